This is an optimization exercise on Yosys and OpenROAD, whose aim is a short achievable clock period, not a production implementation.
RTL that was checked went through simulation tests only; none was proved equivalent to the original.
Order is by start time. A run may have started before the one above it ended, and the first run may already hold edits.
The series may have gaps, and a smaller design here may also do less where the tests do not look.
For runs 2 to 8, 12 to 15, 17, 18, 20, 21, 24, 25, 29 and 31 to 37, only the layout was checked, not whether the RTL still works.
The clock cells of runs 10 and 12 to 38 come from the design's own scripts or RTL, not from TritonCTS.
No driver is modelled on the clock port, so clock power and skew are understated where the tree is cut down; a real chip needs a root buffer or a tree.
Power is estimated from default activity; no workload was simulated.

==> flow/design.v <==
module ts0710_crc_step (
    input  wire [7:0] crc_in,
    input  wire [7:0] data,
    output reg  [7:0] crc_out
);
    integer k;
    always @* begin
        crc_out = crc_in ^ data;
        for (k = 0; k < 8; k = k + 1) begin
            if (crc_out[0])
                crc_out = (crc_out >> 1) ^ 8'hE0;
            else
                crc_out = crc_out >> 1;
        end
    end
endmodule
module ts0710_rx #(
    parameter [15:0] ACC_CAP = 16'd32774
) (
    input  wire        clk,
    input  wire        rst,
    input  wire        compat,      
    input  wire        flush,       
    input  wire        rx_valid,
    input  wire [7:0]  rx_data,
    output reg         code_valid,
    output reg  [3:0]  code,
    output reg  [7:0]  frm_addr,
    output reg  [7:0]  frm_ctrl,
    output reg  [15:0] frm_len,
    output reg  [7:0]  frm_fcs,
    output reg         pay_valid,
    output reg  [7:0]  pay_data,
    output reg         in_frame,
    output reg  [15:0] acc_len
);
    localparam [7:0] FLAG = 8'hF9;
    localparam [3:0] C_DROPPED      = 4'd0,
                     C_STARTED      = 4'd1,
                     C_APPENDED     = 4'd2,
                     C_COLLAPSED    = 4'd3,
                     C_FRAME_OK     = 4'd4,
                     C_FRAME_BAD    = 4'd5,
                     C_FRAME_CSUM   = 4'd6,
                     C_OVF_DROPPED  = 4'd7,
                     C_OVF_RESTART  = 4'd8;
    reg  [7:0]  addr_r;
    reg  [7:0]  ctrl_r;
    reg  [7:0]  len0_r;      
    reg  [14:0] len_r;       
    reg         long_r;      
    reg  [7:0]  crc_r;       
    reg  [7:0]  prev1;       
    reg  [7:0]  prev2;       
    wire [7:0] crc_next;
    ts0710_crc_step u_crc (.crc_in(crc_r), .data(rx_data), .crc_out(crc_next));
    wire        cur_in_frame = in_frame & ~flush;
    wire [15:0] idx          = flush ? 16'd0 : acc_len;    
    wire        is_flag  = (rx_data == FLAG);
    wire        overflow = cur_in_frame && (idx == ACC_CAP);
    wire        idle     = !cur_in_frame || overflow;
    wire [1:0]  hlen     = long_r ? 2'd2 : 2'd1;
    wire        ctrl_uih = ((ctrl_r & 8'hEF) == 8'hEF);
    wire        ctrl_ua  = ((ctrl_r & 8'hEF) == 8'h63);
    wire        quirk_len = (len0_r == 8'hFF);
    wire [16:0] hdr_end = 17'd2 + {15'd0, hlen};
    wire [16:0] pay_end = hdr_end + {2'd0, len_r};
    wire [16:0] last_idx = pay_end + 17'd2;
    wire [16:0] idx17 = {1'b0, idx};
    wire covered = (idx <= 16'd3) || (idx17 <= hdr_end) ||
                   (!ctrl_uih && (idx17 <= pay_end));
    wire complete  = is_flag && (idx >= 16'd5) && (idx17 >= last_idx);
    wire exact     = (idx17 == last_idx);
    wire quirk     = compat && quirk_len;
    wire fcs_ok    = (compat && ctrl_ua) || ((~crc_r) == prev1);
    wire std_payload = !quirk_len && (idx >= 16'd4) &&
                       (idx17 > hdr_end) && (idx17 <= pay_end);
    wire qrk_payload = quirk_len && (idx >= 16'd6);
    always @(posedge clk) begin
        if (rst) begin
            code_valid <= 1'b0;
            code       <= 4'd0;
            frm_addr   <= 8'd0;
            frm_ctrl   <= 8'd0;
            frm_len    <= 16'd0;
            frm_fcs    <= 8'd0;
            pay_valid  <= 1'b0;
            pay_data   <= 8'd0;
            in_frame   <= 1'b0;
            acc_len    <= 16'd0;
            addr_r     <= 8'd0;
            ctrl_r     <= 8'd0;
            len0_r     <= 8'd0;
            len_r      <= 15'd0;
            long_r     <= 1'b0;
            crc_r      <= 8'hFF;
            prev1      <= 8'd0;
            prev2      <= 8'd0;
        end else begin
            code_valid <= 1'b0;
            pay_valid  <= 1'b0;
            if (flush) begin
                in_frame <= 1'b0;
                acc_len  <= 16'd0;
            end
            if (rx_valid) begin
                code_valid <= 1'b1;
                if (idle) begin
                    if (is_flag) begin
                        in_frame <= 1'b1;
                        acc_len  <= 16'd1;
                        crc_r    <= 8'hFF;
                        long_r   <= 1'b0;
                        len_r    <= 15'd0;
                        len0_r   <= 8'd0;
                        code     <= overflow ? C_OVF_RESTART : C_STARTED;
                    end else begin
                        in_frame <= 1'b0;
                        acc_len  <= 16'd0;
                        code     <= overflow ? C_OVF_DROPPED : C_DROPPED;
                    end
                end else if (is_flag && idx == 16'd1) begin
                    code <= C_COLLAPSED;
                end else begin
                    acc_len <= idx + 16'd1;
                    prev1   <= rx_data;
                    prev2   <= prev1;
                    case (idx)
                        16'd1: addr_r <= rx_data;
                        16'd2: ctrl_r <= rx_data;
                        16'd3: begin
                            len0_r <= rx_data;
                            long_r <= ~rx_data[0];
                            len_r  <= {8'd0, rx_data[7:1]};
                        end
                        16'd4: if (long_r) len_r <= {rx_data, len0_r[7:1]};
                        default: ;
                    endcase
                    if (covered)
                        crc_r <= crc_next;
                    if (std_payload) begin
                        pay_valid <= 1'b1;
                        pay_data  <= rx_data;
                    end else if (qrk_payload) begin
                        pay_valid <= 1'b1;
                        pay_data  <= prev2;
                    end
                    if (complete) begin
                        in_frame <= 1'b0;
                        acc_len  <= 16'd0;
                        frm_addr <= addr_r;
                        frm_ctrl <= ctrl_r;
                        frm_fcs  <= prev1;
                        frm_len  <= quirk ? (idx - 16'd5) : {1'b0, len_r};
                        if (quirk)
                            code <= C_FRAME_OK;
                        else if (!exact)
                            code <= C_FRAME_BAD;
                        else if (fcs_ok)
                            code <= C_FRAME_OK;
                        else
                            code <= C_FRAME_CSUM;
                    end else begin
                        code <= C_APPENDED;
                    end
                end
            end
        end
    end
endmodule
module ts0710_tx (
    input  wire        clk,
    input  wire        rst,
    input  wire        tx_start,
    input  wire [7:0]  tx_addr,
    input  wire [7:0]  tx_ctrl,
    input  wire [15:0] tx_len,
    output wire        tx_ready,
    input  wire        tx_pl_valid,
    input  wire [7:0]  tx_pl_data,
    output wire        tx_pl_ready,
    output reg         tx_valid,
    output reg  [7:0]  tx_data,
    output reg         len_err      
);
    localparam [7:0] FLAG = 8'hF9;
    localparam [2:0] S_IDLE  = 3'd0,
                     S_ADDR  = 3'd1,
                     S_CTRL  = 3'd2,
                     S_LEN0  = 3'd3,
                     S_LEN1  = 3'd4,
                     S_PAY   = 3'd5,
                     S_FCS   = 3'd6,
                     S_CLOSE = 3'd7;
    reg [2:0]  state;
    reg [7:0]  addr_r;
    reg [7:0]  ctrl_r;
    reg [14:0] len_r;
    reg [14:0] cnt;         
    reg [7:0]  crc_r;
    wire       ctrl_uih = ((ctrl_r & 8'hEF) == 8'hEF);
    wire       short_len = (len_r <= 15'd127);
    wire [7:0] len_b0 = short_len ? {len_r[6:0], 1'b1} : {len_r[6:0], 1'b0};
    wire [7:0] len_b1 = len_r[14:7];
    assign tx_ready    = (state == S_IDLE);
    assign tx_pl_ready = (state == S_PAY);
    reg  [7:0] out_byte;
    reg        out_en;
    reg        out_cov;
    always @* begin
        out_byte = 8'd0;
        out_en   = 1'b0;
        out_cov  = 1'b0;
        case (state)
            S_ADDR:  begin out_byte = addr_r; out_en = 1'b1; out_cov = 1'b1; end
            S_CTRL:  begin out_byte = ctrl_r; out_en = 1'b1; out_cov = 1'b1; end
            S_LEN0:  begin out_byte = len_b0; out_en = 1'b1; out_cov = 1'b1; end
            S_LEN1:  begin out_byte = len_b1; out_en = 1'b1; out_cov = 1'b1; end
            S_PAY:   begin out_byte = tx_pl_data; out_en = tx_pl_valid; out_cov = !ctrl_uih; end
            S_FCS:   begin out_byte = ~crc_r; out_en = 1'b1; end
            S_CLOSE: begin out_byte = FLAG; out_en = 1'b1; end
            default: ;
        endcase
    end
    wire [7:0] crc_next;
    ts0710_crc_step u_crc (.crc_in(crc_r), .data(out_byte), .crc_out(crc_next));
    always @(posedge clk) begin
        if (rst) begin
            state    <= S_IDLE;
            addr_r   <= 8'd0;
            ctrl_r   <= 8'd0;
            len_r    <= 15'd0;
            cnt      <= 15'd0;
            crc_r    <= 8'hFF;
            tx_valid <= 1'b0;
            tx_data  <= 8'd0;
            len_err  <= 1'b0;
        end else begin
            tx_valid <= out_en;
            tx_data  <= out_byte;
            len_err  <= 1'b0;
            if (out_en && out_cov)
                crc_r <= crc_next;
            case (state)
                S_IDLE: begin
                    if (tx_start) begin
                        if (tx_len > 16'd32767) begin
                            len_err <= 1'b1;
                        end else begin
                            addr_r   <= tx_addr | 8'h01;
                            ctrl_r   <= tx_ctrl;
                            len_r    <= tx_len[14:0];
                            cnt      <= 15'd0;
                            crc_r    <= 8'hFF;
                            tx_valid <= 1'b1;
                            tx_data  <= FLAG;
                            state    <= S_ADDR;
                        end
                    end
                end
                S_ADDR: state <= S_CTRL;
                S_CTRL: state <= S_LEN0;
                S_LEN0: state <= short_len ? ((len_r == 15'd0) ? S_FCS : S_PAY) : S_LEN1;
                S_LEN1: state <= S_PAY;
                S_PAY: begin
                    if (tx_pl_valid) begin
                        cnt <= cnt + 15'd1;
                        if (cnt + 15'd1 == len_r)
                            state <= S_FCS;
                    end
                end
                S_FCS:   state <= S_CLOSE;
                S_CLOSE: state <= S_IDLE;
                default: state <= S_IDLE;
            endcase
        end
    end
endmodule
module ts0710_codec (
    input  wire        clk,
    input  wire        rst,           
    input  wire        compat,        
    input  wire        stat_clr,      
    input  wire        rx_valid,
    input  wire [7:0]  rx_data,
    input  wire        rx_flush,      
    output wire        rx_code_valid,
    output wire [3:0]  rx_code,
    output wire [7:0]  frm_addr,
    output wire [7:0]  frm_ctrl,
    output wire [15:0] frm_len,
    output wire [7:0]  frm_fcs,
    output wire        pay_valid,
    output wire [7:0]  pay_data,
    output wire        in_frame,
    output wire [15:0] acc_len,
    input  wire        tx_start,
    input  wire [7:0]  tx_addr,
    input  wire [7:0]  tx_ctrl,
    input  wire [15:0] tx_len,
    output wire        tx_ready,
    input  wire        tx_pl_valid,
    input  wire [7:0]  tx_pl_data,
    output wire        tx_pl_ready,
    output wire        tx_valid,
    output wire [7:0]  tx_data,
    output reg  [31:0] cnt_ok,
    output reg  [31:0] cnt_framing,
    output reg  [31:0] cnt_checksum,
    output reg  [31:0] cnt_overflow,
    output reg  [3:0]  err_flags      
);
    wire tx_len_err;
    ts0710_rx u_rx (
        .clk        (clk),
        .rst        (rst),
        .compat     (compat),
        .flush      (rx_flush),
        .rx_valid   (rx_valid),
        .rx_data    (rx_data),
        .code_valid (rx_code_valid),
        .code       (rx_code),
        .frm_addr   (frm_addr),
        .frm_ctrl   (frm_ctrl),
        .frm_len    (frm_len),
        .frm_fcs    (frm_fcs),
        .pay_valid  (pay_valid),
        .pay_data   (pay_data),
        .in_frame   (in_frame),
        .acc_len    (acc_len)
    );
    ts0710_tx u_tx (
        .clk         (clk),
        .rst         (rst),
        .tx_start    (tx_start),
        .tx_addr     (tx_addr),
        .tx_ctrl     (tx_ctrl),
        .tx_len      (tx_len),
        .tx_ready    (tx_ready),
        .tx_pl_valid (tx_pl_valid),
        .tx_pl_data  (tx_pl_data),
        .tx_pl_ready (tx_pl_ready),
        .tx_valid    (tx_valid),
        .tx_data     (tx_data),
        .len_err     (tx_len_err)
    );
    wire ev_ok   = rx_code_valid && (rx_code == 4'd4);
    wire ev_bad  = rx_code_valid && (rx_code == 4'd5);
    wire ev_csum = rx_code_valid && (rx_code == 4'd6);
    wire ev_ovf  = rx_code_valid && ((rx_code == 4'd7) || (rx_code == 4'd8));
    reg clr_d;
    always @(posedge clk) begin
        if (rst) clr_d <= 1'b0;
        else     clr_d <= stat_clr;
    end
    wire [31:0] ok_base   = clr_d ? 32'd0 : cnt_ok;
    wire [31:0] bad_base  = clr_d ? 32'd0 : cnt_framing;
    wire [31:0] csum_base = clr_d ? 32'd0 : cnt_checksum;
    wire [31:0] ovf_base  = clr_d ? 32'd0 : cnt_overflow;
    wire [3:0]  err_base  = clr_d ? 4'd0  : err_flags;
    always @(posedge clk) begin
        if (rst) begin
            cnt_ok       <= 32'd0;
            cnt_framing  <= 32'd0;
            cnt_checksum <= 32'd0;
            cnt_overflow <= 32'd0;
            err_flags    <= 4'd0;
        end else begin
            cnt_ok       <= ok_base   + {31'd0, ev_ok};
            cnt_framing  <= bad_base  + {31'd0, ev_bad};
            cnt_checksum <= csum_base + {31'd0, ev_csum};
            cnt_overflow <= ovf_base  + {31'd0, ev_ovf};
            err_flags    <= err_base  | {tx_len_err, ev_ovf, ev_csum, ev_bad};
        end
    end
endmodule
==> flow/run.sh <==
#!/bin/bash
# synth_recipe.tcl (not shown) runs the flow's synth.tcl, then flattens the netlist and writes it again
# the make line also repeats each setting of config.mk as NAME=value (left out here)
make -C /OpenROAD-flow-scripts/flow DESIGN_CONFIG=/design/flow/config.mk WORK_HOME=/design/flow/orfs CLKGATE_MAP_FILE= SYNTH_SCRIPT=/design/flow/synth_recipe.tcl finish
==> flow/config.mk <==
export PLATFORM = sky130hd
export DESIGN_NAME = ts0710_codec
export DESIGN_NICKNAME = ts0710_codec
export VERILOG_FILES = /design/flow/design.v
export SDC_FILE = /design/flow/constraint.sdc
export NUM_CORES = 4
export LEC_CHECK = 0
export CAP_MARGIN = 20
export CORE_MARGIN = 2
export CORE_UTILIZATION = 40
export SLEW_MARGIN = 20
==> flow/constraint.sdc <==
create_clock -name core_clock -period 5.5 [get_ports {clk}]
set_input_delay 1.1000 -clock core_clock [delete_from_list [all_inputs] [get_ports {clk}]]
set_output_delay 1.1000 -clock core_clock [all_outputs]
set_load 0.01 [all_outputs]
==> results of run 1 <==
-- critical path, stage by stage (launching register included) --
cell	delay (ps)
dfxtp_1	360
inv_2	160
ha_1	190
inv_1	60
fa_1	390
nand2b_1	190
a21oi_1	260
nand2_1	100
xor2_1	200
or3_1	470
nor3_4	210
nand3_1	120
xnor2_1	150
ha_1	300
nand4_1	160
nor4_2	370
a2111oi_0	110
buf_4	160
a211oi_4	260
buf_12	260
mux2i_1	230
nor2_1	60
-- registers in the layout, indices dropped and copies added (netlist names), 8 cells and up --
signal / count
u_rx.frm_len: 16
u_tx.addr_r: 8
u_tx.ctrl_r: 8
u_rx.addr_r: 8
cnt_overflow: 32
u_rx.frm_addr: 8
u_tx.tx_data: 8
u_rx.frm_ctrl: 8
u_rx.crc_r: 8
u_rx.prev1: 8
u_rx.frm_fcs: 8
u_rx.len0_r: 8
cnt_checksum: 32
u_rx.pay_data: 8
u_rx.len_r: 15
cnt_framing: 32
u_tx.crc_r: 8
u_tx.cnt: 15
u_rx.prev2: 8
u_rx.ctrl_r: 8
cnt_ok: 32
u_tx.len_r: 15
u_rx.acc_len: 16
-- per-stage QoR --
step,hold WS (ps),worst slack (ps)
3_5_place_dp,429,194
5_1_grt,464,70.1
6_report,439,534
3_3_place_gp,424,411
4_1_cts,442,161
2_1_floorplan,413,540
-- layer usage --
layer	up-vias	part of all wire, %
met5	-	0
met4	0	2.6
met3	88	6.5
met2	431	44
met1	7447	46
li1	7702	-
-- kinds of logic after synthesis --
kind of cell / share of synthesized area, %
muxes: 3.95
AOI/OAI and AO/OA: 13.4
DFF: 38.9
buffers and inverters: 3.40
adders and majority gates: 3.96
xor gates and xnor gates: 9.99
and+or+nand+nor: 26.4
-- power by group --
group | leakage, nW | total, mW | switching (mW) | internal, mW
sequential | 2.70 | 2.53 | 0.0581 | 2.47
combinational | 4.37 | 0.507 | 0.290 | 0.217
clock | 0.667 | 2.76 | 1.07 | 1.69
-- synth_stat cells, drive strengths merged (6+ instances only) --
cell type / number
o21ai: 78
or3: 38
nand2b: 25
nor3b: 10
nor3: 44
dfxtp: 335
nor2: 245
nand2: 246
mux2: 16
a22o: 10
nand3b: 14
or4: 9
nand4: 46
a211oi: 22
xnor2: 112
mux2i: 50
o211ai: 19
nand3: 93
ha: 53
and4: 6
o221ai: 6
buf: 21
and2: 10
nor2b: 65
inv: 30
clkbuf: 88
or2: 9
a31oi: 7
a21o: 20
and3: 21
xor2: 82
nor4: 15
nand4b: 7
a21oi: 145
o31ai: 12
-- final cells by class --
type / instances / area (µm²)
fill: 4080 / 21000
multi-input combinational: 1597 / 9980
sequential: 335 / 6710
timing repair buffer: 304 / 2970
clock buffer: 55 / 1150
tap: 546 / 683
clock inverter: 15 / 213
inverter: 32 / 120
-- repair_timing --
item                                    4_1_cts  5_1_grt
endpoints found under the setup margin        0       49
resized for setup                             0        6
hold endpoints to repair                      0        0
-- worst max path at each step --
stage,start,to,slack (ps),cells past startpoint
global placement,u_rx.long_r$_SDFFE_PP0P_,u_rx.acc_len[7]$_SDFF_PP0_,410,22
CTS,u_rx.long_r$_SDFFE_PP0P_,u_rx.acc_len[14]$_SDFF_PP0_,160,21
detailed placement,u_rx.long_r$_SDFFE_PP0P_,u_rx.acc_len[14]$_SDFF_PP0_,190,21
floorplan,u_rx.long_r$_SDFFE_PP0P_,u_rx.code[1]$_SDFFE_PP0P_,540,20
finish,u_rx.long_r$_SDFFE_PP0P_,u_rx.frm_addr[7]$_SDFFE_PP0P_,530,21
global route,u_rx.long_r$_SDFFE_PP0P_,u_rx.acc_len[14]$_SDFF_PP0_,70,20
-- cell usage in the layout (no fill, tap or decap), types with 53 or more instances in the layout --
master,instances
ha_1,53
xnor2_1,112
nor2b_1,65
nand2_1,245
a21oi_1,144
o21ai_0,77
xor2_1,82
nor2_1,241
dfxtp_1,334
clkdlybuf4s50_1,267
nand3_1,90
==> reports/results.tsv, run 1 <==
metric	value	unit
arrival	5380	ps
total_power	5.80	mW
min_from	u_tx.len_err$_SDFF_PP0_	
period_needed	4970	ps
r2r-end	u_rx.frm_addr[7]$_SDFFE_PP0P_	
synthArstFlopShare	0	%
busiest_layer	met2	
instances_no_fill	2884	
synth.distinct_cells	84	
drv_slew	0	
grt_pass1_wl	82.2	mm
tns	0	ps
wl	52.6	mm
die_x	212	µm
cp-end-kind	flop	
rr_worst_depth	21	
worstMarginPinSlew	953	ps
post-cts-setup-buffers	0	
globalRouteMet2Util	36.5	%
ys_seq_area_share	38.9	%
core	42800	µm²
cp.required	5910	ps
drc	0	
cts-buffers-inserted	40	
synth_top_area_cell	dfxtp_1	
timing.final.crit_share	90.3	%
synth-seq-cells	335	
insertion_delay	560	ps
ff2ff_setup_slack	530	ps
synth-edff-count	0	
setup_viol	0	
min_path_type	flop to flop	
htreeDepth	2	
grt_max_degree	83	
hold_end	err_flags[3]$_SDFF_PP0_	
rsz0062_at_grt	false	
cts_root_buf	clkbuf_16	
critPathLaunchType	flop	
synth.area.top_cells	dfxtp_1 39%, xnor2_1 5.7%, nand2_1 5.4%, nor2_1 5.3%, a21oi_1 4.2%	
grt_overflow	0	
final_core_util	51.0	%
avgSynthCellArea	8.32	µm²
place_inst	2814	
port_buffers	268	
cts_sinks	335	
cts_tree	done	
drive_gt1_share	6.67	%
worstPathMaxFanout	29	
vias	15700	
initial_core_util	40.3	%
hold_viol_final	0	
hold_path_depth	2	
first_pass_iters	5	
max_freq	201	MHz
avgRoutedWirePerCell	18.2	µm
final_area	21800	µm²
yosysWarnings	4	
syn_area	17200	µm²
via_per_inst	5.43	
netlist.area_leader.share	38.9	%
p_leak	7.74	nW
rows	76	
ir_drop	0.000222	V
dpl_cell_area	20400	µm²
syn_inst	2073	
fin_skew	18.7	ps
n_antenna_cell	0	
grt_util_met3	5.33	%
outcome	timing/DRC/antenna clean	
antenna_left	0	
die_h	212	µm
grt_pass1_vias	15000	
ios	270	
worstSetupPathType	flop to flop	
path_clk_slew	60	ps
nets	2420	
die_area	44800	µm²
antenna_found_initial	0	
drt_iter0_drc	949	
grtUsageMet1	31.2	%
cap_violations	0	
cts_buffer_depth	3	
p_per_area	266	nW/µm²
rr_startpoint	u_rx.long_r$_SDFFE_PP0P_	
dpl.hpwl	37.7	mm
area_delta_synth_final	26.5	%
ctsHoldBuffers	0	
synthFlopType	dfxtp_1	
track_usage	23.1	%
slew_headroom	36.0	%
gp_congestion	0.956	
==> inputs of run 2 (changes only) <==
==> flow/design.v (replaced) <==
module ts0710_crc_step (
    input  wire [7:0] crc_in,
    input  wire [7:0] data,
    output reg  [7:0] crc_out
);
    integer k;
    always @* begin
        crc_out = crc_in ^ data;
        for (k = 0; k < 8; k = k + 1) begin
            if (crc_out[0])
                crc_out = (crc_out >> 1) ^ 8'hE0;
            else
                crc_out = crc_out >> 1;
        end
    end
endmodule
module ts0710_rx #(
    parameter [15:0] ACC_CAP = 16'd32774
) (
    input  wire        clk,
    input  wire        rst,
    input  wire        compat,      
    input  wire        flush,       
    input  wire        rx_valid,
    input  wire [7:0]  rx_data,
    output reg         code_valid,
    output reg  [3:0]  code,
    output reg  [7:0]  frm_addr,
    output reg  [7:0]  frm_ctrl,
    output reg  [15:0] frm_len,
    output reg  [7:0]  frm_fcs,
    output reg         pay_valid,
    output reg  [7:0]  pay_data,
    output reg         in_frame,
    output reg  [15:0] acc_len
);
    localparam [7:0] FLAG = 8'hF9;
    localparam [3:0] C_DROPPED      = 4'd0,
                     C_STARTED      = 4'd1,
                     C_APPENDED     = 4'd2,
                     C_COLLAPSED    = 4'd3,
                     C_FRAME_OK     = 4'd4,
                     C_FRAME_BAD    = 4'd5,
                     C_FRAME_CSUM   = 4'd6,
                     C_OVF_DROPPED  = 4'd7,
                     C_OVF_RESTART  = 4'd8;
    reg  [15:0] accp1;       
    reg         at_cap;      
    reg         is1;         
    reg         ph1;         
    reg         ph2;         
    reg         ph3;         
    reg         ph4;         
    reg         post;        
    reg  [14:0] rem;         
    reg         ge;          
    reg         ex;          
    reg  [7:0]  len0_r;      
    reg  [14:0] len_r;       
    reg  [7:0]  prev1;       
    reg  [7:0]  crc_r;       
    reg         pend;        
    wire        ctrl_uih  = ((frm_ctrl & 8'hEF) == 8'hEF);
    wire        ctrl_ua   = ((frm_ctrl & 8'hEF) == 8'h63);
    wire        quirk_len = (len0_r == 8'hFF);
    wire        rem_nz    = (rem != 15'd0);
    wire        std_pay   = post & ~ge & rem_nz;
    wire        qrk_pay   = (rem[6:1] != 6'h3F);    
    wire        pay_here  = quirk_len ? qrk_pay : std_pay;
    wire        covered   = ~post | (std_pay & ~ctrl_uih);
    wire [7:0]  crc_fold;
    ts0710_crc_step u_crc (.crc_in(crc_r), .data(prev1), .crc_out(crc_fold));
    wire        fcs_match = ((~crc_r) == prev1);
    wire [3:0]  cmpl_code_c0 = ~ex ? C_FRAME_BAD : (fcs_match ? C_FRAME_OK : C_FRAME_CSUM);
    wire [3:0]  cmpl_code_c1 = quirk_len ? C_FRAME_OK :
                               (~ex ? C_FRAME_BAD :
                                ((fcs_match | ctrl_ua) ? C_FRAME_OK : C_FRAME_CSUM));
    wire [15:0] accp2     = accp1 + 16'd1;
    wire        accp1_cap = (accp1 == ACC_CAP);
    wire [15:0] accm5     = acc_len - 16'd5;
    wire        is_flag = (rx_data == FLAG);
    wire        idle    = ~in_frame | flush | at_cap;
    wire        ovf     = in_frame & ~flush & at_cap;
    wire        start   = rx_valid & idle & is_flag;
    wire        app     = rx_valid & ~idle & ~(is_flag & is1);
    wire        cmpl    = app & is_flag & ge;
    wire        sel_one  = rx_valid & is_flag & (idle | is1);
    wire        sel_inc  = rx_valid & ~idle & ~(is_flag & (is1 | ge));
    wire        sel_hold = ~rx_valid & ~flush;
    reg  [3:0]  code_n;
    always @* begin
        if (idle)
            code_n = is_flag ? (ovf ? C_OVF_RESTART : C_STARTED)
                             : (ovf ? C_OVF_DROPPED : C_DROPPED);
        else if (is_flag & is1)
            code_n = C_COLLAPSED;
        else if (is_flag & ge)
            code_n = compat ? cmpl_code_c1 : cmpl_code_c0;
        else
            code_n = C_APPENDED;
    end
    always @(posedge clk) begin
        if (rst) begin
            code_valid <= 1'b0;
            pay_valid  <= 1'b0;
            in_frame   <= 1'b0;
            acc_len    <= 16'd0;
            accp1      <= 16'd1;
            at_cap     <= 1'b0;
            is1        <= 1'b0;
        end else begin
            code_valid <= rx_valid;
            pay_valid  <= app & pay_here;
            if (rx_valid)
                in_frame <= idle ? is_flag : ~(is_flag & ge);
            else if (flush)
                in_frame <= 1'b0;
            if (sel_one) begin
                acc_len <= 16'd1;
                accp1   <= 16'd2;
            end else if (sel_inc) begin
                acc_len <= accp1;
                accp1   <= accp2;
            end else if (!sel_hold) begin
                acc_len <= 16'd0;
                accp1   <= 16'd1;
            end
            at_cap <= (sel_inc & accp1_cap) | (sel_hold & at_cap);
            is1    <= sel_one | (sel_hold & is1);
        end
    end
    always @(posedge clk) begin
        code     <= code_n;
        pay_data <= quirk_len ? frm_fcs : rx_data;
        frm_len  <= (compat & quirk_len) ? accm5 : {1'b0, len_r};
        pend     <= app & covered;
        if (start)
            crc_r <= 8'hFF;
        else if (pend)
            crc_r <= crc_fold;
        if (start) begin
            ph1    <= 1'b1;
            ph2    <= 1'b0;
            ph3    <= 1'b0;
            ph4    <= 1'b0;
            post   <= 1'b0;
            ge     <= 1'b0;
            ex     <= 1'b0;
            len0_r <= 8'd0;
        end else if (app) begin
            ph1   <= 1'b0;
            ph2   <= ph1;
            ph3   <= ph2;
            ph4   <= ph3 & ~rx_data[0];
            post  <= post | ph4 | (ph3 & rx_data[0]);
            prev1   <= rx_data;
            frm_fcs <= prev1;
            if (ph1) frm_addr <= rx_data;
            if (ph2) frm_ctrl <= rx_data;
            if (ph3) begin
                len0_r <= rx_data;
                len_r  <= {8'd0, rx_data[7:1]};
                rem    <= {8'd0, rx_data[7:1]};
            end
            if (ph4) begin
                len_r <= {rx_data, len0_r[7:1]};
                rem   <= {rx_data, len0_r[7:1]};
            end
            if (post & ~ge) begin
                if (rem_nz)
                    rem <= rem - 15'd1;
                else begin
                    ge <= 1'b1;
                    ex <= 1'b1;
                end
            end
            if (ge)
                ex <= 1'b0;
        end
    end
endmodule
module ts0710_tx (
    input  wire        clk,
    input  wire        rst,
    input  wire        tx_start,
    input  wire [7:0]  tx_addr,
    input  wire [7:0]  tx_ctrl,
    input  wire [15:0] tx_len,
    output reg         tx_ready,    
    input  wire        tx_pl_valid,
    input  wire [7:0]  tx_pl_data,
    output reg         tx_pl_ready,  
    output reg         tx_valid,
    output reg  [7:0]  tx_data,
    output reg         len_err      
);
    localparam [7:0] FLAG = 8'hF9;
    reg        st_addr, st_ctrl, st_len0, st_len1, st_fcs, st_close;
    reg [7:0]  addr_r;
    reg [7:0]  ctrl_r;
    reg [14:0] len_r;
    reg [14:0] rem;         
    reg [7:0]  crc_r;       
    reg        pend;        
    wire       ctrl_uih  = ((ctrl_r & 8'hEF) == 8'hEF);
    wire       short_len = (len_r[14:7] == 8'd0);
    wire       zero_len  = short_len & (len_r[6:0] == 7'd0);
    wire [7:0] len_b0    = {len_r[6:0], short_len};
    wire [7:0] len_b1    = len_r[14:7];
    wire       last      = (rem == 15'd1);
    wire [7:0] crc_fold;
    ts0710_crc_step u_crc (.crc_in(crc_r), .data(tx_data), .crc_out(crc_fold));
    wire [7:0] crc_cur = pend ? crc_fold : crc_r;
    wire       go   = tx_start & tx_ready & ~tx_len[15];
    wire       take = tx_pl_ready & tx_pl_valid;
    always @(posedge clk) begin
        if (rst) begin
            tx_ready    <= 1'b1;
            tx_pl_ready <= 1'b0;
            st_addr     <= 1'b0;
            st_ctrl     <= 1'b0;
            st_len0     <= 1'b0;
            st_len1     <= 1'b0;
            st_fcs      <= 1'b0;
            st_close    <= 1'b0;
            tx_valid    <= 1'b0;
            len_err     <= 1'b0;
        end else begin
            len_err     <= tx_start & tx_ready & tx_len[15];
            tx_ready    <= (tx_ready & ~go) | st_close;
            st_addr     <= go;
            st_ctrl     <= st_addr;
            st_len0     <= st_ctrl;
            st_len1     <= st_len0 & ~short_len;
            tx_pl_ready <= (st_len0 & short_len & ~zero_len) | st_len1 |
                           (tx_pl_ready & ~(tx_pl_valid & last));
            st_fcs      <= (st_len0 & zero_len) | (take & last);
            st_close    <= st_fcs;
            tx_valid    <= go | st_addr | st_ctrl | st_len0 | st_len1 |
                           take | st_fcs | st_close;
        end
    end
    always @(posedge clk) begin
        if (tx_ready) begin
            addr_r <= tx_addr | 8'h01;
            ctrl_r <= tx_ctrl;
            len_r  <= tx_len[14:0];
            rem    <= tx_len[14:0];
        end else if (take) begin
            rem <= rem - 15'd1;
        end
        if (tx_ready)
            crc_r <= 8'hFF;
        else if (pend)
            crc_r <= crc_fold;
        pend <= st_addr | st_ctrl | st_len0 | st_len1 | (take & ~ctrl_uih);
        tx_data <= ({8{st_addr}}     & addr_r)     |
                   ({8{st_ctrl}}     & ctrl_r)     |
                   ({8{st_len0}}     & len_b0)     |
                   ({8{st_len1}}     & len_b1)     |
                   ({8{tx_pl_ready}} & tx_pl_data) |
                   ({8{st_fcs}}      & ~crc_cur)   |
                   ({8{tx_ready | st_close}} & FLAG);
    end
endmodule
module ts0710_codec (
    input  wire        clk,
    input  wire        rst,           
    input  wire        compat,        
    input  wire        stat_clr,      
    input  wire        rx_valid,
    input  wire [7:0]  rx_data,
    input  wire        rx_flush,      
    output wire        rx_code_valid,
    output wire [3:0]  rx_code,
    output wire [7:0]  frm_addr,
    output wire [7:0]  frm_ctrl,
    output wire [15:0] frm_len,
    output wire [7:0]  frm_fcs,
    output wire        pay_valid,
    output wire [7:0]  pay_data,
    output wire        in_frame,
    output wire [15:0] acc_len,
    input  wire        tx_start,
    input  wire [7:0]  tx_addr,
    input  wire [7:0]  tx_ctrl,
    input  wire [15:0] tx_len,
    output wire        tx_ready,
    input  wire        tx_pl_valid,
    input  wire [7:0]  tx_pl_data,
    output wire        tx_pl_ready,
    output wire        tx_valid,
    output wire [7:0]  tx_data,
    output reg  [31:0] cnt_ok,
    output reg  [31:0] cnt_framing,
    output reg  [31:0] cnt_checksum,
    output reg  [31:0] cnt_overflow,
    output reg  [3:0]  err_flags      
);
    wire tx_len_err;
    ts0710_rx u_rx (
        .clk        (clk),
        .rst        (rst),
        .compat     (compat),
        .flush      (rx_flush),
        .rx_valid   (rx_valid),
        .rx_data    (rx_data),
        .code_valid (rx_code_valid),
        .code       (rx_code),
        .frm_addr   (frm_addr),
        .frm_ctrl   (frm_ctrl),
        .frm_len    (frm_len),
        .frm_fcs    (frm_fcs),
        .pay_valid  (pay_valid),
        .pay_data   (pay_data),
        .in_frame   (in_frame),
        .acc_len    (acc_len)
    );
    ts0710_tx u_tx (
        .clk         (clk),
        .rst         (rst),
        .tx_start    (tx_start),
        .tx_addr     (tx_addr),
        .tx_ctrl     (tx_ctrl),
        .tx_len      (tx_len),
        .tx_ready    (tx_ready),
        .tx_pl_valid (tx_pl_valid),
        .tx_pl_data  (tx_pl_data),
        .tx_pl_ready (tx_pl_ready),
        .tx_valid    (tx_valid),
        .tx_data     (tx_data),
        .len_err     (tx_len_err)
    );
    wire ev_ok   = rx_code_valid && (rx_code == 4'd4);
    wire ev_bad  = rx_code_valid && (rx_code == 4'd5);
    wire ev_csum = rx_code_valid && (rx_code == 4'd6);
    wire ev_ovf  = rx_code_valid && ((rx_code == 4'd7) || (rx_code == 4'd8));
    reg clr_d;
    always @(posedge clk) begin
        if (rst) clr_d <= 1'b0;
        else     clr_d <= stat_clr;
    end
    wire [31:0] ok_base   = clr_d ? 32'd0 : cnt_ok;
    wire [31:0] bad_base  = clr_d ? 32'd0 : cnt_framing;
    wire [31:0] csum_base = clr_d ? 32'd0 : cnt_checksum;
    wire [31:0] ovf_base  = clr_d ? 32'd0 : cnt_overflow;
    wire [3:0]  err_base  = clr_d ? 4'd0  : err_flags;
    always @(posedge clk) begin
        if (rst) begin
            cnt_ok       <= 32'd0;
            cnt_framing  <= 32'd0;
            cnt_checksum <= 32'd0;
            cnt_overflow <= 32'd0;
            err_flags    <= 4'd0;
        end else begin
            cnt_ok       <= ok_base   + {31'd0, ev_ok};
            cnt_framing  <= bad_base  + {31'd0, ev_bad};
            cnt_checksum <= csum_base + {31'd0, ev_csum};
            cnt_overflow <= ovf_base  + {31'd0, ev_ovf};
            err_flags    <= err_base  | {tx_len_err, ev_ovf, ev_csum, ev_bad};
        end
    end
endmodule
==> run 2 against run 1 <==
  * Clock skew is 6.8 ps lower
  * Utilization grew 0.53 points
  * Combinational power fell by about 50%
  * Die area fell by 7.2%
  * Routed wire length is 17% lower
  * Non-clock buffer count decreased by 21
  * Critical path type is now primary input to flop
  * Critical path depth decreased by 14
==> reports/results.tsv, run 2 <==
metric	value	unit	change
outcome	timing/DRC/antenna clean		unchanged
cts_sinks	356		was 335
yosysWarnings	4		unchanged
avgSynthCellArea	9.65	µm²	was 8.32 µm²
synth_top_area_cell	dfxtp_1		unchanged
max_freq	283	MHz	was 201 MHz
synth-edff-count	107		was 0
cts_root_buf	clkbuf_16		unchanged
syn_area	16000	µm²	was 17200 µm²
area_delta_synth_final	27.6	%	was 26.5%
grt_pass1_wl	68.9	mm	was 82.2 mm
htreeDepth	2		unchanged
synth_most_common_cell	dfxtp_1		unchanged
gp_congestion	0.847		was 0.956
timing.final.crit_share	64.2	%	was 90.3%
cap_violations	0		unchanged
whs	440	ps	was 439 ps
die_h	204	µm	was 212 µm
vias	13100		was 15700
port_buffers	268		unchanged
synthArstFlopShare	0	%	unchanged
cts-buffers-inserted	40		unchanged
antenna_left	0		unchanged
critPathLaunchType	primary input		was flop
synth_comb_area_leader	simple AND/OR/NAND/NOR gates		unchanged
drt_iter0_drc	823		was 949
worstMarginPinSlew	1040	ps	was 953 ps
rsz0062_at_grt	false		unchanged
setup_viol	0		unchanged
ir_drop	0.000304	V	was 0.000222 V
p_leak	7.19	nW	was 7.74 nW
grt_max_degree	78		was 83
grt_overflow	0		unchanged
cts_resized	0		unchanged
ctsHoldBuffers	0		unchanged
via_per_inst	5.29		was 5.43
n_antenna_cell	0		unchanged
worstSetupPathType	primary input to flop		was flop to flop
synth_fa_ha_area_share	1.49	%	was 3.96%
arrival	3730	ps	was 5380 ps
avgRoutedWirePerCell	17.7	µm	was 18.2 µm
cts_tree	done		unchanged
die_area	41500	µm²	was 44800 µm²
slew_headroom	30.4	%	was 36.0%
hold_viol_final	0		unchanged
tns	0	ps	unchanged
final_common_cell	clkdlybuf4s50_1		was dfxtp_1
ios	270		unchanged
worstPathMaxFanout	21		was 29
initial_core_util	40.4	%	was 40.3%
first_pass_iters	5		unchanged
track_usage	20.8	%	was 23.1%
yosys.area_share.simple	23.9	%	was 26.4%
drv_slew	0		unchanged
cp-end-kind	flop		unchanged
synth-seq-cells	356		was 335
period_needed	3530	ps	was 4970 ps
min_path_type	flop to flop		unchanged
synth_xor_area_share	10.3	%	was 9.99%
synth-compound-area-share	9.14	%	was 13.4%
cts_buffer_depth	3		unchanged
synth_common_cells	249 x dfxtp_1, 181 x nand2_1, 180 x nor2_1		was 335 x dfxtp_1, 246 x nand2_1, 243 x nor2_1
synthFlopType	dfxtp_1		unchanged
path_clk_slew	60	ps	about the same
drive_gt1_share	5.05	%	was 6.67%
p_per_area	274	nW/µm²	was 266 nW/µm²
grt_pass1_vias	12600		was 15000
n_fill_cell	3664		was 4080
insertion_delay	550	ps	was 560 ps
cp.required	5700	ps	was 5910 ps
synth.distinct_cells	73		was 84
drc	0		unchanged
final_cell_mix	267 x clkdlybuf4s50_1, 247 x dfxtp_1, 180 x nand2_1, 180 x nor2_1, 107 x edfxtp_1		was 334 x dfxtp_1, 267 x clkdlybuf4s50_1, 245 x nand2_1, 241 x nor2_1, 144 x a21oi_1
synthMuxAreaShare	1.21	%	was 3.95%
netlist.area_leader.share	31.2	%	was 38.9%
syn_inst	1655		was 2073
wl	43.8	mm	was 52.6 mm
die_x	204	µm	was 212 µm
rows	73		was 76
antenna_found_initial	0		unchanged
post-cts-setup-buffers	0		unchanged
core	39500	µm²	was 42800 µm²
ys_seq_area_share	51.3	%	was 38.9%
fin_skew	11.9	ps	was 18.7 ps
dpl.hpwl	30.9	mm	was 37.7 mm
nets	1987		was 2420
synth.area.top_cells	dfxtp_1 31%, edfxtp_1 20%, xnor2_1 5.5%, nand2_1 4.3%, nor2_1 4.2%		was dfxtp_1 39%, xnor2_1 5.7%, nand2_1 5.4%, nor2_1 5.3%, a21oi_1 4.2%
-- run 2: cell types whose count changed in the layout (fill, tap and decap cells not counted), sizes merged, moves of 34 or more --
| cell | delta |
|---|---|
| edfxtp | +107 |
| a21oi | -87 |
| dfxtp | -86 |
| nand2 | -65 |
| nor2 | -64 |
| ha | -34 |
| mux2i | -34 |
-- run 2: kinds of logic after synthesis --
| family | count (synthesis) |
|---|---|
| adder cells (fa/ha/maj) | 19 |
| flip-flops | 356 |
| AND/OR/NAND/NOR | 741 |
| AO/OA/AOI/OAI | 237 |
| multiplexers | 19 |
| XOR/XNOR | 177 |
| buffers and inverters | 106 |
-- run 2: area by class of cell --
cell class	count	area [µm²]	area share, %
clock buffers	55	1140	5.59
clock inverters	17	82.6	0.405
inverters	38	143	0.700
multi-input cells	1193	7360	36.1
flip-flops and latches	356	8200	40.2
well taps	525	657	3.22
repair buffers	283	2790	13.7
-- run 2: worst paths after layout --
kind	start	endpoint	slack, ps	cells after the start
worst min register to register	u_tx.len_err$_SDFF_PP0_	err_flags[3]$_SDFF_PP0_	440	2
worst min-delay path	u_tx.len_err$_SDFF_PP0_	err_flags[3]$_SDFF_PP0_	440	2
worst max-delay path	rx_data[0]	u_rx.frm_addr[3]$_DFFE_PP_	1970	7
worst max register to register	u_rx.code[2]$_DFF_P_	cnt_checksum[24]$_SDFF_PP0_	2260	11
-- run 2: stage by stage --
step | cells | total power, mW | setup slack (ps) | area (µm²) | utilization, %
6_report | 2467 | 5.57 | 1970 | 20400 | 51.5
5_1_grt | 2467 | 5.77 | 1860 | 20400 | 51.5
4_1_cts | 2467 | 5.65 | 1980 | 20400 | 51.5
3_5_place_dp | 2395 | 3.11 | 1360 | 19200 | 48.4
3_3_place_gp | 2395 | 3.10 | 1490 | 19200 | 48.4
2_1_floorplan | 1655 | 2.98 | 2090 | 16000 | -
-- run 2: report_power, final --
group	total, mW	switching (mW)	internal [mW]
registers	2.80	0.0439	2.75
logic	0.255	0.136	0.120
clock network	2.52	1.08	1.44
total	5.57	1.26	4.32
-- run 2: worst max-delay path, cell delays in order --
cell	delay, ps
clkdlybuf4s50_1	690
and4bb_2	430
and2_1	240
a211o_1	450
inv_1	120
buf_4	270
and2_1	440
-- run 2: routing by layer --
layer  routed length [µm]  vias to the layer above  part of all wire (%)  GRT usage [%]
met3                 2660                       70                   6.1           3.95
met4                 1080                        0                   2.5           6.99
met2                20000                      411                    46           32.9
li1                     -                     6369                     -              -
met5                    0                        -                     0              0
met1                20100                     6209                    46           28.5
==> inputs of run 3 (changes only) <==
--- a/flow/config.mk
+++ b/flow/config.mk
@@ -6,6 +6,9 @@
 export NUM_CORES = 4
 export LEC_CHECK = 0
+export ABC_CLOCK_PERIOD_IN_PS = 1800
 export CAP_MARGIN = 20
 export CORE_MARGIN = 2
 export CORE_UTILIZATION = 40
+export SETUP_SLACK_MARGIN = 3.6
 export SLEW_MARGIN = 20
+export TNS_END_PERCENT = 100
==> run 3 against run 2 <==
  * Clock skew up 19 ps
  * Count of clock-buffer cells in the layout is 1 higher
  * Via count up 15%
  * Register-to-register slack better by 720 ps
  * Synthesized area is the same
  * Critical path depth increased by 5
  * Setup slack improved by 1000 ps
  * Sequential share of layout area decreased by 7.0 points
  * Combinational power grew 24%
  * Still clean
  * Largest cell class is now multi-input combinational cells
  * Sequential power about the same
  * Clock power is 8.7% higher
==> reports/results.tsv, run 3 <==
metric	value	unit	change
first_pass_iters	5		unchanged
syn_inst	1655		unchanged
initial_core_util	40.4	%	unchanged
crit_family	simple AND/OR/NAND/NOR gates		unchanged
core	39500	µm²	unchanged
drt_iter0_drc	893		was 823
track_usage	24.2	%	was 20.8%
avgSynthCellArea	9.65	µm²	unchanged
slowest_delay	360	ps	was 690 ps
antenna_found_initial	2		was 0
outcome	timing/DRC/antenna clean		unchanged
crit_path_cell_trace	nor2b_4, nand2_4, nor3b_4, ha_4, ha_4, nand3_4, nor4bb_4, buf_4, nand4_1, buf_6, or3_1, a21oi_1		was clkdlybuf4s50_1, and4bb_2, and2_1, a211o_1, inv_1, buf_4, and2_1
area_delta_synth_final	61.9	%	was 27.6%
min_from	u_tx.len_err$_SDFF_PP0_		unchanged
cp.required	5990	ps	was 5700 ps
ir_drop	0.000224	V	was 0.000304 V
avgRoutedWirePerCell	19.2	µm	was 17.7 µm
fin_skew	30.4	ps	was 11.9 ps
syn_area	16000	µm²	unchanged
final_cell_mix	257 x buf_4, 245 x buf_6, 158 x nand2_1, 150 x nor2_1, 113 x dfxtp_2		was 267 x clkdlybuf4s50_1, 247 x dfxtp_1, 180 x nand2_1, 180 x nor2_1, 107 x edfxtp_1
p_per_area	225	nW/µm²	was 274 nW/µm²
drc	0		unchanged
critPathLaunchType	flop		was primary input
period_needed	2520	ps	was 3530 ps
min_path_type	flop to flop		unchanged
synth-compound-area-share	9.14	%	unchanged
worstSetupPathType	flop to flop		was primary input to flop
cts_tree	done		unchanged
seqCellArea	8600	µm²	was 8200 µm²
netlist.area_leader.share	31.2	%	unchanged
wl	53.6	mm	was 43.8 mm
setup_viol	0		unchanged
synth.area.top_cells	dfxtp_1 31%, edfxtp_1 20%, xnor2_1 5.5%, nand2_1 4.3%, nor2_1 4.2%		unchanged
synth_most_common_cell	dfxtp_1		unchanged
worst-path-buf-inv	2		was 3
cts_sinks	356		unchanged
via_per_inst	5.39		was 5.29
rows	73		unchanged
hold_end	err_flags[3]$_SDFF_PP0_		unchanged
crit_path_top_delay_cell	dfxtp_2		was clkdlybuf4s50_1
cts-buffers-inserted	40		unchanged
r2r-end	cnt_checksum[28]$_SDFF_PP0_		was cnt_checksum[24]$_SDFF_PP0_
p_leak	10.4	nW	was 7.19 nW
timing.final.crit_share	45.8	%	was 64.2%
path_clk_slew	60	ps	about the same
max_freq	397	MHz	was 283 MHz
drv_slew	0		unchanged
synth_fa_ha_area_share	1.49	%	unchanged
grt_pass1_wl	79.1	mm	was 68.9 mm
ios	270		unchanged
cts_buffer_depth	3		unchanged
rr_worst_depth	12		was 11
insertion_delay	570	ps	was 550 ps
dpl_cell_area	19600	µm²	was 19200 µm²
synth-seq-cells	356		unchanged
final_core_util	65.4	%	was 51.5%
synth_common_cells	249 x dfxtp_1, 181 x nand2_1, 180 x nor2_1		unchanged
yosys.area_share.simple	23.9	%	unchanged
gp_congestion	0.891		was 0.847
multi_input_area	9230	µm²	was 7360 µm²
grt_max_degree	76		was 78
ff2ff_setup_slack	2980	ps	was 2260 ps
drive_gt1_share	48.3	%	was 5.05%
instances_no_fill	2797		was 2467
path_common_cell	ha_4		was and2_1
grt_overflow	0		unchanged
ctsHoldBuffers	0		unchanged
final_common_cell	buf_4		was clkdlybuf4s50_1
ys_seq_area_share	51.3	%	unchanged
rsz0062_at_grt	true		was false
hold_viol_final	0		unchanged
vias	15100		was 13100
slew_headroom	32.5	%	was 30.4%
cp-end-kind	flop		unchanged
synthMuxAreaShare	1.21	%	unchanged
synthFlopType	dfxtp_1		unchanged
n_fill_cell	3047		was 3664
worstPathMaxFanout	7		was 21
hold_path_depth	2		unchanged
whs	439	ps	was 440 ps
place_inst	2401		was 2395
grt_pass1_vias	14300		was 12600
rr_startpoint	u_rx.code[2]$_DFF_P_		unchanged
port_buffers	268		unchanged
cap_violations	0		unchanged
layout_setup_ws	2980	ps	was 1970 ps
die_x	204	µm	unchanged
synth_comb_area_leader	simple AND/OR/NAND/NOR gates		unchanged
yosysWarnings	4		unchanged
synth.distinct_cells	73		unchanged
tns	0	ps	unchanged
dpl.hpwl	31.5	mm	was 30.9 mm
cts_root_buf	clkbuf_16		unchanged
antenna_left	0		unchanged
synth-edff-count	107		unchanged
synth_xor_area_share	10.3	%	unchanged
dp_slack	1640	ps	was 1360 ps
worstMarginPinSlew	1010	ps	was 1040 ps
arrival	3010	ps	was 3730 ps
nets	2315		was 1987
synth_top_area_cell	dfxtp_1		unchanged
total_power	5.82	mW	was 5.57 mW
htreeDepth	2		unchanged
synthArstFlopShare	0	%	unchanged
die_h	204	µm	unchanged
final_area	25900	µm²	was 20400 µm²
die_area	41500	µm²	unchanged
run 3: worst max path at each step:
stage,to,depth (start not counted),start
after global routing,cnt_checksum[28]$_SDFF_PP0_,12,u_rx.code[2]$_DFF_P_
after detailed placement,u_rx.frm_addr[5]$_DFFE_PP_,6,rx_data[2]
after floorplan,u_rx.frm_ctrl[0]$_DFFE_PP_,8,rx_data[1]
after CTS,cnt_checksum[24]$_SDFF_PP0_,12,u_rx.code[2]$_DFF_P_
after global placement,u_rx.frm_addr[5]$_DFFE_PP_,6,rx_data[2]
final,cnt_checksum[28]$_SDFF_PP0_,12,u_rx.code[2]$_DFF_P_
run 3: kinds of logic (layout without fill, tap and decap cells):
logic type | count (synthesis) | in the layout
other | 0 | 2
AND/OR/NAND/NOR | 741 | 744
adder cells (fa/ha/maj) | 19 | 19
buffers and inverters | 106 | 718
flip-flops | 356 | 356
multiplexers | 19 | 19
XOR/XNOR | 177 | 177
AO/OA/AOI/OAI | 237 | 237
run 3: power breakdown:
part	switching, mW	internal (mW)	leakage (nW)
Clock	1.12	1.62	0.665
Combinational	0.166	0.151	6.53
Sequential	0.0481	2.72	3.16
Total	1.33	4.49	10.4
run 3: tightest hold or removal path: cells and delay by family, from the launching register on:
family / cells / cell delay (ps)
AOI/OAI and AO/OA: 1 / 30
DFF: 1 / 300
and+or+nand+nor: 1 / 70
run 3: repair_timing:
item,4_1_cts,5_1_grt
cloned,15,3
setup endpoints to repair,510,477
resized for setup,1567,229
setup buffers,235,69
pin swaps,97,129
run 3: routing by layer:
metal / part of all wire [%] / global-route usage, % / up-vias
met3: 6.7 / 4.40 / 122
met1: 42 / 32.1 / 7351
met5: 0 / 0 / -
met4: 3.8 / 11.3 / 0
met2: 48 / 38.3 / 546
li1: - / - / 7048
run 3: cell type report:
cell class / count / area share (%)
diodes: 2 / 0.0193
clock buffers: 56 / 4.66
clock inverters: 16 / 0.561
inverters: 38 / 0.701
multi-input cells: 1196 / 35.7
flip-flops and latches: 356 / 33.3
well taps: 525 / 2.54
repair buffers: 601 / 22.1
repair inverters: 7 / 0.455
==> inputs of run 4 (changes only) <==
--- a/flow/design.v
+++ b/flow/design.v
@@ -63,5 +63,5 @@
     wire        ctrl_uih  = ((frm_ctrl & 8'hEF) == 8'hEF);
     wire        ctrl_ua   = ((frm_ctrl & 8'hEF) == 8'h63);
-    wire        quirk_len = (len0_r == 8'hFF);
+    wire        quirk_len = post & (len0_r == 8'hFF);
     wire        rem_nz    = (rem != 15'd0);
     wire        std_pay   = post & ~ge & rem_nz;
@@ -69,4 +69,5 @@
     wire        pay_here  = quirk_len ? qrk_pay : std_pay;
     wire        covered   = ~post | (std_pay & ~ctrl_uih);
+    wire        live      = in_frame & ~at_cap;     
     wire [7:0]  crc_fold;
     ts0710_crc_step u_crc (.crc_in(crc_r), .data(prev1), .crc_out(crc_fold));
@@ -76,13 +77,12 @@
                                (~ex ? C_FRAME_BAD :
                                 ((fcs_match | ctrl_ua) ? C_FRAME_OK : C_FRAME_CSUM));
+    wire [3:0]  code_live_flag = is1 ? C_COLLAPSED : C_APPENDED;
     wire [15:0] accp2     = accp1 + 16'd1;
     wire        accp1_cap = (accp1 == ACC_CAP);
     wire [15:0] accm5     = acc_len - 16'd5;
     wire        is_flag = (rx_data == FLAG);
-    wire        idle    = ~in_frame | flush | at_cap;
-    wire        ovf     = in_frame & ~flush & at_cap;
+    wire        idle    = ~live | flush;
+    wire        ovf     = in_frame & at_cap & ~flush;
     wire        start   = rx_valid & idle & is_flag;
-    wire        app     = rx_valid & ~idle & ~(is_flag & is1);
-    wire        cmpl    = app & is_flag & ge;
     wire        sel_one  = rx_valid & is_flag & (idle | is1);
     wire        sel_inc  = rx_valid & ~idle & ~(is_flag & (is1 | ge));
@@ -93,10 +93,10 @@
             code_n = is_flag ? (ovf ? C_OVF_RESTART : C_STARTED)
                              : (ovf ? C_OVF_DROPPED : C_DROPPED);
-        else if (is_flag & is1)
-            code_n = C_COLLAPSED;
-        else if (is_flag & ge)
+        else if (!is_flag)
+            code_n = C_APPENDED;
+        else if (ge)
             code_n = compat ? cmpl_code_c1 : cmpl_code_c0;
         else
-            code_n = C_APPENDED;
+            code_n = code_live_flag;
     end
     always @(posedge clk) begin
@@ -111,5 +111,5 @@
         end else begin
             code_valid <= rx_valid;
-            pay_valid  <= app & pay_here;
+            pay_valid  <= rx_valid & ~flush & live & pay_here;
             if (rx_valid)
                 in_frame <= idle ? is_flag : ~(is_flag & ge);
@@ -134,44 +134,43 @@
         pay_data <= quirk_len ? frm_fcs : rx_data;
         frm_len  <= (compat & quirk_len) ? accm5 : {1'b0, len_r};
-        pend     <= app & covered;
-        if (start)
+        if (ph1) frm_addr <= rx_data;
+        if (ph2) frm_ctrl <= rx_data;
+        if (ph3) len0_r   <= rx_data;
+        if (ph3)
+            len_r <= {8'd0, rx_data[7:1]};
+        else if (ph4)
+            len_r <= {rx_data, len0_r[7:1]};
+        if (ph3)
+            rem <= {8'd0, rx_data[7:1]};
+        else if (ph4)
+            rem <= {rx_data, len0_r[7:1]};
+        else if (rx_valid & std_pay)
+            rem <= rem - 15'd1;
+        if (rx_valid) begin
+            prev1   <= rx_data;
+            frm_fcs <= prev1;
+        end
+        pend <= rx_valid & covered;
+        if (ph1)
             crc_r <= 8'hFF;
         else if (pend)
             crc_r <= crc_fold;
         if (start) begin
-            ph1    <= 1'b1;
-            ph2    <= 1'b0;
-            ph3    <= 1'b0;
-            ph4    <= 1'b0;
-            post   <= 1'b0;
-            ge     <= 1'b0;
-            ex     <= 1'b0;
-            len0_r <= 8'd0;
-        end else if (app) begin
-            ph1   <= 1'b0;
-            ph2   <= ph1;
-            ph3   <= ph2;
-            ph4   <= ph3 & ~rx_data[0];
-            post  <= post | ph4 | (ph3 & rx_data[0]);
-            prev1   <= rx_data;
-            frm_fcs <= prev1;
-            if (ph1) frm_addr <= rx_data;
-            if (ph2) frm_ctrl <= rx_data;
-            if (ph3) begin
-                len0_r <= rx_data;
-                len_r  <= {8'd0, rx_data[7:1]};
-                rem    <= {8'd0, rx_data[7:1]};
-            end
-            if (ph4) begin
-                len_r <= {rx_data, len0_r[7:1]};
-                rem   <= {rx_data, len0_r[7:1]};
-            end
-            if (post & ~ge) begin
-                if (rem_nz)
-                    rem <= rem - 15'd1;
-                else begin
-                    ge <= 1'b1;
-                    ex <= 1'b1;
-                end
+            ph1 <= 1'b1;
+            ph2 <= 1'b0;
+            ph3 <= 1'b0;
+            ph4 <= 1'b0;
+            post <= 1'b0;
+            ge  <= 1'b0;
+            ex  <= 1'b0;
+        end else if (rx_valid) begin
+            ph1  <= ph1 & is_flag;
+            ph2  <= ph1 & ~is_flag;
+            ph3  <= ph2;
+            ph4  <= ph3 & ~rx_data[0];
+            post <= post | ph4 | (ph3 & rx_data[0]);
+            if (post & ~ge & ~rem_nz) begin
+                ge <= 1'b1;
+                ex <= 1'b1;
             end
             if (ge)
==> run 4 against run 3 <==
  * Clock skew fell by 8.4 ps
  * Largest cell class is now sequential cells
  * Critical path type unchanged
  * Cell area fell by 6.7%
  * Routed wire length fell by 11%
  * Critical path depth rose by 1
  * Non-clock buffer count fell by 56
  * Register-to-register slack improved by 180 ps
  * First-iteration DRC count fell by 8.0%
  * Synthesized area fell by 3.0%
  * Count of clock-buffer cells in the layout did not move
  * Still clean on timing, DRC and antenna
==> reports/results.tsv, run 4 <==
metric	value	unit	change
track_usage	22.6	%	was 24.2%
synth_common_cells	257 x dfxtp_1, 206 x nor2_1, 137 x nand2_1		was 249 x dfxtp_1, 181 x nand2_1, 180 x nor2_1
crit_path_cell_trace	nor2b_4, nand2_4, buf_6, nor3_4, ha_4, buf_6, ha_4, nand2_4, nor4_4, buf_6, nand4_1, xor2_1, nor2_1		was nor2b_4, nand2_4, nor3b_4, ha_4, ha_4, nand3_4, nor4bb_4, buf_4, nand4_1, buf_6, or3_1, a21oi_1
die_x	201	µm	was 204 µm
avgRoutedWirePerCell	18.0	µm	was 19.2 µm
synth-edff-count	99		was 107
synth-compound-area-share	7.73	%	was 9.14%
grt_max_degree	75		was 76
area_delta_synth_final	55.7	%	was 61.9%
synthMuxAreaShare	1.57	%	was 1.21%
syn_area	15500	µm²	was 16000 µm²
synth-seq-cells	356		unchanged
ios	270		unchanged
yosysWarnings	4		unchanged
syn_inst	1578		was 1655
worstPathMaxFanout	5		was 7
slew_headroom	47.5	%	was 32.5%
via_per_inst	5.23		was 5.39
ctsHoldBuffers	0		unchanged
insertion_delay	560	ps	was 570 ps
first_pass_iters	5		unchanged
avgSynthCellArea	9.82	µm²	was 9.65 µm²
ys_seq_area_share	52.4	%	was 51.3%
path_clk_slew	60	ps	about the same
cts_sinks	356		unchanged
cts_root_buf	clkbuf_16		unchanged
dpl.hpwl	28.3	mm	was 31.5 mm
slowest_delay	350	ps	was 360 ps
grt_pass1_vias	13400		was 14300
synth_fa_ha_area_share	1.45	%	was 1.49%
synth.distinct_cells	71		was 73
drv_slew	0		unchanged
antenna_found_initial	0		was 2
drc	0		unchanged
worstSetupPathType	flop to flop		unchanged
synth_comb_area_leader	simple AND/OR/NAND/NOR gates		unchanged
worstMarginPinSlew	787	ps	was 1010 ps
critPathLaunchType	flop		unchanged
setup_viol	0		unchanged
rsz0062_at_grt	true		unchanged
outcome	timing/DRC/antenna clean		unchanged
final_cell_mix	235 x buf_4, 219 x buf_6, 182 x nor2_1, 123 x nand2_1, 118 x dfxtp_2		was 257 x buf_4, 245 x buf_6, 158 x nand2_1, 150 x nor2_1, 113 x dfxtp_2
fin_skew	22.0	ps	was 30.4 ps
nets	2177		was 2315
synth.area.top_cells	dfxtp_1 33%, edfxtp_1 19%, xnor2_1 5.4%, xor2_1 5.3%, nor2_1 5.0%		was dfxtp_1 31%, edfxtp_1 20%, xnor2_1 5.5%, nand2_1 4.3%, nor2_1 4.2%
final_common_cell	buf_4		unchanged
grt_overflow	0		unchanged
die_h	201	µm	was 204 µm
crit_path_top_delay_cell	dfxtp_2		unchanged
initial_core_util	40.3	%	was 40.4%
synthArstFlopShare	0	%	unchanged
instances_no_fill	2653		was 2797
timing.final.crit_share	42.5	%	was 45.8%
p_per_area	277	nW/µm²	was 225 nW/µm²
arrival	2760	ps	was 3010 ps
n_fill_cell	3096		was 3047
tns	0	ps	unchanged
cts_tree	done		unchanged
max_freq	428	MHz	was 397 MHz
netlist.area_leader.share	33.2	%	was 31.2%
wl	47.7	mm	was 53.6 mm
min_path_type	flop to flop		unchanged
grt_pass1_wl	73.8	mm	was 79.1 mm
gp_congestion	0.818		was 0.891
port_buffers	268		unchanged
rows	72		was 73
cts-buffers-inserted	40		unchanged
cap_violations	0		unchanged
synth_xor_area_share	11.7	%	was 10.3%
synth_top_area_cell	dfxtp_1		unchanged
drive_gt1_share	46.3	%	was 48.3%
period_needed	2340	ps	was 2520 ps
drt_iter0_drc	822		was 893
die_area	40300	µm²	was 41500 µm²
cp.required	5920	ps	was 5990 ps
place_inst	2305		was 2401
n_antenna_cell	0		was 2
p_leak	9.65	nW	was 10.4 nW
synth_most_common_cell	dfxtp_1		unchanged
core	38500	µm²	was 39500 µm²
cts_buffer_depth	3		unchanged
antenna_left	0		unchanged
path_common_cell	buf_6		was ha_4
synthFlopType	dfxtp_1		unchanged
cp-end-kind	flop		unchanged
vias	13900		was 15100
yosys.area_share.simple	22.8	%	was 23.9%
ir_drop	0.000242	V	was 0.000224 V
hold_viol_final	0		unchanged
htreeDepth	2		unchanged
[run 4: critical path, delay by kind of cell (launching register included)]
family / cells / cell delay, ps
buf+inv: 3 / 390
xor+xnor: 1 / 260
simple gates: 7 / 850
flops: 1 / 350
fa+ha+maj: 2 / 320
[run 4: path summary, 6_finish.rpt]
kind	to	startpoint	cells after the start	slack (ps)
setup / recovery	cnt_ok[30]$_SDFF_PP0_	u_rx.code[2]$_DFF_P_	13	3160
hold / removal	err_flags[3]$_SDFF_PP0_	u_tx.len_err$_SDFF_PP0_	2	440
setup reg to reg	cnt_ok[30]$_SDFF_PP0_	u_rx.code[2]$_DFF_P_	13	3160
hold reg to reg	err_flags[3]$_SDFF_PP0_	u_tx.len_err$_SDFF_PP0_	2	440
[run 4: timing repair]
action                      CTS  global route
pin swaps                    62           119
resized for setup          1472           188
hold endpoints to repair      0             0
gates cloned                  9             1
setup endpoints to repair   436           409
setup buffers               194            70
[run 4: cells by family after synthesis]
kind of cell,count (synthesis)
fa+ha+maj,18
buf+inv,100
flops,356
xor+xnor,195
mux,23
compound gates,195
simple gates,691
[run 4: layer usage]
| metal | vias to the layer above | share of wire, % | global-route usage, % |
|---|---|---|---|
| met2 | 481 | 48 | 37.9 |
| met5 | - | 0 | 0 |
| met4 | 0 | 2.0 | 5.37 |
| met3 | 76 | 6.4 | 5.00 |
| met1 | 6721 | 43 | 30.0 |
| li1 | 6603 | - | - |
[run 4: per-stage QoR]
step	cell area [µm²]	setup WS (ps)	power, mW	hold slack, ps	utilization [%]
after global routing	24100	3040	6.98	473	62.7
after floorplan	16100	3130	3.61	413	-
after detailed placement	19000	1910	3.86	442	49.4
final	24100	3160	6.69	440	62.7
after CTS	22800	3090	6.66	445	59.2
after global placement	19000	1910	3.84	425	49.4
[run 4: area by class of cell]
class	instances	area, µm²	area share, %
Timing Repair inverter	1	7.51	0.0311
Timing Repair Buffer	545	5060	21.0
Multi-Input combinational cell	1127	8400	34.8
Tap cell	518	648	2.69
Sequential cell	356	8510	35.3
Clock buffer	56	1190	4.94
Clock inverter	18	181	0.752
Inverter	32	129	0.534
[run 4: power breakdown]
part,switching [mW],internal [mW],leakage (nW)
sequential,0.162,2.86,3.18
clock,1.11,1.66,0.682
combinational,0.443,0.454,5.79
total,1.71,4.98,9.65
==> inputs of run 5 (changes only) <==
--- a/flow/design.v
+++ b/flow/design.v
@@ -340,9 +340,10 @@
         else     clr_d <= stat_clr;
     end
-    wire [31:0] ok_base   = clr_d ? 32'd0 : cnt_ok;
-    wire [31:0] bad_base  = clr_d ? 32'd0 : cnt_framing;
-    wire [31:0] csum_base = clr_d ? 32'd0 : cnt_checksum;
-    wire [31:0] ovf_base  = clr_d ? 32'd0 : cnt_overflow;
-    wire [3:0]  err_base  = clr_d ? 4'd0  : err_flags;
+    wire [31:0] ok_next, bad_next, csum_next, ovf_next;
+    ts0710_counter u_cnt_ok   (.clk(clk), .rst(rst), .clr(clr_d), .ev(ev_ok),   .cnt(cnt_ok),       .cnt_next(ok_next));
+    ts0710_counter u_cnt_bad  (.clk(clk), .rst(rst), .clr(clr_d), .ev(ev_bad),  .cnt(cnt_framing),  .cnt_next(bad_next));
+    ts0710_counter u_cnt_csum (.clk(clk), .rst(rst), .clr(clr_d), .ev(ev_csum), .cnt(cnt_checksum), .cnt_next(csum_next));
+    ts0710_counter u_cnt_ovf  (.clk(clk), .rst(rst), .clr(clr_d), .ev(ev_ovf),  .cnt(cnt_overflow), .cnt_next(ovf_next));
+    wire [3:0] err_base = clr_d ? 4'd0 : err_flags;
     always @(posedge clk) begin
         if (rst) begin
@@ -353,10 +354,42 @@
             err_flags    <= 4'd0;
         end else begin
-            cnt_ok       <= ok_base   + {31'd0, ev_ok};
-            cnt_framing  <= bad_base  + {31'd0, ev_bad};
-            cnt_checksum <= csum_base + {31'd0, ev_csum};
-            cnt_overflow <= ovf_base  + {31'd0, ev_ovf};
-            err_flags    <= err_base  | {tx_len_err, ev_ovf, ev_csum, ev_bad};
+            cnt_ok       <= ok_next;
+            cnt_framing  <= bad_next;
+            cnt_checksum <= csum_next;
+            cnt_overflow <= ovf_next;
+            err_flags    <= err_base | {tx_len_err, ev_ovf, ev_csum, ev_bad};
         end
     end
 endmodule
+module ts0710_counter (
+    input  wire        clk,
+    input  wire        rst,
+    input  wire        clr,
+    input  wire        ev,
+    input  wire [31:0] cnt,
+    output wire [31:0] cnt_next
+);
+    reg  [2:0]  ones;       
+    wire [31:0] base   = clr ? 32'd0 : cnt;
+    wire [2:0]  bones  = clr ? 3'd0 : ones;
+    wire [3:0]  inc;
+    assign inc[0] = ev;
+    assign inc[1] = ev & bones[0];
+    assign inc[2] = ev & bones[0] & bones[1];
+    assign inc[3] = ev & bones[0] & bones[1] & bones[2];
+    assign cnt_next[7:0]   = base[7:0]   + {7'd0, inc[0]};
+    assign cnt_next[15:8]  = base[15:8]  + {7'd0, inc[1]};
+    assign cnt_next[23:16] = base[23:16] + {7'd0, inc[2]};
+    assign cnt_next[31:24] = base[31:24] + {7'd0, inc[3]};
+    wire [2:0] ones_next;
+    genvar k;
+    generate
+        for (k = 0; k < 3; k = k + 1) begin : g_ones
+            assign ones_next[k] = inc[k] ? (base[8*k+7:8*k] == 8'hFE) : bones[k];
+        end
+    endgenerate
+    always @(posedge clk) begin
+        if (rst) ones <= 3'd0;
+        else     ones <= ones_next;
+    end
+endmodule
==> run 5 against run 4 <==
  * Still clean
  * Synthesized area increased by 2.9%
  * Utilization decreased by 0.31 points
  * Global-route usage decreased by 0.58 points
  * Combinational power increased by about 10%
  * Sequential cell count increased by 12
  * Clock skew decreased by 5.0 ps
  * Total power increased by 3.0%
  * Critical endpoint is now rx_code[0]
==> reports/results.tsv, run 5 <==
metric	value	unit	change
outcome	timing/DRC/antenna clean		unchanged
avgRoutedWirePerCell	17.8	µm	was 18.0 µm
drc	0		unchanged
yosysWarnings	5		was 4
final_core_util	62.4	%	was 62.7%
p_per_area	279	nW/µm²	was 277 nW/µm²
final_area	24700	µm²	was 24100 µm²
area_delta_synth_final	54.8	%	was 55.7%
cp.required	4400	ps	was 5920 ps
via_per_inst	5.10		was 5.23
die_x	204	µm	was 201 µm
arrival	1170	ps	was 2760 ps
grt_max_degree	54		was 75
htreeDepth	2		unchanged
dpl.hpwl	28.1	mm	was 28.3 mm
crit_path_top_delay_cell	dfxtp_4		was dfxtp_2
cts_buffer_depth	3		unchanged
dp_slack	1670	ps	was 1910 ps
setup_viol	0		unchanged
drt_iter0_drc	724		was 822
synth.area.top_cells	dfxtp_1 34%, edfxtp_1 19%, xor2_1 5.5%, nor2_1 4.3%, nor2b_1 4.1%		was dfxtp_1 33%, edfxtp_1 19%, xnor2_1 5.4%, xor2_1 5.3%, nor2_1 5.0%
worstSetupPathType	flop to output port		was flop to flop
insertion_delay	560	ps	about the same
max_freq	441	MHz	was 428 MHz
tns	0	ps	unchanged
die_h	204	µm	was 201 µm
nets	2208		was 2177
cts_tree	done		unchanged
drv_slew	0		unchanged
total_power	6.89	mW	was 6.69 mW
synthArstFlopShare	0	%	unchanged
grt_pass1_vias	13400		about the same
cts_sinks	368		was 356
cap_violations	0		unchanged
ys_seq_area_share	52.4	%	about the same
timing.final.crit_share	41.2	%	was 42.5%
ctsHoldBuffers	0		unchanged
path_clk_slew	60	ps	about the same
slowest_delay	340	ps	was 350 ps
worstMarginPinSlew	721	ps	was 787 ps
cts-buffers-inserted	41		was 40
hold_end	u_rx.frm_len[9]$_DFF_P_		was err_flags[3]$_SDFF_PP0_
netlist.area_leader.share	33.8	%	was 33.2%
layout_setup_ws	3230	ps	was 3160 ps
synth_most_common_cell	dfxtp_1		unchanged
core	39500	µm²	was 38500 µm²
final_common_cell	buf_4		unchanged
min_from	u_rx.len_r[9]$_SDFFE_PP0P_		was u_tx.len_err$_SDFF_PP0_
place_inst	2307		was 2305
ir_drop	0.000265	V	was 0.000242 V
cp-end-kind	output port		was flop
syn_area	15900	µm²	was 15500 µm²
instances_no_fill	2669		was 2653
p_leak	9.88	nW	was 9.65 nW
synth_top_area_cell	dfxtp_1		unchanged
final_cell_mix	242 x buf_4, 222 x buf_6, 168 x nor2_1, 128 x dfxtp_2, 101 x nand2_1		was 235 x buf_4, 219 x buf_6, 182 x nor2_1, 123 x nand2_1, 118 x dfxtp_2
slew_headroom	51.9	%	was 47.5%
synth-edff-count	99		unchanged
synthFlopType	dfxtp_1		unchanged
avgSynthCellArea	10.2	µm²	was 9.82 µm²
fin_skew	17.0	ps	was 22.0 ps
gp_congestion	0.820		was 0.818
rows	73		was 72
dpl_cell_area	19400	µm²	was 19000 µm²
wl	47.5	mm	was 47.7 mm
drive_gt1_share	45.8	%	was 46.3%
antenna_found_initial	0		unchanged
min_path_type	flop to flop		unchanged
ff2ff_setup_slack	3280	ps	was 3160 ps
rr_startpoint	u_rx.code[0]$_DFF_P_		was u_rx.code[2]$_DFF_P_
whs	450	ps	was 440 ps
r2r-end	cnt_overflow[13]$_SDFF_PP0_		was cnt_ok[30]$_SDFF_PP0_
first_pass_iters	5		unchanged
worstPathMaxFanout	3		was 5
hold_path_depth	2		unchanged
grt_overflow	0		unchanged
ios	270		unchanged
track_usage	22.1	%	was 22.6%
grt_pass1_wl	72.8	mm	was 73.8 mm
die_area	41500	µm²	was 40300 µm²
hold_viol_final	0		unchanged
synth_common_cells	269 x dfxtp_1, 183 x nor2_1, 108 x nand2_1		was 257 x dfxtp_1, 206 x nor2_1, 137 x nand2_1
synth.distinct_cells	72		was 71
rr_worst_depth	8		was 13
initial_core_util	40.3	%	about the same
cts_root_buf	clkbuf_16		unchanged
critPathLaunchType	flop		unchanged
antenna_left	0		unchanged
rsz0062_at_grt	true		unchanged
crit_path_cell_trace	buf_4, buf_6		was nor2b_4, nand2_4, buf_6, nor3_4, ha_4, buf_6, ha_4, nand2_4, nor4_4, buf_6, nand4_1, xor2_1, nor2_1
port_buffers	268		unchanged
n_antenna_cell	0		unchanged
vias	13600		was 13900
period_needed	2270	ps	was 2340 ps
syn_inst	1571		was 1578
synth-seq-cells	368		was 356
[run 5: cell count changes in the layout (fill, tap and decap cells not counted), moves of 18 or more]
| cell | previous run | this run |
|---|---|---|
| xnor2_1 | 72 | 54 |
| nand4_1 | 55 | 14 |
| ha_4 | 7 | 31 |
| nor2b_1 | 43 | 98 |
| nand2_1 | 123 | 101 |
[run 5: power by group]
| group | switching, mW | internal (mW) |
|---|---|---|
| sequential | 0.184 | 2.97 |
| combinational | 0.483 | 0.507 |
| clock | 1.12 | 1.62 |
| total | 1.79 | 5.10 |
[run 5: area by class of cell]
cell class                      instances  area, µm²
Clock buffer                           59       1170
Inverter                               36        149
Clock inverter                         17        168
Multi-Input combinational cell       1106       8630
Timing Repair Buffer                  558       5200
Tap cell                              525        657
Fill cell                            3205      14900
Sequential cell                       368       8720
[run 5: kinds of logic (layout without fill, tap and decap cells)]
group           count (synthesis)  after routing  share of synthesized area (%)
compound gates                195            196                           7.74
xor+xnor                      180            180                           10.7
fa+ha+maj                      41             41                           3.22
buf+inv                       101            670                           2.43
flops                         368            368                           52.4
mux                            32             32                           2.12
simple gates                  654            657                           21.4
[run 5: metal layers]
metal | wire [µm] | GRT usage [%] | part of all wire [%]
met5 | 0 | 0 | 0
met4 | 1290 | 7.35 | 2.7
met3 | 2210 | 3.36 | 4.7
met2 | 23000 | 37.4 | 48
met1 | 21000 | 28.7 | 44
[run 5: worst max-delay path, delay by kind of cell (launching register included)]
family / cells / cell delay (ps)
buffers and inverters: 2 / 260
DFF: 1 / 340
[run 5: worst max-delay path by stage]
stage | startpoint | end | slack (ps)
finish | u_rx.code[0]$_DFF_P_ | rx_code[0] | 3230
global route | u_rx.code[0]$_DFF_P_ | cnt_overflow[29]$_SDFF_PP0_ | 3170
CTS | u_rx.frm_fcs[3]$_DFFE_PP_ | frm_fcs[3] | 3220
detailed placement | rx_data[5] | u_rx.accp1[15]$_SDFFE_PP0P_ | 1670
global placement | rx_data[5] | u_rx.accp1[3]$_SDFFE_PP0P_ | 1730
floorplan | rx_data[1] | u_rx.accp1[14]$_SDFFE_PP0P_ | 3160
[run 5: timing repair]
item,4_1_cts,5_1_grt
cloned,6,0
setup endpoints to repair,452,432
setup buffers,217,63
pin swaps,101,92
gates resized for setup,1501,133
==> inputs of run 6 (changes only) <==
--- a/flow/design.v
+++ b/flow/design.v
@@ -56,11 +56,15 @@
     reg         ge;          
     reg         ex;          
+    reg         nf;          
+    reg  [7:0]  addr_r;      
+    reg  [7:0]  ctrl_r;      
     reg  [7:0]  len0_r;      
     reg  [14:0] len_r;       
     reg  [7:0]  prev1;       
+    reg  [7:0]  prev2;       
     reg  [7:0]  crc_r;       
     reg         pend;        
-    wire        ctrl_uih  = ((frm_ctrl & 8'hEF) == 8'hEF);
-    wire        ctrl_ua   = ((frm_ctrl & 8'hEF) == 8'h63);
+    wire        ctrl_uih  = ((ctrl_r & 8'hEF) == 8'hEF);
+    wire        ctrl_ua   = ((ctrl_r & 8'hEF) == 8'h63);
     wire        quirk_len = post & (len0_r == 8'hFF);
     wire        rem_nz    = (rem != 15'd0);
@@ -69,5 +73,5 @@
     wire        pay_here  = quirk_len ? qrk_pay : std_pay;
     wire        covered   = ~post | (std_pay & ~ctrl_uih);
-    wire        live      = in_frame & ~at_cap;     
+    wire        live      = ~nf & ~at_cap;     
     wire [7:0]  crc_fold;
     ts0710_crc_step u_crc (.crc_in(crc_r), .data(prev1), .crc_out(crc_fold));
@@ -80,8 +84,8 @@
     wire [15:0] accp2     = accp1 + 16'd1;
     wire        accp1_cap = (accp1 == ACC_CAP);
-    wire [15:0] accm5     = acc_len - 16'd5;
+    wire [15:0] accm5     = accp1 - 16'd6;     
     wire        is_flag = (rx_data == FLAG);
     wire        idle    = ~live | flush;
-    wire        ovf     = in_frame & at_cap & ~flush;
+    wire        ovf     = at_cap & ~flush;    
     wire        start   = rx_valid & idle & is_flag;
     wire        sel_one  = rx_valid & is_flag & (idle | is1);
@@ -100,4 +104,9 @@
             code_n = code_live_flag;
     end
+    wire        in_frame_n = (rx_valid & (idle ? is_flag : ~(is_flag & ge))) |
+                             (~rx_valid & ~flush & ~nf);
+    wire [15:0] acc_len_n  = ({16{sel_inc}}  & accp1)   |
+                             ({16{sel_hold}} & acc_len) |
+                             {15'd0, sel_one};
     always @(posedge clk) begin
         if (rst) begin
@@ -105,4 +114,5 @@
             pay_valid  <= 1'b0;
             in_frame   <= 1'b0;
+            nf         <= 1'b1;
             acc_len    <= 16'd0;
             accp1      <= 16'd1;
@@ -112,18 +122,13 @@
             code_valid <= rx_valid;
             pay_valid  <= rx_valid & ~flush & live & pay_here;
-            if (rx_valid)
-                in_frame <= idle ? is_flag : ~(is_flag & ge);
-            else if (flush)
-                in_frame <= 1'b0;
-            if (sel_one) begin
-                acc_len <= 16'd1;
-                accp1   <= 16'd2;
-            end else if (sel_inc) begin
-                acc_len <= accp1;
-                accp1   <= accp2;
-            end else if (!sel_hold) begin
-                acc_len <= 16'd0;
-                accp1   <= 16'd1;
-            end
+            in_frame   <= in_frame_n;
+            nf         <= ~in_frame_n;
+            acc_len    <= acc_len_n;
+            if (sel_one)
+                accp1 <= 16'd2;
+            else if (sel_inc)
+                accp1 <= accp2;
+            else if (!sel_hold)
+                accp1 <= 16'd1;
             at_cap <= (sel_inc & accp1_cap) | (sel_hold & at_cap);
             is1    <= sel_one | (sel_hold & is1);
@@ -132,8 +137,10 @@
     always @(posedge clk) begin
         code     <= code_n;
-        pay_data <= quirk_len ? frm_fcs : rx_data;
+        pay_data <= quirk_len ? prev2 : rx_data;
         frm_len  <= (compat & quirk_len) ? accm5 : {1'b0, len_r};
-        if (ph1) frm_addr <= rx_data;
-        if (ph2) frm_ctrl <= rx_data;
+        if (ph1) addr_r <= rx_data;
+        if (ph2) ctrl_r <= rx_data;
+        frm_addr <= addr_r;
+        frm_ctrl <= ctrl_r;
         if (ph3) len0_r   <= rx_data;
         if (ph3)
@@ -148,7 +155,8 @@
             rem <= rem - 15'd1;
         if (rx_valid) begin
-            prev1   <= rx_data;
-            frm_fcs <= prev1;
+            prev1 <= rx_data;
+            prev2 <= prev1;
         end
+        frm_fcs <= prev1;
         pend <= rx_valid & covered;
         if (ph1)
@@ -201,4 +209,10 @@
     reg [14:0] rem;         
     reg [7:0]  crc_r;       
+    reg        idle_n;
+    reg        pay_n;
+    reg [7:0]  txb_n;
+    wire       idle = ~idle_n;
+    wire       pay  = ~pay_n;
+    wire [7:0] txb  = ~txb_n;
     reg        pend;        
     wire       ctrl_uih  = ((ctrl_r & 8'hEF) == 8'hEF);
@@ -209,12 +223,24 @@
     wire       last      = (rem == 15'd1);
     wire [7:0] crc_fold;
-    ts0710_crc_step u_crc (.crc_in(crc_r), .data(tx_data), .crc_out(crc_fold));
+    ts0710_crc_step u_crc (.crc_in(crc_r), .data(txb), .crc_out(crc_fold));
     wire [7:0] crc_cur = pend ? crc_fold : crc_r;
-    wire       go   = tx_start & tx_ready & ~tx_len[15];
-    wire       take = tx_pl_ready & tx_pl_valid;
+    wire       go   = tx_start & idle & ~tx_len[15];
+    wire       take = pay & tx_pl_valid;
+    wire       ready_n = (idle & ~go) | st_close;
+    wire       pl_n    = (st_len0 & short_len & ~zero_len) | st_len1 |
+                         (pay & ~(tx_pl_valid & last));
+    wire [7:0] data_n  = ({8{st_addr}} & addr_r)     |
+                         ({8{st_ctrl}} & ctrl_r)     |
+                         ({8{st_len0}} & len_b0)     |
+                         ({8{st_len1}} & len_b1)     |
+                         ({8{pay}}     & tx_pl_data) |
+                         ({8{st_fcs}}  & ~crc_cur)   |
+                         ({8{idle | st_close}} & FLAG);
     always @(posedge clk) begin
         if (rst) begin
             tx_ready    <= 1'b1;
+            idle_n      <= 1'b0;
             tx_pl_ready <= 1'b0;
+            pay_n       <= 1'b1;
             st_addr     <= 1'b0;
             st_ctrl     <= 1'b0;
@@ -226,12 +252,13 @@
             len_err     <= 1'b0;
         end else begin
-            len_err     <= tx_start & tx_ready & tx_len[15];
-            tx_ready    <= (tx_ready & ~go) | st_close;
+            len_err     <= tx_start & idle & tx_len[15];
+            tx_ready    <= ready_n;
+            idle_n      <= ~ready_n;
             st_addr     <= go;
             st_ctrl     <= st_addr;
             st_len0     <= st_ctrl;
             st_len1     <= st_len0 & ~short_len;
-            tx_pl_ready <= (st_len0 & short_len & ~zero_len) | st_len1 |
-                           (tx_pl_ready & ~(tx_pl_valid & last));
+            tx_pl_ready <= pl_n;
+            pay_n       <= ~pl_n;
             st_fcs      <= (st_len0 & zero_len) | (take & last);
             st_close    <= st_fcs;
@@ -241,5 +268,5 @@
     end
     always @(posedge clk) begin
-        if (tx_ready) begin
+        if (idle) begin
             addr_r <= tx_addr | 8'h01;
             ctrl_r <= tx_ctrl;
@@ -249,16 +276,11 @@
             rem <= rem - 15'd1;
         end
-        if (tx_ready)
+        if (idle)
             crc_r <= 8'hFF;
         else if (pend)
             crc_r <= crc_fold;
         pend <= st_addr | st_ctrl | st_len0 | st_len1 | (take & ~ctrl_uih);
-        tx_data <= ({8{st_addr}}     & addr_r)     |
-                   ({8{st_ctrl}}     & ctrl_r)     |
-                   ({8{st_len0}}     & len_b0)     |
-                   ({8{st_len1}}     & len_b1)     |
-                   ({8{tx_pl_ready}} & tx_pl_data) |
-                   ({8{st_fcs}}      & ~crc_cur)   |
-                   ({8{tx_ready | st_close}} & FLAG);
+        tx_data <= data_n;
+        txb_n   <= ~data_n;
     end
 endmodule
==> run 6 against run 5 <==
  * Sequential cell count is 35 higher
  * Still clean
  * Clock skew grew 12 ps
  * Non-clock buffer count fell by 28
  * Sequential share of layout area increased by 1.7 points
  * Highest routed layer unchanged
  * First-iteration DRC count is 34% higher
  * Critical endpoint is now cnt_overflow[21]$_SDFF_PP0_
==> reports/results.tsv, run 6 <==
metric	value	unit	change
first_pass_iters	5		unchanged
worstMarginPinSlew	776	ps	was 721 ps
area_delta_synth_final	53.3	%	was 54.8%
whs	336	ps	was 450 ps
fin_skew	29.2	ps	was 17.0 ps
layout_setup_ws	3190	ps	was 3230 ps
nets	2217		was 2208
hold_path_depth	0		was 2
clkPwrFrac	40.3	%	was 39.8%
cts-buffers-inserted	44		was 41
p_int	5.27	mW	was 5.10 mW
core	40800	µm²	was 39500 µm²
cts_tree	done		unchanged
total_power	7.05	mW	was 6.89 mW
antenna_left	0		unchanged
slew_headroom	48.2	%	was 51.9%
outcome	timing/DRC/antenna clean		unchanged
die_h	207	µm	was 204 µm
final_core_util	62.0	%	was 62.4%
worstSetupPathType	flop to flop		was flop to output port
synth_common_cells	304 x dfxtp_1, 193 x nor2_1, 112 x nand2_1		was 269 x dfxtp_1, 183 x nor2_1, 108 x nand2_1
track_usage	21.4	%	was 22.1%
rows	74		was 73
synth_most_common_cell	dfxtp_1		unchanged
cts_buffer_depth	3		unchanged
die_area	42900	µm²	was 41500 µm²
met2_length	24.8	mm	was 23.0 mm
synth-seq-cells	403		was 368
ir_drop	0.000190	V	was 0.000265 V
critPathLaunchType	flop		unchanged
setup_viol	0		unchanged
timing.final.crit_share	42.1	%	was 41.2%
pwr-share-seq	47.5	%	was 45.8%
dpl_cell_area	20100	µm²	was 19400 µm²
antenna_found_initial	0		unchanged
synth.area.top_cells	dfxtp_1 37%, edfxtp_1 18%, xor2_1 4.6%, nor2_1 4.4%, xnor2_1 3.9%		was dfxtp_1 34%, edfxtp_1 19%, xor2_1 5.5%, nor2_1 4.3%, nor2b_1 4.1%
grt_overflow	0		unchanged
slowest_delay	530	ps	was 340 ps
wl_met3	1.87	mm	was 2.21 mm
wl_met1	21.4	mm	was 21.0 mm
sw_frac_of_total	25.2	%	was 26.0%
final_area	25300	µm²	was 24700 µm²
rr_worst_depth	9		was 8
cp.required	6000	ps	was 4400 ps
netlist.area_leader.share	36.8	%	was 33.8%
synthFlopType	dfxtp_1		unchanged
initial_core_util	40.5	%	was 40.3%
min_path_type	flop to flop		unchanged
gp_congestion	0.824		was 0.820
max_freq	432	MHz	was 441 MHz
routed.top_layer	met4		unchanged
drc	0		unchanged
p_per_area	278	nW/µm²	was 279 nW/µm²
synth_top_area_cell	dfxtp_1		unchanged
vias	13700		was 13600
pwr-share-comb	12.2	%	was 14.4%
place_inst	2353		was 2307
via_per_inst	5.11		was 5.10
rsz0062_at_grt	true		unchanged
synth.distinct_cells	69		was 72
yosysWarnings	5		unchanged
cap_violations	0		unchanged
insertion_delay	590	ps	was 560 ps
port_buffers	268		unchanged
cts_root_buf	clkbuf_16		unchanged
instances_no_fill	2686		was 2669
syn_area	16500	µm²	was 15900 µm²
grt_max_degree	81		was 54
n_antenna_cell	0		unchanged
dpl.hpwl	29.4	mm	was 28.1 mm
worstPathMaxFanout	4		was 3
die_x	207	µm	was 204 µm
ys_seq_area_share	54.8	%	was 52.4%
wl	49.0	mm	was 47.5 mm
power_switching	1.78	mW	was 1.79 mW
cts_sinks	403		was 368
final_common_cell	buf_6		was buf_4
final_cell_mix	236 x buf_6, 218 x buf_4, 172 x dfxtp_2, 170 x nor2_1, 103 x dfxtp_1		was 242 x buf_4, 222 x buf_6, 168 x nor2_1, 128 x dfxtp_2, 101 x nand2_1
arrival	2810	ps	was 1170 ps
cp-end-kind	flop		was output port
drive_gt1_share	46.9	%	was 45.8%
synth-edff-count	99		unchanged
path_clk_slew	60	ps	about the same
hold_viol_final	0		unchanged
crit_path_cell_trace	or4b_4, a21boi_4, nand3_2, inv_2, buf_4, ha_4, nand2_2, or3_4, a21oi_2		was buf_4, buf_6
avgSynthCellArea	10.3	µm²	was 10.2 µm²
syn_inst	1609		was 1571
avgRoutedWirePerCell	18.3	µm	was 17.8 µm
grt_pass1_wl	73.8	mm	was 72.8 mm
ios	270		unchanged
grt_pass1_vias	13400		about the same
period_needed	2310	ps	was 2270 ps
drt_iter0_drc	971		was 724
dp_slack	1730	ps	was 1670 ps
tns	0	ps	unchanged
p_leak	10.0	nW	was 9.88 nW
synthArstFlopShare	0	%	unchanged
htreeDepth	2		unchanged
drv_slew	0		unchanged
crit_path_top_delay_cell	or4b_4		was dfxtp_4
## run 6: cell types whose count changed after synthesis, sizes merged, moves of 8 or more
cell   delta
xor2     -15
nand4    +10
o21ai     -8
dfxtp    +35
nand3    -13
a21oi    +14
nor2     +10
or3       +8
## run 6: worst max-delay path, delay by kind of cell, from the launching register on
family | cells | cell delay (ps)
adder cells (fa/ha/maj) | 1 | 150
buffers and inverters | 2 | 210
AND/OR/NAND/NOR | 4 | 1070
flip-flops | 1 | 370
AO/OA/AOI/OAI | 2 | 420
## run 6: path summary, 6_finish.rpt
kind	from	endpoint	slack [ps]
setup reg to reg	u_rx.code[1]$_DFF_P_	cnt_overflow[21]$_SDFF_PP0_	3190
hold / removal	u_rx.addr_r[0]$_DFFE_PP_	u_rx.frm_addr[0]$_DFF_P_	340
setup / recovery	u_rx.code[1]$_DFF_P_	cnt_overflow[21]$_SDFF_PP0_	3190
hold reg to reg	u_rx.addr_r[0]$_DFFE_PP_	u_rx.frm_addr[0]$_DFF_P_	340
## run 6: layer usage
layer,track usage (%),vias to the layer above
met5,0,-
met4,6.72,0
met3,3.40,63
met1,27.5,6750
met2,36.9,308
li1,-,6609
## run 6: layout make-up
class	count	area, µm²
clock buffers	67	1290
flip-flops and latches	403	9380
fillers	3264	15500
well taps	532	666
inverters	40	171
multi-input cells	1101	8620
clock inverters	13	91.3
repair buffers	530	5100
## run 6: what timing repair did
item,in CTS,in global routing
setup buffers,167,79
gates resized for setup,1489,151
endpoints found under the setup margin,459,375
cloned,6,1
pin swaps,86,88
hold buffers,0,0
## run 6: logic make-up (layout without fill, tap and decap cells)
group / count (synthesis) / count (layout) / share of synthesized area, %
adders and majority gates: 41 / 41 / 3.11
AOI/OAI and AO/OA: 203 / 205 / 7.73
DFF: 403 / 403 / 54.8
and+or+nand+nor: 654 / 656 / 20.2
buffers and inverters: 109 / 650 / 2.49
xor gates and xnor gates: 170 / 170 / 9.78
muxes: 29 / 29 / 1.87
## run 6: power by group through the flow
stage | combinational [mW] | clock, mW | sequential [mW]
2_1_floorplan | 0.522 | 0 | 3.38
3_3_place_gp | 0.720 | 0 | 3.40
3_5_place_dp | 0.740 | 0 | 3.40
4_1_cts | 0.810 | 2.89 | 3.34
5_1_grt | 0.937 | 3.02 | 3.36
6_report | 0.856 | 2.84 | 3.35
==> inputs of run 7 (changes only) <==
--- a/flow/config.mk
+++ b/flow/config.mk
@@ -9,5 +9,5 @@
 export CAP_MARGIN = 20
 export CORE_MARGIN = 2
-export CORE_UTILIZATION = 40
+export CORE_UTILIZATION = 65
 export SETUP_SLACK_MARGIN = 3.6
 export SLEW_MARGIN = 20
==> run 7 against run 6 <==
  * The run now fails in global routing (5_1_grt)
  * Synthesized cell count unchanged
  * Synthesized area unchanged
==> reports/results.tsv, run 7 <==
metric	value	unit	change
synth-edff-count	99		unchanged
avgSynthCellArea	10.3	µm²	unchanged
yosys.area_share.simple	20.2	%	unchanged
syn_area	16500	µm²	unchanged
synth_top_area_cell	dfxtp_1		unchanged
cts_root_buf	clkbuf_16		unchanged
synth_most_common_cell	dfxtp_1		unchanged
rows	58		was 74
yosysWarnings	5		unchanged
ys_seq_area_share	54.8	%	unchanged
synth.area.top_cells	dfxtp_1 37%, edfxtp_1 18%, xor2_1 4.6%, nor2_1 4.4%, xnor2_1 3.9%		unchanged
error	[ERROR DPL-0038] Utilization greater than 100%, impossible to legalize		
synth_common_cells	304 x dfxtp_1, 193 x nor2_1, 112 x nand2_1		unchanged
synthFlopType	dfxtp_1		unchanged
cts_buffer_depth	3		unchanged
htreeDepth	2		unchanged
syn_inst	1609		unchanged
synthMuxAreaShare	1.87	%	unchanged
synth_xor_area_share	9.78	%	unchanged
failed_stage	global routing (5_1_grt)		
gp_congestion	0.891		was 0.824
die_x	163	µm	was 207 µm
grt_max_degree	86		
die_h	163	µm	was 207 µm
synth-compound-area-share	7.73	%	unchanged
synth.distinct_cells	69		unchanged
ios	270		unchanged
dpl.hpwl	26.7	mm	was 29.4 mm
port_buffers	268		unchanged
outcome	stopped before the end		was timing/DRC/antenna clean
synth_comb_area_leader	simple AND/OR/NAND/NOR gates		unchanged
worst_endpoint_kind	register input		
synth-seq-cells	403		unchanged
synthArstFlopShare	0	%	unchanged
initial_core_util	66.0	%	was 40.5%
synth_fa_ha_area_share	3.11	%	unchanged
cts_sinks	403		unchanged
grt-worst-endpoint	cnt_overflow[28]$_SDFF_PP0_/D		
netlist.area_leader.share	36.8	%	unchanged
ctsHoldBuffers	0		unchanged
cts-buffers-inserted	41		was 44
-- run 7: through the flow --
| stage | instances | cell area, µm² | hold slack [ps] | worst slack (ps) | utilization, % |
|---|---|---|---|---|---|
| after CTS | 2410 | 23600 | 339 | 3310 | 94.1 |
| after detailed placement | 2146 | 19800 | 327 | 1820 | 79.3 |
| after global placement | 2146 | 19800 | 325 | 1830 | 79.3 |
| after floorplan | 1609 | 17100 | 323 | 3310 | - |
-- run 7: power by group through the flow --
stage	combinational, mW	clock [mW]	sequential (mW)
after CTS	0.831	2.85	3.34
after detailed placement	0.722	0	3.40
after global placement	0.694	0	3.40
after floorplan	0.522	0	3.38
-- run 7: kinds of logic after synthesis --
family,Yosys count
AND/OR/NAND/NOR,654
flip-flops,403
adder cells (fa/ha/maj),41
buffers and inverters,109
XOR/XNOR,170
multiplexers,29
AO/OA/AOI/OAI,203
-- run 7: worst max path at each step --
stage | cells past startpoint | endpoint
CTS | 9 | cnt_overflow[28]$_SDFF_PP0_
detailed placement | 5 | u_rx.accp1[13]$_SDFFE_PP0P_
global placement | 5 | u_rx.accp1[10]$_SDFFE_PP0P_
floorplan | 6 | u_rx.acc_len[7]$_SDFF_PP0_
-- run 7: timing repair --
action	CTS
setup endpoints to repair	480
resized for setup	1433
setup buffers	183
pin swaps	67
cloned	5
==> inputs of run 8 (changes only) <==
--- a/flow/design.v
+++ b/flow/design.v
@@ -33,5 +33,9 @@
     output reg  [7:0]  pay_data,
     output reg         in_frame,
-    output reg  [15:0] acc_len
+    output reg  [15:0] acc_len,
+    output reg         ev_ok,
+    output reg         ev_bad,
+    output reg         ev_csum,
+    output reg         ev_ovf
 );
     localparam [7:0] FLAG = 8'hF9;
@@ -46,4 +50,5 @@
                      C_OVF_RESTART  = 4'd8;
     reg  [15:0] accp1;       
+    reg  [15:0] accm5;       
     reg         at_cap;      
     reg         is1;         
@@ -82,7 +87,27 @@
                                 ((fcs_match | ctrl_ua) ? C_FRAME_OK : C_FRAME_CSUM));
     wire [3:0]  code_live_flag = is1 ? C_COLLAPSED : C_APPENDED;
-    wire [15:0] accp2     = accp1 + 16'd1;
+    wire [15:0] accp2;       
+    wire [15:0] accm4;       
+    wire [14:0] rem_m1;      
+    genvar gi;
+    generate
+        for (gi = 0; gi < 16; gi = gi + 1) begin : g_inc
+            if (gi == 0) begin : g0
+                assign accp2[0] = ~accp1[0];
+                assign accm4[0] = ~accm5[0];
+            end else begin : gn
+                assign accp2[gi] = accp1[gi] ^ (&accp1[gi-1:0]);
+                assign accm4[gi] = accm5[gi] ^ (&accm5[gi-1:0]);
+            end
+        end
+        for (gi = 0; gi < 15; gi = gi + 1) begin : g_dec
+            if (gi == 0) begin : g0
+                assign rem_m1[0] = ~rem[0];
+            end else begin : gn
+                assign rem_m1[gi] = rem[gi] ^ ~(|rem[gi-1:0]);
+            end
+        end
+    endgenerate
     wire        accp1_cap = (accp1 == ACC_CAP);
-    wire [15:0] accm5     = accp1 - 16'd6;     
     wire        is_flag = (rx_data == FLAG);
     wire        idle    = ~live | flush;
@@ -104,4 +129,10 @@
             code_n = code_live_flag;
     end
+    wire        cmpl_now = rx_valid & ~idle & is_flag & ge;
+    wire        qrk_ok   = compat & quirk_len;
+    wire        sum_ok   = fcs_match | (compat & ctrl_ua);
+    wire        ok_c     = qrk_ok | (ex & sum_ok);
+    wire        bad_c    = ~qrk_ok & ~ex;
+    wire        csum_c   = ~qrk_ok & ex & ~sum_ok;
     wire        in_frame_n = (rx_valid & (idle ? is_flag : ~(is_flag & ge))) |
                              (~rx_valid & ~flush & ~nf);
@@ -119,5 +150,13 @@
             at_cap     <= 1'b0;
             is1        <= 1'b0;
+            ev_ok      <= 1'b0;
+            ev_bad     <= 1'b0;
+            ev_csum    <= 1'b0;
+            ev_ovf     <= 1'b0;
         end else begin
+            ev_ok      <= cmpl_now & ok_c;
+            ev_bad     <= cmpl_now & bad_c;
+            ev_csum    <= cmpl_now & csum_c;
+            ev_ovf     <= rx_valid & ovf;
             code_valid <= rx_valid;
             pay_valid  <= rx_valid & ~flush & live & pay_here;
@@ -137,4 +176,8 @@
     always @(posedge clk) begin
         code     <= code_n;
+        if (sel_one)
+            accm5 <= 16'hFFFC;
+        else if (sel_inc)
+            accm5 <= accm4;
         pay_data <= quirk_len ? prev2 : rx_data;
         frm_len  <= (compat & quirk_len) ? accm5 : {1'b0, len_r};
@@ -153,5 +196,5 @@
             rem <= {rx_data, len0_r[7:1]};
         else if (rx_valid & std_pay)
-            rem <= rem - 15'd1;
+            rem <= rem_m1;
         if (rx_valid) begin
             prev1 <= rx_data;
@@ -222,4 +265,15 @@
     wire [7:0] len_b1    = len_r[14:7];
     wire       last      = (rem == 15'd1);
+    wire [14:0] rem_m1;
+    genvar gi;
+    generate
+        for (gi = 0; gi < 15; gi = gi + 1) begin : g_dec
+            if (gi == 0) begin : g0
+                assign rem_m1[0] = ~rem[0];
+            end else begin : gn
+                assign rem_m1[gi] = rem[gi] ^ ~(|rem[gi-1:0]);
+            end
+        end
+    endgenerate
     wire [7:0] crc_fold;
     ts0710_crc_step u_crc (.crc_in(crc_r), .data(txb), .crc_out(crc_fold));
@@ -274,5 +328,5 @@
             rem    <= tx_len[14:0];
         end else if (take) begin
-            rem <= rem - 15'd1;
+            rem <= rem_m1;
         end
         if (idle)
@@ -320,4 +374,5 @@
 );
     wire tx_len_err;
+    wire ev_ok, ev_bad, ev_csum, ev_ovf;
     ts0710_rx u_rx (
         .clk        (clk),
@@ -336,5 +391,9 @@
         .pay_data   (pay_data),
         .in_frame   (in_frame),
-        .acc_len    (acc_len)
+        .acc_len    (acc_len),
+        .ev_ok      (ev_ok),
+        .ev_bad     (ev_bad),
+        .ev_csum    (ev_csum),
+        .ev_ovf     (ev_ovf)
     );
     ts0710_tx u_tx (
@@ -353,8 +412,4 @@
         .len_err     (tx_len_err)
     );
-    wire ev_ok   = rx_code_valid && (rx_code == 4'd4);
-    wire ev_bad  = rx_code_valid && (rx_code == 4'd5);
-    wire ev_csum = rx_code_valid && (rx_code == 4'd6);
-    wire ev_ovf  = rx_code_valid && ((rx_code == 4'd7) || (rx_code == 4'd8));
     reg clr_d;
     always @(posedge clk) begin
@@ -400,8 +455,16 @@
     assign inc[2] = ev & bones[0] & bones[1];
     assign inc[3] = ev & bones[0] & bones[1] & bones[2];
-    assign cnt_next[7:0]   = base[7:0]   + {7'd0, inc[0]};
-    assign cnt_next[15:8]  = base[15:8]  + {7'd0, inc[1]};
-    assign cnt_next[23:16] = base[23:16] + {7'd0, inc[2]};
-    assign cnt_next[31:24] = base[31:24] + {7'd0, inc[3]};
+    genvar b, i;
+    generate
+        for (b = 0; b < 4; b = b + 1) begin : g_byte
+            for (i = 0; i < 8; i = i + 1) begin : g_bit
+                if (i == 0) begin : g0
+                    assign cnt_next[8*b] = base[8*b] ^ inc[b];
+                end else begin : gn
+                    assign cnt_next[8*b+i] = base[8*b+i] ^ (inc[b] & (&base[8*b+i-1:8*b]));
+                end
+            end
+        end
+    endgenerate
     wire [2:0] ones_next;
     genvar k;
--- a/flow/config.mk
+++ b/flow/config.mk
@@ -9,5 +9,5 @@
 export CAP_MARGIN = 20
 export CORE_MARGIN = 2
-export CORE_UTILIZATION = 65
+export CORE_UTILIZATION = 40
 export SETUP_SLACK_MARGIN = 3.6
 export SLEW_MARGIN = 20
==> run 8 against run 7 <==
  * The run now finishes clean
  * Synthesized area rose by 3.4%
  * Synthesized cell count up 4.4%
==> reports/results.tsv, run 8 <==
metric	value	unit	change
avgSynthCellArea	10.2	µm²	was 10.3 µm²
min_path_type	flop to flop		
instances_no_fill	2754		
drc	0		
antenna_left	0		
crit_path_top_delay_cell	edfxtp_1		
n_antenna_cell	0		
grt_pass1_vias	13800		
final_core_util	60.3	%	
clkPwrFrac	41.1	%	
synth-seq-cells	423		was 403
worstSetupPathType	flop to flop		
max_freq	446	MHz	
worstMarginPinSlew	926	ps	
antenna_found_initial	0		
gp_congestion	0.849		was 0.891
total_power	7.76	mW	
cts_root_buf	clkbuf_16		unchanged
synthArstFlopShare	0	%	unchanged
insertion_delay	590	ps	
worstPathMaxFanout	3		
ff2ff_setup_slack	3260	ps	
dpl_cell_area	20600	µm²	was 19800 µm²
grt_overflow	0		
drv_slew	0		
synth.area.top_cells	dfxtp_1 38%, edfxtp_1 17%, nor2_1 4.7%, xnor2_1 3.9%, xor2_1 2.9%		was dfxtp_1 37%, edfxtp_1 18%, xor2_1 4.6%, nor2_1 4.4%, xnor2_1 3.9%
p_per_area	306	nW/µm²	
arrival	2750	ps	
rows	75		was 58
hold_end	u_rx.frm_addr[1]$_DFF_P_		
place_inst	2428		was 2146
period_needed	2240	ps	
initial_core_util	40.6	%	was 66.0%
critPathLaunchType	flop		
rsz0062_at_grt	true		
fin_skew	22.5	ps	
pwr-share-comb	12.7	%	
synth_common_cells	324 x dfxtp_1, 216 x nor2_1, 126 x nand2_1		was 304 x dfxtp_1, 193 x nor2_1, 112 x nand2_1
min_from	u_rx.addr_r[1]$_DFFE_PP_		
timing.final.crit_share	40.8	%	
synth_most_common_cell	dfxtp_1		unchanged
synth_top_area_cell	dfxtp_1		unchanged
outcome	timing/DRC/antenna clean		was stopped before the end
r2r-end	u_rx.rem[8]$_SDFFE_PP0P_		
rr_startpoint	u_rx.rem[0]$_DFFE_PP_		
dpl.hpwl	30.0	mm	was 26.7 mm
final_area	25300	µm²	
yosysWarnings	5		unchanged
track_usage	21.6	%	
drt_iter0_drc	974		
tns	0	ps	
final_common_cell	buf_4		
grt_pass1_wl	76.3	mm	
sw_frac_of_total	25.0	%	
ys_seq_area_share	55.4	%	was 54.8%
nets	2272		
netlist.area_leader.share	38.0	%	was 36.8%
slew_headroom	38.2	%	
htreeDepth	2		unchanged
final_cell_mix	217 x buf_4, 212 x buf_6, 207 x nor2_1, 166 x dfxtp_2, 121 x nand2_1		
core	42000	µm²	
via_per_inst	5.20		
dp_slack	1680	ps	was 1820 ps
ios	270		unchanged
die_h	211	µm	was 163 µm
ir_drop	0.000245	V	
vias	14300		
wl	49.9	mm	
synthFlopType	dfxtp_1		unchanged
area_delta_synth_final	48.3	%	
die_area	44400	µm²	
avgRoutedWirePerCell	18.1	µm	
cp.required	6010	ps	
cts_buffer_depth	3		unchanged
pwr-share-seq	46.1	%	
p_int	5.81	mW	
port_buffers	268		unchanged
synth.distinct_cells	76		was 69
die_x	211	µm	was 163 µm
slowest_delay	400	ps	
grt_max_degree	66		
cts-buffers-inserted	47		was 41
hold_viol_final	0		
layout_setup_ws	3260	ps	
setup_viol	0		
path_clk_slew	60	ps	
syn_inst	1679		was 1609
cts_sinks	423		was 403
cap_violations	0		
syn_area	17100	µm²	was 16500 µm²
synth-edff-count	99		unchanged
whs	340	ps	
ctsHoldBuffers	0		unchanged
first_pass_iters	5		
crit_path_cell_trace	inv_1, ha_2, or3b_4, or3_4, nor2_4, ha_1, or3_1, o211ai_1		
cp-end-kind	flop		
worst-path-buf-inv	1		
p_leak	10.4	nW	
drive_gt1_share	41.9	%	
hold_path_depth	0		
power_switching	1.94	mW	
rr_worst_depth	8		
cts_tree	done		
crit_family	simple AND/OR/NAND/NOR gates		
==> run 8: layer usage <==
layer	GRT usage (%)	up-vias	routed length, µm
li1	-	6894	-
met1	27.5	6915	21500
met2	35.9	430	23800
met3	4.76	94	3170
met4	8.60	0	1520
met5	0	-	0
==> run 8: timing repair <==
action / in CTS / in global routing
cloned: 7 / 5
gates resized for setup: 1448 / 134
pin swaps: 28 / 40
setup endpoints to repair: 534 / 369
setup buffers: 175 / 54
==> run 8: cell type report <==
cell class                      count  area, µm²
Clock buffer                       67       1320
Clock inverter                     18        238
Fill cell                        3466      16700
Inverter                           57        228
Multi-Input combinational cell   1141       8190
Sequential cell                   423       9810
Tap cell                          539        674
Timing Repair Buffer              508       4870
Timing Repair inverter              1       5.00
==> run 8: how the worst max path moves through the flow <==
stage / start / endpoint / depth (start not counted)
floorplan: rx_valid / u_rx.rem[12]$_SDFFE_PP0P_ / 6
global placement: rx_data[4] / u_rx.accm5[15]$_SDFFE_PP1P_ / 6
detailed placement: rx_data[4] / u_rx.accm5[15]$_SDFFE_PP1P_ / 6
CTS: u_rx.rem[0]$_DFFE_PP_ / u_rx.rem[8]$_SDFFE_PP0P_ / 8
global route: u_rx.rem[0]$_DFFE_PP_ / u_rx.rem[8]$_SDFFE_PP0P_ / 8
finish: u_rx.rem[0]$_DFFE_PP_ / u_rx.rem[8]$_SDFFE_PP0P_ / 8
==> run 8: power groups by stage <==
stage	Combinational [mW]	Sequential [mW]	Clock [mW]
2_1_floorplan	0.589	3.60	0
3_3_place_gp	0.832	3.63	0
3_5_place_dp	0.844	3.64	0
4_1_cts	0.928	3.57	3.27
5_1_grt	1.08	3.60	3.39
6_report	0.986	3.58	3.19
==> run 8: worst register-to-register path, cell delays in order (launching register included) <==
cell and delay (ps):
edfxtp_1 400, inv_1 80, ha_2 170, or3b_4 400, or3_4 360, nor2_4 90
ha_1 230, or3_1 370, o211ai_1 80
==> run 8: kinds of logic (layout without fill, tap and decap cells) <==
logic type | after synthesis | after routing | share of synthesized area (%)
compound gates | 237 | 243 | 8.44
xor+xnor | 145 | 145 | 8.29
fa+ha+maj | 37 | 37 | 2.71
buf+inv | 125 | 651 | 2.78
flops | 423 | 423 | 55.4
mux | 39 | 39 | 2.52
simple gates | 673 | 677 | 19.9
==> inputs of run 9 (changes only) <==
--- a/flow/design.v
+++ b/flow/design.v
@@ -49,4 +49,5 @@
                      C_OVF_DROPPED  = 4'd7,
                      C_OVF_RESTART  = 4'd8;
+    reg         nf;          
     reg  [15:0] accp1;       
     reg  [15:0] accm5;       
@@ -59,7 +60,7 @@
     reg         post;        
     reg  [14:0] rem;         
+    reg         remnz;       
     reg         ge;          
     reg         ex;          
-    reg         nf;          
     reg  [7:0]  addr_r;      
     reg  [7:0]  ctrl_r;      
@@ -73,10 +74,11 @@
     wire        ctrl_ua   = ((ctrl_r & 8'hEF) == 8'h63);
     wire        quirk_len = post & (len0_r == 8'hFF);
-    wire        rem_nz    = (rem != 15'd0);
-    wire        std_pay   = post & ~ge & rem_nz;
+    wire        std_pay   = post & ~ge & remnz;
     wire        qrk_pay   = (rem[6:1] != 6'h3F);    
     wire        pay_here  = quirk_len ? qrk_pay : std_pay;
     wire        covered   = ~post | (std_pay & ~ctrl_uih);
-    wire        live      = ~nf & ~at_cap;     
+    wire        live      = ~nf & ~at_cap;          
+    wire        kill      = is1 | ge;               
+    wire        rem_is1   = (rem == 15'd1);
     wire [7:0]  crc_fold;
     ts0710_crc_step u_crc (.crc_in(crc_r), .data(prev1), .crc_out(crc_fold));
@@ -112,9 +114,7 @@
     wire        is_flag = (rx_data == FLAG);
     wire        idle    = ~live | flush;
-    wire        ovf     = at_cap & ~flush;    
+    wire        ovf     = at_cap & ~nf & ~flush;
+    wire        kf      = is_flag & kill;           
     wire        start   = rx_valid & idle & is_flag;
-    wire        sel_one  = rx_valid & is_flag & (idle | is1);
-    wire        sel_inc  = rx_valid & ~idle & ~(is_flag & (is1 | ge));
-    wire        sel_hold = ~rx_valid & ~flush;
     reg  [3:0]  code_n;
     always @* begin
@@ -135,9 +135,9 @@
     wire        bad_c    = ~qrk_ok & ~ex;
     wire        csum_c   = ~qrk_ok & ex & ~sum_ok;
-    wire        in_frame_n = (rx_valid & (idle ? is_flag : ~(is_flag & ge))) |
-                             (~rx_valid & ~flush & ~nf);
-    wire [15:0] acc_len_n  = ({16{sel_inc}}  & accp1)   |
-                             ({16{sel_hold}} & acc_len) |
-                             {15'd0, sel_one};
+    wire        in_frame_n = rx_valid ? (idle ? is_flag : ~(is_flag & ge))
+                                      : (~flush & ~nf);
+    wire [15:0] acc_len_app = {accp1[15:1] & {15{~kf}}, kf ? is1 : accp1[0]};
+    wire [15:0] acc_len_n   = rx_valid ? (idle ? {15'd0, is_flag} : acc_len_app)
+                                       : (flush ? 16'd0 : acc_len);
     always @(posedge clk) begin
         if (rst) begin
@@ -147,7 +147,4 @@
             nf         <= 1'b1;
             acc_len    <= 16'd0;
-            accp1      <= 16'd1;
-            at_cap     <= 1'b0;
-            is1        <= 1'b0;
             ev_ok      <= 1'b0;
             ev_bad     <= 1'b0;
@@ -155,8 +152,4 @@
             ev_ovf     <= 1'b0;
         end else begin
-            ev_ok      <= cmpl_now & ok_c;
-            ev_bad     <= cmpl_now & bad_c;
-            ev_csum    <= cmpl_now & csum_c;
-            ev_ovf     <= rx_valid & ovf;
             code_valid <= rx_valid;
             pay_valid  <= rx_valid & ~flush & live & pay_here;
@@ -164,37 +157,44 @@
             nf         <= ~in_frame_n;
             acc_len    <= acc_len_n;
-            if (sel_one)
-                accp1 <= 16'd2;
-            else if (sel_inc)
-                accp1 <= accp2;
-            else if (!sel_hold)
-                accp1 <= 16'd1;
-            at_cap <= (sel_inc & accp1_cap) | (sel_hold & at_cap);
-            is1    <= sel_one | (sel_hold & is1);
+            ev_ok      <= cmpl_now & ok_c;
+            ev_bad     <= cmpl_now & bad_c;
+            ev_csum    <= cmpl_now & csum_c;
+            ev_ovf     <= rx_valid & ovf;
         end
     end
     always @(posedge clk) begin
         code     <= code_n;
-        if (sel_one)
-            accm5 <= 16'hFFFC;
-        else if (sel_inc)
-            accm5 <= accm4;
         pay_data <= quirk_len ? prev2 : rx_data;
         frm_len  <= (compat & quirk_len) ? accm5 : {1'b0, len_r};
+        if (rx_valid) begin
+            if (idle) begin
+                accp1 <= 16'd2;
+                accm5 <= 16'hFFFC;
+            end else begin
+                accp1 <= {accp2[15:1], is1 ? ~is_flag : accp2[0]};
+                accm5 <= {accm4[15:1], is1 ? ~is_flag : accm4[0]};
+            end
+            at_cap <= ~idle & accp1_cap;
+            is1    <= is_flag & (idle | is1);
+        end
         if (ph1) addr_r <= rx_data;
         if (ph2) ctrl_r <= rx_data;
+        if (ph3) len0_r <= rx_data;
         frm_addr <= addr_r;
         frm_ctrl <= ctrl_r;
-        if (ph3) len0_r   <= rx_data;
         if (ph3)
             len_r <= {8'd0, rx_data[7:1]};
         else if (ph4)
             len_r <= {rx_data, len0_r[7:1]};
-        if (ph3)
-            rem <= {8'd0, rx_data[7:1]};
-        else if (ph4)
-            rem <= {rx_data, len0_r[7:1]};
-        else if (rx_valid & std_pay)
-            rem <= rem_m1;
+        if (ph3) begin
+            rem   <= {8'd0, rx_data[7:1]};
+            remnz <= |rx_data[7:1];
+        end else if (ph4) begin
+            rem   <= {rx_data, len0_r[7:1]};
+            remnz <= |{rx_data, len0_r[7:1]};
+        end else if (rx_valid & std_pay) begin
+            rem   <= rem_m1;
+            remnz <= ~rem_is1;
+        end
         if (rx_valid) begin
             prev1 <= rx_data;
@@ -221,5 +221,5 @@
             ph4  <= ph3 & ~rx_data[0];
             post <= post | ph4 | (ph3 & rx_data[0]);
-            if (post & ~ge & ~rem_nz) begin
+            if (post & ~ge & ~remnz) begin
                 ge <= 1'b1;
                 ex <= 1'b1;
@@ -264,5 +264,5 @@
     wire [7:0] len_b0    = {len_r[6:0], short_len};
     wire [7:0] len_b1    = len_r[14:7];
-    wire       last      = (rem == 15'd1);
+    reg        last;        
     wire [14:0] rem_m1;
     genvar gi;
@@ -322,4 +322,5 @@
     end
     always @(posedge clk) begin
+        last <= take ? (rem == 15'd2) : (rem == 15'd1);
         if (idle) begin
             addr_r <= tx_addr | 8'h01;
--- a/flow/config.mk
+++ b/flow/config.mk
@@ -6,9 +6,9 @@
 export NUM_CORES = 4
 export LEC_CHECK = 0
-export ABC_CLOCK_PERIOD_IN_PS = 1800
+export ABC_CLOCK_PERIOD_IN_PS = 1000
 export CAP_MARGIN = 20
 export CORE_MARGIN = 2
 export CORE_UTILIZATION = 40
-export SETUP_SLACK_MARGIN = 3.6
+export SETUP_SLACK_MARGIN = 3.8
 export SLEW_MARGIN = 20
 export TNS_END_PERCENT = 100
==> run 9 against run 8 <==
  * Combinational power shrank 6.9%
  * Setup slack gained 85 ps
  * Highest routed layer unchanged
  * Non-clock buffer count grew 81
  * Die area grew 1.7%
  * Largest cell class unchanged
  * Final cell count grew 4.4%
  * Clock power grew 1%
  * Sequential share of layout area shrank 1.1 points
  * Synthesized cell count shrank 0.18%
  * Cell area grew 7.4%
==> reports/results.tsv, run 9 <==
metric	value	unit	change
worstSetupPathType	flop to output port		was flop to flop
area_delta_synth_final	56.6	%	was 48.3%
ir_drop	0.000217	V	was 0.000245 V
die_h	212	µm	was 211 µm
rsz0062_at_grt	true		unchanged
port_buffers	268		unchanged
final_cell_mix	258 x buf_6, 248 x buf_4, 189 x nor2_1, 168 x dfxtp_2, 134 x edfxtp_1		was 217 x buf_4, 212 x buf_6, 207 x nor2_1, 166 x dfxtp_2, 121 x nand2_1
ff2ff_setup_slack	3550	ps	was 3260 ps
crit_path_cell_trace	buf_6		was inv_1, ha_2, or3b_4, or3_4, nor2_4, ha_1, or3_1, o211ai_1
cts_tree	done		unchanged
htreeDepth	2		unchanged
layout_setup_ws	3340	ps	was 3260 ps
antenna_left	0		unchanged
n_fill_cell	3382		was 3466
arrival	1060	ps	was 2750 ps
n_antenna_cell	0		unchanged
grt_pass1_wl	76.3	mm	about the same
synth_top_area_cell	dfxtp_1		unchanged
cts_root_buf	clkbuf_16		unchanged
netlist.area_leader.share	33.5	%	was 38.0%
die_area	45100	µm²	was 44400 µm²
cap_violations	0		unchanged
p_leak	11.0	nW	was 10.4 nW
synthFlopType	dfxtp_1		unchanged
slew_headroom	42.1	%	was 38.2%
setup_viol	0		unchanged
synthArstFlopShare	0	%	unchanged
slowest_delay	350	ps	was 400 ps
wl	52.8	mm	was 49.9 mm
core	43000	µm²	was 42000 µm²
hold_end	u_rx.frm_ctrl[4]$_DFF_P_		was u_rx.frm_addr[1]$_DFF_P_
multi_input_area	8540	µm²	was 8190 µm²
min_path_type	flop to flop		unchanged
ctsHoldBuffers	0		unchanged
drv_slew	0		unchanged
drt_iter0_drc	895		was 974
cp.required	4400	ps	was 6010 ps
nets	2349		was 2272
outcome	timing/DRC/antenna clean		unchanged
critPathLaunchType	flop		unchanged
worstMarginPinSlew	868	ps	was 926 ps
hold_viol_final	0		unchanged
syn_area	17400	µm²	was 17100 µm²
seqCellArea	10200	µm²	was 9810 µm²
synth.distinct_cells	62		was 76
timing.final.crit_share	39.3	%	was 40.8%
whs	341	ps	was 340 ps
gp_congestion	0.830		was 0.849
worstPathMaxFanout	2		was 3
cp-end-kind	output port		was flop
die_x	212	µm	was 211 µm
period_needed	2160	ps	was 2240 ps
synth-seq-cells	425		was 423
final_core_util	63.3	%	was 60.3%
cts_sinks	425		was 423
worst-path-buf-inv	1		unchanged
crit_path_top_delay_cell	dfxtp_4		was edfxtp_1
synth.area.top_cells	dfxtp_1 34%, edfxtp_1 23%, xnor2_1 4.6%, nor2_1 4.6%, nand2_1 2.9%		was dfxtp_1 38%, edfxtp_1 17%, nor2_1 4.7%, xnor2_1 3.9%, xor2_1 2.9%
track_usage	21.5	%	was 21.6%
rr_startpoint	u_tx.rem[5]$_DFFE_PP_		was u_rx.rem[0]$_DFFE_PP_
antenna_found_initial	0		unchanged
rows	76		was 75
r2r-end	u_tx.rem[14]$_DFFE_PP_		was u_rx.rem[8]$_SDFFE_PP0P_
via_per_inst	5.08		was 5.20
dpl.hpwl	29.7	mm	was 30.0 mm
tns	0	ps	unchanged
synth-edff-count	134		was 99
grt_pass1_vias	14000		was 13800
grt_overflow	0		unchanged
syn_inst	1676		was 1679
vias	14600		was 14300
dp_slack	2090	ps	was 1680 ps
yosysWarnings	5		unchanged
synth_common_cells	291 x dfxtp_1, 212 x nor2_1, 135 x nand2_1		was 324 x dfxtp_1, 216 x nor2_1, 126 x nand2_1
initial_core_util	40.4	%	was 40.6%
rr_worst_depth	5		was 8
p_per_area	283	nW/µm²	was 306 nW/µm²
avgSynthCellArea	10.4	µm²	was 10.2 µm²
min_from	u_rx.ctrl_r[4]$_DFFE_PP_		was u_rx.addr_r[1]$_DFFE_PP_
ys_seq_area_share	56.7	%	was 55.4%
crit_family	flip-flops		was simple AND/OR/NAND/NOR gates
drc	0		unchanged
ios	270		unchanged
grt_max_degree	64		was 66
cts_buffer_depth	3		unchanged
path_clk_slew	60	ps	about the same
hold_path_depth	0		unchanged
synth_most_common_cell	dfxtp_1		unchanged
avgRoutedWirePerCell	18.4	µm	was 18.1 µm
fin_skew	21.2	ps	was 22.5 ps
max_freq	463	MHz	was 446 MHz
final_common_cell	buf_6		was buf_4
cts-buffers-inserted	46		was 47
insertion_delay	580	ps	was 590 ps
drive_gt1_share	47.9	%	was 41.9%
first_pass_iters	5		unchanged
-- run 9: area by class of cell --
cell class	count	share of cell area, %
tap	585	2.69
multi-input combinational	1136	31.4
timing repair buffer	589	21.7
clock buffer	58	4.74
sequential	425	37.6
clock inverter	24	1.03
inverter	58	0.901
-- run 9: how the worst max path moves through the flow --
| stage | start | endpoint | slack, ps | cells past startpoint |
|---|---|---|---|---|
| floorplan | rx_data[3] | u_rx.code[1]$_DFF_P_ | 3220 | 6 |
| global placement | rx_data[4] | u_rx.acc_len[13]$_SDFFE_PP0P_ | 2130 | 7 |
| detailed placement | rx_data[4] | u_rx.acc_len[8]$_SDFFE_PP0P_ | 2090 | 7 |
| CTS | cnt_ok[17]$_SDFF_PP0_ | cnt_ok[17] | 3300 | 1 |
| global route | cnt_framing[1]$_SDFF_PP0_ | cnt_framing[1] | 3310 | 1 |
| finish | cnt_framing[1]$_SDFF_PP0_ | cnt_framing[1] | 3340 | 1 |
-- run 9: kinds of logic after synthesis --
logic type | count (synthesis) | synth area share [%]
compound gates | 217 | 7.34
xor+xnor | 154 | 8.49
fa+ha+maj | 37 | 2.66
buf+inv | 123 | 2.72
flops | 425 | 56.7
mux | 35 | 2.20
simple gates | 685 | 19.9
-- run 9: what timing repair did --
item | CTS | global route
resized for setup | 1522 | 271
setup buffers | 208 | 91
setup endpoints to repair | 511 | 406
hold endpoints to repair | 0 | 0
pin swaps | 59 | 144
cloned | 10 | 8
-- run 9: where the power goes --
| group | internal (mW) | switching (mW) | leakage (nW) | total, mW |
|---|---|---|---|---|
| clock | 1.94 | 1.29 | 0.769 | 3.23 |
| combinational | 0.507 | 0.411 | 6.51 | 0.918 |
| sequential | 3.39 | 0.159 | 3.74 | 3.55 |
| total | 5.83 | 1.86 | 11.0 | 7.69 |
-- run 9: worst register-to-register path, cell delays in order, from the launching register on --
cell	delay [ps]
edfxtp_1	460
nor3_2	470
nand4_1	250
nor3_2	290
xnor2_1	150
a21oi_1	80
-- run 9: per-stage QoR --
stage,power [mW],instance area (µm²),instances
2_1_floorplan,4.08,17800,1676
3_3_place_gp,4.29,20900,2476
4_1_cts,7.61,25300,2776
6_report,7.69,27200,2875
3_5_place_dp,4.31,20900,2476
5_1_grt,7.97,27200,2875
-- run 9: routing by layer --
layer	vias to the layer above	GRT usage, %	part of all wire [%]
met5	-	0	0
met4	0	7.09	2.2
met3	74	5.16	6.7
met2	389	35.2	48
met1	7135	28.0	43
li1	7010	-	-
==> inputs of run 10 (changes only) <==
==> flow/flow/run.sh (new file) <==
#!/bin/bash
# Layout flow: the standard ORFS flow, with the clock tree built by
# flow/cts_tree.tcl (a balanced two-stage buffer tree) in place of TritonCTS.
set -euo pipefail
here=$(pwd)
export PRE_CTS_TCL="$here/flow/cts_tree.tcl"
bash standard.sh > "$here/standard_flow.log" 2>&1
==> flow/flow/cts_tree.tcl (new file) <==
# Sourced by ORFS's cts.tcl before clock_tree_synthesis (PRE_CTS_TCL).
# Replaces TritonCTS with a balanced two-stage clock tree: the clock port
# feeds a few root buffers, one per group of sinks, and each root buffer
# feeds leaf buffers that each drive a tight cluster of flip-flops. Every
# flip-flop sees the same number of buffer stages.

set ::ct_buf   sky130_fd_sc_hd__clkbuf_16
set ::ct_roots 4
set ::ct_leaf_size 24

proc ct_kmeans { pts k iters } {
  # pts: list of {x y item}; returns a list of k lists of points
  set n [llength $pts]
  if { $k >= $n } {
    set out {}
    foreach p $pts { lappend out [list $p] }
    return $out
  }
  # seed centres with points spread along the sorted x+y order
  set sorted [lsort -real -index 0 [lmap p $pts { list [expr {[lindex $p 0] + [lindex $p 1]}] $p }]]
  set cs {}
  for { set i 0 } { $i < $k } { incr i } {
    set p [lindex [lindex $sorted [expr {int(($i + 0.5) * $n / $k)}]] 1]
    lappend cs [list [lindex $p 0] [lindex $p 1]]
  }
  # cap on cluster size so no leaf is overloaded
  set cap [expr {int(ceil(double($n) / $k * 1.15))}]
  for { set it 0 } { $it < $iters } { incr it } {
    # assign points, nearest centre first, respecting the cap
    set pairs {}
    set pi 0
    foreach p $pts {
      set ci 0
      foreach c $cs {
        set d [expr {abs([lindex $p 0] - [lindex $c 0]) + abs([lindex $p 1] - [lindex $c 1])}]
        lappend pairs [list $d $pi $ci]
        incr ci
      }
      incr pi
    }
    set pairs [lsort -real -index 0 $pairs]
    set assigned [lrepeat $n -1]
    set counts [lrepeat $k 0]
    foreach pr $pairs {
      lassign $pr d pi ci
      if { [lindex $assigned $pi] >= 0 } { continue }
      if { [lindex $counts $ci] >= $cap } { continue }
      lset assigned $pi $ci
      lset counts $ci [expr {[lindex $counts $ci] + 1}]
    }
    set groups [lrepeat $k {}]
    set pi 0
    foreach p $pts {
      set ci [lindex $assigned $pi]
      lset groups $ci [concat [lindex $groups $ci] [list $p]]
      incr pi
    }
    set ncs {}
    set ci 0
    foreach g $groups {
      if { [llength $g] == 0 } {
        lappend ncs [lindex $cs $ci]
      } else {
        set sx 0.0; set sy 0.0
        foreach p $g { set sx [expr {$sx + [lindex $p 0]}]; set sy [expr {$sy + [lindex $p 1]}] }
        lappend ncs [list [expr {$sx / [llength $g]}] [expr {$sy / [llength $g]}]]
      }
      incr ci
    }
    set cs $ncs
  }
  set out {}
  foreach g $groups { if { [llength $g] > 0 } { lappend out $g } }
  return $out
}

proc ct_centre { g } {
  set sx 0.0; set sy 0.0
  foreach p $g { set sx [expr {$sx + [lindex $p 0]}]; set sy [expr {$sy + [lindex $p 1]}] }
  return [list [expr {int($sx / [llength $g])}] [expr {int($sy / [llength $g])}]]
}

proc ct_place_buf { block master name xy } {
  set inst [odb::dbInst_create $block $master $name]
  # keep the buffer inside the core
  set core [$block getCoreArea]
  set x [expr {max([$core xMin], min([lindex $xy 0], [$core xMax] - [$master getWidth]))}]
  set y [expr {max([$core yMin], min([lindex $xy 1], [$core yMax] - [$master getHeight]))}]
  $inst setLocation $x $y
  $inst setPlacementStatus PLACED
  return $inst
}

proc ct_build {} {
  set db [ord::get_db]
  set block [ord::get_db_block]
  set master [$db findMaster $::ct_buf]
  set clk_port [$block findBTerm clk]
  set clk_net [$clk_port getNet]

  # sinks: every instance pin on the clock net
  set pts {}
  foreach it [$clk_net getITerms] {
    set inst [$it getInst]
    set loc [$inst getLocation]
    lappend pts [list [lindex $loc 0] [lindex $loc 1] $it]
  }
  set nsinks [llength $pts]
  puts "ct: $nsinks sinks"

  set groups [ct_kmeans $pts $::ct_roots 30]
  set ri 0
  foreach g $groups {
    set nleaf [expr {int(ceil(double([llength $g]) / $::ct_leaf_size))}]
    set leaves [ct_kmeans $g $nleaf 30]
    set root [ct_place_buf $block $master "ctroot_$ri" [ct_centre $g]]
    set rnet [odb::dbNet_create $block "ct_rootnet_$ri"]
    $rnet setSigType CLOCK
    [$root findITerm X] connect $rnet
    [$root findITerm A] connect $clk_net
    set li 0
    foreach lg $leaves {
      set leaf [ct_place_buf $block $master "ctleaf_${ri}_$li" [ct_centre $lg]]
      set lnet [odb::dbNet_create $block "ct_leafnet_${ri}_$li"]
      $lnet setSigType CLOCK
      [$leaf findITerm A] connect $rnet
      [$leaf findITerm X] connect $lnet
      foreach p $lg {
        set it [lindex $p 2]
        $it disconnect
        $it connect $lnet
      }
      puts "ct: root $ri leaf $li drives [llength $lg] sinks"
      incr li
    }
    incr ri
  }
  $clk_net setSigType CLOCK
}

if { [info commands ct_orig_cts] eq "" } {
  rename clock_tree_synthesis ct_orig_cts
}
proc clock_tree_synthesis { args } {
  puts "ct: custom two-stage clock tree instead of clock_tree_synthesis $args"
  ct_build
}
==> flow/standard.sh (new file) <==
#!/bin/bash
# synth_recipe.tcl (not shown) runs the flow's synth.tcl, then flattens the netlist and writes it again
# the make line also repeats each setting of config.mk as NAME=value (left out here)
make -C /OpenROAD-flow-scripts/flow DESIGN_CONFIG=/design/flow/config.mk WORK_HOME=/design/flow/orfs CLKGATE_MAP_FILE= SYNTH_SCRIPT=/design/flow/synth_recipe.tcl "${@:-finish}"
--- a/flow/config.mk
+++ b/flow/config.mk
@@ -6,9 +6,9 @@
 export NUM_CORES = 4
 export LEC_CHECK = 0
-export ABC_CLOCK_PERIOD_IN_PS = 1000
+export ABC_CLOCK_PERIOD_IN_PS = 1800
 export CAP_MARGIN = 20
 export CORE_MARGIN = 2
 export CORE_UTILIZATION = 40
-export SETUP_SLACK_MARGIN = 3.8
+export SETUP_SLACK_MARGIN = 3.6
 export SLEW_MARGIN = 20
 export TNS_END_PERCENT = 100
removed: flow/run.sh
==> run 10 against run 9 <==
  * Register-to-register slack better by 60 ps
  * Synthesized area did not move
  * Clock skew increased by 4.2 ps
  * Sequential cell count did not move
  * Utilization is 4.1 points lower
  * Maximum frequency rose by 1.1%
  * Synthesized cell count is the same
  * Critical path depth increased by 9
  * Die area is the same
  * Via count fell by 3.4%
  * Critical path type is now primary input to flop
==> reports/results.tsv, run 10 <==
metric	value	unit	change
outcome	timing/DRC/antenna clean		unchanged
synthFlopType	dfxtp_1		unchanged
avgSynthCellArea	10.4	µm²	unchanged
rows	76		unchanged
n_antenna_cell	0		unchanged
drv_slew	0		unchanged
antenna_left	0		unchanged
dpl_cell_area	20800	µm²	was 20900 µm²
hold_viol_final	0		unchanged
period_needed	2130	ps	was 2160 ps
path_common_cell	buf_12		
worstPathMaxFanout	8		was 2
insertion_delay	340	ps	was 580 ps
timing.final.crit_share	38.8	%	was 39.3%
ys_seq_area_share	56.7	%	unchanged
syn_inst	1676		unchanged
pwr-share-comb	14.1	%	was 11.9%
tns	0	ps	unchanged
clkPwrFrac	29.0	%	was 42.0%
power_switching	1.50	mW	was 1.86 mW
area_delta_synth_final	46.4	%	was 56.6%
core	43000	µm²	unchanged
antenna_found_initial	0		unchanged
crit_path_cell_trace	buf_12, nand4_1, nor4_4, buf_4, buf_12, buf_12, a21oi_4, buf_12, a22oi_2, nor2_1		was buf_6
drive_gt1_share	41.5	%	was 47.9%
synth_most_common_cell	dfxtp_1		unchanged
yosysWarnings	5		unchanged
initial_core_util	40.4	%	unchanged
arrival	2410	ps	was 1060 ps
die_area	45100	µm²	unchanged
grt_pass1_wl	74.4	mm	was 76.3 mm
grt_max_degree	51		was 64
cp.required	5780	ps	was 4400 ps
die_h	212	µm	unchanged
rsz0062_at_grt	true		unchanged
ios	270		unchanged
min_path_type	flop to flop		unchanged
gp_congestion	0.855		was 0.830
dpl.hpwl	29.7	mm	about the same
layout_setup_ws	3370	ps	was 3340 ps
slew_headroom	44.9	%	was 42.1%
grt_overflow	0		unchanged
netlist.area_leader.share	33.5	%	unchanged
syn_area	17400	µm²	unchanged
nets	2270		was 2349
sw_frac_of_total	24.3	%	was 24.2%
final_area	25400	µm²	was 27200 µm²
slowest_delay	230	ps	was 350 ps
final_cell_mix	216 x buf_6, 202 x nor2_1, 202 x buf_4, 138 x dfxtp_2, 134 x edfxtp_1		was 258 x buf_6, 248 x buf_4, 189 x nor2_1, 168 x dfxtp_2, 134 x edfxtp_1
cp-end-kind	flop		was output port
synthArstFlopShare	0	%	unchanged
grt_pass1_vias	13000		was 14000
p_int	4.67	mW	was 5.83 mW
cap_violations	0		unchanged
synth.area.top_cells	dfxtp_1 34%, edfxtp_1 23%, xnor2_1 4.6%, nor2_1 4.6%, nand2_1 2.9%		unchanged
synth-edff-count	134		unchanged
first_pass_iters	5		unchanged
track_usage	20.8	%	was 21.5%
worstMarginPinSlew	827	ps	was 868 ps
worstSetupPathType	primary input to flop		was flop to output port
vias	14100		was 14600
fin_skew	25.4	ps	was 21.2 ps
synth-seq-cells	425		unchanged
ir_drop	0.000255	V	was 0.000217 V
max_freq	469	MHz	was 463 MHz
drt_iter0_drc	945		was 895
drc	0		unchanged
crit_path_top_delay_cell	a21oi_4		was dfxtp_4
via_per_inst	5.11		was 5.08
synth_common_cells	291 x dfxtp_1, 212 x nor2_1, 135 x nand2_1		unchanged
port_buffers	268		unchanged
n_fill_cell	3593		was 3382
setup_viol	0		unchanged
die_x	212	µm	unchanged
path_clk_slew	90	ps	was 60 ps
p_leak	10.2	nW	was 11.0 nW
synth_top_area_cell	dfxtp_1		unchanged
wl	50.5	mm	was 52.8 mm
p_per_area	242	nW/µm²	was 283 nW/µm²
final_common_cell	buf_6		unchanged
pwr-share-seq	57.0	%	was 46.1%
dp_slack	2170	ps	was 2090 ps
synth.distinct_cells	62		unchanged
critPathLaunchType	primary input		was flop
avgRoutedWirePerCell	18.3	µm	was 18.4 µm
## run 10: cell counts after synthesis
No cell type changed its count.
## run 10: per-stage QoR
| step | utilization [%] | std cells | hold slack [ps] | power (mW) |
|---|---|---|---|---|
| 2_1_floorplan | - | 1676 | 323 | 4.06 |
| 3_3_place_gp | 48.4 | 2477 | 325 | 4.28 |
| 3_5_place_dp | 48.4 | 2477 | 327 | 4.29 |
| 4_1_cts | 53.7 | 2582 | 327 | 5.80 |
| 5_1_grt | 59.2 | 2760 | 353 | 6.44 |
| 6_report | 59.2 | 2760 | 347 | 6.17 |
## run 10: power by group through the flow
| stage | clock, mW | combinational, mW | sequential [mW] |
|---|---|---|---|
| final | 1.79 | 0.868 | 3.51 |
| after global routing | 1.96 | 0.943 | 3.54 |
| after CTS | 1.38 | 0.822 | 3.60 |
| after detailed placement | 0 | 0.699 | 3.59 |
| after global placement | 0 | 0.686 | 3.59 |
| after floorplan | 0 | 0.495 | 3.56 |
## run 10: routing by layer
metal / up-vias / share of wire (%) / GRT usage [%]
met4: 0 / 2.5 / 4.63
met5: - / 0 / 0
li1: 6818 / - / -
met1: 6822 / 43 / 28.2
met3: 80 / 5.5 / 2.56
met2: 392 / 49 / 35.5
## run 10: path summary, 6_finish.rpt
check | start | to | slack [ps] | cells after the start
setup reg to reg | u_rx.accm5[0]$_SDFFCE_PN0P_ | u_rx.accm5[15]$_SDFFCE_PN1P_ | 3610 | 7
hold reg to reg | u_rx.addr_r[7]$_DFFE_PP_ | u_rx.frm_addr[7]$_DFF_P_ | 350 | 0
setup / recovery | rx_data[6] | u_rx.acc_len[8]$_SDFFE_PP0P_ | 3370 | 10
hold / removal | u_rx.addr_r[7]$_DFFE_PP_ | u_rx.frm_addr[7]$_DFF_P_ | 350 | 0
## run 10: cell type report
class / instances / area [µm²] / area share, %
inverter: 58 / 234 / 0.920
buffer: 25 / 626 / 2.46
tap: 585 / 732 / 2.88
timing repair buffer: 537 / 5710 / 22.4
sequential: 425 / 10200 / 40.3
multi-input combinational: 1130 / 7900 / 31.0
## run 10: worst max-delay path, delay by kind of cell
kind,cells,cell delay (ps)
AO/OA/AOI/OAI,2,300
buffers and inverters,5,680
AND/OR/NAND/NOR,3,310
## run 10: kinds of logic after synthesis
logic type / share of synthesized area, %
buffers and inverters: 2.72
flip-flops: 56.7
adder cells (fa/ha/maj): 2.66
XOR/XNOR: 8.49
multiplexers: 2.20
AND/OR/NAND/NOR: 19.9
AO/OA/AOI/OAI: 7.34
## run 10: repair_timing
action                                  CTS  global route
resized for setup                       542          1180
hold buffers                              0             0
endpoints found under the setup margin  635           315
pin swaps                                88            36
setup buffers                            56           178
cloned                                   24             0
==> inputs of run 11 (changes only) <==
==> flow/run.sh (new file) <==
#!/bin/bash
# synth_recipe.tcl (not shown) runs the flow's synth.tcl, then flattens the netlist and writes it again
# the make line also repeats each setting of config.mk as NAME=value (left out here)
make -C /OpenROAD-flow-scripts/flow DESIGN_CONFIG=/design/flow/config.mk WORK_HOME=/design/flow/orfs CLKGATE_MAP_FILE= SYNTH_SCRIPT=/design/flow/synth_recipe.tcl finish
removed: flow/flow/run.sh
removed: flow/flow/cts_tree.tcl
removed: flow/standard.sh
==> run 11 against run 10 <==
  * Largest power group unchanged
  * Critical path depth fell by 9
  * Highest routed layer unchanged
  * Critical path type is now flop to output port
  * Hold slack got worse by 11 ps
  * Setup slack got worse by 23 ps
==> reports/results.tsv, run 11 <==
metric	value	unit	change
outcome	timing/DRC/antenna clean		unchanged
wl_met3	2.59	mm	was 2.77 mm
n_fill_cell	3686		was 3593
worstMarginPinSlew	763	ps	was 827 ps
period_needed	2160	ps	was 2130 ps
rows	76		unchanged
wl	47.8	mm	was 50.5 mm
min_path_type	flop to flop		unchanged
core	43000	µm²	unchanged
cp.required	4400	ps	was 5780 ps
synthArstFlopShare	0	%	unchanged
synthFlopType	dfxtp_1		unchanged
synth-seq-cells	425		unchanged
drv_slew	0		unchanged
routed.top_layer	met4		unchanged
p_per_area	299	nW/µm²	was 242 nW/µm²
drt_iter0_drc	1084		was 945
cp-end-kind	output port		was flop
grt_overflow	0		unchanged
max_freq	464	MHz	was 469 MHz
critPathLaunchType	flop		was primary input
synth-edff-count	134		unchanged
ys_seq_area_share	56.7	%	unchanged
hold_viol_final	0		unchanged
p_leak	10.1	nW	was 10.2 nW
worstPathMaxFanout	5		was 8
yosysWarnings	5		unchanged
wl_met1	20.8	mm	was 21.6 mm
met2_length	23.3	mm	was 24.9 mm
vias	13900		was 14100
setup_viol	0		unchanged
tns	0	ps	unchanged
initial_core_util	40.4	%	unchanged
timing.final.crit_share	39.2	%	was 38.8%
dpl.hpwl	29.7	mm	unchanged
cts_buffer_depth	3		
fin_skew	21.5	ps	was 25.4 ps
antenna_found_initial	0		unchanged
path_clk_slew	60	ps	was 90 ps
cts_tree	done		
arrival	1060	ps	was 2410 ps
slew_headroom	49.1	%	was 44.9%
cts_sinks	425		
gp_congestion	0.855		unchanged
drive_gt1_share	38.1	%	was 41.5%
first_pass_iters	6		was 5
cts-buffers-inserted	48		
synth_common_cells	291 x dfxtp_1, 212 x nor2_1, 135 x nand2_1		unchanged
drc	0		unchanged
synth_most_common_cell	dfxtp_1		unchanged
cts_root_buf	clkbuf_16		
avgRoutedWirePerCell	17.2	µm	was 18.3 µm
track_usage	20.6	%	was 20.8%
via_per_inst	5.01		was 5.11
die_x	212	µm	unchanged
grt_max_degree	69		was 51
port_buffers	268		unchanged
slowest_delay	360	ps	was 230 ps
ctsHoldBuffers	0		unchanged
die_h	212	µm	unchanged
worstSetupPathType	flop to output port		was primary input to flop
syn_inst	1676		unchanged
n_antenna_cell	0		unchanged
insertion_delay	590	ps	was 340 ps
synth.distinct_cells	62		unchanged
ios	270		unchanged
die_area	45100	µm²	unchanged
synth.area.top_cells	dfxtp_1 34%, edfxtp_1 23%, xnor2_1 4.6%, nor2_1 4.6%, nand2_1 2.9%		unchanged
antenna_left	0		unchanged
instances_no_fill	2781		was 2760
netlist.area_leader.share	33.5	%	unchanged
synth_top_area_cell	dfxtp_1		unchanged
htreeDepth	2		
cap_violations	0		unchanged
crit_path_cell_trace	buf_6		was buf_12, nand4_1, nor4_4, buf_4, buf_12, buf_12, a21oi_4, buf_12, a22oi_2, nor2_1
worst-path-buf-inv	1		was 5
crit_path_top_delay_cell	dfxtp_4		was a21oi_4
area_delta_synth_final	44.4	%	was 46.4%
syn_area	17400	µm²	unchanged
grt_pass1_vias	13500		was 13000
crit_family	flip-flops		was buffers and inverters
final_cell_mix	208 x nor2_1, 208 x buf_4, 206 x buf_6, 165 x dfxtp_2, 134 x edfxtp_1		was 216 x buf_6, 202 x nor2_1, 202 x buf_4, 138 x dfxtp_2, 134 x edfxtp_1
avgSynthCellArea	10.4	µm²	unchanged
place_inst	2477		unchanged
nets	2250		was 2270
grt_pass1_wl	73.5	mm	was 74.4 mm
ff2ff_setup_slack	3600	ps	was 3610 ps
ir_drop	0.000266	V	was 0.000255 V
rsz0062_at_grt	true		unchanged
==> run 11: per-layer routing <==
layer | up-vias | track usage, %
met1 | 6714 | 26.3
li1 | 6800 | -
met2 | 361 | 35.1
met4 | 0 | 6.41
met3 | 70 | 3.99
met5 | - | 0
==> run 11: final timing paths <==
| check | from | to | depth (start not counted) |
|---|---|---|---|
| worst max-delay path | cnt_checksum[12]$_SDFF_PP0_ | cnt_checksum[12] | 1 |
| worst min-delay path | u_rx.addr_r[2]$_DFFE_PP_ | u_rx.frm_addr[2]$_DFF_P_ | 0 |
| worst max register to register | u_rx.rem[1]$_DFFE_PP_ | u_rx.rem[11]$_SDFFE_PP0P_ | 7 |
| worst min register to register | u_rx.addr_r[2]$_DFFE_PP_ | u_rx.frm_addr[2]$_DFF_P_ | 0 |
==> run 11: final cells by class <==
| class | count | area [µm²] | share of cell area (%) |
|---|---|---|---|
| clock inverters | 19 | 235 | 0.937 |
| multi-input cells | 1131 | 7580 | 30.2 |
| repair buffers | 493 | 4760 | 19.0 |
| well taps | 585 | 732 | 2.92 |
| clock buffers | 70 | 1340 | 5.36 |
| inverters | 58 | 234 | 0.932 |
| flip-flops and latches | 425 | 10200 | 40.7 |
==> run 11: cells by family (layout without fill, tap and decap cells) <==
logic type / after synthesis / after routing / share of synthesized area, %
simple gates: 685 / 687 / 19.9
flops: 425 / 425 / 56.7
compound gates: 217 / 218 / 7.34
xor+xnor: 154 / 154 / 8.49
buf+inv: 123 / 640 / 2.72
fa+ha+maj: 37 / 37 / 2.66
mux: 35 / 35 / 2.20
==> run 11: stage by stage <==
stage / area, µm² / hold slack [ps] / power [mW] / worst slack (ps) / util, %
after floorplan: 17600 / 323 / 4.06 / 3220 / -
after global placement: 20800 / 325 / 4.28 / 2200 / 48.4
after detailed placement: 20800 / 327 / 4.29 / 2170 / 48.4
after CTS: 24100 / 337 / 7.51 / 3300 / 56.1
after global routing: 25100 / 342 / 7.79 / 3310 / 58.4
final: 25100 / 336 / 7.49 / 3340 / 58.4
==> run 11: where the power goes <==
part	switching [mW]	leakage, nW	total (mW)	internal (mW)
clock network	1.30	0.770	3.20	1.89
registers	0.138	3.74	3.53	3.39
logic	0.359	5.62	0.772	0.413
==> run 11: timing repair <==
action                     in CTS  in global routing
setup endpoints to repair     514                307
setup buffers                 141                 67
resized for setup            1409                114
gates cloned                    5                  2
pin swaps                      13                 27
==> inputs of run 12 (changes only) <==
--- a/flow/design.v
+++ b/flow/design.v
@@ -50,6 +50,7 @@
                      C_OVF_RESTART  = 4'd8;
     reg         nf;          
-    reg  [15:0] accp1;       
-    reg  [15:0] accm5;       
+    reg  [15:1] accp1_hi;    
+    reg         accp1_lo;    
+    wire [15:0] accp1 = {accp1_hi, accp1_lo};
     reg         at_cap;      
     reg         is1;         
@@ -90,5 +91,4 @@
     wire [3:0]  code_live_flag = is1 ? C_COLLAPSED : C_APPENDED;
     wire [15:0] accp2;       
-    wire [15:0] accm4;       
     wire [14:0] rem_m1;      
     genvar gi;
@@ -97,8 +97,6 @@
             if (gi == 0) begin : g0
                 assign accp2[0] = ~accp1[0];
-                assign accm4[0] = ~accm5[0];
             end else begin : gn
                 assign accp2[gi] = accp1[gi] ^ (&accp1[gi-1:0]);
-                assign accm4[gi] = accm5[gi] ^ (&accm5[gi-1:0]);
             end
         end
@@ -112,22 +110,17 @@
     endgenerate
     wire        accp1_cap = (accp1 == ACC_CAP);
+    wire [15:0] accm5;
+    assign accm5[0] = accp1[0];
+    assign accm5[1] = ~accp1[1];
+    assign accm5[2] = accp1[2] ^ accp1[1];
+    assign accm5[3] = ~(accp1[3] ^ (accp1[1] & accp1[2]));
+    generate
+        for (gi = 4; gi < 16; gi = gi + 1) begin : g_m6
+            assign accm5[gi] = ~(accp1[gi] ^ ((|accp1[gi-1:3]) | (accp1[1] & accp1[2])));
+        end
+    endgenerate
     wire        is_flag = (rx_data == FLAG);
     wire        idle    = ~live | flush;
     wire        ovf     = at_cap & ~nf & ~flush;
-    wire        kf      = is_flag & kill;           
-    wire        start   = rx_valid & idle & is_flag;
-    reg  [3:0]  code_n;
-    always @* begin
-        if (idle)
-            code_n = is_flag ? (ovf ? C_OVF_RESTART : C_STARTED)
-                             : (ovf ? C_OVF_DROPPED : C_DROPPED);
-        else if (!is_flag)
-            code_n = C_APPENDED;
-        else if (ge)
-            code_n = compat ? cmpl_code_c1 : cmpl_code_c0;
-        else
-            code_n = code_live_flag;
-    end
-    wire        cmpl_now = rx_valid & ~idle & is_flag & ge;
     wire        qrk_ok   = compat & quirk_len;
     wire        sum_ok   = fcs_match | (compat & ctrl_ua);
@@ -135,46 +128,66 @@
     wire        bad_c    = ~qrk_ok & ~ex;
     wire        csum_c   = ~qrk_ok & ex & ~sum_ok;
-    wire        in_frame_n = rx_valid ? (idle ? is_flag : ~(is_flag & ge))
-                                      : (~flush & ~nf);
-    wire [15:0] acc_len_app = {accp1[15:1] & {15{~kf}}, kf ? is1 : accp1[0]};
-    wire [15:0] acc_len_n   = rx_valid ? (idle ? {15'd0, is_flag} : acc_len_app)
-                                       : (flush ? 16'd0 : acc_len);
+    wire        cmpl_c   = ~rst & rx_valid & ~idle & ge;
+    wire [3:0]  cmpl_code = compat ? cmpl_code_c1 : cmpl_code_c0;
+    wire        adv      = post & ~ge & ~remnz;     
+    localparam NXW = 33;
+    wire [NXW-1:0] nx_f1, nx_f0, nx;
+    genvar fl;
+    generate
+        for (fl = 0; fl < 2; fl = fl + 1) begin : g_nx
+            wire        f     = (fl == 1);
+            wire        start = rx_valid & idle & f;
+            wire [3:0]  c_n   = idle ? (f ? (ovf ? C_OVF_RESTART : C_STARTED)
+                                          : (ovf ? C_OVF_DROPPED : C_DROPPED))
+                                     : (~f ? C_APPENDED : (ge ? cmpl_code : code_live_flag));
+            wire        in_n  = ~rst & (rx_valid ? (idle ? f : ~(f & ge)) : (~flush & ~nf));
+            wire [15:0] al_n  = rst ? 16'd0 :
+                                rx_valid ? (idle ? {15'd0, f} :
+                                            ((f & kill) ? {15'd0, is1} : accp1))
+                                         : (flush ? 16'd0 : acc_len);
+            wire        a0_n  = rx_valid ? (idle ? 1'b0 : (is1 ? ~f : accp2[0])) : accp1[0];
+            wire        is1_n = rx_valid ? (f & (idle | is1)) : is1;
+            wire        ph1_n = start | (~rx_valid & ph1) | (rx_valid & ~idle & ph1 & f);
+            wire        ph2_n = ~start & (rx_valid ? (ph1 & ~f) : ph2);
+            wire        ph3_n = ~start & (rx_valid ? ph2 : ph3);
+            wire        ph4_n = ~start & (rx_valid ? (ph3 & ~rx_data[0]) : ph4);
+            wire        pst_n = ~start & (rx_valid ? (post | ph4 | (ph3 & rx_data[0])) : post);
+            wire        ge_n  = ~start & (rx_valid ? (ge | adv) : ge);
+            wire        ex_n  = ~start & (rx_valid ? (adv | (ex & ~ge)) : ex);
+            wire [NXW-1:0] v  = {c_n,
+                                 cmpl_c & f & ok_c, cmpl_c & f & bad_c, cmpl_c & f & csum_c,
+                                 in_n, al_n, a0_n, is1_n,
+                                 ph1_n, ph2_n, ph3_n, ph4_n, pst_n, ge_n, ex_n};
+            if (fl == 1) begin : g1
+                assign nx_f1 = v;
+            end else begin : g0
+                assign nx_f0 = v;
+            end
+        end
+    endgenerate
+    ts0710_fsel #(.W(NXW)) u_fsel (.s(is_flag), .a(nx_f1), .b(nx_f0), .y(nx));
+    always @(posedge clk) begin
+        {code, ev_ok, ev_bad, ev_csum, in_frame, acc_len} <= nx[32:9];
+        nf       <= ~nx[25];
+        accp1_lo <= nx[8];
+        {is1, ph1, ph2, ph3, ph4, post, ge, ex} <= nx[7:0];
+    end
     always @(posedge clk) begin
         if (rst) begin
             code_valid <= 1'b0;
             pay_valid  <= 1'b0;
-            in_frame   <= 1'b0;
-            nf         <= 1'b1;
-            acc_len    <= 16'd0;
-            ev_ok      <= 1'b0;
-            ev_bad     <= 1'b0;
-            ev_csum    <= 1'b0;
             ev_ovf     <= 1'b0;
         end else begin
             code_valid <= rx_valid;
             pay_valid  <= rx_valid & ~flush & live & pay_here;
-            in_frame   <= in_frame_n;
-            nf         <= ~in_frame_n;
-            acc_len    <= acc_len_n;
-            ev_ok      <= cmpl_now & ok_c;
-            ev_bad     <= cmpl_now & bad_c;
-            ev_csum    <= cmpl_now & csum_c;
             ev_ovf     <= rx_valid & ovf;
         end
     end
     always @(posedge clk) begin
-        code     <= code_n;
         pay_data <= quirk_len ? prev2 : rx_data;
         frm_len  <= (compat & quirk_len) ? accm5 : {1'b0, len_r};
         if (rx_valid) begin
-            if (idle) begin
-                accp1 <= 16'd2;
-                accm5 <= 16'hFFFC;
-            end else begin
-                accp1 <= {accp2[15:1], is1 ? ~is_flag : accp2[0]};
-                accm5 <= {accm4[15:1], is1 ? ~is_flag : accm4[0]};
-            end
-            at_cap <= ~idle & accp1_cap;
-            is1    <= is_flag & (idle | is1);
+            accp1_hi <= idle ? 15'd1 : accp2[15:1];
+            at_cap      <= ~idle & accp1_cap;
         end
         if (ph1) addr_r <= rx_data;
@@ -207,27 +220,16 @@
         else if (pend)
             crc_r <= crc_fold;
-        if (start) begin
-            ph1 <= 1'b1;
-            ph2 <= 1'b0;
-            ph3 <= 1'b0;
-            ph4 <= 1'b0;
-            post <= 1'b0;
-            ge  <= 1'b0;
-            ex  <= 1'b0;
-        end else if (rx_valid) begin
-            ph1  <= ph1 & is_flag;
-            ph2  <= ph1 & ~is_flag;
-            ph3  <= ph2;
-            ph4  <= ph3 & ~rx_data[0];
-            post <= post | ph4 | (ph3 & rx_data[0]);
-            if (post & ~ge & ~remnz) begin
-                ge <= 1'b1;
-                ex <= 1'b1;
-            end
-            if (ge)
-                ex <= 1'b0;
-        end
     end
 endmodule
+module ts0710_fsel #(
+    parameter W = 1
+) (
+    input  wire         s,
+    input  wire [W-1:0] a,
+    input  wire [W-1:0] b,
+    output wire [W-1:0] y
+);
+    assign y = s ? a : b;
+endmodule
 module ts0710_tx (
     input  wire        clk,
==> flow/flow/run.sh (new file) <==
#!/bin/bash
# Layout flow: the standard ORFS flow, with the clock tree built by
# flow/cts_tree.tcl (a balanced two-stage buffer tree) in place of TritonCTS.
set -euo pipefail
here=$(pwd)
export PRE_CTS_TCL="$here/flow/cts_tree.tcl"
bash standard.sh > "$here/standard_flow.log" 2>&1
==> flow/flow/cts_tree.tcl: back to that of run 10 <==
==> flow/standard.sh (new file) <==
#!/bin/bash
# synth_recipe.tcl (not shown) runs the flow's synth.tcl, then flattens the netlist and writes it again
# the make line also repeats each setting of config.mk as NAME=value (left out here)
make -C /OpenROAD-flow-scripts/flow DESIGN_CONFIG=/design/flow/config.mk WORK_HOME=/design/flow/orfs CLKGATE_MAP_FILE= SYNTH_SCRIPT=/design/flow/synth_recipe.tcl "${@:-finish}"
removed: flow/run.sh
==> run 12 against run 11 <==
  * Global-route usage shrank 0.34 points
  * Via count down 2.2%
  * Sequential share of layout area up 0.54 points
  * Largest power group unchanged
  * Largest cell class unchanged
  * Clock skew is 12 ps higher
  * Setup slack got worse by 120 ps
  * Routed wire length rose by 1.9%
==> reports/results.tsv, run 12 <==
metric	value	unit	change
pwr-share-comb	14.8	%	was 10.3%
core	41700	µm²	was 43000 µm²
hold_viol_final	0		unchanged
drt_iter0_drc	935		was 1084
netlist.area_leader.share	34.6	%	was 33.5%
final_core_util	56.9	%	was 58.4%
grt_max_degree	70		was 69
wl	48.7	mm	was 47.8 mm
grt_pass1_wl	70.9	mm	was 73.5 mm
ctsHoldBuffers	0		unchanged
die_h	209	µm	was 212 µm
worstMarginPinSlew	849	ps	was 763 ps
synth_common_cells	290 x dfxtp_1, 216 x nor2_1, 136 x nand2_1		was 291 x dfxtp_1, 212 x nor2_1, 135 x nand2_1
p_int	4.44	mW	was 5.70 mW
ys_seq_area_share	55.8	%	was 56.7%
antenna_found_initial	0		unchanged
port_buffers	268		unchanged
tns	0	ps	unchanged
p_leak	9.41	nW	was 10.1 nW
nets	2194		was 2250
worstPathMaxFanout	10		was 5
worstSetupPathType	primary input to flop		was flop to output port
fin_skew	33.3	ps	was 21.5 ps
path_clk_slew	90	ps	was 60 ps
gp_congestion	0.839		was 0.855
syn_area	16800	µm²	was 17400 µm²
cp.required	5730	ps	was 4400 ps
rr_worst_depth	5		was 7
outcome	timing/DRC/antenna clean		unchanged
final_cell_mix	213 x buf_6, 208 x nor2_1, 193 x buf_4, 139 x dfxtp_2, 126 x nand2_1		was 208 x nor2_1, 208 x buf_4, 206 x buf_6, 165 x dfxtp_2, 134 x edfxtp_1
rows	75		was 76
pwr-share-seq	57.5	%	was 47.1%
ir_drop	0.000269	V	was 0.000266 V
synthArstFlopShare	0	%	unchanged
drc	0		unchanged
timing.final.crit_share	41.3	%	was 39.2%
via_per_inst	5.17		was 5.01
final_common_cell	buf_6		
syn_inst	1665		was 1676
clkPwrFrac	27.7	%	was 42.6%
synth-edff-count	119		was 134
synth.area.top_cells	dfxtp_1 35%, edfxtp_1 21%, xnor2_1 5.0%, nor2_1 4.8%, nand2_1 3.0%		was dfxtp_1 34%, edfxtp_1 23%, xnor2_1 4.6%, nor2_1 4.6%, nand2_1 2.9%
area_delta_synth_final	41.2	%	was 44.4%
setup_viol	0		unchanged
track_usage	20.2	%	was 20.6%
cp-end-kind	flop		was output port
sw_frac_of_total	25.4	%	was 24.0%
synth-seq-cells	409		was 425
max_freq	440	MHz	was 464 MHz
ios	270		unchanged
synthFlopType	dfxtp_1		unchanged
insertion_delay	350	ps	was 590 ps
min_path_type	flop to flop		unchanged
vias	13600		was 13900
period_needed	2270	ps	was 2160 ps
avgRoutedWirePerCell	18.4	µm	was 17.2 µm
arrival	2510	ps	was 1060 ps
synth_top_area_cell	dfxtp_1		unchanged
avgSynthCellArea	10.1	µm²	was 10.4 µm²
power_switching	1.51	mW	was 1.80 mW
slew_headroom	43.3	%	was 49.1%
synth_most_common_cell	dfxtp_1		unchanged
die_area	43700	µm²	was 45100 µm²
grt_pass1_vias	12400		was 13500
dpl.hpwl	29.9	mm	was 29.7 mm
yosysWarnings	5		unchanged
grt_overflow	0		unchanged
die_x	209	µm	was 212 µm
critPathLaunchType	primary input		was flop
drv_slew	0		unchanged
first_pass_iters	5		was 6
rsz0062_at_grt	true		unchanged
drive_gt1_share	39.2	%	was 38.1%
n_antenna_cell	0		unchanged
synth.distinct_cells	65		was 62
p_per_area	251	nW/µm²	was 299 nW/µm²
initial_core_util	40.3	%	was 40.4%
antenna_left	0		unchanged
hold_path_depth	0		unchanged
cap_violations	0		unchanged
-- run 12: cell types whose count changed in the layout (fill, tap and decap cells not counted), sizes merged, moves of 8 or more --
cell / delta
mux2: -9
inv: -18
clkdlybuf4s50: -26
clkbuf: -44
o21ai: +8
edfxtp: -15
clkinv: -13
dlygate4sd2: +16
-- run 12: cells by family after synthesis --
family                   count (synthesis)  synth area share [%]
AND/OR/NAND/NOR                        685                  20.1
flip-flops                             409                  55.8
AO/OA/AOI/OAI                          216                  7.54
XOR/XNOR                               162                  9.15
buffers and inverters                  128                  2.88
adder cells (fa/ha/maj)                 34                  2.53
multiplexers                            31                  1.97
-- run 12: cell type report --
cell class,instances,area (µm²)
inverters,43,169
well taps,539,674
plain buffers,22,551
flip-flops and latches,409,9770
repair inverters,1,5.00
repair buffers,495,4830
fillers,3621,17900
multi-input cells,1132,7720
-- run 12: timing repair --
| action | 4_1_cts | 5_1_grt |
|---|---|---|
| endpoints found under the setup margin | 612 | 380 |
| setup buffers | 50 | 163 |
| gates resized for setup | 465 | 1221 |
| pin swaps | 69 | 54 |
| cloned | 7 | 3 |
-- run 12: path summary, 6_finish.rpt --
kind / to / slack (ps) / startpoint
hold reg to reg: u_rx.frm_addr[6]$_DFF_P_ / 350 / u_rx.addr_r[6]$_DFFE_PP_
setup reg to reg: u_rx.crc_r[5]$_SDFFE_PP1P_ / 3620 / u_rx.prev1[6]$_DFFE_PP_
hold / removal: u_rx.frm_addr[6]$_DFF_P_ / 350 / u_rx.addr_r[6]$_DFFE_PP_
setup / recovery: u_rx.code[2]$_DFF_P_ / 3230 / rx_data[1]
-- run 12: stage by stage --
stage	setup slack [ps]	hold WS (ps)	total power, mW	instance area, µm²	cells
finish	3230	348	5.95	23700	2641
global route	3180	355	6.19	23700	2641
CTS	2890	328	5.54	21400	2475
detailed placement	1920	328	4.21	20000	2396
global placement	1890	326	4.20	20000	2396
floorplan	3040	323	3.95	17000	1665
-- run 12: power groups by stage --
stage / logic (mW) / clock network (mW) / registers, mW
2_1_floorplan: 0.499 / 0 / 3.45
3_3_place_gp: 0.708 / 0 / 3.49
3_5_place_dp: 0.721 / 0 / 3.49
4_1_cts: 0.790 / 1.25 / 3.50
5_1_grt: 0.958 / 1.79 / 3.44
6_report: 0.878 / 1.65 / 3.42
-- run 12: worst max-delay path, cell delays in order --
cell and delay, ps:
buf_12 130, or4_4 620, buf_6 170, nor3b_4 190
a21oi_1 80, nor3_2 210
-- run 12: per-layer routing --
metal / part of all wire [%] / routed length, µm / vias up / track usage [%]
met2: 49 / 23800 / 350 / 34.9
met4: 2.5 / 1230 / 0 / 4.24
met5: 0 / 0 / - / 0
met1: 43 / 21200 / 6638 / 27.3
met3: 5.1 / 2480 / 58 / 2.52
li1: - / - / 6597 / -
==> inputs of run 13 (changes only) <==
--- a/flow/config.mk
+++ b/flow/config.mk
@@ -12,3 +12,5 @@
 export SETUP_SLACK_MARGIN = 3.6
 export SLEW_MARGIN = 20
+export SYNTH_HIERARCHICAL = 1
+export SYNTH_MINIMUM_KEEP_SIZE = 0
 export TNS_END_PERCENT = 100
==> run 13 against run 12 <==
  * Cell area is 13% higher
  * Utilization is 0.98 points higher
  * Sequential power about the same
  * Via count grew 17%
  * Synthesized area is 11% higher
  * Clock skew hardly changed
  * Routed wire length grew 15%
  * Critical endpoint is now u_rx.rem[13]$_SDFFE_PP0P_
  * Largest cell class unchanged
==> reports/results.tsv, run 13 <==
metric	value	unit	change
dp_slack	1850	ps	was 1920 ps
ys_seq_area_share	49.9	%	was 55.8%
initial_core_util	40.4	%	was 40.3%
avgRoutedWirePerCell	18.7	µm	was 18.4 µm
period_needed	2160	ps	was 2270 ps
synth-seq-cells	409		unchanged
wl	55.8	mm	was 48.7 mm
worstPathMaxFanout	3		was 10
total_power	6.03	mW	was 5.95 mW
worstSetupPathType	primary input to flop		unchanged
worstMarginPinSlew	848	ps	was 849 ps
dpl.hpwl	31.9	mm	was 29.9 mm
final_cell_mix	226 x buf_4, 213 x buf_6, 180 x nor2b_1, 136 x dfxtp_2, 119 x nor2_1		was 213 x buf_6, 208 x nor2_1, 193 x buf_4, 139 x dfxtp_2, 126 x nand2_1
ff2ff_setup_slack	3340	ps	was 3620 ps
timing.final.crit_share	39.2	%	was 41.3%
rsz0062_at_grt	true		unchanged
place_inst	2665		was 2396
max_freq	464	MHz	was 440 MHz
synth_most_common_cell	dfxtp_1		unchanged
antenna_left	0		unchanged
whs	345	ps	was 348 ps
n_fill_cell	3895		was 3621
antenna_found_initial	0		unchanged
grt_pass1_wl	80.5	mm	was 70.9 mm
port_buffers	268		unchanged
synth.distinct_cells	65		unchanged
min_path_type	flop to flop		unchanged
ios	270		unchanged
drive_gt1_share	41.1	%	was 39.2%
first_pass_iters	5		unchanged
grt_overflow	0		unchanged
synth_common_cells	293 x dfxtp_1, 189 x nor2b_1, 125 x nand2_1, 125 x nor2_1, 116 x edfxtp_1		was 290 x dfxtp_1, 216 x nor2_1, 136 x nand2_1
cp.required	5760	ps	was 5730 ps
p_per_area	225	nW/µm²	was 251 nW/µm²
rows	79		was 75
grt_pass1_vias	14700		was 12400
n_antenna_cell	0		unchanged
path_clk_slew	90	ps	about the same
yosysWarnings	11		was 5
cp-end-kind	flop		unchanged
die_x	220	µm	was 209 µm
die_area	48600	µm²	was 43700 µm²
syn_inst	1873		was 1665
synth_top_area_cell	dfxtp_1		unchanged
tns	0	ps	unchanged
core	46400	µm²	was 41700 µm²
final_common_cell	buf_4		was buf_6
insertion_delay	350	ps	about the same
layout_setup_ws	3340	ps	was 3230 ps
track_usage	20.6	%	was 20.2%
drc	0		unchanged
setup_viol	0		unchanged
synthArstFlopShare	0	%	unchanged
p_leak	10.5	nW	was 9.41 nW
final_area	26900	µm²	was 23700 µm²
area_delta_synth_final	43.3	%	was 41.2%
instances_no_fill	2987		was 2641
netlist.area_leader.share	31.3	%	was 34.6%
drt_iter0_drc	1026		was 935
drv_slew	0		unchanged
syn_area	18700	µm²	was 16800 µm²
gp_congestion	0.796		was 0.839
hold_viol_final	0		unchanged
ir_drop	0.000287	V	was 0.000269 V
slew_headroom	43.4	%	was 43.3%
grt_max_degree	58		was 70
synth.area.top_cells	dfxtp_1 31%, edfxtp_1 19%, nor2b_1 6.3%, xnor2_1 4.5%, nand2_1 2.5%		was dfxtp_1 35%, edfxtp_1 21%, xnor2_1 5.0%, nor2_1 4.8%, nand2_1 3.0%
die_h	220	µm	was 209 µm
fin_skew	33.1	ps	was 33.3 ps
final_core_util	57.9	%	was 56.9%
arrival	2410	ps	was 2510 ps
critPathLaunchType	primary input		unchanged
outcome	timing/DRC/antenna clean		unchanged
via_per_inst	5.34		was 5.17
synthFlopType	dfxtp_1		unchanged
vias	15900		was 13600
avgSynthCellArea	10.0	µm²	was 10.1 µm²
dpl_cell_area	21900	µm²	was 20000 µm²
cap_violations	0		unchanged
nets	2467		was 2194
synth-edff-count	116		was 119
==> run 13: changes by cell type in the layout (fill, tap and decap cells not counted), moves of 22 or more <==
cell | previous run | this run
a21oi_1 | 89 | 67
buf_4 | 193 | 226
inv_1 | 38 | 73
mux2_4 | 0 | 37
nand2b_1 | 9 | 54
nor2_1 | 208 | 119
nor2b_1 | 68 | 180
o31ai_1 | 1 | 42
or4_1 | 2 | 35
xor2_1 | 58 | 29
==> run 13: cell families after synthesis <==
logic type                 after synthesis  share of synthesized area [%]
muxes                                   88                           5.77
DFF                                    409                           49.9
xor gates and xnor gates               129                           6.19
buffers and inverters                  177                           4.42
and+or+nand+nor                        789                           23.5
other                                    1                         0.0200
adders and majority gates               29                           1.94
AOI/OAI and AO/OA                      251                           8.28
==> run 13: critical path, cell delays in order <==
cell and delay [ps]:
buf_16 100, buf_16 110, nand4b_1 120, or3_4 360, or4_4 430, a311oi_2 200
==> run 13: path summary, 6_finish.rpt <==
check	start	endpoint	cells past startpoint
worst min register to register	u_rx.addr_r[4]$_DFFE_PP_	u_rx.frm_addr[4]$_DFF_P_	0
worst min-delay path	u_rx.addr_r[4]$_DFFE_PP_	u_rx.frm_addr[4]$_DFF_P_	0
worst max-delay path	rx_valid	u_rx.rem[13]$_SDFFE_PP0P_	6
worst max register to register	u_rx.rem[0]$_DFFE_PP_	u_rx.rem[13]$_SDFFE_PP0P_	6
==> run 13: layout make-up <==
class	count	area (µm²)	area share (%)
Sequential cell	409	9740	36.3
Multi-Input combinational cell	1296	9430	35.1
Timing Repair Buffer	573	6030	22.4
Tap cell	607	759	2.83
Buffer	23	576	2.14
Inverter	79	312	1.16
==> run 13: routing by layer <==
metal	routed length, µm	share of wire [%]	GRT usage, %	vias to the layer above
li1	-	-	-	7590
met1	23700	43	27.6	7796
met2	27600	49	35.5	467
met3	2840	5.1	2.08	89
met4	1630	2.9	5.82	0
met5	0	0	0	-
==> run 13: modules after synthesis, one instance, submodules excluded, excerpt <==
module	cells	cell area [µm²]
ts0710_rx	628	7030
ts0710_codec	288	3620
ts0710_tx	284	3250
ts0710_counter	148	966
ts0710_crc_step	22	208
==> run 13: timing repair <==
| action | in CTS | in global routing |
|---|---|---|
| setup endpoints to repair | 577 | 354 |
| hold buffers | 0 | 0 |
| setup buffers | 94 | 178 |
| gates cloned | 23 | 4 |
| gates resized for setup | 522 | 1218 |
| pin swaps | 50 | 50 |
==> run 13: report_power, final <==
group          total [mW]  internal [mW]  switching, mW  leakage (nW)
clock                1.68          0.754          0.923         0.283
sequential           3.41           3.24          0.163          3.62
combinational       0.948          0.519          0.430          6.56
==> inputs of run 14 (changes only) <==
--- a/flow/design.v
+++ b/flow/design.v
@@ -421,8 +421,8 @@
     end
     wire [31:0] ok_next, bad_next, csum_next, ovf_next;
-    ts0710_counter u_cnt_ok   (.clk(clk), .rst(rst), .clr(clr_d), .ev(ev_ok),   .cnt(cnt_ok),       .cnt_next(ok_next));
-    ts0710_counter u_cnt_bad  (.clk(clk), .rst(rst), .clr(clr_d), .ev(ev_bad),  .cnt(cnt_framing),  .cnt_next(bad_next));
-    ts0710_counter u_cnt_csum (.clk(clk), .rst(rst), .clr(clr_d), .ev(ev_csum), .cnt(cnt_checksum), .cnt_next(csum_next));
-    ts0710_counter u_cnt_ovf  (.clk(clk), .rst(rst), .clr(clr_d), .ev(ev_ovf),  .cnt(cnt_overflow), .cnt_next(ovf_next));
+    ts0710_counter u_cnt_ok   (.clk(clk), .rst(rst), .clr(clr_d), .ev(ev_ok),   .cnt_next(ok_next));
+    ts0710_counter u_cnt_bad  (.clk(clk), .rst(rst), .clr(clr_d), .ev(ev_bad),  .cnt_next(bad_next));
+    ts0710_counter u_cnt_csum (.clk(clk), .rst(rst), .clr(clr_d), .ev(ev_csum), .cnt_next(csum_next));
+    ts0710_counter u_cnt_ovf  (.clk(clk), .rst(rst), .clr(clr_d), .ev(ev_ovf),  .cnt_next(ovf_next));
     wire [3:0] err_base = clr_d ? 4'd0 : err_flags;
     always @(posedge clk) begin
@@ -447,9 +447,9 @@
     input  wire        clr,
     input  wire        ev,
-    input  wire [31:0] cnt,
     output wire [31:0] cnt_next
 );
+    reg  [31:0] ncnt;       
     reg  [2:0]  ones;       
-    wire [31:0] base   = clr ? 32'd0 : cnt;
+    wire [31:0] base   = clr ? 32'd0 : ~ncnt;
     wire [2:0]  bones  = clr ? 3'd0 : ones;
     wire [3:0]  inc;
@@ -478,6 +478,11 @@
     endgenerate
     always @(posedge clk) begin
-        if (rst) ones <= 3'd0;
-        else     ones <= ones_next;
+        if (rst) begin
+            ones <= 3'd0;
+            ncnt <= 32'hFFFFFFFF;
+        end else begin
+            ones <= ones_next;
+            ncnt <= ~cnt_next;
+        end
     end
 endmodule
--- a/flow/config.mk
+++ b/flow/config.mk
@@ -6,5 +6,5 @@
 export NUM_CORES = 4
 export LEC_CHECK = 0
-export ABC_CLOCK_PERIOD_IN_PS = 1800
+export ABC_CLOCK_PERIOD_IN_PS = 1000
 export CAP_MARGIN = 20
 export CORE_MARGIN = 2
==> run 14 against run 13 <==
  * Still clean
  * Utilization fell by 4.5 points
  * Maximum frequency fell by 2.0%
  * Setup slack got worse by 45 ps
  * Register-to-register slack got worse by 50 ps
  * Via count rose by 11%
  * Cell area rose by 12%
  * Sequential share of layout area rose by 4.2 points
  * Clock skew fell by 4.3 ps
  * Critical path depth did not move
  * Global-route usage fell by 0.44 points
  * Total power rose by 23%
==> reports/results.tsv, run 14 <==
metric	value	unit	change
hold_path_depth	0		unchanged
port_buffers	268		unchanged
die_area	58400	µm²	was 48600 µm²
dp_slack	1780	ps	was 1850 ps
final_cell_mix	253 x dfxtp_1, 192 x nor2_1, 192 x buf_6, 158 x dfxtp_2, 152 x nor2b_1		was 226 x buf_4, 213 x buf_6, 180 x nor2b_1, 136 x dfxtp_2, 119 x nor2_1
track_usage	20.2	%	was 20.6%
cp.required	5770	ps	was 5760 ps
yosys.area_share.simple	24.0	%	was 23.5%
worstMarginPinSlew	791	ps	was 848 ps
avgSynthCellArea	10.3	µm²	was 10.0 µm²
timing.final.crit_share	40.0	%	was 39.2%
first_pass_iters	5		unchanged
antenna_left	0		unchanged
drv_slew	0		unchanged
cap_violations	0		unchanged
synth_xor_area_share	4.67	%	was 6.19%
hold_viol_final	0		unchanged
synth.area.top_cells	dfxtp_1 37%, edfxtp_1 15%, nor2b_1 4.6%, nor2_1 3.3%, xnor2_1 2.5%		was dfxtp_1 31%, edfxtp_1 19%, nor2b_1 6.3%, xnor2_1 4.5%, nand2_1 2.5%
drive_gt1_share	35.7	%	was 41.1%
netlist.area_leader.share	37.3	%	was 31.3%
period_needed	2200	ps	was 2160 ps
outcome	timing/DRC/antenna clean		unchanged
instances_no_fill	3330		was 2987
synth-seq-cells	537		was 409
final_area	30000	µm²	was 26900 µm²
dpl_cell_area	25900	µm²	was 21900 µm²
max_freq	454	MHz	was 464 MHz
syn_inst	2193		was 1873
ir_drop	0.000334	V	was 0.000287 V
critPathLaunchType	flop		was primary input
n_antenna_cell	0		unchanged
fin_skew	28.8	ps	was 33.1 ps
synthFlopType	dfxtp_1		unchanged
min_from	u_rx.addr_r[4]$_DFFE_PP_		unchanged
vias	17600		was 15900
syn_area	22600	µm²	was 18700 µm²
via_per_inst	5.29		was 5.34
final_core_util	53.5	%	was 57.9%
ios	270		unchanged
avgRoutedWirePerCell	18.9	µm	was 18.7 µm
rr_startpoint	u_rx.rem[1]$_DFFE_PP_		was u_rx.rem[0]$_DFFE_PP_
ff2ff_setup_slack	3300	ps	was 3340 ps
yosysWarnings	11		unchanged
power_switching	1.82	mW	was 1.52 mW
ys_seq_area_share	52.8	%	was 49.9%
die_h	242	µm	was 220 µm
drc	0		unchanged
total_power	7.43	mW	was 6.03 mW
whs	349	ps	was 345 ps
synth_top_area_cell	dfxtp_1		unchanged
hold_end	u_rx.frm_addr[4]$_DFF_P_		unchanged
setup_viol	0		unchanged
nets	2657		was 2467
tns	0	ps	unchanged
worstSetupPathType	flop to flop		was primary input to flop
dpl.hpwl	37.4	mm	was 31.9 mm
die_x	242	µm	was 220 µm
cp-end-kind	flop		unchanged
synth_comb_area_leader	simple AND/OR/NAND/NOR gates		unchanged
initial_core_util	40.3	%	was 40.4%
arrival	2470	ps	was 2410 ps
grt_overflow	0		unchanged
gp_congestion	0.877		was 0.796
synthArstFlopShare	0	%	unchanged
synthMuxAreaShare	5.30	%	was 5.77%
r2r-end	u_rx.rem[14]$_SDFFE_PP0P_		was u_rx.rem[13]$_SDFFE_PP0P_
p_per_area	248	nW/µm²	was 225 nW/µm²
slew_headroom	47.2	%	was 43.4%
p_leak	11.9	nW	was 10.5 nW
place_inst	3109		was 2665
area_delta_synth_final	32.7	%	was 43.3%
path_clk_slew	80	ps	was 90 ps
synth-edff-count	116		unchanged
rows	87		was 79
insertion_delay	360	ps	was 350 ps
pwr-share-comb	13.3	%	was 15.7%
grt_max_degree	50		was 58
grt_pass1_wl	96.0	mm	was 80.5 mm
synth_common_cells	421 x dfxtp_1, 201 x nor2_1, 165 x nor2b_1		was 293 x dfxtp_1, 189 x nor2b_1, 125 x nand2_1, 125 x nor2_1, 116 x edfxtp_1
drt_iter0_drc	1051		was 1026
rr_worst_depth	6		unchanged
p_int	5.61	mW	was 4.51 mW
rsz0062_at_grt	true		unchanged
synth_fa_ha_area_share	1.39	%	was 1.94%
wl	63.0	mm	was 55.8 mm
synth.distinct_cells	74		was 65
antenna_found_initial	0		unchanged
layout_setup_ws	3300	ps	was 3340 ps
grt_pass1_vias	17100		was 14700
clkPwrFrac	28.0	%	was 27.8%
worstPathMaxFanout	4		was 3
synth_most_common_cell	dfxtp_1		unchanged
sw_frac_of_total	24.5	%	was 25.1%
core	56100	µm²	was 46400 µm²
final_common_cell	dfxtp_1		was buf_4
synth-compound-area-share	8.11	%	was 8.28%
pwr-share-seq	58.7	%	was 56.5%
min_path_type	flop to flop		unchanged
-- run 14: logic make-up (layout without fill, tap and decap cells) --
logic type / Yosys count / count (layout)
compound gates: 263 / 263
xor+xnor: 117 / 117
fa+ha+maj: 25 / 25
buf+inv: 185 / 552
flops: 537 / 537
mux: 100 / 100
other cells: 1 / 4
simple gates: 965 / 976
-- run 14: layer usage --
layer	GRT usage [%]	wire length [µm]	vias to the layer above
li1	-	-	8467
met1	25.6	26700	8556
met2	35.8	31000	490
met3	2.69	3310	108
met4	5.85	1970	0
met5	0	0	-
-- run 14: worst max-delay path by stage --
stage,end,from
after floorplan,u_rx.rem[13]$_SDFFE_PP0P_,rx_valid
after global placement,u_rx.acc_len[2]$_DFF_P_,rx_flush
after detailed placement,u_rx.acc_len[6]$_DFF_P_,rx_flush
after CTS,u_rx.ev_csum$_DFF_P_,rx_data[5]
after global routing,u_rx.rem[14]$_SDFFE_PP0P_,u_rx.rem[1]$_DFFE_PP_
final,u_rx.rem[14]$_SDFFE_PP0P_,u_rx.rem[1]$_DFFE_PP_
-- run 14: power groups by stage --
stage	logic (mW)	clock network, mW	registers, mW
finish	0.989	2.08	4.36
CTS	0.944	1.58	4.44
floorplan	0.576	0	4.39
global route	1.07	2.27	4.38
global placement	0.786	0	4.44
detailed placement	0.802	0	4.44
-- run 14: cell type report --
| type | instances | area [µm²] |
|---|---|---|
| plain buffers | 27 | 676 |
| repair buffers | 465 | 5000 |
| inverters | 59 | 251 |
| multi-input cells | 1485 | 10900 |
| repair inverters | 1 | 7.51 |
| flip-flops and latches | 537 | 12100 |
| well taps | 756 | 946 |
| fillers | 4861 | 26100 |
-- run 14: critical path, stage by stage, from the launching register on --
cell and delay, ps:
edfxtp_1 430, inv_2 110, ha_4 130, or3b_4 390
or3_4 420, or3_4 380, a311oi_2 260
-- run 14: per-module statistics from Yosys, one instance, submodules excluded, excerpt --
module | cell area (µm²) | cells | copies in the design | flops+latches
ts0710_codec | 3620 | 288 | 1 | 133
ts0710_counter | 1930 | 228 | 4 | 35
ts0710_crc_step | 208 | 22 | 2 | 0
ts0710_rx | 7030 | 628 | 1 | 181
ts0710_tx | 3250 | 284 | 1 | 83
-- run 14: repair_timing --
item                       4_1_cts  5_1_grt
hold buffers                     0        0
resized for setup              551     1091
setup endpoints to repair      724      404
setup buffers                  101       63
pin swaps                       58       46
cloned                          26        4
==> inputs of run 15 (changes only) <==
--- a/flow/design.v
+++ b/flow/design.v
@@ -421,8 +421,8 @@
     end
     wire [31:0] ok_next, bad_next, csum_next, ovf_next;
-    ts0710_counter u_cnt_ok   (.clk(clk), .rst(rst), .clr(clr_d), .ev(ev_ok),   .cnt_next(ok_next));
-    ts0710_counter u_cnt_bad  (.clk(clk), .rst(rst), .clr(clr_d), .ev(ev_bad),  .cnt_next(bad_next));
-    ts0710_counter u_cnt_csum (.clk(clk), .rst(rst), .clr(clr_d), .ev(ev_csum), .cnt_next(csum_next));
-    ts0710_counter u_cnt_ovf  (.clk(clk), .rst(rst), .clr(clr_d), .ev(ev_ovf),  .cnt_next(ovf_next));
+    ts0710_counter u_cnt_ok   (.clk(clk), .rst(rst), .clr(clr_d), .ev(ev_ok),   .cnt(cnt_ok),       .cnt_next(ok_next));
+    ts0710_counter u_cnt_bad  (.clk(clk), .rst(rst), .clr(clr_d), .ev(ev_bad),  .cnt(cnt_framing),  .cnt_next(bad_next));
+    ts0710_counter u_cnt_csum (.clk(clk), .rst(rst), .clr(clr_d), .ev(ev_csum), .cnt(cnt_checksum), .cnt_next(csum_next));
+    ts0710_counter u_cnt_ovf  (.clk(clk), .rst(rst), .clr(clr_d), .ev(ev_ovf),  .cnt(cnt_overflow), .cnt_next(ovf_next));
     wire [3:0] err_base = clr_d ? 4'd0 : err_flags;
     always @(posedge clk) begin
@@ -447,9 +447,9 @@
     input  wire        clr,
     input  wire        ev,
+    input  wire [31:0] cnt,
     output wire [31:0] cnt_next
 );
-    reg  [31:0] ncnt;       
     reg  [2:0]  ones;       
-    wire [31:0] base   = clr ? 32'd0 : ~ncnt;
+    wire [31:0] base   = clr ? 32'd0 : cnt;
     wire [2:0]  bones  = clr ? 3'd0 : ones;
     wire [3:0]  inc;
@@ -478,11 +478,6 @@
     endgenerate
     always @(posedge clk) begin
-        if (rst) begin
-            ones <= 3'd0;
-            ncnt <= 32'hFFFFFFFF;
-        end else begin
-            ones <= ones_next;
-            ncnt <= ~cnt_next;
-        end
+        if (rst) ones <= 3'd0;
+        else     ones <= ones_next;
     end
 endmodule
==> run 15 against run 14 <==
  * Critical path type is now primary input to flop
  * Largest cell class unchanged
  * Still clean on timing, DRC and antenna
  * Critical endpoint is now u_rx.rem[13]$_SDFFE_PP0P_
  * Utilization rose by 4.5 points
  * Sequential power fell by 22%
  * Critical path depth unchanged
==> reports/results.tsv, run 15 <==
metric	value	unit	change
outcome	timing/DRC/antenna clean		unchanged
tns	0	ps	unchanged
nets	2467		was 2657
syn_inst	1873		was 2193
dpl.hpwl	31.9	mm	was 37.4 mm
drive_gt1_share	41.1	%	was 35.7%
layout_setup_ws	3340	ps	was 3300 ps
synthFlopType	dfxtp_1		unchanged
setup_viol	0		unchanged
slew_headroom	43.4	%	was 47.2%
p_int	4.51	mW	was 5.61 mW
power_switching	1.52	mW	was 1.82 mW
synth_common_cells	293 x dfxtp_1, 189 x nor2b_1, 125 x nand2_1, 125 x nor2_1, 116 x edfxtp_1		was 421 x dfxtp_1, 201 x nor2_1, 165 x nor2b_1
antenna_left	0		unchanged
grt_overflow	0		unchanged
avgSynthCellArea	10.0	µm²	was 10.3 µm²
drc	0		unchanged
via_per_inst	5.34		was 5.29
timing.final.crit_share	39.2	%	was 40.0%
hold_path_depth	0		unchanged
rsz0062_at_grt	true		unchanged
min_from	u_rx.addr_r[4]$_DFFE_PP_		unchanged
cp-end-kind	flop		unchanged
p_leak	10.5	nW	was 11.9 nW
pwr-share-seq	56.5	%	was 58.7%
avgRoutedWirePerCell	18.7	µm	was 18.9 µm
path_clk_slew	90	ps	was 80 ps
worstMarginPinSlew	848	ps	was 791 ps
antenna_found_initial	0		unchanged
worstSetupPathType	primary input to flop		was flop to flop
synth-edff-count	116		unchanged
fin_skew	33.1	ps	was 28.8 ps
min_path_type	flop to flop		unchanged
initial_core_util	40.4	%	was 40.3%
port_buffers	268		unchanged
dp_slack	1850	ps	was 1780 ps
rr_worst_depth	6		unchanged
track_usage	20.6	%	was 20.2%
hold_viol_final	0		unchanged
final_cell_mix	226 x buf_4, 213 x buf_6, 180 x nor2b_1, 136 x dfxtp_2, 119 x nor2_1		was 253 x dfxtp_1, 192 x nor2_1, 192 x buf_6, 158 x dfxtp_2, 152 x nor2b_1
vias	15900		was 17600
clkPwrFrac	27.8	%	was 28.0%
die_area	48600	µm²	was 58400 µm²
synth_most_common_cell	dfxtp_1		unchanged
core	46400	µm²	was 56100 µm²
ff2ff_setup_slack	3340	ps	was 3300 ps
netlist.area_leader.share	31.3	%	was 37.3%
ys_seq_area_share	49.9	%	was 52.8%
hold_end	u_rx.frm_addr[4]$_DFF_P_		unchanged
synthArstFlopShare	0	%	unchanged
p_per_area	225	nW/µm²	was 248 nW/µm²
final_common_cell	buf_4		was dfxtp_1
ir_drop	0.000287	V	was 0.000334 V
n_antenna_cell	0		unchanged
worstPathMaxFanout	3		was 4
synth_top_area_cell	dfxtp_1		unchanged
period_needed	2160	ps	was 2200 ps
cp.required	5760	ps	was 5770 ps
grt_pass1_wl	80.5	mm	was 96.0 mm
area_delta_synth_final	43.3	%	was 32.7%
gp_congestion	0.796		was 0.877
critPathLaunchType	primary input		was flop
sw_frac_of_total	25.1	%	was 24.5%
pwr-share-comb	15.7	%	was 13.3%
die_x	220	µm	was 242 µm
arrival	2410	ps	was 2470 ps
max_freq	464	MHz	was 454 MHz
synth.area.top_cells	dfxtp_1 31%, edfxtp_1 19%, nor2b_1 6.3%, xnor2_1 4.5%, nand2_1 2.5%		was dfxtp_1 37%, edfxtp_1 15%, nor2b_1 4.6%, nor2_1 3.3%, xnor2_1 2.5%
first_pass_iters	5		unchanged
grt_max_degree	58		was 50
yosysWarnings	11		unchanged
insertion_delay	350	ps	was 360 ps
ctsHoldBuffers	0		unchanged
rr_startpoint	u_rx.rem[0]$_DFFE_PP_		was u_rx.rem[1]$_DFFE_PP_
synth-seq-cells	409		was 537
drt_iter0_drc	1026		was 1051
syn_area	18700	µm²	was 22600 µm²
drv_slew	0		unchanged
wl	55.8	mm	was 63.0 mm
die_h	220	µm	was 242 µm
synth.distinct_cells	65		was 74
cap_violations	0		unchanged
rows	79		was 87
r2r-end	u_rx.rem[13]$_SDFFE_PP0P_		was u_rx.rem[14]$_SDFFE_PP0P_
ios	270		unchanged
grt_pass1_vias	14700		was 17100
[run 15: what timing repair did]
| item | 4_1_cts | 5_1_grt |
|---|---|---|
| resized for setup | 522 | 1218 |
| gates cloned | 23 | 4 |
| setup endpoints to repair | 577 | 354 |
| setup buffers | 94 | 178 |
| pin swaps | 50 | 50 |
[run 15: power groups by stage]
stage	Clock [mW]	Sequential, mW	Combinational (mW)
finish	1.68	3.41	0.948
global route	1.84	3.42	1.03
CTS	1.28	3.49	0.869
detailed placement	0	3.49	0.756
global placement	0	3.48	0.742
floorplan	0	3.44	0.545
[run 15: logic make-up (layout without fill, tap and decap cells)]
kind of cell | Yosys count | in the layout | share of synthesized area [%]
compound gates | 251 | 251 | 8.28
xor+xnor | 129 | 129 | 6.19
fa+ha+maj | 29 | 29 | 1.94
buf+inv | 177 | 675 | 4.42
flops | 409 | 409 | 49.9
mux | 88 | 88 | 5.77
other cells | 1 | 4 | 0.0200
simple gates | 789 | 795 | 23.5
[run 15: per-module statistics from Yosys, one instance, submodules excluded, excerpt]
module / cell area (µm²) / times used / cells inside / flip-flops and latches
ts0710_rx: 7030 / 1 / 628 / 181
ts0710_crc_step: 208 / 2 / 22 / 0
ts0710_codec: 3620 / 1 / 288 / 133
ts0710_counter: 966 / 4 / 148 / 3
ts0710_tx: 3250 / 1 / 284 / 83
[run 15: cell type report]
class                      count  area (µm²)
fill                        3895       19500
sequential                   409        9740
multi-input combinational   1296        9430
timing repair buffer         573        6030
tap                          607         759
buffer                        23         576
inverter                      79         312
[run 15: how the worst max path moves through the flow]
stage,endpoint,slack (ps),start,cells past startpoint
6_report,u_rx.rem[13]$_SDFFE_PP0P_,3340,rx_valid,6
5_1_grt,u_rx.rem[13]$_SDFFE_PP0P_,3300,u_rx.rem[0]$_DFFE_PP_,6
4_1_cts,u_rx.rem[13]$_SDFFE_PP0P_,2900,rx_valid,6
3_5_place_dp,u_rx.acc_len[15]$_DFF_P_,1850,rx_flush,6
3_3_place_gp,u_rx.acc_len[1]$_DFF_P_,1940,rx_flush,6
2_1_floorplan,u_rx.rem[13]$_SDFFE_PP0P_,3130,rx_valid,5
[run 15: worst max-delay path, stage by stage]
cell and delay [ps]:
buf_16 100, buf_16 110, nand4b_1 120, or3_4 360
or4_4 430, a311oi_2 200
[run 15: through the flow]
stage          utilization (%)  hold WS (ps)  area, µm²  power [mW]  std cells
2_1_floorplan                -           323      18900        3.99       1876
3_3_place_gp              47.2           332      21900        4.22       2665
3_5_place_dp              47.2           327      21900        4.24       2665
4_1_cts                   52.5           327      24300        5.64       2805
5_1_grt                   57.9           357      26900        6.30       2987
6_report                  57.9           345      26900        6.03       2987
[run 15: metal layers]
layer	up-vias	part of all wire, %	track usage (%)
met4	0	2.9	5.82
li1	7590	-	-
met3	89	5.1	2.08
met1	7796	43	27.6
met2	467	49	35.5
met5	-	0	0
==> inputs of run 16 (changes only) <==
--- a/flow/design.v
+++ b/flow/design.v
@@ -53,4 +53,5 @@
     reg         accp1_lo;    
     wire [15:0] accp1 = {accp1_hi, accp1_lo};
+    reg         lof;         
     reg         at_cap;      
     reg         is1;         
@@ -61,5 +62,7 @@
     reg         post;        
     reg  [14:0] rem;         
-    reg         remnz;       
+    reg         loz;         
+    reg         hiz;         
+    wire        remnz = ~(loz & hiz);
     reg         ge;          
     reg         ex;          
@@ -81,5 +84,5 @@
     wire        live      = ~nf & ~at_cap;          
     wire        kill      = is1 | ge;               
-    wire        rem_is1   = (rem == 15'd1);
+    wire        rem_is1   = (rem[3:0] == 4'd1) & hiz;
     wire [7:0]  crc_fold;
     ts0710_crc_step u_crc (.crc_in(crc_r), .data(prev1), .crc_out(crc_fold));
@@ -97,6 +100,10 @@
             if (gi == 0) begin : g0
                 assign accp2[0] = ~accp1[0];
-            end else begin : gn
+            end else if (gi < 4) begin : gl
                 assign accp2[gi] = accp1[gi] ^ (&accp1[gi-1:0]);
+            end else if (gi == 4) begin : g4
+                assign accp2[4] = accp1[4] ^ lof;
+            end else begin : gh
+                assign accp2[gi] = accp1[gi] ^ (lof & (&accp1[gi-1:4]));
             end
         end
@@ -104,6 +111,10 @@
             if (gi == 0) begin : g0
                 assign rem_m1[0] = ~rem[0];
-            end else begin : gn
+            end else if (gi < 4) begin : gl
                 assign rem_m1[gi] = rem[gi] ^ ~(|rem[gi-1:0]);
+            end else if (gi == 4) begin : g4
+                assign rem_m1[4] = rem[4] ^ loz;
+            end else begin : gh
+                assign rem_m1[gi] = rem[gi] ^ (loz & ~(|rem[gi-1:4]));
             end
         end
@@ -123,12 +134,27 @@
     wire        idle    = ~live | flush;
     wire        ovf     = at_cap & ~nf & ~flush;
-    wire        qrk_ok   = compat & quirk_len;
-    wire        sum_ok   = fcs_match | (compat & ctrl_ua);
-    wire        ok_c     = qrk_ok | (ex & sum_ok);
-    wire        bad_c    = ~qrk_ok & ~ex;
-    wire        csum_c   = ~qrk_ok & ex & ~sum_ok;
     wire        cmpl_c   = ~rst & rx_valid & ~idle & ge;
-    wire [3:0]  cmpl_code = compat ? cmpl_code_c1 : cmpl_code_c0;
     wire        adv      = post & ~ge & ~remnz;     
+    wire [6:0]  flg_c1, flg_c0, flg;
+    genvar cp;
+    generate
+        for (cp = 0; cp < 2; cp = cp + 1) begin : g_cp
+            wire       c      = (cp == 1);
+            wire       qrk_ok = c & quirk_len;
+            wire       sum_ok = fcs_match | (c & ctrl_ua);
+            wire       ok_c   = qrk_ok | (ex & sum_ok);
+            wire       bad_c  = ~qrk_ok & ~ex;
+            wire       csum_c = ~qrk_ok & ex & ~sum_ok;
+            wire [3:0] c_n    = idle ? (ovf ? C_OVF_RESTART : C_STARTED)
+                                     : (ge ? (c ? cmpl_code_c1 : cmpl_code_c0) : code_live_flag);
+            wire [6:0] v      = {c_n, cmpl_c & ok_c, cmpl_c & bad_c, cmpl_c & csum_c};
+            if (cp == 1) begin : g1
+                assign flg_c1 = v;
+            end else begin : g0
+                assign flg_c0 = v;
+            end
+        end
+    endgenerate
+    ts0710_fsel #(.W(7)) u_csel (.s(compat), .a(flg_c1), .b(flg_c0), .y(flg));
     localparam NXW = 33;
     wire [NXW-1:0] nx_f1, nx_f0, nx;
@@ -138,7 +164,5 @@
             wire        f     = (fl == 1);
             wire        start = rx_valid & idle & f;
-            wire [3:0]  c_n   = idle ? (f ? (ovf ? C_OVF_RESTART : C_STARTED)
-                                          : (ovf ? C_OVF_DROPPED : C_DROPPED))
-                                     : (~f ? C_APPENDED : (ge ? cmpl_code : code_live_flag));
+            wire [6:0]  nfl   = {idle ? (ovf ? C_OVF_DROPPED : C_DROPPED) : C_APPENDED, 3'b000};
             wire        in_n  = ~rst & (rx_valid ? (idle ? f : ~(f & ge)) : (~flush & ~nf));
             wire [15:0] al_n  = rst ? 16'd0 :
@@ -155,6 +179,5 @@
             wire        ge_n  = ~start & (rx_valid ? (ge | adv) : ge);
             wire        ex_n  = ~start & (rx_valid ? (adv | (ex & ~ge)) : ex);
-            wire [NXW-1:0] v  = {c_n,
-                                 cmpl_c & f & ok_c, cmpl_c & f & bad_c, cmpl_c & f & csum_c,
+            wire [NXW-1:0] v  = {f ? flg : nfl,
                                  in_n, al_n, a0_n, is1_n,
                                  ph1_n, ph2_n, ph3_n, ph4_n, pst_n, ge_n, ex_n};
@@ -189,4 +212,5 @@
         if (rx_valid) begin
             accp1_hi <= idle ? 15'd1 : accp2[15:1];
+            lof      <= ~idle & ~is1 & (accp1[3:0] == 4'hE);
             at_cap      <= ~idle & accp1_cap;
         end
@@ -202,11 +226,14 @@
         if (ph3) begin
             rem   <= {8'd0, rx_data[7:1]};
-            remnz <= |rx_data[7:1];
+            loz   <= (rx_data[4:1] == 4'd0);
+            hiz   <= (rx_data[7:5] == 3'd0);
         end else if (ph4) begin
             rem   <= {rx_data, len0_r[7:1]};
-            remnz <= |{rx_data, len0_r[7:1]};
+            loz   <= (len0_r[4:1] == 4'd0);
+            hiz   <= ({rx_data, len0_r[7:5]} == 11'd0);
         end else if (rx_valid & std_pay) begin
             rem   <= rem_m1;
-            remnz <= ~rem_is1;
+            loz   <= (rem[3:0] == 4'd1);
+            hiz   <= loz ? (rem[14:4] == 11'd1) : hiz;
         end
         if (rx_valid) begin
@@ -253,4 +280,5 @@
     reg [14:0] len_r;
     reg [14:0] rem;         
+    reg        loz;         
     reg [7:0]  crc_r;       
     reg        idle_n;
@@ -273,6 +301,10 @@
             if (gi == 0) begin : g0
                 assign rem_m1[0] = ~rem[0];
-            end else begin : gn
+            end else if (gi < 4) begin : gl
                 assign rem_m1[gi] = rem[gi] ^ ~(|rem[gi-1:0]);
+            end else if (gi == 4) begin : g4
+                assign rem_m1[4] = rem[4] ^ loz;
+            end else begin : gh
+                assign rem_m1[gi] = rem[gi] ^ (loz & ~(|rem[gi-1:4]));
             end
         end
@@ -330,6 +362,8 @@
             len_r  <= tx_len[14:0];
             rem    <= tx_len[14:0];
+            loz    <= (tx_len[3:0] == 4'd0);
         end else if (take) begin
             rem <= rem_m1;
+            loz <= (rem[3:0] == 4'd1);
         end
         if (idle)
@@ -421,8 +455,8 @@
     end
     wire [31:0] ok_next, bad_next, csum_next, ovf_next;
-    ts0710_counter u_cnt_ok   (.clk(clk), .rst(rst), .clr(clr_d), .ev(ev_ok),   .cnt(cnt_ok),       .cnt_next(ok_next));
-    ts0710_counter u_cnt_bad  (.clk(clk), .rst(rst), .clr(clr_d), .ev(ev_bad),  .cnt(cnt_framing),  .cnt_next(bad_next));
-    ts0710_counter u_cnt_csum (.clk(clk), .rst(rst), .clr(clr_d), .ev(ev_csum), .cnt(cnt_checksum), .cnt_next(csum_next));
-    ts0710_counter u_cnt_ovf  (.clk(clk), .rst(rst), .clr(clr_d), .ev(ev_ovf),  .cnt(cnt_overflow), .cnt_next(ovf_next));
+    ts0710_counter u_cnt_ok   (.clk(clk), .rst(rst), .clr(clr_d), .ev(ev_ok),   .cnt_next(ok_next));
+    ts0710_counter u_cnt_bad  (.clk(clk), .rst(rst), .clr(clr_d), .ev(ev_bad),  .cnt_next(bad_next));
+    ts0710_counter u_cnt_csum (.clk(clk), .rst(rst), .clr(clr_d), .ev(ev_csum), .cnt_next(csum_next));
+    ts0710_counter u_cnt_ovf  (.clk(clk), .rst(rst), .clr(clr_d), .ev(ev_ovf),  .cnt_next(ovf_next));
     wire [3:0] err_base = clr_d ? 4'd0 : err_flags;
     always @(posedge clk) begin
@@ -447,9 +481,9 @@
     input  wire        clr,
     input  wire        ev,
-    input  wire [31:0] cnt,
     output wire [31:0] cnt_next
 );
+    reg  [31:0] ncnt;       
     reg  [2:0]  ones;       
-    wire [31:0] base   = clr ? 32'd0 : cnt;
+    wire [31:0] base   = clr ? 32'd0 : ~ncnt;
     wire [2:0]  bones  = clr ? 3'd0 : ones;
     wire [3:0]  inc;
@@ -478,6 +512,11 @@
     endgenerate
     always @(posedge clk) begin
-        if (rst) ones <= 3'd0;
-        else     ones <= ones_next;
+        if (rst) begin
+            ones <= 3'd0;
+            ncnt <= 32'hFFFFFFFF;
+        end else begin
+            ones <= ones_next;
+            ncnt <= ~cnt_next;
+        end
     end
 endmodule
--- a/flow/config.mk
+++ b/flow/config.mk
@@ -10,5 +10,5 @@
 export CORE_MARGIN = 2
 export CORE_UTILIZATION = 40
-export SETUP_SLACK_MARGIN = 3.6
+export SETUP_SLACK_MARGIN = 4.0
 export SLEW_MARGIN = 20
 export SYNTH_HIERARCHICAL = 1
==> run 16 against run 15 <==
  * Maximum frequency is 0.26% higher
  * Largest cell class is now multi-input combinational cells
  * Critical endpoint is now u_rx.acc_len[3]$_DFF_P_
  * Global-route usage up 1.9 points
  * Still clean on timing, DRC and antenna
  * Sequential cell count up 131
  * Sequential power rose by 29%
  * Largest power group unchanged
  * Register-to-register slack improved by 80 ps
  * Critical path type unchanged
==> reports/results.tsv, run 16 <==
metric	value	unit	change
critPathLaunchType	primary input		unchanged
drc	0		unchanged
n_antenna_cell	0		unchanged
min_path_type	flop to flop		unchanged
sw_frac_of_total	25.3	%	was 25.1%
max_freq	465	MHz	was 464 MHz
synth_common_cells	421 x dfxtp_1, 213 x nor2_1, 160 x nor2b_1		was 293 x dfxtp_1, 189 x nor2b_1, 125 x nand2_1, 125 x nor2_1, 116 x edfxtp_1
clkPwrFrac	27.1	%	was 27.8%
antenna_left	0		unchanged
nets	2853		was 2467
core	56300	µm²	was 46400 µm²
syn_area	22800	µm²	was 18700 µm²
via_per_inst	5.44		was 5.34
cp.required	5720	ps	was 5760 ps
port_buffers	268		unchanged
worstMarginPinSlew	850	ps	was 848 ps
drive_gt1_share	53.4	%	was 41.1%
final_area	35400	µm²	was 26900 µm²
syn_inst	2166		was 1873
die_x	242	µm	was 220 µm
timing.final.crit_share	39.1	%	was 39.2%
n_fill_cell	4249		was 3895
rows	87		was 79
first_pass_iters	8		was 5
synth.distinct_cells	74		was 65
fin_skew	62.3	ps	was 33.1 ps
hold_viol_final	0		unchanged
final_core_util	62.8	%	was 57.9%
worstSetupPathType	primary input to flop		unchanged
dpl_cell_area	26400	µm²	was 21900 µm²
cap_violations	0		unchanged
drt_iter0_drc	1369		was 1026
insertion_delay	380	ps	was 350 ps
slowest_delay	290	ps	was 430 ps
tns	0	ps	unchanged
crit_path_cell_trace	buf_6, buf_6, nand4_1, nor4_4, buf_6, buf_12, buf_16, mux2_4		was buf_16, buf_16, nand4b_1, or3_4, or4_4, a311oi_2
die_area	58800	µm²	was 48600 µm²
instances_no_fill	3526		was 2987
slew_headroom	43.2	%	was 43.4%
path_common_cell	buf_6		was buf_16
netlist.area_leader.share	37.0	%	was 31.3%
final_common_cell	buf_6		was buf_4
wl	75.3	mm	was 55.8 mm
synth-edff-count	119		was 116
avgRoutedWirePerCell	21.3	µm	was 18.7 µm
power_switching	1.98	mW	was 1.52 mW
gp_congestion	0.852		was 0.796
rr_worst_depth	7		was 6
arrival	2370	ps	was 2410 ps
pwr-share-comb	16.8	%	was 15.7%
path_clk_slew	90	ps	about the same
total_power	7.84	mW	was 6.03 mW
cp-end-kind	flop		unchanged
grt_overflow	0		unchanged
synth_top_area_cell	dfxtp_1		unchanged
synthArstFlopShare	0	%	unchanged
vias	19200		was 15900
outcome	timing/DRC/antenna clean		unchanged
grt_max_degree	58		unchanged
ys_seq_area_share	52.8	%	was 49.9%
area_delta_synth_final	55.4	%	was 43.3%
dp_slack	1880	ps	was 1850 ps
rsz0062_at_grt	true		unchanged
avgSynthCellArea	10.5	µm²	was 10.0 µm²
layout_setup_ws	3350	ps	was 3340 ps
grt_pass1_wl	106	mm	was 80.5 mm
pwr-share-seq	56.1	%	was 56.5%
place_inst	3081		was 2665
synth_most_common_cell	dfxtp_1		unchanged
seqCellArea	12300	µm²	was 9740 µm²
synth-seq-cells	540		was 409
synth.area.top_cells	dfxtp_1 37%, edfxtp_1 16%, nor2b_1 4.4%, nor2_1 3.5%, xor2_1 2.6%		was dfxtp_1 31%, edfxtp_1 19%, nor2b_1 6.3%, xnor2_1 4.5%, nand2_1 2.5%
die_h	242	µm	was 220 µm
multi_input_area	13400	µm²	was 9430 µm²
period_needed	2150	ps	was 2160 ps
yosysWarnings	11		unchanged
p_per_area	222	nW/µm²	was 225 nW/µm²
ir_drop	0.000241	V	was 0.000287 V
antenna_found_initial	1		was 0
drv_slew	0		unchanged
track_usage	22.5	%	was 20.6%
final_cell_mix	274 x buf_6, 244 x dfxtp_1, 182 x buf_4, 179 x nor2_1, 159 x dfxtp_2		was 226 x buf_4, 213 x buf_6, 180 x nor2b_1, 136 x dfxtp_2, 119 x nor2_1
synthFlopType	dfxtp_1		unchanged
setup_viol	0		unchanged
crit_path_top_delay_cell	mux2_4		was or4_4
ios	270		unchanged
hold_path_depth	0		unchanged
grt_pass1_vias	18300		was 14700
worstPathMaxFanout	8		was 3
initial_core_util	40.4	%	about the same
dpl.hpwl	37.9	mm	was 31.9 mm
p_leak	14.9	nW	was 10.5 nW
p_int	5.86	mW	was 4.51 mW
whs	350	ps	was 345 ps
run 16: cell count changes in the layout (fill, tap and decap cells not counted), moves of 37 or more:
| cell | change |
|---|---|
| o31ai_1 | -37 |
| dfxtp_4 | -42 |
| dfxtp_1 | +147 |
| buf_2 | +70 |
| xnor2_1 | -51 |
| nor3_2 | +50 |
| nor2_1 | +60 |
| buf_4 | -44 |
| a21oi_1 | -47 |
| nor2b_1 | -56 |
| nand2b_1 | -38 |
| buf_6 | +61 |
| nand2_1 | -57 |
run 16: repair_timing:
item	CTS	global route
hold buffers	0	0
setup buffers	180	176
hold endpoints to repair	0	0
cloned	56	5
pin swaps	144	212
gates resized for setup	1825	525
endpoints found under the setup margin	808	659
run 16: cell type report:
cell class,count,area share [%]
Multi-Input combinational cell,1457,37.9
Timing Repair inverter,1,0.0142
Tap cell,756,2.67
Inverter,65,0.916
Buffer,28,1.98
Sequential cell,540,34.7
Timing Repair Buffer,679,21.8
run 16: metal layers:
metal | part of all wire, % | wire length (µm) | global-route usage (%) | vias up
met3 | 4.7 | 3510 | 2.28 | 173
met5 | 0 | 0 | 0 | -
met1 | 40 | 30400 | 28.5 | 9554
met4 | 3.4 | 2570 | 5.50 | 0
li1 | - | - | - | 8879
met2 | 52 | 38800 | 40.9 | 591
run 16: logic make-up after synthesis:
kind of cell / Yosys count / share of synthesized area [%]
XOR/XNOR: 133 / 5.25
other: 1 / 0.0165
multiplexers: 106 / 5.62
adder cells (fa/ha/maj): 25 / 1.37
flip-flops: 540 / 52.8
AND/OR/NAND/NOR: 930 / 23.3
buffers and inverters: 188 / 3.93
AO/OA/AOI/OAI: 243 / 7.76
run 16: final timing paths:
check,startpoint,end,slack (ps)
max,rx_data[5],u_rx.acc_len[3]$_DFF_P_,3350
min,u_rx.addr_r[2]$_DFFE_PP_,u_rx.frm_addr[2]$_DFF_P_,350
max reg2reg,clr_d$_SDFF_PP0_,u_cnt_ovf.ncnt[23]$_SDFF_PP1_,3420
min reg2reg,u_rx.addr_r[2]$_DFFE_PP_,u_rx.frm_addr[2]$_DFF_P_,350
run 16: per-module statistics from Yosys, one instance, submodules excluded, a selection:
module	area, µm²	flip-flops and latches	times used	cells inside
ts0710_tx	3350	84	1	278
ts0710_counter	1900	35	4	218
ts0710_rx	7080	183	1	639
ts0710_codec	3620	133	1	288
ts0710_crc_step	208	0	2	22
run 16: critical path, delay by kind of cell:
kind	cells	cell delay (ps)
muxes	1	290
and+or+nand+nor	2	330
buffers and inverters	5	630
run 16: power groups by stage:
stage / Combinational, mW / Sequential [mW] / Clock [mW]
floorplan: 0.593 / 4.42 / 0
global placement: 0.782 / 4.46 / 0
detailed placement: 0.800 / 4.46 / 0
CTS: 1.12 / 4.47 / 1.62
global route: 1.40 / 4.42 / 2.31
finish: 1.32 / 4.40 / 2.13
==> inputs of run 17 (changes only) <==
--- a/flow/design.v
+++ b/flow/design.v
@@ -131,5 +131,4 @@
         end
     endgenerate
-    wire        is_flag = (rx_data == FLAG);
     wire        idle    = ~live | flush;
     wire        ovf     = at_cap & ~nf & ~flush;
@@ -189,5 +188,8 @@
         end
     endgenerate
-    ts0710_fsel #(.W(NXW)) u_fsel (.s(is_flag), .a(nx_f1), .b(nx_f0), .y(nx));
+    ts0710_flagsel #(.W(8)) u_fsel3 (.d(rx_data), .a(nx_f1[32:25]), .b(nx_f0[32:25]), .y(nx[32:25]));
+    ts0710_flagsel #(.W(8)) u_fsel2 (.d(rx_data), .a(nx_f1[24:17]), .b(nx_f0[24:17]), .y(nx[24:17]));
+    ts0710_flagsel #(.W(8)) u_fsel1 (.d(rx_data), .a(nx_f1[16:9]),  .b(nx_f0[16:9]),  .y(nx[16:9]));
+    ts0710_flagsel #(.W(9)) u_fsel0 (.d(rx_data), .a(nx_f1[8:0]),   .b(nx_f0[8:0]),   .y(nx[8:0]));
     always @(posedge clk) begin
         {code, ev_ok, ev_bad, ev_csum, in_frame, acc_len} <= nx[32:9];
@@ -259,4 +261,14 @@
     assign y = s ? a : b;
 endmodule
+module ts0710_flagsel #(
+    parameter W = 1
+) (
+    input  wire [7:0]   d,
+    input  wire [W-1:0] a,
+    input  wire [W-1:0] b,
+    output wire [W-1:0] y
+);
+    assign y = (d == 8'hF9) ? a : b;
+endmodule
 module ts0710_tx (
     input  wire        clk,
--- a/flow/config.mk
+++ b/flow/config.mk
@@ -10,5 +10,5 @@
 export CORE_MARGIN = 2
 export CORE_UTILIZATION = 40
-export SETUP_SLACK_MARGIN = 4.0
+export SETUP_SLACK_MARGIN = 3.6
 export SLEW_MARGIN = 20
 export SYNTH_HIERARCHICAL = 1
==> run 17 against run 16 <==
  * Sequential power is 0.9% lower
  * Largest cell class is now sequential cells
  * Setup slack worse by 45 ps
  * Register-to-register slack worse by 120 ps
  * Critical path depth is 2 lower
  * Highest routed layer unchanged
  * Still clean
  * Utilization is 8.0 points lower
==> reports/results.tsv, run 17 <==
metric	value	unit	change
outcome	timing/DRC/antenna clean		unchanged
ios	270		unchanged
path_clk_slew	100	ps	was 90 ps
final_cell_mix	249 x dfxtp_1, 196 x buf_6, 194 x nor2_1, 164 x dfxtp_2, 155 x nor2b_1		was 274 x buf_6, 244 x dfxtp_1, 182 x buf_4, 179 x nor2_1, 159 x dfxtp_2
arrival	2430	ps	was 2370 ps
cap_violations	0		unchanged
gp_congestion	0.836		was 0.852
r2r-end	u_rx.code[1]$_DFF_P_		was u_cnt_ovf.ncnt[23]$_SDFF_PP1_
ctsHoldBuffers	0		unchanged
grt_max_degree	53		was 58
n_antenna_cell	0		unchanged
layout_setup_ws	3300	ps	was 3350 ps
via_per_inst	5.31		was 5.44
met2_length	32.8	mm	was 38.8 mm
synth_common_cells	421 x dfxtp_1, 205 x nor2_1, 165 x nor2b_1		was 421 x dfxtp_1, 213 x nor2_1, 160 x nor2b_1
routed.top_layer	met4		unchanged
sw_frac_of_total	24.7	%	was 25.3%
wl_met3	2.76	mm	was 3.51 mm
die_h	243	µm	was 242 µm
antenna_left	0		unchanged
final_common_cell	dfxtp_1		was buf_6
synth.area.top_cells	dfxtp_1 37%, edfxtp_1 16%, nor2b_1 4.5%, nor2_1 3.4%, mux2_2 2.6%		was dfxtp_1 37%, edfxtp_1 16%, nor2b_1 4.4%, nor2_1 3.5%, xor2_1 2.6%
netlist.area_leader.share	36.8	%	was 37.0%
rows	87		unchanged
grt_overflow	0		unchanged
min_from	u_rx.addr_r[1]$_DFFE_PP_		was u_rx.addr_r[2]$_DFFE_PP_
power_switching	1.86	mW	was 1.98 mW
wl	65.0	mm	was 75.3 mm
grt_pass1_wl	97.0	mm	was 106 mm
core	56500	µm²	was 56300 µm²
insertion_delay	380	ps	about the same
ys_seq_area_share	52.4	%	was 52.8%
nets	2718		was 2853
p_int	5.69	mW	was 5.86 mW
hold_path_depth	0		unchanged
dpl.hpwl	38.6	mm	was 37.9 mm
drive_gt1_share	37.1	%	was 53.4%
die_x	243	µm	was 242 µm
syn_inst	2207		was 2166
avgRoutedWirePerCell	19.2	µm	was 21.3 µm
cp-end-kind	flop		unchanged
port_buffers	268		unchanged
ff2ff_setup_slack	3300	ps	was 3420 ps
tns	0	ps	unchanged
synthFlopType	dfxtp_1		unchanged
antenna_found_initial	0		was 1
initial_core_util	40.6	%	was 40.4%
synth-seq-cells	540		unchanged
synth_most_common_cell	dfxtp_1		unchanged
hold_viol_final	0		unchanged
dp_slack	2110	ps	was 1880 ps
max_freq	455	MHz	was 465 MHz
p_per_area	244	nW/µm²	was 222 nW/µm²
syn_area	22900	µm²	was 22800 µm²
ir_drop	0.000322	V	was 0.000241 V
place_inst	3124		was 3081
area_delta_synth_final	35.1	%	was 55.4%
worstPathMaxFanout	4		was 8
p_leak	12.6	nW	was 14.9 nW
n_fill_cell	4796		was 4249
die_area	59200	µm²	was 58800 µm²
instances_no_fill	3391		was 3526
synth_top_area_cell	dfxtp_1		unchanged
yosysWarnings	11		unchanged
clkPwrFrac	28.2	%	was 27.1%
rsz0062_at_grt	true		unchanged
first_pass_iters	5		was 8
drt_iter0_drc	1030		was 1369
timing.final.crit_share	39.9	%	was 39.1%
cp.required	5730	ps	was 5720 ps
critPathLaunchType	flop		was primary input
avgSynthCellArea	10.4	µm²	was 10.5 µm²
rr_startpoint	u_rx.prev1[5]$_DFFE_PP_		was clr_d$_SDFF_PP0_
fin_skew	61.4	ps	was 62.3 ps
min_path_type	flop to flop		unchanged
hold_end	u_rx.frm_addr[1]$_DFF_P_		was u_rx.frm_addr[2]$_DFF_P_
synth-edff-count	119		unchanged
vias	18000		was 19200
grt_pass1_vias	17400		was 18300
pwr-share-comb	14.0	%	was 16.8%
synthArstFlopShare	0	%	unchanged
period_needed	2200	ps	was 2150 ps
rr_worst_depth	6		was 7
slew_headroom	46.4	%	was 43.2%
drc	0		unchanged
wl_met1	27.2	mm	was 30.4 mm
setup_viol	0		unchanged
track_usage	20.1	%	was 22.5%
worstSetupPathType	flop to flop		was primary input to flop
final_core_util	54.8	%	was 62.8%
drv_slew	0		unchanged
worstMarginPinSlew	802	ps	was 850 ps
synth.distinct_cells	82		was 74
pwr-share-seq	57.8	%	was 56.1%
run 17: routing by layer:
| metal | global-route usage, % | up-vias |
|---|---|---|
| li1 | - | 8695 |
| met1 | 25.1 | 8745 |
| met2 | 36.8 | 457 |
| met3 | 2.12 | 103 |
| met4 | 5.23 | 0 |
| met5 | 0 | - |
run 17: logic make-up after synthesis:
| group | count (synthesis) | synth area share (%) |
|---|---|---|
| AO/OA/AOI/OAI | 285 | 8.74 |
| multiplexers | 104 | 5.02 |
| flip-flops | 540 | 52.4 |
| XOR/XNOR | 116 | 4.56 |
| adder cells (fa/ha/maj) | 25 | 1.36 |
| other | 1 | 0.0164 |
| buffers and inverters | 180 | 3.44 |
| AND/OR/NAND/NOR | 956 | 24.5 |
run 17: what timing repair did:
item,4_1_cts,5_1_grt
gates cloned,26,9
pin swaps,68,61
endpoints found under the setup margin,735,343
setup buffers,101,103
gates resized for setup,555,1081
run 17: modules after synthesis, one instance, submodules excluded, a selection:
module | cell area [µm²] | times used | flip-flops and latches
ts0710_rx | 7060 | 1 | 183
ts0710_counter | 1930 | 4 | 35
ts0710_crc_step | 208 | 2 | 0
ts0710_tx | 3350 | 1 | 84
ts0710_codec | 3620 | 1 | 133
run 17: how the worst max path moves through the flow:
stage / depth (start not counted) / start / to
after floorplan: 5 / rx_flush / u_rx.ph1$_DFF_P_
after global placement: 5 / rx_data[3] / u_rx.hiz$_DFFE_PP_
after detailed placement: 3 / compat / u_rx.frm_len[2]$_DFF_P_
after CTS: 7 / rx_flush / u_rx.ev_ok$_DFF_P_
after global routing: 6 / u_rx.prev1[2]$_DFFE_PP_ / u_rx.code[1]$_DFF_P_
final: 6 / u_rx.prev1[5]$_DFFE_PP_ / u_rx.code[1]$_DFF_P_
run 17: critical path, stage by stage, from the launching register on:
cell	delay (ps)
edfxtp_1	460
xor2_1	200
nand2_2	110
or4_4	550
a32o_1	240
mux2_4	250
mux2_4	250
run 17: layout make-up:
class	instances	area [µm²]	area share [%]
timing repair inverter	2	15.0	0.0485
multi-input combinational	1501	11400	36.8
timing repair buffer	507	5450	17.6
buffer	28	701	2.26
tap	756	946	3.05
inverter	57	238	0.768
sequential	540	12200	39.5
run 17: power by group through the flow:
stage	sequential, mW	clock, mW	combinational [mW]
after CTS	4.44	1.62	0.965
after global placement	4.44	0	0.787
after global routing	4.39	2.31	1.13
after floorplan	4.40	0	0.574
after detailed placement	4.45	0	0.802
final	4.36	2.13	1.06
run 17: through the flow:
step	area (µm²)	power (mW)	hold WS, ps
final	31000	7.55	355
after global routing	31000	7.83	368
after CTS	29200	7.03	336
after detailed placement	26400	5.25	336
after global placement	26400	5.23	336
after floorplan	23400	4.98	323
==> inputs of run 18 (changes only) <==
==> flow/flow/run.sh (replaced) <==
#!/bin/bash
# Layout flow: the standard ORFS flow, with
#  - the clock tree built by flow/cts_tree.tcl (a balanced two-stage buffer
#    tree) in place of TritonCTS;
#  - the slow wide OR/NOR gates added to the platform's don't-use list, so
#    synthesis and repair map wide ORs to faster NAND/NOR trees.
set -euo pipefail
here=$(pwd)
export PRE_CTS_TCL="$here/flow/cts_tree.tcl"
slow=""
for c in or3_1 or3_2 or3_4 or3b_1 or3b_2 or3b_4 or4_1 or4_2 or4_4 or4b_1 or4b_2 or4b_4 \
         or4bb_1 or4bb_2 or4bb_4 nor4_1 nor4_2 nor4_4 nor4b_1 nor4b_2 nor4b_4 \
         nor4bb_1 nor4bb_2 nor4bb_4 a2111o_1 a2111o_2 a2111o_4 a2111oi_0 a2111oi_1 \
         a2111oi_2 a2111oi_4 o2111a_1 o2111a_2 o2111a_4 o2111ai_1 o2111ai_2 o2111ai_4; do
  slow="$slow sky130_fd_sc_hd__$c"
done
export DONT_USE_CELLS="$slow"
bash standard.sh > "$here/standard_flow.log" 2>&1
==> run 18 against run 17 <==
  * Global-route usage is the same
  * Via count is the same
  * Die area is the same
  * Sequential power is essentially flat
  * Critical path depth is the same
  * First-iteration DRC count is the same
  * Synthesized area is the same
  * Largest power group unchanged
  * Highest routed layer unchanged
==> reports/results.tsv, run 18 <==
metric	value	unit	change
final_common_cell	dfxtp_1		unchanged
die_area	59200	µm²	unchanged
place_inst	3124		unchanged
drc	0		unchanged
avgRoutedWirePerCell	19.2	µm	unchanged
syn_inst	2207		unchanged
final_cell_mix	249 x dfxtp_1, 196 x buf_6, 194 x nor2_1, 164 x dfxtp_2, 155 x nor2b_1		unchanged
synth_common_cells	421 x dfxtp_1, 205 x nor2_1, 165 x nor2b_1		unchanged
syn_area	22900	µm²	unchanged
tns	0	ps	unchanged
period_needed	2200	ps	unchanged
cp-end-kind	flop		unchanged
busiest_layer	met2		unchanged
synth.distinct_cells	82		unchanged
ios	270		unchanged
antenna_found_initial	0		unchanged
track_usage	20.1	%	unchanged
instances_no_fill	3391		unchanged
ir_drop	0.000322	V	unchanged
synth_most_common_cell	dfxtp_1		unchanged
drv_slew	0		unchanged
outcome	timing/DRC/antenna clean		unchanged
path_clk_slew	100	ps	about the same
ff2ff_setup_slack	3300	ps	about the same
hold_viol_final	0		unchanged
die_h	243	µm	unchanged
rr_worst_depth	6		unchanged
wl	65.0	mm	unchanged
die_x	243	µm	unchanged
rr_startpoint	u_rx.prev1[5]$_DFFE_PP_		unchanged
rows	87		unchanged
min_path_type	flop to flop		unchanged
hold_end	u_rx.frm_addr[1]$_DFF_P_		unchanged
grt_pass1_wl	97.0	mm	unchanged
avgSynthCellArea	10.4	µm²	unchanged
area_delta_synth_final	35.1	%	unchanged
grt_max_degree	53		unchanged
cap_violations	0		unchanged
p_per_area	244	nW/µm²	unchanged
setup_viol	0		unchanged
yosysWarnings	11		unchanged
synth-edff-count	119		unchanged
grt_overflow	0		unchanged
worstPathMaxFanout	4		unchanged
min_from	u_rx.addr_r[1]$_DFFE_PP_		unchanged
gp_congestion	0.836		unchanged
dpl.hpwl	38.6	mm	unchanged
port_buffers	268		unchanged
globalRouteMet2Util	36.8	%	unchanged
vias	18000		unchanged
rsz0062_at_grt	true		unchanged
max_freq	455	MHz	unchanged
insertion_delay	380	ps	about the same
fin_skew	61.4	ps	unchanged
grtUsageMet1	25.1	%	unchanged
arrival	2430	ps	about the same
grt_util_met3	2.12	%	unchanged
drt_iter0_drc	1030		unchanged
cp.required	5730	ps	about the same
via_per_inst	5.31		unchanged
layout_setup_ws	3300	ps	unchanged
final_core_util	54.8	%	unchanged
n_antenna_cell	0		unchanged
synth.area.top_cells	dfxtp_1 37%, edfxtp_1 16%, nor2b_1 4.5%, nor2_1 3.4%, mux2_2 2.6%		unchanged
grt_pass1_vias	17400		unchanged
nets	2718		unchanged
critPathLaunchType	flop		unchanged
p_leak	12.6	nW	unchanged
netlist.area_leader.share	36.8	%	unchanged
r2r-end	u_rx.code[1]$_DFF_P_		unchanged
synth_top_area_cell	dfxtp_1		unchanged
slew_headroom	46.4	%	unchanged
worstMarginPinSlew	802	ps	unchanged
worstSetupPathType	flop to flop		unchanged
final_area	31000	µm²	unchanged
synth-seq-cells	540		unchanged
drive_gt1_share	37.1	%	unchanged
antenna_left	0		unchanged
initial_core_util	40.6	%	unchanged
timing.final.crit_share	39.9	%	unchanged
core	56500	µm²	unchanged
ys_seq_area_share	52.4	%	unchanged
cp-startpoint	u_rx.prev1[5]$_DFFE_PP_		unchanged
first_pass_iters	5		unchanged
synthFlopType	dfxtp_1		unchanged
hold_path_depth	0		unchanged
ctsHoldBuffers	0		unchanged
synthArstFlopShare	0	%	unchanged
dp_slack	2110	ps	unchanged
dpl_cell_area	26400	µm²	unchanged
## run 18: where the power goes
| part | switching [mW] | leakage, nW | internal, mW |
|---|---|---|---|
| combinational | 0.504 | 7.60 | 0.553 |
| clock | 1.21 | 0.345 | 0.919 |
| sequential | 0.149 | 4.65 | 4.21 |
| total | 1.86 | 12.6 | 5.69 |
## run 18: worst max-delay path, cell delays in order (launching register included)
cell and delay, ps:
edfxtp_1 460, xor2_1 200, nand2_2 110, or4_4 550, a32o_1 240, mux2_4 250, mux2_4 250
## run 18: metal layers
layer | up-vias | wire length [µm]
li1 | 8695 | -
met1 | 8745 | 27200
met2 | 457 | 32800
met3 | 103 | 2760
met4 | 0 | 2150
met5 | - | 0
## run 18: cells by family (layout without fill, tap and decap cells)
family,count (synthesis),in the layout,share of synthesized area (%)
adder cells (fa/ha/maj),25,25,1.36
other,1,4,0.0164
XOR/XNOR,116,116,4.56
flip-flops,540,540,52.4
multiplexers,104,104,5.02
AO/OA/AOI/OAI,285,285,8.74
AND/OR/NAND/NOR,956,967,24.5
buffers and inverters,180,594,3.44
## run 18: per-module statistics from Yosys (local to each module, per instance), excerpt
module           times used  cells inside
ts0710_codec              1           288
ts0710_rx                 1           632
ts0710_counter            4           228
ts0710_tx                 1           278
ts0710_crc_step           2            22
## run 18: final cells by class
class	count	area, µm²
Timing Repair Buffer	507	5450
Inverter	57	238
Timing Repair inverter	2	15.0
Buffer	28	701
Multi-Input combinational cell	1501	11400
Sequential cell	540	12200
Tap cell	756	946
Fill cell	4796	25500
## run 18: repair_timing
item	4_1_cts	5_1_grt
setup endpoints to repair	735	343
endpoints found under the hold margin	0	0
setup buffers	101	103
gates cloned	26	9
pin swaps	68	61
gates resized for setup	555	1081
## run 18: how the worst max path moves through the flow
stage	slack, ps	endpoint
after CTS	3140	u_rx.ev_ok$_DFF_P_
final	3300	u_rx.code[1]$_DFF_P_
after global routing	3230	u_rx.code[1]$_DFF_P_
after global placement	2130	u_rx.hiz$_DFFE_PP_
after floorplan	3180	u_rx.ph1$_DFF_P_
after detailed placement	2110	u_rx.frm_len[2]$_DFF_P_
## run 18: through the flow
stage	power, mW	hold WS, ps
after floorplan	4.98	323
after CTS	7.03	336
after global routing	7.83	368
after detailed placement	5.25	336
after global placement	5.23	336
final	7.55	355
==> inputs of run 19 (changes only) <==
--- a/flow/design.v
+++ b/flow/design.v
@@ -131,4 +131,5 @@
         end
     endgenerate
+    wire        is_flag = (rx_data == FLAG);
     wire        idle    = ~live | flush;
     wire        ovf     = at_cap & ~nf & ~flush;
@@ -188,8 +189,5 @@
         end
     endgenerate
-    ts0710_flagsel #(.W(8)) u_fsel3 (.d(rx_data), .a(nx_f1[32:25]), .b(nx_f0[32:25]), .y(nx[32:25]));
-    ts0710_flagsel #(.W(8)) u_fsel2 (.d(rx_data), .a(nx_f1[24:17]), .b(nx_f0[24:17]), .y(nx[24:17]));
-    ts0710_flagsel #(.W(8)) u_fsel1 (.d(rx_data), .a(nx_f1[16:9]),  .b(nx_f0[16:9]),  .y(nx[16:9]));
-    ts0710_flagsel #(.W(9)) u_fsel0 (.d(rx_data), .a(nx_f1[8:0]),   .b(nx_f0[8:0]),   .y(nx[8:0]));
+    ts0710_fsel #(.W(NXW)) u_fsel (.s(is_flag), .a(nx_f1), .b(nx_f0), .y(nx));
     always @(posedge clk) begin
         {code, ev_ok, ev_bad, ev_csum, in_frame, acc_len} <= nx[32:9];
@@ -261,14 +259,4 @@
     assign y = s ? a : b;
 endmodule
-module ts0710_flagsel #(
-    parameter W = 1
-) (
-    input  wire [7:0]   d,
-    input  wire [W-1:0] a,
-    input  wire [W-1:0] b,
-    output wire [W-1:0] y
-);
-    assign y = (d == 8'hF9) ? a : b;
-endmodule
 module ts0710_tx (
     input  wire        clk,
==> flow/flow/run.sh (replaced) <==
#!/bin/bash
# Layout flow: the standard ORFS flow, with the clock tree built by
# flow/cts_tree.tcl (a balanced two-stage buffer tree) in place of TritonCTS.
set -euo pipefail
here=$(pwd)
export PRE_CTS_TCL="$here/flow/cts_tree.tcl"
bash standard.sh > "$here/standard_flow.log" 2>&1
==> run 19 against run 18 <==
  * Still clean
  * Register-to-register slack gained 190 ps
  * Final cell count shrank 2.1%
  * Routed wire length grew 0.34%
  * Setup slack gained 97 ps
  * Total power is 0.40% higher
  * Synthesized cell count fell by 1.9%
  * Die area is 0.73% lower
  * Sequential share of layout area increased by 0.36 points
==> reports/results.tsv, run 19 <==
metric	value	unit	change
fin_skew	48.4	ps	was 61.4 ps
antenna_found_initial	0		unchanged
rsz0062_at_grt	true		unchanged
path_clk_slew	90	ps	was 100 ps
core	56300	µm²	was 56500 µm²
p_per_area	247	nW/µm²	was 244 nW/µm²
synth_most_common_cell	dfxtp_1		unchanged
worstMarginPinSlew	838	ps	was 802 ps
cp-end-kind	flop		unchanged
p_int	5.71	mW	was 5.69 mW
final_common_cell	dfxtp_1		unchanged
total_power	7.58	mW	was 7.55 mW
insertion_delay	380	ps	about the same
gp_congestion	0.828		was 0.836
tns	0	ps	unchanged
initial_core_util	40.4	%	was 40.6%
die_h	242	µm	was 243 µm
n_antenna_cell	0		unchanged
first_pass_iters	7		was 5
synthFlopType	dfxtp_1		unchanged
syn_area	22800	µm²	was 22900 µm²
ios	270		unchanged
slew_headroom	44.0	%	was 46.4%
outcome	timing/DRC/antenna clean		unchanged
die_area	58800	µm²	was 59200 µm²
wl	65.2	mm	was 65.0 mm
hold_viol_final	0		unchanged
rr_startpoint	clr_d$_SDFF_PP0_		was u_rx.prev1[5]$_DFFE_PP_
setup_viol	0		unchanged
power_switching	1.87	mW	was 1.86 mW
max_freq	476	MHz	was 455 MHz
vias	17900		was 18000
period_needed	2100	ps	was 2200 ps
area_delta_synth_final	34.7	%	was 35.1%
arrival	2350	ps	was 2430 ps
synth-edff-count	119		unchanged
ir_drop	0.000270	V	was 0.000322 V
dpl.hpwl	36.6	mm	was 38.6 mm
drv_slew	0		unchanged
critPathLaunchType	primary input		was flop
grt_overflow	0		unchanged
dp_slack	1910	ps	was 2110 ps
antenna_left	0		unchanged
synth_common_cells	421 x dfxtp_1, 213 x nor2_1, 160 x nor2b_1		was 421 x dfxtp_1, 205 x nor2_1, 165 x nor2b_1
worstSetupPathType	primary input to flop		was flop to flop
pwr-share-seq	57.7	%	was 57.8%
ys_seq_area_share	52.8	%	was 52.4%
layout_setup_ws	3400	ps	was 3300 ps
synth.area.top_cells	dfxtp_1 37%, edfxtp_1 16%, nor2b_1 4.4%, nor2_1 3.5%, xor2_1 2.6%		was dfxtp_1 37%, edfxtp_1 16%, nor2b_1 4.5%, nor2_1 3.4%, mux2_2 2.6%
pwr-share-comb	13.6	%	was 14.0%
avgRoutedWirePerCell	19.6	µm	was 19.2 µm
final_cell_mix	262 x dfxtp_1, 195 x nor2_1, 191 x buf_6, 153 x dfxtp_2, 147 x nor2b_1		was 249 x dfxtp_1, 196 x buf_6, 194 x nor2_1, 164 x dfxtp_2, 155 x nor2b_1
cap_violations	0		unchanged
min_path_type	flop to flop		unchanged
drt_iter0_drc	1134		was 1030
nets	2647		was 2718
timing.final.crit_share	38.2	%	was 39.9%
netlist.area_leader.share	37.0	%	was 36.8%
drc	0		unchanged
p_leak	12.6	nW	about the same
synth.distinct_cells	74		was 82
synthArstFlopShare	0	%	unchanged
drive_gt1_share	36.3	%	was 37.1%
synth-seq-cells	540		unchanged
yosysWarnings	11		unchanged
via_per_inst	5.40		was 5.31
clkPwrFrac	28.6	%	was 28.2%
die_x	242	µm	was 243 µm
worstPathMaxFanout	8		was 4
ctsHoldBuffers	0		unchanged
synth_top_area_cell	dfxtp_1		unchanged
port_buffers	268		unchanged
avgSynthCellArea	10.5	µm²	was 10.4 µm²
cp.required	5750	ps	was 5730 ps
n_fill_cell	4822		was 4796
min_from	u_rx.addr_r[7]$_DFFE_PP_		was u_rx.addr_r[1]$_DFFE_PP_
syn_inst	2166		was 2207
track_usage	20.7	%	was 20.1%
grt_pass1_vias	17600		was 17400
rows	87		unchanged
sw_frac_of_total	24.6	%	was 24.7%
grt_pass1_wl	98.7	mm	was 97.0 mm
grt_max_degree	52		was 53
cp-startpoint	rx_data[1]		was u_rx.prev1[5]$_DFFE_PP_
==> run 19: cell families (layout without fill, tap and decap cells) <==
| family | after synthesis | in the layout | share of synthesized area (%) |
|---|---|---|---|
| AO/OA/AOI/OAI | 243 | 243 | 7.76 |
| XOR/XNOR | 133 | 133 | 5.25 |
| AND/OR/NAND/NOR | 930 | 943 | 23.3 |
| flip-flops | 540 | 540 | 52.8 |
| buffers and inverters | 188 | 570 | 3.93 |
| other | 1 | 4 | 0.0165 |
| adder cells (fa/ha/maj) | 25 | 25 | 1.37 |
| multiplexers | 106 | 106 | 5.62 |
==> run 19: worst max-delay path, stage by stage <==
cell    delay (ps)
buf_6           90
buf_6          120
nor4_4         300
buf_6          190
buf_12         110
buf_16         120
mux2_4         290
==> run 19: final timing paths <==
check / slack [ps] / to / depth (start not counted)
worst max register to register: 3490 / cnt_checksum[22]$_SDFF_PP0_ / 7
worst max-delay path: 3400 / u_rx.acc_len[14]$_DFF_P_ / 7
worst min register to register: 350 / u_rx.frm_addr[7]$_DFF_P_ / 0
worst min-delay path: 350 / u_rx.frm_addr[7]$_DFF_P_ / 0
==> run 19: timing repair <==
| action | CTS | global route |
|---|---|---|
| cloned | 37 | 7 |
| pin swaps | 86 | 55 |
| gates resized for setup | 568 | 1049 |
| setup buffers | 111 | 53 |
| endpoints found under the setup margin | 733 | 346 |
==> run 19: per-module statistics from Yosys (local to each module, per instance), a selection <==
| module | cells inside | cell area, µm² | flip-flops and latches | times used |
|---|---|---|---|---|
| ts0710_tx | 278 | 3350 | 84 | 1 |
| ts0710_codec | 288 | 3620 | 133 | 1 |
| ts0710_rx | 639 | 7080 | 183 | 1 |
| ts0710_counter | 218 | 1900 | 35 | 4 |
| ts0710_crc_step | 22 | 208 | 0 | 2 |
==> run 19: routing by layer <==
layer  part of all wire [%]  global-route usage (%)  vias up
met3                    4.9                    3.20       95
met2                     50                    36.4      475
met1                     43                    26.4     8863
li1                       -                       -     8481
met5                      0                       0        -
met4                    2.7                    5.48        0
==> run 19: area by class of cell <==
class / instances / area, µm² / area share (%)
Timing Repair Buffer: 475 / 5380 / 17.5
Multi-Input combinational cell: 1454 / 11100 / 36.2
Buffer: 29 / 726 / 2.37
Timing Repair inverter: 1 / 5.00 / 0.0163
Sequential cell: 540 / 12200 / 39.9
Inverter: 65 / 270 / 0.882
Tap cell: 756 / 946 / 3.09
==> run 19: through the flow <==
stage                     hold slack [ps]  cell area (µm²)  std cells  util [%]
after floorplan                       323            22900       2169         -
after global placement                329            26000       3083      46.2
after detailed placement              328            26000       3083      46.2
after CTS                             328            29400       3260      52.2
after global routing                  366            30600       3320      54.4
final                                 347            30600       3320      54.4
==> run 19: power by group through the flow <==
stage	Clock (mW)	Sequential [mW]	Combinational, mW
after CTS	1.65	4.45	0.982
after global routing	2.35	4.39	1.12
after global placement	0	4.45	0.774
final	2.17	4.37	1.03
after detailed placement	0	4.45	0.790
after floorplan	0	4.41	0.562
==> inputs of run 20 (changes only) <==
--- a/flow/design.v
+++ b/flow/design.v
@@ -75,7 +75,9 @@
     reg  [7:0]  crc_r;       
     reg         pend;        
-    wire        ctrl_uih  = ((ctrl_r & 8'hEF) == 8'hEF);
-    wire        ctrl_ua   = ((ctrl_r & 8'hEF) == 8'h63);
-    wire        quirk_len = post & (len0_r == 8'hFF);
+    reg         ctrl_uih;    
+    reg         ctrl_ua;     
+    reg         len0_ff;     
+    reg         fcs_match;   
+    wire        quirk_len = post & len0_ff;
     wire        std_pay   = post & ~ge & remnz;
     wire        qrk_pay   = (rem[6:1] != 6'h3F);    
@@ -87,5 +89,5 @@
     wire [7:0]  crc_fold;
     ts0710_crc_step u_crc (.crc_in(crc_r), .data(prev1), .crc_out(crc_fold));
-    wire        fcs_match = ((~crc_r) == prev1);
+    wire [7:0]  crc_n     = ph1 ? 8'hFF : (pend ? crc_fold : crc_r);
     wire [3:0]  cmpl_code_c0 = ~ex ? C_FRAME_BAD : (fcs_match ? C_FRAME_OK : C_FRAME_CSUM);
     wire [3:0]  cmpl_code_c1 = quirk_len ? C_FRAME_OK :
@@ -131,5 +133,4 @@
         end
     endgenerate
-    wire        is_flag = (rx_data == FLAG);
     wire        idle    = ~live | flush;
     wire        ovf     = at_cap & ~nf & ~flush;
@@ -189,5 +190,8 @@
         end
     endgenerate
-    ts0710_fsel #(.W(NXW)) u_fsel (.s(is_flag), .a(nx_f1), .b(nx_f0), .y(nx));
+    ts0710_flagsel #(.W(8)) u_fsel3 (.d(rx_data), .a(nx_f1[32:25]), .b(nx_f0[32:25]), .y(nx[32:25]));
+    ts0710_flagsel #(.W(8)) u_fsel2 (.d(rx_data), .a(nx_f1[24:17]), .b(nx_f0[24:17]), .y(nx[24:17]));
+    ts0710_flagsel #(.W(8)) u_fsel1 (.d(rx_data), .a(nx_f1[16:9]),  .b(nx_f0[16:9]),  .y(nx[16:9]));
+    ts0710_flagsel #(.W(9)) u_fsel0 (.d(rx_data), .a(nx_f1[8:0]),   .b(nx_f0[8:0]),   .y(nx[8:0]));
     always @(posedge clk) begin
         {code, ev_ok, ev_bad, ev_csum, in_frame, acc_len} <= nx[32:9];
@@ -216,6 +220,13 @@
         end
         if (ph1) addr_r <= rx_data;
-        if (ph2) ctrl_r <= rx_data;
-        if (ph3) len0_r <= rx_data;
+        if (ph2) begin
+            ctrl_r   <= rx_data;
+            ctrl_uih <= ((rx_data & 8'hEF) == 8'hEF);
+            ctrl_ua  <= ((rx_data & 8'hEF) == 8'h63);
+        end
+        if (ph3) begin
+            len0_r  <= rx_data;
+            len0_ff <= (rx_data == 8'hFF);
+        end
         frm_addr <= addr_r;
         frm_ctrl <= ctrl_r;
@@ -243,8 +254,6 @@
         frm_fcs <= prev1;
         pend <= rx_valid & covered;
-        if (ph1)
-            crc_r <= 8'hFF;
-        else if (pend)
-            crc_r <= crc_fold;
+        crc_r     <= crc_n;
+        fcs_match <= rx_valid ? ((~crc_n) == rx_data) : ((~crc_n) == prev1);
     end
 endmodule
@@ -259,4 +268,14 @@
     assign y = s ? a : b;
 endmodule
+module ts0710_flagsel #(
+    parameter W = 1
+) (
+    input  wire [7:0]   d,
+    input  wire [W-1:0] a,
+    input  wire [W-1:0] b,
+    output wire [W-1:0] y
+);
+    assign y = (d == 8'hF9) ? a : b;
+endmodule
 module ts0710_tx (
     input  wire        clk,
@@ -485,11 +504,13 @@
     reg  [31:0] ncnt;       
     reg  [2:0]  ones;       
-    wire [31:0] base   = clr ? 32'd0 : ~ncnt;
-    wire [2:0]  bones  = clr ? 3'd0 : ones;
+    wire [31:0] base   = ~ncnt;
+    wire [2:0]  bones  = ones;
     wire [3:0]  inc;
+    wire [31:0] sum;
     assign inc[0] = ev;
     assign inc[1] = ev & bones[0];
     assign inc[2] = ev & bones[0] & bones[1];
     assign inc[3] = ev & bones[0] & bones[1] & bones[2];
+    assign cnt_next = clr ? {31'd0, ev} : sum;
     genvar b, i;
     generate
@@ -497,7 +518,7 @@
             for (i = 0; i < 8; i = i + 1) begin : g_bit
                 if (i == 0) begin : g0
-                    assign cnt_next[8*b] = base[8*b] ^ inc[b];
+                    assign sum[8*b] = base[8*b] ^ inc[b];
                 end else begin : gn
-                    assign cnt_next[8*b+i] = base[8*b+i] ^ (inc[b] & (&base[8*b+i-1:8*b]));
+                    assign sum[8*b+i] = base[8*b+i] ^ (inc[b] & (&base[8*b+i-1:8*b]));
                 end
             end
@@ -508,5 +529,5 @@
     generate
         for (k = 0; k < 3; k = k + 1) begin : g_ones
-            assign ones_next[k] = inc[k] ? (base[8*k+7:8*k] == 8'hFE) : bones[k];
+            assign ones_next[k] = ~clr & (inc[k] ? (base[8*k+7:8*k] == 8'hFE) : bones[k]);
         end
     endgenerate
==> run 20 against run 19 <==
  * Still clean on timing, DRC and antenna
  * Via count shrank 1.1%
  * Die area is 1.7% higher
  * Cell area down 1.0%
  * Critical path depth fell by 2
  * Final cell count grew 0.93%
  * Synthesized area is 1.7% higher
  * Sequential power increased by 2%
  * Total power up 2.9%
  * Sequential share of layout area grew 0.67 points
  * First-iteration DRC count decreased by 14%
  * Combinational power rose by 19%
  * Utilization is 1.7 points lower
  * Critical path type unchanged
  * Largest cell class unchanged
==> reports/results.tsv, run 20 <==
metric	value	unit	change
cap_violations	0		unchanged
synth_top_area_cell	dfxtp_1		unchanged
path_clk_slew	90	ps	about the same
insertion_delay	360	ps	was 380 ps
dpl.hpwl	37.1	mm	was 36.6 mm
fin_skew	33.1	ps	was 48.4 ps
die_h	245	µm	was 242 µm
worst-path-buf-inv	1		was 5
synth_most_common_cell	dfxtp_1		unchanged
p_leak	11.9	nW	was 12.6 nW
avgRoutedWirePerCell	18.5	µm	was 19.6 µm
via_per_inst	5.28		was 5.40
slowest_delay	430	ps	was 300 ps
min_path_type	flop to flop		unchanged
grt_pass1_wl	95.6	mm	was 98.7 mm
first_pass_iters	6		was 7
worstPathMaxFanout	6		was 8
globalRouteMet2Util	33.1	%	was 36.4%
rsz0062_at_grt	true		unchanged
hold_viol_final	0		unchanged
cp.required	5780	ps	was 5750 ps
cp.depth	5		was 7
busiest_layer	met2		unchanged
max_freq	470	MHz	was 476 MHz
grt_max_degree	65		was 52
crit_family	simple AND/OR/NAND/NOR gates		was buffers and inverters
initial_core_util	40.3	%	was 40.4%
drive_gt1_share	34.3	%	was 36.3%
final_cell_mix	274 x dfxtp_1, 181 x buf_6, 171 x nor2b_1, 162 x nor2_1, 138 x dfxtp_2		was 262 x dfxtp_1, 195 x nor2_1, 191 x buf_6, 153 x dfxtp_2, 147 x nor2b_1
ir_drop	0.000314	V	was 0.000270 V
synth-seq-cells	543		was 540
ios	270		unchanged
crit_path_top_delay_cell	or4_1		was nor4_4
antenna_found_initial	1		was 0
drt_iter0_drc	973		was 1134
outcome	timing/DRC/antenna clean		unchanged
final_area	30300	µm²	was 30600 µm²
core	57500	µm²	was 56300 µm²
tns	0	ps	unchanged
synthFlopType	dfxtp_1		unchanged
synth_common_cells	422 x dfxtp_1, 181 x nor2_1, 174 x nor2b_1		was 421 x dfxtp_1, 213 x nor2_1, 160 x nor2b_1
p_per_area	257	nW/µm²	was 247 nW/µm²
antenna_left	0		unchanged
final_core_util	52.8	%	was 54.4%
worstMarginPinSlew	633	ps	was 838 ps
grt_util_met3	2.22	%	was 3.20%
dpl_cell_area	26500	µm²	was 26000 µm²
wl	61.9	mm	was 65.2 mm
nets	2673		was 2647
gp_congestion	0.820		was 0.828
setup_viol	0		unchanged
syn_inst	2218		was 2166
hold_path_depth	0		unchanged
synth-edff-count	121		was 119
critPathLaunchType	primary input		unchanged
crit_path_cell_trace	buf_16, nand3_4, or3_4, or4_1, a311oi_2		was buf_6, buf_6, nor4_4, buf_6, buf_12, buf_16, mux2_4
ys_seq_area_share	52.2	%	was 52.8%
synth.area.top_cells	dfxtp_1 36%, edfxtp_1 16%, nor2b_1 4.7%, nor2_1 2.9%, mux2_2 2.6%		was dfxtp_1 37%, edfxtp_1 16%, nor2b_1 4.4%, nor2_1 3.5%, xor2_1 2.6%
rr_worst_depth	8		was 7
grt_pass1_vias	17200		was 17600
synth.distinct_cells	78		was 74
total_power	7.80	mW	was 7.58 mW
vias	17700		was 17900
drv_slew	0		unchanged
final_common_cell	dfxtp_1		unchanged
n_fill_cell	5069		was 4822
yosysWarnings	11		unchanged
syn_area	23100	µm²	was 22800 µm²
drc	0		unchanged
synthArstFlopShare	0	%	unchanged
slew_headroom	57.8	%	was 44.0%
die_x	245	µm	was 242 µm
grt_overflow	0		unchanged
die_area	59800	µm²	was 58800 µm²
avgSynthCellArea	10.4	µm²	was 10.5 µm²
area_delta_synth_final	31.0	%	was 34.7%
worstSetupPathType	primary input to flop		unchanged
netlist.area_leader.share	36.5	%	was 37.0%
seqCellArea	12300	µm²	was 12200 µm²
grtUsageMet1	26.8	%	was 26.4%
arrival	2410	ps	was 2350 ps
port_buffers	268		unchanged
timing.final.crit_share	38.7	%	was 38.2%
rows	88		was 87
period_needed	2130	ps	was 2100 ps
n_antenna_cell	0		unchanged
track_usage	19.7	%	was 20.7%
multi_input_area	11500	µm²	was 11100 µm²
cp-end-kind	flop		unchanged
-- run 20: cell types whose count changed after synthesis, moves of 19 or more --
cell	previous run	this run
xor2_1	67	46
or3_1	55	77
and2_1	22	49
mux2_2	26	54
nor2_1	213	181
clkbuf_1	67	86
mux2_4	37	7
nor4_1	30	60
o31a_1	4	46
nand3_1	51	19
nand2b_1	22	41
-- run 20: Yosys stat by module (local to each module, per instance), excerpt --
module,flops+latches,cells inside,times used,area [µm²]
ts0710_rx,186,659,1,7220
ts0710_tx,84,278,1,3350
ts0710_counter,35,224,4,1950
ts0710_crc_step,0,22,2,208
ts0710_codec,133,288,1,3620
-- run 20: worst reg2reg max path: stages (launching register included) --
cell and delay, ps:
edfxtp_1 470, xnor2_2 250, buf_4 160, xor2_1 170, xnor2_1 70, and2_1 180, nor4_1 310, o22ai_1 170
nor4_4 260
-- run 20: layout make-up --
class,instances,share of cell area (%)
Tap cell,765,3.16
Sequential cell,543,40.5
Buffer,28,2.31
Timing Repair Buffer,446,15.3
Inverter,68,0.879
Multi-Input combinational cell,1501,37.8
-- run 20: where the power goes --
part           internal [mW]  switching [mW]
registers               4.26           0.177
clock network          0.919            1.21
logic                  0.651           0.584
total                   5.83            1.97
-- run 20: per-layer routing --
layer  routed length, µm  vias up
met1               28100     8627
met5                   0        -
met3                2630       99
met4                1870        0
li1                    -     8606
met2               29300      378
-- run 20: cells by family after synthesis --
kind of cell	after synthesis	synth area share (%)
AO/OA/AOI/OAI	263	8.09
XOR/XNOR	98	3.84
adder cells (fa/ha/maj)	29	1.57
buffers and inverters	195	3.69
flip-flops	543	52.2
multiplexers	128	6.02
other	1	0.0162
AND/OR/NAND/NOR	961	24.6
-- run 20: worst paths after layout --
path	start	endpoint	slack, ps
hold / removal	u_rx.addr_r[5]$_DFFE_PP_	u_rx.frm_addr[5]$_DFF_P_	340
setup reg to reg	u_rx.prev1[0]$_DFFE_PP_	u_rx.fcs_match$_DFF_P_	3380
setup / recovery	rx_valid	u_rx.rem[13]$_SDFFE_PP0P_	3370
hold reg to reg	u_rx.addr_r[5]$_DFFE_PP_	u_rx.frm_addr[5]$_DFF_P_	340
-- run 20: repair_timing --
item / 4_1_cts / 5_1_grt
hold buffers: 0 / 0
setup buffers: 91 / 54
cloned: 32 / 1
setup endpoints to repair: 736 / 302
pin swaps: 71 / 49
resized for setup: 599 / 1015
hold endpoints to repair: 0 / 0
-- run 20: stage by stage --
stage | hold WS [ps] | std cells | setup WS, ps
2_1_floorplan | 323 | 2221 | 3110
5_1_grt | 338 | 3351 | 3180
6_report | 340 | 3351 | 3370
3_3_place_gp | 326 | 3145 | 2130
3_5_place_dp | 327 | 3145 | 2010
4_1_cts | 327 | 3296 | 2970
==> inputs of run 21 (changes only) <==
--- a/flow/design.v
+++ b/flow/design.v
@@ -53,5 +53,5 @@
     reg         accp1_lo;    
     wire [15:0] accp1 = {accp1_hi, accp1_lo};
-    reg         lof;         
+    reg  [2:0]  af;          
     reg         at_cap;      
     reg         is1;         
@@ -62,7 +62,6 @@
     reg         post;        
     reg  [14:0] rem;         
-    reg         loz;         
-    reg         hiz;         
-    wire        remnz = ~(loz & hiz);
+    reg  [3:0]  rz;          
+    wire        remnz = ~(&rz);
     reg         ge;          
     reg         ex;          
@@ -86,8 +85,11 @@
     wire        live      = ~nf & ~at_cap;          
     wire        kill      = is1 | ge;               
-    wire        rem_is1   = (rem[3:0] == 4'd1) & hiz;
+    wire        rem_is1   = (rem[3:0] == 4'd1) & rz[1] & rz[2] & rz[3];
     wire [7:0]  crc_fold;
     ts0710_crc_step u_crc (.crc_in(crc_r), .data(prev1), .crc_out(crc_fold));
     wire [7:0]  crc_n     = ph1 ? 8'hFF : (pend ? crc_fold : crc_r);
+    wire        fm_byte, fm_prev;
+    ts0710_eq8 u_fm_byte (.a(~crc_n), .b(rx_data), .eq(fm_byte));
+    ts0710_eq8 u_fm_prev (.a(~crc_n), .b(prev1),   .eq(fm_prev));
     wire [3:0]  cmpl_code_c0 = ~ex ? C_FRAME_BAD : (fcs_match ? C_FRAME_OK : C_FRAME_CSUM);
     wire [3:0]  cmpl_code_c1 = quirk_len ? C_FRAME_OK :
@@ -97,29 +99,27 @@
     wire [15:0] accp2;       
     wire [14:0] rem_m1;      
+    wire [3:0]  acy = {&af[2:0], &af[1:0], af[0], 1'b1};    
+    wire [3:0]  rbw = {&rz[2:0], &rz[1:0], rz[0], 1'b1};    
     genvar gi;
     generate
         for (gi = 0; gi < 16; gi = gi + 1) begin : g_inc
-            if (gi == 0) begin : g0
-                assign accp2[0] = ~accp1[0];
-            end else if (gi < 4) begin : gl
-                assign accp2[gi] = accp1[gi] ^ (&accp1[gi-1:0]);
-            end else if (gi == 4) begin : g4
-                assign accp2[4] = accp1[4] ^ lof;
-            end else begin : gh
-                assign accp2[gi] = accp1[gi] ^ (lof & (&accp1[gi-1:4]));
+            if (gi % 4 == 0) begin : g0
+                assign accp2[gi] = accp1[gi] ^ acy[gi/4];
+            end else begin : gn
+                assign accp2[gi] = accp1[gi] ^ (acy[gi/4] & (&accp1[gi-1:gi-gi%4]));
             end
         end
         for (gi = 0; gi < 15; gi = gi + 1) begin : g_dec
-            if (gi == 0) begin : g0
-                assign rem_m1[0] = ~rem[0];
-            end else if (gi < 4) begin : gl
-                assign rem_m1[gi] = rem[gi] ^ ~(|rem[gi-1:0]);
-            end else if (gi == 4) begin : g4
-                assign rem_m1[4] = rem[4] ^ loz;
-            end else begin : gh
-                assign rem_m1[gi] = rem[gi] ^ (loz & ~(|rem[gi-1:4]));
+            if (gi % 4 == 0) begin : g0
+                assign rem_m1[gi] = rem[gi] ^ rbw[gi/4];
+            end else begin : gn
+                assign rem_m1[gi] = rem[gi] ^ (rbw[gi/4] & ~(|rem[gi-1:gi-gi%4]));
             end
         end
     endgenerate
+    wire [2:0]  a_e = {accp1[11:8] == 4'hE, accp1[7:4] == 4'hE, accp1[3:0] == 4'hE};
+    wire [3:0]  r_1 = {rem[14:12] == 3'd1, rem[11:8] == 4'd1, rem[7:4] == 4'd1, rem[3:0] == 4'd1};
+    wire [14:0] rem_ld3   = {8'd0, rx_data[7:1]};
+    wire [14:0] rem_ld4   = {rx_data, len0_r[7:1]};
     wire        accp1_cap = (accp1 == ACC_CAP);
     wire [15:0] accm5;
@@ -216,5 +216,5 @@
         if (rx_valid) begin
             accp1_hi <= idle ? 15'd1 : accp2[15:1];
-            lof      <= ~idle & ~is1 & (accp1[3:0] == 4'hE);
+            af       <= {3{~idle & ~is1}} & ((acy[2:0] & a_e) | (~acy[2:0] & af));
             at_cap      <= ~idle & accp1_cap;
         end
@@ -236,15 +236,14 @@
             len_r <= {rx_data, len0_r[7:1]};
         if (ph3) begin
-            rem   <= {8'd0, rx_data[7:1]};
-            loz   <= (rx_data[4:1] == 4'd0);
-            hiz   <= (rx_data[7:5] == 3'd0);
+            rem   <= rem_ld3;
+            rz    <= {rem_ld3[14:12] == 3'd0, rem_ld3[11:8] == 4'd0,
+                      rem_ld3[7:4] == 4'd0, rem_ld3[3:0] == 4'd0};
         end else if (ph4) begin
-            rem   <= {rx_data, len0_r[7:1]};
-            loz   <= (len0_r[4:1] == 4'd0);
-            hiz   <= ({rx_data, len0_r[7:5]} == 11'd0);
+            rem   <= rem_ld4;
+            rz    <= {rem_ld4[14:12] == 3'd0, rem_ld4[11:8] == 4'd0,
+                      rem_ld4[7:4] == 4'd0, rem_ld4[3:0] == 4'd0};
         end else if (rx_valid & std_pay) begin
             rem   <= rem_m1;
-            loz   <= (rem[3:0] == 4'd1);
-            hiz   <= loz ? (rem[14:4] == 11'd1) : hiz;
+            rz    <= (rbw & r_1) | (~rbw & rz);
         end
         if (rx_valid) begin
@@ -255,5 +254,5 @@
         pend <= rx_valid & covered;
         crc_r     <= crc_n;
-        fcs_match <= rx_valid ? ((~crc_n) == rx_data) : ((~crc_n) == prev1);
+        fcs_match <= rx_valid ? fm_byte : fm_prev;
     end
 endmodule
@@ -278,4 +277,11 @@
     assign y = (d == 8'hF9) ? a : b;
 endmodule
+module ts0710_eq8 (
+    input  wire [7:0] a,
+    input  wire [7:0] b,
+    output wire       eq
+);
+    assign eq = (a == b);
+endmodule
 module ts0710_tx (
     input  wire        clk,
@@ -299,5 +305,5 @@
     reg [14:0] len_r;
     reg [14:0] rem;         
-    reg        loz;         
+    reg [3:0]  rz;          
     reg [7:0]  crc_r;       
     reg        idle_n;
@@ -315,15 +321,13 @@
     reg        last;        
     wire [14:0] rem_m1;
+    wire [3:0]  rbw = {&rz[2:0], &rz[1:0], rz[0], 1'b1};
+    wire [3:0]  r_1 = {rem[14:12] == 3'd1, rem[11:8] == 4'd1, rem[7:4] == 4'd1, rem[3:0] == 4'd1};
     genvar gi;
     generate
         for (gi = 0; gi < 15; gi = gi + 1) begin : g_dec
-            if (gi == 0) begin : g0
-                assign rem_m1[0] = ~rem[0];
-            end else if (gi < 4) begin : gl
-                assign rem_m1[gi] = rem[gi] ^ ~(|rem[gi-1:0]);
-            end else if (gi == 4) begin : g4
-                assign rem_m1[4] = rem[4] ^ loz;
-            end else begin : gh
-                assign rem_m1[gi] = rem[gi] ^ (loz & ~(|rem[gi-1:4]));
+            if (gi % 4 == 0) begin : g0
+                assign rem_m1[gi] = rem[gi] ^ rbw[gi/4];
+            end else begin : gn
+                assign rem_m1[gi] = rem[gi] ^ (rbw[gi/4] & ~(|rem[gi-1:gi-gi%4]));
             end
         end
@@ -381,8 +385,9 @@
             len_r  <= tx_len[14:0];
             rem    <= tx_len[14:0];
-            loz    <= (tx_len[3:0] == 4'd0);
+            rz     <= {tx_len[14:12] == 3'd0, tx_len[11:8] == 4'd0,
+                       tx_len[7:4] == 4'd0, tx_len[3:0] == 4'd0};
         end else if (take) begin
             rem <= rem_m1;
-            loz <= (rem[3:0] == 4'd1);
+            rz  <= (rbw & r_1) | (~rbw & rz);
         end
         if (idle)
@@ -503,36 +508,34 @@
 );
     reg  [31:0] ncnt;       
-    reg  [2:0]  ones;       
-    wire [31:0] base   = ~ncnt;
-    wire [2:0]  bones  = ones;
-    wire [3:0]  inc;
+    reg  [6:0]  ones;       
+    wire [31:0] base = ~ncnt;
     wire [31:0] sum;
-    assign inc[0] = ev;
-    assign inc[1] = ev & bones[0];
-    assign inc[2] = ev & bones[0] & bones[1];
-    assign inc[3] = ev & bones[0] & bones[1] & bones[2];
+    wire [7:0]  inc;        
+    wire [6:0]  nib_e;      
     assign cnt_next = clr ? {31'd0, ev} : sum;
-    genvar b, i;
+    genvar k, i;
     generate
-        for (b = 0; b < 4; b = b + 1) begin : g_byte
-            for (i = 0; i < 8; i = i + 1) begin : g_bit
-                if (i == 0) begin : g0
-                    assign sum[8*b] = base[8*b] ^ inc[b];
-                end else begin : gn
-                    assign sum[8*b+i] = base[8*b+i] ^ (inc[b] & (&base[8*b+i-1:8*b]));
+        for (k = 0; k < 8; k = k + 1) begin : g_nib
+            if (k == 0) begin : g0
+                assign inc[0] = ev;
+            end else begin : gn
+                assign inc[k] = ev & (&ones[k-1:0]);
+            end
+            for (i = 0; i < 4; i = i + 1) begin : g_bit
+                if (i == 0) begin : b0
+                    assign sum[4*k] = base[4*k] ^ inc[k];
+                end else begin : bn
+                    assign sum[4*k+i] = base[4*k+i] ^ (inc[k] & (&base[4*k+i-1:4*k]));
                 end
             end
+            if (k < 7) begin : g_e
+                assign nib_e[k] = (base[4*k+3:4*k] == 4'hE);
+            end
         end
     endgenerate
-    wire [2:0] ones_next;
-    genvar k;
-    generate
-        for (k = 0; k < 3; k = k + 1) begin : g_ones
-            assign ones_next[k] = ~clr & (inc[k] ? (base[8*k+7:8*k] == 8'hFE) : bones[k]);
-        end
-    endgenerate
+    wire [6:0] ones_next = {7{~clr}} & ((inc[6:0] & nib_e) | (~inc[6:0] & ones));
     always @(posedge clk) begin
         if (rst) begin
-            ones <= 3'd0;
+            ones <= 7'd0;
             ncnt <= 32'hFFFFFFFF;
         end else begin
==> run 21 against run 20 <==
  * Setup slack got worse by 2.1 ps
  * Synthesized area rose by 1.4%
  * Cell area rose by 0.95%
  * Combinational power rose by 12%
  * Maximum frequency barely moved
  * Sequential share of layout area rose by 1.1 points
  * Routed wire length fell by 0.89%
  * Register-to-register slack barely moved
  * Clock skew rose by 19 ps
  * Clock power rose by 4%
  * Critical path type is now flop to flop
  * Largest cell class unchanged
==> reports/results.tsv, run 21 <==
metric	value	unit	change
path_common_cell	xnor2_2		
nets	2726		was 2673
dpl_cell_area	27000	µm²	was 26500 µm²
ios	270		unchanged
synth_most_common_cell	dfxtp_1		unchanged
synthFlopType	dfxtp_1		unchanged
syn_area	23500	µm²	was 23100 µm²
n_fill_cell	5155		was 5069
insertion_delay	380	ps	was 360 ps
netlist.area_leader.share	37.5	%	was 36.5%
yosys.area_share.simple	23.2	%	was 24.6%
core	57800	µm²	was 57500 µm²
vias	17500		was 17700
cp-end-kind	flop		unchanged
synth_common_cells	440 x dfxtp_1, 189 x nor2b_1, 172 x nor2_1		was 422 x dfxtp_1, 181 x nor2_1, 174 x nor2b_1
synth.area.top_cells	dfxtp_1 38%, edfxtp_1 16%, nor2b_1 5.0%, nor2_1 2.8%, ha_1 2.7%		was dfxtp_1 36%, edfxtp_1 16%, nor2b_1 4.7%, nor2_1 2.9%, mux2_2 2.6%
slowest_delay	460	ps	was 430 ps
path_clk_slew	100	ps	was 90 ps
wl	61.4	mm	was 61.9 mm
synth.distinct_cells	75		was 78
synth-seq-cells	565		was 543
synthMuxAreaShare	4.33	%	was 6.02%
layout_setup_ws	3370	ps	about the same
sw_frac_of_total	25.6	%	was 25.2%
avgRoutedWirePerCell	18.1	µm	was 18.5 µm
rsz0062_at_grt	true		unchanged
final_common_cell	dfxtp_1		unchanged
setup_viol	0		unchanged
ir_drop	0.000316	V	was 0.000314 V
critPathLaunchType	flop		was primary input
tns	0	ps	unchanged
antenna_found_initial	3		was 1
total_power	8.24	mW	was 7.80 mW
hold_viol_final	0		unchanged
yosysWarnings	11		unchanged
die_x	246	µm	was 245 µm
syn_inst	2225		was 2218
first_pass_iters	5		was 6
p_leak	12.4	nW	was 11.9 nW
worst-path-buf-inv	2		was 1
rows	88		unchanged
synth_xor_area_share	5.21	%	was 3.84%
synth_top_area_cell	dfxtp_1		unchanged
final_cell_mix	296 x dfxtp_1, 187 x buf_6, 184 x nor2b_1, 153 x nor2_1, 138 x dfxtp_2		was 274 x dfxtp_1, 181 x buf_6, 171 x nor2b_1, 162 x nor2_1, 138 x dfxtp_2
final_area	30600	µm²	was 30300 µm²
clkPwrFrac	26.7	%	was 27.3%
fin_skew	52.4	ps	was 33.1 ps
p_int	6.13	mW	was 5.83 mW
gp_congestion	0.834		was 0.820
grt_max_degree	106		was 65
synth_comb_area_leader	simple AND/OR/NAND/NOR gates		unchanged
crit_path_top_delay_cell	edfxtp_1		was or4_1
grt_overflow	0		unchanged
synth-edff-count	125		was 121
arrival	2360	ps	was 2410 ps
pwr-share-seq	56.6	%	was 56.9%
drc	0		unchanged
grt_pass1_vias	17300		was 17200
power_switching	2.11	mW	was 1.97 mW
worstSetupPathType	flop to flop		was primary input to flop
outcome	timing/DRC/antenna clean		unchanged
timing.final.crit_share	38.7	%	about the same
dp_slack	2050	ps	was 2010 ps
worstMarginPinSlew	890	ps	was 633 ps
via_per_inst	5.17		was 5.28
synth-compound-area-share	7.25	%	was 8.09%
cp.required	5730	ps	was 5780 ps
drt_iter0_drc	839		was 973
track_usage	19.2	%	was 19.7%
drive_gt1_share	32.9	%	was 34.3%
grt_pass1_wl	94.1	mm	was 95.6 mm
crit_path_cell_trace	xnor2_2, buf_4, xnor2_2, xnor2_1, a211o_1, inv_2, xnor2_2, nand4_1, nor2_1, mux2_4		was buf_16, nand3_4, or3_4, or4_1, a311oi_2
antenna_left	0		unchanged
period_needed	2130	ps	about the same
initial_core_util	40.6	%	was 40.3%
max_freq	469	MHz	was 470 MHz
min_path_type	flop to flop		unchanged
avgSynthCellArea	10.5	µm²	was 10.4 µm²
ys_seq_area_share	53.5	%	was 52.2%
place_inst	3168		was 3145
worstPathMaxFanout	2		was 6
die_area	60600	µm²	was 59800 µm²
cap_violations	0		unchanged
drv_slew	0		unchanged
port_buffers	268		unchanged
synthArstFlopShare	0	%	unchanged
instances_no_fill	3385		was 3351
final_core_util	53.0	%	was 52.8%
slew_headroom	40.6	%	was 57.8%
whs	341	ps	was 340 ps
p_per_area	269	nW/µm²	was 257 nW/µm²
die_h	246	µm	was 245 µm
synth_fa_ha_area_share	2.72	%	was 1.57%
crit_family	XOR/XNOR gates		was simple AND/OR/NAND/NOR gates
pwr-share-comb	16.8	%	was 15.8%
area_delta_synth_final	30.5	%	was 31.0%
dpl.hpwl	37.9	mm	was 37.1 mm
-- run 21: worst paths after layout --
check	startpoint	end	slack [ps]	depth (start not counted)
worst max-delay path	u_rx.prev1[3]$_DFFE_PP_	u_rx.fcs_match$_DFF_P_	3370	10
worst min-delay path	u_rx.ctrl_r[6]$_DFFE_PP_	u_rx.frm_ctrl[6]$_DFF_P_	340	0
worst max register to register	u_rx.prev1[3]$_DFFE_PP_	u_rx.fcs_match$_DFF_P_	3370	10
worst min register to register	u_rx.ctrl_r[6]$_DFFE_PP_	u_rx.frm_ctrl[6]$_DFF_P_	340	0
-- run 21: logic make-up after synthesis --
group / after synthesis
other: 1
buffers and inverters: 204
xor gates and xnor gates: 136
and+or+nand+nor: 933
muxes: 91
AOI/OAI and AO/OA: 244
adders and majority gates: 51
DFF: 565
-- run 21: power groups by stage --
stage	clock network (mW)	logic, mW	registers (mW)
CTS	1.68	1.27	4.74
floorplan	0	0.809	4.67
detailed placement	0	1.08	4.73
global placement	0	1.05	4.73
global route	2.41	1.50	4.68
finish	2.20	1.38	4.66
-- run 21: per-module statistics from Yosys (local to each module, per instance), excerpt --
module,cells,flip-flops and latches
ts0710_counter,222,39
ts0710_crc_step,22,0
ts0710_tx,289,86
ts0710_eq8,11,0
ts0710_rx,641,190
ts0710_codec,288,133
-- run 21: repair_timing --
action,CTS,global route
setup buffers,107,55
resized for setup,556,1002
pin swaps,94,44
endpoints found under the setup margin,764,351
hold buffers,0,0
cloned,21,2
-- run 21: area by class of cell --
| cell class | count | area, µm² | area share (%) |
|---|---|---|---|
| multi-input combinational | 1473 | 11200 | 36.6 |
| antenna | 3 | 7.51 | 0.0245 |
| buffer | 29 | 726 | 2.37 |
| sequential | 565 | 12800 | 41.7 |
| inverter | 98 | 372 | 1.21 |
| tap | 765 | 957 | 3.13 |
| timing repair buffer | 452 | 4580 | 15.0 |
-- run 21: worst reg2reg max path: cells and delay by family (launching register included) --
family	cells	cell delay, ps
muxes	1	260
and+or+nand+nor	2	160
xor gates and xnor gates	4	540
buffers and inverters	2	280
DFF	1	460
AOI/OAI and AO/OA	1	300
-- run 21: metal layers --
metal / GRT usage, % / part of all wire (%)
met5: 0 / 0
met4: 5.31 / 3.0
met3: 2.18 / 4.3
met2: 31.6 / 47
met1: 26.6 / 46
==> inputs of run 22 (changes only) <==
--- a/flow/design.v
+++ b/flow/design.v
@@ -77,5 +77,6 @@
     reg         ctrl_ua;     
     reg         len0_ff;     
-    reg         fcs_match;   
+    reg  [7:0]  fmx;         
+    wire        fcs_match = &fmx;
     wire        quirk_len = post & len0_ff;
     wire        std_pay   = post & ~ge & remnz;
@@ -89,7 +90,7 @@
     ts0710_crc_step u_crc (.crc_in(crc_r), .data(prev1), .crc_out(crc_fold));
     wire [7:0]  crc_n     = ph1 ? 8'hFF : (pend ? crc_fold : crc_r);
-    wire        fm_byte, fm_prev;
-    ts0710_eq8 u_fm_byte (.a(~crc_n), .b(rx_data), .eq(fm_byte));
-    ts0710_eq8 u_fm_prev (.a(~crc_n), .b(prev1),   .eq(fm_prev));
+    wire [7:0]  fm_byte, fm_prev;
+    ts0710_xeq8 u_fm_byte (.a(~crc_n), .b(rx_data), .eq(fm_byte));
+    ts0710_xeq8 u_fm_prev (.a(~crc_n), .b(prev1),   .eq(fm_prev));
     wire [3:0]  cmpl_code_c0 = ~ex ? C_FRAME_BAD : (fcs_match ? C_FRAME_OK : C_FRAME_CSUM);
     wire [3:0]  cmpl_code_c1 = quirk_len ? C_FRAME_OK :
@@ -135,5 +136,6 @@
     wire        idle    = ~live | flush;
     wire        ovf     = at_cap & ~nf & ~flush;
-    wire        cmpl_c   = ~rst & rx_valid & ~idle & ge;
+    wire        cmpl_c   = live & ge;                   
+    wire        ev_gate  = ~rst & rx_valid & ~flush;    
     wire        adv      = post & ~ge & ~remnz;     
     wire [6:0]  flg_c1, flg_c0, flg;
@@ -195,5 +197,8 @@
     ts0710_flagsel #(.W(9)) u_fsel0 (.d(rx_data), .a(nx_f1[8:0]),   .b(nx_f0[8:0]),   .y(nx[8:0]));
     always @(posedge clk) begin
-        {code, ev_ok, ev_bad, ev_csum, in_frame, acc_len} <= nx[32:9];
+        {code, in_frame, acc_len} <= {nx[32:29], nx[25:9]};
+        ev_ok    <= nx[28] & ev_gate;
+        ev_bad   <= nx[27] & ev_gate;
+        ev_csum  <= nx[26] & ev_gate;
         nf       <= ~nx[25];
         accp1_lo <= nx[8];
@@ -254,5 +259,5 @@
         pend <= rx_valid & covered;
         crc_r     <= crc_n;
-        fcs_match <= rx_valid ? fm_byte : fm_prev;
+        fmx       <= rx_valid ? fm_byte : fm_prev;
     end
 endmodule
@@ -277,10 +282,10 @@
     assign y = (d == 8'hF9) ? a : b;
 endmodule
-module ts0710_eq8 (
+module ts0710_xeq8 (
     input  wire [7:0] a,
     input  wire [7:0] b,
-    output wire       eq
+    output wire [7:0] eq
 );
-    assign eq = (a == b);
+    assign eq = ~(a ^ b);
 endmodule
 module ts0710_tx (
==> run 22 against run 21 <==
  * Via count increased by 1.2%
  * Largest power group unchanged
  * Clock skew fell by 11 ps
  * Clock power about the same
  * Maximum frequency up 4.9%
  * Synthesized cell count is 1.2% higher
  * Critical path depth shrank 5
  * Sequential share of layout area shrank 0.16 points
  * Critical path type is now primary input to flop
==> reports/results.tsv, run 22 <==
metric	value	unit	change
arrival	2270	ps	was 2360 ps
period_needed	2030	ps	was 2130 ps
crit_path_top_delay_cell	or3_4		was edfxtp_1
whs	349	ps	was 341 ps
avgSynthCellArea	10.5	µm²	about the same
avgRoutedWirePerCell	18.4	µm	was 18.1 µm
path_clk_slew	90	ps	was 100 ps
p_per_area	273	nW/µm²	was 269 nW/µm²
drc	0		unchanged
cap_violations	0		unchanged
drt_iter0_drc	1168		was 839
insertion_delay	370	ps	was 380 ps
total_power	8.48	mW	was 8.24 mW
n_antenna_cell	0		was 3
drv_slew	0		unchanged
synth_most_common_cell	dfxtp_1		unchanged
core	58800	µm²	was 57800 µm²
area_delta_synth_final	31.2	%	was 30.5%
max_freq	492	MHz	was 469 MHz
ctsHoldBuffers	0		unchanged
synth.distinct_cells	78		was 75
ios	270		unchanged
ir_drop	0.000232	V	was 0.000316 V
syn_inst	2252		was 2225
via_per_inst	5.22		was 5.17
die_area	61300	µm²	was 60600 µm²
place_inst	3199		was 3168
slowest_delay	410	ps	was 460 ps
worstPathMaxFanout	5		was 2
worstSetupPathType	primary input to flop		was flop to flop
synthArstFlopShare	0	%	unchanged
synthFlopType	dfxtp_1		unchanged
worstMarginPinSlew	814	ps	was 890 ps
synth_top_area_cell	dfxtp_1		unchanged
netlist.area_leader.share	37.7	%	was 37.5%
synth_common_cells	447 x dfxtp_1, 190 x nor2b_1, 172 x nor2_1		was 440 x dfxtp_1, 189 x nor2b_1, 172 x nor2_1
final_cell_mix	290 x dfxtp_1, 193 x buf_6, 183 x nor2b_1, 156 x nor2_1, 148 x dfxtp_2		was 296 x dfxtp_1, 187 x buf_6, 184 x nor2b_1, 153 x nor2_1, 138 x dfxtp_2
tns	0	ps	unchanged
antenna_found_initial	0		was 3
gp_congestion	0.836		was 0.834
drive_gt1_share	33.5	%	was 32.9%
p_leak	12.6	nW	was 12.4 nW
wl	62.7	mm	was 61.4 mm
grt_pass1_vias	17400		was 17300
n_fill_cell	5108		was 5155
grt_pass1_wl	96.2	mm	was 94.1 mm
dpl.hpwl	39.0	mm	was 37.9 mm
critPathLaunchType	primary input		was flop
rsz0062_at_grt	true		unchanged
seqCellArea	12900	µm²	was 12800 µm²
cp-end-kind	flop		unchanged
die_h	247	µm	was 246 µm
rows	89		was 88
vias	17700		was 17500
yosysWarnings	11		unchanged
ys_seq_area_share	53.6	%	was 53.5%
synth-seq-cells	572		was 565
final_common_cell	dfxtp_1		unchanged
min_path_type	flop to flop		unchanged
multi_input_area	11300	µm²	was 11200 µm²
track_usage	19.5	%	was 19.2%
dpl_cell_area	27200	µm²	was 27000 µm²
grt_overflow	0		unchanged
crit_path_cell_trace	buf_12, or3_4, and2_4, or2_4, mux2_4		was xnor2_2, buf_4, xnor2_2, xnor2_1, a211o_1, inv_2, xnor2_2, nand4_1, nor2_1, mux2_4
cp.required	5740	ps	was 5730 ps
first_pass_iters	5		unchanged
syn_area	23700	µm²	was 23500 µm²
instances_no_fill	3399		was 3385
outcome	timing/DRC/antenna clean		unchanged
initial_core_util	40.3	%	was 40.6%
timing.final.crit_share	36.9	%	was 38.7%
synth.area.top_cells	dfxtp_1 38%, edfxtp_1 16%, nor2b_1 5.0%, nor2_1 2.7%, ha_1 2.7%		was dfxtp_1 38%, edfxtp_1 16%, nor2b_1 5.0%, nor2_1 2.8%, ha_1 2.7%
hold_viol_final	0		unchanged
synth-edff-count	125		unchanged
grt_max_degree	161		was 106
slew_headroom	45.8	%	was 40.6%
fin_skew	41.6	ps	was 52.4 ps
nets	2735		was 2726
antenna_left	0		unchanged
die_x	247	µm	was 246 µm
port_buffers	268		unchanged
setup_viol	0		unchanged
final_area	31100	µm²	was 30600 µm²
run 22: path summary, 6_finish.rpt:
check	endpoint	from	depth (start not counted)	slack, ps
setup reg to reg	u_rx.fmx[4]$_DFF_P_	u_rx.prev1[5]$_DFFE_PP_	7	3530
setup / recovery	u_rx.is1$_DFF_P_	rx_flush	5	3470
hold reg to reg	u_rx.frm_ctrl[6]$_DFF_P_	u_rx.ctrl_r[6]$_DFFE_PP_	0	350
hold / removal	u_rx.frm_ctrl[6]$_DFF_P_	u_rx.ctrl_r[6]$_DFFE_PP_	0	350
run 22: power breakdown:
group	leakage (nW)	internal (mW)	switching (mW)
logic	7.34	0.809	0.701
registers	4.92	4.53	0.221
clock network	0.357	0.952	1.27
total	12.6	6.29	2.19
run 22: worst max-delay path, delay by kind of cell:
family / cells / cell delay (ps)
buffers and inverters: 1 / 110
muxes: 1 / 250
and+or+nand+nor: 3 / 800
run 22: layout make-up:
| cell class | instances | area share, % |
|---|---|---|
| plain buffers | 29 | 2.33 |
| inverters | 99 | 1.19 |
| multi-input cells | 1485 | 36.4 |
| flip-flops and latches | 572 | 41.5 |
| well taps | 773 | 3.11 |
| repair buffers | 441 | 15.4 |
run 22: kinds of logic after synthesis:
group           share of synthesized area (%)
simple gates                             23.4
flops                                    53.6
compound gates                           6.80
buf+inv                                  3.67
xor+xnor                                 5.19
mux                                      4.71
fa+ha+maj                                2.69
other cells                            0.0158
run 22: per-module statistics from Yosys (local to each module, per instance), a selection:
| module | times used | flip-flops and latches | cell area (µm²) |
|---|---|---|---|
| ts0710_tx | 1 | 86 | 3470 |
| ts0710_rx | 1 | 197 | 7560 |
| ts0710_xeq8 | 2 | 0 | 70.1 |
| ts0710_codec | 1 | 133 | 3620 |
| ts0710_counter | 4 | 39 | 1940 |
| ts0710_crc_step | 2 | 0 | 208 |
run 22: through the flow:
stage | util [%] | setup WS (ps)
after floorplan | - | 3070
after global placement | 46.3 | 2000
after detailed placement | 46.3 | 1900
after CTS | 51.4 | 3110
after global routing | 52.9 | 3460
final | 52.9 | 3470
run 22: per-layer routing:
layer  track usage, %  vias to the layer above  part of all wire [%]  routed length [µm]
li1                 -                     8561                     -                   -
met1             25.7                     8674                    44               27600
met2             33.9                      407                    48               30400
met3             2.00                       91                   4.6                2870
met4             5.20                        0                   2.8                1770
met5                0                        -                     0                   0
run 22: what timing repair did:
item | CTS | global route
cloned | 29 | 0
setup buffers | 94 | 48
resized for setup | 613 | 1019
pin swaps | 84 | 45
setup endpoints to repair | 727 | 316
==> inputs of run 23 (changes only) <==
--- a/flow/flow/cts_tree.tcl
+++ b/flow/flow/cts_tree.tcl
@@ -7,5 +7,5 @@
 set ::ct_buf   sky130_fd_sc_hd__clkbuf_16
 set ::ct_roots 4
-set ::ct_leaf_size 24
+set ::ct_leaf_size 16
 
 proc ct_kmeans { pts k iters } {
==> run 23 against run 22 <==
  * Maximum frequency up 0.61%
  * Combinational power is essentially flat
  * Still clean
  * Clock power rose by 19%
  * Die area is the same
  * Critical endpoint unchanged
  * Final cell count rose by 0.26%
  * Clock skew increased by 7.3 ps
==> reports/results.tsv, run 23 <==
metric	value	unit	change
r2r-end	u_rx.fmx[1]$_DFF_P_		was u_rx.fmx[4]$_DFF_P_
worstMarginPinSlew	818	ps	was 814 ps
vias	17900		was 17700
slew_headroom	45.5	%	was 45.8%
timing.final.crit_share	36.7	%	was 36.9%
synth_common_cells	447 x dfxtp_1, 190 x nor2b_1, 172 x nor2_1		unchanged
drv_slew	0		unchanged
gp_congestion	0.836		unchanged
setup_viol	0		unchanged
wl	62.3	mm	was 62.7 mm
core	58800	µm²	unchanged
antenna_left	0		unchanged
synth-seq-cells	572		unchanged
initial_core_util	40.3	%	unchanged
synthFlopType	dfxtp_1		unchanged
whs	338	ps	was 349 ps
die_x	247	µm	unchanged
cap_violations	0		unchanged
dpl.hpwl	39.0	mm	unchanged
tns	0	ps	unchanged
critPathLaunchType	primary input		unchanged
seqCellArea	12900	µm²	about the same
rsz0062_at_grt	true		unchanged
netlist.area_leader.share	37.7	%	unchanged
hold_end	u_rx.frm_ctrl[1]$_DFF_P_		was u_rx.frm_ctrl[6]$_DFF_P_
ios	270		unchanged
cp-end-kind	flop		unchanged
die_area	61300	µm²	unchanged
worstPathMaxFanout	4		was 5
grt_pass1_wl	96.4	mm	was 96.2 mm
synth-edff-count	125		unchanged
avgRoutedWirePerCell	18.3	µm	was 18.4 µm
min_path_type	flop to flop		unchanged
outcome	timing/DRC/antenna clean		unchanged
hold_path_depth	0		unchanged
synth_most_common_cell	dfxtp_1		unchanged
first_pass_iters	5		unchanged
synthArstFlopShare	0	%	unchanged
via_per_inst	5.24		was 5.22
min_from	u_rx.ctrl_r[1]$_DFFE_PP_		was u_rx.ctrl_r[6]$_DFFE_PP_
grt_overflow	0		unchanged
die_h	247	µm	unchanged
n_fill_cell	5127		was 5108
arrival	2260	ps	was 2270 ps
nets	2744		was 2735
final_core_util	53.3	%	was 52.9%
drive_gt1_share	33.7	%	was 33.5%
track_usage	19.4	%	was 19.5%
n_antenna_cell	0		unchanged
path_clk_slew	70	ps	was 90 ps
period_needed	2020	ps	was 2030 ps
rr_worst_depth	7		unchanged
fin_skew	48.9	ps	was 41.6 ps
worstSetupPathType	primary input to flop		unchanged
syn_inst	2252		unchanged
ir_drop	0.000249	V	was 0.000232 V
insertion_delay	400	ps	was 370 ps
antenna_found_initial	0		unchanged
syn_area	23700	µm²	unchanged
yosysWarnings	11		unchanged
place_inst	3199		unchanged
ff2ff_setup_slack	3520	ps	was 3530 ps
area_delta_synth_final	32.1	%	was 31.2%
final_cell_mix	289 x dfxtp_1, 188 x buf_6, 185 x nor2b_1, 157 x nor2_1, 150 x dfxtp_2		was 290 x dfxtp_1, 193 x buf_6, 183 x nor2b_1, 156 x nor2_1, 148 x dfxtp_2
final_common_cell	dfxtp_1		unchanged
ys_seq_area_share	53.6	%	unchanged
cp-startpoint	rx_flush		unchanged
instances_no_fill	3408		was 3399
synth.area.top_cells	dfxtp_1 38%, edfxtp_1 16%, nor2b_1 5.0%, nor2_1 2.7%, ha_1 2.7%		unchanged
synth_top_area_cell	dfxtp_1		unchanged
port_buffers	268		unchanged
avgSynthCellArea	10.5	µm²	unchanged
rows	89		unchanged
hold_viol_final	0		unchanged
max_freq	495	MHz	was 492 MHz
multi_input_area	11300	µm²	about the same
drt_iter0_drc	972		was 1168
synth.distinct_cells	78		unchanged
grt_max_degree	161		unchanged
rr_startpoint	u_rx.prev1[3]$_DFFE_PP_		was u_rx.prev1[5]$_DFFE_PP_
p_leak	12.7	nW	was 12.6 nW
total_power	8.92	mW	was 8.48 mW
drc	0		unchanged
grt_pass1_vias	17600		was 17400
cp.required	5750	ps	was 5740 ps
p_per_area	285	nW/µm²	was 273 nW/µm²
## run 23: worst max path at each step
stage                                    to  slack [ps]  cells after the start
CTS                        u_rx.is1$_DFF_P_        3120                      5
floorplan                  u_rx.ph1$_DFF_P_        3070                      6
global placement    u_rx.acc_len[6]$_DFF_P_        2000                      6
detailed placement  u_rx.acc_len[6]$_DFF_P_        1900                      6
finish                     u_rx.is1$_DFF_P_        3480                      5
global route                   err_flags[2]        3450                      1
## run 23: layout make-up
class	instances	area share [%]
Timing Repair Buffer	438	15.2
Sequential cell	572	41.2
Buffer	41	3.27
Inverter	99	1.19
Multi-Input combinational cell	1485	36.1
Tap cell	773	3.09
## run 23: routing by layer
layer,global-route usage [%],wire (µm),vias to the layer above
met4,3.96,1380,0
met2,34.1,30700,404
met3,2.28,3070,82
met5,0,0,-
met1,25.5,27200,8786
li1,-,-,8583
## run 23: critical path, stage by stage
cell	delay (ps)
buf_12	110
or3_4	400
and2_4	170
or2_4	220
mux2_4	260
## run 23: per-module statistics from Yosys, one instance, submodules excluded, excerpt
| module | flops+latches | area, µm² | cells | copies in the design |
|---|---|---|---|---|
| ts0710_codec | 133 | 3620 | 288 | 1 |
| ts0710_rx | 197 | 7560 | 674 | 1 |
| ts0710_tx | 86 | 3470 | 289 | 1 |
| ts0710_counter | 39 | 1940 | 222 | 4 |
| ts0710_xeq8 | 0 | 70.1 | 8 | 2 |
| ts0710_crc_step | 0 | 208 | 22 | 2 |
## run 23: through the flow
step	worst slack (ps)	cell area, µm²
after floorplan	3070	24100
after global placement	2000	27200
after detailed placement	1900	27200
after CTS	3120	30500
after global routing	3450	31300
final	3480	31300
## run 23: logic make-up after synthesis
kind of cell             share of synthesized area [%]
other                                           0.0158
buffers and inverters                             3.67
flip-flops                                        53.6
AO/OA/AOI/OAI                                     6.80
XOR/XNOR                                          5.19
multiplexers                                      4.71
adder cells (fa/ha/maj)                           2.69
AND/OR/NAND/NOR                                   23.4
## run 23: where the power goes
group          total (mW)  switching [mW]  internal, mW
registers            4.75           0.216          4.54
logic                1.51           0.702         0.811
clock network        2.65            1.33          1.32
total                8.92            2.25          6.67
## run 23: repair_timing
action	in CTS	in global routing
setup endpoints to repair	727	318
setup buffers	98	43
pin swaps	83	47
cloned	26	1
resized for setup	587	1021
hold buffers	0	0
endpoints found under the hold margin	0	0
==> inputs of run 24 (changes only) <==
--- a/flow/design.v
+++ b/flow/design.v
@@ -50,4 +50,5 @@
                      C_OVF_RESTART  = 4'd8;
     reg         nf;          
+    reg  [15:0] nacc;        
     reg  [15:1] accp1_hi;    
     reg         accp1_lo;    
@@ -172,5 +173,5 @@
                                 rx_valid ? (idle ? {15'd0, f} :
                                             ((f & kill) ? {15'd0, is1} : accp1))
-                                         : (flush ? 16'd0 : acc_len);
+                                         : (flush ? 16'd0 : ~nacc);
             wire        a0_n  = rx_valid ? (idle ? 1'b0 : (is1 ? ~f : accp2[0])) : accp1[0];
             wire        is1_n = rx_valid ? (f & (idle | is1)) : is1;
@@ -198,4 +199,5 @@
     always @(posedge clk) begin
         {code, in_frame, acc_len} <= {nx[32:29], nx[25:9]};
+        nacc     <= ~nx[24:9];
         ev_ok    <= nx[28] & ev_gate;
         ev_bad   <= nx[27] & ev_gate;
@@ -488,5 +490,7 @@
     ts0710_counter u_cnt_csum (.clk(clk), .rst(rst), .clr(clr_d), .ev(ev_csum), .cnt_next(csum_next));
     ts0710_counter u_cnt_ovf  (.clk(clk), .rst(rst), .clr(clr_d), .ev(ev_ovf),  .cnt_next(ovf_next));
-    wire [3:0] err_base = clr_d ? 4'd0 : err_flags;
+    reg  [3:0] nerr;
+    wire [3:0] err_base = clr_d ? 4'd0 : ~nerr;
+    wire [3:0] err_next = err_base | {tx_len_err, ev_ovf, ev_csum, ev_bad};
     always @(posedge clk) begin
         if (rst) begin
@@ -496,4 +500,5 @@
             cnt_overflow <= 32'd0;
             err_flags    <= 4'd0;
+            nerr         <= 4'hF;
         end else begin
             cnt_ok       <= ok_next;
@@ -501,5 +506,6 @@
             cnt_checksum <= csum_next;
             cnt_overflow <= ovf_next;
-            err_flags    <= err_base | {tx_len_err, ev_ovf, ev_csum, ev_bad};
+            err_flags    <= err_next;
+            nerr         <= ~err_next;
         end
     end
==> run 24 against run 23 <==
  * Critical path type unchanged
  * Combinational power decreased by 7%
  * Maximum frequency increased by 1.6%
  * Sequential power increased by 3%
  * Critical path depth unchanged
  * Sequential share of layout area increased by 1.1 points
  * Still clean on timing, DRC and antenna
  * Cell area increased by 0.30%
==> reports/results.tsv, run 24 <==
metric	value	unit	change
drt_iter0_drc	774		was 972
hold_end	u_rx.frm_addr[0]$_DFF_P_		was u_rx.frm_ctrl[1]$_DFF_P_
hold_viol_final	0		unchanged
worstSetupPathType	primary input to flop		unchanged
sw_frac_of_total	25.1	%	was 25.3%
insertion_delay	400	ps	about the same
cap_violations	0		unchanged
p_leak	12.7	nW	about the same
final_common_cell	dfxtp_1		unchanged
die_h	250	µm	was 247 µm
slowest_delay	400	ps	about the same
avgRoutedWirePerCell	18.4	µm	was 18.3 µm
max_freq	503	MHz	was 495 MHz
min_from	u_rx.addr_r[0]$_DFFE_PP_		was u_rx.ctrl_r[1]$_DFFE_PP_
slew_headroom	45.9	%	was 45.5%
ys_seq_area_share	54.1	%	was 53.6%
timing.final.crit_share	36.1	%	was 36.7%
grt_pass1_wl	98.7	mm	was 96.4 mm
gp_congestion	0.830		was 0.836
p_int	6.78	mW	was 6.67 mW
outcome	timing/DRC/antenna clean		unchanged
ir_drop	0.000210	V	was 0.000249 V
crit_family	simple AND/OR/NAND/NOR gates		unchanged
syn_area	24200	µm²	was 23700 µm²
yosysWarnings	11		unchanged
vias	18000		was 17900
pwr-share-comb	15.6	%	was 17.0%
synth-edff-count	125		unchanged
die_x	250	µm	was 247 µm
synthFlopType	dfxtp_1		unchanged
arrival	2240	ps	was 2260 ps
drv_slew	0		unchanged
dpl.hpwl	39.3	mm	was 39.0 mm
dp_slack	1870	ps	was 1900 ps
instances_no_fill	3444		was 3408
power_switching	2.27	mW	was 2.25 mW
worstMarginPinSlew	811	ps	was 818 ps
rr_startpoint	u_rx.prev1[1]$_DFFE_PP_		was u_rx.prev1[3]$_DFFE_PP_
antenna_found_initial	0		unchanged
synth.area.top_cells	dfxtp_1 39%, edfxtp_1 16%, nor2b_1 4.9%, nor2_1 2.8%, ha_1 2.6%		was dfxtp_1 38%, edfxtp_1 16%, nor2b_1 5.0%, nor2_1 2.7%, ha_1 2.7%
via_per_inst	5.22		was 5.24
syn_inst	2306		was 2252
final_core_util	52.3	%	was 53.3%
p_per_area	288	nW/µm²	was 285 nW/µm²
port_buffers	268		unchanged
synth-seq-cells	592		was 572
cp-end-kind	flop		unchanged
layout_setup_ws	3510	ps	was 3480 ps
avgSynthCellArea	10.5	µm²	about the same
dpl_cell_area	27800	µm²	was 27200 µm²
synth_most_common_cell	dfxtp_1		unchanged
nets	2771		was 2744
worst-path-buf-inv	1		unchanged
die_area	62500	µm²	was 61300 µm²
final_area	31400	µm²	was 31300 µm²
initial_core_util	40.3	%	about the same
ff2ff_setup_slack	3590	ps	was 3520 ps
drive_gt1_share	31.4	%	was 33.7%
worstPathMaxFanout	5		was 4
rr_worst_depth	8		was 7
synth.distinct_cells	80		was 78
synth_common_cells	467 x dfxtp_1, 189 x nor2b_1, 181 x nor2_1		was 447 x dfxtp_1, 190 x nor2b_1, 172 x nor2_1
fin_skew	55.3	ps	was 48.9 ps
hold_path_depth	0		unchanged
setup_viol	0		unchanged
place_inst	3261		was 3199
grt_max_degree	48		was 161
whs	341	ps	was 338 ps
core	60100	µm²	was 58800 µm²
grt_overflow	0		unchanged
wl	63.5	mm	was 62.3 mm
critPathLaunchType	primary input		unchanged
tns	0	ps	unchanged
track_usage	19.4	%	about the same
antenna_left	0		unchanged
grt_pass1_vias	17900		was 17600
r2r-end	u_rx.fmx[0]$_DFF_P_		was u_rx.fmx[1]$_DFF_P_
total_power	9.04	mW	was 8.92 mW
min_path_type	flop to flop		unchanged
n_fill_cell	5353		was 5127
cp.required	5760	ps	was 5750 ps
period_needed	1990	ps	was 2020 ps
first_pass_iters	5		unchanged
final_cell_mix	316 x dfxtp_1, 186 x nor2b_1, 177 x buf_6, 153 x nor2_1, 144 x dfxtp_2		was 289 x dfxtp_1, 188 x buf_6, 185 x nor2b_1, 157 x nor2_1, 150 x dfxtp_2
synth_top_area_cell	dfxtp_1		unchanged
synthArstFlopShare	0	%	unchanged
ios	270		unchanged
rsz0062_at_grt	true		unchanged
area_delta_synth_final	29.8	%	was 32.1%
drc	0		unchanged
crit_path_cell_trace	buf_12, or3_4, and2_4, or2_4, mux2_4		unchanged
n_antenna_cell	0		unchanged
pwr-share-seq	54.2	%	was 53.3%
clkPwrFrac	30.2	%	was 29.7%
crit_path_top_delay_cell	or3_4		unchanged
rows	90		was 89
path_clk_slew	70	ps	about the same
ctsHoldBuffers	0		unchanged
netlist.area_leader.share	38.6	%	was 37.7%
-- run 24: changes by cell type in the layout (fill, tap and decap cells not counted), sizes merged, moves of 5 or more --
| cell | previous run | this run |
|---|---|---|
| o21ai | 53 | 60 |
| inv | 99 | 114 |
| dfxtp | 447 | 467 |
| nand2b | 61 | 56 |
| xor2 | 65 | 70 |
| and3 | 8 | 3 |
| buf | 393 | 364 |
| o31ai | 9 | 3 |
| nor2 | 177 | 186 |
| nand2 | 143 | 150 |
| a22oi | 15 | 0 |
| a21oi | 62 | 77 |
-- run 24: worst max path at each step --
stage	from	to	slack, ps	depth (start not counted)
3_3_place_gp	rx_flush	u_rx.nacc[6]$_DFF_P_	1890	7
4_1_cts	rx_flush	u_rx.ph1$_DFF_P_	3150	5
5_1_grt	u_rx.prev1[1]$_DFFE_PP_	u_rx.fmx[1]$_DFF_P_	3470	8
2_1_floorplan	rx_flush	u_rx.ph1$_DFF_P_	3100	6
6_report	rx_flush	u_rx.ph1$_DFF_P_	3510	5
3_5_place_dp	rx_flush	u_rx.nacc[6]$_DFF_P_	1870	7
-- run 24: cells by family (layout without fill, tap and decap cells) --
kind of cell | after synthesis | in the layout | synth area share (%)
simple gates | 956 | 968 | 22.9
flops | 592 | 592 | 54.1
compound gates | 244 | 244 | 6.87
buf+inv | 226 | 567 | 3.81
xor+xnor | 140 | 140 | 5.19
mux | 96 | 96 | 4.42
fa+ha+maj | 51 | 51 | 2.64
other cells | 1 | 4 | 0.0155
-- run 24: final cells by class --
| type | instances | area [µm²] | share of cell area, % |
|---|---|---|---|
| tap | 782 | 978 | 3.11 |
| timing repair buffer | 409 | 4400 | 14.0 |
| timing repair inverter | 1 | 7.51 | 0.0239 |
| inverter | 115 | 435 | 1.39 |
| sequential | 592 | 13300 | 42.3 |
| multi-input combinational | 1503 | 11300 | 35.8 |
| buffer | 42 | 1050 | 3.34 |
-- run 24: modules after synthesis, one instance, submodules excluded, a selection --
module	cell area [µm²]	flip-flops and latches	cells	times used
ts0710_codec	3720	137	293	1
ts0710_counter	1940	39	222	4
ts0710_crc_step	208	0	22	2
ts0710_rx	7950	213	723	1
ts0710_tx	3470	86	289	1
ts0710_xeq8	70.1	0	8	2
-- run 24: power groups by stage --
stage	sequential, mW	clock (mW)	combinational (mW)
final	4.91	2.73	1.41
after global routing	4.93	2.97	1.54
after CTS	4.98	2.18	1.29
after detailed placement	4.97	0	1.10
after global placement	4.96	0	1.08
after floorplan	4.90	0	0.825
-- run 24: layer usage --
metal / global-route usage, % / vias to the layer above / share of wire [%]
met5: 0 / - / 0
met1: 24.9 / 8792 / 43
met2: 34.5 / 422 / 50
met3: 2.37 / 104 / 5.1
li1: - / 8654 / -
met4: 4.82 / 0 / 2.7
-- run 24: timing repair --
action / 4_1_cts / 5_1_grt
pin swaps: 78 / 32
gates cloned: 29 / 0
setup buffers: 86 / 26
endpoints found under the setup margin: 764 / 339
resized for setup: 545 / 1014
-- run 24: worst reg2reg max path, stage by stage (launching register included) --
cell and delay, ps:
edfxtp_1 490, xnor2_4 310, buf_6 150, xnor2_2 60, xnor2_1 130, a211o_1 280
inv_2 80, xnor2_1 60, mux2_2 260
==> inputs of run 25 (changes only) <==
--- a/flow/design.v
+++ b/flow/design.v
@@ -72,4 +72,5 @@
     reg  [14:0] len_r;       
     reg  [7:0]  prev1;       
+    reg  [7:0]  nprev1;      
     reg  [7:0]  prev2;       
     reg  [7:0]  crc_r;       
@@ -85,5 +86,5 @@
     wire        pay_here  = quirk_len ? qrk_pay : std_pay;
     wire        covered   = ~post | (std_pay & ~ctrl_uih);
-    wire        live      = ~nf & ~at_cap;          
+    reg         live;        
     wire        kill      = is1 | ge;               
     wire        rem_is1   = (rem[3:0] == 4'd1) & rz[1] & rz[2] & rz[3];
@@ -92,6 +93,7 @@
     wire [7:0]  crc_n     = ph1 ? 8'hFF : (pend ? crc_fold : crc_r);
     wire [7:0]  fm_byte, fm_prev;
-    ts0710_xeq8 u_fm_byte (.a(~crc_n), .b(rx_data), .eq(fm_byte));
-    ts0710_xeq8 u_fm_prev (.a(~crc_n), .b(prev1),   .eq(fm_prev));
+    wire [7:0]  crc_m     = pend ? crc_fold : crc_r;
+    ts0710_xeq8 u_fm_byte (.a(~crc_m), .b(rx_data), .eq(fm_byte));
+    ts0710_xeq8 u_fm_prev (.a(~crc_m), .b(prev1),   .eq(fm_prev));
     wire [3:0]  cmpl_code_c0 = ~ex ? C_FRAME_BAD : (fcs_match ? C_FRAME_OK : C_FRAME_CSUM);
     wire [3:0]  cmpl_code_c1 = quirk_len ? C_FRAME_OK :
@@ -161,4 +163,6 @@
     endgenerate
     ts0710_fsel #(.W(7)) u_csel (.s(compat), .a(flg_c1), .b(flg_c0), .y(flg));
+    wire        atcap_n = rx_valid ? (~idle & accp1_cap) : at_cap;
+    wire        lv_f1, lv_f0, lv;
     localparam NXW = 33;
     wire [NXW-1:0] nx_f1, nx_f0, nx;
@@ -188,6 +192,8 @@
             if (fl == 1) begin : g1
                 assign nx_f1 = v;
+                assign lv_f1 = in_n & ~atcap_n;
             end else begin : g0
                 assign nx_f0 = v;
+                assign lv_f0 = in_n & ~atcap_n;
             end
         end
@@ -197,4 +203,5 @@
     ts0710_flagsel #(.W(8)) u_fsel1 (.d(rx_data), .a(nx_f1[16:9]),  .b(nx_f0[16:9]),  .y(nx[16:9]));
     ts0710_flagsel #(.W(9)) u_fsel0 (.d(rx_data), .a(nx_f1[8:0]),   .b(nx_f0[8:0]),   .y(nx[8:0]));
+    ts0710_flagsel #(.W(1)) u_fsell (.d(rx_data), .a(lv_f1),        .b(lv_f0),        .y(lv));
     always @(posedge clk) begin
         {code, in_frame, acc_len} <= {nx[32:29], nx[25:9]};
@@ -204,4 +211,5 @@
         ev_csum  <= nx[26] & ev_gate;
         nf       <= ~nx[25];
+        live     <= lv;
         accp1_lo <= nx[8];
         {is1, ph1, ph2, ph3, ph4, post, ge, ex} <= nx[7:0];
@@ -255,8 +263,9 @@
         end
         if (rx_valid) begin
-            prev1 <= rx_data;
             prev2 <= prev1;
         end
         frm_fcs <= prev1;
+        prev1   <= rx_valid ? rx_data : ~nprev1;
+        nprev1  <= ~(rx_valid ? rx_data : prev1);
         pend <= rx_valid & covered;
         crc_r     <= crc_n;
==> run 25 against run 24 <==
  * Still clean
  * Total power fell by 1.5%
  * Die area grew 1.4%
  * Setup slack better by 1.3 ps
  * Via count up 1.1%
  * Cell area about the same
  * Global-route usage rose by 0.34 points
  * Highest routed layer unchanged
==> reports/results.tsv, run 25 <==
metric	value	unit	change
outcome	timing/DRC/antenna clean		unchanged
worstSetupPathType	flop to output port		was primary input to flop
seqCellArea	13400	µm²	was 13300 µm²
synth-edff-count	116		was 125
drv_slew	0		unchanged
netlist.area_leader.share	39.6	%	was 38.6%
setup_viol	0		unchanged
dpl.hpwl	39.7	mm	was 39.3 mm
crit_path_cell_trace	buf_6		was buf_12, or3_4, and2_4, or2_4, mux2_4
period_needed	1990	ps	about the same
area_delta_synth_final	28.1	%	was 29.8%
fin_skew	59.2	ps	was 55.3 ps
nets	2793		was 2771
ir_drop	0.000243	V	was 0.000210 V
worstPathMaxFanout	1		was 5
power_switching	2.18	mW	was 2.27 mW
vias	18200		was 18000
crit_family	flip-flops		was simple AND/OR/NAND/NOR gates
track_usage	19.7	%	was 19.4%
syn_inst	2349		was 2306
synthArstFlopShare	0	%	unchanged
grt_overflow	0		unchanged
cap_violations	0		unchanged
synthFlopType	dfxtp_1		unchanged
ys_seq_area_share	53.7	%	was 54.1%
die_area	63400	µm²	was 62500 µm²
whs	342	ps	was 341 ps
synth_common_cells	485 x dfxtp_1, 180 x nor2b_1, 170 x nor2_1		was 467 x dfxtp_1, 189 x nor2b_1, 181 x nor2_1
p_leak	12.7	nW	about the same
drt_iter0_drc	990		was 774
slowest_delay	360	ps	was 400 ps
antenna_left	0		unchanged
synth.distinct_cells	77		was 80
tns	0	ps	unchanged
min_path_type	flop to flop		unchanged
syn_area	24500	µm²	was 24200 µm²
ios	270		unchanged
worst-path-buf-inv	1		unchanged
multi_input_area	11400	µm²	was 11300 µm²
drc	0		unchanged
sw_frac_of_total	24.5	%	was 25.1%
die_h	252	µm	was 250 µm
cp-end-kind	output port		was flop
via_per_inst	5.24		was 5.22
worstMarginPinSlew	731	ps	was 811 ps
gp_congestion	0.854		was 0.830
synth_top_area_cell	dfxtp_1		unchanged
rows	90		unchanged
path_clk_slew	70	ps	about the same
critPathLaunchType	flop		was primary input
insertion_delay	400	ps	about the same
grt_pass1_wl	101	mm	was 98.7 mm
crit_path_top_delay_cell	dfxtp_4		was or3_4
p_int	6.73	mW	was 6.78 mW
p_per_area	283	nW/µm²	was 288 nW/µm²
arrival	890	ps	was 2240 ps
synth_most_common_cell	dfxtp_1		unchanged
synth.area.top_cells	dfxtp_1 40%, edfxtp_1 14%, nor2b_1 4.6%, ha_1 2.6%, nor2_1 2.6%		was dfxtp_1 39%, edfxtp_1 16%, nor2b_1 4.9%, nor2_1 2.8%, ha_1 2.6%
synth-seq-cells	601		was 592
die_x	252	µm	was 250 µm
final_cell_mix	337 x dfxtp_1, 178 x nor2b_1, 164 x buf_6, 162 x nor2_1		was 316 x dfxtp_1, 186 x nor2b_1, 177 x buf_6, 153 x nor2_1, 144 x dfxtp_2
clkPwrFrac	31.2	%	was 30.2%
antenna_found_initial	4		was 0
hold_viol_final	0		unchanged
avgRoutedWirePerCell	18.8	µm	was 18.4 µm
rsz0062_at_grt	true		unchanged
n_fill_cell	5391		was 5353
wl	65.0	mm	was 63.5 mm
core	60500	µm²	was 60100 µm²
pwr-share-seq	55.0	%	was 54.2%
max_freq	504	MHz	was 503 MHz
pwr-share-comb	13.8	%	was 15.6%
initial_core_util	40.6	%	was 40.3%
slew_headroom	51.2	%	was 45.9%
final_common_cell	dfxtp_1		unchanged
first_pass_iters	5		unchanged
port_buffers	268		unchanged
grt_pass1_vias	18100		was 17900
grt_max_degree	110		was 48
cp.required	4400	ps	was 5760 ps
yosysWarnings	11		unchanged
drive_gt1_share	29.7	%	was 31.4%
avgSynthCellArea	10.4	µm²	was 10.5 µm²
timing.final.crit_share	36.1	%	about the same
## run 25: cell types whose count changed in the layout (fill, tap and decap cells not counted), moves of 8 or more
cell      before  now
a211o_1        8    0
nor2b_1      186  178
nor3_2         3   11
edfxtp_1     125  116
nor2_4        20    7
buf_2         71   85
mux2i_1       29   46
nor2_1       153  162
nor3_1        74   86
buf_6        177  164
dfxtp_1      316  337
buf_4         74   58
## run 25: Yosys stat by module (local to each module, per instance), excerpt
| module | cells inside | flip-flops and latches | times used |
|---|---|---|---|
| ts0710_codec | 293 | 137 | 1 |
| ts0710_counter | 222 | 39 | 4 |
| ts0710_crc_step | 22 | 0 | 2 |
| ts0710_rx | 762 | 222 | 1 |
| ts0710_tx | 289 | 86 | 1 |
| ts0710_xeq8 | 8 | 0 | 2 |
## run 25: final cells by class
cell class                      instances  share of cell area [%]
Sequential cell                       601                    42.6
Tap cell                              782                    3.11
Antenna cell                            2                  0.0159
Buffer                                 43                    3.42
Multi-Input combinational cell       1540                    36.4
Timing Repair Buffer                  389                    13.1
Inverter                              111                    1.36
## run 25: through the flow
step	cell area (µm²)	total power, mW	setup WS, ps	cells	util [%]
final	31400	8.91	3510	3468	52.0
after global routing	31400	9.29	3480	3468	52.0
after CTS	30900	8.37	3120	3451	51.1
after detailed placement	28000	5.96	2060	3295	46.3
after global placement	28000	5.93	2090	3295	46.3
after floorplan	24900	5.66	3280	2352	-
## run 25: metal layers
| metal | part of all wire (%) | global-route usage [%] |
|---|---|---|
| met1 | 44 | 26.3 |
| met2 | 48 | 33.9 |
| met3 | 6.0 | 3.10 |
| met4 | 2.0 | 3.86 |
| met5 | 0 | 0 |
## run 25: final timing paths
| check | endpoint | start | slack [ps] | cells after the start |
|---|---|---|---|---|
| worst max-delay path | rx_code[2] | u_rx.code[2]$_DFF_P_ | 3510 | 1 |
| worst min-delay path | u_rx.frm_ctrl[7]$_DFF_P_ | u_rx.ctrl_r[7]$_DFFE_PP_ | 340 | 0 |
| worst max register to register | u_rx.rem[3]$_DFFE_PP_ | u_rx.rz[0]$_DFFE_PP_ | 3650 | 3 |
| worst min register to register | u_rx.frm_ctrl[7]$_DFF_P_ | u_rx.ctrl_r[7]$_DFFE_PP_ | 340 | 0 |
## run 25: repair_timing
item,4_1_cts,5_1_grt
pin swaps,78,16
cloned,33,1
setup buffers,80,14
endpoints found under the setup margin,769,303
resized for setup,555,975
hold buffers,0,0
## run 25: cell families after synthesis
family	share of synthesized area [%]
mux	5.21
other cells	0.0153
buf+inv	3.83
compound gates	6.64
xor+xnor	5.12
flops	53.7
fa+ha+maj	2.60
simple gates	22.8
## run 25: power by group through the flow
stage | clock [mW] | sequential [mW] | combinational, mW
after floorplan | 0 | 4.92 | 0.741
after detailed placement | 0 | 4.97 | 0.987
final | 2.78 | 4.90 | 1.23
after global routing | 3.03 | 4.92 | 1.34
after global placement | 0 | 4.97 | 0.960
after CTS | 2.23 | 4.98 | 1.16
==> inputs of run 26 (changes only) <==
--- a/flow/design.v
+++ b/flow/design.v
@@ -63,5 +63,6 @@
     reg         post;        
     reg  [14:0] rem;         
-    reg  [3:0]  rz;          
+    reg         rz0, rz1, rz2, rz3;
+    wire [3:0]  rz = {rz3, rz2, rz1, rz0};
     wire        remnz = ~(&rz);
     reg         ge;          
@@ -252,13 +253,16 @@
         if (ph3) begin
             rem   <= rem_ld3;
-            rz    <= {rem_ld3[14:12] == 3'd0, rem_ld3[11:8] == 4'd0,
+            {rz3, rz2, rz1, rz0} <= {rem_ld3[14:12] == 3'd0, rem_ld3[11:8] == 4'd0,
                       rem_ld3[7:4] == 4'd0, rem_ld3[3:0] == 4'd0};
         end else if (ph4) begin
             rem   <= rem_ld4;
-            rz    <= {rem_ld4[14:12] == 3'd0, rem_ld4[11:8] == 4'd0,
+            {rz3, rz2, rz1, rz0} <= {rem_ld4[14:12] == 3'd0, rem_ld4[11:8] == 4'd0,
                       rem_ld4[7:4] == 4'd0, rem_ld4[3:0] == 4'd0};
         end else if (rx_valid & std_pay) begin
             rem   <= rem_m1;
-            rz    <= (rbw & r_1) | (~rbw & rz);
+            if (rbw[1]) rz1 <= r_1[1];
+            if (rbw[2]) rz2 <= r_1[2];
+            if (rbw[3]) rz3 <= r_1[3];
+            rz0   <= r_1[0];
         end
         if (rx_valid) begin
@@ -321,5 +325,6 @@
     reg [14:0] len_r;
     reg [14:0] rem;         
-    reg [3:0]  rz;          
+    reg        rz0, rz1, rz2, rz3;
+    wire [3:0] rz = {rz3, rz2, rz1, rz0};
     reg [7:0]  crc_r;       
     reg        idle_n;
@@ -401,9 +406,12 @@
             len_r  <= tx_len[14:0];
             rem    <= tx_len[14:0];
-            rz     <= {tx_len[14:12] == 3'd0, tx_len[11:8] == 4'd0,
+            {rz3, rz2, rz1, rz0} <= {tx_len[14:12] == 3'd0, tx_len[11:8] == 4'd0,
                        tx_len[7:4] == 4'd0, tx_len[3:0] == 4'd0};
         end else if (take) begin
             rem <= rem_m1;
-            rz  <= (rbw & r_1) | (~rbw & rz);
+            if (rbw[1]) rz1 <= r_1[1];
+            if (rbw[2]) rz2 <= r_1[2];
+            if (rbw[3]) rz3 <= r_1[3];
+            rz0 <= r_1[0];
         end
         if (idle)
--- a/flow/config.mk
+++ b/flow/config.mk
@@ -9,5 +9,5 @@
 export CAP_MARGIN = 20
 export CORE_MARGIN = 2
-export CORE_UTILIZATION = 40
+export CORE_UTILIZATION = 50
 export SETUP_SLACK_MARGIN = 3.6
 export SLEW_MARGIN = 20
==> run 26 against run 25 <==
  * Cell area fell by 0.11%
  * Total power grew 1.0%
  * Sequential power about the same
  * Maximum frequency shrank 3.8%
  * Critical path type is now flop to flop
  * Highest routed layer unchanged
==> reports/results.tsv, run 26 <==
metric	value	unit	change
outcome	timing/DRC/antenna clean		unchanged
rows	81		was 90
fin_skew	23.7	ps	was 59.2 ps
p_int	6.79	mW	was 6.73 mW
tns	0	ps	unchanged
wl_met3	3.34	mm	was 3.88 mm
antenna_found_initial	1		was 4
yosysWarnings	11		unchanged
die_h	226	µm	was 252 µm
slew_headroom	42.6	%	was 51.2%
grt_max_degree	77		was 110
nets	2811		was 2793
cp-end-kind	flop		was output port
p_per_area	287	nW/µm²	was 283 nW/µm²
antenna_left	0		unchanged
path_common_cell	or3_4		
max_freq	485	MHz	was 504 MHz
crit_path_top_delay_cell	or4_4		was dfxtp_4
synthArstFlopShare	0	%	unchanged
insertion_delay	390	ps	was 400 ps
rsz0062_at_grt	true		unchanged
pwr-share-seq	54.5	%	was 55.0%
syn_inst	2353		was 2349
core	48700	µm²	was 60500 µm²
synth.area.top_cells	dfxtp_1 39%, edfxtp_1 14%, nor2b_1 4.6%, nor2_1 2.8%, mux2_2 2.6%		was dfxtp_1 40%, edfxtp_1 14%, nor2b_1 4.6%, ha_1 2.6%, nor2_1 2.6%
final_area	31400	µm²	about the same
drc	0		unchanged
worstPathMaxFanout	3		was 1
synth-seq-cells	601		unchanged
min_path_type	flop to flop		unchanged
power_switching	2.21	mW	was 2.18 mW
wl	62.9	mm	was 65.0 mm
sw_frac_of_total	24.6	%	was 24.5%
port_buffers	268		unchanged
avgRoutedWirePerCell	18.7	µm	was 18.8 µm
first_pass_iters	5		unchanged
vias	18300		was 18200
grt_pass1_vias	17600		was 18100
ios	270		unchanged
dpl.hpwl	38.0	mm	was 39.7 mm
p_leak	12.8	nW	was 12.7 nW
setup_viol	0		unchanged
final_cell_mix	358 x dfxtp_1, 170 x nor2b_1, 165 x nor2_1, 150 x buf_6, 126 x nand2_1		was 337 x dfxtp_1, 178 x nor2b_1, 164 x buf_6, 162 x nor2_1
critPathLaunchType	flop		unchanged
worstSetupPathType	flop to flop		was flop to output port
period_needed	2060	ps	was 1990 ps
grt_overflow	0		unchanged
synth-edff-count	116		unchanged
dpl_cell_area	28100	µm²	was 28000 µm²
worst-path-buf-inv	0		was 1
via_per_inst	5.43		was 5.24
drt_iter0_drc	1176		was 990
netlist.area_leader.share	39.4	%	was 39.6%
area_delta_synth_final	27.6	%	was 28.1%
avgSynthCellArea	10.5	µm²	was 10.4 µm²
synthFlopType	dfxtp_1		unchanged
ys_seq_area_share	53.6	%	was 53.7%
synth_most_common_cell	dfxtp_1		unchanged
synth.distinct_cells	77		unchanged
path_clk_slew	70	ps	about the same
final_common_cell	dfxtp_1		unchanged
clkPwrFrac	30.7	%	was 31.2%
routed.top_layer	met4		unchanged
track_usage	24.1	%	was 19.7%
drv_slew	0		unchanged
synth_top_area_cell	dfxtp_1		unchanged
cp.required	5810	ps	was 4400 ps
pwr-share-comb	14.8	%	was 13.8%
timing.final.crit_share	37.5	%	was 36.1%
total_power	9.00	mW	was 8.91 mW
synth_common_cells	485 x dfxtp_1, 183 x nor2_1, 180 x nor2b_1		was 485 x dfxtp_1, 180 x nor2b_1, 170 x nor2_1
cap_violations	0		unchanged
ctsHoldBuffers	0		unchanged
die_area	51000	µm²	was 63400 µm²
instances_no_fill	3367		was 3468
slowest_delay	580	ps	was 360 ps
die_x	226	µm	was 252 µm
grt_pass1_wl	98.2	mm	was 101 mm
hold_viol_final	0		unchanged
place_inst	3183		was 3295
met2_length	29.0	mm	was 31.2 mm
initial_core_util	50.5	%	was 40.6%
drive_gt1_share	30.8	%	was 29.7%
arrival	2380	ps	was 890 ps
crit_path_cell_trace	ha_4, or3_4, or4_4, or3_4, a21oi_2		was buf_6
wl_met1	29.2	mm	was 28.6 mm
crit_family	simple AND/OR/NAND/NOR gates		was flip-flops
worstMarginPinSlew	859	ps	was 731 ps
syn_area	24600	µm²	was 24500 µm²
n_fill_cell	3914		was 5391
ff2ff_setup_slack	3440	ps	was 3650 ps
ir_drop	0.000326	V	was 0.000243 V
gp_congestion	0.861		was 0.854
==> run 26: cell types whose count changed after synthesis, sizes merged, moves of 6 or more <==
cell / change
a21oi: +6
mux2: +8
nand2: -13
nand4: -8
nor2: +13
nor3: -12
o21ai: -9
or4: +6
==> run 26: repair_timing <==
action / 4_1_cts / 5_1_grt
setup buffers: 96 / 10
gates cloned: 32 / 2
gates resized for setup: 604 / 922
pin swaps: 59 / 19
hold endpoints to repair: 0 / 0
endpoints found under the setup margin: 790 / 321
==> run 26: per-module statistics from Yosys (local to each module, per instance), excerpt <==
module | cells | area [µm²] | copies in the design
ts0710_tx | 290 | 3420 | 1
ts0710_crc_step | 22 | 208 | 2
ts0710_rx | 753 | 8230 | 1
ts0710_codec | 293 | 3720 | 1
ts0710_counter | 225 | 1970 | 4
ts0710_xeq8 | 8 | 70.1 | 2
==> run 26: cell type report <==
cell class	instances	area (µm²)	share of cell area, %
antenna	1	2.50	0.00797
inverter	111	424	1.35
multi-input combinational	1543	11700	37.2
tap	664	831	2.65
timing repair buffer	404	4020	12.8
sequential	601	13400	42.6
buffer	43	1080	3.43
==> run 26: kinds of logic after synthesis <==
logic type / Yosys count / share of synthesized area [%]
simple gates: 943 / 22.2
flops: 601 / 53.6
compound gates: 259 / 6.96
buf+inv: 233 / 3.94
xor+xnor: 138 / 5.03
mux: 127 / 5.64
fa+ha+maj: 51 / 2.59
other cells: 1 / 0.0152
==> run 26: layer usage <==
| layer | global-route usage (%) | vias to the layer above |
|---|---|---|
| met5 | 0 | - |
| met4 | 4.89 | 0 |
| met3 | 2.91 | 81 |
| met2 | 38.9 | 479 |
| met1 | 34.8 | 8881 |
| li1 | - | 8850 |
==> run 26: final timing paths <==
path	start	to	depth (start not counted)
worst max-delay path	u_rx.accp1_hi[1]$_SDFFCE_PN1P_	u_rx.frm_len[15]$_SDFF_PN0_	5
worst min-delay path	u_rx.ctrl_r[3]$_DFFE_PP_	u_rx.frm_ctrl[3]$_DFF_P_	0
worst max register to register	u_rx.accp1_hi[1]$_SDFFCE_PN1P_	u_rx.frm_len[15]$_SDFF_PN0_	5
worst min register to register	u_rx.ctrl_r[3]$_DFFE_PP_	u_rx.frm_ctrl[3]$_DFF_P_	0
==> run 26: power groups by stage <==
stage | Combinational, mW | Sequential (mW) | Clock, mW
global placement | 1.03 | 4.97 | 0
CTS | 1.23 | 4.98 | 2.23
global route | 1.45 | 4.93 | 2.99
detailed placement | 1.05 | 4.97 | 0
finish | 1.33 | 4.91 | 2.76
floorplan | 0.798 | 4.92 | 0
==> run 26: through the flow <==
step           hold slack, ps  utilization (%)  setup WS, ps
2_1_floorplan             323                -          3330
3_3_place_gp              325             57.5          2200
3_5_place_dp              327             57.5          2190
4_1_cts                   327             63.7          3220
5_1_grt                   345             64.4          3410
6_report                  338             64.4          3440
==> inputs of run 27 (changes only) <==
--- a/flow/config.mk
+++ b/flow/config.mk
@@ -9,5 +9,5 @@
 export CAP_MARGIN = 20
 export CORE_MARGIN = 2
-export CORE_UTILIZATION = 50
+export CORE_UTILIZATION = 40
 export SETUP_SLACK_MARGIN = 3.6
 export SLEW_MARGIN = 20
==> run 27 against run 26 <==
  * Clock skew increased by 47 ps
  * Synthesized area stayed put
  * Largest cell class unchanged
  * Via count is 0.85% higher
  * Still clean on timing, DRC and antenna
  * Critical endpoint unchanged
==> reports/results.tsv, run 27 <==
metric	value	unit	change
worstSetupPathType	flop to flop		unchanged
syn_inst	2353		unchanged
rows	90		was 81
drv_slew	0		unchanged
die_x	252	µm	was 226 µm
synthArstFlopShare	0	%	unchanged
hold_path_depth	0		unchanged
globalRouteMet2Util	33.8	%	was 38.9%
insertion_delay	410	ps	was 390 ps
worstMarginPinSlew	786	ps	was 859 ps
outcome	timing/DRC/antenna clean		unchanged
rsz0062_at_grt	true		unchanged
avgSynthCellArea	10.5	µm²	unchanged
cap_violations	0		unchanged
worstPathMaxFanout	2		was 3
avgRoutedWirePerCell	18.9	µm	was 18.7 µm
critPathLaunchType	flop		unchanged
path_clk_slew	80	ps	was 70 ps
crit_family	simple AND/OR/NAND/NOR gates		unchanged
ff2ff_setup_slack	3380	ps	was 3440 ps
pwr-share-comb	14.8	%	about the same
grt_pass1_wl	101	mm	was 98.2 mm
instances_no_fill	3500		was 3367
die_area	63500	µm²	was 51000 µm²
slew_headroom	47.5	%	was 42.6%
ios	270		unchanged
port_buffers	268		unchanged
crit_path_top_delay_cell	or4_4		unchanged
crit_path_cell_trace	ha_4, or3_4, or4_4, or3_4, a21oi_2		unchanged
antenna_left	0		unchanged
tns	0	ps	unchanged
wl	66.0	mm	was 62.9 mm
max_freq	472	MHz	was 485 MHz
sw_frac_of_total	24.7	%	was 24.6%
die_h	252	µm	was 226 µm
drt_iter0_drc	1099		was 1176
synth_common_cells	485 x dfxtp_1, 183 x nor2_1, 180 x nor2b_1		unchanged
p_int	6.80	mW	was 6.79 mW
p_leak	13.1	nW	was 12.8 nW
rr_worst_depth	5		unchanged
gp_congestion	0.850		was 0.861
synth-edff-count	116		unchanged
ys_seq_area_share	53.6	%	unchanged
arrival	2440	ps	was 2380 ps
via_per_inst	5.27		was 5.43
initial_core_util	40.6	%	was 50.5%
p_per_area	281	nW/µm²	was 287 nW/µm²
hold_end	u_rx.frm_addr[5]$_DFF_P_		was u_rx.frm_ctrl[3]$_DFF_P_
hold_viol_final	0		unchanged
setup_viol	0		unchanged
clkPwrFrac	30.9	%	was 30.7%
min_path_type	flop to flop		unchanged
cp.required	5820	ps	was 5810 ps
period_needed	2120	ps	was 2060 ps
grtUsageMet1	26.5	%	was 34.8%
drive_gt1_share	32.1	%	was 30.8%
r2r-end	u_rx.frm_len[15]$_SDFF_PN0_		unchanged
timing.final.crit_share	38.5	%	was 37.5%
grt_max_degree	55		was 77
synth.distinct_cells	77		unchanged
first_pass_iters	5		unchanged
fin_skew	70.6	ps	was 23.7 ps
dpl_cell_area	28200	µm²	was 28100 µm²
synth-seq-cells	601		unchanged
grt_overflow	0		unchanged
worst-path-buf-inv	0		unchanged
grt_util_met3	2.49	%	was 2.91%
power_switching	2.23	mW	was 2.21 mW
slowest_delay	550	ps	was 580 ps
busiest_layer	met2		unchanged
n_antenna_cell	0		was 1
track_usage	19.7	%	was 24.1%
path_common_cell	or3_4		unchanged
final_area	32200	µm²	was 31400 µm²
dpl.hpwl	38.8	mm	was 38.0 mm
netlist.area_leader.share	39.4	%	unchanged
area_delta_synth_final	30.7	%	was 27.6%
synth.area.top_cells	dfxtp_1 39%, edfxtp_1 14%, nor2b_1 4.6%, nor2_1 2.8%, mux2_2 2.6%		unchanged
vias	18400		was 18300
total_power	9.02	mW	was 9.00 mW
min_from	u_rx.addr_r[5]$_DFFE_PP_		was u_rx.ctrl_r[3]$_DFFE_PP_
synthFlopType	dfxtp_1		unchanged
synth_top_area_cell	dfxtp_1		unchanged
rr_startpoint	u_rx.accp1_hi[2]$_SDFFCE_PN0P_		was u_rx.accp1_hi[1]$_SDFFCE_PN1P_
final_cell_mix	339 x dfxtp_1, 174 x nor2b_1, 164 x buf_6, 162 x nor2_1, 140 x dfxtp_2		was 358 x dfxtp_1, 170 x nor2b_1, 165 x nor2_1, 150 x buf_6, 126 x nand2_1
final_common_cell	dfxtp_1		unchanged
drc	0		unchanged
nets	2827		was 2811
cp-end-kind	flop		unchanged
pwr-share-seq	54.3	%	was 54.5%
grt_pass1_vias	18100		was 17600
place_inst	3304		was 3183
ctsHoldBuffers	0		unchanged
ir_drop	0.000276	V	was 0.000326 V
core	60600	µm²	was 48700 µm²
synth_most_common_cell	dfxtp_1		unchanged
syn_area	24600	µm²	unchanged
antenna_found_initial	1		unchanged
yosysWarnings	11		unchanged
## run 27: how the worst max path moves through the flow
stage	start	to	slack, ps	cells past startpoint
floorplan	rx_flush	u_rx.code[1]$_DFF_P_	3330	6
global placement	rx_data[3]	u_rx.acc_len[14]$_DFF_P_	2280	5
detailed placement	rx_data[3]	u_rx.acc_len[12]$_DFF_P_	2260	5
CTS	rx_valid	u_rx.rem[11]$_SDFFE_PP0P_	3210	5
global route	u_rx.accp1_hi[8]$_SDFFCE_PN0P_	u_rx.live$_DFF_P_	3360	5
finish	u_rx.accp1_hi[2]$_SDFFCE_PN0P_	u_rx.frm_len[15]$_SDFF_PN0_	3380	5
## run 27: layer usage
layer,vias to the layer above,share of wire (%)
met5,-,0
met4,0,2.3
met3,98,5.3
met2,455,48
met1,9037,44
li1,8857,-
## run 27: timing repair
item | in CTS | in global routing
resized for setup | 650 | 965
setup buffers | 99 | 12
cloned | 40 | 2
setup endpoints to repair | 789 | 319
pin swaps | 105 | 13
## run 27: kinds of logic (layout without fill, tap and decap cells)
kind of cell | after synthesis | count (layout) | share of synthesized area (%)
fa+ha+maj | 51 | 51 | 2.59
flops | 601 | 601 | 53.6
other cells | 1 | 4 | 0.0152
simple gates | 943 | 965 | 22.2
buf+inv | 233 | 573 | 3.94
compound gates | 259 | 259 | 6.96
mux | 127 | 127 | 5.64
xor+xnor | 138 | 138 | 5.03
## run 27: per-stage QoR
stage                     utilization [%]  hold WS (ps)  setup WS, ps
after global routing                 53.1           351          3360
after CTS                            52.2           328          3210
after floorplan                         -           323          3330
final                                53.1           343          3380
after global placement               46.6           328          2280
after detailed placement             46.6           328          2260
## run 27: cell type report
type	count	area (µm²)
sequential	601	13400
multi-input combinational	1544	11700
inverter	111	424
buffer	43	1080
tap	782	978
timing repair buffer	419	4550
fill	5292	28400
## run 27: modules after synthesis, one instance, submodules excluded, a selection
| module | cells | cell area, µm² | times used |
|---|---|---|---|
| ts0710_rx | 753 | 8230 | 1 |
| ts0710_codec | 293 | 3720 | 1 |
| ts0710_tx | 290 | 3420 | 1 |
| ts0710_counter | 225 | 1970 | 4 |
| ts0710_crc_step | 22 | 208 | 2 |
| ts0710_xeq8 | 8 | 70.1 | 2 |
## run 27: power groups by stage
stage                     clock (mW)  combinational (mW)  sequential, mW
after floorplan                    0               0.798            4.92
after global placement             0                1.03            4.97
after detailed placement           0                1.05            4.97
after CTS                       2.23                1.26            4.98
after global routing            3.02                1.45            4.93
final                           2.79                1.33            4.90
==> inputs of run 28 (changes only) <==
--- a/flow/design.v
+++ b/flow/design.v
@@ -55,4 +55,6 @@
     wire [15:0] accp1 = {accp1_hi, accp1_lo};
     reg  [2:0]  af;          
+    reg         az1, az2;    
+    reg         acap;        
     reg         at_cap;      
     reg         is1;         
@@ -127,13 +129,18 @@
     wire [14:0] rem_ld3   = {8'd0, rx_data[7:1]};
     wire [14:0] rem_ld4   = {rx_data, len0_r[7:1]};
-    wire        accp1_cap = (accp1 == ACC_CAP);
+    wire        accp1_cap = acap;
     wire [15:0] accm5;
-    assign accm5[0] = accp1[0];
-    assign accm5[1] = ~accp1[1];
-    assign accm5[2] = accp1[2] ^ accp1[1];
-    assign accm5[3] = ~(accp1[3] ^ (accp1[1] & accp1[2]));
+    wire [3:1]  mbw;         
+    assign accm5[3:0] = accp1[3:0] - 4'd6;
+    assign mbw[1] = (accp1[3:0] < 4'd6);
+    assign mbw[2] = mbw[1] & az1;
+    assign mbw[3] = mbw[2] & az2;
     generate
         for (gi = 4; gi < 16; gi = gi + 1) begin : g_m6
-            assign accm5[gi] = ~(accp1[gi] ^ ((|accp1[gi-1:3]) | (accp1[1] & accp1[2])));
+            if (gi % 4 == 0) begin : g0
+                assign accm5[gi] = accp1[gi] ^ mbw[gi/4];
+            end else begin : gn
+                assign accm5[gi] = accp1[gi] ^ (mbw[gi/4] & ~(|accp1[gi-1:gi-gi%4]));
+            end
         end
     endgenerate
@@ -233,4 +240,12 @@
             accp1_hi <= idle ? 15'd1 : accp2[15:1];
             af       <= {3{~idle & ~is1}} & ((acy[2:0] & a_e) | (~acy[2:0] & af));
+            acap     <= ~idle & ~is1 & (accp1 == ACC_CAP - 16'd1);
+            if (idle | is1) begin
+                az1 <= 1'b1;
+                az2 <= 1'b1;
+            end else begin
+                if (acy[1]) az1 <= af[1];
+                if (acy[2]) az2 <= af[2];
+            end
             at_cap      <= ~idle & accp1_cap;
         end
--- a/flow/config.mk
+++ b/flow/config.mk
@@ -9,5 +9,5 @@
 export CAP_MARGIN = 20
 export CORE_MARGIN = 2
-export CORE_UTILIZATION = 40
+export CORE_UTILIZATION = 50
 export SETUP_SLACK_MARGIN = 3.6
 export SLEW_MARGIN = 20
==> run 28 against run 27 <==
  * Still clean on timing, DRC and antenna
  * Clock skew is 47 ps lower
  * Sequential power grew 0.8%
  * Combinational power about the same
  * Synthesized area increased by 0.43%
  * First-iteration DRC count is 5.5% higher
  * Maximum frequency rose by 5.1%
  * Setup slack better by 100 ps
  * Critical path type is now flop to output port
  * Critical endpoint is now rx_code[1]
  * Highest routed layer unchanged
==> reports/results.tsv, run 28 <==
metric	value	unit	change
outcome	timing/DRC/antenna clean		unchanged
worstPathMaxFanout	1		was 2
seqCellArea	13500	µm²	was 13400 µm²
ios	270		unchanged
antenna_left	0		unchanged
netlist.area_leader.share	39.3	%	was 39.4%
synth.distinct_cells	79		was 77
dpl.hpwl	38.0	mm	was 38.8 mm
worst-path-buf-inv	1		was 0
grt_max_degree	161		was 55
cp-end-kind	output port		was flop
crit_family	flip-flops		was simple AND/OR/NAND/NOR gates
cp.required	4400	ps	was 5820 ps
drc	0		unchanged
crit_path_top_delay_cell	dfxtp_2		was or4_4
synth-edff-count	119		was 116
track_usage	23.7	%	was 19.7%
core	48800	µm²	was 60600 µm²
slew_headroom	43.7	%	was 47.5%
timing.final.crit_share	36.6	%	was 38.5%
final_cell_mix	366 x dfxtp_1, 183 x nor2_1, 170 x nor2b_1, 147 x buf_6, 143 x nand2_1		was 339 x dfxtp_1, 174 x nor2b_1, 164 x buf_6, 162 x nor2_1, 140 x dfxtp_2
synth_most_common_cell	dfxtp_1		unchanged
rsz0062_at_grt	true		unchanged
die_h	226	µm	was 252 µm
die_x	226	µm	was 252 µm
insertion_delay	390	ps	was 410 ps
setup_viol	0		unchanged
nets	2800		was 2827
synth.area.top_cells	dfxtp_1 39%, edfxtp_1 14%, nor2b_1 4.5%, nor2_1 3.0%, ha_1 2.6%		was dfxtp_1 39%, edfxtp_1 14%, nor2b_1 4.6%, nor2_1 2.8%, mux2_2 2.6%
die_area	51200	µm²	was 63500 µm²
critPathLaunchType	flop		unchanged
ir_drop	0.000411	V	was 0.000276 V
arrival	910	ps	was 2440 ps
synthArstFlopShare	0	%	unchanged
min_path_type	flop to flop		unchanged
area_delta_synth_final	25.7	%	was 30.7%
initial_core_util	50.6	%	was 40.6%
layout_setup_ws	3490	ps	was 3380 ps
p_leak	12.7	nW	was 13.1 nW
final_common_cell	dfxtp_1		unchanged
drv_slew	0		unchanged
rows	81		was 90
drt_iter0_drc	1159		was 1099
synthFlopType	dfxtp_1		unchanged
fin_skew	23.6	ps	was 70.6 ps
grt_pass1_wl	97.1	mm	was 101 mm
worstMarginPinSlew	843	ps	was 786 ps
p_per_area	290	nW/µm²	was 281 nW/µm²
max_freq	496	MHz	was 472 MHz
syn_area	24700	µm²	was 24600 µm²
cap_violations	0		unchanged
synth_top_area_cell	dfxtp_1		unchanged
tns	0	ps	unchanged
period_needed	2010	ps	was 2120 ps
hold_viol_final	0		unchanged
via_per_inst	5.35		was 5.27
grt_pass1_vias	17700		was 18100
first_pass_iters	7		was 5
avgSynthCellArea	10.4	µm²	was 10.5 µm²
synth_common_cells	485 x dfxtp_1, 200 x nor2_1, 178 x nor2b_1		was 485 x dfxtp_1, 183 x nor2_1, 180 x nor2b_1
avgRoutedWirePerCell	18.6	µm	was 18.9 µm
antenna_found_initial	0		was 1
port_buffers	268		unchanged
worstSetupPathType	flop to output port		was flop to flop
crit_path_cell_trace	clkbuf_2		was ha_4, or3_4, or4_4, or3_4, a21oi_2
wl	62.5	mm	was 66.0 mm
drive_gt1_share	28.3	%	was 32.1%
synth-seq-cells	604		was 601
multi_input_area	11400	µm²	was 11700 µm²
path_clk_slew	70	ps	was 80 ps
gp_congestion	0.849		was 0.850
n_fill_cell	4075		was 5292
slowest_delay	380	ps	was 550 ps
n_antenna_cell	0		unchanged
dp_slack	1990	ps	was 2260 ps
syn_inst	2369		was 2353
ys_seq_area_share	53.7	%	was 53.6%
grt_overflow	0		unchanged
yosysWarnings	11		unchanged
vias	18000		was 18400
run 28: final timing paths:
path	start	to	slack (ps)	cells past startpoint
min reg2reg	u_rx.ctrl_r[1]$_DFFE_PP_	u_rx.frm_ctrl[1]$_DFF_P_	330	0
max reg2reg	u_rx.prev1[0]$_DFF_P_	u_rx.fmx[4]$_DFF_P_	3700	6
min	u_rx.ctrl_r[1]$_DFFE_PP_	u_rx.frm_ctrl[1]$_DFF_P_	330	0
max	u_rx.code[1]$_DFF_P_	rx_code[1]	3490	1
run 28: layout make-up:
| type | count | area share (%) |
|---|---|---|
| tap | 664 | 2.67 |
| timing repair buffer | 378 | 12.4 |
| multi-input combinational | 1549 | 36.7 |
| sequential | 604 | 43.3 |
| buffer | 43 | 3.46 |
| inverter | 116 | 1.47 |
run 28: what timing repair did:
item                                    in CTS  in global routing
hold buffers                                 0                  0
resized for setup                          606                897
endpoints found under the setup margin     806                282
pin swaps                                   70                  5
setup buffers                               82                  3
gates cloned                                30                  1
run 28: metal layers:
metal	GRT usage (%)	wire, µm	up-vias
li1	-	-	8794
met1	33.3	28900	8696
met2	39.3	29200	385
met3	2.59	2910	82
met4	5.65	1480	0
met5	0	0	-
run 28: per-module statistics from Yosys, one instance, submodules excluded, excerpt:
module,cell area (µm²),times used,flip-flops and latches,cells inside
ts0710_counter,1970,4,39,222
ts0710_codec,3720,1,137,293
ts0710_rx,8370,1,225,781
ts0710_crc_step,208,2,0,22
ts0710_tx,3420,1,86,290
ts0710_xeq8,70.1,2,0,8
run 28: metrics by stage:
stage	cell area, µm²	hold slack (ps)	std cells	power, mW	util [%]
finish	31100	335	3354	9.02	63.6
global route	31100	347	3354	9.38	63.6
CTS	30900	327	3350	8.50	63.3
detailed placement	28000	327	3195	6.08	57.2
global placement	28000	325	3195	6.05	57.2
floorplan	25000	323	2372	5.75	-
run 28: cells by family after synthesis:
family          Yosys count  share of synthesized area, %
compound gates          257                          6.67
xor+xnor                142                          5.15
fa+ha+maj                52                          2.63
buf+inv                 235                          4.04
flops                   604                          53.7
mux                     115                          5.09
other cells               1                        0.0152
simple gates            963                          22.7
run 28: power breakdown:
part	internal, mW	switching [mW]
logic	0.673	0.640
registers	4.75	0.189
clock network	1.38	1.39
total	6.80	2.22
==> inputs of run 29 (changes only) <==
--- a/flow/design.v
+++ b/flow/design.v
@@ -207,8 +207,12 @@
         end
     endgenerate
-    ts0710_flagsel #(.W(8)) u_fsel3 (.d(rx_data), .a(nx_f1[32:25]), .b(nx_f0[32:25]), .y(nx[32:25]));
-    ts0710_flagsel #(.W(8)) u_fsel2 (.d(rx_data), .a(nx_f1[24:17]), .b(nx_f0[24:17]), .y(nx[24:17]));
-    ts0710_flagsel #(.W(8)) u_fsel1 (.d(rx_data), .a(nx_f1[16:9]),  .b(nx_f0[16:9]),  .y(nx[16:9]));
-    ts0710_flagsel #(.W(9)) u_fsel0 (.d(rx_data), .a(nx_f1[8:0]),   .b(nx_f0[8:0]),   .y(nx[8:0]));
+    ts0710_flagsel #(.W(4)) u_fsel7 (.d(rx_data), .a(nx_f1[32:29]), .b(nx_f0[32:29]), .y(nx[32:29]));
+    ts0710_flagsel #(.W(4)) u_fsel6 (.d(rx_data), .a(nx_f1[28:25]), .b(nx_f0[28:25]), .y(nx[28:25]));
+    ts0710_flagsel #(.W(4)) u_fsel5 (.d(rx_data), .a(nx_f1[24:21]), .b(nx_f0[24:21]), .y(nx[24:21]));
+    ts0710_flagsel #(.W(4)) u_fsel4 (.d(rx_data), .a(nx_f1[20:17]), .b(nx_f0[20:17]), .y(nx[20:17]));
+    ts0710_flagsel #(.W(4)) u_fsel3 (.d(rx_data), .a(nx_f1[16:13]), .b(nx_f0[16:13]), .y(nx[16:13]));
+    ts0710_flagsel #(.W(4)) u_fsel2 (.d(rx_data), .a(nx_f1[12:9]),  .b(nx_f0[12:9]),  .y(nx[12:9]));
+    ts0710_flagsel #(.W(5)) u_fsel1 (.d(rx_data), .a(nx_f1[8:4]),   .b(nx_f0[8:4]),   .y(nx[8:4]));
+    ts0710_flagsel #(.W(4)) u_fsel0 (.d(rx_data), .a(nx_f1[3:0]),   .b(nx_f0[3:0]),   .y(nx[3:0]));
     ts0710_flagsel #(.W(1)) u_fsell (.d(rx_data), .a(lv_f1),        .b(lv_f0),        .y(lv));
     always @(posedge clk) begin
--- a/flow/config.mk
+++ b/flow/config.mk
@@ -9,5 +9,5 @@
 export CAP_MARGIN = 20
 export CORE_MARGIN = 2
-export CORE_UTILIZATION = 50
+export CORE_UTILIZATION = 40
 export SETUP_SLACK_MARGIN = 3.6
 export SLEW_MARGIN = 20
==> run 29 against run 28 <==
  * Synthesized area is 0.81% higher
  * Die area is 26% higher
  * Total power is 1.5% higher
  * Utilization is 11 points lower
==> reports/results.tsv, run 29 <==
metric	value	unit	change
n_fill_cell	5452		was 4075
min_from	u_rx.ctrl_r[5]$_DFFE_PP_		was u_rx.ctrl_r[1]$_DFFE_PP_
die_area	64300	µm²	was 51200 µm²
drt_iter0_drc	961		was 1159
via_per_inst	5.15		was 5.35
grt_pass1_vias	18300		was 17700
drv_slew	0		unchanged
nets	2838		was 2800
core	61600	µm²	was 48800 µm²
slew_headroom	52.9	%	was 43.7%
setup_viol	0		unchanged
ctsHoldBuffers	0		unchanged
final_cell_mix	338 x dfxtp_1, 189 x nor2_1, 186 x buf_6, 175 x nor2b_1, 141 x dfxtp_2		was 366 x dfxtp_1, 183 x nor2_1, 170 x nor2b_1, 147 x buf_6, 143 x nand2_1
critPathLaunchType	flop		unchanged
avgRoutedWirePerCell	18.4	µm	was 18.6 µm
rows	91		was 81
insertion_delay	420	ps	was 390 ps
first_pass_iters	5		was 7
grt_max_degree	59		was 161
yosysWarnings	11		unchanged
final_core_util	52.4	%	was 63.6%
synth_most_common_cell	dfxtp_1		unchanged
syn_inst	2381		was 2369
min_path_type	flop to flop		unchanged
final_area	32300	µm²	was 31100 µm²
rr_worst_depth	6		unchanged
cp.required	4400	ps	about the same
fin_skew	68.3	ps	was 23.6 ps
final_common_cell	dfxtp_1		unchanged
synth-edff-count	119		unchanged
crit_family	flip-flops		unchanged
wl_met1	29.2	mm	was 28.9 mm
wl_met3	3.57	mm	was 2.91 mm
worst-path-buf-inv	1		unchanged
worstMarginPinSlew	706	ps	was 843 ps
arrival	910	ps	about the same
ios	270		unchanged
synth_top_area_cell	dfxtp_1		unchanged
p_leak	13.1	nW	was 12.7 nW
track_usage	19.7	%	was 23.7%
tns	0	ps	unchanged
syn_area	24900	µm²	was 24700 µm²
max_freq	497	MHz	was 496 MHz
dpl.hpwl	40.1	mm	was 38.0 mm
ys_seq_area_share	53.3	%	was 53.7%
period_needed	2010	ps	about the same
area_delta_synth_final	29.6	%	was 25.7%
grt_pass1_wl	101	mm	was 97.1 mm
slowest_delay	370	ps	was 380 ps
synth.distinct_cells	79		unchanged
die_h	254	µm	was 226 µm
avgSynthCellArea	10.5	µm²	was 10.4 µm²
port_buffers	268		unchanged
wl	65.7	mm	was 62.5 mm
hold_viol_final	0		unchanged
drive_gt1_share	31.0	%	was 28.3%
outcome	timing/DRC/antenna clean		unchanged
ff2ff_setup_slack	3660	ps	was 3700 ps
die_x	254	µm	was 226 µm
initial_core_util	40.5	%	was 50.6%
timing.final.crit_share	36.6	%	about the same
r2r-end	u_rx.fmx[5]$_DFF_P_		was u_rx.fmx[4]$_DFF_P_
rsz0062_at_grt	true		unchanged
rr_startpoint	u_rx.prev1[6]$_DFF_P_		was u_rx.prev1[0]$_DFF_P_
vias	18400		was 18000
synth_common_cells	485 x dfxtp_1, 200 x nor2_1, 178 x nor2b_1		unchanged
drc	0		unchanged
ir_drop	0.000255	V	was 0.000411 V
met2_length	31.1	mm	was 29.2 mm
synth-seq-cells	604		unchanged
synthFlopType	dfxtp_1		unchanged
hold_path_depth	0		unchanged
crit_path_top_delay_cell	dfxtp_4		was dfxtp_2
routed.top_layer	met4		unchanged
dpl_cell_area	28400	µm²	was 28000 µm²
cap_violations	0		unchanged
netlist.area_leader.share	39.0	%	was 39.3%
antenna_found_initial	2		was 0
path_clk_slew	80	ps	was 70 ps
synth.area.top_cells	dfxtp_1 39%, edfxtp_1 14%, nor2b_1 4.5%, nor2_1 3.0%, ha_1 2.6%		unchanged
crit_path_cell_trace	buf_6		was clkbuf_2
p_per_area	283	nW/µm²	was 290 nW/µm²
worstSetupPathType	flop to output port		unchanged
gp_congestion	0.852		was 0.849
cp-end-kind	output port		unchanged
antenna_left	0		unchanged
worstPathMaxFanout	1		unchanged
synthArstFlopShare	0	%	unchanged
grt_overflow	0		unchanged
hold_end	u_rx.frm_ctrl[5]$_DFF_P_		was u_rx.frm_ctrl[1]$_DFF_P_
run 29: timing repair:
item,in CTS,in global routing
gates resized for setup,685,963
gates cloned,35,0
setup buffers,95,2
pin swaps,84,1
endpoints found under the setup margin,770,274
run 29: cell type report:
type / instances / area [µm²] / area share, %
timing repair buffer: 406 / 4570 / 14.1
multi-input combinational: 1558 / 11600 / 36.0
inverter: 116 / 452 / 1.40
sequential: 604 / 13500 / 41.7
antenna: 1 / 2.50 / 0.00775
buffer: 44 / 1100 / 3.41
tap: 837 / 1050 / 3.24
run 29: kinds of logic (layout without fill, tap and decap cells):
group / count (synthesis) / after routing / share of synthesized area, %
AO/OA/AOI/OAI: 257 / 257 / 6.61
XOR/XNOR: 142 / 142 / 5.11
adder cells (fa/ha/maj): 52 / 52 / 2.61
buffers and inverters: 235 / 566 / 4.01
flip-flops: 604 / 604 / 53.3
multiplexers: 115 / 115 / 5.05
other: 1 / 5 / 0.0150
AND/OR/NAND/NOR: 975 / 988 / 23.3
run 29: stage by stage:
stage	hold slack [ps]	setup WS [ps]	instances	total power [mW]
final	337	3490	3566	9.15
after global routing	346	3480	3566	9.52
after CTS	327	3240	3563	8.59
after detailed placement	327	2190	3389	6.09
after global placement	325	2210	3389	6.06
after floorplan	323	3330	2384	5.75
run 29: worst max path at each step:
| stage | start | end | slack, ps | depth (start not counted) |
|---|---|---|---|---|
| after floorplan | rx_valid | u_rx.acc_len[5]$_DFF_P_ | 3330 | 7 |
| after detailed placement | rx_data[4] | u_rx.acc_len[8]$_DFF_P_ | 2190 | 5 |
| after global routing | u_rx.acc_len[0]$_DFF_P_ | acc_len[0] | 3480 | 1 |
| after CTS | rx_data[1] | u_rx.acc_len[8]$_DFF_P_ | 3240 | 5 |
| final | u_rx.acc_len[0]$_DFF_P_ | acc_len[0] | 3490 | 1 |
| after global placement | rx_data[4] | u_rx.acc_len[8]$_DFF_P_ | 2210 | 5 |
run 29: worst reg2reg max path, cell delays in order, from the launching register on:
cell and delay, ps:
dfxtp_2 370, xnor2_1 270, xor2_1 300, xor2_1 240
mux2i_2 140, xnor2_1 160, mux2_2 260
run 29: per-layer routing:
| metal | vias to the layer above | track usage, % |
|---|---|---|
| met5 | - | 0 |
| met2 | 415 | 33.0 |
| li1 | 8885 | - |
| met3 | 113 | 2.92 |
| met4 | 0 | 5.11 |
| met1 | 8962 | 26.5 |
run 29: power by group:
part	leakage, nW	total (mW)	internal (mW)	switching (mW)
sequential	5.17	4.94	4.75	0.194
combinational	7.43	1.37	0.722	0.651
clock	0.542	2.84	1.41	1.43
run 29: modules after synthesis (local to each module, per instance), a selection:
module / area [µm²] / flops+latches
ts0710_crc_step: 208 / 0
ts0710_xeq8: 70.1 / 0
ts0710_rx: 8370 / 225
ts0710_tx: 3420 / 86
ts0710_counter: 1970 / 39
ts0710_codec: 3720 / 137
==> inputs of run 30 (changes only) <==
--- a/flow/design.v
+++ b/flow/design.v
@@ -207,12 +207,8 @@
         end
     endgenerate
-    ts0710_flagsel #(.W(4)) u_fsel7 (.d(rx_data), .a(nx_f1[32:29]), .b(nx_f0[32:29]), .y(nx[32:29]));
-    ts0710_flagsel #(.W(4)) u_fsel6 (.d(rx_data), .a(nx_f1[28:25]), .b(nx_f0[28:25]), .y(nx[28:25]));
-    ts0710_flagsel #(.W(4)) u_fsel5 (.d(rx_data), .a(nx_f1[24:21]), .b(nx_f0[24:21]), .y(nx[24:21]));
-    ts0710_flagsel #(.W(4)) u_fsel4 (.d(rx_data), .a(nx_f1[20:17]), .b(nx_f0[20:17]), .y(nx[20:17]));
-    ts0710_flagsel #(.W(4)) u_fsel3 (.d(rx_data), .a(nx_f1[16:13]), .b(nx_f0[16:13]), .y(nx[16:13]));
-    ts0710_flagsel #(.W(4)) u_fsel2 (.d(rx_data), .a(nx_f1[12:9]),  .b(nx_f0[12:9]),  .y(nx[12:9]));
-    ts0710_flagsel #(.W(5)) u_fsel1 (.d(rx_data), .a(nx_f1[8:4]),   .b(nx_f0[8:4]),   .y(nx[8:4]));
-    ts0710_flagsel #(.W(4)) u_fsel0 (.d(rx_data), .a(nx_f1[3:0]),   .b(nx_f0[3:0]),   .y(nx[3:0]));
+    ts0710_flagsel #(.W(8)) u_fsel3 (.d(rx_data), .a(nx_f1[32:25]), .b(nx_f0[32:25]), .y(nx[32:25]));
+    ts0710_flagsel #(.W(8)) u_fsel2 (.d(rx_data), .a(nx_f1[24:17]), .b(nx_f0[24:17]), .y(nx[24:17]));
+    ts0710_flagsel #(.W(8)) u_fsel1 (.d(rx_data), .a(nx_f1[16:9]),  .b(nx_f0[16:9]),  .y(nx[16:9]));
+    ts0710_flagsel #(.W(9)) u_fsel0 (.d(rx_data), .a(nx_f1[8:0]),   .b(nx_f0[8:0]),   .y(nx[8:0]));
     ts0710_flagsel #(.W(1)) u_fsell (.d(rx_data), .a(lv_f1),        .b(lv_f0),        .y(lv));
     always @(posedge clk) begin
==> run 30 against run 29 <==
  * Still clean on timing, DRC and antenna
  * Utilization is 1.3 points lower
  * Die area is 0.79% lower
  * Largest power group unchanged
  * Cell area is 2.9% lower
  * Routed wire length down 5.4%
  * Clock power shrank 1%
  * Register-to-register slack hardly changed
  * Synthesized cell count is 0.50% lower
  * Hold slack improved by 7.8 ps
  * Via count down 2.5%
  * Synthesized area down 0.80%
==> reports/results.tsv, run 30 <==
metric	value	unit	change
outcome	timing/DRC/antenna clean		unchanged
path_clk_slew	70	ps	was 80 ps
cap_violations	0		unchanged
avgRoutedWirePerCell	17.9	µm	was 18.4 µm
area_delta_synth_final	26.8	%	was 29.6%
min_from	u_rx.addr_r[4]$_DFFE_PP_		was u_rx.ctrl_r[5]$_DFFE_PP_
grt_pass1_wl	97.8	mm	was 101 mm
antenna_found_initial	2		unchanged
setup_viol	0		unchanged
grt_overflow	0		unchanged
vias	17900		was 18400
syn_area	24700	µm²	was 24900 µm²
synth-seq-cells	604		unchanged
slew_headroom	53.7	%	was 52.9%
drv_slew	0		unchanged
die_area	63800	µm²	was 64300 µm²
nets	2797		was 2838
wl	62.1	mm	was 65.7 mm
track_usage	18.9	%	was 19.7%
synthArstFlopShare	0	%	unchanged
period_needed	1990	ps	was 2010 ps
worstMarginPinSlew	693	ps	was 706 ps
grt_pass1_vias	17900		was 18300
worstSetupPathType	flop to output port		unchanged
worst-path-buf-inv	1		unchanged
synthFlopType	dfxtp_1		unchanged
ys_seq_area_share	53.7	%	was 53.3%
cp-startpoint	cnt_overflow[15]$_SDFF_PP0_		was u_rx.acc_len[0]$_DFF_P_
insertion_delay	400	ps	was 420 ps
final_common_cell	dfxtp_1		unchanged
die_x	253	µm	was 254 µm
yosysWarnings	11		unchanged
rows	91		unchanged
final_area	31400	µm²	was 32300 µm²
worstPathMaxFanout	1		unchanged
fin_skew	52.5	ps	was 68.3 ps
dpl.hpwl	39.4	mm	was 40.1 mm
grt_max_degree	68		was 59
gp_congestion	0.831		was 0.852
min_path_type	flop to flop		unchanged
drt_iter0_drc	867		was 961
crit_path_cell_trace	buf_6		unchanged
synth.distinct_cells	79		unchanged
drive_gt1_share	29.5	%	was 31.0%
drc	0		unchanged
synth_most_common_cell	dfxtp_1		unchanged
p_leak	12.7	nW	was 13.1 nW
core	61400	µm²	was 61600 µm²
die_h	253	µm	was 254 µm
initial_core_util	40.3	%	was 40.5%
tns	0	ps	unchanged
final_cell_mix	338 x dfxtp_1, 183 x nor2_1, 174 x nor2b_1, 172 x buf_6, 143 x dfxtp_2		was 338 x dfxtp_1, 189 x nor2_1, 186 x buf_6, 175 x nor2b_1, 141 x dfxtp_2
via_per_inst	5.15		about the same
crit_family	flip-flops		unchanged
ff2ff_setup_slack	3670	ps	was 3660 ps
netlist.area_leader.share	39.3	%	was 39.0%
avgSynthCellArea	10.4	µm²	was 10.5 µm²
synth_top_area_cell	dfxtp_1		unchanged
port_buffers	268		unchanged
rr_startpoint	u_rx.prev1[2]$_DFF_P_		was u_rx.prev1[6]$_DFF_P_
synth-edff-count	119		unchanged
max_freq	502	MHz	was 497 MHz
cp.required	4400	ps	about the same
crit_path_top_delay_cell	dfxtp_4		unchanged
n_fill_cell	5459		was 5452
slowest_delay	370	ps	about the same
hold_viol_final	0		unchanged
arrival	890	ps	was 910 ps
dpl_cell_area	28100	µm²	was 28400 µm²
ios	270		unchanged
first_pass_iters	5		unchanged
total_power	9.07	mW	was 9.15 mW
ir_drop	0.000217	V	was 0.000255 V
synth.area.top_cells	dfxtp_1 39%, edfxtp_1 14%, nor2b_1 4.5%, nor2_1 3.0%, ha_1 2.6%		unchanged
critPathLaunchType	flop		unchanged
syn_inst	2369		was 2381
timing.final.crit_share	36.2	%	was 36.6%
p_per_area	289	nW/µm²	was 283 nW/µm²
rsz0062_at_grt	true		unchanged
antenna_left	0		unchanged
cp-end-kind	output port		unchanged
synth_common_cells	485 x dfxtp_1, 200 x nor2_1, 178 x nor2b_1		unchanged
==> run 30: changes by cell type in the layout (fill, tap and decap cells not counted), sizes merged <==
cell	change
diode	+1
buf	-25
nand4b	-8
nor2	-3
dlygate4sd2	+4
clkbuf	-1
clkdlybuf4s15	-5
bufbuf	-3
==> run 30: kinds of logic (layout without fill, tap and decap cells) <==
logic type	count (synthesis)	after routing	share of synthesized area, %
and+or+nand+nor	963	977	22.7
AOI/OAI and AO/OA	257	257	6.67
buffers and inverters	235	536	4.04
muxes	115	115	5.09
other	1	6	0.0152
DFF	604	604	53.7
adders and majority gates	52	52	2.63
xor gates and xnor gates	142	142	5.15
==> run 30: per-stage QoR <==
| step | util, % | hold WS, ps | std cells | setup slack (ps) |
|---|---|---|---|---|
| finish | 51.1 | 345 | 3479 | 3510 |
| global route | 51.1 | 350 | 3479 | 3480 |
| CTS | 50.4 | 328 | 3474 | 3240 |
| detailed placement | 45.8 | 328 | 3326 | 2030 |
| global placement | 45.8 | 327 | 3326 | 2050 |
| floorplan | - | 323 | 2372 | 3330 |
==> run 30: final cells by class <==
| type | instances | area (µm²) | area share [%] |
|---|---|---|---|
| multi-input combinational | 1547 | 11500 | 36.6 |
| antenna | 2 | 5.00 | 0.0160 |
| buffer | 43 | 1080 | 3.43 |
| inverter | 116 | 445 | 1.42 |
| sequential | 604 | 13500 | 43.0 |
| timing repair buffer | 377 | 3890 | 12.4 |
| tap | 790 | 988 | 3.15 |
==> run 30: final timing paths <==
| path | endpoint | cells after the start |
|---|---|---|
| worst max-delay path | cnt_overflow[15] | 1 |
| worst min-delay path | u_rx.frm_addr[4]$_DFF_P_ | 0 |
| worst max register to register | u_rx.fmx[2]$_DFF_P_ | 6 |
| worst min register to register | u_rx.frm_addr[4]$_DFF_P_ | 0 |
==> run 30: what timing repair did <==
item,in CTS,in global routing
setup endpoints to repair,794,257
gates cloned,25,0
gates resized for setup,602,963
pin swaps,64,3
setup buffers,80,3
hold buffers,0,0
==> run 30: per-module statistics from Yosys, one instance, submodules excluded, a selection <==
module | cells inside | times used | cell area (µm²)
ts0710_codec | 293 | 1 | 3720
ts0710_crc_step | 22 | 2 | 208
ts0710_rx | 781 | 1 | 8370
ts0710_xeq8 | 8 | 2 | 70.1
ts0710_tx | 290 | 1 | 3420
ts0710_counter | 222 | 4 | 1970
==> run 30: power by group <==
part / leakage [nW] / total, mW / internal [mW] / switching, mW
logic: 7.04 / 1.33 / 0.692 / 0.634
registers: 5.17 / 4.94 / 4.75 / 0.196
clock network: 0.530 / 2.80 / 1.38 / 1.41
==> run 30: layer usage <==
| layer | up-vias | wire length, µm | part of all wire (%) | track usage [%] |
|---|---|---|---|---|
| met2 | 355 | 29600 | 48 | 32.4 |
| met5 | - | 0 | 0 | 0 |
| met3 | 91 | 2900 | 4.7 | 2.43 |
| met4 | 0 | 1380 | 2.2 | 3.79 |
| met1 | 8676 | 28300 | 46 | 25.4 |
| li1 | 8791 | - | - | - |
==> inputs of run 31 (changes only) <==
--- a/flow/design.v
+++ b/flow/design.v
@@ -207,8 +207,12 @@
         end
     endgenerate
-    ts0710_flagsel #(.W(8)) u_fsel3 (.d(rx_data), .a(nx_f1[32:25]), .b(nx_f0[32:25]), .y(nx[32:25]));
-    ts0710_flagsel #(.W(8)) u_fsel2 (.d(rx_data), .a(nx_f1[24:17]), .b(nx_f0[24:17]), .y(nx[24:17]));
-    ts0710_flagsel #(.W(8)) u_fsel1 (.d(rx_data), .a(nx_f1[16:9]),  .b(nx_f0[16:9]),  .y(nx[16:9]));
-    ts0710_flagsel #(.W(9)) u_fsel0 (.d(rx_data), .a(nx_f1[8:0]),   .b(nx_f0[8:0]),   .y(nx[8:0]));
+    ts0710_flagsel #(.W(4)) u_fsel7 (.d(rx_data), .a(nx_f1[32:29]), .b(nx_f0[32:29]), .y(nx[32:29]));
+    ts0710_flagsel #(.W(4)) u_fsel6 (.d(rx_data), .a(nx_f1[28:25]), .b(nx_f0[28:25]), .y(nx[28:25]));
+    ts0710_flagsel #(.W(4)) u_fsel5 (.d(rx_data), .a(nx_f1[24:21]), .b(nx_f0[24:21]), .y(nx[24:21]));
+    ts0710_flagsel #(.W(4)) u_fsel4 (.d(rx_data), .a(nx_f1[20:17]), .b(nx_f0[20:17]), .y(nx[20:17]));
+    ts0710_flagsel #(.W(4)) u_fsel3 (.d(rx_data), .a(nx_f1[16:13]), .b(nx_f0[16:13]), .y(nx[16:13]));
+    ts0710_flagsel #(.W(4)) u_fsel2 (.d(rx_data), .a(nx_f1[12:9]),  .b(nx_f0[12:9]),  .y(nx[12:9]));
+    ts0710_flagsel #(.W(5)) u_fsel1 (.d(rx_data), .a(nx_f1[8:4]),   .b(nx_f0[8:4]),   .y(nx[8:4]));
+    ts0710_flagsel #(.W(4)) u_fsel0 (.d(rx_data), .a(nx_f1[3:0]),   .b(nx_f0[3:0]),   .y(nx[3:0]));
     ts0710_flagsel #(.W(1)) u_fsell (.d(rx_data), .a(lv_f1),        .b(lv_f0),        .y(lv));
     always @(posedge clk) begin
==> flow/flow/run.sh (replaced) <==
#!/bin/bash
# Layout flow: the standard ORFS flow, with the clock tree built by
# flow/cts_tree.tcl (a balanced tree of two inverting stages) in place of TritonCTS.
set -euo pipefail
here=$(pwd)
export PRE_CTS_TCL="$here/flow/cts_tree.tcl"
bash standard.sh > "$here/standard_flow.log" 2>&1
--- a/flow/flow/cts_tree.tcl
+++ b/flow/flow/cts_tree.tcl
@@ -1,9 +1,11 @@
 # Sourced by ORFS's cts.tcl before clock_tree_synthesis (PRE_CTS_TCL).
 # Replaces TritonCTS with a balanced two-stage clock tree: the clock port
-# feeds a few root buffers, one per group of sinks, and each root buffer
-# feeds leaf buffers that each drive a tight cluster of flip-flops. Every
-# flip-flop sees the same number of buffer stages.
+# feeds a few root inverters, one per group of sinks, and each root
+# inverter feeds leaf inverters that each drive a tight cluster of
+# flip-flops. Every flip-flop sees the same two inverting stages, so the
+# clock keeps its sense.
 
-set ::ct_buf   sky130_fd_sc_hd__clkbuf_16
+set ::ct_root_cell sky130_fd_sc_hd__clkinv_16
+set ::ct_leaf_cell sky130_fd_sc_hd__clkinv_8
 set ::ct_roots 4
 set ::ct_leaf_size 16
@@ -95,5 +97,6 @@
   set db [ord::get_db]
   set block [ord::get_db_block]
-  set master [$db findMaster $::ct_buf]
+  set rmaster [$db findMaster $::ct_root_cell]
+  set lmaster [$db findMaster $::ct_leaf_cell]
   set clk_port [$block findBTerm clk]
   set clk_net [$clk_port getNet]
@@ -114,16 +117,16 @@
     set nleaf [expr {int(ceil(double([llength $g]) / $::ct_leaf_size))}]
     set leaves [ct_kmeans $g $nleaf 30]
-    set root [ct_place_buf $block $master "ctroot_$ri" [ct_centre $g]]
+    set root [ct_place_buf $block $rmaster "ctroot_$ri" [ct_centre $g]]
     set rnet [odb::dbNet_create $block "ct_rootnet_$ri"]
     $rnet setSigType CLOCK
-    [$root findITerm X] connect $rnet
+    [$root findITerm Y] connect $rnet
     [$root findITerm A] connect $clk_net
     set li 0
     foreach lg $leaves {
-      set leaf [ct_place_buf $block $master "ctleaf_${ri}_$li" [ct_centre $lg]]
+      set leaf [ct_place_buf $block $lmaster "ctleaf_${ri}_$li" [ct_centre $lg]]
       set lnet [odb::dbNet_create $block "ct_leafnet_${ri}_$li"]
       $lnet setSigType CLOCK
       [$leaf findITerm A] connect $rnet
-      [$leaf findITerm X] connect $lnet
+      [$leaf findITerm Y] connect $lnet
       foreach p $lg {
         set it [lindex $p 2]
==> run 31 against run 30 <==
  * Clock power is 26% lower
  * Utilization is 0.59 points lower
  * Final cell count is 2.7% higher
  * Largest cell class unchanged
  * Synthesized area is 0.81% higher
  * Sequential cell count stayed put
  * Via count is 2.5% higher
  * Setup slack better by 6.2 ps
  * Largest power group unchanged
  * Maximum frequency is 0.31% higher
  * Combinational power hardly changed
  * Still clean on timing, DRC and antenna
==> reports/results.tsv, run 31 <==
metric	value	unit	change
grt_overflow	0		unchanged
drv_slew	0		unchanged
p_per_area	268	nW/µm²	was 289 nW/µm²
arrival	2110	ps	was 890 ps
place_inst	3389		was 3326
synthArstFlopShare	0	%	unchanged
cp.required	5630	ps	was 4400 ps
wl	65.6	mm	was 62.1 mm
final_common_cell	dfxtp_1		unchanged
grt_pass1_wl	101	mm	was 97.8 mm
drive_gt1_share	27.4	%	was 29.5%
hold_path_depth	0		unchanged
drt_iter0_drc	945		was 867
first_pass_iters	5		unchanged
nets	2844		was 2797
timing.final.crit_share	36.1	%	was 36.2%
worstSetupPathType	primary input to flop		was flop to output port
critPathLaunchType	primary input		was flop
die_x	254	µm	was 253 µm
drc	0		unchanged
period_needed	1990	ps	about the same
synthFlopType	dfxtp_1		unchanged
instances_no_fill	3572		was 3479
fin_skew	71.7	ps	was 52.5 ps
area_delta_synth_final	24.8	%	was 26.8%
ctsHoldBuffers	0		unchanged
die_area	64300	µm²	was 63800 µm²
slew_headroom	52.8	%	was 53.7%
vias	18400		was 17900
initial_core_util	40.5	%	was 40.3%
synth-seq-cells	604		unchanged
avgSynthCellArea	10.5	µm²	was 10.4 µm²
hold_end	u_rx.frm_ctrl[5]$_DFF_P_		was u_rx.frm_addr[4]$_DFF_P_
final_core_util	50.5	%	was 51.1%
rr_startpoint	u_rx.post$_DFF_P_		was u_rx.prev1[2]$_DFF_P_
ys_seq_area_share	53.3	%	was 53.7%
ir_drop	0.000327	V	was 0.000217 V
tns	0	ps	unchanged
synth-edff-count	119		unchanged
layout_setup_ws	3510	ps	about the same
ff2ff_setup_slack	3600	ps	was 3670 ps
synth_top_area_cell	dfxtp_1		unchanged
cp-end-kind	flop		was output port
dpl_cell_area	28400	µm²	was 28100 µm²
dpl.hpwl	40.1	mm	was 39.4 mm
rows	91		unchanged
p_leak	12.7	nW	about the same
r2r-end	u_rx.code[0]$_DFF_P_		was u_rx.fmx[2]$_DFF_P_
syn_area	24900	µm²	was 24700 µm²
track_usage	19.7	%	was 18.9%
grt_max_degree	59		was 68
multi_input_area	11700	µm²	was 11500 µm²
port_buffers	268		unchanged
worstMarginPinSlew	707	ps	was 693 ps
avgRoutedWirePerCell	18.4	µm	was 17.9 µm
grt_pass1_vias	18100		was 17900
seqCellArea	13300	µm²	was 13500 µm²
yosysWarnings	11		unchanged
rr_worst_depth	6		unchanged
synth.distinct_cells	79		unchanged
synth_most_common_cell	dfxtp_1		unchanged
path_clk_slew	80	ps	was 70 ps
syn_inst	2381		was 2369
core	61600	µm²	was 61400 µm²
synth_common_cells	485 x dfxtp_1, 200 x nor2_1, 178 x nor2b_1		unchanged
worstPathMaxFanout	6		was 1
netlist.area_leader.share	39.0	%	was 39.3%
antenna_left	0		unchanged
max_freq	503	MHz	was 502 MHz
rsz0062_at_grt	true		unchanged
cap_violations	0		unchanged
final_area	31100	µm²	was 31400 µm²
min_path_type	flop to flop		unchanged
ios	270		unchanged
final_cell_mix	442 x dfxtp_1, 204 x clkbuf_2, 189 x nor2_1, 175 x nor2b_1, 132 x nand2_1		was 338 x dfxtp_1, 183 x nor2_1, 174 x nor2b_1, 172 x buf_6, 143 x dfxtp_2
antenna_found_initial	3		was 2
n_fill_cell	5623		was 5459
die_h	254	µm	was 253 µm
min_from	u_rx.ctrl_r[5]$_DFFE_PP_		was u_rx.addr_r[4]$_DFFE_PP_
dp_slack	2190	ps	was 2030 ps
setup_viol	0		unchanged
outcome	timing/DRC/antenna clean		unchanged
insertion_delay	290	ps	was 400 ps
synth.area.top_cells	dfxtp_1 39%, edfxtp_1 14%, nor2b_1 4.5%, nor2_1 3.0%, ha_1 2.6%		unchanged
gp_congestion	0.852		was 0.831
via_per_inst	5.14		was 5.15
hold_viol_final	0		unchanged
-- run 31: how the worst max path moves through the flow --
stage	start	endpoint	slack (ps)
4_1_cts	rx_data[1]	u_rx.acc_len[8]$_DFF_P_	3240
2_1_floorplan	rx_valid	u_rx.acc_len[5]$_DFF_P_	3330
3_3_place_gp	rx_data[4]	u_rx.acc_len[8]$_DFF_P_	2210
3_5_place_dp	rx_data[4]	u_rx.acc_len[8]$_DFF_P_	2190
6_report	rx_data[1]	u_rx.acc_len[11]$_DFF_P_	3510
5_1_grt	rx_valid	u_rx.acc_len[4]$_DFF_P_	3480
-- run 31: modules after synthesis (local to each module, per instance), excerpt --
| module | cells inside | cell area, µm² |
|---|---|---|
| ts0710_rx | 781 | 8370 |
| ts0710_codec | 293 | 3720 |
| ts0710_xeq8 | 8 | 70.1 |
| ts0710_crc_step | 22 | 208 |
| ts0710_tx | 290 | 3420 |
| ts0710_counter | 222 | 1970 |
-- run 31: where the power goes --
group          internal, mW  switching (mW)
registers              4.74           0.189
clock network         0.336            1.73
logic                 0.689           0.649
total                  5.77            2.57
-- run 31: per-stage QoR --
step	hold slack, ps	power, mW
after global routing	344	8.74
after CTS	327	7.93
after global placement	325	6.06
after floorplan	323	5.75
final	336	8.34
after detailed placement	327	6.09
-- run 31: timing repair --
item / 4_1_cts / 5_1_grt
setup endpoints to repair: 770 / 310
resized for setup: 672 / 533
cloned: 36 / 1
pin swaps: 85 / 7
endpoints found under the hold margin: 0 / 0
setup buffers: 96 / 5
-- run 31: layer usage --
| metal | share of wire [%] | global-route usage [%] |
|---|---|---|
| met4 | 2.3 | 4.48 |
| met5 | 0 | 0 |
| met2 | 48 | 33.2 |
| met3 | 5.1 | 2.79 |
| met1 | 45 | 26.6 |
-- run 31: logic make-up (layout without fill, tap and decap cells) --
group / Yosys count / after routing / share of synthesized area (%)
AND/OR/NAND/NOR: 975 / 989 / 23.3
flip-flops: 604 / 604 / 53.3
AO/OA/AOI/OAI: 257 / 257 / 6.61
buffers and inverters: 235 / 571 / 4.01
XOR/XNOR: 142 / 142 / 5.11
multiplexers: 115 / 115 / 5.05
adder cells (fa/ha/maj): 52 / 52 / 2.61
other: 1 / 5 / 0.0150
-- run 31: worst max-delay path, cell delays in order --
cell	delay, ps
buf_12	120
buf_12	130
nand4b_4	180
nor2_4	240
mux2_4	330
-- run 31: area by class of cell --
class	count	share of cell area, %
Inverter	160	3.93
Tap cell	837	3.37
Sequential cell	604	42.9
Multi-Input combinational cell	1559	37.5
Antenna cell	1	0.00804
Timing Repair Buffer	411	12.3
==> inputs of run 32 (changes only) <==
--- a/flow/design.v
+++ b/flow/design.v
@@ -171,59 +171,57 @@
     endgenerate
     ts0710_fsel #(.W(7)) u_csel (.s(compat), .a(flg_c1), .b(flg_c0), .y(flg));
-    wire        atcap_n = rx_valid ? (~idle & accp1_cap) : at_cap;
-    wire        lv_f1, lv_f0, lv;
-    localparam NXW = 33;
-    wire [NXW-1:0] nx_f1, nx_f0, nx;
+    localparam NXW = 34;
+    wire [NXW-1:0] nx_f1, nx_f0, nx_h, nx;
     genvar fl;
     generate
         for (fl = 0; fl < 2; fl = fl + 1) begin : g_nx
             wire        f     = (fl == 1);
-            wire        start = rx_valid & idle & f;
+            wire        start = idle & f;
             wire [6:0]  nfl   = {idle ? (ovf ? C_OVF_DROPPED : C_DROPPED) : C_APPENDED, 3'b000};
-            wire        in_n  = ~rst & (rx_valid ? (idle ? f : ~(f & ge)) : (~flush & ~nf));
+            wire        in_n  = ~rst & (idle ? f : ~(f & ge));
             wire [15:0] al_n  = rst ? 16'd0 :
-                                rx_valid ? (idle ? {15'd0, f} :
-                                            ((f & kill) ? {15'd0, is1} : accp1))
-                                         : (flush ? 16'd0 : ~nacc);
-            wire        a0_n  = rx_valid ? (idle ? 1'b0 : (is1 ? ~f : accp2[0])) : accp1[0];
-            wire        is1_n = rx_valid ? (f & (idle | is1)) : is1;
-            wire        ph1_n = start | (~rx_valid & ph1) | (rx_valid & ~idle & ph1 & f);
-            wire        ph2_n = ~start & (rx_valid ? (ph1 & ~f) : ph2);
-            wire        ph3_n = ~start & (rx_valid ? ph2 : ph3);
-            wire        ph4_n = ~start & (rx_valid ? (ph3 & ~rx_data[0]) : ph4);
-            wire        pst_n = ~start & (rx_valid ? (post | ph4 | (ph3 & rx_data[0])) : post);
-            wire        ge_n  = ~start & (rx_valid ? (ge | adv) : ge);
-            wire        ex_n  = ~start & (rx_valid ? (adv | (ex & ~ge)) : ex);
+                                (idle ? {15'd0, f} : ((f & kill) ? {15'd0, is1} : accp1));
+            wire        a0_n  = idle ? 1'b0 : (is1 ? ~f : accp2[0]);
+            wire        is1_n = f & (idle | is1);
+            wire        ph1_n = start | (~idle & ph1 & f);
+            wire        ph2_n = ~start & ph1 & ~f;
+            wire        ph3_n = ~start & ph2;
+            wire        ph4_n = ~start & ph3 & ~rx_data[0];
+            wire        pst_n = ~start & (post | ph4 | (ph3 & rx_data[0]));
+            wire        ge_n  = ~start & (ge | adv);
+            wire        ex_n  = ~start & (adv | (ex & ~ge));
+            wire        lv_n  = in_n & ~(~idle & accp1_cap);
             wire [NXW-1:0] v  = {f ? flg : nfl,
                                  in_n, al_n, a0_n, is1_n,
-                                 ph1_n, ph2_n, ph3_n, ph4_n, pst_n, ge_n, ex_n};
+                                 ph1_n, ph2_n, ph3_n, ph4_n, pst_n, ge_n, ex_n, lv_n};
             if (fl == 1) begin : g1
                 assign nx_f1 = v;
-                assign lv_f1 = in_n & ~atcap_n;
             end else begin : g0
                 assign nx_f0 = v;
-                assign lv_f0 = in_n & ~atcap_n;
             end
         end
     endgenerate
-    ts0710_flagsel #(.W(4)) u_fsel7 (.d(rx_data), .a(nx_f1[32:29]), .b(nx_f0[32:29]), .y(nx[32:29]));
-    ts0710_flagsel #(.W(4)) u_fsel6 (.d(rx_data), .a(nx_f1[28:25]), .b(nx_f0[28:25]), .y(nx[28:25]));
-    ts0710_flagsel #(.W(4)) u_fsel5 (.d(rx_data), .a(nx_f1[24:21]), .b(nx_f0[24:21]), .y(nx[24:21]));
-    ts0710_flagsel #(.W(4)) u_fsel4 (.d(rx_data), .a(nx_f1[20:17]), .b(nx_f0[20:17]), .y(nx[20:17]));
-    ts0710_flagsel #(.W(4)) u_fsel3 (.d(rx_data), .a(nx_f1[16:13]), .b(nx_f0[16:13]), .y(nx[16:13]));
-    ts0710_flagsel #(.W(4)) u_fsel2 (.d(rx_data), .a(nx_f1[12:9]),  .b(nx_f0[12:9]),  .y(nx[12:9]));
-    ts0710_flagsel #(.W(5)) u_fsel1 (.d(rx_data), .a(nx_f1[8:4]),   .b(nx_f0[8:4]),   .y(nx[8:4]));
-    ts0710_flagsel #(.W(4)) u_fsel0 (.d(rx_data), .a(nx_f1[3:0]),   .b(nx_f0[3:0]),   .y(nx[3:0]));
-    ts0710_flagsel #(.W(1)) u_fsell (.d(rx_data), .a(lv_f1),        .b(lv_f0),        .y(lv));
+    wire        in_h = ~rst & ~flush & ~nf;
+    assign nx_h = {7'd0,
+                   in_h, (rst | flush) ? 16'd0 : ~nacc, accp1[0], is1,
+                   ph1, ph2, ph3, ph4, post, ge, ex, in_h & ~at_cap};
+    ts0710_vfsel #(.W(4)) u_vsel7 (.d(rx_data), .v(rx_valid), .a(nx_f1[33:30]), .b(nx_f0[33:30]), .h(nx_h[33:30]), .y(nx[33:30]));
+    ts0710_vfsel #(.W(4)) u_vsel6 (.d(rx_data), .v(rx_valid), .a(nx_f1[29:26]), .b(nx_f0[29:26]), .h(nx_h[29:26]), .y(nx[29:26]));
+    ts0710_vfsel #(.W(4)) u_vsel5 (.d(rx_data), .v(rx_valid), .a(nx_f1[25:22]), .b(nx_f0[25:22]), .h(nx_h[25:22]), .y(nx[25:22]));
+    ts0710_vfsel #(.W(4)) u_vsel4 (.d(rx_data), .v(rx_valid), .a(nx_f1[21:18]), .b(nx_f0[21:18]), .h(nx_h[21:18]), .y(nx[21:18]));
+    ts0710_vfsel #(.W(4)) u_vsel3 (.d(rx_data), .v(rx_valid), .a(nx_f1[17:14]), .b(nx_f0[17:14]), .h(nx_h[17:14]), .y(nx[17:14]));
+    ts0710_vfsel #(.W(4)) u_vsel2 (.d(rx_data), .v(rx_valid), .a(nx_f1[13:10]), .b(nx_f0[13:10]), .h(nx_h[13:10]), .y(nx[13:10]));
+    ts0710_vfsel #(.W(5)) u_vsel1 (.d(rx_data), .v(rx_valid), .a(nx_f1[9:5]),   .b(nx_f0[9:5]),   .h(nx_h[9:5]),   .y(nx[9:5]));
+    ts0710_vfsel #(.W(5)) u_vsel0 (.d(rx_data), .v(rx_valid), .a(nx_f1[4:0]),   .b(nx_f0[4:0]),   .h(nx_h[4:0]),   .y(nx[4:0]));
     always @(posedge clk) begin
-        {code, in_frame, acc_len} <= {nx[32:29], nx[25:9]};
-        nacc     <= ~nx[24:9];
-        ev_ok    <= nx[28] & ev_gate;
-        ev_bad   <= nx[27] & ev_gate;
-        ev_csum  <= nx[26] & ev_gate;
-        nf       <= ~nx[25];
-        live     <= lv;
-        accp1_lo <= nx[8];
-        {is1, ph1, ph2, ph3, ph4, post, ge, ex} <= nx[7:0];
+        {code, in_frame, acc_len} <= {nx[33:30], nx[26:10]};
+        nacc     <= ~nx[25:10];
+        ev_ok    <= nx[29] & ev_gate;
+        ev_bad   <= nx[28] & ev_gate;
+        ev_csum  <= nx[27] & ev_gate;
+        nf       <= ~nx[26];
+        live     <= nx[0];
+        accp1_lo <= nx[9];
+        {is1, ph1, ph2, ph3, ph4, post, ge, ex} <= nx[8:1];
     end
     always @(posedge clk) begin
@@ -306,20 +304,25 @@
     assign y = s ? a : b;
 endmodule
-module ts0710_flagsel #(
+module ts0710_xeq8 (
+    input  wire [7:0] a,
+    input  wire [7:0] b,
+    output wire [7:0] eq
+);
+    assign eq = ~(a ^ b);
+endmodule
+module ts0710_vfsel #(
     parameter W = 1
 ) (
     input  wire [7:0]   d,
+    input  wire         v,
     input  wire [W-1:0] a,
     input  wire [W-1:0] b,
+    input  wire [W-1:0] h,
     output wire [W-1:0] y
 );
-    assign y = (d == 8'hF9) ? a : b;
-endmodule
-module ts0710_xeq8 (
-    input  wire [7:0] a,
-    input  wire [7:0] b,
-    output wire [7:0] eq
-);
-    assign eq = ~(a ^ b);
+    wire f  = (d == 8'hF9);
+    wire s1 = v & f;
+    wire s0 = v & ~f;
+    assign y = ({W{s1}} & a) | ({W{s0}} & b) | ({W{~v}} & h);
 endmodule
 module ts0710_tx (
==> flow/flow/run.sh (replaced) <==
#!/bin/bash
# Layout flow: the standard ORFS flow, with the clock tree built by
# flow/cts_tree.tcl (a balanced two-stage buffer tree) in place of TritonCTS.
set -euo pipefail
here=$(pwd)
export PRE_CTS_TCL="$here/flow/cts_tree.tcl"
bash standard.sh > "$here/standard_flow.log" 2>&1
--- a/flow/flow/cts_tree.tcl
+++ b/flow/flow/cts_tree.tcl
@@ -1,11 +1,9 @@
 # Sourced by ORFS's cts.tcl before clock_tree_synthesis (PRE_CTS_TCL).
 # Replaces TritonCTS with a balanced two-stage clock tree: the clock port
-# feeds a few root inverters, one per group of sinks, and each root
-# inverter feeds leaf inverters that each drive a tight cluster of
-# flip-flops. Every flip-flop sees the same two inverting stages, so the
-# clock keeps its sense.
+# feeds a few root buffers, one per group of sinks, and each root buffer
+# feeds leaf buffers that each drive a tight cluster of flip-flops. Every
+# flip-flop sees the same number of buffer stages.
 
-set ::ct_root_cell sky130_fd_sc_hd__clkinv_16
-set ::ct_leaf_cell sky130_fd_sc_hd__clkinv_8
+set ::ct_buf   sky130_fd_sc_hd__clkbuf_16
 set ::ct_roots 4
 set ::ct_leaf_size 16
@@ -97,6 +95,5 @@
   set db [ord::get_db]
   set block [ord::get_db_block]
-  set rmaster [$db findMaster $::ct_root_cell]
-  set lmaster [$db findMaster $::ct_leaf_cell]
+  set master [$db findMaster $::ct_buf]
   set clk_port [$block findBTerm clk]
   set clk_net [$clk_port getNet]
@@ -117,16 +114,16 @@
     set nleaf [expr {int(ceil(double([llength $g]) / $::ct_leaf_size))}]
     set leaves [ct_kmeans $g $nleaf 30]
-    set root [ct_place_buf $block $rmaster "ctroot_$ri" [ct_centre $g]]
+    set root [ct_place_buf $block $master "ctroot_$ri" [ct_centre $g]]
     set rnet [odb::dbNet_create $block "ct_rootnet_$ri"]
     $rnet setSigType CLOCK
-    [$root findITerm Y] connect $rnet
+    [$root findITerm X] connect $rnet
     [$root findITerm A] connect $clk_net
     set li 0
     foreach lg $leaves {
-      set leaf [ct_place_buf $block $lmaster "ctleaf_${ri}_$li" [ct_centre $lg]]
+      set leaf [ct_place_buf $block $master "ctleaf_${ri}_$li" [ct_centre $lg]]
       set lnet [odb::dbNet_create $block "ct_leafnet_${ri}_$li"]
       $lnet setSigType CLOCK
       [$leaf findITerm A] connect $rnet
-      [$leaf findITerm Y] connect $lnet
+      [$leaf findITerm X] connect $lnet
       foreach p $lg {
         set it [lindex $p 2]
==> run 32 against run 31 <==
  * Global-route usage rose by 0.99 points
  * Setup slack worse by 70 ps
  * Still clean on timing, DRC and antenna
  * Combinational power shrank 11%
  * Cell area rose by 5.7%
==> reports/results.tsv, run 32 <==
metric	value	unit	change
timing.final.crit_share	37.4	%	was 36.1%
first_pass_iters	7		was 5
routed.top_layer	met4		unchanged
final_common_cell	dfxtp_1		unchanged
slew_headroom	49.4	%	was 52.8%
drive_gt1_share	30.1	%	was 27.4%
drv_slew	0		unchanged
syn_area	25100	µm²	was 24900 µm²
fin_skew	45.4	ps	was 71.7 ps
ios	270		unchanged
layout_setup_ws	3440	ps	was 3510 ps
crit_path_cell_trace	buf_12, buf_6, buf_8, buf_6, nor2b_4, nand2_2, o22ai_2, mux2_4, nand3_1, a31oi_1		was buf_12, buf_12, nand4b_4, nor2_4, mux2_4
synth_top_area_cell	dfxtp_1		unchanged
p_leak	13.1	nW	was 12.7 nW
hold_path_depth	0		unchanged
port_buffers	268		unchanged
worstMarginPinSlew	758	ps	was 707 ps
initial_core_util	40.6	%	was 40.5%
dpl.hpwl	41.5	mm	was 40.1 mm
yosysWarnings	11		unchanged
worstSetupPathType	primary input to flop		unchanged
wl_met3	4.13	mm	was 3.32 mm
die_area	64800	µm²	was 64300 µm²
die_x	254	µm	about the same
grt_overflow	0		unchanged
track_usage	20.7	%	was 19.7%
wl_met1	30.4	mm	was 29.4 mm
n_antenna_cell	0		was 1
hold_viol_final	0		unchanged
insertion_delay	400	ps	was 290 ps
tns	0	ps	unchanged
vias	19500		was 18400
synth_common_cells	484 x dfxtp_1, 206 x nor2_1, 177 x nor2b_1		was 485 x dfxtp_1, 200 x nor2_1, 178 x nor2b_1
drt_iter0_drc	1399		was 945
p_per_area	272	nW/µm²	was 268 nW/µm²
arrival	2350	ps	was 2110 ps
ir_drop	0.000293	V	was 0.000327 V
grt_pass1_vias	19200		was 18100
path_clk_slew	70	ps	was 80 ps
cp-end-kind	flop		unchanged
worstPathMaxFanout	6		unchanged
period_needed	2060	ps	was 1990 ps
final_core_util	53.2	%	was 50.5%
slowest_delay	190	ps	was 330 ps
grt_pass1_wl	107	mm	was 101 mm
avgSynthCellArea	10.2	µm²	was 10.5 µm²
critPathLaunchType	primary input		unchanged
synthFlopType	dfxtp_1		unchanged
crit_path_top_delay_cell	nor2b_4		was mux2_4
antenna_left	0		unchanged
worst-path-buf-inv	4		was 2
max_freq	486	MHz	was 503 MHz
rr_worst_depth	6		unchanged
syn_inst	2469		was 2381
die_h	254	µm	about the same
nets	2943		was 2844
cp.required	5790	ps	was 5630 ps
min_path_type	flop to flop		unchanged
netlist.area_leader.share	38.6	%	was 39.0%
synth.area.top_cells	dfxtp_1 39%, edfxtp_1 14%, nor2b_1 4.4%, nor2_1 3.1%, ha_1 2.6%		was dfxtp_1 39%, edfxtp_1 14%, nor2b_1 4.5%, nor2_1 3.0%, ha_1 2.6%
total_power	8.93	mW	was 8.34 mW
synth-edff-count	120		was 119
antenna_found_initial	0		was 3
synth_most_common_cell	dfxtp_1		unchanged
ys_seq_area_share	53.0	%	was 53.3%
crit_family	buffers and inverters		was simple AND/OR/NAND/NOR gates
grt_max_degree	91		was 59
wl	70.4	mm	was 65.6 mm
outcome	timing/DRC/antenna clean		unchanged
synth-seq-cells	604		unchanged
synth.distinct_cells	89		was 79
whs	346	ps	was 336 ps
path_common_cell	buf_6		was buf_12
n_fill_cell	5353		was 5623
final_cell_mix	337 x dfxtp_1, 189 x nor2_1, 163 x buf_6, 158 x nor2b_1, 144 x dfxtp_2		was 442 x dfxtp_1, 204 x clkbuf_2, 189 x nor2_1, 175 x nor2b_1, 132 x nand2_1
via_per_inst	5.32		was 5.14
setup_viol	0		unchanged
rsz0062_at_grt	true		unchanged
area_delta_synth_final	31.0	%	was 24.8%
cap_violations	0		unchanged
gp_congestion	0.825		was 0.852
dp_slack	2110	ps	was 2190 ps
synthArstFlopShare	0	%	unchanged
cp.depth	10		was 5
avgRoutedWirePerCell	19.2	µm	was 18.4 µm
rows	91		unchanged
drc	0		unchanged
ctsHoldBuffers	0		unchanged
met2_length	33.5	mm	was 31.4 mm
core	61800	µm²	was 61600 µm²
[run 32: cell count changes after synthesis, moves of 14 or more]
cell / previous run / this run
and2_1: 17 / 35
a21oi_1: 84 / 66
and3_1: 3 / 17
and4b_2: 0 / 16
nand4b_4: 16 / 0
mux2_1: 29 / 1
a31oi_1: 4 / 36
nand3_1: 28 / 62
[run 32: layout make-up]
cell class              instances  area, µm²  area share [%]
flip-flops and latches        604      13500            41.0
multi-input cells            1651      12000            36.5
repair buffers                420       4820            14.7
plain buffers                  43       1080            3.27
well taps                     837       1050            3.19
inverters                     115        452            1.37
[run 32: through the flow]
stage	instance area (µm²)	cells
2_1_floorplan	25400	2482
3_3_place_gp	28500	3482
3_5_place_dp	28500	3482
4_1_cts	32100	3655
5_1_grt	32900	3670
6_report	32900	3670
[run 32: routing by layer]
layer / GRT usage (%) / up-vias
li1: - / 9311
met1: 27.5 / 9458
met2: 34.9 / 617
met3: 2.62 / 152
met4: 6.49 / 0
met5: 0 / -
[run 32: worst paths after layout]
path / startpoint / endpoint / slack (ps)
max: rx_flush / u_rx.code[1]$_DFF_P_ / 3440
min: u_rx.addr_r[2]$_DFFE_PP_ / u_rx.frm_addr[2]$_DFF_P_ / 350
max reg2reg: u_rx.live$_DFF_P_ / u_rx.code[0]$_DFF_P_ / 3500
min reg2reg: u_rx.addr_r[2]$_DFFE_PP_ / u_rx.frm_addr[2]$_DFF_P_ / 350
[run 32: power breakdown]
group | internal, mW | total [mW] | switching [mW]
registers | 4.76 | 4.95 | 0.186
clock network | 1.38 | 2.79 | 1.41
logic | 0.579 | 1.19 | 0.611
total | 6.72 | 8.93 | 2.21
[run 32: repair_timing]
action / CTS / global route
gates resized for setup: 627 / 1038
pin swaps: 97 / 32
setup buffers: 87 / 14
endpoints found under the setup margin: 792 / 355
gates cloned: 43 / 1
[run 32: Yosys stat by module (local to each module, per instance), excerpt]
module           flip-flops and latches  cell area (µm²)
ts0710_codec                        137             3720
ts0710_tx                            86             3420
ts0710_counter                       39             1980
ts0710_rx                           225             8330
ts0710_crc_step                       0              208
ts0710_xeq8                           0             70.1
[run 32: logic make-up after synthesis]
| group | after synthesis | share of synthesized area, % |
|---|---|---|
| AOI/OAI and AO/OA | 286 | 7.40 |
| xor gates and xnor gates | 141 | 5.04 |
| adders and majority gates | 52 | 2.59 |
| buffers and inverters | 242 | 4.24 |
| DFF | 604 | 53.0 |
| muxes | 84 | 3.62 |
| other | 1 | 0.0149 |
| and+or+nand+nor | 1059 | 24.1 |
==> inputs of run 33 (changes only) <==
==> flow/flow/run.sh (replaced) <==
#!/bin/bash
# Layout flow: the standard ORFS flow, with the clock tree built by
# flow/cts_tree.tcl (a balanced tree of two inverting stages) in place of TritonCTS.
set -euo pipefail
here=$(pwd)
export PRE_CTS_TCL="$here/flow/cts_tree.tcl"
bash standard.sh > "$here/standard_flow.log" 2>&1
--- a/flow/flow/cts_tree.tcl
+++ b/flow/flow/cts_tree.tcl
@@ -1,9 +1,11 @@
 # Sourced by ORFS's cts.tcl before clock_tree_synthesis (PRE_CTS_TCL).
 # Replaces TritonCTS with a balanced two-stage clock tree: the clock port
-# feeds a few root buffers, one per group of sinks, and each root buffer
-# feeds leaf buffers that each drive a tight cluster of flip-flops. Every
-# flip-flop sees the same number of buffer stages.
+# feeds a few root inverters, one per group of sinks, and each root
+# inverter feeds leaf inverters that each drive a tight cluster of
+# flip-flops. Every flip-flop sees the same two inverting stages, so the
+# clock keeps its sense.
 
-set ::ct_buf   sky130_fd_sc_hd__clkbuf_16
+set ::ct_root_cell sky130_fd_sc_hd__clkinv_16
+set ::ct_leaf_cell sky130_fd_sc_hd__clkinv_8
 set ::ct_roots 4
 set ::ct_leaf_size 16
@@ -95,5 +97,6 @@
   set db [ord::get_db]
   set block [ord::get_db_block]
-  set master [$db findMaster $::ct_buf]
+  set rmaster [$db findMaster $::ct_root_cell]
+  set lmaster [$db findMaster $::ct_leaf_cell]
   set clk_port [$block findBTerm clk]
   set clk_net [$clk_port getNet]
@@ -114,16 +117,16 @@
     set nleaf [expr {int(ceil(double([llength $g]) / $::ct_leaf_size))}]
     set leaves [ct_kmeans $g $nleaf 30]
-    set root [ct_place_buf $block $master "ctroot_$ri" [ct_centre $g]]
+    set root [ct_place_buf $block $rmaster "ctroot_$ri" [ct_centre $g]]
     set rnet [odb::dbNet_create $block "ct_rootnet_$ri"]
     $rnet setSigType CLOCK
-    [$root findITerm X] connect $rnet
+    [$root findITerm Y] connect $rnet
     [$root findITerm A] connect $clk_net
     set li 0
     foreach lg $leaves {
-      set leaf [ct_place_buf $block $master "ctleaf_${ri}_$li" [ct_centre $lg]]
+      set leaf [ct_place_buf $block $lmaster "ctleaf_${ri}_$li" [ct_centre $lg]]
       set lnet [odb::dbNet_create $block "ct_leafnet_${ri}_$li"]
       $lnet setSigType CLOCK
       [$leaf findITerm A] connect $rnet
-      [$leaf findITerm X] connect $lnet
+      [$leaf findITerm Y] connect $lnet
       foreach p $lg {
         set it [lindex $p 2]
==> run 33 against run 32 <==
  * Still clean on timing, DRC and antenna
  * Cell area down 3.1%
  * Total power is 8.8% lower
  * Clock skew up 2.6 ps
  * Sequential power barely moved
  * First-iteration DRC count is 2.7% lower
  * Register-to-register slack lost 40 ps
  * Synthesized area unchanged
  * Utilization down 1.7 points
  * Sequential cell count is the same
  * Synthesized cell count unchanged
  * Critical path type unchanged
  * Highest routed layer unchanged
==> reports/results.tsv, run 33 <==
metric	value	unit	change
p_per_area	256	nW/µm²	was 272 nW/µm²
worstSetupPathType	primary input to flop		unchanged
synth_top_area_cell	dfxtp_1		unchanged
netlist.area_leader.share	38.6	%	unchanged
slowest_delay	270	ps	was 190 ps
synth_most_common_cell	dfxtp_1		unchanged
synth_common_cells	484 x dfxtp_1, 206 x nor2_1, 177 x nor2b_1		unchanged
min_path_type	flop to flop		unchanged
synth_fa_ha_area_share	2.59	%	unchanged
synth_xor_area_share	5.04	%	unchanged
path_common_cell	buf_6		unchanged
final_cell_mix	455 x dfxtp_1, 197 x clkbuf_2, 188 x nor2_1, 164 x nor2b_1, 135 x nand2_1		was 337 x dfxtp_1, 189 x nor2_1, 163 x buf_6, 158 x nor2b_1, 144 x dfxtp_2
grt_pass1_vias	19300		was 19200
max_freq	458	MHz	was 486 MHz
synthFlopType	dfxtp_1		unchanged
ios	270		unchanged
grt_max_degree	91		unchanged
ff2ff_setup_slack	3460	ps	was 3500 ps
cp.required	5610	ps	was 5790 ps
worstMarginPinSlew	771	ps	was 758 ps
yosysWarnings	11		unchanged
crit_path_cell_trace	buf_12, buf_6, buf_8, buf_6, nor2b_4, a32oi_2, mux2_4, nand3_2, a31oi_1		was buf_12, buf_6, buf_8, buf_6, nor2b_4, nand2_2, o22ai_2, mux2_4, nand3_1, a31oi_1
insertion_delay	290	ps	was 400 ps
hold_path_depth	0		unchanged
drv_slew	0		unchanged
die_h	254	µm	unchanged
syn_area	25100	µm²	unchanged
synthMuxAreaShare	3.62	%	unchanged
avgSynthCellArea	10.2	µm²	unchanged
setup_viol	0		unchanged
nets	2952		was 2943
port_buffers	268		unchanged
p_leak	12.7	nW	was 13.1 nW
drive_gt1_share	26.5	%	was 30.1%
worstPathMaxFanout	6		unchanged
timing.final.crit_share	39.7	%	was 37.4%
cp-end-kind	flop		unchanged
layout_setup_ws	3320	ps	was 3440 ps
gp_congestion	0.825		unchanged
rr_startpoint	u_rx.live$_DFF_P_		unchanged
vias	19600		was 19500
min_from	u_rx.ctrl_r[3]$_DFFE_PP_		was u_rx.addr_r[2]$_DFFE_PP_
initial_core_util	40.6	%	unchanged
path_clk_slew	70	ps	about the same
synthArstFlopShare	0	%	unchanged
first_pass_iters	5		was 7
synth_comb_area_leader	simple AND/OR/NAND/NOR gates		unchanged
antenna_found_initial	1		was 0
syn_inst	2469		unchanged
fin_skew	48.1	ps	was 45.4 ps
synth-edff-count	120		unchanged
final_common_cell	dfxtp_1		unchanged
die_area	64800	µm²	unchanged
rr_worst_depth	6		unchanged
track_usage	20.6	%	was 20.7%
hold_viol_final	0		unchanged
yosys.area_share.simple	24.1	%	unchanged
crit_path_top_delay_cell	mux2_4		was nor2b_4
core	61800	µm²	unchanged
hold_end	u_rx.frm_ctrl[3]$_DFF_P_		was u_rx.frm_addr[2]$_DFF_P_
synth-seq-cells	604		unchanged
synth.distinct_cells	89		unchanged
period_needed	2180	ps	was 2060 ps
n_antenna_cell	0		unchanged
dpl.hpwl	41.5	mm	unchanged
drc	0		unchanged
cap_violations	0		unchanged
tns	0	ps	unchanged
rsz0062_at_grt	true		unchanged
die_x	254	µm	unchanged
rows	91		unchanged
area_delta_synth_final	26.9	%	was 31.0%
r2r-end	u_rx.code[0]$_DFF_P_		unchanged
critPathLaunchType	primary input		unchanged
arrival	2300	ps	was 2350 ps
dp_slack	2110	ps	unchanged
drt_iter0_drc	1361		was 1399
grt_pass1_wl	107	mm	about the same
outcome	timing/DRC/antenna clean		unchanged
antenna_left	0		unchanged
ys_seq_area_share	53.0	%	unchanged
wl	70.6	mm	was 70.4 mm
slew_headroom	48.5	%	was 49.4%
via_per_inst	5.34		was 5.32
ctsHoldBuffers	0		unchanged
ir_drop	0.000277	V	was 0.000293 V
synth.area.top_cells	dfxtp_1 39%, edfxtp_1 14%, nor2b_1 4.4%, nor2_1 3.1%, ha_1 2.6%		unchanged
grt_overflow	0		unchanged
synth-compound-area-share	7.40	%	unchanged
avgRoutedWirePerCell	19.2	µm	about the same
==> run 33: routing by layer <==
layer / global-route usage [%] / vias to the layer above / wire length, µm
met3: 2.71 / 142 / 3870
met5: 0 / - / 0
li1: - / 9328 / -
met1: 27.3 / 9559 / 30600
met4: 6.72 / 0 / 2410
met2: 34.9 / 600 / 33600
==> run 33: where the power goes <==
group          switching, mW  internal, mW  total [mW]
logic                  0.619         0.545        1.16
clock network           1.71         0.331        2.04
registers              0.179          4.75        4.93
total                   2.51          5.63        8.14
==> run 33: how the worst max path moves through the flow <==
stage / depth (start not counted) / end / slack [ps] / start
2_1_floorplan: 10 / u_rx.nacc[9]$_DFF_P_ / 3170 / rx_flush
3_3_place_gp: 3 / u_rx.frm_len[2]$_DFF_P_ / 2130 / compat
6_report: 9 / u_rx.code[0]$_DFF_P_ / 3320 / rx_flush
5_1_grt: 9 / u_rx.nacc[11]$_DFF_P_ / 3270 / rx_flush
4_1_cts: 11 / u_rx.nacc[9]$_DFF_P_ / 2950 / rx_flush
3_5_place_dp: 9 / u_rx.nacc[2]$_DFF_P_ / 2110 / rx_flush
==> run 33: final cells by class <==
cell class              count  area (µm²)
fillers                  5484       30000
flip-flops and latches    604       13300
multi-input cells        1651       12100
repair buffers            429        4190
inverters                 158        1210
well taps                 837        1050
==> run 33: worst max-delay path: cells and delay by family <==
kind	cells	cell delay, ps
buffers and inverters	4	450
multiplexers	1	270
AND/OR/NAND/NOR	2	240
AO/OA/AOI/OAI	2	210
==> run 33: per-stage QoR <==
step / instances / hold WS [ps] / util, % / instance area (µm²) / power, mW
floorplan: 2482 / 323 / - / 25400 / 5.54
global placement: 3482 / 330 / 46.1 / 28500 / 5.90
detailed placement: 3482 / 327 / 46.1 / 28500 / 5.91
CTS: 3657 / 327 / 51.4 / 31800 / 7.73
global route: 3679 / 353 / 51.5 / 31800 / 8.51
finish: 3679 / 347 / 51.5 / 31800 / 8.14
==> run 33: cells by family (layout without fill, tap and decap cells) <==
kind of cell             Yosys count  count (layout)
flip-flops                       604             604
buffers and inverters            242             587
AO/OA/AOI/OAI                    286             286
AND/OR/NAND/NOR                 1059            1074
XOR/XNOR                         141             141
multiplexers                      84              84
adder cells (fa/ha/maj)           52              52
other                              1              14
==> run 33: modules after synthesis, one instance, submodules excluded, a selection <==
module	times used	area [µm²]	flops+latches	cells
ts0710_crc_step	2	208	0	22
ts0710_rx	1	8330	225	742
ts0710_xeq8	2	70.1	0	8
ts0710_codec	1	3720	137	293
ts0710_tx	1	3420	86	290
ts0710_counter	4	1980	39	225
==> run 33: timing repair <==
| item | CTS | global route |
|---|---|---|
| setup buffers | 91 | 20 |
| endpoints found under the setup margin | 792 | 383 |
| endpoints found under the hold margin | 0 | 0 |
| pin swaps | 97 | 52 |
| cloned | 41 | 2 |
| resized for setup | 619 | 592 |
==> inputs of run 34 (changes only) <==
--- a/flow/design.v
+++ b/flow/design.v
@@ -150,4 +150,5 @@
     wire        ev_gate  = ~rst & rx_valid & ~flush;    
     wire        adv      = post & ~ge & ~remnz;     
+    wire        ovf_nf   = at_cap & ~nf;            
     wire [6:0]  flg_c1, flg_c0, flg;
     genvar cp;
@@ -160,6 +161,6 @@
             wire       bad_c  = ~qrk_ok & ~ex;
             wire       csum_c = ~qrk_ok & ex & ~sum_ok;
-            wire [3:0] c_n    = idle ? (ovf ? C_OVF_RESTART : C_STARTED)
-                                     : (ge ? (c ? cmpl_code_c1 : cmpl_code_c0) : code_live_flag);
+            wire [3:0] c_n    = ~live ? (ovf_nf ? C_OVF_RESTART : C_STARTED)
+                                      : (ge ? (c ? cmpl_code_c1 : cmpl_code_c0) : code_live_flag);
             wire [6:0] v      = {c_n, cmpl_c & ok_c, cmpl_c & bad_c, cmpl_c & csum_c};
             if (cp == 1) begin : g1
@@ -172,46 +173,56 @@
     ts0710_fsel #(.W(7)) u_csel (.s(compat), .a(flg_c1), .b(flg_c0), .y(flg));
     localparam NXW = 34;
-    wire [NXW-1:0] nx_f1, nx_f0, nx_h, nx;
-    genvar fl;
+    wire [NXW-1:0] nx_f1, nx_f0, nx_h, nx_f1c, nx_f0c, nx_hc, nx;
+    genvar fl, fs;
     generate
-        for (fl = 0; fl < 2; fl = fl + 1) begin : g_nx
-            wire        f     = (fl == 1);
-            wire        start = idle & f;
-            wire [6:0]  nfl   = {idle ? (ovf ? C_OVF_DROPPED : C_DROPPED) : C_APPENDED, 3'b000};
-            wire        in_n  = ~rst & (idle ? f : ~(f & ge));
-            wire [15:0] al_n  = rst ? 16'd0 :
-                                (idle ? {15'd0, f} : ((f & kill) ? {15'd0, is1} : accp1));
-            wire        a0_n  = idle ? 1'b0 : (is1 ? ~f : accp2[0]);
-            wire        is1_n = f & (idle | is1);
-            wire        ph1_n = start | (~idle & ph1 & f);
-            wire        ph2_n = ~start & ph1 & ~f;
-            wire        ph3_n = ~start & ph2;
-            wire        ph4_n = ~start & ph3 & ~rx_data[0];
-            wire        pst_n = ~start & (post | ph4 | (ph3 & rx_data[0]));
-            wire        ge_n  = ~start & (ge | adv);
-            wire        ex_n  = ~start & (adv | (ex & ~ge));
-            wire        lv_n  = in_n & ~(~idle & accp1_cap);
-            wire [NXW-1:0] v  = {f ? flg : nfl,
-                                 in_n, al_n, a0_n, is1_n,
-                                 ph1_n, ph2_n, ph3_n, ph4_n, pst_n, ge_n, ex_n, lv_n};
-            if (fl == 1) begin : g1
-                assign nx_f1 = v;
-            end else begin : g0
-                assign nx_f0 = v;
+        for (fs = 0; fs < 2; fs = fs + 1) begin : g_fs
+            wire idle_x = (fs == 1) ? 1'b1 : ~live;
+            wire ovf_x  = (fs == 1) ? 1'b0 : ovf_nf;
+            for (fl = 0; fl < 2; fl = fl + 1) begin : g_nx
+                wire        f     = (fl == 1);
+                wire        start = idle_x & f;
+                wire [6:0]  nfl   = {idle_x ? (ovf_x ? C_OVF_DROPPED : C_DROPPED) : C_APPENDED, 3'b000};
+                wire [6:0]  flgx  = (fs == 1) ? {C_STARTED, 3'b000} : flg;
+                wire        in_n  = ~rst & (idle_x ? f : ~(f & ge));
+                wire [15:0] al_n  = rst ? 16'd0 :
+                                    (idle_x ? {15'd0, f} : ((f & kill) ? {15'd0, is1} : accp1));
+                wire        a0_n  = idle_x ? 1'b0 : (is1 ? ~f : accp2[0]);
+                wire        is1_n = f & (idle_x | is1);
+                wire        ph1_n = start | (~idle_x & ph1 & f);
+                wire        ph2_n = ~start & ph1 & ~f;
+                wire        ph3_n = ~start & ph2;
+                wire        ph4_n = ~start & ph3 & ~rx_data[0];
+                wire        pst_n = ~start & (post | ph4 | (ph3 & rx_data[0]));
+                wire        ge_n  = ~start & (ge | adv);
+                wire        ex_n  = ~start & (adv | (ex & ~ge));
+                wire        lv_n  = in_n & ~(~idle_x & accp1_cap);
+                wire [NXW-1:0] v  = {f ? flgx : nfl,
+                                     in_n, al_n, a0_n, is1_n,
+                                     ph1_n, ph2_n, ph3_n, ph4_n, pst_n, ge_n, ex_n, lv_n};
+                if (fs == 0 && fl == 1) begin : g01
+                    assign nx_f1 = v;
+                end else if (fs == 0) begin : g00
+                    assign nx_f0 = v;
+                end else if (fl == 1) begin : g11
+                    assign nx_f1c = v;
+                end else begin : g10
+                    assign nx_f0c = v;
+                end
             end
         end
     endgenerate
-    wire        in_h = ~rst & ~flush & ~nf;
-    assign nx_h = {7'd0,
-                   in_h, (rst | flush) ? 16'd0 : ~nacc, accp1[0], is1,
-                   ph1, ph2, ph3, ph4, post, ge, ex, in_h & ~at_cap};
-    ts0710_vfsel #(.W(4)) u_vsel7 (.d(rx_data), .v(rx_valid), .a(nx_f1[33:30]), .b(nx_f0[33:30]), .h(nx_h[33:30]), .y(nx[33:30]));
-    ts0710_vfsel #(.W(4)) u_vsel6 (.d(rx_data), .v(rx_valid), .a(nx_f1[29:26]), .b(nx_f0[29:26]), .h(nx_h[29:26]), .y(nx[29:26]));
-    ts0710_vfsel #(.W(4)) u_vsel5 (.d(rx_data), .v(rx_valid), .a(nx_f1[25:22]), .b(nx_f0[25:22]), .h(nx_h[25:22]), .y(nx[25:22]));
-    ts0710_vfsel #(.W(4)) u_vsel4 (.d(rx_data), .v(rx_valid), .a(nx_f1[21:18]), .b(nx_f0[21:18]), .h(nx_h[21:18]), .y(nx[21:18]));
-    ts0710_vfsel #(.W(4)) u_vsel3 (.d(rx_data), .v(rx_valid), .a(nx_f1[17:14]), .b(nx_f0[17:14]), .h(nx_h[17:14]), .y(nx[17:14]));
-    ts0710_vfsel #(.W(4)) u_vsel2 (.d(rx_data), .v(rx_valid), .a(nx_f1[13:10]), .b(nx_f0[13:10]), .h(nx_h[13:10]), .y(nx[13:10]));
-    ts0710_vfsel #(.W(5)) u_vsel1 (.d(rx_data), .v(rx_valid), .a(nx_f1[9:5]),   .b(nx_f0[9:5]),   .h(nx_h[9:5]),   .y(nx[9:5]));
-    ts0710_vfsel #(.W(5)) u_vsel0 (.d(rx_data), .v(rx_valid), .a(nx_f1[4:0]),   .b(nx_f0[4:0]),   .h(nx_h[4:0]),   .y(nx[4:0]));
+    wire        in_h = ~rst & ~nf;
+    assign nx_h  = {7'd0, in_h, rst ? 16'd0 : ~nacc, accp1[0], is1,
+                    ph1, ph2, ph3, ph4, post, ge, ex, in_h & ~at_cap};
+    assign nx_hc = {7'd0, 1'b0, 16'd0, accp1[0], is1,
+                    ph1, ph2, ph3, ph4, post, ge, ex, 1'b0};
+    ts0710_vfsel #(.W(4)) u_vsel7 (.d(rx_data), .v(rx_valid), .fl(flush), .a(nx_f1[33:30]), .b(nx_f0[33:30]), .h(nx_h[33:30]), .ac(nx_f1c[33:30]), .bc(nx_f0c[33:30]), .hc(nx_hc[33:30]), .y(nx[33:30]));
+    ts0710_vfsel #(.W(4)) u_vsel6 (.d(rx_data), .v(rx_valid), .fl(flush), .a(nx_f1[29:26]), .b(nx_f0[29:26]), .h(nx_h[29:26]), .ac(nx_f1c[29:26]), .bc(nx_f0c[29:26]), .hc(nx_hc[29:26]), .y(nx[29:26]));
+    ts0710_vfsel #(.W(4)) u_vsel5 (.d(rx_data), .v(rx_valid), .fl(flush), .a(nx_f1[25:22]), .b(nx_f0[25:22]), .h(nx_h[25:22]), .ac(nx_f1c[25:22]), .bc(nx_f0c[25:22]), .hc(nx_hc[25:22]), .y(nx[25:22]));
+    ts0710_vfsel #(.W(4)) u_vsel4 (.d(rx_data), .v(rx_valid), .fl(flush), .a(nx_f1[21:18]), .b(nx_f0[21:18]), .h(nx_h[21:18]), .ac(nx_f1c[21:18]), .bc(nx_f0c[21:18]), .hc(nx_hc[21:18]), .y(nx[21:18]));
+    ts0710_vfsel #(.W(4)) u_vsel3 (.d(rx_data), .v(rx_valid), .fl(flush), .a(nx_f1[17:14]), .b(nx_f0[17:14]), .h(nx_h[17:14]), .ac(nx_f1c[17:14]), .bc(nx_f0c[17:14]), .hc(nx_hc[17:14]), .y(nx[17:14]));
+    ts0710_vfsel #(.W(4)) u_vsel2 (.d(rx_data), .v(rx_valid), .fl(flush), .a(nx_f1[13:10]), .b(nx_f0[13:10]), .h(nx_h[13:10]), .ac(nx_f1c[13:10]), .bc(nx_f0c[13:10]), .hc(nx_hc[13:10]), .y(nx[13:10]));
+    ts0710_vfsel #(.W(5)) u_vsel1 (.d(rx_data), .v(rx_valid), .fl(flush), .a(nx_f1[9:5]),   .b(nx_f0[9:5]),   .h(nx_h[9:5]),   .ac(nx_f1c[9:5]),   .bc(nx_f0c[9:5]),   .hc(nx_hc[9:5]),   .y(nx[9:5]));
+    ts0710_vfsel #(.W(5)) u_vsel0 (.d(rx_data), .v(rx_valid), .fl(flush), .a(nx_f1[4:0]),   .b(nx_f0[4:0]),   .h(nx_h[4:0]),   .ac(nx_f1c[4:0]),   .bc(nx_f0c[4:0]),   .hc(nx_hc[4:0]),   .y(nx[4:0]));
     always @(posedge clk) begin
         {code, in_frame, acc_len} <= {nx[33:30], nx[26:10]};
@@ -316,7 +327,11 @@
     input  wire [7:0]   d,
     input  wire         v,
+    input  wire         fl,
     input  wire [W-1:0] a,
     input  wire [W-1:0] b,
     input  wire [W-1:0] h,
+    input  wire [W-1:0] ac,
+    input  wire [W-1:0] bc,
+    input  wire [W-1:0] hc,
     output wire [W-1:0] y
 );
@@ -324,5 +339,7 @@
     wire s1 = v & f;
     wire s0 = v & ~f;
-    assign y = ({W{s1}} & a) | ({W{s0}} & b) | ({W{~v}} & h);
+    wire [W-1:0] yn = ({W{s1}} & a)  | ({W{s0}} & b)  | ({W{~v}} & h);
+    wire [W-1:0] yc = ({W{s1}} & ac) | ({W{s0}} & bc) | ({W{~v}} & hc);
+    assign y = fl ? yc : yn;
 endmodule
 module ts0710_tx (
==> run 34 against run 33 <==
  * Still clean on timing, DRC and antenna
  * Setup slack gained 59 ps
  * First-iteration DRC count grew 1.8%
  * Synthesized area grew 5.3%
  * Largest cell class is now multi-input combinational cells
==> reports/results.tsv, run 34 <==
metric	value	unit	change
die_h	261	µm	was 254 µm
hold_viol_final	0		unchanged
ys_seq_area_share	50.3	%	was 53.0%
drive_gt1_share	27.0	%	was 26.5%
setup_viol	0		unchanged
max_freq	471	MHz	was 458 MHz
ir_drop	0.000289	V	was 0.000277 V
tns	0	ps	unchanged
p_leak	14.1	nW	was 12.7 nW
synthArstFlopShare	0	%	unchanged
synth_common_cells	484 x dfxtp_1, 215 x nand2_1, 177 x nor2b_1		was 484 x dfxtp_1, 206 x nor2_1, 177 x nor2b_1
ios	270		unchanged
dpl.hpwl	43.2	mm	was 41.5 mm
slew_headroom	46.0	%	was 48.5%
worstPathMaxFanout	6		unchanged
crit_path_top_delay_cell	mux2_4		unchanged
outcome	timing/DRC/antenna clean		unchanged
grt_max_degree	54		was 91
drc	0		unchanged
synth_most_common_cell	dfxtp_1		unchanged
hold_path_depth	0		unchanged
die_x	261	µm	was 254 µm
rr_startpoint	u_rx.ph3$_DFF_P_		was u_rx.live$_DFF_P_
nets	3213		was 2952
first_pass_iters	5		unchanged
crit_family	simple AND/OR/NAND/NOR gates		was buffers and inverters
grt_pass1_wl	114	mm	was 107 mm
rr_worst_depth	7		was 6
fin_skew	37.7	ps	was 48.1 ps
vias	20700		was 19600
rsz0062_at_grt	true		unchanged
worst-path-buf-inv	3		was 4
synthFlopType	dfxtp_1		unchanged
final_common_cell	dfxtp_1		unchanged
grt_pass1_vias	20900		was 19300
arrival	2280	ps	was 2300 ps
p_per_area	259	nW/µm²	was 256 nW/µm²
cp-end-kind	flop		unchanged
path_clk_slew	80	ps	was 70 ps
critPathLaunchType	primary input		unchanged
insertion_delay	290	ps	about the same
min_path_type	flop to flop		unchanged
cap_violations	0		unchanged
hold_end	u_rx.frm_addr[7]$_DFF_P_		was u_rx.frm_ctrl[3]$_DFF_P_
core	65600	µm²	was 61800 µm²
total_power	8.84	mW	was 8.14 mW
grt_overflow	0		unchanged
avgSynthCellArea	10.2	µm²	about the same
rows	94		was 91
slowest_delay	320	ps	was 270 ps
worstMarginPinSlew	809	ps	was 771 ps
antenna_found_initial	1		unchanged
synth.area.top_cells	dfxtp_1 37%, edfxtp_1 14%, nor2b_1 4.2%, nand2_1 3.1%, ha_1 2.5%		was dfxtp_1 39%, edfxtp_1 14%, nor2b_1 4.4%, nor2_1 3.1%, ha_1 2.6%
gp_congestion	0.832		was 0.825
die_area	68200	µm²	was 64800 µm²
initial_core_util	40.3	%	was 40.6%
track_usage	20.8	%	was 20.6%
drt_iter0_drc	1385		was 1361
synth_top_area_cell	dfxtp_1		unchanged
synth-edff-count	120		unchanged
r2r-end	u_rx.post$_DFF_P_		was u_rx.code[0]$_DFF_P_
worstSetupPathType	primary input to flop		unchanged
crit_path_cell_trace	buf_12, buf_12, nand4b_4, nor2_8, mux2_4, a32oi_2, inv_1		was buf_12, buf_6, buf_8, buf_6, nor2b_4, a32oi_2, mux2_4, nand3_2, a31oi_1
syn_area	26400	µm²	was 25100 µm²
port_buffers	268		unchanged
cp.required	5650	ps	was 5610 ps
timing.final.crit_share	38.6	%	was 39.7%
synth.distinct_cells	78		was 89
path_common_cell	buf_12		was buf_6
period_needed	2120	ps	was 2180 ps
final_cell_mix	451 x dfxtp_1, 202 x clkbuf_2, 201 x nand2_1, 155 x nor2b_1, 154 x nor2_1		was 455 x dfxtp_1, 197 x clkbuf_2, 188 x nor2_1, 164 x nor2b_1, 135 x nand2_1
netlist.area_leader.share	36.7	%	was 38.6%
drv_slew	0		unchanged
antenna_left	0		unchanged
min_from	u_rx.addr_r[7]$_DFFE_PP_		was u_rx.ctrl_r[3]$_DFFE_PP_
via_per_inst	5.23		was 5.34
ff2ff_setup_slack	3560	ps	was 3460 ps
wl	73.4	mm	was 70.6 mm
area_delta_synth_final	28.8	%	was 26.9%
syn_inst	2595		was 2469
yosysWarnings	11		unchanged
avgRoutedWirePerCell	18.5	µm	was 19.2 µm
synth-seq-cells	604		unchanged
## run 34: changes by cell type after synthesis, moves of 15 or more
cell / change
nand2_1: +70
nor2_1: -39
a21boi_0: +35
a32oi_1: +33
o211ai_1: +33
a31oi_1: -31
a21oi_1: +30
o21ai_0: -17
and3_1: +16
and4b_2: -16
nand4b_4: +16
mux2_1: +15
nand4b_1: -15
## run 34: modules after synthesis, one instance, submodules excluded, a selection
module	cells	times used	cell area, µm²	flops+latches
ts0710_crc_step	22	2	208	0
ts0710_tx	290	1	3420	86
ts0710_rx	734	1	8190	225
ts0710_codec	293	1	3720	137
ts0710_counter	222	4	1970	39
ts0710_xeq8	8	2	70.1	0
## run 34: worst max path at each step
stage / slack [ps] / start / endpoint / depth (start not counted)
6_report: 3380 / rx_data[1] / u_rx.nacc[10]$_DFF_P_ / 7
5_1_grt: 3350 / rx_data[1] / u_rx.nf$_DFF_P_ / 7
4_1_cts: 3120 / rx_data[1] / u_rx.nacc[2]$_DFF_P_ / 7
3_5_place_dp: 1900 / rx_data[0] / u_rx.post$_DFF_P_ / 7
3_3_place_gp: 1930 / rx_data[6] / u_rx.nacc[10]$_DFF_P_ / 6
2_1_floorplan: 3240 / rst / u_rx.nacc[10]$_DFF_P_ / 8
## run 34: repair_timing
action / 4_1_cts / 5_1_grt
hold buffers: 0 / 0
resized for setup: 703 / 541
gates cloned: 39 / 0
setup endpoints to repair: 796 / 353
pin swaps: 105 / 40
setup buffers: 150 / 16
## run 34: power by group
group | total [mW] | switching [mW] | internal (mW)
sequential | 5.05 | 0.222 | 4.83
clock | 2.06 | 1.73 | 0.331
combinational | 1.73 | 0.894 | 0.836
## run 34: kinds of logic after synthesis
group / count (synthesis) / synth area share, %
other cells: 2 / 0.0284
flops: 604 / 50.3
xor+xnor: 140 / 4.75
buf+inv: 253 / 4.34
simple gates: 1071 / 23.9
fa+ha+maj: 53 / 2.51
mux: 115 / 4.93
compound gates: 357 / 9.30
## run 34: routing by layer
| layer | GRT usage [%] | vias to the layer above | part of all wire, % |
|---|---|---|---|
| met5 | 0 | - | 0 |
| met4 | 6.82 | 0 | 3.3 |
| met3 | 2.19 | 140 | 5.2 |
| met2 | 35.8 | 513 | 49 |
| met1 | 27.2 | 10100 | 43 |
| li1 | - | 10000 | - |
## run 34: area by class of cell
| class | instances | area, µm² |
|---|---|---|
| fillers | 5891 | 31600 |
| multi-input cells | 1846 | 13700 |
| flip-flops and latches | 604 | 13300 |
| repair buffers | 484 | 4710 |
| inverters | 168 | 1250 |
| well taps | 864 | 1080 |
| diodes | 1 | 2.50 |
## run 34: per-stage QoR
step	hold slack [ps]	instance area, µm²	setup slack [ps]	instances	util, %
after floorplan	323	27000	3240	2691	-
after global routing	348	34100	3350	3967	51.9
after CTS	327	34300	3120	3950	52.3
after detailed placement	327	30200	1900	3718	46.0
final	333	34100	3380	3967	51.9
after global placement	329	30200	1930	3718	46.0
## run 34: worst reg2reg max path, delay by kind of cell, from the launching register on
kind	cells	cell delay (ps)
buffers and inverters	2	680
AOI/OAI and AO/OA	2	380
DFF	1	340
muxes	1	250
and+or+nand+nor	2	210
==> inputs of run 35 (changes only) <==
==> flow/flow/run.sh (replaced) <==
#!/bin/bash
# Layout flow: the standard ORFS flow, with the clock tree built by
# flow/cts_tree.tcl (a balanced two-stage buffer tree) in place of TritonCTS.
set -euo pipefail
here=$(pwd)
export PRE_CTS_TCL="$here/flow/cts_tree.tcl"
bash standard.sh > "$here/standard_flow.log" 2>&1
--- a/flow/flow/cts_tree.tcl
+++ b/flow/flow/cts_tree.tcl
@@ -1,11 +1,9 @@
 # Sourced by ORFS's cts.tcl before clock_tree_synthesis (PRE_CTS_TCL).
 # Replaces TritonCTS with a balanced two-stage clock tree: the clock port
-# feeds a few root inverters, one per group of sinks, and each root
-# inverter feeds leaf inverters that each drive a tight cluster of
-# flip-flops. Every flip-flop sees the same two inverting stages, so the
-# clock keeps its sense.
+# feeds a few root buffers, one per group of sinks, and each root buffer
+# feeds leaf buffers that each drive a tight cluster of flip-flops. Every
+# flip-flop sees the same number of buffer stages.
 
-set ::ct_root_cell sky130_fd_sc_hd__clkinv_16
-set ::ct_leaf_cell sky130_fd_sc_hd__clkinv_8
+set ::ct_buf   sky130_fd_sc_hd__clkbuf_16
 set ::ct_roots 4
 set ::ct_leaf_size 16
@@ -97,6 +95,5 @@
   set db [ord::get_db]
   set block [ord::get_db_block]
-  set rmaster [$db findMaster $::ct_root_cell]
-  set lmaster [$db findMaster $::ct_leaf_cell]
+  set master [$db findMaster $::ct_buf]
   set clk_port [$block findBTerm clk]
   set clk_net [$clk_port getNet]
@@ -117,16 +114,16 @@
     set nleaf [expr {int(ceil(double([llength $g]) / $::ct_leaf_size))}]
     set leaves [ct_kmeans $g $nleaf 30]
-    set root [ct_place_buf $block $rmaster "ctroot_$ri" [ct_centre $g]]
+    set root [ct_place_buf $block $master "ctroot_$ri" [ct_centre $g]]
     set rnet [odb::dbNet_create $block "ct_rootnet_$ri"]
     $rnet setSigType CLOCK
-    [$root findITerm Y] connect $rnet
+    [$root findITerm X] connect $rnet
     [$root findITerm A] connect $clk_net
     set li 0
     foreach lg $leaves {
-      set leaf [ct_place_buf $block $lmaster "ctleaf_${ri}_$li" [ct_centre $lg]]
+      set leaf [ct_place_buf $block $master "ctleaf_${ri}_$li" [ct_centre $lg]]
       set lnet [odb::dbNet_create $block "ct_leafnet_${ri}_$li"]
       $lnet setSigType CLOCK
       [$leaf findITerm A] connect $rnet
-      [$leaf findITerm Y] connect $lnet
+      [$leaf findITerm X] connect $lnet
       foreach p $lg {
         set it [lindex $p 2]
==> run 35 against run 34 <==
  * Critical path depth unchanged
  * Sequential power is essentially flat
  * Register-to-register slack barely moved
  * Utilization is 1.8 points higher
  * Highest routed layer unchanged
  * Clock power is 36% higher
  * Sequential cell count unchanged
  * Still clean on timing, DRC and antenna
  * Maximum frequency is 5.8% higher
  * Routed wire length increased by 0.29%
  * Largest power group unchanged
==> reports/results.tsv, run 35 <==
metric	value	unit	change
outcome	timing/DRC/antenna clean		unchanged
max_freq	498	MHz	was 471 MHz
antenna_found_initial	0		was 1
final_cell_mix	348 x dfxtp_1, 201 x nand2_1, 186 x buf_6, 159 x nor2b_1, 155 x nor2_1		was 451 x dfxtp_1, 202 x clkbuf_2, 201 x nand2_1, 155 x nor2b_1, 154 x nor2_1
synth.distinct_cells	78		unchanged
grt_pass1_vias	20900		about the same
die_area	68200	µm²	unchanged
cp-end-kind	flop		unchanged
nets	3216		was 3213
dpl.hpwl	43.2	mm	unchanged
worstSetupPathType	primary input to flop		unchanged
ys_seq_area_share	50.3	%	unchanged
vias	20800		was 20700
worstPathMaxFanout	6		unchanged
n_antenna_cell	0		was 1
synth-seq-cells	604		unchanged
cp.required	5780	ps	was 5650 ps
core	65600	µm²	unchanged
insertion_delay	400	ps	was 290 ps
p_leak	14.7	nW	was 14.1 nW
min_path_type	flop to flop		unchanged
p_per_area	275	nW/µm²	was 259 nW/µm²
area_delta_synth_final	33.4	%	was 28.8%
ios	270		unchanged
synthFlopType	dfxtp_1		unchanged
die_h	261	µm	unchanged
ctsHoldBuffers	0		unchanged
final_common_cell	dfxtp_1		unchanged
synthArstFlopShare	0	%	unchanged
rows	94		unchanged
whs	342	ps	was 333 ps
critPathLaunchType	primary input		unchanged
slew_headroom	44.6	%	was 46.0%
port_buffers	268		unchanged
synth_common_cells	484 x dfxtp_1, 215 x nand2_1, 177 x nor2b_1		unchanged
die_x	261	µm	unchanged
wl_met3	3.43	mm	was 3.79 mm
gp_congestion	0.832		unchanged
first_pass_iters	5		unchanged
synth_most_common_cell	dfxtp_1		unchanged
fin_skew	30.3	ps	was 37.7 ps
tns	0	ps	unchanged
grt_max_degree	54		unchanged
cap_violations	0		unchanged
worstMarginPinSlew	830	ps	was 809 ps
place_inst	3718		unchanged
yosysWarnings	11		unchanged
rsz0062_at_grt	true		unchanged
wl	73.6	mm	was 73.4 mm
avgRoutedWirePerCell	18.5	µm	about the same
routed.top_layer	met4		unchanged
hold_viol_final	0		unchanged
arrival	2280	ps	about the same
timing.final.crit_share	36.5	%	was 38.6%
antenna_left	0		unchanged
final_area	35300	µm²	was 34100 µm²
setup_viol	0		unchanged
synth_top_area_cell	dfxtp_1		unchanged
instances_no_fill	3969		was 3967
met2_length	36.0	mm	was 35.7 mm
syn_area	26400	µm²	unchanged
drc	0		unchanged
netlist.area_leader.share	36.7	%	unchanged
drive_gt1_share	30.2	%	was 27.0%
initial_core_util	40.3	%	unchanged
drv_slew	0		unchanged
ff2ff_setup_slack	3550	ps	was 3560 ps
dpl_cell_area	30200	µm²	unchanged
syn_inst	2595		unchanged
grt_overflow	0		unchanged
synth.area.top_cells	dfxtp_1 37%, edfxtp_1 14%, nor2b_1 4.2%, nand2_1 3.1%, ha_1 2.5%		unchanged
grt_pass1_wl	115	mm	was 114 mm
track_usage	20.8	%	about the same
period_needed	2010	ps	was 2120 ps
drt_iter0_drc	1363		was 1385
path_clk_slew	70	ps	was 80 ps
avgSynthCellArea	10.2	µm²	unchanged
via_per_inst	5.24		was 5.23
synth-edff-count	120		unchanged
wl_met1	31.9	mm	was 31.4 mm
ir_drop	0.000280	V	was 0.000289 V
run 35: stage by stage:
step / utilization, % / setup slack [ps] / total power, mW
global placement: 46.0 / 1930 / 6.47
detailed placement: 46.0 / 1900 / 6.51
floorplan: - / 3240 / 6.03
CTS: 52.7 / 3120 / 9.04
finish: 53.7 / 3490 / 9.68
global route: 53.7 / 3460 / 10.1
run 35: cells by family (layout without fill, tap and decap cells):
logic type,after synthesis,in the layout,synth area share (%)
and+or+nand+nor,1071,1083,23.9
DFF,604,604,50.3
AOI/OAI and AO/OA,357,357,9.30
buffers and inverters,253,655,4.34
xor gates and xnor gates,140,140,4.75
muxes,115,115,4.93
adders and majority gates,53,53,2.51
other,2,98,0.0284
run 35: timing repair:
| item | in CTS | in global routing |
|---|---|---|
| gates resized for setup | 696 | 999 |
| cloned | 40 | 0 |
| setup buffers | 149 | 19 |
| pin swaps | 106 | 29 |
| endpoints found under the setup margin | 796 | 310 |
run 35: layout make-up:
| cell class | instances | area (µm²) |
|---|---|---|
| tap | 864 | 1080 |
| buffer | 43 | 1080 |
| sequential | 604 | 13500 |
| multi-input combinational | 1846 | 13600 |
| inverter | 125 | 497 |
| fill | 5692 | 30400 |
| timing repair buffer | 487 | 5500 |
run 35: worst max-delay path: stages:
cell      delay (ps)
buf_12           110
buf_12           130
nand4b_4         220
nor2_8           170
mux2_4           310
a32oi_2          170
inv_1             60
run 35: per-layer routing:
metal / GRT usage [%] / vias to the layer above
li1: - / 10000
met1: 27.3 / 10200
met2: 36.3 / 469
met3: 1.98 / 141
met4: 5.89 / 0
met5: 0 / -
run 35: power breakdown:
part / switching (mW) / leakage [nW] / internal, mW
clock: 1.43 / 0.530 / 1.38
combinational: 0.900 / 8.94 / 0.905
sequential: 0.232 / 5.22 / 4.84
run 35: path summary, 6_finish.rpt:
kind                             from                        to  cells after the start
max                        rx_data[1]      u_rx.nacc[0]$_DFF_P_                      7
max reg2reg         u_rx.live$_DFF_P_      u_rx.nacc[1]$_DFF_P_                      7
min reg2reg  u_rx.ctrl_r[4]$_DFFE_PP_  u_rx.frm_ctrl[4]$_DFF_P_                      0
min          u_rx.ctrl_r[4]$_DFFE_PP_  u_rx.frm_ctrl[4]$_DFF_P_                      0
run 35: modules after synthesis, one instance, submodules excluded, excerpt:
module           times used  cells  cell area, µm²  flip-flops and latches
ts0710_rx                 1    734            8190                     225
ts0710_crc_step           2     22             208                       0
ts0710_xeq8               2      8            70.1                       0
ts0710_tx                 1    290            3420                      86
ts0710_counter            4    222            1970                      39
ts0710_codec              1    293            3720                     137
==> inputs of run 36 (changes only) <==
--- a/flow/design.v
+++ b/flow/design.v
@@ -147,6 +147,5 @@
     wire        idle    = ~live | flush;
     wire        ovf     = at_cap & ~nf & ~flush;
-    wire        cmpl_c   = live & ge;                   
-    wire        ev_gate  = ~rst & rx_valid & ~flush;    
+    wire        cmpl_c   = ~rst & live & ge;            
     wire        adv      = post & ~ge & ~remnz;     
     wire        ovf_nf   = at_cap & ~nf;            
@@ -174,4 +173,5 @@
     localparam NXW = 34;
     wire [NXW-1:0] nx_f1, nx_f0, nx_h, nx_f1c, nx_f0c, nx_hc, nx;
+    wire [15:0]    na_f1, na_f0, na_h, na_f1c, na_f0c, na_hc, na;
     genvar fl, fs;
     generate
@@ -202,10 +202,14 @@
                 if (fs == 0 && fl == 1) begin : g01
                     assign nx_f1 = v;
+                    assign na_f1 = ~al_n;
                 end else if (fs == 0) begin : g00
                     assign nx_f0 = v;
+                    assign na_f0 = ~al_n;
                 end else if (fl == 1) begin : g11
                     assign nx_f1c = v;
+                    assign na_f1c = ~al_n;
                 end else begin : g10
                     assign nx_f0c = v;
+                    assign na_f0c = ~al_n;
                 end
             end
@@ -217,4 +221,6 @@
     assign nx_hc = {7'd0, 1'b0, 16'd0, accp1[0], is1,
                     ph1, ph2, ph3, ph4, post, ge, ex, 1'b0};
+    assign na_h  = rst ? 16'hFFFF : nacc;
+    assign na_hc = 16'hFFFF;
     ts0710_vfsel #(.W(4)) u_vsel7 (.d(rx_data), .v(rx_valid), .fl(flush), .a(nx_f1[33:30]), .b(nx_f0[33:30]), .h(nx_h[33:30]), .ac(nx_f1c[33:30]), .bc(nx_f0c[33:30]), .hc(nx_hc[33:30]), .y(nx[33:30]));
     ts0710_vfsel #(.W(4)) u_vsel6 (.d(rx_data), .v(rx_valid), .fl(flush), .a(nx_f1[29:26]), .b(nx_f0[29:26]), .h(nx_h[29:26]), .ac(nx_f1c[29:26]), .bc(nx_f0c[29:26]), .hc(nx_hc[29:26]), .y(nx[29:26]));
@@ -224,11 +230,13 @@
     ts0710_vfsel #(.W(4)) u_vsel2 (.d(rx_data), .v(rx_valid), .fl(flush), .a(nx_f1[13:10]), .b(nx_f0[13:10]), .h(nx_h[13:10]), .ac(nx_f1c[13:10]), .bc(nx_f0c[13:10]), .hc(nx_hc[13:10]), .y(nx[13:10]));
     ts0710_vfsel #(.W(5)) u_vsel1 (.d(rx_data), .v(rx_valid), .fl(flush), .a(nx_f1[9:5]),   .b(nx_f0[9:5]),   .h(nx_h[9:5]),   .ac(nx_f1c[9:5]),   .bc(nx_f0c[9:5]),   .hc(nx_hc[9:5]),   .y(nx[9:5]));
+    ts0710_vfsel #(.W(4)) u_nsel3 (.d(rx_data), .v(rx_valid), .fl(flush), .a(na_f1[15:12]), .b(na_f0[15:12]), .h(na_h[15:12]), .ac(na_f1c[15:12]), .bc(na_f0c[15:12]), .hc(na_hc[15:12]), .y(na[15:12]));
+    ts0710_vfsel #(.W(4)) u_nsel2 (.d(rx_data), .v(rx_valid), .fl(flush), .a(na_f1[11:8]),  .b(na_f0[11:8]),  .h(na_h[11:8]),  .ac(na_f1c[11:8]),  .bc(na_f0c[11:8]),  .hc(na_hc[11:8]),  .y(na[11:8]));
+    ts0710_vfsel #(.W(4)) u_nsel1 (.d(rx_data), .v(rx_valid), .fl(flush), .a(na_f1[7:4]),   .b(na_f0[7:4]),   .h(na_h[7:4]),   .ac(na_f1c[7:4]),   .bc(na_f0c[7:4]),   .hc(na_hc[7:4]),   .y(na[7:4]));
+    ts0710_vfsel #(.W(4)) u_nsel0 (.d(rx_data), .v(rx_valid), .fl(flush), .a(na_f1[3:0]),   .b(na_f0[3:0]),   .h(na_h[3:0]),   .ac(na_f1c[3:0]),   .bc(na_f0c[3:0]),   .hc(na_hc[3:0]),   .y(na[3:0]));
     ts0710_vfsel #(.W(5)) u_vsel0 (.d(rx_data), .v(rx_valid), .fl(flush), .a(nx_f1[4:0]),   .b(nx_f0[4:0]),   .h(nx_h[4:0]),   .ac(nx_f1c[4:0]),   .bc(nx_f0c[4:0]),   .hc(nx_hc[4:0]),   .y(nx[4:0]));
     always @(posedge clk) begin
         {code, in_frame, acc_len} <= {nx[33:30], nx[26:10]};
-        nacc     <= ~nx[25:10];
-        ev_ok    <= nx[29] & ev_gate;
-        ev_bad   <= nx[28] & ev_gate;
-        ev_csum  <= nx[27] & ev_gate;
+        nacc     <= na;
+        {ev_ok, ev_bad, ev_csum} <= nx[29:27];
         nf       <= ~nx[26];
         live     <= nx[0];
==> flow/flow/run.sh (replaced) <==
#!/bin/bash
# Layout flow: the standard ORFS flow, with the clock tree built by
# flow/cts_tree.tcl (a balanced tree of two inverting stages) in place of TritonCTS.
set -euo pipefail
here=$(pwd)
export PRE_CTS_TCL="$here/flow/cts_tree.tcl"
bash standard.sh > "$here/standard_flow.log" 2>&1
--- a/flow/flow/cts_tree.tcl
+++ b/flow/flow/cts_tree.tcl
@@ -1,9 +1,11 @@
 # Sourced by ORFS's cts.tcl before clock_tree_synthesis (PRE_CTS_TCL).
 # Replaces TritonCTS with a balanced two-stage clock tree: the clock port
-# feeds a few root buffers, one per group of sinks, and each root buffer
-# feeds leaf buffers that each drive a tight cluster of flip-flops. Every
-# flip-flop sees the same number of buffer stages.
+# feeds a few root inverters, one per group of sinks, and each root
+# inverter feeds leaf inverters that each drive a tight cluster of
+# flip-flops. Every flip-flop sees the same two inverting stages, so the
+# clock keeps its sense.
 
-set ::ct_buf   sky130_fd_sc_hd__clkbuf_16
+set ::ct_root_cell sky130_fd_sc_hd__clkinv_16
+set ::ct_leaf_cell sky130_fd_sc_hd__clkinv_8
 set ::ct_roots 4
 set ::ct_leaf_size 16
@@ -95,5 +97,6 @@
   set db [ord::get_db]
   set block [ord::get_db_block]
-  set master [$db findMaster $::ct_buf]
+  set rmaster [$db findMaster $::ct_root_cell]
+  set lmaster [$db findMaster $::ct_leaf_cell]
   set clk_port [$block findBTerm clk]
   set clk_net [$clk_port getNet]
@@ -114,16 +117,16 @@
     set nleaf [expr {int(ceil(double([llength $g]) / $::ct_leaf_size))}]
     set leaves [ct_kmeans $g $nleaf 30]
-    set root [ct_place_buf $block $master "ctroot_$ri" [ct_centre $g]]
+    set root [ct_place_buf $block $rmaster "ctroot_$ri" [ct_centre $g]]
     set rnet [odb::dbNet_create $block "ct_rootnet_$ri"]
     $rnet setSigType CLOCK
-    [$root findITerm X] connect $rnet
+    [$root findITerm Y] connect $rnet
     [$root findITerm A] connect $clk_net
     set li 0
     foreach lg $leaves {
-      set leaf [ct_place_buf $block $master "ctleaf_${ri}_$li" [ct_centre $lg]]
+      set leaf [ct_place_buf $block $lmaster "ctleaf_${ri}_$li" [ct_centre $lg]]
       set lnet [odb::dbNet_create $block "ct_leafnet_${ri}_$li"]
       $lnet setSigType CLOCK
       [$leaf findITerm A] connect $rnet
-      [$leaf findITerm X] connect $lnet
+      [$leaf findITerm Y] connect $lnet
       foreach p $lg {
         set it [lindex $p 2]
==> run 36 against run 35 <==
  * Still clean on timing, DRC and antenna
  * Cell area grew 0.52%
  * Routed wire length grew 4.8%
  * Via count up 7.0%
  * Synthesized area increased by 5.0%
  * Setup slack worse by 260 ps
  * Synthesized cell count rose by 6.9%
  * First-iteration DRC count grew 10%
  * Sequential cell count is the same
  * Utilization fell by 2.1 points
  * Largest power group unchanged
==> reports/results.tsv, run 36 <==
metric	value	unit	change
hold_path_depth	0		unchanged
ys_seq_area_share	47.9	%	was 50.3%
insertion_delay	290	ps	was 400 ps
timing.final.crit_share	41.3	%	was 36.5%
slew_headroom	40.7	%	was 44.6%
max_freq	441	MHz	was 498 MHz
worstMarginPinSlew	888	ps	was 830 ps
core	68600	µm²	was 65600 µm²
cp-endpoint	u_rx.acc_len[14]$_DFF_P_		was u_rx.nacc[0]$_DFF_P_
rows	96		was 94
grt_pass1_vias	22100		was 20900
syn_inst	2774		was 2595
arrival	2470	ps	was 2280 ps
avgRoutedWirePerCell	18.1	µm	was 18.5 µm
r2r-end	u_rx.rz1$_DFFE_PP_		was u_rx.nacc[1]$_DFF_P_
fin_skew	56.2	ps	was 30.3 ps
cp.required	5700	ps	was 5780 ps
antenna_left	0		unchanged
tns	0	ps	unchanged
ctsHoldBuffers	0		unchanged
cp-end-kind	flop		unchanged
critPathLaunchType	primary input		unchanged
drc	0		unchanged
synth-edff-count	120		unchanged
ff2ff_setup_slack	3420	ps	was 3550 ps
multi_input_area	14700	µm²	was 13600 µm²
ios	270		unchanged
wl_met1	33.6	mm	was 31.9 mm
drt_iter0_drc	1505		was 1363
period_needed	2270	ps	was 2010 ps
first_pass_iters	5		unchanged
dpl.hpwl	46.6	mm	was 43.2 mm
vias	22200		was 20800
seqCellArea	13400	µm²	was 13500 µm²
p_per_area	252	nW/µm²	was 275 nW/µm²
layout_setup_ws	3230	ps	was 3490 ps
rr_worst_depth	5		was 7
hold_viol_final	0		unchanged
routed.top_layer	met4		unchanged
path_clk_slew	80	ps	was 70 ps
cp-startpoint	rst		was rx_data[1]
yosysWarnings	11		unchanged
syn_area	27800	µm²	was 26400 µm²
synth.distinct_cells	77		was 78
p_leak	15.1	nW	was 14.7 nW
synth_common_cells	484 x dfxtp_1, 273 x nand2_1, 180 x nor2b_1		was 484 x dfxtp_1, 215 x nand2_1, 177 x nor2b_1
wl	77.1	mm	was 73.6 mm
antenna_found_initial	1		was 0
drive_gt1_share	26.3	%	was 30.2%
final_common_cell	dfxtp_1		unchanged
worstSetupPathType	primary input to flop		unchanged
grt_overflow	0		unchanged
die_x	267	µm	was 261 µm
avgSynthCellArea	10.0	µm²	was 10.2 µm²
setup_viol	0		unchanged
cap_violations	0		unchanged
rr_startpoint	u_rx.ph4$_DFF_P_		was u_rx.live$_DFF_P_
area_delta_synth_final	27.7	%	was 33.4%
die_h	267	µm	was 261 µm
worstPathMaxFanout	7		was 6
met2_length	37.4	mm	was 36.0 mm
ir_drop	0.000273	V	was 0.000280 V
port_buffers	268		unchanged
min_path_type	flop to flop		unchanged
synth_most_common_cell	dfxtp_1		unchanged
drv_slew	0		unchanged
wl_met3	4.04	mm	was 3.43 mm
outcome	timing/DRC/antenna clean		unchanged
synth.area.top_cells	dfxtp_1 35%, edfxtp_1 13%, nor2b_1 4.1%, nand2_1 3.7%, ha_1 2.4%		was dfxtp_1 37%, edfxtp_1 14%, nor2b_1 4.2%, nand2_1 3.1%, ha_1 2.5%
grt_max_degree	73		was 54
dp_slack	2050	ps	was 1900 ps
final_cell_mix	436 x dfxtp_1, 241 x nand2_1, 190 x clkbuf_2, 167 x nor2b_1, 151 x nor2_1		was 348 x dfxtp_1, 201 x nand2_1, 186 x buf_6, 159 x nor2b_1, 155 x nor2_1
synthFlopType	dfxtp_1		unchanged
track_usage	20.7	%	was 20.8%
gp_congestion	0.841		was 0.832
synth_top_area_cell	dfxtp_1		unchanged
initial_core_util	40.5	%	was 40.3%
grt_pass1_wl	120	mm	was 115 mm
rsz0062_at_grt	true		unchanged
via_per_inst	5.21		was 5.24
synth-seq-cells	604		unchanged
die_area	71500	µm²	was 68200 µm²
nets	3445		was 3216
n_fill_cell	6087		was 5692
synthArstFlopShare	0	%	unchanged
netlist.area_leader.share	34.9	%	was 36.7%
==> run 36: cell count changes after synthesis, moves of 8 or more <==
cell | previous run | this run
inv_1 | 122 | 153
and3_1 | 33 | 3
nand2_1 | 215 | 273
mux2_1 | 16 | 24
buf_6 | 19 | 27
o211ai_1 | 34 | 51
nand3_1 | 62 | 77
a21boi_0 | 40 | 56
a21oi_1 | 96 | 116
nand4b_4 | 16 | 24
nor2_1 | 167 | 156
mux2_4 | 19 | 27
a32oi_1 | 34 | 50
==> run 36: what timing repair did <==
item | CTS | global route
gates resized for setup | 670 | 583
gates cloned | 42 | 1
setup buffers | 146 | 33
endpoints found under the setup margin | 781 | 394
pin swaps | 117 | 60
==> run 36: how the worst min path moves through the flow <==
stage | slack, ps | to | start
floorplan | 320 | u_rx.frm_addr[0]$_DFF_P_ | u_rx.addr_r[0]$_DFFE_PP_
global placement | 330 | u_rx.frm_ctrl[2]$_DFF_P_ | u_rx.ctrl_r[2]$_DFFE_PP_
detailed placement | 330 | u_rx.frm_addr[4]$_DFF_P_ | u_rx.addr_r[4]$_DFFE_PP_
CTS | 330 | u_rx.frm_addr[4]$_DFF_P_ | u_rx.addr_r[4]$_DFFE_PP_
global route | 350 | u_rx.frm_ctrl[4]$_DFF_P_ | u_rx.ctrl_r[4]$_DFFE_PP_
finish | 340 | u_rx.frm_addr[4]$_DFF_P_ | u_rx.addr_r[4]$_DFFE_PP_
==> run 36: cell families (layout without fill, tap and decap cells) <==
group / after synthesis / count (layout) / share of synthesized area, %
AO/OA/AOI/OAI: 429 / 429 / 10.6
adder cells (fa/ha/maj): 53 / 53 / 2.39
flip-flops: 604 / 604 / 47.9
other: 2 / 146 / 0.0271
XOR/XNOR: 139 / 139 / 4.49
multiplexers: 131 / 131 / 5.45
AND/OR/NAND/NOR: 1123 / 1138 / 24.2
buffers and inverters: 293 / 695 / 4.93
==> run 36: worst max-delay path, stage by stage <==
cell and delay (ps):
buf_16 130, nor2b_4 220, and2_4 320, buf_6 140, nand2_4 40, inv_2 50
nand2_1 50, mux2_4 260, a32oi_1 150
==> run 36: area by class of cell <==
cell class              count  share of cell area [%]
repair buffers            495                    13.6
diodes                      1                 0.00706
multi-input cells        2035                    41.5
flip-flops and latches    604                    37.7
inverters                 200                    3.86
well taps                 931                    3.29
==> run 36: metal layers <==
| layer | vias to the layer above | global-route usage [%] |
|---|---|---|
| met5 | - | 0 |
| met4 | 0 | 5.50 |
| met3 | 129 | 2.26 |
| met2 | 648 | 35.7 |
| met1 | 10800 | 27.4 |
| li1 | 10700 | - |
==> run 36: through the flow <==
stage                     util, %  cells  cell area, µm²  total power [mW]  hold slack [ps]
final                        51.7   4266           35400              8.93              344
after global routing         51.7   4266           35400              9.37              352
after CTS                    51.8   4231           35500              8.47              327
after floorplan                 -   2917           28500              6.11              323
after global placement       46.1   4000           31600              6.56              329
after detailed placement     46.1   4000           31600              6.61              327
==> run 36: Yosys stat by module, one instance, submodules excluded, excerpt <==
module	area, µm²	flip-flops and latches
ts0710_codec	3720	137
ts0710_tx	3420	86
ts0710_counter	1970	39
ts0710_rx	8270	225
ts0710_xeq8	70.1	0
ts0710_crc_step	208	0
==> run 36: power by group <==
group | internal, mW | total (mW) | switching [mW]
Sequential | 4.84 | 5.09 | 0.250
Combinational | 0.867 | 1.76 | 0.895
Clock | 0.331 | 2.08 | 1.75
Total | 6.03 | 8.93 | 2.89
==> inputs of run 37 (changes only) <==
==> flow/flow/run.sh (replaced) <==
#!/bin/bash
# Layout flow: the standard ORFS flow, with the clock tree built by
# flow/cts_tree.tcl (a balanced two-stage buffer tree) in place of TritonCTS.
set -euo pipefail
here=$(pwd)
export PRE_CTS_TCL="$here/flow/cts_tree.tcl"
bash standard.sh > "$here/standard_flow.log" 2>&1
--- a/flow/flow/cts_tree.tcl
+++ b/flow/flow/cts_tree.tcl
@@ -1,11 +1,9 @@
 # Sourced by ORFS's cts.tcl before clock_tree_synthesis (PRE_CTS_TCL).
 # Replaces TritonCTS with a balanced two-stage clock tree: the clock port
-# feeds a few root inverters, one per group of sinks, and each root
-# inverter feeds leaf inverters that each drive a tight cluster of
-# flip-flops. Every flip-flop sees the same two inverting stages, so the
-# clock keeps its sense.
+# feeds a few root buffers, one per group of sinks, and each root buffer
+# feeds leaf buffers that each drive a tight cluster of flip-flops. Every
+# flip-flop sees the same number of buffer stages.
 
-set ::ct_root_cell sky130_fd_sc_hd__clkinv_16
-set ::ct_leaf_cell sky130_fd_sc_hd__clkinv_8
+set ::ct_buf   sky130_fd_sc_hd__clkbuf_16
 set ::ct_roots 4
 set ::ct_leaf_size 16
@@ -97,6 +95,5 @@
   set db [ord::get_db]
   set block [ord::get_db_block]
-  set rmaster [$db findMaster $::ct_root_cell]
-  set lmaster [$db findMaster $::ct_leaf_cell]
+  set master [$db findMaster $::ct_buf]
   set clk_port [$block findBTerm clk]
   set clk_net [$clk_port getNet]
@@ -117,16 +114,16 @@
     set nleaf [expr {int(ceil(double([llength $g]) / $::ct_leaf_size))}]
     set leaves [ct_kmeans $g $nleaf 30]
-    set root [ct_place_buf $block $rmaster "ctroot_$ri" [ct_centre $g]]
+    set root [ct_place_buf $block $master "ctroot_$ri" [ct_centre $g]]
     set rnet [odb::dbNet_create $block "ct_rootnet_$ri"]
     $rnet setSigType CLOCK
-    [$root findITerm Y] connect $rnet
+    [$root findITerm X] connect $rnet
     [$root findITerm A] connect $clk_net
     set li 0
     foreach lg $leaves {
-      set leaf [ct_place_buf $block $lmaster "ctleaf_${ri}_$li" [ct_centre $lg]]
+      set leaf [ct_place_buf $block $master "ctleaf_${ri}_$li" [ct_centre $lg]]
       set lnet [odb::dbNet_create $block "ct_leafnet_${ri}_$li"]
       $lnet setSigType CLOCK
       [$leaf findITerm A] connect $rnet
-      [$leaf findITerm Y] connect $lnet
+      [$leaf findITerm X] connect $lnet
       foreach p $lg {
         set it [lindex $p 2]
==> run 37 against run 36 <==
  * Sequential share of layout area decreased by 0.64 points
  * Cell area increased by 2.9%
  * Final cell count decreased by 0.12%
  * Global-route usage decreased by 0.073 points
  * Still clean
==> reports/results.tsv, run 37 <==
metric	value	unit	change
outcome	timing/DRC/antenna clean		unchanged
clkPwrFrac	29.2	%	was 23.3%
yosysWarnings	11		unchanged
core	68600	µm²	unchanged
synth_common_cells	484 x dfxtp_1, 273 x nand2_1, 180 x nor2b_1		unchanged
drv_slew	0		unchanged
worstPathMaxFanout	7		unchanged
synth.distinct_cells	77		unchanged
rsz0062_at_grt	true		unchanged
cp-end-kind	flop		unchanged
drc	0		unchanged
ctsHoldBuffers	0		unchanged
hold_path_depth	0		unchanged
track_usage	20.6	%	was 20.7%
final_cell_mix	324 x dfxtp_1, 249 x nand2_1, 192 x buf_6, 171 x nor2b_1, 152 x dfxtp_2		was 436 x dfxtp_1, 241 x nand2_1, 190 x clkbuf_2, 167 x nor2b_1, 151 x nor2_1
fin_skew	53.3	ps	was 56.2 ps
wl	77.6	mm	was 77.1 mm
synth-seq-cells	604		unchanged
p_per_area	267	nW/µm²	was 252 nW/µm²
ff2ff_setup_slack	3520	ps	was 3420 ps
setup_viol	0		unchanged
instances_no_fill	4261		was 4266
pwr-share-seq	52.4	%	was 57.0%
first_pass_iters	5		unchanged
max_freq	473	MHz	was 441 MHz
vias	22200		about the same
synth.area.top_cells	dfxtp_1 35%, edfxtp_1 13%, nor2b_1 4.1%, nand2_1 3.7%, ha_1 2.4%		unchanged
place_inst	4000		unchanged
final_common_cell	dfxtp_1		unchanged
rows	96		unchanged
pwr-share-comb	18.4	%	was 19.7%
p_int	7.13	mW	was 6.03 mW
arrival	2410	ps	was 2470 ps
p_leak	15.5	nW	was 15.1 nW
drt_iter0_drc	1399		was 1505
cp.required	5800	ps	was 5700 ps
die_x	267	µm	unchanged
slew_headroom	40.0	%	was 40.7%
worstSetupPathType	primary input to flop		unchanged
whs	338	ps	was 344 ps
power_switching	2.61	mW	was 2.89 mW
grt_max_degree	73		unchanged
die_area	71500	µm²	unchanged
port_buffers	268		unchanged
grt_pass1_wl	120	mm	about the same
antenna_left	0		unchanged
critPathLaunchType	primary input		unchanged
area_delta_synth_final	31.4	%	was 27.7%
avgRoutedWirePerCell	18.2	µm	was 18.1 µm
tns	0	ps	unchanged
dpl_cell_area	31600	µm²	unchanged
netlist.area_leader.share	34.9	%	unchanged
ios	270		unchanged
layout_setup_ws	3390	ps	was 3230 ps
initial_core_util	40.5	%	unchanged
synth_most_common_cell	dfxtp_1		unchanged
ir_drop	0.000259	V	was 0.000273 V
grt_overflow	0		unchanged
gp_congestion	0.841		unchanged
via_per_inst	5.21		about the same
final_core_util	53.2	%	was 51.7%
sw_frac_of_total	26.8	%	was 32.4%
syn_area	27800	µm²	unchanged
synthArstFlopShare	0	%	unchanged
grt_pass1_vias	22000		was 22100
avgSynthCellArea	10.0	µm²	unchanged
synthFlopType	dfxtp_1		unchanged
synth_top_area_cell	dfxtp_1		unchanged
nets	3440		was 3445
hold_viol_final	0		unchanged
path_clk_slew	80	ps	about the same
period_needed	2110	ps	was 2270 ps
synth-edff-count	120		unchanged
dp_slack	2050	ps	unchanged
ys_seq_area_share	47.9	%	unchanged
syn_inst	2774		unchanged
total_power	9.74	mW	was 8.93 mW
insertion_delay	420	ps	was 290 ps
cap_violations	0		unchanged
min_path_type	flop to flop		unchanged
antenna_found_initial	1		unchanged
drive_gt1_share	29.0	%	was 26.3%
final_area	36500	µm²	was 35400 µm²
rr_worst_depth	7		was 5
timing.final.crit_share	38.4	%	was 41.3%
worstMarginPinSlew	899	ps	was 888 ps
die_h	267	µm	unchanged
dpl.hpwl	46.6	mm	unchanged
==> run 37: changes by cell type in the layout (fill, tap and decap cells not counted), sizes merged, moves of 2 or more <==
cell      before  now
clkbuf       195   47
clkinv        46    3
inv          151  153
clkinvlp       3    1
bufbuf         9    7
buf          255  444
==> run 37: final cells by class <==
type                       instances  area, µm²
sequential                       604      13500
antenna                            1       2.50
buffer                            43       1080
inverter                         157        598
fill                            5966      32100
tap                              931       1160
timing repair buffer             490       5460
multi-input combinational       2035      14600
==> run 37: metal layers <==
metal / share of wire, % / wire length (µm) / track usage (%)
met5: 0 / 0 / 0
met2: 49 / 38000 / 35.7
met1: 44 / 33900 / 27.2
met4: 2.4 / 1890 / 5.71
met3: 4.9 / 3820 / 2.20
==> run 37: power by group through the flow <==
stage	combinational, mW	sequential (mW)	clock [mW]
global placement	1.41	5.15	0
global route	1.95	5.13	3.07
detailed placement	1.44	5.16	0
finish	1.80	5.10	2.84
floorplan	1.01	5.10	0
CTS	1.69	5.17	2.23
==> run 37: cells by family (layout without fill, tap and decap cells) <==
family | count (synthesis) | after routing | share of synthesized area (%)
AND/OR/NAND/NOR | 1123 | 1138 | 24.2
adder cells (fa/ha/maj) | 53 | 53 | 2.39
other | 2 | 146 | 0.0271
AO/OA/AOI/OAI | 429 | 429 | 10.6
XOR/XNOR | 139 | 139 | 4.49
buffers and inverters | 293 | 690 | 4.93
flip-flops | 604 | 604 | 47.9
multiplexers | 131 | 131 | 5.45
==> run 37: critical path: stages <==
cell and delay (ps):
buf_16 130, nor2b_4 230, and2_4 340, nand2_4 80
inv_2 60, nand2_2 40, mux2_4 250, a32oi_1 150
==> run 37: per-module statistics from Yosys, one instance, submodules excluded, excerpt <==
| module | flops+latches | area (µm²) | copies in the design | cells inside |
|---|---|---|---|---|
| ts0710_codec | 137 | 3720 | 1 | 293 |
| ts0710_counter | 39 | 1970 | 4 | 222 |
| ts0710_crc_step | 0 | 208 | 2 | 22 |
| ts0710_rx | 225 | 8270 | 1 | 761 |
| ts0710_tx | 86 | 3420 | 1 | 290 |
| ts0710_xeq8 | 0 | 70.1 | 2 | 8 |
==> run 37: path summary, 6_finish.rpt <==
kind	from	to
max	rst	u_rx.acc_len[10]$_DFF_P_
min reg2reg	u_rx.ctrl_r[7]$_DFFE_PP_	u_rx.frm_ctrl[7]$_DFF_P_
min	u_rx.ctrl_r[7]$_DFFE_PP_	u_rx.frm_ctrl[7]$_DFF_P_
max reg2reg	u_rx.ge$_DFF_P_	u_rx.acc_len[10]$_DFF_P_
==> run 37: repair_timing <==
action | 4_1_cts | 5_1_grt
setup endpoints to repair | 781 | 321
pin swaps | 107 | 35
gates resized for setup | 638 | 1029
cloned | 40 | 1
setup buffers | 148 | 28
==> inputs of run 38 (changes only) <==
==> flow/design.v: back to that of run 28 <==
==> flow/flow/run.sh (replaced) <==
#!/bin/bash
# Layout flow: the standard ORFS flow, with the clock tree built by
# flow/cts_tree.tcl (a balanced tree of two inverting stages) in place of TritonCTS.
set -euo pipefail
here=$(pwd)
export PRE_CTS_TCL="$here/flow/cts_tree.tcl"
bash standard.sh > "$here/standard_flow.log" 2>&1
--- a/flow/flow/cts_tree.tcl
+++ b/flow/flow/cts_tree.tcl
@@ -1,9 +1,11 @@
 # Sourced by ORFS's cts.tcl before clock_tree_synthesis (PRE_CTS_TCL).
 # Replaces TritonCTS with a balanced two-stage clock tree: the clock port
-# feeds a few root buffers, one per group of sinks, and each root buffer
-# feeds leaf buffers that each drive a tight cluster of flip-flops. Every
-# flip-flop sees the same number of buffer stages.
+# feeds a few root inverters, one per group of sinks, and each root
+# inverter feeds leaf inverters that each drive a tight cluster of
+# flip-flops. Every flip-flop sees the same two inverting stages, so the
+# clock keeps its sense.
 
-set ::ct_buf   sky130_fd_sc_hd__clkbuf_16
+set ::ct_root_cell sky130_fd_sc_hd__clkinv_16
+set ::ct_leaf_cell sky130_fd_sc_hd__clkinv_8
 set ::ct_roots 4
 set ::ct_leaf_size 16
@@ -95,5 +97,6 @@
   set db [ord::get_db]
   set block [ord::get_db_block]
-  set master [$db findMaster $::ct_buf]
+  set rmaster [$db findMaster $::ct_root_cell]
+  set lmaster [$db findMaster $::ct_leaf_cell]
   set clk_port [$block findBTerm clk]
   set clk_net [$clk_port getNet]
@@ -114,16 +117,16 @@
     set nleaf [expr {int(ceil(double([llength $g]) / $::ct_leaf_size))}]
     set leaves [ct_kmeans $g $nleaf 30]
-    set root [ct_place_buf $block $master "ctroot_$ri" [ct_centre $g]]
+    set root [ct_place_buf $block $rmaster "ctroot_$ri" [ct_centre $g]]
     set rnet [odb::dbNet_create $block "ct_rootnet_$ri"]
     $rnet setSigType CLOCK
-    [$root findITerm X] connect $rnet
+    [$root findITerm Y] connect $rnet
     [$root findITerm A] connect $clk_net
     set li 0
     foreach lg $leaves {
-      set leaf [ct_place_buf $block $master "ctleaf_${ri}_$li" [ct_centre $lg]]
+      set leaf [ct_place_buf $block $lmaster "ctleaf_${ri}_$li" [ct_centre $lg]]
       set lnet [odb::dbNet_create $block "ct_leafnet_${ri}_$li"]
       $lnet setSigType CLOCK
       [$leaf findITerm A] connect $rnet
-      [$leaf findITerm X] connect $lnet
+      [$leaf findITerm Y] connect $lnet
       foreach p $lg {
         set it [lindex $p 2]
==> run 38 against run 37 <==
  * Register-to-register slack gained 150 ps
  * Combinational power shrank 27%
  * Hold slack gained 8.4 ps
  * Via count shrank 19%
  * Final cell count shrank 18%
  * Clock skew grew 16 ps
  * Critical endpoint is now u_rx.acc_len[6]$_DFF_P_
  * Largest cell class is now sequential cells
  * Largest power group unchanged
==> reports/results.tsv, run 38 <==
metric	value	unit	change
outcome	timing/DRC/antenna clean		unchanged
avgRoutedWirePerCell	17.8	µm	was 18.2 µm
synth-seq-cells	604		unchanged
synth.area.top_cells	dfxtp_1 39%, edfxtp_1 14%, nor2b_1 4.5%, nor2_1 3.0%, ha_1 2.6%		was dfxtp_1 35%, edfxtp_1 13%, nor2b_1 4.1%, nand2_1 3.7%, ha_1 2.4%
hold_path_depth	0		unchanged
die_h	253	µm	was 267 µm
max_freq	496	MHz	was 473 MHz
fin_skew	69.5	ps	was 53.3 ps
die_x	253	µm	was 267 µm
final_core_util	49.2	%	was 53.2%
synthFlopType	dfxtp_1		unchanged
die_area	63800	µm²	was 71500 µm²
wl	62.1	mm	was 77.6 mm
layout_setup_ws	3480	ps	was 3390 ps
nets	2802		was 3440
grt_pass1_wl	98.1	mm	was 120 mm
grt_max_degree	68		was 73
slew_headroom	53.9	%	was 40.0%
min_path_type	flop to flop		unchanged
drc	0		unchanged
final_common_cell	dfxtp_1		unchanged
avgSynthCellArea	10.4	µm²	was 10.0 µm²
drv_slew	0		unchanged
ios	270		unchanged
place_inst	3326		was 4000
timing.final.crit_share	36.7	%	was 38.4%
rsz0062_at_grt	true		unchanged
port_buffers	268		unchanged
worstPathMaxFanout	8		was 7
syn_inst	2369		was 2774
rows	91		was 96
hold_viol_final	0		unchanged
p_leak	12.3	nW	was 15.5 nW
final_cell_mix	448 x dfxtp_1, 200 x clkbuf_2, 182 x nor2_1, 174 x nor2b_1, 140 x nand2_1		was 324 x dfxtp_1, 249 x nand2_1, 192 x buf_6, 171 x nor2b_1, 152 x dfxtp_2
via_per_inst	5.16		was 5.21
area_delta_synth_final	22.2	%	was 31.4%
synth_most_common_cell	dfxtp_1		unchanged
crit_path_cell_trace	buf_12, buf_8, nand4b_4, nor2_8, mux2_4		was buf_16, nor2b_4, and2_4, nand2_4, inv_2, nand2_2, mux2_4, a32oi_1
dp_slack	2030	ps	was 2050 ps
tns	0	ps	unchanged
n_fill_cell	5631		was 5966
synthArstFlopShare	0	%	unchanged
initial_core_util	40.3	%	was 40.5%
arrival	2140	ps	was 2410 ps
rr_worst_depth	6		was 7
slowest_delay	340	ps	about the same
drive_gt1_share	26.0	%	was 29.0%
grt_overflow	0		unchanged
ir_drop	0.000291	V	was 0.000259 V
syn_area	24700	µm²	was 27800 µm²
antenna_found_initial	1		unchanged
path_clk_slew	80	ps	about the same
cap_violations	0		unchanged
insertion_delay	290	ps	was 420 ps
total_power	8.29	mW	was 9.74 mW
antenna_left	0		unchanged
yosysWarnings	11		unchanged
first_pass_iters	7		was 5
vias	18000		was 22200
ff2ff_setup_slack	3670	ps	was 3520 ps
dpl.hpwl	39.4	mm	was 46.6 mm
worstSetupPathType	primary input to flop		unchanged
grt_pass1_vias	17900		was 22000
cp-end-kind	flop		unchanged
netlist.area_leader.share	39.3	%	was 34.9%
period_needed	2020	ps	was 2110 ps
crit_path_top_delay_cell	mux2_4		was and2_4
synth.distinct_cells	79		was 77
synth_top_area_cell	dfxtp_1		unchanged
critPathLaunchType	primary input		unchanged
worstMarginPinSlew	691	ps	was 899 ps
core	61400	µm²	was 68600 µm²
drt_iter0_drc	900		was 1399
track_usage	18.9	%	was 20.6%
instances_no_fill	3483		was 4261
synth_common_cells	485 x dfxtp_1, 200 x nor2_1, 178 x nor2b_1		was 484 x dfxtp_1, 273 x nand2_1, 180 x nor2b_1
setup_viol	0		unchanged
gp_congestion	0.831		was 0.841
ys_seq_area_share	53.7	%	was 47.9%
cp.required	5630	ps	was 5800 ps
p_per_area	274	nW/µm²	was 267 nW/µm²
synth-edff-count	119		was 120
-- run 38: cell type report --
class	count	area, µm²	area share (%)
Sequential cell	604	13300	44.1
Timing Repair Buffer	382	3170	10.5
Tap cell	790	988	3.27
Inverter	159	1200	3.98
Antenna cell	1	2.50	0.00828
Multi-Input combinational cell	1547	11500	38.1
-- run 38: what timing repair did --
item,in CTS,in global routing
pin swaps,64,10
setup buffers,80,8
gates resized for setup,601,536
endpoints found under the setup margin,794,320
cloned,25,0
hold buffers,0,0
-- run 38: modules after synthesis, one instance, submodules excluded, a selection --
module	flip-flops and latches	cells inside
ts0710_crc_step	0	22
ts0710_rx	225	781
ts0710_codec	137	293
ts0710_counter	39	222
ts0710_xeq8	0	8
ts0710_tx	86	290
-- run 38: metrics by stage --
step                area [µm²]  hold slack, ps
CTS                      30600             328
floorplan                25000             323
finish                   30200             346
global placement         28100             327
global route             30200             353
detailed placement       28100             328
-- run 38: final timing paths --
path,startpoint,end
worst max-delay path,rx_data[2],u_rx.acc_len[6]$_DFF_P_
worst min register to register,u_rx.addr_r[4]$_DFFE_PP_,u_rx.frm_addr[4]$_DFF_P_
worst max register to register,u_rx.prev1[2]$_DFF_P_,u_rx.fmx[2]$_DFF_P_
worst min-delay path,u_rx.addr_r[4]$_DFFE_PP_,u_rx.frm_addr[4]$_DFF_P_
-- run 38: cell families after synthesis --
kind of cell | Yosys count | synth area share, %
AND/OR/NAND/NOR | 963 | 22.7
buffers and inverters | 235 | 4.04
multiplexers | 115 | 5.09
flip-flops | 604 | 53.7
XOR/XNOR | 142 | 5.15
adder cells (fa/ha/maj) | 52 | 2.63
other | 1 | 0.0152
AO/OA/AOI/OAI | 257 | 6.67
-- run 38: power breakdown --
part	switching, mW	internal (mW)	total (mW)
sequential	0.193	4.74	4.94
combinational	0.639	0.667	1.31
clock	1.71	0.330	2.04
total	2.54	5.74	8.29
-- run 38: worst max-delay path, delay by kind of cell --
| family | cells | cell delay, ps |
|---|---|---|
| simple gates | 2 | 450 |
| mux | 1 | 340 |
| buf+inv | 2 | 230 |
-- run 38: per-layer routing --
metal	part of all wire, %	up-vias	global-route usage (%)
met5	0	-	0
met4	1.9	0	3.47
met3	4.2	81	2.26
met2	48	350	32.7
met1	46	8720	25.4
li1	-	8805	-

## static timing again, ports no longer ideal
How much do the figures lean on ideal ports? The routed layouts below were timed once more, with nothing changed but the port constraints. Step 1 sets driving cells, clkbuf_16 on the clock port and buf_2 on the other inputs (assumed; they add their load-dependent delay and slew). Step 2 adds t to the input delays and takes it off the output delays; t is the mean of the earliest and latest rising clock arrival at the registers after step 1. Input paths then give back, and output paths get back, about the clock's delay inside the block. a / b / c = ideal / step 1 / step 2; a / b = the first two.
run | t, ns | setup slack, ns | worst register clock-pin slew, ns | worst data-port slew with drivers (ns)
run 1 | 0.609 | 0.534 / 0.534 / 0.534 | 0.06 / 0.06 | 0.08
run 2 | 0.599 | 1.971 / 2.003 / 1.404 | 0.06 / 0.06 | 0.05
run 3 | 0.609 | 2.980 / 2.980 / 2.688 | 0.07 / 0.07 | 0.07
run 4 | 0.603 | 3.163 / 3.163 / 2.831 | 0.06 / 0.06 | 0.07
run 5 | 0.607 | 3.235 / 3.182 / 2.892 | 0.06 / 0.06 | 0.07
run 6 | 0.621 | 3.185 / 3.185 / 2.892 | 0.06 / 0.06 | 0.07
run 8 | 0.626 | 3.256 / 3.256 / 2.803 | 0.07 / 0.07 | 0.10
run 9 | 0.626 | 3.341 / 3.283 / 3.020 | 0.06 / 0.06 | 0.07
run 10 | 0.444 | 3.366 / 3.302 / 2.986 | 0.09 / 0.09 | 0.19
run 11 | 0.638 | 3.343 / 3.288 / 2.916 | 0.06 / 0.06 | 0.08
run 12 | 0.454 | 3.227 / 3.288 / 2.834 | 0.11 / 0.11 | 0.09
run 13 | 0.454 | 3.343 / 3.345 / 2.898 | 0.11 / 0.11 | 0.21
run 14 | 0.480 | 3.298 / 3.298 / 2.933 | 0.10 / 0.10 | 0.39
run 15 | 0.454 | 3.343 / 3.345 / 2.898 | 0.11 / 0.11 | 0.21
run 16 | 0.477 | 3.349 / 3.242 / 2.765 | 0.10 / 0.10 | 0.45
run 17 | 0.468 | 3.304 / 3.304 / 2.855 | 0.10 / 0.10 | 0.49
run 18 | 0.468 | 3.304 / 3.304 / 2.855 | 0.10 / 0.10 | 0.49
run 19 | 0.488 | 3.401 / 3.346 / 2.872 | 0.10 / 0.10 | 0.43
run 20 | 0.482 | 3.371 / 3.359 / 2.877 | 0.10 / 0.10 | 0.39
run 21 | 0.483 | 3.369 / 3.369 / 2.893 | 0.10 / 0.10 | 0.43
run 22 | 0.480 | 3.469 / 3.389 / 3.062 | 0.11 / 0.11 | 0.22
run 23 | 0.497 | 3.482 / 3.359 / 3.016 | 0.08 / 0.08 | 0.22
run 24 | 0.505 | 3.513 / 3.392 / 3.005 | 0.08 / 0.08 | 0.46
run 25 | 0.499 | 3.514 / 3.389 / 2.965 | 0.08 / 0.08 | 0.48
run 26 | 0.504 | 3.436 / 3.371 / 3.050 | 0.08 / 0.08 | 0.42
run 27 | 0.501 | 3.383 / 3.376 / 2.938 | 0.08 / 0.08 | 0.35
run 28 | 0.506 | 3.486 / 3.357 / 3.016 | 0.08 / 0.08 | 0.40
run 29 | 0.508 | 3.487 / 3.362 / 3.073 | 0.08 / 0.08 | 0.26
run 30 | 0.503 | 3.507 / 3.381 / 3.036 | 0.08 / 0.08 | 0.34
run 31 | 0.502 | 3.513 / 3.365 / 3.103 | 0.09 / 0.09 | 0.30
run 32 | 0.516 | 3.443 / 3.376 / 2.978 | 0.08 / 0.08 | 0.30
run 33 | 0.525 | 3.316 / 3.354 / 2.975 | 0.09 / 0.09 | 0.29
run 34 | 0.529 | 3.375 / 3.352 / 2.954 | 0.08 / 0.09 | 0.30
run 35 | 0.512 | 3.492 / 3.398 / 2.974 | 0.08 / 0.08 | 0.31
run 36 | 0.532 | 3.230 / 3.349 / 2.831 | 0.09 / 0.09 | 0.25
run 37 | 0.533 | 3.387 / 3.348 / 2.836 | 0.08 / 0.08 | 0.27
run 38 | 0.516 | 3.484 / 3.355 / 3.022 | 0.09 / 0.09 | 0.36
After both steps setup and hold are still met in every run listed. The setup slack of run 16, which loses most, moves by -0.107 ns with the drivers and by -0.584 ns with both steps.
